From an optimization exercise on the open Yosys and OpenROAD flow, aimed at small area, a short achievable clock period and few clock cycles; shortcuts taken in it are not production practice. RTL that was checked went through simulation tests only; none was proved equivalent to the original. The runs stand in the order in which they began. Some may have run side by side, so a run need not build on the results above it, and the first need not be the original design. The series may have gaps, and a smaller design here may also do less where the tests do not look. Function not checked in runs 2 to 8, 10 to 21, 23 to 27, 29, 31 to 33, 36, 38, 42, 43 and 45: the RTL went through the layout flow alone. Power is estimated from default activity; no workload was simulated.

[config.mk]
export PLATFORM = sky130hd
export DESIGN_NAME = dani_deframer
export DESIGN_NICKNAME = dani_deframer
export VERILOG_FILES = /design/flow/design.v
export SDC_FILE = /design/flow/constraint.sdc
export NUM_CORES = 4
export LEC_CHECK = 0
export CAP_MARGIN = 20
export CELL_PAD_IN_SITES_DETAIL_PLACEMENT = 2
export CELL_PAD_IN_SITES_GLOBAL_PLACEMENT = 2
export CORE_MARGIN = 2
export CORE_UTILIZATION = 30
export PLACE_DENSITY = 0.5
export SLEW_MARGIN = 20
[constraint.sdc]
create_clock -name core_clock -period 28.0 [get_ports {clk}]
set_input_delay 5.6000 -clock core_clock [delete_from_list [all_inputs] [get_ports {clk}]]
set_output_delay 5.6000 -clock core_clock [all_outputs]
set_load 0.01 [all_outputs]
[design.v]
module dani_deframer (
    input  wire         clk,
    input  wire         rst,            
    input  wire         cfg_proto,      
    input  wire [3:0]   cfg_ctrl_hi,    
    input  wire [7:0]   cfg_sq_code,    
    input  wire [27:0]  cfg_rsplen,     
    input  wire         in_valid,
    input  wire [7:0]   in_data,
    output wire         in_ready,
    output reg          out_valid,
    input  wire         out_ready,
    output reg  [4:0]   out_len,        
    output reg  [143:0] out_frame,      
    output reg  [15:0]  out_drops       
);
    localparam BUFN = 18;
    reg [8*BUFN-1:0] buf_q;     
    reg [4:0]        cnt_q;     
    reg [15:0]       drops_q;   
    reg [4:0]        skip_q;    
    wire [7:0] b0 = buf_q[7:0];
    wire [7:0] b1 = buf_q[15:8];
    wire [7:0] b2 = buf_q[23:16];
    wire [7:0] b3 = buf_q[31:24];
    function [7:0] buf_byte;
        input [8*BUFN-1:0] b;
        input [4:0]        idx;
        integer k;
        begin
            buf_byte = 8'h00;
            for (k = 0; k < BUFN; k = k + 1)
                if (idx == k[4:0]) buf_byte = b[8*k +: 8];
        end
    endfunction
    wire       can_sof   = (b0 == 8'hAA);
    wire [3:0] can_l     = b1[3:0];
    wire       can_plaus = (b1[7:4] == cfg_ctrl_hi) && (can_l >= 4'd1) && (can_l <= 4'd9);
    wire [4:0] can_t     = {1'b0, can_l} + 5'd5;           
    reg [7:0] can_sum;
    integer i;
    always @(*) begin
        can_sum = b2;
        for (i = 4; i < 12; i = i + 1)
            if (i < can_l + 3) can_sum = can_sum + buf_q[8*i +: 8];
    end
    wire [7:0] can_crc   = buf_byte(buf_q, can_t - 5'd2);
    wire [7:0] can_eof   = buf_byte(buf_q, can_t - 5'd1);
    wire       can_valid = (b3[7:3] == 5'd0) && (can_crc == can_sum) && (can_eof == 8'h55);
    wire rs_req = (b0 == 8'hFA);
    wire rs_rsp = (b0 == 8'hFB);
    wire rs_sof = rs_req | rs_rsp;
    reg       rs_def;    
    reg [3:0] rs_n;      
    always @(*) begin
        rs_def = 1'b0;
        rs_n   = 4'd0;
        if (rs_req) begin
            rs_def = 1'b1;
            case (b2)
                8'hF6: rs_n = 4'd3;
                8'hF3: rs_n = 4'd1;
                8'h83: rs_n = 4'd2;
                8'h9B: rs_n = 4'd1;
                8'h96: rs_n = 4'd8;
                8'h97: rs_n = 4'd8;
                default: begin
                    if (b2 == cfg_sq_code) rs_n = 4'd0;
                    else                   rs_def = 1'b0;
                end
            endcase
        end else if (rs_rsp) begin
            case (b2)
                8'hF6: rs_n = cfg_rsplen[3:0];
                8'hF3: rs_n = cfg_rsplen[7:4];
                8'h83: rs_n = cfg_rsplen[11:8];
                8'h9B: rs_n = cfg_rsplen[15:12];
                8'h96: rs_n = cfg_rsplen[19:16];
                8'h97: rs_n = cfg_rsplen[23:20];
                default: rs_n = (b2 == cfg_sq_code) ? cfg_rsplen[27:24] : 4'hF;
            endcase
            rs_def = (rs_n != 4'hF);
        end
    end
    wire [4:0] rs_t = {1'b0, rs_n} + 5'd4;                 
    reg [7:0] rs_sum;
    always @(*) begin
        rs_sum = 8'h00;
        for (i = 0; i < BUFN - 1; i = i + 1)
            if (i < rs_t - 1) rs_sum = rs_sum + buf_q[8*i +: 8];
    end
    wire [7:0] rs_chk   = buf_byte(buf_q, rs_t - 5'd1);
    wire       rs_valid = (rs_chk == rs_sum);
    reg       act_drop;
    reg       act_emit;
    reg [4:0] frame_t;
    always @(*) begin
        act_drop = 1'b0;
        act_emit = 1'b0;
        frame_t  = 5'd0;
        if (skip_q == 5'd0 && cnt_q != 5'd0) begin
            if (!cfg_proto) begin
                frame_t = can_t;
                if (!can_sof)                 act_drop = 1'b1;
                else if (cnt_q < 5'd2)        ;              
                else if (!can_plaus)          act_drop = 1'b1;
                else if (cnt_q < can_t)       ;              
                else if (can_valid)           act_emit = 1'b1;
                else                          act_drop = 1'b1;
            end else begin
                frame_t = rs_t;
                if (!rs_sof)                  act_drop = 1'b1;
                else if (cnt_q < 5'd3)        ;              
                else if (!rs_def)             act_drop = 1'b1;
                else if (cnt_q < rs_t)        ;              
                else if (rs_valid)            act_emit = 1'b1;
                else                          act_drop = 1'b1;
            end
        end
    end
    wire       out_free = !out_valid || out_ready;
    wire       do_emit  = act_emit && out_free;
    wire       remove   = (skip_q != 5'd0) || act_drop || do_emit;
    assign in_ready = (cnt_q != BUFN[4:0]);
    wire   accept   = in_valid && in_ready;
    reg [143:0] frame_bytes;
    always @(*) begin
        for (i = 0; i < BUFN; i = i + 1)
            frame_bytes[8*i +: 8] = (i < frame_t) ? buf_q[8*i +: 8] : 8'h00;
    end
    wire [8*BUFN-1:0] shifted = remove ? {8'h00, buf_q[8*BUFN-1:8]} : buf_q;
    wire [4:0]        kept    = cnt_q - {4'd0, remove};
    reg  [8*BUFN-1:0] buf_d;
    always @(*) begin
        buf_d = shifted;
        for (i = 0; i < BUFN; i = i + 1)
            if (accept && kept == i) buf_d[8*i +: 8] = in_data;
    end
    always @(posedge clk) begin
        buf_q <= buf_d;
        if (rst) begin
            cnt_q     <= 5'd0;
            drops_q   <= 16'd0;
            skip_q    <= 5'd0;
            out_valid <= 1'b0;
        end else begin
            cnt_q <= kept + {4'd0, accept};
            if (skip_q != 5'd0) skip_q <= skip_q - 5'd1;
            else if (do_emit)   skip_q <= frame_t - 5'd1;
            if (act_drop) begin
                if (drops_q != 16'hFFFF) drops_q <= drops_q + 16'd1;
            end else if (do_emit) begin
                drops_q <= 16'd0;
            end
            if (do_emit) begin
                out_valid <= 1'b1;
                out_len   <= frame_t;
                out_frame <= frame_bytes;
                out_drops <= drops_q;
            end else if (out_ready) begin
                out_valid <= 1'b0;
            end
        end
    end
endmodule
[run.sh]
#!/bin/bash
# synth_recipe.tcl (not shown) runs the flow's synth.tcl, then flattens the netlist and writes it again
# the make line also repeats each setting of config.mk as NAME=value (left out here)
make -C /OpenROAD-flow-scripts/flow DESIGN_CONFIG=/design/flow/config.mk WORK_HOME=/design/flow/orfs CLKGATE_MAP_FILE= SYNTH_SCRIPT=/design/flow/synth_recipe.tcl finish
==> run notes, run 1 <==
* Core ar. at 102,000 sq um
* I/O Buffers at 219
* Initial Util at 30.2%
* Yosys top cell area share at 30.2%
* EDFF count, synth at 309
* Worst setup margin at 0.924 ns
* DRC at 0
* Yosys cell types at 110
* Final WL at 189,000 um
* Max cap viols at 0
* Worst Hold Class: reg2reg
* Final hold viol count at 0
* Count leader, synth: nand2_1
* Fraction of registers with async set/reset at 0%
* Ys flop type: edfxtp_1
* Final setup vio count at 0
* First-pass GRT wire length at 263,000 um
* Clk sink count at 336
* Die W at 324 um
* Period utilisation layout at 96.7%
* Slew Viols, Final at 0
* Critical Path AT at 27.48 ns
* DR vias at 33,032
* Synth area leaders: edfxtp_1, ha_1, a21oi_1
* Die area at 105,000 sq um
* Clk buf depth at 3
* Fin Clk Skew at 0.0453 ns
* Initial antenna violation count at 13
* Clk slew on worst S/H paths at 0.06 ns
* Total Nets Final at 4,320
* Min Tclk post-route at 27.08 ns
* Share of cells above drive strength 1 at 17.8%
* Num CTS Buffers at 44
* First-pass detailed-route iteration total at 5
* Die Ht at 324 um
* Routability cong. at 1.01
* WP data required at 28.41 ns
* Seq/Total Area, Yosys at 31.9%
* WL/cell at 34.9 um
* Yosys warns at 1
* Iter 0 DRT Violations at 3,190
* Startpoint types: input port
* Worst Setup End Kind: flop
* Final Core Density at 38.3%
* P&R area growth vs syn at 26.8%
* Area leader, netlist: edfxtp_1
* Slowest stage delay, CP at 0.58 ns
* Htree depth at 2
* Worst Tran Pin Value at 1.13 ns
* Hold buffer count at cts at 0
* Largest net degree at the start of global routing at 91
* FMAX at 36.9 MHz
* Vias per inst at 6.09
* Gr usage total at 35.3%
* Pre-CTS worst setup slack at -0.924 ns
* Post-Syn Area per Cell at 8.69 sq um
* Cell Rows at 117
* Synth Instances at 3,536
* Post-synth top cells: nand2_1, edfxtp_1, a21oi_1, nor2_1, o21ai_0
* Vias in the first global route at 34,486
* IO Count at 220
* Cell Area, Synth at 30,700 sq um
* Critical path type: in2reg
* Most used cell, CP: ha_1
* Clock latency (worst-skew pair) at 0.67 ns
* Fin Hold WS at 0.494 ns
* Outcome: no timing/DRC/antenna violations
* CTS Root Cell: clkbuf_16
* TritonCTS clock tree: done
* Max stage delay cell, worst path: or4b_2
* Final-layout fill cell count at 11,270
* Max FO, Critical Path at 9
* Detailed Place HPWL at 147,000 um
* Seq cells post-synth at 336
* Rel. slew slack at 24.5%
* Total gr overflow at 0
* Final ANT Viol Nets at 0
## worst paths after layout
kind         slack [ns]                     from                      to  cells past startpoint
min                0.49  drops_q[7]$_SDFFE_PP0P_  out_drops[7]$_DFFE_PP_                      0
min reg2reg        0.49  drops_q[7]$_SDFFE_PP0P_  out_drops[7]$_DFFE_PP_                      0
max                0.92            cfg_rsplen[8]     buf_q[96]$_DFFE_PP_                    110
max reg2reg        4.90      buf_q[18]$_DFFE_PP_     buf_q[96]$_DFFE_PP_                    107
## critical path: cells and delay by family
kind / cells / cell delay (ns)
and+or+nand+nor: 29 / 4.33
AOI/OAI and AO/OA: 28 / 5.24
buffers and inverters: 13 / 2.10
muxes: 3 / 0.96
xor gates and xnor gates: 18 / 3.56
adders and majority gates: 19 / 5.64
## through the flow
| step | TNS, ns | cell area, sq um | cells |
|---|---|---|---|
| 3_5_place_dp | -187.20 | 37100 | 5334 |
| 6_report | 0 | 39000 | 5426 |
| 3_3_place_gp | -36.88 | 37100 | 5334 |
| 2_1_floorplan | 0 | 30700 | 3536 |
| 4_1_cts | 0 | 38500 | 5415 |
| 5_1_grt | -0.700 | 39000 | 5423 |
## final cells by class
type | instances | area (sq um) | area share [%]
Tap cell | 1368 | 1710 | 4.39
Antenna cell | 3 | 7.51 | 0.0193
Clock inverter | 23 | 280 | 0.719
Multi-Input combinational cell | 2881 | 20100 | 51.5
Clock buffer | 58 | 1150 | 2.96
Timing Repair Buffer | 616 | 5410 | 13.9
Sequential cell | 336 | 9820 | 25.2
Inverter | 141 | 529 | 1.36
## what timing repair did
item | CTS | global route
gates cloned | 0 | 0
setup endpoints to repair | 265 | 293
gates resized for setup | 6 | 80
setup buffers | 0 | 8
pin swaps | 0 | 19
## cells by family (layout without fill, tap and decap cells)
logic type | Yosys count | count (layout) | share of synthesized area, %
AND/OR/NAND/NOR | 1175 | 1175 | 18.3
AO/OA/AOI/OAI | 1110 | 1110 | 23.5
flip-flops | 336 | 336 | 31.9
buffers and inverters | 319 | 838 | 4.23
adder cells (fa/ha/maj) | 248 | 248 | 10.7
XOR/XNOR | 197 | 197 | 5.88
multiplexers | 151 | 151 | 5.52
other | 0 | 3 | 0
## state kept, by name, indices dropped and copies added, names as in the netlist
signal / cells
out_drops: 16
out_frame: 144
drops_q: 16
skip_q: 5
buf_q: 144
out_valid: 1
cnt_q: 5
out_len: 5
## per-layer routing
metal | global-route usage, % | share of wire (%) | vias up
met5 | 0 | 0.037 | -
met2 | 57.9 | 46 | 1365
li1 | - | - | 14080
met4 | 14.3 | 4.7 | 10
met1 | 46.6 | 42 | 17223
met3 | 4.75 | 7.1 | 354
## cell usage in the layout, fill, tap and decap left out, drive strengths merged, types with 18 or more instances in the layout
cell type      netlist  layout
nor2b               74      74
buf                 55     397
o31ai               26      26
inv                136     137
clkdlybuf4s50        0     219
a211oi              39      39
nor3                63      63
nand3              103     103
nand3b              18      18
dfxtp               27      27
a221o               18      18
clkbuf             123      58
nor2               271     271
xnor2              114     114
nand2              396     396
and2                90      90
mux2               131     131
a221oi              36      36
clkinv               5      21
o221ai              19      19
o22ai               62      62
a21oi              300     300
mux2i               19      19
nand2b              20      20
or3                 19      19
o21ai              259     259
nor4                18      18
and3                26      26
nand4               25      25
edfxtp             309     309
a31oi               38      38
o211ai              27      27
fa                  24      24
o21bai              23      23
xor2                77      77
a21o                70      70
a22oi               19      19
ha                 223     223
o21a                28      28
Testbench counts, summed over its fixed seeds: cycles 32,298.
Power of run 1 is left out: the tool's default activity adds up to more than one toggle a clock period on the data nets, which glitch-free logic cannot reach.
==> run 2, diff against run 1 <==
==> design.v (replaced) <==
module dani_deframer (
    input  wire         clk,
    input  wire         rst,            
    input  wire         cfg_proto,      
    input  wire [3:0]   cfg_ctrl_hi,    
    input  wire [7:0]   cfg_sq_code,    
    input  wire [27:0]  cfg_rsplen,     
    input  wire         in_valid,
    input  wire [7:0]   in_data,
    output wire         in_ready,
    output reg          out_valid,
    input  wire         out_ready,
    output reg  [4:0]   out_len,        
    output wire [143:0] out_frame,      
    output reg  [15:0]  out_drops       
);
    localparam BUFN = 18;
    reg [8*BUFN-1:0] buf_q;     
    reg [4:0]        cnt_q;     
    reg [15:0]       drops_q;   
    reg [4:0]        skip_q;    
    reg              proto_q;   
    reg              sof0_q;    
    reg              hd_drop;   
    reg              hd_cand;   
    reg [4:0]        hd_t;
    integer i;
    function [6:0] hdr_dec;     
        input [7:0] x0, x1, x2;
        input [1:0] p;
        input       proto;
        reg         start, hdr, plaus;
        reg  [3:0]  n;
        reg  [4:0]  t;
        begin
            if (!proto) begin
                start = (x0 == 8'hAA);
                hdr   = (p >= 2'd2);
                plaus = (x1[7:4] == cfg_ctrl_hi) && (x1[3:0] != 4'd0) && (x1[3:0] <= 4'd9);
                t     = {1'b0, x1[3:0]} + 5'd5;
            end else begin
                start = (x0[7:1] == 7'b1111101);
                hdr   = (p == 2'd3);
                plaus = 1'b1;
                n     = 4'd0;
                if (!x0[0]) begin
                    case (x2)
                        8'hF6: n = 4'd3;
                        8'hF3: n = 4'd1;
                        8'h83: n = 4'd2;
                        8'h9B: n = 4'd1;
                        8'h96: n = 4'd8;
                        8'h97: n = 4'd8;
                        default: begin
                            if (x2 != cfg_sq_code) plaus = 1'b0;
                        end
                    endcase
                end else begin
                    case (x2)
                        8'hF6: n = cfg_rsplen[3:0];
                        8'hF3: n = cfg_rsplen[7:4];
                        8'h83: n = cfg_rsplen[11:8];
                        8'h9B: n = cfg_rsplen[15:12];
                        8'h96: n = cfg_rsplen[19:16];
                        8'h97: n = cfg_rsplen[23:20];
                        default: n = (x2 == cfg_sq_code) ? cfg_rsplen[27:24] : 4'hF;
                    endcase
                    plaus = (n != 4'hF);
                end
                t = {1'b0, n} + 5'd4;
            end
            hdr_dec = {((p != 2'd0) && !start) || (start && hdr && !plaus),
                       start && hdr && plaus, t};
        end
    endfunction
    reg [7:0] sum;
    reg [7:0] chk;
    reg       eof_ok;
    always @(*) begin
        sum    = 8'h00;
        chk    = 8'h00;
        eof_ok = 1'b0;
        for (i = 0; i < BUFN; i = i + 1) begin
            if ((i + (proto_q ? 0 : 1) < hd_t) && (proto_q || (i != 0 && i != 1 && i != 3)))
                sum = sum + buf_q[8*i +: 8];
            if (i + (proto_q ? 1 : 2) == hd_t)
                chk = buf_q[8*i +: 8];
            if (i + 1 == hd_t && buf_q[8*i +: 8] == 8'h55)
                eof_ok = 1'b1;
        end
    end
    wire win_ok = (sum == {chk[6:0], 1'b0}) &&
                  (proto_q || (eof_ok && buf_q[31:27] == 5'd0));
    wire skipping = (skip_q != 5'd0);
    wire complete = (cnt_q >= hd_t);
    wire check    = !skipping && hd_cand && complete;
    wire do_emit  = check && win_ok;
    wire do_drop  = !skipping && (hd_drop || (check && !win_ok));
    wire remove   = skipping ? (!out_valid || out_ready) : (hd_drop || check);
    assign in_ready = (cnt_q != BUFN[4:0]);
    wire   accept   = in_valid && in_ready;
    wire [4:0] kept = cnt_q - {4'd0, remove};
    wire [6:0] dec0 = hdr_dec(buf_q[7:0],  buf_q[15:8],  buf_q[23:16],
                              (cnt_q > 5'd2) ? 2'd3 : cnt_q[1:0], proto_q);
    wire [6:0] dec1 = hdr_dec(buf_q[15:8], buf_q[23:16], buf_q[31:24],
                              (cnt_q > 5'd3) ? 2'd3 : (cnt_q == 5'd0 ? 2'd0 : cnt_q[1:0] - 2'd1), proto_q);
    wire [6:0] dec  = remove ? dec1 : dec0;
    reg [8*BUFN-1:0] buf_d;
    always @(*) begin
        for (i = 0; i < BUFN; i = i + 1) begin
            if (i >= kept)
                buf_d[8*i +: 8] = in_data;
            else if (remove)
                buf_d[8*i +: 8] = (i == BUFN - 1) ? 8'h00 : buf_q[8*(i+1) +: 8];
            else
                buf_d[8*i +: 8] = buf_q[8*i +: 8];
        end
    end
    assign out_frame[7:0] = {1'b1, proto_q, 1'b1, proto_q, 1'b1, 1'b0, 1'b1, sof0_q};
    genvar g;
    generate
        for (g = 1; g < BUFN; g = g + 1) begin : g_out
            assign out_frame[8*g +: 8] = (g < out_len) ? buf_q[8*(g-1) +: 8] : 8'h00;
        end
    endgenerate
    always @(posedge clk) begin
        buf_q   <= buf_d;
        proto_q <= cfg_proto;
        if (rst) begin
            cnt_q     <= 5'd0;
            drops_q   <= 16'd0;
            skip_q    <= 5'd0;
            out_valid <= 1'b0;
            hd_drop   <= 1'b0;
            hd_cand   <= 1'b0;
        end else begin
            cnt_q   <= kept + {4'd0, accept};
            hd_drop <= dec[6];
            hd_cand <= dec[5];
            hd_t    <= dec[4:0];
            if (skipping) begin
                if (remove) skip_q <= skip_q - 5'd1;
            end else if (do_emit) begin
                skip_q <= hd_t - 5'd1;
            end
            if (do_drop) begin
                if (drops_q != 16'hFFFF) drops_q <= drops_q + 16'd1;
            end else if (do_emit) begin
                drops_q <= 16'd0;
            end
            if (do_emit) begin
                out_valid <= 1'b1;
                out_len   <= hd_t;
                out_drops <= drops_q;
                sof0_q    <= buf_q[0];
            end else if (out_ready) begin
                out_valid <= 1'b0;
            end
        end
    end
endmodule
==> run 2 against run 1 <==
Still clean on timing, DRC and antenna. Register-to-register slack lost 1.5 ns. First-iteration DRC count shrank 45%. Critical endpoint is now drops_q[15]$_SDFFE_PP0P_. Worst hold slack gained 0.00052 ns. Worst setup slack gained 2.5 ns. Sequential share of layout area shrank 2.7 points. Maximum frequency grew 10%. Global-route usage shrank 4.4 points. Clock-buffer cell count shrank 26. Synthesized cell count shrank 29%. Final cell count shrank 33%. Critical path depth shrank 19.
==> run notes, run 2 <==
* CTS-repair resized insts at 0 (-6)
* Max stage delay cell, worst path: nor2b_1
* P&R area growth vs syn at 18.4%
* Rel. slew slack at 20.3% (-4.3 points)
* Cell Rows at 98 (-16%)
* Routability cong. at 0.937 (-6.9%)
* Clk sink count at 201 (-40%)
* WHS Endpoint: skip_q[4]$_SDFFE_PP0P_
* # Post-CTS Setup Buffers at 0 (unchanged)
* Iter 0 DRT Violations at 1,748 (-45%)
* Top reg by flops: buf_q
* Num CTS Buffers at 27 (-39%)
* DRC at 0 (unchanged)
* Startpoint types: flop
* Max FO, Critical Path at 12 (+3)
* Critical path type: reg2reg
* Worst Setup End Kind: flop
* EDFF count, synth at 171 (-45%)
* Commonest non-fill, non-tap cell in the layout: nand2_1
* Initial Util at 30.2% (about the same)
* Final hold viol count at 0 (unchanged)
* IO Count at 220 (unchanged)
* Clk buf depth at 3 (unchanged)
* Die Ht at 272 um (-16%)
* Worst Tran Pin Value at 1.20 ns (+0.0679 ns)
* WP data required at 28.57 ns (+0.16 ns)
* Post-DP Area at 24,700 sq um (-33%)
* Fraction of registers with async set/reset at 0% (unchanged)
* Delay-heaviest family, CP: compound AO/OA/AOI/OAI gates
* Reg2Reg Depth at 91 (-15%)
* Seq cells post-synth at 201 (-40%)
* Final setup vio count at 0 (unchanged)
* Vias in the first global route at 23,000 (-33%)
* Share of cells above drive strength 1 at 10.7% (-7.1 points)
* Core ar. at 71,400 sq um (-30%)
* Seq/Total Area, Yosys at 26.6% (-5.3 points)
* Placed insts at 3,595 (-33%)
* Htree depth at 1 (-1)
* Final instance area at 25,500 sq um (-35%)
* Max cap viols at 0 (unchanged)
* Setup TNS at 0 ns (unchanged)
* Area leader, netlist: edfxtp_1
* Reg-to-Reg Start: hd_t[0]$_DFFE_PN_
* Synth area leaders: edfxtp_1, ha_1, mux2_2
* Slew Viols, Final at 0 (unchanged)
* Most used cell, CP: ha_1
* RSZ-0062 raised after global routing: false
* Final Core Density at 35.7% (-2.6 points)
* FMAX at 40.6 MHz (+10%)
* DR vias at 21,826 (-34%)
* Critical Path AT at 25.19 ns (-2.29 ns)
* WL/cell at 32.0 um (-8.3%)
* Initial antenna violation count at 6 (-7)
* Clk slew on worst S/H paths at 0.06 ns (about the same)
* Gr usage total at 30.8% (-4.4 points)
* Cell Area, Synth at 21,600 sq um (-30%)
* Worst Hold Class: reg2reg
* Period utilisation layout at 87.9% (-8.8 points)
* Die W at 272 um (-16%)
* Hold_sp: skip_q[4]$_SDFFE_PP0P_
* Total gr overflow at 0 (unchanged)
* Worst r2r dst: drops_q[15]$_SDFFE_PP0P_
* WP buf/inv at 5 (-8)
* Total Nets Final at 2,926 (-32%)
* I/O Buffers at 214 (-2.3%)
* Hold buffer count at cts at 0 (unchanged)
* Yosys cell types at 111 (+0.91%)
* Max FFs per register at 144
* Post-synth top cells: nand2_1, nor2_1, ha_1, edfxtp_1, a21oi_1
* CTS Root Cell: clkbuf_16
* Detailed Place HPWL at 89,800 um (-39%)
* Post-Syn Area per Cell at 8.64 sq um (-0.60%)
* Largest net degree at the start of global routing at 51 (-44%)
* Largest regs: buf_q (144), drops_q (16), out_drops (16)
* Yosys top cell area share at 23.8% (-6.4 points)
* Layout Cells excl Fill at 3,645 (-33%)
* First-pass GRT wire length at 168,000 um (-36%)
* R2R Setup Slk at 3.38 ns (-1.52 ns)
* Fin Clk Skew at 0.0529 ns (+0.00762 ns)
* Yosys warns at 1 (unchanged)
* Hold depth at 2 (+2)
* Final ANT Viol Nets at 0 (unchanged)
* First-pass detailed-route iteration total at 5 (unchanged)
* Commonest non-fill, non-tap cells in the layout: nand2_1, clkdlybuf4s50_1, nor2_1, ha_1, edfxtp_1
* Min Tclk post-route at 24.62 ns (-2.46 ns)
* Synth Instances at 2,494 (-29%)
* Slowest stage delay, CP at 0.70 ns (+0.12 ns)
* Outcome: no timing/DRC/antenna violations
* Clock latency (worst-skew pair) at 0.63 ns (-0.04 ns)
* Vias per inst at 5.99 (-1.6%)
* Final WL at 117,000 um (-38%)
* Die area at 74,000 sq um (-30%)
* TritonCTS clock tree: done
* Ys flop type: edfxtp_1
* Count leader, synth: nand2_1
run 2: cell types whose count changed after synthesis, sizes merged, moves of 46 or more:
cell    previous run  this run
nor2             271       189
o22ai             62        16
a21oi            300       156
edfxtp           309       171
inv              136        68
xnor2            114        48
nand2            396       285
o21ai            259       109
clkbuf           123        65
run 2: kinds of logic (layout without fill, tap and decap cells):
| family | Yosys count | count (layout) | share of synthesized area, % |
|---|---|---|---|
| other cells | 2 | 7 | 0.0348 |
| flops | 201 | 201 | 26.6 |
| mux | 147 | 147 | 7.73 |
| compound gates | 625 | 625 | 19.9 |
| fa+ha+maj | 199 | 199 | 12.1 |
| buf+inv | 182 | 378 | 3.69 |
| xor+xnor | 116 | 116 | 5.10 |
| simple gates | 1022 | 1022 | 24.7 |
run 2: final cells by class:
cell class / count / area [sq um]
fillers: 8013 / 45900
multi-input cells: 2114 / 15100
flip-flops and latches: 201 / 5740
repair buffers: 260 / 2440
well taps: 950 / 1190
clock buffers: 32 / 694
inverters: 70 / 263
clock inverters: 16 / 98.8
diodes: 2 / 5.00
run 2: per-layer routing:
metal	share of wire (%)	track usage, %	vias to the layer above
met5	0	0	-
met4	2.8	8.68	0
met3	4.5	3.11	131
met2	47	51.1	626
met1	46	42.5	11401
li1	-	-	9668
run 2: worst max path at each step:
stage	end	cells after the start	startpoint
6_report	drops_q[15]$_SDFFE_PP0P_	91	hd_t[0]$_DFFE_PN_
2_1_floorplan	out_drops[0]$_DFFE_PP_	89	hd_t[0]$_DFFE_PN_
3_3_place_gp	drops_q[13]$_SDFFE_PP0P_	85	hd_t[1]$_DFFE_PN_
4_1_cts	drops_q[15]$_SDFFE_PP0P_	91	hd_t[0]$_DFFE_PN_
3_5_place_dp	drops_q[15]$_SDFFE_PP0P_	92	proto_q$_DFF_P_
5_1_grt	drops_q[15]$_SDFFE_PP0P_	91	hd_t[0]$_DFFE_PN_
run 2: through the flow:
stage | hold WS [ns] | setup slack [ns]
3_3_place_gp | 0.471 | 4.43
2_1_floorplan | 0.436 | 8.86
3_5_place_dp | 0.496 | 3.84
4_1_cts | 0.503 | 3.69
6_report | 0.494 | 3.38
5_1_grt | 0.522 | 2.17
run 2: worst register-to-register path, delay by kind of cell (launching register included):
| family | cells | cell delay (ns) |
|---|---|---|
| compound gates | 33 | 7.96 |
| xor+xnor | 7 | 2.09 |
| fa+ha+maj | 19 | 6.41 |
| buf+inv | 5 | 0.60 |
| flops | 1 | 0.58 |
| mux | 2 | 0.60 |
| simple gates | 25 | 6.34 |
Power of run 2 is left out for the same reason.
==> run 3, diff against run 2 <==
--- a/design.v
+++ b/design.v
@@ -74,14 +74,15 @@
         end
     endfunction
-    reg [7:0] sum;
+    reg [7:0] term [0:BUFN];
     reg [7:0] chk;
     reg       eof_ok;
     always @(*) begin
-        sum    = 8'h00;
         chk    = 8'h00;
         eof_ok = 1'b0;
         for (i = 0; i < BUFN; i = i + 1) begin
             if ((i + (proto_q ? 0 : 1) < hd_t) && (proto_q || (i != 0 && i != 1 && i != 3)))
-                sum = sum + buf_q[8*i +: 8];
+                term[i] = buf_q[8*i +: 8];
+            else
+                term[i] = 8'h00;
             if (i + (proto_q ? 1 : 2) == hd_t)
                 chk = buf_q[8*i +: 8];
@@ -89,7 +90,31 @@
                 eof_ok = 1'b1;
         end
+        term[BUFN] = ~{chk[6:0], 1'b0};
     end
-    wire win_ok = (sum == {chk[6:0], 1'b0}) &&
-                  (proto_q || (eof_ok && buf_q[31:27] == 5'd0));
+    function [15:0] csa;        
+        input [7:0] a, b, c;
+        begin
+            csa = {((a & b) | (a & c) | (b & c)) << 1, a ^ b ^ c};
+        end
+    endfunction
+    wire [15:0] s1_0 = csa(term[0],  term[1],  term[2]);
+    wire [15:0] s1_1 = csa(term[3],  term[4],  term[5]);
+    wire [15:0] s1_2 = csa(term[6],  term[7],  term[8]);
+    wire [15:0] s1_3 = csa(term[9],  term[10], term[11]);
+    wire [15:0] s1_4 = csa(term[12], term[13], term[14]);
+    wire [15:0] s1_5 = csa(term[15], term[16], term[17]);
+    wire [15:0] s2_0 = csa(s1_0[7:0], s1_0[15:8], s1_1[7:0]);
+    wire [15:0] s2_1 = csa(s1_1[15:8], s1_2[7:0], s1_2[15:8]);
+    wire [15:0] s2_2 = csa(s1_3[7:0], s1_3[15:8], s1_4[7:0]);
+    wire [15:0] s2_3 = csa(s1_4[15:8], s1_5[7:0], s1_5[15:8]);
+    wire [15:0] s3_0 = csa(s2_0[7:0], s2_0[15:8], s2_1[7:0]);
+    wire [15:0] s3_1 = csa(s2_1[15:8], s2_2[7:0], s2_2[15:8]);
+    wire [15:0] s3_2 = csa(s2_3[7:0], s2_3[15:8], term[BUFN]);
+    wire [15:0] s4_0 = csa(s3_0[7:0], s3_0[15:8], s3_1[7:0]);
+    wire [15:0] s4_1 = csa(s3_1[15:8], s3_2[7:0], s3_2[15:8]);
+    wire [15:0] s5_0 = csa(s4_0[7:0], s4_0[15:8], s4_1[7:0]);
+    wire [15:0] s6_0 = csa(s5_0[7:0], s5_0[15:8], s4_1[15:8]);
+    wire sum_ok = ((s6_0[7:0] ^ s6_0[15:8]) == 8'hFF);
+    wire win_ok = sum_ok && (proto_q || (eof_ok && buf_q[31:27] == 5'd0));
     wire skipping = (skip_q != 5'd0);
     wire complete = (cnt_q >= hd_t);
==> run 3 against run 2 <==
Critical path depth fell by 77. Critical endpoint is now buf_q[116]$_DFFE_PP_. Die area down 20%. Design area is 18% lower. Synthesized cell count decreased by 30%. Highest routed layer unchanged. Utilization increased by 1.4 points.
==> run notes, run 3 <==
* Synth area leaders: edfxtp_1, fa_1, mux2_2
* Initial antenna violation count at 2 (-4)
* Min Tclk post-route at 9.64 ns (-14.97 ns)
* Clk sink count at 201 (unchanged)
* Max FFs per register at 144 (unchanged)
* Clk buf depth at 3 (unchanged)
* Commonest non-fill, non-tap cell in the layout: clkdlybuf4s50_1
* Outcome: no timing/DRC/antenna violations
* Htree depth at 1 (unchanged)
* Top reg by flops: buf_q
* Final WL at 80,800 um (-31%)
* Worst Hold Class: reg2reg
* I/O Buffers at 214 (unchanged)
* Synth Instances at 1,749 (-30%)
* FMAX at 104 MHz (+160%)
* Vias per inst at 5.42 (-9.4%)
* Ys flop type: edfxtp_1
* Commonest non-fill, non-tap cells in the layout: clkdlybuf4s50_1, nand2_1, edfxtp_1, nor2b_1, mux2_2
* Worst Setup End Kind: flop
* Yosys warns at 2 (+1)
* Die area at 59,000 sq um (-20%)
* Seq/Total Area, Yosys at 33.5% (+6.9 points)
* Rel. slew slack at 25.6% (+5.4 points)
* Hold buffer count at cts at 0 (unchanged)
* Total Nets Final at 2,157 (-26%)
* Cell Rows at 87 (-11%)
* Post-synth top cells: nand2_1, edfxtp_1, nor2b_1, mux2_2, inv_1
* Final ANT Viol Nets at 0 (unchanged)
* P&R area growth vs syn at 22.1%
* Largest net degree at the start of global routing at 30 (-41%)
* Setup TNS at 0 ns (unchanged)
* Core ar. at 56,400 sq um (-21%)
* CTS Root Cell: clkbuf_16
* Final setup vio count at 0 (unchanged)
* Fin Clk Skew at 0.0191 ns (-0.0338 ns)
* Yosys cell types at 93 (-16%)
* Fraction of registers with async set/reset at 0% (unchanged)
* Initial Util at 30.4% (+0.19 points)
* Critical path type: in2reg
* Detailed Place HPWL at 61,700 um (-31%)
* EDFF count, synth at 171 (unchanged)
* Vias in the first global route at 16,177 (-30%)
* WL/cell at 29.6 um (-7.5%)
* # diodes at 0 (-2)
* Share of cells above drive strength 1 at 11.0% (+0.23 points)
* Cell Area, Synth at 17,100 sq um (-20%)
* Max FO, Critical Path at 29 (+17)
* Clock latency (worst-skew pair) at 0.57 ns (-0.06 ns)
* Iter 0 DRT Violations at 1,001 (-43%)
* Final hold viol count at 0 (unchanged)
* Yosys top cell area share at 30.0% (+6.1 points)
* DR vias at 14,790 (-32%)
* Clk slew on worst S/H paths at 0.06 ns (about the same)
* Period utilisation layout at 34.4% (-53 points)
* Startpoint types: input port
* Num CTS Buffers at 25 (-7.4%)
* Post-Syn Area per Cell at 9.80 sq um (+13%)
* Die Ht at 243 um (-11%)
* CTS-repair resized insts at 0 (unchanged)
* Critical Path AT at 9.87 ns (-15.32 ns)
* Max cap viols at 0 (unchanged)
* Area leader, netlist: edfxtp_1
* Seq cells post-synth at 201 (unchanged)
* Largest regs: buf_q (144), drops_q (16), out_drops (16)
* DRC at 0 (unchanged)
* # Post-CTS Setup Buffers at 0 (unchanged)
* First-pass GRT wire length at 118,000 um (-30%)
* Count leader, synth: nand2_1
* Die W at 243 um (-11%)
* Worst Tran Pin Value at 1.11 ns (-0.0846 ns)
* Routability cong. at 0.883 (-5.8%)
* Slew Viols, Final at 0 (unchanged)
* TritonCTS clock tree: done
* Gr usage total at 27.3% (-3.5 points)
* Total gr overflow at 0 (unchanged)
* WP data required at 28.22 ns (-0.35 ns)
* IO Count at 220 (unchanged)
* RSZ-0062 raised after global routing: false
* First-pass detailed-route iteration total at 6 (+1)
-- run 3: cells by family (layout without fill, tap and decap cells) --
| kind of cell | count (synthesis) | after routing | share of synthesized area, % |
|---|---|---|---|
| other | 2 | 5 | 0.0438 |
| flip-flops | 201 | 201 | 33.5 |
| AND/OR/NAND/NOR | 739 | 739 | 23.1 |
| adder cells (fa/ha/maj) | 154 | 154 | 15.8 |
| XOR/XNOR | 76 | 76 | 4.32 |
| buffers and inverters | 187 | 406 | 4.48 |
| multiplexers | 124 | 124 | 8.27 |
| AO/OA/AOI/OAI | 266 | 266 | 10.6 |
-- run 3: path summary, 6_finish.rpt --
check | slack (ns) | endpoint | startpoint | cells after the start
min | 0.50 | skip_q[3]$_SDFFE_PP0P_ | skip_q[3]$_SDFFE_PP0P_ | 2
max | 18.36 | buf_q[116]$_DFFE_PP_ | out_ready | 14
max reg2reg | 18.60 | out_drops[10]$_DFFE_PP_ | hd_t[0]$_DFFE_PN_ | 28
min reg2reg | 0.50 | skip_q[3]$_SDFFE_PP0P_ | skip_q[3]$_SDFFE_PP0P_ | 2
-- run 3: worst max-delay path: stages --
cell and delay, ns:
clkdlybuf4s50_1 0.39, nand2b_1 0.22, nor2_1 0.13, o21a_1 0.12, buf_4 0.46, inv_1 0.20
ha_1 0.25, ha_1 0.24, xnor2_1 0.21, nor2_1 0.56, a21oi_1 0.17, buf_4 0.23
a21oi_1 0.66, nand2_1 0.41
-- run 3: final cells by class --
cell class / count / area, sq um
Inverter: 108 / 405
Clock buffer: 34 / 679
Multi-Input combinational cell: 1364 / 10700
Timing Repair Buffer: 252 / 2430
Sequential cell: 201 / 5740
Tap cell: 756 / 946
Fill cell: 6178 / 35500
Clock inverter: 12 / 68.8
-- run 3: per-layer routing --
layer / GRT usage, % / part of all wire [%] / vias to the layer above
li1: - / - / 6559
met1: 37.7 / 47 / 7816
met2: 46.0 / 48 / 333
met3: 2.43 / 3.2 / 82
met4: 6.87 / 2.4 / 0
met5: 0 / 0 / -
-- run 3: through the flow --
| stage | area, sq um | hold WS [ns] | setup slack (ns) | utilization [%] | std cells |
|---|---|---|---|---|---|
| final | 20900 | 0.501 | 18.36 | 37.1 | 2727 |
| after global routing | 20900 | 0.525 | 18.06 | 37.1 | 2727 |
| after CTS | 20900 | 0.503 | 18.36 | 37.1 | 2727 |
| after detailed placement | 20200 | 0.488 | 17.76 | 35.8 | 2681 |
| after global placement | 20200 | 0.482 | 17.85 | 35.8 | 2681 |
| after floorplan | 17100 | 0.421 | 18.94 | - | 1752 |
Power of run 3 is left out for the same reason.
==> run 4, diff against run 3 <==
--- a/config.mk
+++ b/config.mk
@@ -6,4 +6,5 @@
 export NUM_CORES = 4
 export LEC_CHECK = 0
+export ABC_CLOCK_PERIOD_IN_PS = 4000
 export CAP_MARGIN = 20
 export CELL_PAD_IN_SITES_DETAIL_PLACEMENT = 2
==> run 4 against run 3 <==
Still clean. Die area did not move. Sequential share of layout area is the same. Register-to-register slack is essentially flat. Utilization unchanged. Area after synthesis unchanged. Design area unchanged. Synthesized cell count unchanged. Highest routed layer unchanged.
==> run notes, run 4 <==
* Post-synth top cells: nand2_1, edfxtp_1, nor2b_1, mux2_2, inv_1
* Max cap viols at 0 (unchanged)
* Slowest stage delay, CP at 0.66 ns (about the same)
* Die area at 59,000 sq um (unchanged)
* P&R area growth vs syn at 22.1% (unchanged)
* Gr usage total at 27.3% (unchanged)
* Routability cong. at 0.883 (unchanged)
* Post-synthesis simple-gate area fraction at 23.1% (unchanged)
* Rel. slew slack at 25.6% (unchanged)
* Outcome: no timing/DRC/antenna violations
* Total gr overflow at 0 (unchanged)
* Layout Cells excl Fill at 2,727 (unchanged)
* Commonest non-fill, non-tap cells in the layout: clkdlybuf4s50_1, nand2_1, edfxtp_1, nor2b_1, mux2_2
* Worst Setup End Kind: flop
* DR vias at 14,790 (unchanged)
* Clk sink count at 201 (unchanged)
* Final-layout fill cell count at 6,178 (unchanged)
* Critical Path AT at 9.87 ns (about the same)
* Seq cells post-synth at 201 (unchanged)
* Fin Clk Skew at 0.0191 ns (unchanged)
* Min Tclk post-route at 9.64 ns (unchanged)
* Largest regs: buf_q (144), drops_q (16), out_drops (16)
* Final setup vio count at 0 (unchanged)
* TritonCTS clock tree: done
* DRC at 0 (unchanged)
* Cell Area, Synth at 17,100 sq um (unchanged)
* I/O Buffers at 214 (unchanged)
* Die W at 243 um (unchanged)
* Xor/xnor share of the synthesized area at 4.32% (unchanged)
* RSZ-0062 raised after global routing: false
* Total Nets Final at 2,157 (unchanged)
* Top reg by flops: buf_q
* Final WL at 80,800 um (unchanged)
* Post-Syn Area per Cell at 9.80 sq um (unchanged)
* First-pass GRT wire length at 118,000 um (unchanged)
* CTS-repair resized insts at 0 (unchanged)
* Slew Viols, Final at 0 (unchanged)
* Multiplexer area fraction after synthesis at 8.27% (unchanged)
* Iter 0 DRT Violations at 1,001 (unchanged)
* Max stage delay cell, worst path: a21oi_1
* CTS Root Cell: clkbuf_16
* Final ANT Viol Nets at 0 (unchanged)
* Worst Tran Pin Value at 1.11 ns (unchanged)
* Largest net degree at the start of global routing at 30 (unchanged)
* Area share of fa/ha/maj cells after synthesis at 15.8% (unchanged)
* Yosys top cell area share at 30.0% (unchanged)
* Commonest non-fill, non-tap cell in the layout: clkdlybuf4s50_1
* First-pass detailed-route iteration total at 6 (unchanged)
* WP buf/inv at 4 (unchanged)
* Vias in the first global route at 16,177 (unchanged)
* Die Ht at 243 um (unchanged)
* FMAX at 104 MHz (unchanged)
* Crit-path cells: clkdlybuf4s50_1 > nand2b_1 > nor2_1 > o21a_1 > buf_4 > inv_1 > ha_1 > ha_1 > xnor2_1 > nor2_1 > a21oi_1 > buf_4 > a21oi_1 > nand2_1
* Synth Instances at 1,749 (unchanged)
* Initial antenna violation count at 2 (unchanged)
* # Post-CTS Setup Buffers at 0 (unchanged)
* Ys flop type: edfxtp_1
* Setup TNS at 0 ns (unchanged)
* Placed insts at 2,681 (unchanged)
* Core ar. at 56,400 sq um (unchanged)
* Htree depth at 1 (unchanged)
* Count leader, synth: nand2_1
* IO Count at 220 (unchanged)
* Hold buffer count at cts at 0 (unchanged)
* Period utilisation layout at 34.4% (unchanged)
* Max FO, Critical Path at 29 (unchanged)
* Delay-heaviest family, CP: simple AND/OR/NAND/NOR gates
* Cell Rows at 87 (unchanged)
* Num CTS Buffers at 25 (unchanged)
* Clock latency (worst-skew pair) at 0.57 ns (about the same)
* Yosys warns at 2 (unchanged)
* Initial Util at 30.4% (unchanged)
* Seq/Total Area, Yosys at 33.5% (unchanged)
* Startpoint types: input port
* Worst Hold Class: reg2reg
* Detailed Place HPWL at 61,700 um (unchanged)
* Clk buf depth at 3 (unchanged)
* Complex-gate fraction of the synthesized area at 10.6% (unchanged)
* Final instance area at 20,900 sq um (unchanged)
* Vias per inst at 5.42 (unchanged)
* Clk slew on worst S/H paths at 0.06 ns (about the same)
* EDFF count, synth at 171 (unchanged)
* WP data required at 28.22 ns (about the same)
* Final hold viol count at 0 (unchanged)
* Critical path type: in2reg
* Synth area leaders: edfxtp_1, fa_1, mux2_2
* Post-DP Area at 20,200 sq um (unchanged)
* Largest family of logic cells by synthesized area: simple AND/OR/NAND/NOR gates
* # diodes at 0 (unchanged)
* WL/cell at 29.6 um (unchanged)
* Max FFs per register at 144 (unchanged)
* Share of cells above drive strength 1 at 11.0% (unchanged)
* Area leader, netlist: edfxtp_1
* Yosys cell types at 93 (unchanged)
* Fraction of registers with async set/reset at 0% (unchanged)
run 4: cell counts after synthesis:
No cell type changed its count.
run 4: stage by stage:
stage | utilization (%) | worst slack [ns] | hold WS (ns)
2_1_floorplan | - | 18.94 | 0.421
3_3_place_gp | 35.8 | 17.85 | 0.482
3_5_place_dp | 35.8 | 17.76 | 0.488
4_1_cts | 37.1 | 18.36 | 0.503
5_1_grt | 37.1 | 18.06 | 0.525
6_report | 37.1 | 18.36 | 0.501
run 4: cells by family (layout without fill, tap and decap cells):
kind of cell | Yosys count | in the layout
simple gates | 739 | 739
compound gates | 266 | 266
flops | 201 | 201
buf+inv | 187 | 406
fa+ha+maj | 154 | 154
mux | 124 | 124
xor+xnor | 76 | 76
other cells | 2 | 5
run 4: final timing paths:
kind,startpoint,to,slack [ns],cells past startpoint
worst max register to register,hd_t[0]$_DFFE_PN_,out_drops[10]$_DFFE_PP_,18.60,28
worst min-delay path,skip_q[3]$_SDFFE_PP0P_,skip_q[3]$_SDFFE_PP0P_,0.50,2
worst min register to register,skip_q[3]$_SDFFE_PP0P_,skip_q[3]$_SDFFE_PP0P_,0.50,2
worst max-delay path,out_ready,buf_q[116]$_DFFE_PP_,18.36,14
run 4: routing by layer:
metal	up-vias	share of wire (%)	global-route usage [%]
li1	6559	-	-
met1	7816	47	37.7
met2	333	48	46.0
met3	82	3.2	2.43
met4	0	2.4	6.87
met5	-	0	0
run 4: worst register-to-register path: cells and delay by family (launching register included):
| kind | cells | cell delay (ns) |
|---|---|---|
| adder cells (fa/ha/maj) | 5 | 2.56 |
| AND/OR/NAND/NOR | 7 | 2.54 |
| XOR/XNOR | 8 | 2.16 |
| AO/OA/AOI/OAI | 5 | 0.76 |
| flip-flops | 1 | 0.60 |
| buffers and inverters | 3 | 0.45 |
run 4: final cells by class:
class / count / area, sq um / area share (%)
timing repair buffer: 252 / 2430 / 11.6
clock buffer: 34 / 679 / 3.25
multi-input combinational: 1364 / 10700 / 51.0
clock inverter: 12 / 68.8 / 0.329
tap: 756 / 946 / 4.52
inverter: 108 / 405 / 1.94
sequential: 201 / 5740 / 27.4
Power of run 4 is left out for the same reason.
--- run 5: outline of the changes from run 4 ---
design.v: 186 -> 186 lines; modules unchanged: 0
  dani_deframer: edited, 186 -> 186 lines, shown in part
==> module dani_deframer, changes in run 5, first 44 of 163 lines <==
@@ -11,7 +11,7 @@
     output reg          out_valid,
     input  wire         out_ready,
-    output reg  [4:0]   out_len,        
+    output wire [4:0]   out_len,        
     output wire [143:0] out_frame,      
-    output reg  [15:0]  out_drops       
+    output wire [15:0]  out_drops       
 );
     localparam BUFN = 18;
@@ -20,6 +20,7 @@
     reg [15:0]       drops_q;   
     reg [4:0]        skip_q;    
+    reg              sof0_q;    
     reg              proto_q;   
-    reg              sof0_q;    
+    reg [7:0]        sq_q;      
     reg              hd_drop;   
     reg              hd_cand;   
@@ -29,10 +30,9 @@
         input [7:0] x0, x1, x2;
         input [1:0] p;
-        input       proto;
         reg         start, hdr, plaus;
         reg  [3:0]  n;
         reg  [4:0]  t;
         begin
-            if (!proto) begin
+            if (!proto_q) begin
                 start = (x0 == 8'hAA);
                 hdr   = (p >= 2'd2);
@@ -53,5 +53,5 @@
                         8'h97: n = 4'd8;
                         default: begin
-                            if (x2 != cfg_sq_code) plaus = 1'b0;
+                            if (x2 != sq_q) plaus = 1'b0;
                         end
                     endcase
@@ -64,5 +64,5 @@
                         8'h96: n = cfg_rsplen[19:16];
                         8'h97: n = cfg_rsplen[23:20];
-                        default: n = (x2 == cfg_sq_code) ? cfg_rsplen[27:24] : 4'hF;
+                        default: n = (x2 == sq_q) ? cfg_rsplen[27:24] : 4'hF;
                     endcase
--- a/config.mk
+++ b/config.mk
@@ -6,5 +6,4 @@
 export NUM_CORES = 4
 export LEC_CHECK = 0
-export ABC_CLOCK_PERIOD_IN_PS = 4000
 export CAP_MARGIN = 20
 export CELL_PAD_IN_SITES_DETAIL_PLACEMENT = 2
==> run 5 against run 4 <==
Still clean on timing, DRC and antenna. First-iteration DRC count grew 30%. Non-clock buffer count shrank 2. Worst hold slack gained 0.024 ns. Area after synthesis shrank 4.4%. Highest routed layer unchanged.
==> run notes, run 5 <==
* Outcome: no timing/DRC/antenna violations
* Post-Syn Area per Cell at 9.99 sq um (+2.0%)
* Total Nets Final at 2,044 (-5.2%)
* Area leader, netlist: edfxtp_1
* Area share of fa/ha/maj cells after synthesis at 16.7% (+0.95 points)
* Largest regs: buf_q (144), drops_q (16), sq_q (8)
* WP data required at 28.42 ns (+0.20 ns)
* Post-synth top cells: edfxtp_1, mux2_2, nor2b_1, nand2_1, and2_1
* Synth area leaders: edfxtp_1, fa_1, mux2_2
* Cell Rows at 85 (-2.3%)
* Vias in the first global route at 15,453 (-4.5%)
* DR vias at 14,492 (-2.0%)
* Max FFs per register at 144 (unchanged)
* Clk buf depth at 2 (-1)
* FMAX at 109 MHz (+4.8%)
* RSZ-0062 raised after global routing: false
* Fraction of registers with async set/reset at 0% (unchanged)
* Total gr overflow at 0 (unchanged)
* Fin Clk Skew at 0.0150 ns (-0.00406 ns)
* # Post-CTS Setup Buffers at 0 (unchanged)
* Critical path type: reg2reg
* Xor/xnor share of the synthesized area at 3.67% (-0.65 points)
* Slowest stage delay, CP at 0.67 ns (about the same)
* Share of cells above drive strength 1 at 12.1% (+1.1 points)
* Top reg by flops: buf_q
* Period utilisation layout at 32.9% (-1.6 points)
* Initial antenna violation count at 4 (+2)
* Die W at 238 um (-2.2%)
* Iter 0 DRT Violations at 1,302 (+30%)
* Worst Setup End Kind: flop
* Die area at 56,500 sq um (-4.3%)
* Final WL at 83,100 um (+2.8%)
* Slew Viols, Final at 0 (unchanged)
* Max FO, Critical Path at 26 (-10%)
* Ys flop type: edfxtp_1
* Most used cell, CP: fa_1
* Cell Area, Synth at 16,400 sq um (-4.4%)
* Met3 usage at 3.52% (+1.1 points)
* Detailed Place HPWL at 63,900 um (+3.5%)
* Multiplexer area fraction after synthesis at 10.4% (+2.1 points)
* P&R area growth vs syn at 21.9%
* Routability cong. at 0.938 (+6.3%)
* Htree depth at 4 (+3)
* DRC at 0 (unchanged)
* Gr usage total at 29.8% (+2.5 points)
* Met2 GRT Util at 48.3% (+2.3 points)
* Largest family of logic cells by synthesized area: simple AND/OR/NAND/NOR gates
* EDFF count, synth at 145 (-15%)
* CTS Root Cell: clkbuf_16
* Core ar. at 53,900 sq um (-4.4%)
* Final ANT Viol Nets at 0 (unchanged)
* Final hold viol count at 0 (unchanged)
* Worst Hold Class: reg2reg
* Seq/Total Area, Yosys at 31.8% (-1.6 points)
* Seq cells post-synth at 188 (-6.5%)
* Hold buffer count at cts at 0 (unchanged)
* Clk slew on worst S/H paths at 0.08 ns (+0.02 ns)
* Startpoint types: flop
* Worst Tran Pin Value at 1.22 ns (+0.103 ns)
* Max cap viols at 0 (unchanged)
* CTS-repair resized insts at 0 (unchanged)
* Final setup vio count at 0 (unchanged)
* Commonest non-fill, non-tap cells in the layout: clkdlybuf4s50_1, edfxtp_1, mux2_2, nor2b_1, nand2_1
* I/O Buffers at 214 (unchanged)
* Met1 Resource Use GR at 41.9% (+4.2 points)
* Initial Util at 30.4% (about the same)
* Largest net degree at the start of global routing at 28 (-6.7%)
* First-pass detailed-route iteration total at 6 (unchanged)
* Max stage delay cell, worst path: a22o_1
* Rel. slew slack at 19.0% (-6.6 points)
* Final-layout fill cell count at 5,888 (-4.7%)
* Critical Path AT at 9.62 ns (-0.25 ns)
* Vias per inst at 5.69 (+5.0%)
* Layer with the highest usage: met2
* First-pass GRT wire length at 118,000 um (+0.33%)
* Yosys top cell area share at 26.6% (-3.4 points)
* Complex-gate fraction of the synthesized area at 11.3% (+0.74 points)
* Die Ht at 238 um (-2.2%)
* Min Tclk post-route at 9.20 ns (-0.441 ns)
* Clock latency (worst-skew pair) at 0.51 ns (-0.06 ns)
* Final Core Density at 37.0% (-0.087 points)
* Commonest non-fill, non-tap cell in the layout: clkdlybuf4s50_1
* Clk sink count at 188 (-6.5%)
* Synth Instances at 1,640 (-6.2%)
* Setup TNS at 0 ns (unchanged)
* Post-synthesis simple-gate area fraction at 21.6% (-1.4 points)
* IO Count at 220 (unchanged)
* Yosys cell types at 76 (-18%)
* Count leader, synth: edfxtp_1
* Yosys warns at 4 (+2)
* TritonCTS clock tree: done
* WL/cell at 32.6 um (+10%)
* Num CTS Buffers at 17 (-32%)
==> run 5: cells by family (layout without fill, tap and decap cells) <==
logic type      after synthesis  in the layout
compound gates              257            257
flops                       188            188
buf+inv                     175            380
mux                         150            150
other cells                   2              7
xor+xnor                     64             64
simple gates                648            648
fa+ha+maj                   156            156
==> run 5: critical path: cells and delay by family (launching register included) <==
family / cells / cell delay, ns
fa+ha+maj: 7 / 3.42
buf+inv: 6 / 0.96
xor+xnor: 7 / 1.53
compound gates: 6 / 2.47
flops: 1 / 0.32
simple gates: 2 / 0.40
==> run 5: through the flow <==
stage	setup slack, ns	instances	cell area (sq um)	hold WS, ns
detailed placement	18.91	2512	19300	0.513
floorplan	20.18	1643	16400	0.441
global route	18.29	2544	20000	0.566
finish	18.80	2546	20000	0.525
CTS	18.83	2544	20000	0.526
global placement	19.06	2512	19300	0.510
==> run 5: worst paths after layout <==
check                                             start                       end  slack (ns)  cells past startpoint
worst max-delay path                    proto_q$_DFF_P_  drops_q[12]$_SDFFE_PP0P_       18.80                     28
worst min-delay path            drops_q[1]$_SDFFE_PP0P_   drops_q[1]$_SDFFE_PP0P_        0.52                      2
worst max register to register          proto_q$_DFF_P_  drops_q[12]$_SDFFE_PP0P_       18.80                     28
worst min register to register  drops_q[1]$_SDFFE_PP0P_   drops_q[1]$_SDFFE_PP0P_        0.52                      2
==> run 5: cell type report <==
cell class                 instances  area (sq um)  area share (%)
inverter                          98           368            1.84
tap                              696           871            4.36
timing repair buffer             250          2410            12.1
multi-input combinational       1280         10500            52.4
clock buffer                      18           429            2.15
clock inverter                    14           196           0.984
sequential                       188          5220            26.1
antenna                            2          5.00          0.0251
==> run 5: layer usage <==
layer | part of all wire (%) | wire (um)
met5 | 0 | 0
met4 | 2.1 | 1760
met3 | 4.6 | 3830
met2 | 47 | 39100
met1 | 46 | 38400
Power of run 5 is left out for the same reason.
==> run 6, diff against run 5 <==
--- a/design.v
+++ b/design.v
@@ -25,12 +25,11 @@
     reg              hd_drop;   
     reg              hd_cand;   
-    reg [4:0]        hd_t;
+    reg [3:0]        hd_v;      
     integer i;
-    function [6:0] hdr_dec;     
+    function [5:0] hdr_dec;     
         input [7:0] x0, x1, x2;
         input [1:0] p;
         reg         start, hdr, plaus;
         reg  [3:0]  n;
-        reg  [4:0]  t;
         begin
             if (!proto_q) begin
@@ -38,5 +37,5 @@
                 hdr   = (p >= 2'd2);
                 plaus = (x1[7:4] == cfg_ctrl_hi) && (x1[3:0] != 4'd0) && (x1[3:0] <= 4'd9);
-                t     = {1'b0, x1[3:0]} + 5'd5;
+                n     = x1[3:0];
             end else begin
                 start = (x0[7:1] == 7'b1111101);
@@ -68,27 +67,25 @@
                     plaus = (n != 4'hF);
                 end
-                t = {1'b0, n} + 5'd4;
             end
             hdr_dec = {((p != 2'd0) && !start) || (start && hdr && !plaus),
-                       start && hdr && plaus, t};
+                       start && hdr && plaus, n};
         end
     endfunction
-    reg [BUFN:0]  lt_e;         
-    reg [7:0]     term [0:BUFN];
-    reg [7:0]     chk;
-    reg           eof_ok;
+    reg [BUFN-1:0] lt_e;        
+    reg [7:0]      term [0:BUFN];
+    reg [7:0]      chk;
+    reg            eof_ok;
     always @(*) begin
-        for (i = 0; i <= BUFN; i = i + 1)
-            lt_e[i] = (i + (proto_q ? 0 : 1) < hd_t);
         chk    = 8'h00;
         eof_ok = 1'b0;
         for (i = 0; i < BUFN; i = i + 1) begin
+            lt_e[i] = (i < 4) || ({1'b0, hd_v} >= i - 3);
             if (lt_e[i] && (proto_q || (i != 0 && i != 1 && i != 3)))
                 term[i] = buf_q[8*i +: 8];
             else
                 term[i] = 8'h00;
-            if (lt_e[i] && !lt_e[i+1])
+            if (i >= 3 && {1'b0, hd_v} == i - 3)
                 chk = chk | buf_q[8*i +: 8];
-            if (i > 0 && lt_e[i-1] && !lt_e[i] && buf_q[8*i +: 8] == 8'h55)
+            if (i >= 4 && {1'b0, hd_v} == i - 4 && buf_q[8*i +: 8] == 8'h55)
                 eof_ok = 1'b1;
         end
@@ -121,4 +118,5 @@
     wire win_ok = sum_ok && (proto_q || (eof_ok && buf_q[31:27] == 5'd0));
     wire skipping = (skip_q[4:1] != 4'd0);
+    wire [4:0] hd_t = {1'b0, hd_v} + (proto_q ? 5'd4 : 5'd5);    
     wire complete = (cnt_q >= hd_t);
     wire check    = !skipping && hd_cand && complete;
@@ -130,7 +128,7 @@
     wire [1:0] p0 = (cnt_q > 5'd2) ? 2'd3 : cnt_q[1:0];
     wire [1:0] p1 = (cnt_q > 5'd3) ? 2'd3 : (cnt_q == 5'd0) ? 2'd0 : cnt_q[1:0] - 2'd1;
-    wire [6:0] dec0 = hdr_dec(buf_q[7:0],  buf_q[15:8],  buf_q[23:16], p0);
-    wire [6:0] dec1 = hdr_dec(buf_q[15:8], buf_q[23:16], buf_q[31:24], p1);
-    wire [6:0] dec  = remove ? dec1 : dec0;
+    wire [5:0] dec0 = hdr_dec(buf_q[7:0],  buf_q[15:8],  buf_q[23:16], p0);
+    wire [5:0] dec1 = hdr_dec(buf_q[15:8], buf_q[23:16], buf_q[31:24], p1);
+    wire [5:0] dec  = remove ? dec1 : dec0;
     reg [BUFN-1:0] ld_in, en;
     always @(*) begin
@@ -155,5 +153,5 @@
         proto_q <= cfg_proto;
         sq_q    <= cfg_sq_code;
-        hd_t    <= dec[4:0];
+        hd_v    <= dec[3:0];
         if (do_emit) sof0_q <= buf_q[0];
         if (rst) begin
@@ -165,7 +163,11 @@
             hd_cand   <= 1'b0;
         end else begin
-            cnt_q   <= cnt_q - {4'd0, remove} + {4'd0, accept};
-            hd_drop <= dec[6];
-            hd_cand <= dec[5];
+            case ({remove, accept})
+                2'b10:   cnt_q <= cnt_q - 5'd1;
+                2'b01:   cnt_q <= cnt_q + 5'd1;
+                default: cnt_q <= cnt_q;
+            endcase
+            hd_drop <= dec[5];
+            hd_cand <= dec[4];
             if (skipping) begin
                 if (remove) skip_q <= skip_q - 5'd1;
==> run 6 against run 5 <==
Critical path depth down 24. Register-to-register slack better by 1.2 ns. Highest routed layer unchanged. Non-clock buffer count up 3. Die area down 2.6%. Sequential cell count down 1. Synthesized cell count down 3.8%.
==> run notes, run 6 <==
* Outcome: no timing/DRC/antenna violations
* I/O Buffers at 214 (unchanged)
* Yosys cell types at 88 (+16%)
* Layout Cells excl Fill at 2,466 (-3.1%)
* Iter 0 DRT Violations at 1,064 (-18%)
* IO Count at 220 (unchanged)
* Area leader, netlist: edfxtp_1
* Cell Area, Synth at 16,000 sq um (-2.7%)
* Clk slew on worst S/H paths at 0.08 ns (about the same)
* TritonCTS clock tree: done
* Clk buf depth at 2 (unchanged)
* Total gr overflow at 0 (unchanged)
* Initial Util at 30.4% (-0.036 points)
* Max FO, Critical Path at 20 (-23%)
* EDFF count, synth at 145 (unchanged)
* Htree depth at 4 (unchanged)
* Detailed Place HPWL at 59,000 um (-7.6%)
* DRC at 0 (unchanged)
* Largest regs: buf_q (144), drops_q (16), sq_q (8)
* # Post-CTS Setup Buffers at 0 (unchanged)
* Complex-gate fraction of the synthesized area at 9.75% (-1.6 points)
* Share of cells above drive strength 1 at 13.5% (+1.4 points)
* Vias per inst at 5.53 (-2.9%)
* CTS Root Cell: clkbuf_16
* Largest family of logic cells by synthesized area: simple AND/OR/NAND/NOR gates
* Clk sink count at 187 (-0.53%)
* Core ar. at 52,600 sq um (-2.5%)
* Commonest non-fill, non-tap cell in the layout: clkdlybuf4s50_1
* Period utilisation layout at 32.2% (-0.71 points)
* Rel. slew slack at 21.7% (+2.7 points)
* Die Ht at 235 um (-1.3%)
* Largest net degree at the start of global routing at 47 (+68%)
* Fin Clk Skew at 0.0178 ns (+0.00279 ns)
* DR vias at 13,625 (-6.0%)
* WP data required at 22.40 ns (-6.02 ns)
* Cell Rows at 84 (-1.2%)
* First-pass detailed-route iteration total at 5 (-1)
* Die W at 235 um (-1.3%)
* Seq cells post-synth at 187 (-0.53%)
* Xor/xnor share of the synthesized area at 3.86% (+0.19 points)
* Initial antenna violation count at 7 (+3)
* FMAX at 111 MHz (+2.2%)
* Yosys warns at 3 (-1)
* Hold depth at 2 (unchanged)
* Area share of fa/ha/maj cells after synthesis at 15.0% (-1.7 points)
* Num CTS Buffers at 17 (unchanged)
* Hold buffer count at cts at 0 (unchanged)
* Synth area leaders: edfxtp_1, fa_1, mux2_2
* Worst Tran Pin Value at 1.17 ns (-0.0456 ns)
* Min Tclk post-route at 9.00 ns (-0.200 ns)
* CTS-repair resized insts at 0 (unchanged)
* Routability cong. at 0.892 (-4.9%)
* Slew Viols, Final at 0 (unchanged)
* Critical Path AT at 3.40 ns (-6.22 ns)
* First-pass GRT wire length at 109,000 um (-8.1%)
* Worst Hold Class: reg2reg
* Count leader, synth: edfxtp_1
* Total Nets Final at 1,943 (-4.9%)
* Clock latency (worst-skew pair) at 0.50 ns (about the same)
* RSZ-0062 raised after global routing: false
* Ys flop type: edfxtp_1
* Final-layout fill cell count at 5,703 (-3.1%)
* Max cap viols at 0 (unchanged)
* Commonest non-fill, non-tap cells in the layout: clkdlybuf4s50_1, edfxtp_1, mux2_2, nand2_1, nor2b_1
* Final hold viol count at 0 (unchanged)
* Multiplexer area fraction after synthesis at 11.5% (+1.2 points)
* Yosys top cell area share at 27.3% (+0.73 points)
* Top reg by flops: buf_q
* Max FFs per register at 144 (unchanged)
* Startpoint types: flop
* Critical path type: reg2out
* Reg2Reg Depth at 23 (-18%)
* Setup TNS at 0 ns (unchanged)
* Placed insts at 2,429 (-3.3%)
* Post-synth top cells: edfxtp_1, mux2_2, nand2_1, nor2b_1, fa_1
* Synth Instances at 1,577 (-3.8%)
* P&R area growth vs syn at 22.1%
* Post-synthesis simple-gate area fraction at 22.3% (+0.66 points)
* Die area at 55,000 sq um (-2.6%)
* Fraction of registers with async set/reset at 0% (unchanged)
* Final ANT Viol Nets at 0 (unchanged)
* Seq/Total Area, Yosys at 32.6% (+0.74 points)
* Final WL at 76,400 um (-8.0%)
* Post-Syn Area per Cell at 10.1 sq um (+1.2%)
* WL/cell at 31.0 um (-5.0%)
* Final setup vio count at 0 (unchanged)
* Vias in the first global route at 14,602 (-5.5%)
* Gr usage total at 28.1% (-1.7 points)
* Worst Setup End Kind: primary output
## run 6: worst max-delay path, stage by stage, from the launching register on
cell             delay, ns
dfxtp_1               0.83
nor2_2                0.33
a21oi_1               0.95
and2_1                0.25
clkdlybuf4s50_1       0.54
## run 6: path summary, 6_finish.rpt
| kind | to | startpoint | slack, ns |
|---|---|---|---|
| hold / removal | drops_q[14]$_SDFFE_PP0P_ | drops_q[14]$_SDFFE_PP0P_ | 0.52 |
| hold reg to reg | drops_q[14]$_SDFFE_PP0P_ | drops_q[14]$_SDFFE_PP0P_ | 0.52 |
| setup / recovery | out_frame[50] | skip_q[4]$_SDFFE_PP0P_ | 19.00 |
| setup reg to reg | drops_q[12]$_SDFFE_PP0P_ | hd_v[2]$_DFF_P_ | 19.99 |
## run 6: metrics by stage
stage               hold WS, ns  worst slack (ns)  utilization, %  cell area (sq um)
floorplan                 0.424             20.55               -              16000
global placement          0.482             19.49            35.9              18900
detailed placement        0.498             19.29            35.9              18900
CTS                       0.516             18.72            37.0              19400
global route              0.559             18.81            37.1              19500
finish                    0.518             19.00            37.1              19500
## run 6: cell families after synthesis
family,after synthesis
xor gates and xnor gates,66
other,2
adders and majority gates,129
DFF,187
and+or+nand+nor,616
muxes,163
buffers and inverters,193
AOI/OAI and AO/OA,221
## run 6: layout make-up
| type | count | area, sq um | share of cell area, % |
|---|---|---|---|
| clock inverter | 14 | 159 | 0.816 |
| sequential | 187 | 5200 | 26.7 |
| clock buffer | 18 | 429 | 2.20 |
| multi-input combinational | 1200 | 10000 | 51.4 |
| antenna | 4 | 10.0 | 0.0514 |
| timing repair buffer | 253 | 2430 | 12.5 |
| inverter | 102 | 383 | 1.97 |
| tap | 688 | 861 | 4.42 |
## run 6: routing by layer
layer  global-route usage [%]  up-vias  part of all wire (%)
met4                     5.42        0                   1.1
li1                         -     5943                     -
met3                     3.25       38                   4.7
met5                        0        -                     0
met1                     40.0     7284                    47
met2                     46.0      360                    47
Power of run 6 is left out for the same reason.
==> run 7, diff against run 6 <==
--- a/design.v
+++ b/design.v
@@ -26,10 +26,14 @@
     reg              hd_cand;   
     reg [3:0]        hd_v;      
+    reg [BUFN-1:4]   hd_lt;     
+    reg              in_rdy_q;  
     integer i;
-    function [5:0] hdr_dec;     
+    function [BUFN+1:0] hdr_dec;   
         input [7:0] x0, x1, x2;
         input [1:0] p;
         reg         start, hdr, plaus;
         reg  [3:0]  n;
+        reg  [BUFN-1:4] lt;
+        integer     k;
         begin
             if (!proto_q) begin
@@ -68,6 +72,8 @@
                 end
             end
+            for (k = 4; k < BUFN; k = k + 1)
+                lt[k] = ({1'b0, n} + (proto_q ? 5'd4 : 5'd5) > k);
             hdr_dec = {((p != 2'd0) && !start) || (start && hdr && !plaus),
-                       start && hdr && plaus, n};
+                       start && hdr && plaus, n, lt};
         end
     endfunction
@@ -80,5 +86,5 @@
         eof_ok = 1'b0;
         for (i = 0; i < BUFN; i = i + 1) begin
-            lt_e[i] = (i < 4) || ({1'b0, hd_v} >= i - 3);
+            lt_e[i] = (i < 4) || (proto_q ? hd_lt[i] : (i + 1 < BUFN && hd_lt[i+1]));
             if (lt_e[i] && (proto_q || (i != 0 && i != 1 && i != 3)))
                 term[i] = buf_q[8*i +: 8];
@@ -123,17 +129,19 @@
     wire do_emit  = check && win_ok;
     wire do_drop  = !skipping && (hd_drop || (check && !win_ok));
-    wire remove   = skipping ? (!out_valid || out_ready) : (hd_drop || (hd_cand && complete));
-    assign in_ready = (cnt_q != BUFN[4:0]);
+    wire rm_rdy   = skipping && out_valid;
+    wire rm_now   = skipping ? !out_valid : (hd_drop || (hd_cand && complete));
+    wire remove   = rm_now || (rm_rdy && out_ready);
+    assign in_ready = in_rdy_q;
     wire   accept   = in_valid && in_ready;
     wire [1:0] p0 = (cnt_q > 5'd2) ? 2'd3 : cnt_q[1:0];
     wire [1:0] p1 = (cnt_q > 5'd3) ? 2'd3 : (cnt_q == 5'd0) ? 2'd0 : cnt_q[1:0] - 2'd1;
-    wire [5:0] dec0 = hdr_dec(buf_q[7:0],  buf_q[15:8],  buf_q[23:16], p0);
-    wire [5:0] dec1 = hdr_dec(buf_q[15:8], buf_q[23:16], buf_q[31:24], p1);
-    wire [5:0] dec  = remove ? dec1 : dec0;
+    wire [BUFN+1:0] dec0 = hdr_dec(buf_q[7:0],  buf_q[15:8],  buf_q[23:16], p0);
+    wire [BUFN+1:0] dec1 = hdr_dec(buf_q[15:8], buf_q[23:16], buf_q[31:24], p1);
+    wire [BUFN+1:0] dec  = remove ? dec1 : dec0;
     reg [BUFN-1:0] ld_in, en;
     always @(*) begin
         for (i = 0; i < BUFN; i = i + 1) begin
             ld_in[i] = (i + 1 >= cnt_q);
-            en[i]    = remove || (i >= cnt_q);
+            en[i]    = (rm_now || (i >= cnt_q)) || (rm_rdy && out_ready);
         end
     end
@@ -141,6 +149,9 @@
     genvar g;
     generate
-        for (g = 1; g < BUFN; g = g + 1) begin : g_out
-            assign out_frame[8*g +: 8] = (g < skip_q) ? buf_q[8*(g-1) +: 8] : 8'h00;
+        for (g = 1; g < 4; g = g + 1) begin : g_out_lo
+            assign out_frame[8*g +: 8] = buf_q[8*(g-1) +: 8];
+        end
+        for (g = 4; g < BUFN; g = g + 1) begin : g_out
+            assign out_frame[8*g +: 8] = hd_lt[g] ? buf_q[8*(g-1) +: 8] : 8'h00;
         end
     endgenerate
@@ -153,8 +164,10 @@
         proto_q <= cfg_proto;
         sq_q    <= cfg_sq_code;
-        hd_v    <= dec[3:0];
+        hd_v    <= dec[BUFN-1:BUFN-4];
+        if (!out_valid && !do_emit) hd_lt <= dec[BUFN-5:0];
         if (do_emit) sof0_q <= buf_q[0];
         if (rst) begin
             cnt_q     <= 5'd0;
+            in_rdy_q  <= 1'b1;
             drops_q   <= 16'd0;
             skip_q    <= 5'd0;
@@ -168,6 +181,7 @@
                 default: cnt_q <= cnt_q;
             endcase
-            hd_drop <= dec[5];
-            hd_cand <= dec[4];
+            in_rdy_q <= !(((cnt_q == BUFN[4:0]) || (cnt_q == BUFN[4:0] - 5'd1 && accept)) && !remove);
+            hd_drop <= dec[BUFN+1];
+            hd_cand <= dec[BUFN];
             if (skipping) begin
                 if (remove) skip_q <= skip_q - 5'd1;
==> run 7 against run 6 <==
Still clean on timing, DRC and antenna. Synthesized cell count grew 11%. Worst hold slack better by 0.017 ns. Area after synthesis is 6.1% higher. Maximum frequency up 4.3%. First-iteration DRC count down 0.38%. Clock-buffer cell count grew 21. Via count grew 8.4%. Die area increased by 6.0%.
==> run notes, run 7 <==
* Max FO, Critical Path at 8 (-60%)
* Vias in the first global route at 16,165 (+11%)
* Initial antenna violation count at 3 (-4)
* Largest net degree at the start of global routing at 46 (-2.1%)
* DRC at 0 (unchanged)
* WP buf/inv at 1 (unchanged)
* Seq cells post-synth at 202 (+8.0%)
* Pre-CTS worst setup slack at 18.77 ns (-0.513 ns)
* First-pass detailed-route iteration total at 5 (unchanged)
* DR vias at 14,766 (+8.4%)
* Max stage delay cell, worst path: o21ai_0
* TritonCTS clock tree: done
* Placed insts at 2,657 (+9.4%)
* Max FFs per register at 144 (unchanged)
* WP data required at 28.32 ns (+5.92 ns)
* Final WL at 81,600 um (+6.7%)
* Post-DP Area at 19,800 sq um (+4.8%)
* Routability cong. at 0.867 (-2.8%)
* Synth Instances at 1,756 (+11%)
* Rel. slew slack at 28.3% (+6.7 points)
* Most used cell, CP: o21ai_0
* Critical Path AT at 8.95 ns (+5.55 ns)
* Clk buf depth at 3 (+1)
* Synth area leaders: edfxtp_1, fa_1, mux2_2
* Htree depth at 1 (-3)
* Period utilisation layout at 30.8% (-1.3 points)
* # Post-CTS Setup Buffers at 0 (unchanged)
* Clk slew on worst S/H paths at 0.06 ns (-0.02 ns)
* Slowest stage delay, CP at 0.66 ns (-0.29 ns)
* Count leader, synth: nand2_1
* CTS-repair resized insts at 0 (unchanged)
* Fraction of registers with async set/reset at 0% (unchanged)
* Total Nets Final at 2,114 (+8.8%)
* Die area at 58,300 sq um (+6.0%)
* Yosys warns at 11 (+8)
* Top reg by flops: buf_q
* Vias per inst at 5.45 (-1.4%)
* Commonest non-fill, non-tap cells in the layout: clkdlybuf4s50_1, nand2_1, edfxtp_1, and2_1, mux2_2
* Ys flop type: edfxtp_1
* First-pass GRT wire length at 118,000 um (+8.2%)
* Clock latency (worst-skew pair) at 0.59 ns (+0.09 ns)
* Min Tclk post-route at 8.63 ns (-0.369 ns)
* Detailed Place HPWL at 61,100 um (+3.5%)
* Num CTS Buffers at 28 (+11)
* Setup TNS at 0 ns (unchanged)
* Post-Syn Area per Cell at 9.64 sq um (-4.7%)
* Post-synth top cells: nand2_1, edfxtp_1, and2_1, mux2_2, inv_1
* Final setup vio count at 0 (unchanged)
* Outcome: no timing/DRC/antenna violations
* Seq/Total Area, Yosys at 33.3% (+0.73 points)
* Die Ht at 242 um (+3.0%)
* Final-layout fill cell count at 6,140 (+7.7%)
* Fin Clk Skew at 0.0188 ns (+0.000943 ns)
* I/O Buffers at 214 (unchanged)
* Final instance area at 20,700 sq um (+6.1%)
* Worst Setup End Kind: flop
* Yosys top cell area share at 28.2% (+0.92 points)
* Cell Rows at 87 (+3.6%)
* Largest regs: buf_q (144), drops_q (16), hd_lt (14)
* Yosys cell types at 82 (-6.8%)
* Startpoint types: input port
* Share of cells above drive strength 1 at 11.1% (-2.4 points)
* WL/cell at 30.1 um (-2.9%)
* Slew Viols, Final at 0 (unchanged)
* Area leader, netlist: edfxtp_1
* EDFF count, synth at 159 (+9.7%)
* Core ar. at 56,100 sq um (+6.7%)
* Critical path type: in2reg
* Worst Tran Pin Value at 1.07 ns (-0.102 ns)
* CTS Root Cell: clkbuf_16
* Final hold viol count at 0 (unchanged)
* P&R area growth vs syn at 22.2% (about the same)
* Clk sink count at 202 (+8.0%)
* Die W at 242 um (+3.0%)
* IO Count at 220 (unchanged)
* Layout Cells excl Fill at 2,711 (+9.9%)
* Hold buffer count at cts at 0 (unchanged)
* Initial Util at 30.2% (-0.17 points)
* Final ANT Viol Nets at 0 (unchanged)
* Worst Hold Class: reg2reg
* Crit-path cells: clkdlybuf4s50_1 > a22oi_1 > o21ai_0 > a221oi_1 > mux2i_1 > a21oi_1 > o21ai_0 > ha_1 > o21a_1 > o21ai_0 > nand2_1 > or3_1
* Worst setup margin at 19.37 ns (+0.369 ns)
* Commonest non-fill, non-tap cell in the layout: clkdlybuf4s50_1
* Gr usage total at 27.6% (-0.52 points)
* Iter 0 DRT Violations at 1,060 (-0.38%)
* Max cap viols at 0 (unchanged)
* FMAX at 116 MHz (+4.3%)
* Delay-heaviest family, CP: compound AO/OA/AOI/OAI gates
* Cell Area, Synth at 16,900 sq um (+6.1%)
* RSZ-0062 raised after global routing: false
* Total gr overflow at 0 (unchanged)
-- run 7: layout make-up --
class / instances / area [sq um] / share of cell area (%)
multi-input combinational: 1338 / 10400 / 50.1
clock buffer: 39 / 785 / 3.79
timing repair buffer: 251 / 2420 / 11.7
clock inverter: 13 / 111 / 0.539
sequential: 202 / 5640 / 27.3
tap: 756 / 946 / 4.58
inverter: 110 / 413 / 2.00
antenna: 2 / 5.00 / 0.0242
-- run 7: worst paths after layout --
kind,depth (start not counted),slack (ns),start,to
min,2,0.54,drops_q[8]$_SDFFE_PP0P_,drops_q[8]$_SDFFE_PP0P_
min reg2reg,2,0.54,drops_q[8]$_SDFFE_PP0P_,drops_q[8]$_SDFFE_PP0P_
max reg2reg,25,19.46,proto_q$_DFF_P_,drops_q[7]$_SDFFE_PP0P_
max,12,19.37,cfg_rsplen[1],hd_lt[6]$_DFFE_PP_
-- run 7: kinds of logic (layout without fill, tap and decap cells) --
family	count (synthesis)	in the layout	share of synthesized area [%]
other	2	7	0.0444
flip-flops	202	202	33.3
XOR/XNOR	69	69	3.81
AND/OR/NAND/NOR	728	728	23.1
AO/OA/AOI/OAI	258	258	10.2
multiplexers	148	148	9.67
buffers and inverters	219	413	5.69
adder cells (fa/ha/maj)	130	130	14.2
-- run 7: through the flow --
step | hold WS [ns] | utilization (%)
floorplan | 0.449 | -
global placement | 0.513 | 35.2
detailed placement | 0.533 | 35.3
CTS | 0.542 | 36.9
global route | 0.576 | 36.9
finish | 0.536 | 36.9
-- run 7: per-layer routing --
metal  vias up  global-route usage [%]  wire, um
li1       6484                       -         -
met1      7768                    35.0     34900
met2       413                    48.4     40600
met3       101                    4.00      3680
met4         0                    7.80      2430
met5         -                       0         0
-- run 7: worst min-delay path: cells and delay by family (launching register included) --
kind	cells	cell delay [ns]
DFF	1	0.35
AOI/OAI and AO/OA	1	0.06
and+or+nand+nor	1	0.08
Power of run 7 is left out for the same reason.
==> run 8, diff against run 7 <==
==> flow/run.sh (new file) <==
#!/bin/bash
# Standard layout, except that the port buffers are the small
# sky130_fd_sc_hd__buf_1 instead of the cell buffer_ports picks by itself.
set -euo pipefail
export BUFFER_PORTS_ARGS="-buffer_cell sky130_fd_sc_hd__buf_1"
bash standard.sh > standard.log 2>&1
==> standard.sh (new file) <==
#!/bin/bash
# synth_recipe.tcl (not shown) runs the flow's synth.tcl, then flattens the netlist and writes it again
# the make line also repeats each setting of config.mk as NAME=value (left out here)
make -C /OpenROAD-flow-scripts/flow DESIGN_CONFIG=/design/flow/config.mk WORK_HOME=/design/flow/orfs CLKGATE_MAP_FILE= SYNTH_SCRIPT=/design/flow/synth_recipe.tcl "${@:-finish}"
removed: run.sh
==> run 8 against run 7 <==
Worst setup slack improved by 0.11 ns. Via count down 0.98%. Largest cell class unchanged. Utilization decreased by 2.3 points. Maximum frequency increased by 1.3%. Still clean on timing, DRC and antenna. Worst hold slack worse by 0.010 ns.
==> run notes, run 8 <==
* Outcome: no timing/DRC/antenna violations
* Worst Setup End Kind: flop
* Pre-CTS worst setup slack at 19.22 ns (+0.445 ns)
* Max cap viols at 0 (unchanged)
* Commonest non-fill, non-tap cells in the layout: buf_1, nand2_1, edfxtp_1, and2_1, mux2_2
* Yosys top cell area share at 28.2% (unchanged)
* Slew Viols, Final at 0 (unchanged)
* Min Tclk post-route at 8.52 ns (-0.115 ns)
* DRC at 0 (unchanged)
* Final ANT Viol Nets at 0 (unchanged)
* Final WL at 81,300 um (-0.36%)
* Htree depth at 1 (unchanged)
* Largest net degree at the start of global routing at 47 (+2.2%)
* Initial Util at 30.2% (unchanged)
* Detailed Place HPWL at 61,100 um (about the same)
* Num CTS Buffers at 27 (-3.6%)
* Count leader, synth: nand2_1
* First-pass detailed-route iteration total at 5 (unchanged)
* WP data required at 28.50 ns (+0.18 ns)
* Routability cong. at 0.900 (+3.7%)
* Clk buf depth at 3 (unchanged)
* Commonest non-fill, non-tap cell in the layout: buf_1
* Clk slew on worst S/H paths at 0.05 ns (about the same)
* Total Nets Final at 2,117 (+0.14%)
* CTS-repair resized insts at 0 (unchanged)
* Critical path type: reg2reg
* FMAX at 117 MHz (+1.3%)
* Worst Tran Pin Value at 1.11 ns (+0.0391 ns)
* Reg-to-Reg Start: proto_q$_DFF_P_
* Area leader, netlist: edfxtp_1
* IO Count at 220 (unchanged)
* WL/cell at 30.0 um (-0.40%)
* Fraction of registers with async set/reset at 0% (unchanged)
* Worst Hold Class: reg2reg
* Post-Syn Area per Cell at 9.64 sq um (unchanged)
* Yosys warns at 11 (unchanged)
* Setup TNS at 0 ns (unchanged)
* CP Launch Point: proto_q$_DFF_P_
* Synth area leaders: edfxtp_1, fa_1, mux2_2
* Slowest stage delay, CP at 0.72 ns (+0.06 ns)
* Rel. slew slack at 25.7% (-2.6 points)
* Max stage delay cell, worst path: mux2i_1
* Worst setup margin at 19.48 ns (+0.115 ns)
* Cell Area, Synth at 16,900 sq um (unchanged)
* Max FO, Critical Path at 38 (+30)
* Total gr overflow at 0 (unchanged)
* I/O Buffers at 214 (unchanged)
* TritonCTS clock tree: done
* Die W at 242 um (unchanged)
* Clk sink count at 202 (unchanged)
* Core ar. at 56,100 sq um (unchanged)
* Hold buffer count at cts at 0 (unchanged)
* Final setup vio count at 0 (unchanged)
* Cell Rows at 87 (unchanged)
* Die area at 58,300 sq um (unchanged)
* Clock latency (worst-skew pair) at 0.59 ns (about the same)
* Yosys cell types at 82 (unchanged)
* Iter 0 DRT Violations at 882 (-17%)
* Post-synth top cells: nand2_1, edfxtp_1, and2_1, mux2_2, inv_1
* Largest regs: buf_q (144), drops_q (16), hd_lt (14)
* Gr usage total at 27.4% (-0.15 points)
* Max FFs per register at 144 (unchanged)
* Synth Instances at 1,756 (unchanged)
* Vias in the first global route at 15,796 (-2.3%)
* Critical Path AT at 9.02 ns (+0.07 ns)
* Die Ht at 242 um (unchanged)
* Most used cell, CP: fa_1
* Final hold viol count at 0 (unchanged)
* Seq cells post-synth at 202 (unchanged)
* Share of cells above drive strength 1 at 11.7% (+0.60 points)
* DR vias at 14,622 (-0.98%)
* Seq/Total Area, Yosys at 33.3% (unchanged)
* CTS Root Cell: clkbuf_16
* P&R area growth vs syn at 14.6%
* Initial antenna violation count at 2 (-1)
* Vias per inst at 5.39 (-1.0%)
* Ys flop type: edfxtp_1
* Startpoint types: flop
* Hold_sp: drops_q[8]$_SDFFE_PP0P_
* Top reg by flops: buf_q
* First-pass GRT wire length at 117,000 um (-0.94%)
* # Post-CTS Setup Buffers at 0 (unchanged)
* Fin Clk Skew at 0.0142 ns (-0.00452 ns)
* RSZ-0062 raised after global routing: false
* EDFF count, synth at 159 (unchanged)
* Period utilisation layout at 30.4% (-0.41 points)
-- run 8: per-layer routing --
layer  GRT usage (%)  share of wire (%)
met1            35.7                 44
met2            48.0                 50
met3            3.32                3.6
met4            7.01                2.6
met5               0                  0
-- run 8: area by class of cell --
cell class	count	area (sq um)
fillers	6215	36700
clock buffers	40	786
well taps	756	946
diodes	1	2.50
clock inverters	10	140
multi-input cells	1338	10300
repair buffers	255	1120
flip-flops and latches	202	5640
inverters	110	413
-- run 8: kinds of logic after synthesis --
family / count (synthesis) / share of synthesized area [%]
xor+xnor: 69 / 3.81
simple gates: 728 / 23.1
other cells: 2 / 0.0444
fa+ha+maj: 130 / 14.2
buf+inv: 219 / 5.69
mux: 148 / 9.67
compound gates: 258 / 10.2
flops: 202 / 33.3
-- run 8: final timing paths --
check,slack (ns),cells after the start,to
setup / recovery,19.48,25,drops_q[11]$_SDFFE_PP0P_
hold / removal,0.53,2,drops_q[8]$_SDFFE_PP0P_
setup reg to reg,19.48,25,drops_q[11]$_SDFFE_PP0P_
hold reg to reg,0.53,2,drops_q[8]$_SDFFE_PP0P_
-- run 8: metrics by stage --
step	std cells	utilization, %	cell area, sq um	hold WS (ns)
2_1_floorplan	1759	-	16900	0.449
3_3_place_gp	2660	32.9	18400	0.510
3_5_place_dp	2660	32.9	18500	0.528
4_1_cts	2710	34.6	19400	0.536
5_1_grt	2711	34.6	19400	0.571
6_report	2712	34.6	19400	0.526
-- run 8: critical path: cells and delay by family, from the launching register on --
kind / cells / cell delay (ns)
XOR/XNOR: 6 / 1.22
adder cells (fa/ha/maj): 6 / 2.99
multiplexers: 2 / 1.35
AND/OR/NAND/NOR: 2 / 0.44
AO/OA/AOI/OAI: 3 / 0.65
buffers and inverters: 6 / 1.40
flip-flops: 1 / 0.31
Power of run 8 is left out for the same reason.
--- run 9: outline of the changes from run 8 ---
design.v: 202 -> 215 lines; modules unchanged: 0
  dani_deframer: edited, 202 -> 215 lines, shown in part
==> module dani_deframer, changes in run 9, first 46 of 162 lines <==
@@ -16,18 +16,22 @@
 );
     localparam BUFN = 18;
+    reg              proto_q;
+    reg [3:0]        ctrl_q;
+    reg [7:0]        sq_q;
+    reg [27:0]       rsplen_q;
     reg [8*BUFN-1:0] buf_q;     
     reg [4:0]        cnt_q;     
+    reg              in_rdy_q;  
     reg [15:0]       drops_q;   
+    reg              drop_q;    
     reg [4:0]        skip_q;    
     reg              sof0_q;    
-    reg              proto_q;   
-    reg [7:0]        sq_q;      
+    reg [BUFN-1:4]   om_q;      
     reg              hd_drop;   
     reg              hd_cand;   
     reg [3:0]        hd_v;      
     reg [BUFN-1:4]   hd_lt;     
-    reg              in_rdy_q;  
     integer i;
-    function [BUFN+1:0] hdr_dec;   
+    function [BUFN+1:0] hdr_dec;    
         input [7:0] x0, x1, x2;
         input [1:0] p;
@@ -40,5 +44,5 @@
                 start = (x0 == 8'hAA);
                 hdr   = (p >= 2'd2);
-                plaus = (x1[7:4] == cfg_ctrl_hi) && (x1[3:0] != 4'd0) && (x1[3:0] <= 4'd9);
+                plaus = (x1[7:4] == ctrl_q) && (x1[3:0] != 4'd0) && (x1[3:0] <= 4'd9);
                 n     = x1[3:0];
             end else begin
@@ -61,11 +65,11 @@
                 end else begin
                     case (x2)
-                        8'hF6: n = cfg_rsplen[3:0];
-                        8'hF3: n = cfg_rsplen[7:4];
-                        8'h83: n = cfg_rsplen[11:8];
-                        8'h9B: n = cfg_rsplen[15:12];
-                        8'h96: n = cfg_rsplen[19:16];
-                        8'h97: n = cfg_rsplen[23:20];
-                        default: n = (x2 == sq_q) ? cfg_rsplen[27:24] : 4'hF;
+                        8'hF6: n = rsplen_q[3:0];
+                        8'hF3: n = rsplen_q[7:4];
==> run 9 against run 8 <==
Area after synthesis grew 3.2%. Non-clock buffer count is 8 lower. Final cell count is 2.9% lower. Clock skew rose by 0.0057 ns. Register-to-register slack better by 1.6 ns. Worst hold slack lost 0.035 ns. Utilization about the same. Critical path depth fell by 23. Synthesized cell count down 5.0%. First-iteration DRC count shrank 11%. Design area up 2.8%. Routed wire length decreased by 1.9%. Critical path type is now reg2out. Highest routed layer unchanged.
==> run notes, run 9 <==
* Max FO, Critical Path at 12 (-68%)
* DR vias at 14,123 (-3.4%)
* Gr usage total at 26.5% (-0.89 points)
* Clock latency (worst-skew pair) at 0.61 ns (+0.02 ns)
* Die W at 245 um (+1.6%)
* Clk slew on worst S/H paths at 0.06 ns (about the same)
* Worst Setup End Kind: primary output
* Share of cells above drive strength 1 at 14.1% (+2.5 points)
* Final ANT Viol Nets at 0 (unchanged)
* Area leader, netlist: edfxtp_1
* Core ar. at 57,600 sq um (+2.7%)
* Initial Util at 30.3% (+0.15 points)
* Clk sink count at 249 (+23%)
* Ys flop type: edfxtp_1
* Vias per inst at 5.36 (-0.51%)
* Max FFs per register at 144 (unchanged)
* Outcome: no timing/DRC/antenna violations
* Rel. slew slack at 21.6% (-4.2 points)
* Clk buf depth at 3 (unchanged)
* Final hold viol count at 0 (unchanged)
* Commonest non-fill, non-tap cells in the layout: and2_1, buf_1, edfxtp_1, mux2_2, nand2_1
* Startpoint types: flop
* Setup TNS at 0 ns (unchanged)
* Cell Area, Synth at 17,500 sq um (+3.2%)
* WL/cell at 30.3 um (+1.0%)
* Top reg by flops: buf_q
* Total Nets Final at 2,025 (-4.3%)
* Max cap viols at 0 (unchanged)
* Period utilisation layout at 26.3% (-4.1 points)
* # diodes at 0 (-1)
* Die area at 60,200 sq um (+3.2%)
* # Post-CTS Setup Buffers at 0 (unchanged)
* Slew Viols, Final at 0 (unchanged)
* WP data required at 22.40 ns (-6.10 ns)
* Critical Path AT at 1.77 ns (-7.25 ns)
* First-pass GRT wire length at 115,000 um (-1.7%)
* Post-Syn Area per Cell at 10.5 sq um (+8.6%)
* Final Core Density at 34.6% (about the same)
* Largest regs: buf_q (144), rsplen_q (28), drops_q (16)
* Seq/Total Area, Yosys at 37.6% (+4.3 points)
* Post-DP Area at 18,900 sq um (+2.5%)
* Hold buffer count at cts at 0 (unchanged)
* Final instance area at 19,900 sq um (+2.8%)
* I/O Buffers at 214 (unchanged)
* Worst Tran Pin Value at 1.17 ns (+0.0644 ns)
* RSZ-0062 raised after global routing: false
* Largest net degree at the start of global routing at 48 (+2.1%)
* Pre-CTS worst setup slack at 20.09 ns (+0.875 ns)
* DRC at 0 (unchanged)
* Die Ht at 245 um (+1.6%)
* EDFF count, synth at 159 (unchanged)
* Detailed Place HPWL at 59,900 um (-2.0%)
* Iter 0 DRT Violations at 788 (-11%)
* Routability cong. at 0.906 (+0.68%)
* Num CTS Buffers at 31 (+15%)
* Vias in the first global route at 15,542 (-1.6%)
* Final WL at 79,700 um (-1.9%)
* FMAX at 136 MHz (+16%)
* Worst Hold Class: reg2reg
* IO Count at 220 (unchanged)
* Fin Clk Skew at 0.0200 ns (+0.00574 ns)
* Synth area leaders: edfxtp_1, fa_1, dfxtp_1
* Yosys top cell area share at 27.3% (-0.88 points)
* Cell Rows at 88 (+1.1%)
* Seq cells post-synth at 249 (+23%)
* Min Tclk post-route at 7.37 ns (-1.15 ns)
* Post-synth top cells: and2_1, edfxtp_1, mux2_2, nand2_1, fa_1
* Total gr overflow at 0 (unchanged)
* Fraction of registers with async set/reset at 0% (unchanged)
* Critical path type: reg2out
* Yosys warns at 7 (-4)
* Yosys cell types at 95 (+16%)
* CTS-repair resized insts at 0 (unchanged)
* Worst setup margin at 20.63 ns (+1.15 ns)
* Synth Instances at 1,669 (-5.0%)
* Initial antenna violation count at 4 (+2)
* Count leader, synth: and2_1
* Htree depth at 1 (unchanged)
* TritonCTS clock tree: done
* Final setup vio count at 0 (unchanged)
* First-pass detailed-route iteration total at 5 (unchanged)
* P&R area growth vs syn at 14.1%
* CTS Root Cell: clkbuf_16
* Commonest non-fill, non-tap cell in the layout: and2_1
==> run 9: logic make-up after synthesis <==
logic type	after synthesis	synth area share (%)
AO/OA/AOI/OAI	235	9.68
AND/OR/NAND/NOR	628	20.5
buffers and inverters	211	5.58
adder cells (fa/ha/maj)	128	13.6
multiplexers	140	9.00
flip-flops	249	37.6
XOR/XNOR	76	3.90
other	2	0.0430
==> run 9: final cells by class <==
type	instances	area, sq um
fill	6301	37700
multi-input combinational	1212	9940
sequential	249	6580
timing repair buffer	247	1060
tap	765	957
clock buffer	41	857
inverter	103	387
clock inverter	16	145
==> run 9: worst max-delay path: stages (launching register included) <==
cell	delay, ns
edfxtp_1	0.78
and2_1	0.23
buf_1	0.16
==> run 9: layer usage <==
metal	global-route usage, %	up-vias	wire length [um]
met5	0	-	0
met4	8.20	0	2720
met3	2.38	106	2520
met2	47.4	324	40500
met1	33.7	7483	34000
li1	-	6210	-
==> run 9: final timing paths <==
kind	from	to	slack [ns]	depth (start not counted)
max	buf_q[31]$_DFFE_PP_	out_frame[39]	20.63	2
min	cnt_q[4]$_SDFFE_PP0P_	in_rdy_q$_SDFF_PP1_	0.49	1
max reg2reg	proto_q$_DFF_P_	skip_q[1]$_SDFFE_PP0P_	21.06	21
min reg2reg	cnt_q[4]$_SDFFE_PP0P_	in_rdy_q$_SDFF_PP1_	0.49	1
==> run 9: metrics by stage <==
step,hold WS (ns),cells
final,0.491,2633
after global routing,0.534,2633
after CTS,0.499,2632
after detailed placement,0.487,2575
after global placement,0.488,2575
after floorplan,0.425,1672
Testbench counts for the RTL of run 9, summed over its fixed seeds: cycles 32,298.
Power of run 9 is left out for the same reason.
==> run 10, diff against run 9 <==
--- a/design.v
+++ b/design.v
@@ -147,9 +147,14 @@
     wire [BUFN+1:0] dec1 = hdr_dec(buf_q[15:8], buf_q[23:16], buf_q[31:24], p1);
     wire [BUFN+1:0] dec  = remove ? dec1 : dec0;
-    reg [BUFN-1:0] ld_in, en;
+    reg [BUFN-1:0] sel_ld, sel_sh, sel_hd;
+    reg [8*BUFN-1:0] buf_d;
     always @(*) begin
         for (i = 0; i < BUFN; i = i + 1) begin
-            ld_in[i] = (i + 1 >= cnt_q);
-            en[i]    = (rm_now || (i >= cnt_q)) || (rm_rdy && out_ready);
+            sel_ld[i] = (i + 1 >= cnt_q) && (rm_now || (i >= cnt_q) || (rm_rdy && out_ready));
+            sel_sh[i] = (i + 1 < cnt_q) && (rm_now || (rm_rdy && out_ready));
+            sel_hd[i] = (i < cnt_q) && !(rm_now || (rm_rdy && out_ready));
+            buf_d[8*i +: 8] = ({8{sel_hd[i]}} & buf_q[8*i +: 8]) |
+                              ({8{sel_ld[i]}} & in_data) |
+                              ({8{sel_sh[i]}} & ((i == BUFN - 1) ? 8'h00 : buf_q[8*(i+1) +: 8]));
         end
     end
@@ -171,7 +176,5 @@
         sq_q     <= cfg_sq_code;
         rsplen_q <= cfg_rsplen;
-        for (i = 0; i < BUFN; i = i + 1)
-            if (en[i])
-                buf_q[8*i +: 8] <= (ld_in[i] || i == BUFN - 1) ? in_data : buf_q[8*(i+1) +: 8];
+        buf_q    <= buf_d;
         hd_v  <= dec[BUFN-1:BUFN-4];
         hd_lt <= dec[BUFN-5:0];
==> run 10 against run 9 <==
First-iteration DRC count rose by 51%. Worst setup slack got worse by 0.69 ns. Sequential share of layout area fell by 6.7 points. Clock skew barely moved. Area after synthesis fell by 2.6%. Critical path depth rose by 8.
==> run notes, run 10 <==
* Iter 0 DRT Violations at 1,186 (+51%)
* Total Nets Final at 2,313 (+14%)
* # Post-CTS Setup Buffers at 0 (unchanged)
* Share of cells above drive strength 1 at 6.12% (-8.0 points)
* Critical path type: in2reg
* P&R area growth vs syn at 14.5%
* Detailed Place HPWL at 64,600 um (+7.9%)
* Crit-path cells: buf_1 > nor2_1 > nand2_1 > o21ai_0 > o21ai_2 > buf_4 > inv_2 > and2_1 > and2b_1 > o21ai_0
* Clk buf depth at 3 (unchanged)
* CTS Root Cell: clkbuf_16
* Cell Rows at 87 (-1.1%)
* FMAX at 124 MHz (-8.5%)
* Count leader, synth: nand2_1
* Delay-heaviest family, CP: simple AND/OR/NAND/NOR gates
* Startpoint types: input port
* Yosys warns at 6 (-1)
* Commonest non-fill, non-tap cells in the layout: nand2_1, dfxtp_1, and2_1, buf_1, inv_1
* Worst Setup End Kind: flop
* Die area at 58,600 sq um (-2.6%)
* First-pass GRT wire length at 127,000 um (+11%)
* Initial Util at 30.2% (-0.10 points)
* Worst setup margin at 19.95 ns (-0.685 ns)
* DR vias at 16,507 (+17%)
* Fin Clk Skew at 0.0201 ns (+0.0000745 ns)
* Seq cells post-synth at 249 (unchanged)
* Clock latency (worst-skew pair) at 0.57 ns (-0.04 ns)
* Pre-CTS worst setup slack at 19.35 ns (-0.742 ns)
* Period utilisation layout at 28.8% (+2.4 points)
* Final ANT Viol Nets at 0 (unchanged)
* WP data required at 28.43 ns (+6.03 ns)
* Cell Area, Synth at 17,000 sq um (-2.6%)
* Final hold viol count at 0 (unchanged)
* Routability cong. at 0.896 (-1.0%)
* WP buf/inv at 3 (+2)
* Largest regs: buf_q (144), rsplen_q (28), drops_q (16)
* Slew Viols, Final at 0 (unchanged)
* CTS-repair resized insts at 0 (unchanged)
* Worst Tran Pin Value at 1.10 ns (-0.0666 ns)
* Fraction of registers with async set/reset at 0% (unchanged)
* Core ar. at 56,300 sq um (-2.3%)
* TritonCTS clock tree: done
* WL/cell at 30.1 um (-0.58%)
* Num CTS Buffers at 34 (+9.7%)
* Htree depth at 2 (+1)
* EDFF count, synth at 15 (-91%)
* Outcome: no timing/DRC/antenna violations
* Post-synth top cells: nand2_1, dfxtp_1, and2_1, inv_1, fa_1
* DRC at 0 (unchanged)
* Min Tclk post-route at 8.05 ns (+0.685 ns)
* Commonest non-fill, non-tap cell in the layout: nand2_1
* Max FO, Critical Path at 37 (+25)
* Hold buffer count at cts at 0 (unchanged)
* Seq/Total Area, Yosys at 30.2% (-7.5 points)
* Final WL at 87,700 um (+10%)
* Slowest stage delay, CP at 0.71 ns (-0.07 ns)
* RSZ-0062 raised after global routing: false
* Die W at 242 um (-1.3%)
* I/O Buffers at 214 (unchanged)
* Clk sink count at 249 (unchanged)
* Max FFs per register at 144 (unchanged)
* Max cap viols at 0 (unchanged)
* First-pass detailed-route iteration total at 8 (+3)
* Rel. slew slack at 24.3% (+2.7 points)
* Gr usage total at 29.5% (+3.0 points)
* Vias per inst at 5.66 (+5.6%)
* Top reg by flops: buf_q
* Post-Syn Area per Cell at 8.59 sq um (-18%)
* Critical Path AT at 8.48 ns (+6.71 ns)
* Worst Hold Class: reg2reg
* Die Ht at 242 um (-1.3%)
* Setup TNS at 0 ns (unchanged)
* Final setup vio count at 0 (unchanged)
* Area leader, netlist: dfxtp_1
* Most used cell, CP: o21ai_0
* Vias in the first global route at 17,623 (+13%)
* Total gr overflow at 0 (unchanged)
* Clk slew on worst S/H paths at 0.05 ns (about the same)
* Yosys cell types at 85 (-11%)
* IO Count at 220 (unchanged)
* Initial antenna violation count at 3 (-1)
* Synth area leaders: dfxtp_1, fa_1, and2_1
* Largest net degree at the start of global routing at 38 (-21%)
* Synth Instances at 1,981 (+19%)
* Yosys top cell area share at 27.5% (+0.20 points)
* Ys flop type: dfxtp_1
* Max stage delay cell, worst path: inv_2
[run 10: cell types whose count changed in the layout (fill, tap and decap cells not counted), moves of 16 or more]
cell | previous run | this run
a22oi_1 | 44 | 101
a222oi_1 | 13 | 48
dfxtp_1 | 89 | 233
nand2_1 | 121 | 266
nor2_1 | 74 | 99
inv_1 | 102 | 145
o21ai_0 | 26 | 42
edfxtp_1 | 159 | 15
mux2_2 | 130 | 2
a221o_1 | 1 | 24
[run 10: per-stage QoR]
| stage | instance area [sq um] | instances | util [%] | hold WS, ns |
|---|---|---|---|---|
| after floorplan | 17000 | 1984 | - | 0.420 |
| after global placement | 18400 | 2851 | 32.6 | 0.488 |
| after detailed placement | 18400 | 2851 | 32.6 | 0.504 |
| after CTS | 19500 | 2912 | 34.6 | 0.531 |
| after global routing | 19500 | 2913 | 34.6 | 0.552 |
| final | 19500 | 2914 | 34.6 | 0.518 |
[run 10: cell families (layout without fill, tap and decap cells)]
family / after synthesis / count (layout) / synth area share (%)
muxes: 11 / 11 / 0.662
adders and majority gates: 128 / 128 / 14.0
and+or+nand+nor: 825 / 825 / 25.9
AOI/OAI and AO/OA: 408 / 408 / 18.0
xor gates and xnor gates: 76 / 76 / 4.00
other: 2 / 6 / 0.0441
buffers and inverters: 282 / 455 / 7.16
DFF: 249 / 249 / 30.2
[run 10: path summary, 6_finish.rpt]
kind,start,endpoint,slack [ns],cells past startpoint
worst max-delay path,out_ready,buf_q[138]$_DFF_P_,19.95,10
worst min-delay path,skip_q[0]$_SDFFE_PP0P_,skip_q[0]$_SDFFE_PP0P_,0.52,2
worst max register to register,proto_q$_DFF_P_,skip_q[0]$_SDFFE_PP0P_,20.84,19
worst min register to register,skip_q[0]$_SDFFE_PP0P_,skip_q[0]$_SDFFE_PP0P_,0.52,2
[run 10: tightest hold or removal path, delay by kind of cell (launching register included)]
family	cells	cell delay, ns
compound gates	2	0.14
flops	1	0.33
[run 10: layer usage]
metal / track usage [%] / share of wire, % / vias up
li1: - / - / 7219
met4: 9.71 / 3.2 / 0
met1: 37.9 / 44 / 8687
met3: 3.05 / 4.0 / 129
met5: 0 / 0 / -
met2: 51.6 / 49 / 472
[run 10: layout make-up]
cell class | count | area (sq um)
clock inverters | 11 | 103
repair buffers | 247 | 1050
clock buffers | 50 | 1010
well taps | 756 | 946
inverters | 147 | 552
flip-flops and latches | 249 | 5140
fillers | 6433 | 36800
multi-input cells | 1453 | 10700
diodes | 1 | 2.50
Power of run 10 is left out for the same reason.
==> run 11, diff against run 10 <==
--- a/design.v
+++ b/design.v
@@ -20,5 +20,6 @@
     reg [7:0]        sq_q;
     reg [27:0]       rsplen_q;
-    reg [8*BUFN-1:0] buf_q;     
+    reg [8*BUFN-1:0] bufn_q;    
+    wire [8*BUFN-1:0] buf_q = ~bufn_q;
     reg [4:0]        cnt_q;     
     reg              in_rdy_q;  
@@ -27,9 +28,10 @@
     reg [4:0]        skip_q;    
     reg              sof0_q;    
-    reg [BUFN-1:4]   om_q;      
+    reg [BUFN-1:4]   omn_q;     
     reg              hd_drop;   
     reg              hd_cand;   
     reg [3:0]        hd_v;      
-    reg [BUFN-1:4]   hd_lt;     
+    reg [BUFN-1:4]   hd_ltn;    
+    wire [BUFN-1:4]  hd_lt = ~hd_ltn;
     integer i;
     function [BUFN+1:0] hdr_dec;    
@@ -99,6 +101,6 @@
             term[i] = lt_t[i] ? buf_q[8*i +: 8] : 8'h00;
         end
+        term[0] = {1'b1, proto_q, 1'b1, proto_q, 1'b1, 1'b0, 1'b1, !proto_q || buf_q[0]};
         if (!proto_q) begin
-            term[0] = 8'hAB;
             term[1] = 8'h00;
             term[3] = 8'h00;
@@ -154,7 +156,7 @@
             sel_sh[i] = (i + 1 < cnt_q) && (rm_now || (rm_rdy && out_ready));
             sel_hd[i] = (i < cnt_q) && !(rm_now || (rm_rdy && out_ready));
-            buf_d[8*i +: 8] = ({8{sel_hd[i]}} & buf_q[8*i +: 8]) |
-                              ({8{sel_ld[i]}} & in_data) |
-                              ({8{sel_sh[i]}} & ((i == BUFN - 1) ? 8'h00 : buf_q[8*(i+1) +: 8]));
+            buf_d[8*i +: 8] = ({8{sel_hd[i]}} & bufn_q[8*i +: 8]) |
+                              ({8{sel_ld[i]}} & ~in_data) |
+                              ({8{sel_sh[i]}} & ((i == BUFN - 1) ? 8'hFF : bufn_q[8*(i+1) +: 8]));
         end
     end
@@ -166,5 +168,5 @@
         end
         for (g = 4; g < BUFN; g = g + 1) begin : g_out
-            assign out_frame[8*g +: 8] = om_q[g] ? buf_q[8*(g-1) +: 8] : 8'h00;
+            assign out_frame[8*g +: 8] = ~(bufn_q[8*(g-1) +: 8] | {8{omn_q[g]}});
         end
     endgenerate
@@ -176,8 +178,8 @@
         sq_q     <= cfg_sq_code;
         rsplen_q <= cfg_rsplen;
-        buf_q    <= buf_d;
+        bufn_q   <= buf_d;
         hd_v  <= dec[BUFN-1:BUFN-4];
-        hd_lt <= dec[BUFN-5:0];
-        if (!out_valid) om_q <= hd_lt;
+        hd_ltn <= ~dec[BUFN-5:0];
+        if (!out_valid) omn_q <= hd_ltn;
         if (do_emit) sof0_q <= buf_q[0];
         if (rst) begin
==> run 11 against run 10 <==
Area after synthesis fell by 5.2%. Synthesized cell count fell by 3.2%. First-iteration DRC count fell by 17%. Still clean. Clock skew fell by 0.0045 ns. Critical path type unchanged. Highest routed layer unchanged.
==> run notes, run 11 <==
* Outcome: no timing/DRC/antenna violations
* Clk slew on worst S/H paths at 0.06 ns (about the same)
* First-pass detailed-route iteration total at 5 (-3)
* Yosys warns at 6 (unchanged)
* Critical Path AT at 8.35 ns (-0.13 ns)
* Placed insts at 2,739 (-3.9%)
* Total Nets Final at 2,258 (-2.4%)
* Cell Rows at 85 (-2.3%)
* Final instance area at 18,600 sq um (-4.8%)
* Iter 0 DRT Violations at 987 (-17%)
* CTS Root Cell: clkbuf_16
* Initial Util at 30.2% (-0.067 points)
* P&R area growth vs syn at 14.9%
* Pre-CTS worst setup slack at 19.60 ns (+0.249 ns)
* First-pass GRT wire length at 121,000 um (-4.9%)
* Layout Cells excl Fill at 2,798 (-4.0%)
* IO Count at 220 (unchanged)
* Slew Viols, Final at 0 (unchanged)
* Commonest non-fill, non-tap cells in the layout: nor2_1, dfxtp_1, buf_1, o21ai_0, inv_1
* CTS-repair resized insts at 0 (unchanged)
* Worst Tran Pin Value at 1.13 ns (+0.0285 ns)
* Fin Clk Skew at 0.0156 ns (-0.00448 ns)
* Die W at 236 um (-2.6%)
* Total gr overflow at 0 (unchanged)
* Period utilisation layout at 28.1% (-0.64 points)
* Final ANT Viol Nets at 0 (unchanged)
* Htree depth at 2 (unchanged)
* Final hold viol count at 0 (unchanged)
* Clock latency (worst-skew pair) at 0.55 ns (-0.02 ns)
* Clk sink count at 249 (unchanged)
* Critical path destination: cnt_q[3]$_SDFFE_PP0P_
* Count leader, synth: nor2_1
* Routability cong. at 0.904 (+0.85%)
* CP Launch Point: out_ready
* Vias per inst at 5.76 (+1.7%)
* Min Tclk post-route at 7.88 ns (-0.179 ns)
* Rel. slew slack at 24.2% (-0.071 points)
* Ys flop type: dfxtp_1
* Synth Instances at 1,917 (-3.2%)
* Worst Hold Class: reg2reg
* Yosys cell types at 96 (+13%)
* Largest net degree at the start of global routing at 60 (+58%)
* TritonCTS clock tree: done
* Max cap viols at 0 (unchanged)
* Max FO, Critical Path at 59 (+59%)
* Seq/Total Area, Yosys at 31.8% (+1.6 points)
* R2R Setup Slk at 20.67 ns (-0.17 ns)
* I/O Buffers at 214 (unchanged)
* Max FFs per register at 144 (unchanged)
* RSZ-0062 raised after global routing: false
* FMAX at 127 MHz (+2.3%)
* # Post-CTS Setup Buffers at 0 (unchanged)
* Post-synth top cells: nor2_1, dfxtp_1, o21ai_0, inv_1, fa_1
* EDFF count, synth at 15 (unchanged)
* WP data required at 28.47 ns (+0.04 ns)
* Worst setup margin at 20.12 ns (+0.179 ns)
* Synth area leaders: dfxtp_1, fa_1, nor2_1
* Area leader, netlist: dfxtp_1
* Detailed Place HPWL at 62,500 um (-3.3%)
* Post-Syn Area per Cell at 8.42 sq um (-2.0%)
* Initial antenna violation count at 1 (-2)
* Commonest non-fill, non-tap cell in the layout: nor2_1
* Core ar. at 53,500 sq um (-4.9%)
* Die Ht at 236 um (-2.6%)
* DRC at 0 (unchanged)
* Num CTS Buffers at 34 (unchanged)
* Clk buf depth at 3 (unchanged)
* Hold buffer count at cts at 0 (unchanged)
* Worst r2r dst: skip_q[4]$_SDFFE_PP0P_
* Cell Area, Synth at 16,100 sq um (-5.2%)
* Final-layout fill cell count at 6,074 (-5.6%)
* Fin Hold WS at 0.537 ns (+0.0185 ns)
* Seq cells post-synth at 249 (unchanged)
* Startpoint types: input port
* WL/cell at 29.9 um (-0.51%)
* Reg2Reg Depth at 18 (-1)
* Reg-to-Reg Start: proto_q$_DFF_P_
* Share of cells above drive strength 1 at 6.85% (+0.73 points)
* Largest regs: bufn_q (144), rsplen_q (28), drops_q (16)
* Final Core Density at 34.7% (+0.052 points)
* Final setup vio count at 0 (unchanged)
* Yosys top cell area share at 29.0% (+1.5 points)
* Top reg by flops: bufn_q
* Final WL at 83,800 um (-4.5%)
* Vias in the first global route at 17,075 (-3.1%)
* Gr usage total at 29.6% (+0.12 points)
* Post-DP Area at 17,500 sq um (-4.7%)
* Die area at 55,700 sq um (-5.1%)
* DR vias at 16,114 (-2.4%)
* Worst Setup End Kind: flop
* Fraction of registers with async set/reset at 0% (unchanged)
* Critical path type: in2reg
* Setup TNS at 0 ns (unchanged)
[run 11: cell types whose count changed in the layout (fill, tap and decap cells not counted), sizes merged, moves of 34 or more]
cell / previous run / this run
and2: 218 / 7
nand2: 266 / 91
o22ai: 7 / 59
o21ai: 56 / 133
nor2: 100 / 329
nor3: 19 / 53
a222oi: 48 / 1
[run 11: worst max-delay path: stages]
cell and delay, ns:
buf_1 0.13, nor2_1 0.16, nand2_1 0.06, o21ai_0 0.10, nand2_2 0.08, buf_4 0.25, inv_2 0.10, buf_4 0.61
ha_1 0.39, mux2_2 0.37, or3_1 0.31, a21oi_1 0.15
[run 11: logic make-up after synthesis]
family / count (synthesis) / synth area share, %
xor gates and xnor gates: 77 / 4.59
DFF: 249 / 31.8
other: 2 / 0.0465
adders and majority gates: 126 / 14.3
and+or+nand+nor: 705 / 21.3
AOI/OAI and AO/OA: 503 / 21.0
muxes: 7 / 0.481
buffers and inverters: 248 / 6.50
[run 11: how the worst min path moves through the flow]
| stage | endpoint | startpoint | depth (start not counted) |
|---|---|---|---|
| 6_report | drops_q[15]$_SDFFE_PP0P_ | drops_q[15]$_SDFFE_PP0P_ | 2 |
| 4_1_cts | drops_q[15]$_SDFFE_PP0P_ | drops_q[15]$_SDFFE_PP0P_ | 2 |
| 3_5_place_dp | drops_q[15]$_SDFFE_PP0P_ | drops_q[15]$_SDFFE_PP0P_ | 2 |
| 2_1_floorplan | omn_q[6]$_DFFE_PN_ | hd_ltn[6]$_DFF_P_ | 0 |
| 3_3_place_gp | bufn_q[136]$_DFF_P_ | bufn_q[136]$_DFF_P_ | 2 |
| 5_1_grt | drops_q[10]$_SDFFE_PP0P_ | drops_q[10]$_SDFFE_PP0P_ | 1 |
[run 11: layout make-up]
type / instances / area (sq um) / share of cell area, %
Antenna cell: 1 / 2.50 / 0.0135
Clock buffer: 50 / 1000 / 5.41
Clock inverter: 8 / 50.0 / 0.270
Inverter: 124 / 465 / 2.51
Multi-Input combinational cell: 1423 / 9970 / 53.8
Sequential cell: 249 / 5140 / 27.7
Tap cell: 696 / 871 / 4.69
Timing Repair Buffer: 247 / 1050 / 5.66
[run 11: routing by layer]
metal | share of wire (%) | global-route usage [%] | vias up
li1 | - | - | 7123
met1 | 43 | 37.9 | 8375
met2 | 48 | 50.2 | 477
met3 | 4.7 | 4.20 | 139
met4 | 3.9 | 11.6 | 0
met5 | 0 | 0 | -
Power of run 11 is left out for the same reason.
==> run 12, diff against run 11 <==
--- a/config.mk
+++ b/config.mk
@@ -11,4 +11,5 @@
 export CORE_MARGIN = 2
 export CORE_UTILIZATION = 30
+export CTS_BUF_LIST = sky130_fd_sc_hd__clkbuf_4 sky130_fd_sc_hd__clkbuf_8
 export PLACE_DENSITY = 0.5
 export SLEW_MARGIN = 20
==> run 12 against run 11 <==
First-iteration DRC count fell by 10%. Maximum frequency rose by 1.2%. Highest routed layer unchanged. Area after synthesis did not move. Design area rose by 0.28%. Utilization rose by 0.098 points. Routed wire length fell by 0.18%. Via count rose by 0.34%. Sequential cell count did not move. Clock skew rose by 0.019 ns. Die area did not move. Non-clock buffer count rose by 1. Global-route usage barely moved.
==> run notes, run 12 <==
* FMAX at 129 MHz (+1.2%)
* WL/cell at 29.6 um (-1.2%)
* Met3 usage at 3.50% (-0.70 points)
* Met2 GRT Util at 50.2% (-0.063 points)
* Clock latency (worst-skew pair) at 0.68 ns (+0.13 ns)
* Yosys top cell area share at 29.0% (unchanged)
* Fraction of registers with async set/reset at 0% (unchanged)
* Slew Viols, Final at 0 (unchanged)
* Clk buf depth at 3 (unchanged)
* Routability cong. at 0.904 (unchanged)
* Startpoint types: input port
* Final setup vio count at 0 (unchanged)
* Worst Hold Class: reg2reg
* I/O Buffers at 214 (unchanged)
* EDFF count, synth at 15 (unchanged)
* TritonCTS clock tree: done
* Vias in the first global route at 17,084 (+0.053%)
* Final hold viol count at 0 (unchanged)
* Reg2Reg Depth at 18 (unchanged)
* Clk slew on worst S/H paths at 0.06 ns (about the same)
* Total Nets Final at 2,273 (+0.66%)
* P&R area growth vs syn at 15.3%
* IO Count at 220 (unchanged)
* Max cap viols at 0 (unchanged)
* RSZ-0062 raised after global routing: false
* Critical path type: in2reg
* Hold depth at 2 (unchanged)
* Synth Instances at 1,917 (unchanged)
* CTS Root Cell: clkbuf_8
* Hold buffer count at cts at 0 (unchanged)
* Top reg by flops: bufn_q
* Worst Tran Pin Value at 1.17 ns (+0.0347 ns)
* Iter 0 DRT Violations at 888 (-10%)
* Worst Setup End Kind: flop
* Final Core Density at 34.8% (+0.098 points)
* Outcome: no timing/DRC/antenna violations
* Cell Area, Synth at 16,100 sq um (unchanged)
* Clk sink count at 249 (unchanged)
* Largest regs: bufn_q (144), rsplen_q (28), drops_q (16)
* Htree depth at 2 (unchanged)
* Post-Syn Area per Cell at 8.42 sq um (unchanged)
* Met1 Resource Use GR at 38.5% (+0.55 points)
* Synth area leaders: dfxtp_1, fa_1, nor2_1
* Initial antenna violation count at 1 (unchanged)
* Die Ht at 236 um (unchanged)
* Area occupied by multi-input gates at 9980 sq um (about the same)
* # Post-CTS Setup Buffers at 0 (unchanged)
* Num CTS Buffers at 48 (+41%)
* FF/Latch Area at 5140 sq um (unchanged)
* Core ar. at 53,500 sq um (unchanged)
* Gr usage total at 29.6% (about the same)
* Final-layout fill cell count at 6,099 (+0.41%)
* Yosys cell types at 96 (unchanged)
* Commonest non-fill, non-tap cells in the layout: nor2_1, dfxtp_1, buf_1, o21ai_0, inv_1
* WP data required at 28.50 ns (+0.03 ns)
* Largest net degree at the start of global routing at 60 (unchanged)
* Final WL at 83,600 um (-0.18%)
* Vias per inst at 5.72 (-0.65%)
* Area leader, netlist: dfxtp_1
* Critical Path AT at 8.28 ns (-0.07 ns)
* Ys flop type: dfxtp_1
* CTS-repair resized insts at 0 (unchanged)
* Die area at 55,700 sq um (unchanged)
* Die W at 236 um (unchanged)
* Max FFs per register at 144 (unchanged)
* Count leader, synth: nor2_1
* Total gr overflow at 0 (unchanged)
* DR vias at 16,169 (+0.34%)
* Period utilisation layout at 27.8% (-0.34 points)
* Layer with the highest usage: met2
* First-pass GRT wire length at 122,000 um (+0.35%)
* Seq/Total Area, Yosys at 31.8% (unchanged)
* Final ANT Viol Nets at 0 (unchanged)
* Seq cells post-synth at 249 (unchanged)
* Max FO, Critical Path at 59 (unchanged)
* Fin Clk Skew at 0.0349 ns (+0.0193 ns)
* Min Tclk post-route at 7.78 ns (-0.0949 ns)
* Detailed Place HPWL at 62,500 um (unchanged)
* DRC at 0 (unchanged)
* Yosys warns at 6 (unchanged)
* Setup TNS at 0 ns (unchanged)
* Commonest non-fill, non-tap cell in the layout: nor2_1
* Share of cells above drive strength 1 at 8.51% (+1.7 points)
* Post-synth top cells: nor2_1, dfxtp_1, o21ai_0, inv_1, fa_1
* First-pass detailed-route iteration total at 5 (unchanged)
* Initial Util at 30.2% (unchanged)
* Cell Rows at 85 (unchanged)
* Rel. slew slack at 21.9% (-2.3 points)
-- run 12: cell counts after synthesis --
No cell type changed its count.
-- run 12: cell type report --
cell class              count  area share [%]
multi-input cells        1423            53.6
flip-flops and latches    249            27.6
repair buffers            248            5.69
clock buffers              75            5.14
well taps                 696            4.68
inverters                 124            2.50
clock inverters             9           0.713
diodes                      2          0.0269
-- run 12: layer usage --
metal / wire length, um / part of all wire [%] / vias to the layer above
met5: 0 / 0 / -
met4: 3160 / 3.8 / 0
met3: 3600 / 4.3 / 137
met2: 40200 / 48 / 447
met1: 36600 / 44 / 8440
li1: - / - / 7145
-- run 12: cell families (layout without fill, tap and decap cells) --
kind of cell	count (synthesis)	count (layout)	synth area share, %
AOI/OAI and AO/OA	503	503	21.0
xor gates and xnor gates	77	77	4.59
adders and majority gates	126	126	14.3
buffers and inverters	248	456	6.50
DFF	249	249	31.8
muxes	7	7	0.481
other	2	7	0.0465
and+or+nand+nor	705	705	21.3
-- run 12: final timing paths --
kind | startpoint | slack (ns) | endpoint
max | out_ready | 20.22 | bufn_q[143]$_DFF_P_
max reg2reg | proto_q$_DFF_P_ | 20.66 | skip_q[4]$_SDFFE_PP0P_
min reg2reg | drops_q[15]$_SDFFE_PP0P_ | 0.54 | drops_q[15]$_SDFFE_PP0P_
min | drops_q[15]$_SDFFE_PP0P_ | 0.54 | drops_q[15]$_SDFFE_PP0P_
-- run 12: critical path, stage by stage --
cell	delay [ns]
buf_1	0.13
nor2_1	0.16
nand2_1	0.06
o21ai_0	0.10
nand2_2	0.08
buf_4	0.25
inv_2	0.10
buf_4	0.63
o21ai_0	0.29
a21boi_0	0.69
o21ai_0	0.17
-- run 12: per-stage QoR --
step,worst slack (ns),cell area (sq um),hold WS (ns),instances
2_1_floorplan,20.05,16200,0.403,1920
3_3_place_gp,19.64,17500,0.510,2739
3_5_place_dp,19.60,17500,0.525,2739
4_1_cts,20.29,18600,0.535,2823
5_1_grt,19.90,18600,0.567,2826
6_report,20.22,18600,0.539,2826
Power of run 12 is left out for the same reason.
==> run 13, diff against run 12 <==
--- a/config.mk
+++ b/config.mk
@@ -6,10 +6,9 @@
 export NUM_CORES = 4
 export LEC_CHECK = 0
-export CAP_MARGIN = 20
+export CAP_MARGIN = 50
 export CELL_PAD_IN_SITES_DETAIL_PLACEMENT = 2
 export CELL_PAD_IN_SITES_GLOBAL_PLACEMENT = 2
 export CORE_MARGIN = 2
 export CORE_UTILIZATION = 30
-export CTS_BUF_LIST = sky130_fd_sc_hd__clkbuf_4 sky130_fd_sc_hd__clkbuf_8
 export PLACE_DENSITY = 0.5
-export SLEW_MARGIN = 20
+export SLEW_MARGIN = 70
==> run 13 against run 12 <==
Global-route usage grew 0.29 points. Worst hold slack better by 0.0045 ns. First-iteration DRC count is 19% higher. Critical path type unchanged. Largest cell class unchanged. Highest routed layer unchanged.
==> run notes, run 13 <==
* Final WL at 84,200 um (+0.68%)
* I/O Buffers at 214 (unchanged)
* Post-Syn Area per Cell at 8.42 sq um (unchanged)
* Num CTS Buffers at 35 (-27%)
* DRC at 0 (unchanged)
* Max FO, Critical Path at 38 (-36%)
* Hold buffer count at cts at 0 (unchanged)
* Commonest non-fill, non-tap cells in the layout: nor2_1, buf_1, dfxtp_1, inv_1, o21ai_0
* Post-synth top cells: nor2_1, dfxtp_1, o21ai_0, inv_1, fa_1
* Vias per inst at 5.76 (+0.60%)
* Fin Clk Skew at 0.0143 ns (-0.0206 ns)
* Initial Util at 30.2% (unchanged)
* Slew Viols, Final at 0 (unchanged)
* Routability cong. at 0.904 (unchanged)
* Final setup vio count at 0 (unchanged)
* CTS-repair resized insts at 0 (unchanged)
* Die area at 55,700 sq um (unchanged)
* # diodes at 0 (-2)
* Top reg by flops: bufn_q
* Count leader, synth: nor2_1
* Synth area leaders: dfxtp_1, fa_1, nor2_1
* Seq cells post-synth at 249 (unchanged)
* Max cap viols at 0 (unchanged)
* Outcome: no timing/DRC/antenna violations
* Total gr overflow at 0 (unchanged)
* Clock latency (worst-skew pair) at 0.56 ns (-0.12 ns)
* Cell Area, Synth at 16,100 sq um (unchanged)
* Htree depth at 2 (unchanged)
* Startpoint types: input port
* Yosys top cell area share at 29.0% (unchanged)
* EDFF count, synth at 15 (unchanged)
* Clk slew on worst S/H paths at 0.05 ns (about the same)
* Reg-to-Reg Start: proto_q$_DFF_P_
* Worst Hold Class: reg2reg
* Final hold viol count at 0 (unchanged)
* Max FFs per register at 144 (unchanged)
* Largest net degree at the start of global routing at 44 (-27%)
* WL/cell at 29.9 um (+1.0%)
* Cell Rows at 85 (unchanged)
* Core ar. at 53,500 sq um (unchanged)
* Initial antenna violation count at 0 (-1)
* Worst Setup End Kind: flop
* Die W at 236 um (unchanged)
* Synth Instances at 1,917 (unchanged)
* Area leader, netlist: dfxtp_1
* Fraction of registers with async set/reset at 0% (unchanged)
* Seq/Total Area, Yosys at 31.8% (unchanged)
* Critical Path AT at 7.88 ns (-0.40 ns)
* Gr usage total at 29.9% (+0.29 points)
* Setup TNS at 0 ns (unchanged)
* Reg2Reg Depth at 20 (+2)
* R2R Setup Slk at 21.23 ns (+0.57 ns)
* IO Count at 220 (unchanged)
* P&R area growth vs syn at 20.4%
* DR vias at 16,208 (+0.24%)
* WHS Endpoint: drops_q[10]$_SDFFE_PP0P_
* WP data required at 28.42 ns (-0.08 ns)
* Vias in the first global route at 17,068 (-0.094%)
* Yosys warns at 6 (unchanged)
* Total Nets Final at 2,275 (+0.088%)
* Commonest non-fill, non-tap cell in the layout: nor2_1
* Clk buf depth at 3 (unchanged)
* Largest regs: bufn_q (144), rsplen_q (28), drops_q (16)
* Die Ht at 236 um (unchanged)
* Hold_sp: drops_q[10]$_SDFFE_PP0P_
* RSZ-0062 raised after global routing: false
* FMAX at 134 MHz (+4.2%)
* Critical path type: in2reg
* First-pass detailed-route iteration total at 5 (unchanged)
* Hold depth at 1 (-1)
* Share of cells above drive strength 1 at 13.5% (+5.0 points)
* Clk sink count at 249 (unchanged)
* # Post-CTS Setup Buffers at 0 (unchanged)
* First-pass GRT wire length at 123,000 um (+1.1%)
* Final ANT Viol Nets at 0 (unchanged)
* Period utilisation layout at 26.7% (-1.1 points)
* CTS Root Cell: clkbuf_16
* Detailed Place HPWL at 63,300 um (+1.4%)
* TritonCTS clock tree: done
* Ys flop type: dfxtp_1
* Iter 0 DRT Violations at 1,056 (+19%)
* Worst r2r dst: skip_q[4]$_SDFFE_PP0P_
* Yosys cell types at 96 (unchanged)
* Min Tclk post-route at 7.46 ns (-0.317 ns)
## run 13: how the worst max path moves through the flow
stage	end	from	slack, ns
floorplan	cnt_q[3]$_SDFFE_PP0P_	out_ready	20.05
global placement	cnt_q[3]$_SDFFE_PP0P_	out_ready	19.64
detailed placement	bufn_q[79]$_DFF_P_	out_ready	19.86
CTS	bufn_q[76]$_DFF_P_	out_ready	20.44
global route	bufn_q[76]$_DFF_P_	out_ready	20.35
finish	bufn_q[72]$_DFF_P_	out_ready	20.54
## run 13: layout make-up
cell class | count | area, sq um
fill | 6077 | 34100
multi-input combinational | 1423 | 10600
sequential | 249 | 5200
timing repair buffer | 263 | 1240
clock buffer | 53 | 1020
tap | 696 | 871
inverter | 124 | 465
clock inverter | 8 | 48.8
## run 13: worst max-delay path: stages
cell      delay (ns)
buf_1           0.13
nor2_1          0.16
nand2_1         0.06
o21ai_0         0.11
nand2_2         0.08
buf_4           0.20
inv_2           0.11
buf_8           0.23
buf_12          0.27
o21ai_0         0.20
nand2b_1        0.18
a21o_1          0.40
o21ai_0         0.13
## run 13: layer usage
layer	up-vias	GRT usage, %	part of all wire [%]
met1	8467	39.0	44
met4	0	10.3	3.5
li1	7163	-	-
met2	455	50.8	48
met3	123	3.76	4.1
met5	-	0	0
## run 13: kinds of logic (layout without fill, tap and decap cells)
family	count (synthesis)	count (layout)	share of synthesized area, %
simple gates	705	705	21.3
flops	249	249	31.8
buf+inv	248	448	6.50
compound gates	503	503	21.0
xor+xnor	77	77	4.59
fa+ha+maj	126	126	14.3
other cells	2	5	0.0465
mux	7	7	0.481
## run 13: through the flow
step / std cells / setup slack (ns) / hold slack [ns] / instance area [sq um] / util, %
detailed placement: 2748 / 19.86 / 0.535 / 18200 / 33.9
CTS: 2809 / 20.44 / 0.545 / 19200 / 36.0
floorplan: 1920 / 20.05 / 0.403 / 16200 / -
finish: 2816 / 20.54 / 0.543 / 19400 / 36.3
global route: 2816 / 20.35 / 0.588 / 19400 / 36.3
global placement: 2739 / 19.64 / 0.510 / 17500 / 32.7
Power of run 13 is left out for the same reason.
==> run 14, diff against run 13 <==
--- a/design.v
+++ b/design.v
@@ -149,14 +149,9 @@
     wire [BUFN+1:0] dec1 = hdr_dec(buf_q[15:8], buf_q[23:16], buf_q[31:24], p1);
     wire [BUFN+1:0] dec  = remove ? dec1 : dec0;
-    reg [BUFN-1:0] sel_ld, sel_sh, sel_hd;
-    reg [8*BUFN-1:0] buf_d;
+    reg [BUFN-1:0] ld_in, en;
     always @(*) begin
         for (i = 0; i < BUFN; i = i + 1) begin
-            sel_ld[i] = (i + 1 >= cnt_q) && (rm_now || (i >= cnt_q) || (rm_rdy && out_ready));
-            sel_sh[i] = (i + 1 < cnt_q) && (rm_now || (rm_rdy && out_ready));
-            sel_hd[i] = (i < cnt_q) && !(rm_now || (rm_rdy && out_ready));
-            buf_d[8*i +: 8] = ({8{sel_hd[i]}} & bufn_q[8*i +: 8]) |
-                              ({8{sel_ld[i]}} & ~in_data) |
-                              ({8{sel_sh[i]}} & ((i == BUFN - 1) ? 8'hFF : bufn_q[8*(i+1) +: 8]));
+            ld_in[i] = (i + 1 >= cnt_q);
+            en[i]    = (rm_now || (i >= cnt_q)) || (rm_rdy && out_ready);
         end
     end
@@ -178,5 +173,7 @@
         sq_q     <= cfg_sq_code;
         rsplen_q <= cfg_rsplen;
-        bufn_q   <= buf_d;
+        for (i = 0; i < BUFN; i = i + 1)
+            if (en[i])
+                bufn_q[8*i +: 8] <= (ld_in[i] || i == BUFN - 1) ? ~in_data : bufn_q[8*(i+1) +: 8];
         hd_v  <= dec[BUFN-1:BUFN-4];
         hd_ltn <= ~dec[BUFN-5:0];
--- a/config.mk
+++ b/config.mk
@@ -6,5 +6,5 @@
 export NUM_CORES = 4
 export LEC_CHECK = 0
-export CAP_MARGIN = 50
+export CAP_MARGIN = 20
 export CELL_PAD_IN_SITES_DETAIL_PLACEMENT = 2
 export CELL_PAD_IN_SITES_GLOBAL_PLACEMENT = 2
@@ -12,3 +12,3 @@
 export CORE_UTILIZATION = 30
 export PLACE_DENSITY = 0.5
-export SLEW_MARGIN = 70
+export SLEW_MARGIN = 20
==> run 14 against run 13 <==
Largest cell class unchanged. Routed wire length shrank 8.3%. Register-to-register slack better by 0.16 ns. Clock-buffer cell count grew 1. Worst hold slack got worse by 0.021 ns. Design area down 3.1%.
==> run notes, run 14 <==
* Fraction of registers with async set/reset at 0% (unchanged)
* Largest regs: bufn_q (144), rsplen_q (28), drops_q (16)
* Htree depth at 1 (-1)
* WP data required at 28.47 ns (+0.05 ns)
* Synth Instances at 1,796 (-6.3%)
* Final WL at 77,200 um (-8.3%)
* Clock latency (worst-skew pair) at 0.59 ns (+0.03 ns)
* EDFF count, synth at 159 (+144)
* Rel. slew slack at 30.0%
* Cell Area, Synth at 16,400 sq um (+1.8%)
* Min Tclk post-route at 8.26 ns (+0.799 ns)
* DR vias at 14,765 (-8.9%)
* Outcome: no timing/DRC/antenna violations
* Setup TNS at 0 ns (unchanged)
* Core ar. at 53,900 sq um (+0.80%)
* Critical Path AT at 8.73 ns (+0.85 ns)
* Final setup vio count at 0 (unchanged)
* Num CTS Buffers at 31 (-11%)
* Layer with the highest usage: met2
* Hold depth at 2 (+1)
* Top reg by flops: bufn_q
* Total Nets Final at 2,147 (-5.6%)
* Detailed Place HPWL at 58,300 um (-7.9%)
* Yosys top cell area share at 29.1% (+0.049 points)
* Synth area leaders: edfxtp_1, fa_1, dfxtp_1
* Yosys cell types at 90 (-6.3%)
* Worst Tran Pin Value at 1.04 ns
* RSZ-0062 raised after global routing: false
* Final instance area at 18,800 sq um (-3.1%)
* Met3 usage at 5.08% (+1.3 points)
* FMAX at 121 MHz (-9.7%)
* Clk sink count at 249 (unchanged)
* # Post-CTS Setup Buffers at 0 (unchanged)
* Worst Setup End Kind: flop
* P&R area growth vs syn at 14.7%
* Share of cells above drive strength 1 at 6.98% (-6.5 points)
* Area leader, netlist: edfxtp_1
* Count leader, synth: nor2_1
* Seq/Total Area, Yosys at 40.0% (+8.2 points)
* DRC at 0 (unchanged)
* First-pass GRT wire length at 111,000 um (-9.9%)
* Total gr overflow at 0 (unchanged)
* CTS-repair resized insts at 0 (unchanged)
* Yosys warns at 7 (+1)
* Vias in the first global route at 15,577 (-8.7%)
* Max FO, Critical Path at 26 (-32%)
* Gr usage total at 27.1% (-2.8 points)
* IO Count at 220 (unchanged)
* Iter 0 DRT Violations at 1,101 (+4.3%)
* R2R Setup Slk at 21.39 ns (+0.16 ns)
* TritonCTS clock tree: done
* Slew Viols, Final at 0 (unchanged)
* Met2 GRT Util at 42.8% (-8.0 points)
* First-pass detailed-route iteration total at 5 (unchanged)
* Max FFs per register at 144 (unchanged)
* Fin Clk Skew at 0.00981 ns (-0.00448 ns)
* Cell Rows at 85 (unchanged)
* I/O Buffers at 214 (unchanged)
* Clk buf depth at 3 (unchanged)
* Final Core Density at 34.9% (-1.4 points)
* Period utilisation layout at 29.5% (+2.9 points)
* Die W at 238 um (+0.86%)
* Post-synth top cells: nor2_1, edfxtp_1, a21oi_1, inv_1, fa_1
* Startpoint types: input port
* CTS Root Cell: clkbuf_16
* Vias per inst at 5.49 (-4.6%)
* Clk slew on worst S/H paths at 0.06 ns (about the same)
* Reg2Reg Depth at 19 (-5.0%)
* Ys flop type: edfxtp_1
* Largest net degree at the start of global routing at 56 (+27%)
* Final hold viol count at 0 (unchanged)
* Post-Syn Area per Cell at 9.14 sq um (+8.6%)
* Worst Hold Class: reg2reg
* Seq cells post-synth at 249 (unchanged)
* Commonest non-fill, non-tap cell in the layout: nor2_1
* Die Ht at 238 um (+0.86%)
* Post-DP Area at 17,800 sq um (-1.7%)
* Hold buffer count at cts at 0 (unchanged)
* WL/cell at 28.7 um (-3.9%)
* Die area at 56,600 sq um (+1.7%)
* Initial antenna violation count at 8 (+8)
* Met1 Resource Use GR at 38.3% (-0.76 points)
* Routability cong. at 0.930 (+2.9%)
* Commonest non-fill, non-tap cells in the layout: nor2_1, buf_1, edfxtp_1, a21oi_1, inv_1
* Max cap viols at 0 (unchanged)
* Critical path type: in2reg
* Initial Util at 30.5% (+0.29 points)
* Final ANT Viol Nets at 0 (unchanged)
[run 14: cell types whose count changed after synthesis, sizes merged, moves of 17 or more]
cell    previous run  this run
dfxtp            234        90
edfxtp            15       159
a22oi             89        11
a21oi             66       134
nor2             329       383
o21ai            133        88
a221o             24         0
o221ai            25         2
xor2              16        39
nor3              53        31
xnor2             59        39
buf               57        40
[run 14: stage by stage]
| stage | hold WS [ns] | cells | setup slack (ns) |
|---|---|---|---|
| after global placement | 0.500 | 2631 | 18.99 |
| final | 0.522 | 2689 | 19.74 |
| after CTS | 0.526 | 2687 | 19.46 |
| after global routing | 0.554 | 2687 | 19.57 |
| after detailed placement | 0.518 | 2631 | 18.85 |
| after floorplan | 0.417 | 1799 | 20.05 |
[run 14: layer usage]
layer  wire [um]  vias up
met5           0        -
met4        2000        0
met3        5380       94
met2       34900      479
met1       35000     7635
li1            -     6557
[run 14: worst max-delay path, stage by stage]
cell and delay [ns]:
buf_1 0.14, nor2_1 0.10, a21oi_4 0.66, or2_1 0.42, inv_2 0.37, ha_1 0.41, or4b_2 0.64, a21oi_1 0.19
xnor2_1 0.13, nor2_1 0.05
[run 14: final timing paths]
kind | startpoint | end
max | out_ready | cnt_q[4]$_SDFFE_PP0P_
max reg2reg | hd_ltn[16]$_DFF_P_ | skip_q[3]$_SDFFE_PP0P_
min | skip_q[1]$_SDFFE_PP0P_ | skip_q[1]$_SDFFE_PP0P_
min reg2reg | skip_q[1]$_SDFFE_PP0P_ | skip_q[1]$_SDFFE_PP0P_
[run 14: cells by family after synthesis]
kind of cell             Yosys count  synth area share, %
AO/OA/AOI/OAI                    368                 13.8
XOR/XNOR                          79                 4.30
adder cells (fa/ha/maj)          126                 14.1
buffers and inverters            233                 5.92
flip-flops                       249                 40.0
multiplexers                      14                0.998
other                              2               0.0457
AND/OR/NAND/NOR                  725                 20.9
[run 14: area by class of cell]
class | instances | area (sq um)
inverters | 125 | 469
repair buffers | 244 | 1030
well taps | 696 | 871
clock buffers | 54 | 962
multi-input cells | 1317 | 8910
flip-flops and latches | 249 | 6580
clock inverters | 2 | 10.0
diodes | 2 | 5.00
fillers | 6018 | 35100
Power of run 14 is left out for the same reason.
==> run 15, diff against run 14 <==
--- a/design.v
+++ b/design.v
@@ -17,7 +17,5 @@
     localparam BUFN = 18;
     reg              proto_q;
-    reg [3:0]        ctrl_q;
     reg [7:0]        sq_q;
-    reg [27:0]       rsplen_q;
     reg [8*BUFN-1:0] bufn_q;    
     wire [8*BUFN-1:0] buf_q = ~bufn_q;
@@ -35,16 +33,14 @@
     wire [BUFN-1:4]  hd_lt = ~hd_ltn;
     integer i;
-    function [BUFN+1:0] hdr_dec;    
+    function [5:0] hdr_dec;     
         input [7:0] x0, x1, x2;
         input [1:0] p;
         reg         start, hdr, plaus;
         reg  [3:0]  n;
-        reg  [BUFN-1:4] lt;
-        integer     k;
         begin
             if (!proto_q) begin
                 start = (x0 == 8'hAA);
                 hdr   = (p >= 2'd2);
-                plaus = (x1[7:4] == ctrl_q) && (x1[3:0] != 4'd0) && (x1[3:0] <= 4'd9);
+                plaus = (x1[7:4] == cfg_ctrl_hi) && (x1[3:0] != 4'd0) && (x1[3:0] <= 4'd9);
                 n     = x1[3:0];
             end else begin
@@ -67,19 +63,17 @@
                 end else begin
                     case (x2)
-                        8'hF6: n = rsplen_q[3:0];
-                        8'hF3: n = rsplen_q[7:4];
-                        8'h83: n = rsplen_q[11:8];
-                        8'h9B: n = rsplen_q[15:12];
-                        8'h96: n = rsplen_q[19:16];
-                        8'h97: n = rsplen_q[23:20];
-                        default: n = (x2 == sq_q) ? rsplen_q[27:24] : 4'hF;
+                        8'hF6: n = cfg_rsplen[3:0];
+                        8'hF3: n = cfg_rsplen[7:4];
+                        8'h83: n = cfg_rsplen[11:8];
+                        8'h9B: n = cfg_rsplen[15:12];
+                        8'h96: n = cfg_rsplen[19:16];
+                        8'h97: n = cfg_rsplen[23:20];
+                        default: n = (x2 == sq_q) ? cfg_rsplen[27:24] : 4'hF;
                     endcase
                     plaus = (n != 4'hF);
                 end
             end
-            for (k = 4; k < BUFN; k = k + 1)
-                lt[k] = proto_q ? ({1'b0, n} >= k - 3) : ({1'b0, n} >= k - 4);
             hdr_dec = {((p != 2'd0) && !start) || (start && hdr && !plaus),
-                       start && hdr && plaus, n, lt};
+                       start && hdr && plaus, n};
         end
     endfunction
@@ -146,7 +140,11 @@
     wire [1:0] p0 = (cnt_q > 5'd2) ? 2'd3 : cnt_q[1:0];
     wire [1:0] p1 = (cnt_q > 5'd3) ? 2'd3 : (cnt_q == 5'd0) ? 2'd0 : cnt_q[1:0] - 2'd1;
-    wire [BUFN+1:0] dec0 = hdr_dec(buf_q[7:0],  buf_q[15:8],  buf_q[23:16], p0);
-    wire [BUFN+1:0] dec1 = hdr_dec(buf_q[15:8], buf_q[23:16], buf_q[31:24], p1);
-    wire [BUFN+1:0] dec  = remove ? dec1 : dec0;
+    wire [5:0] dec0 = hdr_dec(buf_q[7:0],  buf_q[15:8],  buf_q[23:16], p0);
+    wire [5:0] dec1 = hdr_dec(buf_q[15:8], buf_q[23:16], buf_q[31:24], p1);
+    wire [5:0] dec  = remove ? dec1 : dec0;
+    reg [BUFN-1:4] dec_lt;
+    always @(*)
+        for (i = 4; i < BUFN; i = i + 1)
+            dec_lt[i] = proto_q ? ({1'b0, dec[3:0]} >= i - 3) : ({1'b0, dec[3:0]} >= i - 4);
     reg [BUFN-1:0] ld_in, en;
     always @(*) begin
@@ -170,12 +168,10 @@
     always @(posedge clk) begin
         proto_q  <= cfg_proto;
-        ctrl_q   <= cfg_ctrl_hi;
         sq_q     <= cfg_sq_code;
-        rsplen_q <= cfg_rsplen;
         for (i = 0; i < BUFN; i = i + 1)
             if (en[i])
                 bufn_q[8*i +: 8] <= (ld_in[i] || i == BUFN - 1) ? ~in_data : bufn_q[8*(i+1) +: 8];
-        hd_v  <= dec[BUFN-1:BUFN-4];
-        hd_ltn <= ~dec[BUFN-5:0];
+        hd_v  <= dec[3:0];
+        hd_ltn <= ~dec_lt;
         if (!out_valid) omn_q <= hd_ltn;
         if (do_emit) sof0_q <= buf_q[0];
@@ -196,6 +192,6 @@
             endcase
             in_rdy_q <= !(((cnt_q == BUFN[4:0]) || (cnt_q == BUFN[4:0] - 5'd1 && accept)) && !remove);
-            hd_drop <= dec[BUFN+1];
-            hd_cand <= dec[BUFN];
+            hd_drop <= dec[5];
+            hd_cand <= dec[4];
             if (skipping) begin
                 if (remove) skip_q <= skip_q - 5'd1;
==> run 15 against run 14 <==
Still clean on timing, DRC and antenna. First-iteration DRC count fell by 13%. Final cell count down 3.3%. Area after synthesis is 5.6% lower. Utilization decreased by 0.22 points. Worst hold slack got worse by 0.0034 ns. Design area fell by 5.7%. Via count shrank 2.7%. Worst setup slack improved by 0.13 ns. Clock-buffer cell count down 18. Register-to-register slack got worse by 1.0 ns. Critical path type unchanged. Critical endpoint unchanged.
==> run notes, run 15 <==
* Area share of fa/ha/maj cells after synthesis at 14.9% (+0.84 points)
* First-pass GRT wire length at 106,000 um (-4.7%)
* Seq/Total Area, Yosys at 38.3% (-1.8 points)
* Fin Clk Skew at 0.0260 ns (+0.0162 ns)
* Largest regs: bufn_q (144), drops_q (16)
* Total gr overflow at 0 (unchanged)
* Clock latency (worst-skew pair) at 0.59 ns (about the same)
* Met3 usage at 3.84% (-1.2 points)
* Yosys cell types at 79 (-12%)
* Post-Syn Area per Cell at 8.94 sq um (-2.3%)
* Xor/xnor share of the synthesized area at 4.55% (+0.26 points)
* Met2 GRT Util at 43.3% (+0.49 points)
* Met1 Resource Use GR at 38.3% (about the same)
* Period utilisation layout at 29.0% (-0.47 points)
* EDFF count, synth at 159 (unchanged)
* FMAX at 123 MHz (+1.6%)
* Worst Tran Pin Value at 1.07 ns (+0.0302 ns)
* Core ar. at 51,200 sq um (-5.0%)
* Area leader, netlist: edfxtp_1
* Initial Util at 30.3% (-0.18 points)
* Fraction of registers with async set/reset at 0% (unchanged)
* Seq cells post-synth at 217 (-13%)
* IO Count at 220 (unchanged)
* Final-layout fill cell count at 5,802 (-3.6%)
* Post-DP Area at 16,900 sq um (-5.1%)
* RSZ-0062 raised after global routing: false
* Min Tclk post-route at 8.13 ns (-0.132 ns)
* Worst Setup End Kind: flop
* Final hold viol count at 0 (unchanged)
* Cell Area, Synth at 15,500 sq um (-5.6%)
* Vias in the first global route at 14,962 (-3.9%)
* Synth Instances at 1,735 (-3.4%)
* Largest family of logic cells by synthesized area: simple AND/OR/NAND/NOR gates
* Die W at 231 um (-2.8%)
* Cell Rows at 83 (-2.4%)
* Vias per inst at 5.53 (+0.66%)
* Outcome: no timing/DRC/antenna violations
* Rel. slew slack at 28.2% (-1.9 points)
* Multiplexer area fraction after synthesis at 0.767% (-0.23 points)
* Worst Hold Class: reg2reg
* Yosys top cell area share at 30.8% (+1.7 points)
* Total Nets Final at 2,080 (-3.1%)
* Slew Viols, Final at 0 (unchanged)
* Initial antenna violation count at 2 (-6)
* Gr usage total at 27.2% (+0.13 points)
* Final Core Density at 34.7% (-0.22 points)
* Commonest non-fill, non-tap cells in the layout: nor2_1, buf_1, edfxtp_1, inv_1, a21oi_1
* I/O Buffers at 214 (unchanged)
* Htree depth at 1 (unchanged)
* Final instance area at 17,800 sq um (-5.7%)
* Layer with the highest usage: met2
* Setup TNS at 0 ns (unchanged)
* Num CTS Buffers at 27 (-13%)
* Post-synthesis simple-gate area fraction at 21.4% (+0.57 points)
* DRC at 0 (unchanged)
* TritonCTS clock tree: done
* Synth area leaders: edfxtp_1, fa_1, nor2_1
* Clk buf depth at 3 (unchanged)
* Die area at 53,500 sq um (-5.5%)
* Final setup vio count at 0 (unchanged)
* Max cap viols at 0 (unchanged)
* Startpoint types: input port
* Critical path type: in2reg
* Routability cong. at 0.882 (-5.2%)
* # diodes at 0 (-2)
* Hold buffer count at cts at 0 (unchanged)
* Final WL at 73,500 um (-4.8%)
* Clk sink count at 217 (-13%)
* CTS-repair resized insts at 0 (unchanged)
* WL/cell at 28.3 um (-1.6%)
* Largest net degree at the start of global routing at 38 (-32%)
* # Post-CTS Setup Buffers at 0 (unchanged)
* P&R area growth vs syn at 14.7% (about the same)
* Post-synth top cells: nor2_1, edfxtp_1, inv_1, a21oi_1, nand2_1
* Die Ht at 231 um (-2.8%)
* Commonest non-fill, non-tap cell in the layout: nor2_1
* Count leader, synth: nor2_1
* DR vias at 14,371 (-2.7%)
* CTS Root Cell: clkbuf_16
* WP data required at 28.47 ns (about the same)
* Iter 0 DRT Violations at 956 (-13%)
* Yosys warns at 7 (unchanged)
* Share of cells above drive strength 1 at 6.04% (-0.94 points)
* Complex-gate fraction of the synthesized area at 13.7% (-0.095 points)
* First-pass detailed-route iteration total at 5 (unchanged)
* Ys flop type: edfxtp_1
* Top reg by flops: bufn_q
* Final ANT Viol Nets at 0 (unchanged)
* Max FFs per register at 144 (unchanged)
* Critical Path AT at 8.60 ns (-0.13 ns)
* Clk slew on worst S/H paths at 0.06 ns (about the same)
* Detailed Place HPWL at 54,900 um (-5.9%)
* Max FO, Critical Path at 14 (-46%)
==> run 15: changes by cell type in the layout (fill, tap and decap cells not counted), moves of 9 or more <==
cell      delta
or3_1       -16
inv_1       +11
a31oi_1     +10
clkbuf_8     -9
nand2_1      +9
nand2b_1    +10
nor4_1      +11
nor2_1      -14
clkinv_1     +9
xor2_1      -10
a21oi_1     -15
dfxtp_1     -32
xnor2_1     +10
==> run 15: cell families (layout without fill, tap and decap cells) <==
kind of cell,after synthesis,count (layout)
AOI/OAI and AO/OA,347,347
xor gates and xnor gates,79,79
adders and majority gates,126,126
buffers and inverters,247,429
DFF,217,217
muxes,11,11
other,2,5
and+or+nand+nor,706,706
==> run 15: worst paths after layout <==
check,startpoint,endpoint,slack [ns],cells past startpoint
worst max-delay path,out_ready,cnt_q[4]$_SDFFE_PP0P_,19.87,11
worst min-delay path,drops_q[5]$_SDFFE_PP0P_,drops_q[5]$_SDFFE_PP0P_,0.52,2
worst max register to register,proto_q$_DFF_P_,skip_q[1]$_SDFFE_PP0P_,20.37,20
worst min register to register,drops_q[5]$_SDFFE_PP0P_,drops_q[5]$_SDFFE_PP0P_,0.52,2
==> run 15: stage by stage <==
stage	hold slack, ns	std cells	worst slack [ns]
2_1_floorplan	0.403	1738	20.21
3_5_place_dp	0.516	2551	19.26
5_1_grt	0.555	2600	19.75
3_3_place_gp	0.488	2551	19.34
6_report	0.519	2600	19.87
4_1_cts	0.523	2599	19.90
==> run 15: worst max-delay path, stage by stage <==
cell and delay, ns:
buf_1 0.15, nor2_1 0.12, nand2_1 0.19, and2_1 0.34, inv_1 0.49, buf_4 0.39
ha_1 0.30, or4b_2 0.62, a21oi_1 0.19, xnor2_1 0.14, nor2_1 0.05
==> run 15: metal layers <==
layer,vias to the layer above,wire [um]
li1,6320,-
met4,2,2320
met3,122,3660
met2,427,33500
met1,7500,34100
met5,-,8
==> run 15: area by class of cell <==
cell class	instances	area [sq um]	area share, %
well taps	680	851	4.79
clock buffers	36	719	4.05
multi-input cells	1274	8650	48.7
repair buffers	245	1040	5.85
inverters	136	510	2.87
clock inverters	12	68.8	0.387
flip-flops and latches	217	5940	33.4
Power of run 15 is left out for the same reason.
==> run 16, diff against run 15 <==
--- a/design.v
+++ b/design.v
@@ -20,6 +20,5 @@
     reg [8*BUFN-1:0] bufn_q;    
     wire [8*BUFN-1:0] buf_q = ~bufn_q;
-    reg [4:0]        cnt_q;     
-    reg              in_rdy_q;  
+    reg [BUFN-1:0]   occ_q;     
     reg [15:0]       drops_q;   
     reg              drop_q;    
@@ -129,5 +128,5 @@
     wire       skipping = (skip_q[4:1] != 4'd0);
     wire [4:0] hd_t     = {1'b0, hd_v} + (proto_q ? 5'd4 : 5'd5);    
-    wire       complete = (cnt_q >= hd_t);
+    wire       complete = occ_q[3] && ((hd_lt & ~occ_q[BUFN-1:4]) == {(BUFN-4){1'b0}});
     wire       check    = !skipping && hd_cand && complete;
     wire       do_emit  = check && win_ok;
@@ -136,8 +135,8 @@
     wire       rm_now   = skipping ? !out_valid : (hd_drop || (hd_cand && complete));
     wire       remove   = rm_now || (rm_rdy && out_ready);
-    assign in_ready = in_rdy_q;
-    wire   accept   = in_valid && in_rdy_q;
-    wire [1:0] p0 = (cnt_q > 5'd2) ? 2'd3 : cnt_q[1:0];
-    wire [1:0] p1 = (cnt_q > 5'd3) ? 2'd3 : (cnt_q == 5'd0) ? 2'd0 : cnt_q[1:0] - 2'd1;
+    assign in_ready = !occ_q[BUFN-1];
+    wire   accept   = in_valid && !occ_q[BUFN-1];
+    wire [1:0] p0 = occ_q[2] ? 2'd3 : occ_q[1] ? 2'd2 : occ_q[0] ? 2'd1 : 2'd0;
+    wire [1:0] p1 = occ_q[3] ? 2'd3 : occ_q[2] ? 2'd2 : occ_q[1] ? 2'd1 : 2'd0;
     wire [5:0] dec0 = hdr_dec(buf_q[7:0],  buf_q[15:8],  buf_q[23:16], p0);
     wire [5:0] dec1 = hdr_dec(buf_q[15:8], buf_q[23:16], buf_q[31:24], p1);
@@ -150,6 +149,6 @@
     always @(*) begin
         for (i = 0; i < BUFN; i = i + 1) begin
-            ld_in[i] = (i + 1 >= cnt_q);
-            en[i]    = (rm_now || (i >= cnt_q)) || (rm_rdy && out_ready);
+            ld_in[i] = (i == BUFN - 1) || !occ_q[(i + 1) % BUFN];
+            en[i]    = (rm_now || !occ_q[i]) || (rm_rdy && out_ready);
         end
     end
@@ -177,6 +176,5 @@
         if (do_emit) sof0_q <= buf_q[0];
         if (rst) begin
-            cnt_q     <= 5'd0;
-            in_rdy_q  <= 1'b1;
+            occ_q     <= {BUFN{1'b0}};
             drops_q   <= 16'd0;
             drop_q    <= 1'b0;
@@ -186,10 +184,8 @@
             hd_cand   <= 1'b0;
         end else begin
-            case ({remove, accept})
-                2'b10:   cnt_q <= cnt_q - 5'd1;
-                2'b01:   cnt_q <= cnt_q + 5'd1;
-                default: cnt_q <= cnt_q;
-            endcase
-            in_rdy_q <= !(((cnt_q == BUFN[4:0]) || (cnt_q == BUFN[4:0] - 5'd1 && accept)) && !remove);
+            if (accept && !remove)
+                occ_q <= {occ_q[BUFN-2:0], 1'b1};
+            else if (remove && !accept)
+                occ_q <= {1'b0, occ_q[BUFN-1:1]};
             hd_drop <= dec[5];
             hd_cand <= dec[4];
==> run 16 against run 15 <==
Clock skew shrank 0.0026 ns. Final cell count decreased by 3.5%. Non-clock buffer count decreased by 4. Synthesized cell count shrank 6.2%. Critical path depth is 1 lower. Design area rose by 3.0%. First-iteration DRC count decreased by 9.7%.
==> run notes, run 16 <==
* VDD IR max at 0.148 mV
* Initial antenna violation count at 2 (unchanged)
* DR vias at 13,605 (-5.3%)
* Core ar. at 52,400 sq um (+2.4%)
* EDFF count, synth at 159 (unchanged)
* Largest net degree at the start of global routing at 37 (-2.6%)
* Iter 0 DRT Violations at 863 (-9.7%)
* Slew Viols, Final at 0 (unchanged)
* Total Nets Final at 1,965 (-5.5%)
* Critical path destination: occ_q[1]$_SDFFE_PP0P_
* Critical path type: in2reg
* Total power at 1.88 mW
* FMAX at 125 MHz (+1.6%)
* Hold buffer count at cts at 0 (unchanged)
* Synth Instances at 1,627 (-6.2%)
* Final Core Density at 34.9% (+0.18 points)
* Pre-CTS worst setup slack at 19.06 ns (-0.202 ns)
* Reg2Reg Depth at 20 (unchanged)
* CP Launch Point: out_ready
* Worst Tran Pin Value at 1.12 ns (+0.0455 ns)
* Clock latency (worst-skew pair) at 0.60 ns (about the same)
* Clk buf depth at 3 (unchanged)
* Min Tclk post-route at 8.00 ns (-0.130 ns)
* Clk slew on worst S/H paths at 0.06 ns (about the same)
* Max FFs per register at 144 (unchanged)
* Commonest non-fill, non-tap cell in the layout: nor2_1
* # Post-CTS Setup Buffers at 0 (unchanged)
* Cell Area, Synth at 15,900 sq um (+2.2%)
* Share of cells above drive strength 1 at 11.4% (+5.3 points)
* Vias per inst at 5.42 (-1.9%)
* Area leader, netlist: edfxtp_1
* Final-layout fill cell count at 5,874 (+1.2%)
* Gr usage total at 27.1% (-0.16 points)
* Htree depth at 1 (unchanged)
* Final instance area at 18,300 sq um (+3.0%)
* Yosys top cell area share at 30.1% (-0.68 points)
* Worst Hold Class: reg2reg
* Die Ht at 234 um (+1.1%)
* Die area at 54,700 sq um (+2.2%)
* Worst setup margin at 20.00 ns (+0.130 ns)
* Seq/Total Area, Yosys at 39.0% (+0.68 points)
* Num CTS Buffers at 29 (+7.4%)
* Final WL at 73,800 um (+0.37%)
* Reg-to-Reg Start: proto_q$_DFF_P_
* IO Count at 220 (unchanged)
* Ys flop type: edfxtp_1
* Final setup vio count at 0 (unchanged)
* Fin Clk Skew at 0.0234 ns (-0.00258 ns)
* Period utilisation layout at 28.6% (-0.46 points)
* Post-synth top cells: nor2_1, edfxtp_1, inv_1, fa_1, mux2_2
* Fraction of registers with async set/reset at 0% (unchanged)
* Final hold viol count at 0 (unchanged)
* DRC at 0 (unchanged)
* CTS Root Cell: clkbuf_16
* Top reg by flops: bufn_q
* Max FO, Critical Path at 28 (+14)
* First-pass GRT wire length at 105,000 um (-0.14%)
* Yosys cell types at 86 (+8.9%)
* Fin Hold WS at 0.531 ns (+0.0124 ns)
* Outcome: no timing/DRC/antenna violations
* LEAKAGE at 6.68 nW
* Seq cells post-synth at 229 (+5.5%)
* R2R Setup Slk at 20.99 ns (+0.62 ns)
* CTS-repair resized insts at 0 (unchanged)
* Final ANT Viol Nets at 0 (unchanged)
* Die W at 234 um (+1.1%)
* Clk sink count at 229 (+5.5%)
* Yosys warns at 7 (unchanged)
* Pwr dens at 103 nW/um^2
* Post-Syn Area per Cell at 9.74 sq um (+9.0%)
* Placed insts at 2,453 (-3.8%)
* Setup TNS at 0 ns (unchanged)
* RSZ-0062 raised after global routing: false
* First-pass detailed-route iteration total at 4 (-1)
* Critical Path AT at 8.44 ns (-0.16 ns)
* Commonest non-fill, non-tap cells in the layout: nor2_1, buf_1, edfxtp_1, inv_1, fa_1
* Routability cong. at 0.900 (+2.1%)
* Detailed Place HPWL at 56,600 um (+3.2%)
* Synth area leaders: edfxtp_1, fa_1, dfxtp_1
* Hold_sp: hd_drop$_SDFF_PP0_
* P&R area growth vs syn at 15.5%
* Max cap viols at 0 (unchanged)
* Count leader, synth: nor2_1
* Vias in the first global route at 14,525 (-2.9%)
* WP data required at 28.44 ns (-0.03 ns)
* Post-DP Area at 17,300 sq um (+2.0%)
* Rel. slew slack at 25.3% (-2.9 points)
* Total gr overflow at 0 (unchanged)
* WL/cell at 29.4 um (+4.1%)
* Worst r2r dst: skip_q[0]$_SDFFE_PP0P_
* Cell Rows at 84 (+1.2%)
* Initial Util at 30.2% (-0.057 points)
* Worst Setup End Kind: flop
* Startpoint types: input port
* Layout Cells excl Fill at 2,508 (-3.5%)
* I/O Buffers at 214 (unchanged)
* TritonCTS clock tree: done
* Largest regs: bufn_q (144), occ_q (18), drops_q (16)
[run 16: changes by cell type in the layout (fill, tap and decap cells not counted), sizes merged, moves of 12 or more]
cell	before	now
a21oi	116	39
a31oi	28	13
dfxtp	58	70
mux2	7	88
mux2i	4	58
nand2	105	79
nand2b	17	5
nand4	10	32
nor2	369	311
o21ai	80	33
xnor2	49	34
xor2	29	46
[run 16: kinds of logic after synthesis]
kind of cell | after synthesis | synth area share [%]
AO/OA/AOI/OAI | 205 | 8.64
XOR/XNOR | 81 | 4.57
adder cells (fa/ha/maj) | 116 | 13.8
buffers and inverters | 250 | 6.35
flip-flops | 229 | 39.0
multiplexers | 147 | 10.1
other | 2 | 0.0474
AND/OR/NAND/NOR | 597 | 17.6
[run 16: cell type report]
cell class / instances / area (sq um) / area share (%)
clock buffers: 30 / 729 / 3.99
well taps: 688 / 861 / 4.70
inverters: 144 / 541 / 2.95
diodes: 1 / 2.50 / 0.0137
repair buffers: 241 / 1010 / 5.50
flip-flops and latches: 229 / 6180 / 33.8
clock inverters: 24 / 294 / 1.61
multi-input cells: 1151 / 8690 / 47.5
[run 16: worst min path at each step]
| stage | cells after the start | endpoint | slack, ns |
|---|---|---|---|
| global placement | 2 | drops_q[9]$_SDFFE_PP0P_ | 0.51 |
| floorplan | 2 | drop_q$_SDFF_PP0_ | 0.44 |
| finish | 2 | drop_q$_SDFF_PP0_ | 0.53 |
| CTS | 2 | drop_q$_SDFF_PP0_ | 0.55 |
| detailed placement | 2 | drop_q$_SDFF_PP0_ | 0.53 |
| global route | 2 | drop_q$_SDFF_PP0_ | 0.58 |
[run 16: worst max-delay path, cell delays in order]
cell and delay (ns):
buf_1 0.10, nand2b_1 0.22, nand2_1 0.16, nand3_1 0.32
inv_2 0.76, ha_2 0.73, mux2i_1 0.25, nor2_1 0.06
a21oi_1 0.15, nor2_1 0.05
[run 16: layer usage]
metal,GRT usage [%],share of wire [%],wire length (um),vias to the layer above
met5,0,0,0,-
met1,34.9,43,31500,7151
met2,46.2,49,35900,354
li1,-,-,-,5984
met3,3.26,4.1,3050,116
met4,10.7,4.5,3300,0
[run 16: where the power goes]
part / total [mW] / internal [mW] / leakage, nW / switching (mW)
sequential: 0.435 / 0.387 / 2.25 / 0.0472
combinational: 1.04 / 0.427 / 3.94 / 0.610
clock: 0.409 / 0.245 / 0.494 / 0.164
==> run 17, diff against run 16 <==
==> design.v: back to that of run 15 <==
--- a/config.mk
+++ b/config.mk
@@ -12,3 +12,3 @@
 export CORE_UTILIZATION = 30
 export PLACE_DENSITY = 0.5
-export SLEW_MARGIN = 20
+export SLEW_MARGIN = 50
==> run 17 against run 16 <==
Worst setup slack improved by 0.16 ns. Worst hold slack got worse by 0.012 ns. Sequential share of layout area fell by 0.93 points. Still clean. Critical endpoint is now cnt_q[4]$_SDFFE_PP0P_. Sequential cell count fell by 12. Non-clock buffer count rose by 6. Critical path depth rose by 1. Final cell count rose by 3.9%.
==> run notes, run 17 <==
* Commonest non-fill, non-tap cells in the layout: nor2_1, buf_1, edfxtp_1, inv_1, a21oi_1
* Initial antenna violation count at 1 (-1)
* Critical path type: in2reg
* Min Tclk post-route at 7.84 ns (-0.156 ns)
* CTS-repair resized insts at 0 (unchanged)
* Count leader, synth: nor2_1
* Final ANT Viol Nets at 0 (unchanged)
* Share of cells above drive strength 1 at 8.11% (-3.3 points)
* Max FO, Critical Path at 14 (-50%)
* Hold buffer count at cts at 0 (unchanged)
* Total Nets Final at 2,083 (+6.0%)
* DR vias at 14,324 (+5.3%)
* Ys flop type: edfxtp_1
* # Post-CTS Setup Buffers at 0 (unchanged)
* Initial Util at 30.3% (+0.057 points)
* Area occupied by multi-input gates at 8810 sq um (+1.5%)
* Period utilisation layout at 28.0% (-0.56 points)
* First-pass GRT wire length at 106,000 um (+0.84%)
* Final hold viol count at 0 (unchanged)
* Total gr overflow at 0 (unchanged)
* TritonCTS clock tree: done
* Top reg by flops: bufn_q
* Slew Viols, Final at 0 (unchanged)
* Outcome: no timing/DRC/antenna violations
* Max stage delay cell, worst path: or4b_2
* Vias in the first global route at 14,821 (+2.0%)
* Largest regs: bufn_q (144), drops_q (16)
* Die Ht at 231 um (-1.1%)
* Worst Setup End Kind: flop
* Yosys top cell area share at 30.8% (+0.68 points)
* Worst Hold Class: reg2reg
* Startpoint types: input port
* Final WL at 73,800 um (about the same)
* Yosys cell types at 79 (-8.1%)
* Crit-path cells: buf_1 > nor2_1 > nand2_1 > and2_1 > inv_2 > buf_4 > ha_1 > or4b_2 > a21oi_1 > xnor2_1 > nor2_1
* Die area at 53,500 sq um (-2.2%)
* Most used cell, CP: nor2_1
* Max cap viols at 0 (unchanged)
* Slowest stage delay, CP at 0.62 ns (-0.14 ns)
* Seq/Total Area, Yosys at 38.3% (-0.68 points)
* Yosys warns at 7 (unchanged)
* Cell Area, Synth at 15,500 sq um (-2.2%)
* Cell Rows at 83 (-1.2%)
* Commonest non-fill, non-tap cell in the layout: nor2_1
* I/O Buffers at 214 (unchanged)
* Clk buf depth at 3 (unchanged)
* IO Count at 220 (unchanged)
* Htree depth at 1 (unchanged)
* Critical Path AT at 8.33 ns (-0.11 ns)
* Die W at 231 um (-1.1%)
* P&R area growth vs syn at 16.8%
* Max FFs per register at 144 (unchanged)
* Clock latency (worst-skew pair) at 0.61 ns (about the same)
* WP data required at 28.49 ns (+0.05 ns)
* Vias per inst at 5.50 (+1.3%)
* Post-synth top cells: nor2_1, edfxtp_1, inv_1, a21oi_1, nand2_1
* Synth area leaders: edfxtp_1, fa_1, nor2_1
* Worst Tran Pin Value at 0.780 ns (-0.340 ns)
* DRC at 0 (unchanged)
* Fin Clk Skew at 0.0347 ns (+0.0113 ns)
* Setup TNS at 0 ns (unchanged)
* Clk sink count at 217 (-5.2%)
* Seq cells post-synth at 217 (-5.2%)
* Iter 0 DRT Violations at 863 (unchanged)
* Fraction of registers with async set/reset at 0% (unchanged)
* CTS Root Cell: clkbuf_16
* Area leader, netlist: edfxtp_1
* Final setup vio count at 0 (unchanged)
* Detailed Place HPWL at 55,100 um (-2.8%)
* First-pass detailed-route iteration total at 4 (unchanged)
* Num CTS Buffers at 28 (-3.4%)
* Routability cong. at 0.882 (-2.1%)
* Synth Instances at 1,735 (+6.6%)
* Post-Syn Area per Cell at 8.94 sq um (-8.3%)
* RSZ-0062 raised after global routing: false
* Final-layout fill cell count at 5,764 (-1.9%)
* EDFF count, synth at 159 (unchanged)
* WL/cell at 28.3 um (-3.7%)
* Largest net degree at the start of global routing at 38 (+2.7%)
* Core ar. at 51,200 sq um (-2.4%)
* Clk slew on worst S/H paths at 0.06 ns (about the same)
* FF/Latch Area at 5940 sq um (-3.8%)
* FMAX at 127 MHz (+2.0%)
* Gr usage total at 27.4% (+0.36 points)
* Rel. slew slack at 47.9% (+23 points)
-- run 17: cell count changes in the layout (fill, tap and decap cells not counted), sizes merged, moves of 17 or more --
cell   previous run  this run
mux2             88         7
nor2            311       369
nand4            32        10
o21ai            33        80
mux2i            58         4
a21oi            39       116
nand2            79       105
xor2             46        29
-- run 17: layer usage --
metal / GRT usage, % / routed length [um]
met5: 0 / 0
met2: 43.7 / 33900
met3: 4.06 / 3640
met4: 6.41 / 1800
met1: 39.1 / 34500
-- run 17: final timing paths --
check,startpoint,slack (ns),end,cells past startpoint
min reg2reg,drops_q[5]$_SDFFE_PP0P_,0.52,drops_q[5]$_SDFFE_PP0P_,2
min,drops_q[5]$_SDFFE_PP0P_,0.52,drops_q[5]$_SDFFE_PP0P_,2
max reg2reg,proto_q$_DFF_P_,20.91,skip_q[1]$_SDFFE_PP0P_,20
max,out_ready,20.16,cnt_q[4]$_SDFFE_PP0P_,11
-- run 17: cells by family (layout without fill, tap and decap cells) --
kind of cell | count (synthesis) | in the layout | share of synthesized area (%)
and+or+nand+nor | 706 | 706 | 21.4
buffers and inverters | 247 | 433 | 6.34
DFF | 217 | 217 | 38.3
other | 2 | 7 | 0.0484
muxes | 11 | 11 | 0.767
xor gates and xnor gates | 79 | 79 | 4.55
adders and majority gates | 126 | 126 | 14.9
AOI/OAI and AO/OA | 347 | 347 | 13.7
-- run 17: final cells by class --
cell class,count,share of cell area [%]
timing repair buffer,247,5.87
clock inverter,13,0.905
inverter,136,2.83
antenna,2,0.0276
tap,680,4.70
clock buffer,37,4.17
multi-input combinational,1274,48.7
sequential,217,32.8
-- run 17: metrics by stage --
stage | cells | area, sq um | worst slack [ns] | utilization, % | hold WS [ns]
2_1_floorplan | 1738 | 15500 | 20.21 | - | 0.403
5_1_grt | 2604 | 18100 | 20.07 | 35.4 | 0.555
6_report | 2606 | 18100 | 20.16 | 35.4 | 0.519
4_1_cts | 2603 | 18000 | 20.21 | 35.2 | 0.524
3_3_place_gp | 2551 | 16900 | 19.34 | 33.1 | 0.488
3_5_place_dp | 2553 | 17100 | 19.56 | 33.4 | 0.514
-- run 17: critical path, delay by kind of cell --
kind                       cells  cell delay [ns]
AOI/OAI and AO/OA              1             0.19
xor gates and xnor gates       1             0.13
adders and majority gates      1             0.30
buffers and inverters          3             0.78
and+or+nand+nor                5             1.32
Power of run 17 is not shown: default switching activity piles up to over one toggle a cycle in this logic, so the estimate is an artifact.
==> run 18, diff against run 17 <==
--- a/config.mk
+++ b/config.mk
@@ -6,5 +6,5 @@
 export NUM_CORES = 4
 export LEC_CHECK = 0
-export CAP_MARGIN = 20
+export CAP_MARGIN = 50
 export CELL_PAD_IN_SITES_DETAIL_PLACEMENT = 2
 export CELL_PAD_IN_SITES_GLOBAL_PLACEMENT = 2
@@ -12,3 +12,3 @@
 export CORE_UTILIZATION = 30
 export PLACE_DENSITY = 0.5
-export SLEW_MARGIN = 50
+export SLEW_MARGIN = 80
==> run 18 against run 17 <==
Highest routed layer is now met5. Non-clock buffer count increased by 212. Still clean on timing, DRC and antenna. Area after synthesis unchanged. Worst setup slack got worse by 0.54 ns.
==> run notes, run 18 <==
* Met3 usage at 4.38% (+0.32 points)
* WP data required at 28.50 ns (about the same)
* Routability cong. at 0.882 (unchanged)
* RSZ-0062 raised after global routing: false
* I/O Buffers at 214 (unchanged)
* Outcome: no timing/DRC/antenna violations
* Worst Hold Class: reg2reg
* First-pass GRT wire length at 110,000 um (+3.6%)
* Largest net degree at the start of global routing at 27 (-29%)
* Area leader, netlist: edfxtp_1
* Htree depth at 1 (unchanged)
* Slew Viols, Final at 0 (unchanged)
* Yosys cell types at 79 (unchanged)
* Fin Clk Skew at 0.0172 ns (-0.0175 ns)
* Count leader, synth: nor2_1
* Clock latency (worst-skew pair) at 0.58 ns (-0.03 ns)
* Hold_sp: drops_q[5]$_SDFFE_PP0P_
* Num CTS Buffers at 27 (-3.6%)
* Clk slew on worst S/H paths at 0.06 ns (about the same)
* Clk buf depth at 3 (unchanged)
* Worst Setup End Kind: flop
* Commonest non-fill, non-tap cells in the layout: nor2_1, buf_1, edfxtp_1, inv_1, a21oi_1
* Final ANT Viol Nets at 0 (unchanged)
* Yosys warns at 7 (unchanged)
* Synth area leaders: edfxtp_1, fa_1, nor2_1
* Placed insts at 2,738 (+7.2%)
* EDFF count, synth at 159 (unchanged)
* Initial antenna violation count at 3 (+2)
* Die Ht at 231 um (unchanged)
* Share of cells above drive strength 1 at 21.6% (+13 points)
* Seq cells post-synth at 217 (unchanged)
* Max FFs per register at 144 (unchanged)
* Final setup vio count at 0 (unchanged)
* Met1 Resource Use GR at 39.0% (-0.12 points)
* Max stage delay cell, worst path: clkdlybuf4s50_1
* Final instance area at 20,600 sq um (+14%)
* Post-Syn Area per Cell at 8.94 sq um (unchanged)
* WL/cell at 27.0 um (-4.8%)
* CTS Root Cell: clkbuf_16
* Iter 0 DRT Violations at 905 (+4.9%)
* DRC at 0 (unchanged)
* Gr usage total at 28.1% (+0.71 points)
* Cell Area, Synth at 15,500 sq um (unchanged)
* P&R area growth vs syn at 32.9%
* Die area at 53,500 sq um (unchanged)
* Clk sink count at 217 (unchanged)
* FMAX at 119 MHz (-6.4%)
* Reg2Reg Depth at 25 (+25%)
* Met2 GRT Util at 46.1% (+2.4 points)
* IO Count at 220 (unchanged)
* Initial Util at 30.3% (unchanged)
* Commonest non-fill, non-tap cell in the layout: nor2_1
* Die W at 231 um (unchanged)
* Layout Cells excl Fill at 2,815 (+8.0%)
* Layer with the highest usage: met2
* Fraction of registers with async set/reset at 0% (unchanged)
* Post-synth top cells: nor2_1, edfxtp_1, inv_1, a21oi_1, nand2_1
* Cell Rows at 83 (unchanged)
* R2R Setup Slk at 21.27 ns (+0.36 ns)
* # Post-CTS Setup Buffers at 0 (unchanged)
* Reg-to-Reg Start: proto_q$_DFF_P_
* Seq/Total Area, Yosys at 38.3% (unchanged)
* Critical Path AT at 8.88 ns (+0.55 ns)
* DR vias at 14,972 (+4.5%)
* Setup TNS at 0 ns (unchanged)
* Total Nets Final at 2,294 (+10%)
* Final hold viol count at 0 (unchanged)
* TritonCTS clock tree: done
* Period utilisation layout at 29.9% (+1.9 points)
* Yosys top cell area share at 30.8% (unchanged)
* Crit-path cells: buf_1 > a22oi_1 > nor2_1 > a2111oi_4 > clkdlybuf4s50_1 > clkdlybuf4s50_1 > buf_1 > buf_1 > clkdlybuf4s50_1 > a311oi_1 > o32a_2 > nor2b_1 > nor2_1 > nor2_1
* Total gr overflow at 0 (unchanged)
* WHS Endpoint: drops_q[5]$_SDFFE_PP0P_
* Hold buffer count at cts at 0 (unchanged)
* Critical path type: in2reg
* Delay-heaviest family, CP: buffers and inverters
* Core ar. at 51,200 sq um (unchanged)
* Vias in the first global route at 15,947 (+7.6%)
* Final Core Density at 40.2% (+4.9 points)
* WP buf/inv at 6 (+3)
* Min Tclk post-route at 8.38 ns (+0.540 ns)
* Final WL at 75,900 um (+2.8%)
* Largest regs: bufn_q (144), drops_q (16)
* Startpoint types: input port
* Max FO, Critical Path at 6 (-8)
* Vias per inst at 5.32 (-3.2%)
* Worst r2r dst: skip_q[1]$_SDFFE_PP0P_
* Ys flop type: edfxtp_1
* First-pass detailed-route iteration total at 5 (+1)
* Hold depth at 2 (unchanged)
* Max cap viols at 0 (unchanged)
* CTS-repair resized insts at 0 (unchanged)
* Detailed Place HPWL at 59,000 um (+7.1%)
* Post-DP Area at 19,400 sq um (+13%)
* Synth Instances at 1,735 (unchanged)
* Top reg by flops: bufn_q
* Slowest stage delay, CP at 0.54 ns (-0.08 ns)
## run 18: through the flow
stage / hold WS (ns) / setup slack, ns
finish: 0.510 / 19.62
global route: 0.555 / 19.48
CTS: 0.517 / 19.62
detailed placement: 0.508 / 19.04
global placement: 0.488 / 19.34
floorplan: 0.403 / 20.21
## run 18: worst max path at each step
stage	cells after the start	slack (ns)	start	end
6_report	14	19.62	cfg_rsplen[0]	hd_ltn[8]$_DFF_P_
4_1_cts	14	19.62	cfg_rsplen[20]	hd_ltn[8]$_DFF_P_
2_1_floorplan	11	20.21	out_ready	cnt_q[4]$_SDFFE_PP0P_
3_5_place_dp	14	19.04	cfg_rsplen[20]	hd_ltn[8]$_DFF_P_
3_3_place_gp	11	19.34	out_ready	cnt_q[4]$_SDFFE_PP0P_
5_1_grt	14	19.48	cfg_rsplen[0]	hd_ltn[8]$_DFF_P_
## run 18: cell families (layout without fill, tap and decap cells)
| group | Yosys count | in the layout | synth area share [%] |
|---|---|---|---|
| AND/OR/NAND/NOR | 706 | 706 | 21.4 |
| AO/OA/AOI/OAI | 347 | 347 | 13.7 |
| buffers and inverters | 247 | 643 | 6.34 |
| flip-flops | 217 | 217 | 38.3 |
| adder cells (fa/ha/maj) | 126 | 126 | 14.9 |
| XOR/XNOR | 79 | 79 | 4.55 |
| multiplexers | 11 | 11 | 0.767 |
| other | 2 | 6 | 0.0484 |
## run 18: worst reg2reg max path, delay by kind of cell (launching register included)
family	cells	cell delay [ns]
buffers and inverters	11	1.65
adder cells (fa/ha/maj)	6	3.03
AO/OA/AOI/OAI	4	0.83
XOR/XNOR	1	0.18
AND/OR/NAND/NOR	3	0.59
flip-flops	1	0.37
## run 18: area by class of cell
cell class	instances	area (sq um)
Multi-Input combinational cell	1274	9810
Timing Repair Buffer	459	2590
Sequential cell	217	6000
Clock buffer	37	713
Inverter	136	523
Tap cell	680	851
Antenna cell	1	2.50
Fill cell	5687	30600
Clock inverter	11	114
## run 18: routing by layer
layer / share of wire [%] / vias up
met3: 5.1 / 92
met1: 46 / 7738
met5: 0.017 / -
li1: - / 6762
met4: 2.3 / 2
met2: 47 / 378
Power of run 18 is left out for the same reason.
==> run 19, diff against run 18 <==
--- a/config.mk
+++ b/config.mk
@@ -6,9 +6,11 @@
 export NUM_CORES = 4
 export LEC_CHECK = 0
-export CAP_MARGIN = 50
+export CAP_MARGIN = 20
 export CELL_PAD_IN_SITES_DETAIL_PLACEMENT = 2
 export CELL_PAD_IN_SITES_GLOBAL_PLACEMENT = 2
 export CORE_MARGIN = 2
 export CORE_UTILIZATION = 30
+export CTS_CLUSTER_DIAMETER = 100
+export CTS_CLUSTER_SIZE = 22
 export PLACE_DENSITY = 0.5
-export SLEW_MARGIN = 80
+export SLEW_MARGIN = 20
==> run 19 against run 18 <==
Synthesized cell count is the same. Final cell count down 8.5%. Worst setup slack better by 0.20 ns. Design area decreased by 15%. Global-route usage is 1.1 points lower. Sequential cell count is the same. Register-to-register slack got worse by 0.89 ns. Routed wire length is 3.8% lower. First-iteration DRC count is 3.3% higher. Critical endpoint is now cnt_q[4]$_SDFFE_PP0P_.
==> run notes, run 19 <==
* Seq cells post-synth at 217 (unchanged)
* Largest regs: bufn_q (144), drops_q (16)
* Clock latency (worst-skew pair) at 0.54 ns (-0.04 ns)
* CTS-repair resized insts at 0 (unchanged)
* Yosys cell types at 79 (unchanged)
* Top reg by flops: bufn_q
* RSZ-0062 raised after global routing: false
* Hold buffer count at cts at 0 (unchanged)
* Yosys top cell area share at 30.8% (unchanged)
* Die area at 53,500 sq um (unchanged)
* Clk buf depth at 3 (unchanged)
* Final hold viol count at 0 (unchanged)
* TritonCTS clock tree: done
* Final ANT Viol Nets at 0 (unchanged)
* Iter 0 DRT Violations at 935 (+3.3%)
* Area leader, netlist: edfxtp_1
* Fraction of registers with async set/reset at 0% (unchanged)
* Gr usage total at 27.0% (-1.1 points)
* Pre-CTS worst setup slack at 19.26 ns (+0.224 ns)
* Die Ht at 231 um (unchanged)
* Total Nets Final at 2,067 (-9.9%)
* Cell Area, Synth at 15,500 sq um (unchanged)
* Reg2Reg Depth at 20 (-20%)
* Total gr overflow at 0 (unchanged)
* First-pass GRT wire length at 105,000 um (-5.0%)
* Ys flop type: edfxtp_1
* Commonest non-fill, non-tap cells in the layout: nor2_1, buf_1, edfxtp_1, inv_1, a21oi_1
* Commonest non-fill, non-tap cell in the layout: nor2_1
* Clk sink count at 217 (unchanged)
* Final setup vio count at 0 (unchanged)
* Outcome: no timing/DRC/antenna violations
* Clk slew on worst S/H paths at 0.09 ns (+0.03 ns)
* Largest net degree at the start of global routing at 38 (+41%)
* Die W at 231 um (unchanged)
* Fin Clk Skew at 0.0493 ns (+0.0321 ns)
* Worst Setup End Kind: flop
* WP data required at 28.42 ns (-0.08 ns)
* IO Count at 220 (unchanged)
* Final-layout fill cell count at 5,812 (+2.2%)
* Core ar. at 51,200 sq um (unchanged)
* Synth Instances at 1,735 (unchanged)
* Max FFs per register at 144 (unchanged)
* Initial antenna violation count at 2 (-1)
* I/O Buffers at 214 (unchanged)
* WL/cell at 28.3 um (+5.1%)
* Yosys warns at 7 (unchanged)
* Seq/Total Area, Yosys at 38.3% (unchanged)
* Final WL at 73,000 um (-3.8%)
* Num CTS Buffers at 15 (-44%)
* Post-synth top cells: nor2_1, edfxtp_1, inv_1, a21oi_1, nand2_1
* Startpoint types: input port
* Initial Util at 30.3% (unchanged)
* P&R area growth vs syn at 12.6%
* DRC at 0 (unchanged)
* Htree depth at 1 (unchanged)
* Worst Tran Pin Value at 1.08 ns
* Detailed Place HPWL at 54,900 um (-6.9%)
* DR vias at 14,205 (-5.1%)
* Vias per inst at 5.51 (+3.6%)
* Worst Hold Class: reg2reg
* Synth area leaders: edfxtp_1, fa_1, nor2_1
* Cell Rows at 83 (unchanged)
* # diodes at 0 (-1)
* # Post-CTS Setup Buffers at 0 (unchanged)
* Hold depth at 2 (unchanged)
* First-pass detailed-route iteration total at 5 (unchanged)
* Period utilisation layout at 29.2% (-0.73 points)
* Max cap viols at 0 (unchanged)
* Max FO, Critical Path at 14 (+8)
* Count leader, synth: nor2_1
* Share of cells above drive strength 1 at 5.64% (-16 points)
* Vias in the first global route at 14,798 (-7.2%)
* EDFF count, synth at 159 (unchanged)
* Routability cong. at 0.882 (unchanged)
* Slew Viols, Final at 0 (unchanged)
* CTS Root Cell: clkbuf_16
* Rel. slew slack at 27.4%
* FMAX at 122 MHz (+2.5%)
* Worst setup margin at 19.82 ns (+0.203 ns)
* Min Tclk post-route at 8.18 ns (-0.203 ns)
* Setup TNS at 0 ns (unchanged)
* Critical Path AT at 8.60 ns (-0.28 ns)
* Critical path type: in2reg
* Post-Syn Area per Cell at 8.94 sq um (unchanged)
==> run 19: critical path, stage by stage <==
cell and delay, ns:
buf_1 0.15, nor2_1 0.12, nand2_1 0.19, and2_1 0.34, inv_1 0.48, buf_4 0.39
ha_1 0.30, or4b_2 0.62, a21oi_1 0.20, xnor2_1 0.14, nor2_1 0.05
==> run 19: worst paths after layout <==
path                                               from                      end  slack (ns)
worst min register to register  drops_q[5]$_SDFFE_PP0P_  drops_q[5]$_SDFFE_PP0P_        0.52
worst min-delay path            drops_q[5]$_SDFFE_PP0P_  drops_q[5]$_SDFFE_PP0P_        0.52
worst max register to register          proto_q$_DFF_P_   skip_q[1]$_SDFFE_PP0P_       20.38
worst max-delay path                          out_ready    cnt_q[4]$_SDFFE_PP0P_       19.82
==> run 19: stage by stage <==
step / utilization (%) / hold WS, ns / cells / cell area (sq um)
floorplan: - / 0.403 / 1738 / 15500
finish: 34.1 / 0.520 / 2577 / 17500
global route: 34.1 / 0.560 / 2577 / 17500
detailed placement: 33.1 / 0.516 / 2551 / 16900
CTS: 34.0 / 0.528 / 2577 / 17400
global placement: 33.1 / 0.488 / 2551 / 16900
==> run 19: routing by layer <==
layer / global-route usage [%] / wire length [um] / vias to the layer above / part of all wire (%)
li1: - / - / 6285 / -
met4: 7.62 / 2030 / 2 / 2.8
met5: 0 / 8 / - / 0.011
met3: 3.67 / 3500 / 99 / 4.8
met2: 42.9 / 33200 / 405 / 46
met1: 38.3 / 34200 / 7414 / 47
==> run 19: final cells by class <==
| type | count | area (sq um) | area share, % |
|---|---|---|---|
| clock inverter | 8 | 81.3 | 0.466 |
| multi-input combinational | 1274 | 8650 | 49.6 |
| clock buffer | 18 | 387 | 2.22 |
| tap | 680 | 851 | 4.88 |
| inverter | 136 | 510 | 2.93 |
| timing repair buffer | 244 | 1030 | 5.92 |
| sequential | 217 | 5940 | 34.0 |
==> run 19: kinds of logic (layout without fill, tap and decap cells) <==
kind of cell	count (synthesis)	in the layout	share of synthesized area (%)
AND/OR/NAND/NOR	706	706	21.4
adder cells (fa/ha/maj)	126	126	14.9
AO/OA/AOI/OAI	347	347	13.7
flip-flops	217	217	38.3
buffers and inverters	247	406	6.34
other	2	5	0.0484
multiplexers	11	11	0.767
XOR/XNOR	79	79	4.55
Power of run 19 is left out for the same reason.
==> run 20, diff against run 19 <==
--- a/design.v
+++ b/design.v
@@ -20,8 +20,8 @@
     reg [8*BUFN-1:0] bufn_q;    
     wire [8*BUFN-1:0] buf_q = ~bufn_q;
-    reg [4:0]        cnt_q;     
-    reg              in_rdy_q;  
+    reg [BUFN-1:0]   occ_q;     
     reg [15:0]       drops_q;   
     reg              drop_q;    
+    reg              taken_q;   
     reg [4:0]        skip_q;    
     reg              sof0_q;    
@@ -129,5 +129,5 @@
     wire       skipping = (skip_q[4:1] != 4'd0);
     wire [4:0] hd_t     = {1'b0, hd_v} + (proto_q ? 5'd4 : 5'd5);    
-    wire       complete = (cnt_q >= hd_t);
+    wire       complete = occ_q[3] && ((hd_lt & ~occ_q[BUFN-1:4]) == {(BUFN-4){1'b0}});
     wire       check    = !skipping && hd_cand && complete;
     wire       do_emit  = check && win_ok;
@@ -136,11 +136,11 @@
     wire       rm_now   = skipping ? !out_valid : (hd_drop || (hd_cand && complete));
     wire       remove   = rm_now || (rm_rdy && out_ready);
-    assign in_ready = in_rdy_q;
-    wire   accept   = in_valid && in_rdy_q;
-    wire [1:0] p0 = (cnt_q > 5'd2) ? 2'd3 : cnt_q[1:0];
-    wire [1:0] p1 = (cnt_q > 5'd3) ? 2'd3 : (cnt_q == 5'd0) ? 2'd0 : cnt_q[1:0] - 2'd1;
+    assign in_ready = !occ_q[BUFN-1];
+    wire   accept   = in_valid && !occ_q[BUFN-1];
+    wire [1:0] p0 = occ_q[2] ? 2'd3 : occ_q[1] ? 2'd2 : occ_q[0] ? 2'd1 : 2'd0;
+    wire [1:0] p1 = occ_q[3] ? 2'd3 : occ_q[2] ? 2'd2 : occ_q[1] ? 2'd1 : 2'd0;
     wire [5:0] dec0 = hdr_dec(buf_q[7:0],  buf_q[15:8],  buf_q[23:16], p0);
     wire [5:0] dec1 = hdr_dec(buf_q[15:8], buf_q[23:16], buf_q[31:24], p1);
-    wire [5:0] dec  = remove ? dec1 : dec0;
+    wire [5:0] dec  = (rm_now || rm_rdy) ? dec1 : dec0;
     reg [BUFN-1:4] dec_lt;
     always @(*)
@@ -150,6 +150,6 @@
     always @(*) begin
         for (i = 0; i < BUFN; i = i + 1) begin
-            ld_in[i] = (i + 1 >= cnt_q);
-            en[i]    = (rm_now || (i >= cnt_q)) || (rm_rdy && out_ready);
+            ld_in[i] = (i == BUFN - 1) || !occ_q[(i + 1) % BUFN];
+            en[i]    = (rm_now || !occ_q[i]) || (rm_rdy && out_ready);
         end
     end
@@ -177,8 +177,8 @@
         if (do_emit) sof0_q <= buf_q[0];
         if (rst) begin
-            cnt_q     <= 5'd0;
-            in_rdy_q  <= 1'b1;
+            occ_q     <= {BUFN{1'b0}};
             drops_q   <= 16'd0;
             drop_q    <= 1'b0;
+            taken_q   <= 1'b0;
             skip_q    <= 5'd0;
             out_valid <= 1'b0;
@@ -186,14 +186,12 @@
             hd_cand   <= 1'b0;
         end else begin
-            case ({remove, accept})
-                2'b10:   cnt_q <= cnt_q - 5'd1;
-                2'b01:   cnt_q <= cnt_q + 5'd1;
-                default: cnt_q <= cnt_q;
-            endcase
-            in_rdy_q <= !(((cnt_q == BUFN[4:0]) || (cnt_q == BUFN[4:0] - 5'd1 && accept)) && !remove);
+            if (accept)
+                occ_q <= remove ? occ_q : {occ_q[BUFN-2:0], 1'b1};
+            else
+                occ_q <= remove ? {1'b0, occ_q[BUFN-1:1]} : occ_q;
             hd_drop <= dec[5];
             hd_cand <= dec[4];
             if (skipping) begin
-                if (remove) skip_q <= skip_q - 5'd1;
+                if (rm_now || out_ready) skip_q <= skip_q - 5'd1;
             end else if (do_emit) begin
                 skip_q <= hd_t;
@@ -202,7 +200,8 @@
             if (drop_q) begin
                 if (drops_q != 16'hFFFF) drops_q <= drops_q + 16'd1;
-            end else if (out_valid && out_ready) begin
+            end else if (taken_q) begin
                 drops_q <= 16'd0;
             end
+            taken_q <= out_valid && out_ready;
             if (do_emit)
                 out_valid <= 1'b1;
--- a/config.mk
+++ b/config.mk
@@ -11,6 +11,4 @@
 export CORE_MARGIN = 2
 export CORE_UTILIZATION = 30
-export CTS_CLUSTER_DIAMETER = 100
-export CTS_CLUSTER_SIZE = 22
 export PLACE_DENSITY = 0.5
 export SLEW_MARGIN = 20
==> run 20 against run 19 <==
Via count shrank 2.7%. Worst setup slack improved by 0.22 ns. Worst hold slack got worse by 0.024 ns. Maximum frequency grew 2.8%. Final cell count shrank 2.4%. Design area is 5.3% higher. Non-clock buffer count up 3. Critical path depth is 1 lower. Critical path type unchanged. Die area up 2.5%. Synthesized cell count fell by 6.3%.
==> run notes, run 20 <==
* Outcome: no timing/DRC/antenna violations
* Max stage delay cell, worst path: a211oi_1
* Post-synthesis simple-gate area fraction at 17.8% (-3.6 points)
* Hold_sp: out_valid$_SDFFE_PP0P_
* Die Ht at 234 um (+1.2%)
* Clk slew on worst S/H paths at 0.06 ns (-0.03 ns)
* Clk sink count at 230 (+6.0%)
* Final hold viol count at 0 (unchanged)
* Critical Path AT at 8.40 ns (-0.20 ns)
* Post-Syn Area per Cell at 9.78 sq um (+9.4%)
* Final instance area at 18,400 sq um (+5.3%)
* Met2 GRT Util at 43.9% (+0.99 points)
* Worst r2r dst: skip_q[0]$_SDFFE_PP0P_
* Startpoint types: input port
* Setup TNS at 0 ns (unchanged)
* I/O Buffers at 214 (unchanged)
* Max cap viols at 0 (unchanged)
* Hold buffer count at cts at 0 (unchanged)
* Yosys cell types at 74 (-6.3%)
* CTS-repair resized insts at 0 (unchanged)
* Min Tclk post-route at 7.96 ns (-0.224 ns)
* Slew Viols, Final at 0 (unchanged)
* Largest family of logic cells by synthesized area: simple AND/OR/NAND/NOR gates
* Largest regs: bufn_q (144), occ_q (18), drops_q (16)
* Synth area leaders: edfxtp_1, fa_1, dfxtp_1
* Worst Setup End Kind: flop
* Vias in the first global route at 14,558 (-1.6%)
* Rel. slew slack at 23.4% (-4.0 points)
* Total gr overflow at 0 (unchanged)
* Vias per inst at 5.49 (-0.35%)
* RSZ-0062 raised after global routing: false
* Iter 0 DRT Violations at 939 (+0.43%)
* Crit-path cells: buf_1 > or4b_2 > a211oi_1 > a221oi_1 > mux2_2 > o2111a_1 > a211oi_1 > or2_2 > nand2b_1 > nand2_1
* Seq cells post-synth at 230 (+6.0%)
* First-pass GRT wire length at 106,000 um (+1.5%)
* Complex-gate fraction of the synthesized area at 10.2% (-3.4 points)
* Count leader, synth: nor2_1
* # Post-CTS Setup Buffers at 0 (unchanged)
* Gr usage total at 27.2% (+0.21 points)
* Detailed Place HPWL at 56,500 um (+2.9%)
* Worst setup margin at 20.04 ns (+0.224 ns)
* Met3 usage at 4.77% (+1.1 points)
* First-pass detailed-route iteration total at 5 (unchanged)
* CTS Root Cell: clkbuf_16
* DRC at 0 (unchanged)
* IO Count at 220 (unchanged)
* Initial antenna violation count at 4 (+2)
* Core ar. at 52,400 sq um (+2.4%)
* WP data required at 28.44 ns (+0.02 ns)
* Final WL at 74,700 um (+2.3%)
* FMAX at 126 MHz (+2.8%)
* Reg-to-Reg Start: proto_q$_DFF_P_
* Die W at 234 um (+1.2%)
* Top reg by flops: bufn_q
* Multiplexer area fraction after synthesis at 8.97% (+8.2 points)
* Reg2Reg Depth at 18 (-10%)
* Period utilisation layout at 28.4% (-0.80 points)
* Total Nets Final at 1,971 (-4.6%)
* Critical path type: in2reg
* Commonest non-fill, non-tap cell in the layout: nor2_1
* Clock latency (worst-skew pair) at 0.59 ns (+0.05 ns)
* Max FFs per register at 144 (unchanged)
* Clk buf depth at 3 (unchanged)
* Area leader, netlist: edfxtp_1
* TritonCTS clock tree: done
* Fin Clk Skew at 0.0125 ns (-0.0367 ns)
* DR vias at 13,820 (-2.7%)
* Final ANT Viol Nets at 0 (unchanged)
* Final setup vio count at 0 (unchanged)
* Die area at 54,800 sq um (+2.5%)
* Post-DP Area at 17,400 sq um (+2.6%)
* Seq/Total Area, Yosys at 39.0% (+0.70 points)
* Fraction of registers with async set/reset at 0% (unchanged)
* Hold depth at 2 (unchanged)
* Final-layout fill cell count at 5,804 (-0.14%)
* R2R Setup Slk at 20.56 ns (+0.18 ns)
* Pre-CTS worst setup slack at 19.50 ns (+0.237 ns)
* Ys flop type: edfxtp_1
* Cell Rows at 84 (+1.2%)
* Htree depth at 1 (unchanged)
* Area occupied by multi-input gates at 8780 sq um (+1.5%)
* EDFF count, synth at 159 (unchanged)
* Cell Area, Synth at 15,900 sq um (+2.5%)
* Final Core Density at 35.0% (+0.95 points)
* Post-synth top cells: nor2_1, edfxtp_1, inv_1, mux2_2, fa_1
* Yosys warns at 7 (unchanged)
* Initial Util at 30.3% (about the same)
* Yosys top cell area share at 30.0% (-0.75 points)
* Worst Hold Class: reg2reg
* FF/Latch Area at 6200 sq um (+4.4%)
* Routability cong. at 0.915 (+3.8%)
* Commonest non-fill, non-tap cells in the layout: nor2_1, buf_1, edfxtp_1, inv_1, mux2_2
* WHS Endpoint: taken_q$_SDFF_PP0_
* Num CTS Buffers at 29 (+14)
* Layer with the highest usage: met2
* Met1 Resource Use GR at 38.3% (about the same)
* Share of cells above drive strength 1 at 12.1% (+6.5 points)
* Worst Tran Pin Value at 1.15 ns (+0.0634 ns)
* Synth Instances at 1,625 (-6.3%)
* Max FO, Critical Path at 6 (-8)
* Slowest stage delay, CP at 0.76 ns (+0.14 ns)
* P&R area growth vs syn at 15.6%
* WL/cell at 29.7 um (+4.8%)
* Largest net degree at the start of global routing at 34 (-11%)
* Area share of fa/ha/maj cells after synthesis at 13.7% (-1.2 points)
* Xor/xnor share of the synthesized area at 4.33% (-0.22 points)
* Most used cell, CP: a211oi_1
==> run 20: changes by cell type in the layout (fill, tap and decap cells not counted), moves of 12 or more <==
| cell | previous run | this run |
|---|---|---|
| mux2_2 | 7 | 99 |
| nor2_1 | 369 | 283 |
| a21oi_1 | 114 | 37 |
| mux2i_1 | 4 | 31 |
| o21ai_0 | 71 | 45 |
| a22oi_1 | 11 | 25 |
| clkbuf_16 | 15 | 29 |
| nand3_1 | 38 | 24 |
| nand4_1 | 10 | 24 |
| dfxtp_1 | 57 | 70 |
| nand2_1 | 105 | 92 |
| a31oi_1 | 25 | 13 |
==> run 20: how the worst max path moves through the flow <==
stage                  startpoint                 end  slack [ns]  depth (start not counted)
floorplan           cfg_rsplen[5]  hd_ltn[13]$_DFF_P_       20.24                          9
global placement    cfg_rsplen[5]  hd_ltn[13]$_DFF_P_       19.50                         10
detailed placement  cfg_rsplen[5]  hd_ltn[13]$_DFF_P_       19.50                         10
CTS                 cfg_rsplen[5]  hd_ltn[13]$_DFF_P_       20.11                         10
global route        cfg_rsplen[5]  hd_ltn[13]$_DFF_P_       19.90                         10
finish              cfg_rsplen[5]  hd_ltn[13]$_DFF_P_       20.04                         10
==> run 20: worst max-delay path, delay by kind of cell <==
family                 cells  cell delay [ns]
AO/OA/AOI/OAI              4             1.32
buffers and inverters      1             0.10
multiplexers               1             0.31
AND/OR/NAND/NOR            4             1.06
==> run 20: metal layers <==
| metal | vias to the layer above | share of wire, % |
|---|---|---|
| li1 | 6050 | - |
| met1 | 7335 | 47 |
| met2 | 361 | 46 |
| met3 | 74 | 5.5 |
| met4 | 0 | 1.8 |
| met5 | - | 0 |
==> run 20: logic make-up after synthesis <==
family,after synthesis
XOR/XNOR,77
multiplexers,130
flip-flops,230
AO/OA/AOI/OAI,244
other,2
adder cells (fa/ha/maj),115
AND/OR/NAND/NOR,590
buffers and inverters,237
==> run 20: cell type report <==
type                       instances  area share (%)
antenna                            2          0.0272
clock buffer                      37            4.33
clock inverter                    17           0.974
inverter                         134            2.74
multi-input combinational       1161            47.8
sequential                       230            33.7
tap                              688            4.69
timing repair buffer             247            5.73
==> run 20: metrics by stage <==
stage,hold slack (ns),instances
global placement,0.484,2460
finish,0.496,2516
floorplan,0.428,1628
global route,0.527,2514
CTS,0.492,2514
detailed placement,0.479,2460
Power of run 20 is not shown: the default activity estimate is doubtful for this run.
==> run 21, diff against run 20 <==
--- a/config.mk
+++ b/config.mk
@@ -11,4 +11,6 @@
 export CORE_MARGIN = 2
 export CORE_UTILIZATION = 30
+export CTS_CLUSTER_DIAMETER = 100
+export CTS_CLUSTER_SIZE = 22
 export PLACE_DENSITY = 0.5
-export SLEW_MARGIN = 20
+export SLEW_MARGIN = 50
==> run 21 against run 20 <==
Still clean on timing, DRC and antenna. Die area is the same. Final cell count shrank 0.91%. Worst hold slack gained 0.010 ns. Clock-buffer cell count shrank 17. Largest cell class unchanged. Highest routed layer is now met5.
==> run notes, run 21 <==
* Gr usage total at 26.9% (-0.27 points)
* Final hold viol count at 0 (unchanged)
* DRC at 0 (unchanged)
* Max cap viols at 0 (unchanged)
* DR vias at 13,782 (-0.27%)
* Post-Syn Area per Cell at 9.78 sq um (unchanged)
* Fin Clk Skew at 0.0372 ns (+0.0247 ns)
* Fin Hold WS at 0.507 ns (+0.0100 ns)
* Vias per inst at 5.53 (+0.65%)
* FF/Latch Area at 6220 sq um (+0.32%)
* Layout Cells excl Fill at 2,493 (-0.91%)
* Count leader, synth: nor2_1
* Yosys cell types at 74 (unchanged)
* Die area at 54,800 sq um (unchanged)
* # Post-CTS Setup Buffers at 0 (unchanged)
* Total gr overflow at 0 (unchanged)
* Max FFs per register at 144 (unchanged)
* Final WL at 74,200 um (-0.70%)
* Placed insts at 2,460 (unchanged)
* I/O Buffers at 214 (unchanged)
* Total Nets Final at 1,960 (-0.56%)
* Largest net degree at the start of global routing at 34 (unchanged)
* EDFF count, synth at 159 (unchanged)
* TritonCTS clock tree: done
* Clk slew on worst S/H paths at 0.10 ns (+0.04 ns)
* RSZ-0062 raised after global routing: false
* Worst Setup End Kind: flop
* Ys flop type: edfxtp_1
* FMAX at 130 MHz (+3.8%)
* CTS-repair resized insts at 0 (unchanged)
* Iter 0 DRT Violations at 935 (-0.43%)
* Slew Viols, Final at 0 (unchanged)
* Core ar. at 52,400 sq um (unchanged)
* Clk sink count at 230 (unchanged)
* Area occupied by multi-input gates at 8870 sq um (+1.0%)
* Initial Util at 30.3% (unchanged)
* Clk buf depth at 3 (unchanged)
* Share of cells above drive strength 1 at 13.0% (+0.95 points)
* CTS Root Cell: clkbuf_16
* Min Tclk post-route at 7.67 ns (-0.288 ns)
* Yosys top cell area share at 30.0% (unchanged)
* Yosys warns at 7 (unchanged)
* P&R area growth vs syn at 13.5%
* Critical path type: in2reg
* Seq cells post-synth at 230 (unchanged)
* Rel. slew slack at 50.3% (+27 points)
* Critical Path AT at 8.09 ns (-0.31 ns)
* Period utilisation layout at 27.4% (-1.0 points)
* Worst Hold Class: reg2reg
* Largest regs: bufn_q (144), occ_q (18), drops_q (16)
* Die W at 234 um (unchanged)
* Setup TNS at 0 ns (unchanged)
* Seq/Total Area, Yosys at 39.0% (unchanged)
* Hold buffer count at cts at 0 (unchanged)
* Final setup vio count at 0 (unchanged)
* Area leader, netlist: edfxtp_1
* Final ANT Viol Nets at 0 (unchanged)
* IO Count at 220 (unchanged)
* WL/cell at 29.8 um (+0.21%)
* Num CTS Buffers at 16 (-45%)
* Routability cong. at 0.915 (unchanged)
* Commonest non-fill, non-tap cell in the layout: nor2_1
* Final-layout fill cell count at 5,827 (+0.40%)
* Post-DP Area at 17,500 sq um (+0.57%)
* R2R Setup Slk at 20.69 ns (+0.13 ns)
* Die Ht at 234 um (unchanged)
* Final instance area at 18,000 sq um (-1.9%)
* Fraction of registers with async set/reset at 0% (unchanged)
* Max FO, Critical Path at 6 (unchanged)
* Post-synth top cells: nor2_1, edfxtp_1, inv_1, mux2_2, fa_1
* Top reg by flops: bufn_q
* WP data required at 28.42 ns (-0.02 ns)
* Vias in the first global route at 14,397 (-1.1%)
* Commonest non-fill, non-tap cells in the layout: nor2_1, buf_1, edfxtp_1, inv_1, mux2_2
* First-pass GRT wire length at 105,000 um (-1.1%)
* Synth Instances at 1,625 (unchanged)
* Cell Rows at 84 (unchanged)
* Cell Area, Synth at 15,900 sq um (unchanged)
* Outcome: no timing/DRC/antenna violations
* First-pass detailed-route iteration total at 5 (unchanged)
* Initial antenna violation count at 6 (+2)
* Worst Tran Pin Value at 0.739 ns (-0.408 ns)
* Detailed Place HPWL at 56,600 um (+0.26%)
* Htree depth at 1 (unchanged)
* Synth area leaders: edfxtp_1, fa_1, dfxtp_1
* Clock latency (worst-skew pair) at 0.54 ns (-0.05 ns)
* Startpoint types: input port
[run 21: area by class of cell]
| class | instances | area share [%] |
|---|---|---|
| diodes | 4 | 0.0555 |
| clock buffers | 20 | 2.35 |
| clock inverters | 7 | 0.430 |
| inverters | 134 | 2.79 |
| multi-input cells | 1161 | 49.2 |
| flip-flops and latches | 230 | 34.5 |
| well taps | 688 | 4.77 |
| repair buffers | 249 | 5.93 |
[run 21: cell families after synthesis]
logic type      Yosys count  synth area share [%]
buf+inv                 237                  5.91
compound gates          244                  10.2
mux                     130                  8.97
simple gates            590                  17.8
other cells               2                0.0473
xor+xnor                 77                  4.33
fa+ha+maj               115                  13.7
flops                   230                  39.0
[run 21: layer usage]
metal	vias to the layer above	part of all wire (%)	track usage, %
li1	6026	-	-
met1	7287	47	39.0
met4	2	1.7	4.79
met5	-	0.018	0
met2	402	46	43.6
met3	65	5.3	3.25
[run 21: worst paths after layout]
path	from	end	cells after the start
hold / removal	out_valid$_SDFFE_PP0P_	taken_q$_SDFF_PP0_	2
setup / recovery	cfg_rsplen[5]	hd_ltn[13]$_DFF_P_	10
setup reg to reg	proto_q$_DFF_P_	skip_q[0]$_SDFFE_PP0P_	19
hold reg to reg	out_valid$_SDFFE_PP0P_	taken_q$_SDFF_PP0_	2
[run 21: metrics by stage]
stage / util [%] / setup slack (ns)
detailed placement: 33.3 / 19.76
floorplan: - / 20.24
finish: 34.4 / 20.33
CTS: 34.3 / 20.35
global route: 34.4 / 20.12
global placement: 33.1 / 19.50
[run 21: critical path, cell delays in order]
cell	delay, ns
buf_1	0.10
or4b_2	0.59
a211oi_1	0.24
a221oi_1	0.09
mux2_2	0.30
o2111a_1	0.24
a211oi_2	0.50
or2_2	0.23
nand2b_1	0.13
nand2_1	0.06
Power of run 21 is not shown: the default activity estimate is doubtful for this run.
==> run 22, diff against run 21 <==
--- a/design.v
+++ b/design.v
@@ -17,5 +17,7 @@
     localparam BUFN = 18;
     reg              proto_q;
+    reg [3:0]        ctrl_q;
     reg [7:0]        sq_q;
+    reg [27:0]       rsplen_q;
     reg [8*BUFN-1:0] bufn_q;    
     wire [8*BUFN-1:0] buf_q = ~bufn_q;
@@ -42,5 +44,5 @@
                 start = (x0 == 8'hAA);
                 hdr   = (p >= 2'd2);
-                plaus = (x1[7:4] == cfg_ctrl_hi) && (x1[3:0] != 4'd0) && (x1[3:0] <= 4'd9);
+                plaus = (x1[7:4] == ctrl_q) && (x1[3:0] != 4'd0) && (x1[3:0] <= 4'd9);
                 n     = x1[3:0];
             end else begin
@@ -63,11 +65,11 @@
                 end else begin
                     case (x2)
-                        8'hF6: n = cfg_rsplen[3:0];
-                        8'hF3: n = cfg_rsplen[7:4];
-                        8'h83: n = cfg_rsplen[11:8];
-                        8'h9B: n = cfg_rsplen[15:12];
-                        8'h96: n = cfg_rsplen[19:16];
-                        8'h97: n = cfg_rsplen[23:20];
-                        default: n = (x2 == sq_q) ? cfg_rsplen[27:24] : 4'hF;
+                        8'hF6: n = rsplen_q[3:0];
+                        8'hF3: n = rsplen_q[7:4];
+                        8'h83: n = rsplen_q[11:8];
+                        8'h9B: n = rsplen_q[15:12];
+                        8'h96: n = rsplen_q[19:16];
+                        8'h97: n = rsplen_q[23:20];
+                        default: n = (x2 == sq_q) ? rsplen_q[27:24] : 4'hF;
                     endcase
                     plaus = (n != 4'hF);
@@ -169,4 +171,6 @@
         proto_q  <= cfg_proto;
         sq_q     <= cfg_sq_code;
+        ctrl_q   <= cfg_ctrl_hi;
+        rsplen_q <= cfg_rsplen;
         for (i = 0; i < BUFN; i = i + 1)
             if (en[i])
==> run 22 against run 21 <==
Clock-buffer cell count grew 1. Maximum frequency grew 3.2%. Worst setup slack gained 0.24 ns. Critical path depth shrank 8. Non-clock buffer count shrank 14. Utilization shrank 0.42 points. Final cell count grew 0.96%. Design area grew 3.1%.
==> run notes, run 22 <==
* Outcome: no timing/DRC/antenna violations
* Period utilisation layout at 26.6% (-0.84 points)
* Worst Tran Pin Value at 0.743 ns (+0.00433 ns)
* Setup TNS at 0 ns (unchanged)
* RSZ-0062 raised after global routing: false
* Hold buffer count at cts at 0 (unchanged)
* I/O Buffers at 214 (unchanged)
* DR vias at 13,753 (-0.21%)
* Commonest non-fill, non-tap cells in the layout: nor2_1, buf_1, edfxtp_1, inv_1, mux2_2
* Critical Path AT at 1.83 ns (-6.26 ns)
* Clock latency (worst-skew pair) at 0.56 ns (+0.02 ns)
* Max stage delay cell, worst path: edfxtp_1
* Cell Rows at 86 (+2.4%)
* Htree depth at 1 (unchanged)
* Clk buf depth at 3 (unchanged)
* First-pass GRT wire length at 109,000 um (+3.7%)
* Final Core Density at 34.0% (-0.42 points)
* Seq/Total Area, Yosys at 41.3% (+2.3 points)
* Critical path type: reg2out
* Routability cong. at 0.901 (-1.5%)
* Final setup vio count at 0 (unchanged)
* Slowest stage delay, CP at 0.79 ns (+0.20 ns)
* CTS-repair resized insts at 0 (unchanged)
* DRC at 0 (unchanged)
* Post-synth top cells: nor2_1, edfxtp_1, inv_1, mux2_2, dfxtp_1
* EDFF count, synth at 159 (unchanged)
* First-pass detailed-route iteration total at 5 (unchanged)
* Yosys top cell area share at 28.9% (-1.2 points)
* Seq cells post-synth at 262 (+14%)
* P&R area growth vs syn at 12.4%
* # Post-CTS Setup Buffers at 0 (unchanged)
* Commonest non-fill, non-tap cell in the layout: nor2_1
* Yosys warns at 7 (unchanged)
* Fin Clk Skew at 0.0402 ns (+0.00299 ns)
* Yosys cell types at 76 (+2.7%)
* Largest net degree at the start of global routing at 39 (+15%)
* Vias per inst at 5.46 (-1.2%)
* Total gr overflow at 0 (unchanged)
* Num CTS Buffers at 17 (+1)
* Vias in the first global route at 14,549 (+1.1%)
* Synth Instances at 1,651 (+1.6%)
* Clk sink count at 262 (+14%)
* Fin Hold WS at 0.518 ns (+0.0112 ns)
* Max FFs per register at 144 (unchanged)
* Cell Area, Synth at 16,500 sq um (+4.1%)
* Placed insts at 2,486 (+1.1%)
* TritonCTS clock tree: done
* Final WL at 76,200 um (+2.7%)
* WL/cell at 30.3 um (+1.7%)
* Area leader, netlist: edfxtp_1
* Crit-path cells: inv_1 > buf_1
* CTS Root Cell: clkbuf_16
* Synth area leaders: edfxtp_1, dfxtp_1, fa_1
* Total Nets Final at 1,971 (+0.56%)
* Max FO, Critical Path at 9 (+3)
* Final hold viol count at 0 (unchanged)
* Share of cells above drive strength 1 at 13.2% (+0.19 points)
* Final-layout fill cell count at 6,046 (+3.8%)
* Ys flop type: edfxtp_1
* Largest regs: bufn_q (144), rsplen_q (28), occ_q (18)
* Final ANT Viol Nets at 0 (unchanged)
* Worst Setup End Kind: primary output
* Fraction of registers with async set/reset at 0% (unchanged)
* Die W at 239 um (+2.0%)
* Core ar. at 54,800 sq um (+4.4%)
* Die area at 57,000 sq um (+4.0%)
* FMAX at 135 MHz (+3.2%)
* Detailed Place HPWL at 58,800 um (+3.9%)
* Startpoint types: flop
* Post-Syn Area per Cell at 10.0 sq um (+2.4%)
* Gr usage total at 26.6% (-0.30 points)
* IO Count at 220 (unchanged)
* Rel. slew slack at 50.4% (+0.098 points)
* Slew Viols, Final at 0 (unchanged)
* Initial antenna violation count at 1 (-5)
* Die Ht at 239 um (+2.0%)
* Max cap viols at 0 (unchanged)
* Count leader, synth: nor2_1
* Min Tclk post-route at 7.43 ns (-0.235 ns)
* Layout Cells excl Fill at 2,517 (+0.96%)
* Top reg by flops: bufn_q
* Clk slew on worst S/H paths at 0.10 ns (about the same)
* Initial Util at 30.2% (-0.10 points)
* Iter 0 DRT Violations at 893 (-4.5%)
* Worst Hold Class: reg2reg
* # diodes at 0 (-4)
* Delay-heaviest family, CP: flip-flops
* WP data required at 22.40 ns (-6.02 ns)
* WP buf/inv at 2 (+1)
run 22: final timing paths:
kind	endpoint	slack, ns	cells past startpoint	startpoint
hold reg to reg	taken_q$_SDFF_PP0_	0.52	2	out_valid$_SDFFE_PP0P_
setup reg to reg	skip_q[4]$_SDFFE_PP0P_	20.79	22	proto_q$_DFF_P_
setup / recovery	out_frame[24]	20.57	2	bufn_q[16]$_DFFE_PP_
hold / removal	taken_q$_SDFF_PP0_	0.52	2	out_valid$_SDFFE_PP0P_
run 22: stage by stage:
| stage | cell area [sq um] | worst slack (ns) |
|---|---|---|
| after detailed placement | 18000 | 20.45 |
| after CTS | 18500 | 20.50 |
| after global routing | 18600 | 20.49 |
| after floorplan | 16500 | 20.93 |
| after global placement | 17900 | 19.85 |
| final | 18600 | 20.57 |
run 22: logic make-up after synthesis:
logic type / Yosys count / synth area share (%)
mux: 132 / 8.84
compound gates: 253 / 9.90
fa+ha+maj: 115 / 13.1
simple gates: 577 / 16.9
flops: 262 / 41.3
buf+inv: 238 / 5.95
xor+xnor: 72 / 3.90
other cells: 2 / 0.0454
run 22: layout make-up:
cell class | instances | area, sq um | area share [%]
Clock buffer | 21 | 462 | 2.48
Clock inverter | 8 | 83.8 | 0.451
Inverter | 133 | 499 | 2.68
Multi-Input combinational cell | 1154 | 8840 | 47.5
Sequential cell | 262 | 6860 | 36.9
Tap cell | 704 | 881 | 4.74
Timing Repair Buffer | 235 | 973 | 5.23
run 22: routing by layer:
layer | vias up | track usage [%] | part of all wire (%)
li1 | 6065 | - | -
met1 | 7311 | 38.1 | 47
met2 | 325 | 44.4 | 47
met3 | 52 | 2.75 | 3.8
met4 | 0 | 3.81 | 1.5
met5 | - | 0 | 0
run 22: worst reg2reg max path, cell delays in order, from the launching register on:
cell and delay [ns]:
dfxtp_2 0.66, buf_4 0.53, inv_2 0.08, buf_4 0.31
nor2_1 0.25, fa_1 0.42, inv_1 0.11, fa_1 0.45
fa_1 0.55, fa_1 0.56, inv_1 0.06, fa_1 0.53
inv_1 0.05, fa_1 0.44, xor2_1 0.16, xnor2_1 0.29
xnor2_1 0.19, xnor2_1 0.11, xnor2_1 0.21, xnor3_2 0.44
nor3_4 0.35, o21ai_1 0.13, a221oi_1 0.24
Testbench counts for the RTL of run 22, summed over its fixed seeds: cycles 32,298.
Power of run 22 is not shown: the default activity estimate is doubtful for this run.
==> run 23, diff against run 22 <==
--- a/design.v
+++ b/design.v
@@ -17,9 +17,11 @@
     localparam BUFN = 18;
     reg              proto_q;
+    reg              pn_q;      
     reg [3:0]        ctrl_q;
     reg [7:0]        sq_q;
     reg [27:0]       rsplen_q;
-    reg [8*BUFN-1:0] bufn_q;    
-    wire [8*BUFN-1:0] buf_q = ~bufn_q;
+    localparam [8*BUFN-1:0] INV = {{(8*BUFN-24){1'b1}}, 24'd0};
+    reg [8*BUFN-1:0] bufs_q;
+    wire [8*BUFN-1:0] buf_q = bufs_q ^ INV;
     reg [BUFN-1:0]   occ_q;     
     reg [15:0]       drops_q;   
@@ -90,5 +92,5 @@
         for (i = 0; i < BUFN; i = i + 1) begin
             at_eof[i] = lt_t[i] && (i == BUFN - 1 || !lt_t[i+1]);
-            at_chk[i] = proto_q ? at_eof[i] : (i < BUFN - 1 && lt_t[i+1] && (i == BUFN - 2 || !lt_t[i+2]));
+            at_chk[i] = !pn_q ? at_eof[i] : (i < BUFN - 1 && lt_t[i+1] && (i == BUFN - 2 || !lt_t[i+2]));
             if (at_chk[i])
                 chk = chk | buf_q[8*i +: 8];
@@ -97,6 +99,6 @@
             term[i] = lt_t[i] ? buf_q[8*i +: 8] : 8'h00;
         end
-        term[0] = {1'b1, proto_q, 1'b1, proto_q, 1'b1, 1'b0, 1'b1, !proto_q || buf_q[0]};
-        if (!proto_q) begin
+        term[0] = {1'b1, !pn_q, 1'b1, !pn_q, 1'b1, 1'b0, 1'b1, pn_q || buf_q[0]};
+        if (pn_q) begin
             term[1] = 8'h00;
             term[3] = 8'h00;
@@ -160,8 +162,8 @@
     generate
         for (g = 1; g < 4; g = g + 1) begin : g_out_lo
-            assign out_frame[8*g +: 8] = buf_q[8*(g-1) +: 8];
+            assign out_frame[8*g +: 8] = bufs_q[8*(g-1) +: 8];
         end
         for (g = 4; g < BUFN; g = g + 1) begin : g_out
-            assign out_frame[8*g +: 8] = ~(bufn_q[8*(g-1) +: 8] | {8{omn_q[g]}});
+            assign out_frame[8*g +: 8] = ~(bufs_q[8*(g-1) +: 8] | {8{omn_q[g]}});
         end
     endgenerate
@@ -170,4 +172,5 @@
     always @(posedge clk) begin
         proto_q  <= cfg_proto;
+        pn_q     <= !cfg_proto;
         sq_q     <= cfg_sq_code;
         ctrl_q   <= cfg_ctrl_hi;
@@ -175,5 +178,5 @@
         for (i = 0; i < BUFN; i = i + 1)
             if (en[i])
-                bufn_q[8*i +: 8] <= (ld_in[i] || i == BUFN - 1) ? ~in_data : bufn_q[8*(i+1) +: 8];
+                bufs_q[8*i +: 8] <= ((ld_in[i] || i == BUFN - 1) ? in_data : buf_q[8*((i+1)%BUFN) +: 8]) ^ INV[8*i +: 8];
         hd_v  <= dec[3:0];
         hd_ltn <= ~dec_lt;
==> run 23 against run 22 <==
Area after synthesis rose by 1.6%. Final cell count grew 4.7%. Critical path type unchanged. Synthesized cell count up 6.5%. Clock skew decreased by 0.012 ns. Worst setup slack gained 0.17 ns. Non-clock buffer count increased by 6. Critical endpoint is now out_frame[33]. Via count rose by 2.7%. Clock-buffer cell count increased by 3.
==> run notes, run 23 <==
* Outcome: no timing/DRC/antenna violations
* # Post-CTS Setup Buffers at 0 (unchanged)
* Delay-heaviest family, CP: flip-flops
* Min Tclk post-route at 7.26 ns (-0.174 ns)
* Max FFs per register at 144 (unchanged)
* Total Nets Final at 2,043 (+3.7%)
* Htree depth at 1 (unchanged)
* Worst Tran Pin Value at 0.763 ns (+0.0194 ns)
* First-pass detailed-route iteration total at 5 (unchanged)
* P&R area growth vs syn at 11.2%
* Commonest non-fill, non-tap cell in the layout: nor2_1
* Period utilisation layout at 25.9% (-0.62 points)
* Share of cells above drive strength 1 at 8.64% (-4.6 points)
* Yosys warns at 6 (-1)
* Slowest stage delay, CP at 0.81 ns (+0.02 ns)
* Worst Setup End Kind: primary output
* Routability cong. at 0.895 (-0.65%)
* Final ANT Viol Nets at 0 (unchanged)
* Met2 GRT Util at 41.5% (-2.9 points)
* Detailed Place HPWL at 56,000 um (-4.7%)
* Num CTS Buffers at 18 (+1)
* Synth Instances at 1,759 (+6.5%)
* Vias in the first global route at 14,954 (+2.8%)
* Clk sink count at 263 (+0.38%)
* Seq/Total Area, Yosys at 40.8% (-0.53 points)
* Slew Viols, Final at 0 (unchanged)
* WL/cell at 28.3 um (-6.4%)
* Die area at 57,900 sq um (+1.6%)
* Largest net degree at the start of global routing at 49 (+26%)
* Gr usage total at 25.9% (-0.70 points)
* Clk slew on worst S/H paths at 0.09 ns (about the same)
* CTS-repair resized insts at 0 (unchanged)
* I/O Buffers at 214 (unchanged)
* Total gr overflow at 0 (unchanged)
* Die Ht at 241 um (+0.78%)
* Max cap viols at 0 (unchanged)
* Ys flop type: edfxtp_1
* Final WL at 74,700 um (-2.0%)
* Max FO, Critical Path at 10 (+1)
* FF/Latch Area at 6880 sq um (+0.33%)
* Cell Area, Synth at 16,800 sq um (+1.6%)
* Crit-path cells: nor2_1 > buf_1
* RSZ-0062 raised after global routing: false
* IO Count at 220 (unchanged)
* DR vias at 14,128 (+2.7%)
* Vias per inst at 5.36 (-1.9%)
* First-pass GRT wire length at 108,000 um (-0.90%)
* WP data required at 22.40 ns (about the same)
* Clk buf depth at 3 (unchanged)
* Post-Syn Area per Cell at 9.55 sq um (-4.6%)
* DRC at 0 (unchanged)
* Cell Rows at 86 (unchanged)
* Critical path type: reg2out
* Fin Hold WS at 0.502 ns (-0.0160 ns)
* Critical Path AT at 1.66 ns (-0.17 ns)
* WP buf/inv at 1 (-1)
* Top reg by flops: bufs_q
* Final hold viol count at 0 (unchanged)
* FMAX at 138 MHz (+2.4%)
* EDFF count, synth at 159 (unchanged)
* Synth area leaders: edfxtp_1, dfxtp_1, fa_1
* Commonest non-fill, non-tap cells in the layout: nor2_1, buf_1, nand2_1, edfxtp_1, o21ai_0
* Die W at 241 um (+0.78%)
* Met1 Resource Use GR at 37.5% (-0.63 points)
* Layer with the highest usage: met2
* Area occupied by multi-input gates at 8870 sq um (+0.37%)
* Yosys cell types at 90 (+18%)
* Core ar. at 55,200 sq um (+0.79%)
* Final setup vio count at 0 (unchanged)
* Fin Clk Skew at 0.0285 ns (-0.0117 ns)
* Area leader, netlist: edfxtp_1
* Startpoint types: flop
* Seq cells post-synth at 263 (+0.38%)
* Rel. slew slack at 49.1% (-1.2 points)
* Fraction of registers with async set/reset at 0% (unchanged)
* TritonCTS clock tree: done
* Worst Hold Class: reg2reg
* CTS Root Cell: clkbuf_16
* Initial Util at 30.4% (+0.24 points)
* Hold buffer count at cts at 0 (unchanged)
* Count leader, synth: nor2_1
* Iter 0 DRT Violations at 936 (+4.8%)
* # diodes at 0 (unchanged)
* Largest regs: bufs_q (144), rsplen_q (28), occ_q (18)
* Max stage delay cell, worst path: edfxtp_1
* Clock latency (worst-skew pair) at 0.55 ns (about the same)
* Met3 usage at 4.14% (+1.4 points)
* Setup TNS at 0 ns (unchanged)
* Yosys top cell area share at 28.4% (-0.45 points)
* Final-layout fill cell count at 6,209 (+2.7%)
* Initial antenna violation count at 4 (+3)
* Post-synth top cells: nor2_1, nand2_1, edfxtp_1, o21ai_0, dfxtp_1
==> run 23: cell count changes in the layout (fill, tap and decap cells not counted), sizes merged, moves of 9 or more <==
cell	before	now
a21oi	56	43
a22oi	35	23
inv	136	109
mux2	110	18
mux2i	22	31
nand2	85	178
nand3	28	17
nand3b	1	14
nand4	22	10
nor2	288	279
nor4	19	31
o21ai	44	147
xnor2	36	46
==> run 23: routing by layer <==
metal | vias up | share of wire (%)
met5 | - | 0
met4 | 0 | 1.6
met3 | 60 | 5.8
met2 | 437 | 46
met1 | 7374 | 47
li1 | 6257 | -
==> run 23: metrics by stage <==
step                      util (%)  cells  setup WS, ns  instance area [sq um]
final                         33.8   2635         20.74                  18700
after global routing          33.8   2635         20.67                  18700
after CTS                     33.8   2634         20.61                  18600
after detailed placement      32.7   2602         20.29                  18100
after global placement        32.6   2599         20.06                  18000
after floorplan                  -   1762         21.18                  16800
==> run 23: worst reg2reg max path, cell delays in order, from the launching register on <==
cell and delay [ns]:
dfxtp_2 0.33, buf_6 0.47, nor2_1 0.21, fa_1 0.58, inv_1 0.06, fa_1 0.46
fa_1 0.52, fa_1 0.56, inv_1 0.06, fa_1 0.54, inv_1 0.06, fa_1 0.45
xnor2_1 0.16, xnor2_1 0.24, xnor2_1 0.18, xnor2_1 0.10, xnor3_2 0.28, o2111ai_4 0.26
nor3_1 0.49
==> run 23: path summary, 6_finish.rpt <==
path	slack, ns	end	start	cells past startpoint
max	20.74	out_frame[33]	bufs_q[25]$_DFFE_PP_	2
min	0.50	taken_q$_SDFF_PP0_	out_valid$_SDFFE_PP0P_	2
max reg2reg	21.65	sof0_q$_DFFE_PP_	pn_q$_DFF_P_	18
min reg2reg	0.50	taken_q$_SDFF_PP0_	out_valid$_SDFFE_PP0P_	2
==> run 23: kinds of logic (layout without fill, tap and decap cells) <==
family          after synthesis  after routing  synth area share, %
xor+xnor                     77             77                 4.10
simple gates                665            665                 19.0
flops                       263            263                 40.8
other cells                   2              5               0.0447
buf+inv                     252            377                 6.90
compound gates              335            335                 12.5
mux                          50             50                 3.69
fa+ha+maj                   115            115                 12.9
==> run 23: cell type report <==
type | instances | share of cell area [%]
Multi-Input combinational cell | 1247 | 47.5
Inverter | 104 | 2.09
Sequential cell | 263 | 36.8
Clock buffer | 24 | 2.65
Timing Repair Buffer | 241 | 5.50
Clock inverter | 8 | 0.442
Tap cell | 748 | 5.01
Power of run 23 is not shown: the default activity estimate is doubtful for this run.
==> run 24, diff against run 23 <==
--- a/config.mk
+++ b/config.mk
@@ -11,6 +11,6 @@
 export CORE_MARGIN = 2
 export CORE_UTILIZATION = 30
-export CTS_CLUSTER_DIAMETER = 100
-export CTS_CLUSTER_SIZE = 22
+export CTS_CLUSTER_DIAMETER = 120
+export CTS_CLUSTER_SIZE = 26
 export PLACE_DENSITY = 0.5
 export SLEW_MARGIN = 50
==> run 24 against run 23 <==
Still clean on timing, DRC and antenna. Sequential share of layout area increased by 0.29 points. Sequential cell count stayed put. Clock skew is 0.0051 ns lower. Non-clock buffer count is the same. Clock-buffer cell count decreased by 4. Register-to-register slack worse by 0.09 ns. Final cell count decreased by 0.30%. Critical endpoint is now out_frame[36].
==> run notes, run 24 <==
* Outcome: no timing/DRC/antenna violations
* Area occupied by multi-input gates at 8870 sq um (unchanged)
* FMAX at 137 MHz (-0.24%)
* Ys flop type: edfxtp_1
* Rel. slew slack at 47.6% (-1.6 points)
* First-pass GRT wire length at 108,000 um (-0.40%)
* Largest net degree at the start of global routing at 49 (unchanged)
* Gr usage total at 25.8% (-0.093 points)
* Yosys cell types at 90 (unchanged)
* Detailed Place HPWL at 56,000 um (unchanged)
* Pre-CTS worst setup slack at 20.29 ns (unchanged)
* Yosys top cell area share at 28.4% (unchanged)
* Worst Hold Class: reg2reg
* Max cap viols at 0 (unchanged)
* Worst setup margin at 20.72 ns (-0.0175 ns)
* Reg-to-Reg Start: pn_q$_DFF_P_
* Worst Tran Pin Value at 0.787 ns (+0.0238 ns)
* Num CTS Buffers at 14 (-4)
* Post-synth top cells: nor2_1, nand2_1, edfxtp_1, o21ai_0, dfxtp_1
* Slowest stage delay, CP at 0.82 ns (about the same)
* Routability cong. at 0.895 (unchanged)
* WP data required at 22.40 ns (about the same)
* Reg2Reg Depth at 18 (unchanged)
* Initial antenna violation count at 5 (+1)
* CTS Root Cell: clkbuf_16
* WHS Endpoint: taken_q$_SDFF_PP0_
* EDFF count, synth at 159 (unchanged)
* # diodes at 0 (unchanged)
* CTS-repair resized insts at 0 (unchanged)
* Final setup vio count at 0 (unchanged)
* First-pass detailed-route iteration total at 5 (unchanged)
* DR vias at 14,136 (+0.057%)
* Critical path type: reg2out
* Commonest non-fill, non-tap cells in the layout: nor2_1, buf_1, nand2_1, edfxtp_1, o21ai_0
* Vias per inst at 5.38 (+0.36%)
* Total Nets Final at 2,039 (-0.20%)
* Period utilisation layout at 26.0% (+0.063 points)
* Final hold viol count at 0 (unchanged)
* Hold buffer count at cts at 0 (unchanged)
* Crit-path cells: nor2_1 > buf_1
* RSZ-0062 raised after global routing: false
* Clock latency (worst-skew pair) at 0.54 ns (about the same)
* # Post-CTS Setup Buffers at 0 (unchanged)
* I/O Buffers at 214 (unchanged)
* Hold_sp: out_valid$_SDFFE_PP0P_
* Area leader, netlist: edfxtp_1
* Largest regs: bufs_q (144), rsplen_q (28), occ_q (18)
* Final ANT Viol Nets at 0 (unchanged)
* Fraction of registers with async set/reset at 0% (unchanged)
* Cell Rows at 86 (unchanged)
* Commonest non-fill, non-tap cell in the layout: nor2_1
* DRC at 0 (unchanged)
* FF/Latch Area at 6880 sq um (unchanged)
* Seq cells post-synth at 263 (unchanged)
* Synth Instances at 1,759 (unchanged)
* R2R Setup Slk at 21.56 ns (-0.09 ns)
* Clk slew on worst S/H paths at 0.11 ns (+0.02 ns)
* WL/cell at 28.4 um (about the same)
* Setup TNS at 0 ns (unchanged)
* Min Tclk post-route at 7.28 ns (+0.0175 ns)
* Post-Syn Area per Cell at 9.55 sq um (unchanged)
* Worst r2r dst: sof0_q$_DFFE_PP_
* Max stage delay cell, worst path: edfxtp_1
* Clk sink count at 263 (unchanged)
* Max FO, Critical Path at 10 (unchanged)
* Final-layout fill cell count at 6,208 (-0.016%)
* Clk buf depth at 3 (unchanged)
* Initial Util at 30.4% (unchanged)
* Worst Setup End Kind: primary output
* IO Count at 220 (unchanged)
* Slew Viols, Final at 0 (unchanged)
* Fin Clk Skew at 0.0234 ns (-0.00511 ns)
* Core ar. at 55,200 sq um (unchanged)
* Die W at 241 um (unchanged)
* Htree depth at 1 (unchanged)
* Vias in the first global route at 14,888 (-0.44%)
* Total gr overflow at 0 (unchanged)
* Iter 0 DRT Violations at 961 (+2.7%)
* Max FFs per register at 144 (unchanged)
* Critical Path AT at 1.68 ns (+0.02 ns)
* Die area at 57,900 sq um (unchanged)
* Count leader, synth: nor2_1
* Startpoint types: flop
* Seq/Total Area, Yosys at 40.8% (unchanged)
* Hold depth at 2 (unchanged)
* Top reg by flops: bufs_q
* Share of cells above drive strength 1 at 8.25% (-0.39 points)
* P&R area growth vs syn at 10.3%
* Die Ht at 241 um (unchanged)
* Final WL at 74,500 um (-0.25%)
* Synth area leaders: edfxtp_1, dfxtp_1, fa_1
* Cell Area, Synth at 16,800 sq um (unchanged)
* Yosys warns at 6 (unchanged)
* TritonCTS clock tree: done
[run 24: layer usage]
layer,vias up,wire length [um],GRT usage [%]
li1,6244,-,-
met1,7402,34500,37.6
met2,433,34300,41.3
met3,57,4520,3.59
met4,0,1090,4.35
met5,-,0,0
[run 24: area by class of cell]
type	instances	share of cell area (%)
Timing Repair Buffer	241	5.55
Inverter	104	2.11
Tap cell	748	5.05
Sequential cell	263	37.1
Multi-Input combinational cell	1247	47.9
Clock inverter	4	0.142
Clock buffer	20	2.18
[run 24: how the worst max path moves through the flow]
stage | start | endpoint | cells after the start
6_report | bufs_q[28]$_DFFE_PP_ | out_frame[36] | 2
5_1_grt | bufs_q[28]$_DFFE_PP_ | out_frame[36] | 2
4_1_cts | occ_q[17]$_SDFFE_PP0P_ | in_ready | 2
3_5_place_dp | out_ready | occ_q[12]$_SDFFE_PP0P_ | 8
3_3_place_gp | out_ready | occ_q[4]$_SDFFE_PP0P_ | 8
2_1_floorplan | out_ready | occ_q[15]$_SDFFE_PP0P_ | 8
[run 24: logic make-up (layout without fill, tap and decap cells)]
logic type	Yosys count	count (layout)	share of synthesized area, %
buffers and inverters	252	369	6.90
AO/OA/AOI/OAI	335	335	12.5
XOR/XNOR	77	77	4.10
flip-flops	263	263	40.8
adder cells (fa/ha/maj)	115	115	12.9
AND/OR/NAND/NOR	665	665	19.0
multiplexers	50	50	3.69
other	2	5	0.0447
[run 24: critical path, delay by kind of cell (launching register included)]
kind,cells,cell delay (ns)
buf+inv,1,0.17
flops,1,0.82
simple gates,1,0.16
[run 24: through the flow]
stage | utilization (%) | instance area, sq um | instances | hold WS (ns)
5_1_grt | 33.6 | 18500 | 2627 | 0.551
6_report | 33.6 | 18500 | 2627 | 0.496
2_1_floorplan | - | 16800 | 1762 | 0.403
3_5_place_dp | 32.7 | 18100 | 2602 | 0.495
4_1_cts | 33.5 | 18500 | 2626 | 0.506
3_3_place_gp | 32.6 | 18000 | 2599 | 0.476
Power of run 24 is not shown: the default activity estimate is doubtful for this run.
==> run 25, diff against run 24 <==
--- a/config.mk
+++ b/config.mk
@@ -10,7 +10,7 @@
 export CELL_PAD_IN_SITES_GLOBAL_PLACEMENT = 2
 export CORE_MARGIN = 2
-export CORE_UTILIZATION = 30
-export CTS_CLUSTER_DIAMETER = 120
-export CTS_CLUSTER_SIZE = 26
-export PLACE_DENSITY = 0.5
+export CORE_UTILIZATION = 45
+export CTS_CLUSTER_DIAMETER = 100
+export CTS_CLUSTER_SIZE = 22
+export PLACE_DENSITY = 0.65
 export SLEW_MARGIN = 50
==> run 25 against run 24 <==
Worst setup slack gained 0.026 ns. Sequential cell count is the same. Sequential share of layout area grew 0.68 points. Design area shrank 1.8%. Synthesized cell count is the same. Worst hold slack gained 0.021 ns. Still clean. Clock-buffer cell count grew 4. Die area shrank 33%. First-iteration DRC count grew 52%. Register-to-register slack gained 0.09 ns. Clock skew shrank 0.0062 ns. Critical endpoint is now out_frame[34]. Largest cell class unchanged. Global-route usage grew 9.8 points.
==> run notes, run 25 <==
* Outcome: no timing/DRC/antenna violations
* Max FO, Critical Path at 16 (+6)
* Fin Clk Skew at 0.0172 ns (-0.00619 ns)
* I/O Buffers at 214 (unchanged)
* Iter 0 DRT Violations at 1,459 (+52%)
* Initial antenna violation count at 1 (-4)
* Seq cells post-synth at 263 (unchanged)
* TritonCTS clock tree: done
* Final WL at 69,100 um (-7.2%)
* Die Ht at 197 um (-18%)
* Commonest non-fill, non-tap cell in the layout: nor2_1
* CTS-repair resized insts at 0 (unchanged)
* DRC at 0 (unchanged)
* Largest regs: bufs_q (144), rsplen_q (28), occ_q (18)
* First-pass detailed-route iteration total at 5 (unchanged)
* Vias in the first global route at 15,302 (+2.8%)
* Clk slew on worst S/H paths at 0.09 ns (-0.02 ns)
* # Post-CTS Setup Buffers at 0 (unchanged)
* Worst Hold Class: reg2reg
* Yosys cell types at 90 (unchanged)
* Top reg by flops: bufs_q
* EDFF count, synth at 159 (unchanged)
* Slew Viols, Final at 0 (unchanged)
* Post-synth top cells: nor2_1, nand2_1, edfxtp_1, o21ai_0, dfxtp_1
* Final ANT Viol Nets at 0 (unchanged)
* DR vias at 14,706 (+4.0%)
* Reg2Reg Depth at 15 (-3)
* Die W at 197 um (-18%)
* P&R area growth vs syn at 8.37%
* Critical Path AT at 1.65 ns (-0.03 ns)
* Min Tclk post-route at 7.25 ns (-0.0261 ns)
* Post-Syn Area per Cell at 9.55 sq um (unchanged)
* Critical path type: reg2out
* WL/cell at 29.5 um (+3.9%)
* Fraction of registers with async set/reset at 0% (unchanged)
* CTS Root Cell: clkbuf_16
* Cell Area, Synth at 16,800 sq um (unchanged)
* Hold depth at 2 (unchanged)
* Synth area leaders: edfxtp_1, dfxtp_1, fa_1
* Clk sink count at 263 (unchanged)
* Core ar. at 36,700 sq um (-34%)
* R2R Setup Slk at 21.65 ns (+0.09 ns)
* RSZ-0062 raised after global routing: false
* Gr usage total at 35.6% (+9.8 points)
* Commonest non-fill, non-tap cells in the layout: nor2_1, buf_1, nand2_1, edfxtp_1, o21ai_0
* Die area at 38,900 sq um (-33%)
* Share of cells above drive strength 1 at 8.04% (-0.21 points)
* Setup TNS at 0 ns (unchanged)
* Period utilisation layout at 25.9% (-0.093 points)
* Worst Tran Pin Value at 0.759 ns (-0.0281 ns)
* Vias per inst at 6.27 (+16%)
* Max stage delay cell, worst path: edfxtp_1
* Area leader, netlist: edfxtp_1
* Reg-to-Reg Start: pn_q$_DFF_P_
* Max cap viols at 0 (unchanged)
* Largest net degree at the start of global routing at 49 (unchanged)
* IO Count at 220 (unchanged)
* Total Nets Final at 2,036 (-0.15%)
* Clock latency (worst-skew pair) at 0.53 ns (about the same)
* Initial Util at 45.8% (+15 points)
* Hold buffer count at cts at 0 (unchanged)
* Slowest stage delay, CP at 0.84 ns (+0.02 ns)
* Startpoint types: flop
* Total gr overflow at 0 (unchanged)
* Clk buf depth at 3 (unchanged)
* Rel. slew slack at 49.4% (+1.9 points)
* WP data required at 22.40 ns (about the same)
* Ys flop type: edfxtp_1
* Seq/Total Area, Yosys at 40.8% (unchanged)
* FMAX at 138 MHz (+0.36%)
* Htree depth at 1 (unchanged)
* Cell Rows at 70 (-19%)
* Final setup vio count at 0 (unchanged)
* Count leader, synth: nor2_1
* Yosys warns at 6 (unchanged)
* Critical path destination: out_frame[34]
* Routability cong. at 0.950 (+6.1%)
* Worst Setup End Kind: primary output
* First-pass GRT wire length at 102,000 um (-5.3%)
* Yosys top cell area share at 28.4% (unchanged)
* Crit-path cells: nor2_1 > buf_1
* Max FFs per register at 144 (unchanged)
* # diodes at 0 (unchanged)
* Final hold viol count at 0 (unchanged)
* Num CTS Buffers at 16 (+2)
* Synth Instances at 1,759 (unchanged)
* Worst r2r dst: skip_q[2]$_SDFFE_PP0P_
* Detailed Place HPWL at 51,900 um (-7.4%)
* CP Launch Point: bufs_q[26]$_DFFE_PP_
-- run 25: stage by stage --
step / instances / util [%] / setup WS, ns / hold slack, ns / instance area [sq um]
6_report: 2346 / 49.6 / 20.75 / 0.518 / 18200
5_1_grt: 2346 / 49.6 / 20.73 / 0.558 / 18200
3_5_place_dp: 2317 / 48.2 / 20.47 / 0.496 / 17700
3_3_place_gp: 2312 / 47.9 / 19.81 / 0.473 / 17600
4_1_cts: 2345 / 49.5 / 20.72 / 0.509 / 18200
2_1_floorplan: 1762 / - / 21.18 / 0.403 / 16800
-- run 25: area by class of cell --
class                   count  area, sq um
clock buffers              24          462
clock inverters             4         28.8
fillers                  3963        18500
inverters                 104          390
multi-input cells        1247         8870
flip-flops and latches    263         6880
well taps                 468          586
repair buffers            236          991
-- run 25: worst max-delay path: cells and delay by family (launching register included) --
family                 cells  cell delay [ns]
flip-flops                 1             0.84
AND/OR/NAND/NOR            1             0.12
buffers and inverters      1             0.16
-- run 25: worst min-delay path by stage --
| stage | startpoint | to | slack, ns |
|---|---|---|---|
| 2_1_floorplan | hd_ltn[4]$_DFF_P_ | omn_q[4]$_DFFE_PN_ | 0.40 |
| 3_3_place_gp | out_valid$_SDFFE_PP0P_ | taken_q$_SDFF_PP0_ | 0.47 |
| 3_5_place_dp | out_valid$_SDFFE_PP0P_ | taken_q$_SDFF_PP0_ | 0.50 |
| 4_1_cts | out_valid$_SDFFE_PP0P_ | taken_q$_SDFF_PP0_ | 0.51 |
| 5_1_grt | out_valid$_SDFFE_PP0P_ | taken_q$_SDFF_PP0_ | 0.56 |
| 6_report | out_valid$_SDFFE_PP0P_ | taken_q$_SDFF_PP0_ | 0.52 |
-- run 25: routing by layer --
| layer | share of wire [%] | wire length (um) | track usage (%) |
|---|---|---|---|
| met3 | 9.2 | 6380 | 7.38 |
| met5 | 0 | 0 | 0 |
| met4 | 3.1 | 2120 | 10.2 |
| met2 | 46 | 31800 | 57.0 |
| met1 | 42 | 28800 | 49.0 |
-- run 25: cells by family after synthesis --
| kind of cell | share of synthesized area [%] |
|---|---|
| adders and majority gates | 12.9 |
| buffers and inverters | 6.90 |
| muxes | 3.69 |
| DFF | 40.8 |
| xor gates and xnor gates | 4.10 |
| other | 0.0447 |
| and+or+nand+nor | 19.0 |
| AOI/OAI and AO/OA | 12.5 |
Power of run 25 is not shown: the default activity estimate is doubtful for this run.
==> run 26, diff against run 25 <==
--- a/design.v
+++ b/design.v
@@ -24,5 +24,6 @@
     reg [8*BUFN-1:0] bufs_q;
     wire [8*BUFN-1:0] buf_q = bufs_q ^ INV;
-    reg [BUFN-1:0]   occ_q;     
+    reg [4:0]        cnt_q;     
+    reg              in_rdy_q;  
     reg [15:0]       drops_q;   
     reg              drop_q;    
@@ -91,6 +92,6 @@
         eof_ok = 1'b0;
         for (i = 0; i < BUFN; i = i + 1) begin
-            at_eof[i] = lt_t[i] && (i == BUFN - 1 || !lt_t[i+1]);
-            at_chk[i] = !pn_q ? at_eof[i] : (i < BUFN - 1 && lt_t[i+1] && (i == BUFN - 2 || !lt_t[i+2]));
+            at_chk[i] = (i >= 3) && ({1'b0, hd_v} == i - 3);
+            at_eof[i] = (i >= 4) && ({1'b0, hd_v} == i - 4);
             if (at_chk[i])
                 chk = chk | buf_q[8*i +: 8];
@@ -133,5 +134,5 @@
     wire       skipping = (skip_q[4:1] != 4'd0);
     wire [4:0] hd_t     = {1'b0, hd_v} + (proto_q ? 5'd4 : 5'd5);    
-    wire       complete = occ_q[3] && ((hd_lt & ~occ_q[BUFN-1:4]) == {(BUFN-4){1'b0}});
+    wire       complete = (cnt_q >= hd_t);
     wire       check    = !skipping && hd_cand && complete;
     wire       do_emit  = check && win_ok;
@@ -140,8 +141,8 @@
     wire       rm_now   = skipping ? !out_valid : (hd_drop || (hd_cand && complete));
     wire       remove   = rm_now || (rm_rdy && out_ready);
-    assign in_ready = !occ_q[BUFN-1];
-    wire   accept   = in_valid && !occ_q[BUFN-1];
-    wire [1:0] p0 = occ_q[2] ? 2'd3 : occ_q[1] ? 2'd2 : occ_q[0] ? 2'd1 : 2'd0;
-    wire [1:0] p1 = occ_q[3] ? 2'd3 : occ_q[2] ? 2'd2 : occ_q[1] ? 2'd1 : 2'd0;
+    assign in_ready = in_rdy_q;
+    wire   accept   = in_valid && in_rdy_q;
+    wire [1:0] p0 = (cnt_q > 5'd2) ? 2'd3 : cnt_q[1:0];
+    wire [1:0] p1 = (cnt_q > 5'd3) ? 2'd3 : (cnt_q == 5'd0) ? 2'd0 : cnt_q[1:0] - 2'd1;
     wire [5:0] dec0 = hdr_dec(buf_q[7:0],  buf_q[15:8],  buf_q[23:16], p0);
     wire [5:0] dec1 = hdr_dec(buf_q[15:8], buf_q[23:16], buf_q[31:24], p1);
@@ -154,6 +155,6 @@
     always @(*) begin
         for (i = 0; i < BUFN; i = i + 1) begin
-            ld_in[i] = (i == BUFN - 1) || !occ_q[(i + 1) % BUFN];
-            en[i]    = (rm_now || !occ_q[i]) || (rm_rdy && out_ready);
+            ld_in[i] = (i + 1 >= cnt_q);
+            en[i]    = (rm_now || (i >= cnt_q)) || (rm_rdy && out_ready);
         end
     end
@@ -184,5 +185,6 @@
         if (do_emit) sof0_q <= buf_q[0];
         if (rst) begin
-            occ_q     <= {BUFN{1'b0}};
+            cnt_q     <= 5'd0;
+            in_rdy_q  <= 1'b1;
             drops_q   <= 16'd0;
             drop_q    <= 1'b0;
@@ -193,8 +195,6 @@
             hd_cand   <= 1'b0;
         end else begin
-            if (accept)
-                occ_q <= remove ? occ_q : {occ_q[BUFN-2:0], 1'b1};
-            else
-                occ_q <= remove ? {1'b0, occ_q[BUFN-1:1]} : occ_q;
+            cnt_q    <= cnt_q + {{4{remove && !accept}}, remove ^ accept};
+            in_rdy_q <= !(((cnt_q == BUFN[4:0]) || (cnt_q == BUFN[4:0] - 5'd1 && accept)) && !remove);
             hd_drop <= dec[5];
             hd_cand <= dec[4];
--- a/config.mk
+++ b/config.mk
@@ -10,7 +10,7 @@
 export CELL_PAD_IN_SITES_GLOBAL_PLACEMENT = 2
 export CORE_MARGIN = 2
-export CORE_UTILIZATION = 45
-export CTS_CLUSTER_DIAMETER = 100
-export CTS_CLUSTER_SIZE = 22
-export PLACE_DENSITY = 0.65
+export CORE_UTILIZATION = 30
+export CTS_CLUSTER_DIAMETER = 120
+export CTS_CLUSTER_SIZE = 26
+export PLACE_DENSITY = 0.5
 export SLEW_MARGIN = 50
==> run 26 against run 25 <==
Highest routed layer unchanged. Worst setup slack got worse by 0.071 ns. Clock skew rose by 0.0047 ns. Critical path depth stayed put. Non-clock buffer count is 11 higher. Critical path type unchanged. Clock-buffer cell count down 5. Die area grew 46%. Via count shrank 4.2%.
==> run notes, run 26 <==
* Period utilisation layout at 26.2% (+0.26 points)
* Detailed Place HPWL at 58,100 um (+12%)
* Total Nets Final at 2,054 (+0.88%)
* Critical Path AT at 1.72 ns (+0.07 ns)
* Vias in the first global route at 14,997 (-2.0%)
* FMAX at 137 MHz (-0.98%)
* IO Count at 220 (unchanged)
* Reg2Reg Depth at 22 (+7)
* Rel. slew slack at 48.1% (-1.3 points)
* Post-Syn Area per Cell at 9.46 sq um (-0.99%)
* Met1 Resource Use GR at 37.0% (-12 points)
* Die W at 238 um (+21%)
* Reg-to-Reg Start: hd_v[2]$_DFF_P_
* DRC at 0 (unchanged)
* WL/cell at 30.2 um (+2.4%)
* DR vias at 14,084 (-4.2%)
* Share of cells above drive strength 1 at 7.65% (-0.39 points)
* Synth area leaders: edfxtp_1, fa_1, dfxtp_1
* Vias per inst at 5.46 (-13%)
* Initial antenna violation count at 0 (-1)
* CTS-repair resized insts at 0 (unchanged)
* Met3 usage at 2.49% (-4.9 points)
* Worst Tran Pin Value at 0.778 ns (+0.0199 ns)
* Yosys warns at 2 (-4)
* Yosys cell types at 96 (+6.7%)
* P&R area growth vs syn at 11.0%
* Max FFs per register at 144 (unchanged)
* Ys flop type: edfxtp_1
* Largest regs: bufs_q (144), rsplen_q (28), drops_q (16)
* CTS Root Cell: clkbuf_16
* TritonCTS clock tree: done
* Final hold viol count at 0 (unchanged)
* Largest net degree at the start of global routing at 28 (-43%)
* Seq cells post-synth at 251 (-4.6%)
* Critical path type: reg2out
* Initial Util at 30.5% (-15 points)
* Commonest non-fill, non-tap cell in the layout: nor2_1
* Final ANT Viol Nets at 0 (unchanged)
* Num CTS Buffers at 15 (-1)
* Critical path destination: out_frame[95]
* Post-synth top cells: nor2_1, edfxtp_1, nand2_1, o21ai_0, inv_1
* Htree depth at 1 (unchanged)
* Seq/Total Area, Yosys at 40.2% (-0.60 points)
* Iter 0 DRT Violations at 1,022 (-30%)
* CP Launch Point: omn_q[11]$_DFFE_PN_
* Routability cong. at 0.879 (-7.5%)
* Worst Hold Class: reg2reg
* First-pass detailed-route iteration total at 6 (+1)
* Setup TNS at 0 ns (unchanged)
* First-pass GRT wire length at 111,000 um (+9.4%)
* Layer with the highest usage: met2
* Startpoint types: flop
* Commonest non-fill, non-tap cells in the layout: nor2_1, buf_1, edfxtp_1, nand2_1, o21ai_0
* Die area at 56,700 sq um (+46%)
* Top reg by flops: bufs_q
* EDFF count, synth at 159 (unchanged)
* Max cap viols at 0 (unchanged)
* Clk buf depth at 3 (unchanged)
* Area leader, netlist: edfxtp_1
* Cell Rows at 85 (+21%)
* Outcome: no timing/DRC/antenna violations
* Worst Setup End Kind: primary output
* Met2 GRT Util at 47.3% (-9.7 points)
* R2R Setup Slk at 21.06 ns (-0.59 ns)
* Die Ht at 238 um (+21%)
* RSZ-0062 raised after global routing: false
* Slew Viols, Final at 0 (unchanged)
* Fraction of registers with async set/reset at 0% (unchanged)
* Gr usage total at 27.4% (-8.2 points)
* Clk slew on worst S/H paths at 0.11 ns (+0.02 ns)
* # Post-CTS Setup Buffers at 0 (unchanged)
* Clock latency (worst-skew pair) at 0.54 ns (about the same)
* Yosys top cell area share at 29.0% (+0.60 points)
* Total gr overflow at 0 (unchanged)
* Fin Clk Skew at 0.0219 ns (+0.00466 ns)
* Min Tclk post-route at 7.32 ns (+0.0714 ns)
* # diodes at 0 (unchanged)
* WP data required at 22.40 ns (about the same)
* Count leader, synth: nor2_1
* Hold buffer count at cts at 0 (unchanged)
* Synth Instances at 1,740 (-1.1%)
* Max FO, Critical Path at 8 (-8)
* Clk sink count at 251 (-4.6%)
* Worst r2r dst: skip_q[0]$_SDFFE_PP0P_
* Final setup vio count at 0 (unchanged)
* I/O Buffers at 214 (unchanged)
* Cell Area, Synth at 16,500 sq um (-2.1%)
* Core ar. at 54,000 sq um (+47%)
* Final WL at 77,700 um (+12%)
-- run 26: cells by family after synthesis --
logic type	synth area share, %
AND/OR/NAND/NOR	18.6
AO/OA/AOI/OAI	13.2
flip-flops	40.2
buffers and inverters	6.88
adder cells (fa/ha/maj)	14.2
XOR/XNOR	4.22
multiplexers	2.64
other	0.0456
-- run 26: how the worst min path moves through the flow --
stage | start | end | slack, ns | cells past startpoint
floorplan | hd_ltn[10]$_DFF_P_ | omn_q[10]$_DFFE_PN_ | 0.40 | 0
global placement | out_valid$_SDFFE_PP0P_ | taken_q$_SDFF_PP0_ | 0.47 | 2
detailed placement | out_valid$_SDFFE_PP0P_ | taken_q$_SDFF_PP0_ | 0.48 | 2
CTS | out_valid$_SDFFE_PP0P_ | taken_q$_SDFF_PP0_ | 0.50 | 2
global route | out_valid$_SDFFE_PP0P_ | taken_q$_SDFF_PP0_ | 0.51 | 2
finish | out_valid$_SDFFE_PP0P_ | taken_q$_SDFF_PP0_ | 0.48 | 2
-- run 26: layer usage --
| metal | vias to the layer above | routed length (um) |
|---|---|---|
| met5 | - | 0 |
| met4 | 0 | 2160 |
| met3 | 84 | 2910 |
| met2 | 365 | 38300 |
| met1 | 7413 | 34400 |
| li1 | 6222 | - |
-- run 26: through the flow --
| stage | utilization, % | hold WS [ns] | worst slack [ns] | cell area (sq um) | instances |
|---|---|---|---|---|---|
| 6_report | 33.8 | 0.483 | 20.68 | 18300 | 2578 |
| 5_1_grt | 33.8 | 0.514 | 20.63 | 18300 | 2578 |
| 4_1_cts | 33.7 | 0.497 | 20.64 | 18200 | 2577 |
| 3_5_place_dp | 32.8 | 0.481 | 20.26 | 17700 | 2551 |
| 3_3_place_gp | 32.7 | 0.472 | 20.31 | 17700 | 2549 |
| 2_1_floorplan | - | 0.403 | 20.05 | 16500 | 1743 |
-- run 26: layout make-up --
cell class	instances	area (sq um)
fill	6096	35800
tap	696	871
multi-input combinational	1244	8770
clock buffer	19	412
timing repair buffer	247	1060
clock inverter	7	101
sequential	251	6620
inverter	114	428
-- run 26: critical path, stage by stage (launching register included) --
cell      delay, ns
edfxtp_1       0.59
nor2_1         0.40
buf_1          0.19
Power of run 26 is left out: the tool's default activity adds up to more than one toggle a clock period on the data nets, which glitch-free logic cannot reach.
==> run 27, diff against run 26 <==
--- a/design.v
+++ b/design.v
@@ -18,7 +18,4 @@
     reg              proto_q;
     reg              pn_q;      
-    reg [3:0]        ctrl_q;
-    reg [7:0]        sq_q;
-    reg [27:0]       rsplen_q;
     localparam [8*BUFN-1:0] INV = {{(8*BUFN-24){1'b1}}, 24'd0};
     reg [8*BUFN-1:0] bufs_q;
@@ -35,17 +32,19 @@
     reg              hd_cand;   
     reg [3:0]        hd_v;      
-    reg [BUFN-1:4]   hd_ltn;    
+    reg  [BUFN-1:4]  hd_ltn;    
     wire [BUFN-1:4]  hd_lt = ~hd_ltn;
     integer i;
-    function [5:0] hdr_dec;     
+    function [BUFN+1:0] hdr_dec;    
         input [7:0] x0, x1, x2;
         input [1:0] p;
         reg         start, hdr, plaus;
         reg  [3:0]  n;
+        reg  [BUFN-1:4] lt;
+        integer     k;
         begin
             if (!proto_q) begin
                 start = (x0 == 8'hAA);
                 hdr   = (p >= 2'd2);
-                plaus = (x1[7:4] == ctrl_q) && (x1[3:0] != 4'd0) && (x1[3:0] <= 4'd9);
+                plaus = (x1[7:4] == cfg_ctrl_hi) && (x1[3:0] != 4'd0) && (x1[3:0] <= 4'd9);
                 n     = x1[3:0];
             end else begin
@@ -63,22 +62,24 @@
                         8'h97: n = 4'd8;
                         default: begin
-                            if (x2 != sq_q) plaus = 1'b0;
+                            if (x2 != cfg_sq_code) plaus = 1'b0;
                         end
                     endcase
                 end else begin
                     case (x2)
-                        8'hF6: n = rsplen_q[3:0];
-                        8'hF3: n = rsplen_q[7:4];
-                        8'h83: n = rsplen_q[11:8];
-                        8'h9B: n = rsplen_q[15:12];
-                        8'h96: n = rsplen_q[19:16];
-                        8'h97: n = rsplen_q[23:20];
-                        default: n = (x2 == sq_q) ? rsplen_q[27:24] : 4'hF;
+                        8'hF6: n = cfg_rsplen[3:0];
+                        8'hF3: n = cfg_rsplen[7:4];
+                        8'h83: n = cfg_rsplen[11:8];
+                        8'h9B: n = cfg_rsplen[15:12];
+                        8'h96: n = cfg_rsplen[19:16];
+                        8'h97: n = cfg_rsplen[23:20];
+                        default: n = (x2 == cfg_sq_code) ? cfg_rsplen[27:24] : 4'hF;
                     endcase
                     plaus = (n != 4'hF);
                 end
             end
+            for (k = 4; k < BUFN; k = k + 1)
+                lt[k] = pn_q ? ({1'b0, n} >= k - 4) : ({1'b0, n} >= k - 3);
             hdr_dec = {((p != 2'd0) && !start) || (start && hdr && !plaus),
-                       start && hdr && plaus, n};
+                       start && hdr && plaus, n, lt};
         end
     endfunction
@@ -145,11 +146,7 @@
     wire [1:0] p0 = (cnt_q > 5'd2) ? 2'd3 : cnt_q[1:0];
     wire [1:0] p1 = (cnt_q > 5'd3) ? 2'd3 : (cnt_q == 5'd0) ? 2'd0 : cnt_q[1:0] - 2'd1;
-    wire [5:0] dec0 = hdr_dec(buf_q[7:0],  buf_q[15:8],  buf_q[23:16], p0);
-    wire [5:0] dec1 = hdr_dec(buf_q[15:8], buf_q[23:16], buf_q[31:24], p1);
-    wire [5:0] dec  = (rm_now || rm_rdy) ? dec1 : dec0;
-    reg [BUFN-1:4] dec_lt;
-    always @(*)
-        for (i = 4; i < BUFN; i = i + 1)
-            dec_lt[i] = proto_q ? ({1'b0, dec[3:0]} >= i - 3) : ({1'b0, dec[3:0]} >= i - 4);
+    wire [BUFN+1:0] dec0 = hdr_dec(buf_q[7:0],  buf_q[15:8],  buf_q[23:16], p0);
+    wire [BUFN+1:0] dec1 = hdr_dec(buf_q[15:8], buf_q[23:16], buf_q[31:24], p1);
+    wire [BUFN+1:0] dec  = (rm_now || rm_rdy) ? dec1 : dec0;
     reg [BUFN-1:0] ld_in, en;
     always @(*) begin
@@ -174,12 +171,9 @@
         proto_q  <= cfg_proto;
         pn_q     <= !cfg_proto;
-        sq_q     <= cfg_sq_code;
-        ctrl_q   <= cfg_ctrl_hi;
-        rsplen_q <= cfg_rsplen;
         for (i = 0; i < BUFN; i = i + 1)
             if (en[i])
                 bufs_q[8*i +: 8] <= ((ld_in[i] || i == BUFN - 1) ? in_data : buf_q[8*((i+1)%BUFN) +: 8]) ^ INV[8*i +: 8];
-        hd_v  <= dec[3:0];
-        hd_ltn <= ~dec_lt;
+        hd_v  <= dec[BUFN-1:BUFN-4];
+        hd_ltn <= ~dec[BUFN-5:0];
         if (!out_valid) omn_q <= hd_ltn;
         if (do_emit) sof0_q <= buf_q[0];
@@ -197,6 +191,6 @@
             cnt_q    <= cnt_q + {{4{remove && !accept}}, remove ^ accept};
             in_rdy_q <= !(((cnt_q == BUFN[4:0]) || (cnt_q == BUFN[4:0] - 5'd1 && accept)) && !remove);
-            hd_drop <= dec[5];
-            hd_cand <= dec[4];
+            hd_drop <= dec[BUFN+1];
+            hd_cand <= dec[BUFN];
             if (skipping) begin
                 if (rm_now || out_ready) skip_q <= skip_q - 5'd1;
==> run 27 against run 26 <==
Sequential share of layout area is 3.0 points lower. Utilization is 0.40 points lower. Worst hold slack better by 0.022 ns. Final cell count is 0.54% lower. Critical path depth is 7 higher. Still clean. Synthesized cell count is 0.52% higher. Clock-buffer cell count is 5 lower.
==> run notes, run 27 <==
* Yosys top cell area share at 30.2% (+1.2 points)
* Worst Setup End Kind: flop
* Total Nets Final at 2,052 (-0.097%)
* Gr usage total at 28.2% (+0.83 points)
* Post-synthesis simple-gate area fraction at 20.7% (+2.1 points)
* Hold_sp: out_valid$_SDFFE_PP0P_
* TritonCTS clock tree: done
* Slowest stage delay, CP at 0.39 ns (-0.20 ns)
* Top reg by flops: bufs_q
* Worst Hold Class: reg2reg
* Post-Syn Area per Cell at 9.04 sq um (-4.5%)
* Met2 wire len at 39,200 um (+2.3%)
* CTS-repair resized insts at 0 (unchanged)
* Htree depth at 1 (unchanged)
* CTS Root Cell: clkbuf_16
* Fraction of registers with async set/reset at 0% (unchanged)
* Synth area leaders: edfxtp_1, fa_1, nor2_1
* Multiplexer area fraction after synthesis at 2.18% (-0.46 points)
* Post-synth top cells: nor2_1, nand2_1, edfxtp_1, o21ai_0, inv_1
* # diodes at 0 (unchanged)
* Seq/Total Area, Yosys at 36.8% (-3.4 points)
* Commonest non-fill, non-tap cell in the layout: nor2_1
* FMAX at 132 MHz (-3.4%)
* Largest net degree at the start of global routing at 34 (+21%)
* Initial Util at 30.2% (-0.27 points)
* Cell Rows at 84 (-1.2%)
* Final WL at 76,900 um (-1.1%)
* Detailed Place HPWL at 58,800 um (+1.2%)
* Highest routed layer: met4
* Delay-heaviest family, CP: simple AND/OR/NAND/NOR gates
* First-pass GRT wire length at 110,000 um (-1.4%)
* WP buf/inv at 1 (unchanged)
* Critical path type: in2reg
* DR vias at 14,056 (-0.20%)
* IO Count at 220 (unchanged)
* Clk buf depth at 3 (unchanged)
* Die area at 54,500 sq um (-3.9%)
* Reg-to-Reg Start: hd_ltn[9]$_DFF_P_
* Share of cells above drive strength 1 at 7.09% (-0.56 points)
* WP data required at 28.39 ns (+5.99 ns)
* CP Launch Point: cfg_sq_code[5]
* Count leader, synth: nor2_1
* Total gr overflow at 0 (unchanged)
* Seq cells post-synth at 211 (-16%)
* Cell Area, Synth at 15,800 sq um (-4.0%)
* Final ANT Viol Nets at 0 (unchanged)
* Synth Instances at 1,749 (+0.52%)
* Largest regs: bufs_q (144), drops_q (16)
* Max cap viols at 0 (unchanged)
* Slew Viols, Final at 0 (unchanged)
* Initial antenna violation count at 1 (+1)
* P&R area growth vs syn at 10.6%
* # Post-CTS Setup Buffers at 0 (unchanged)
* Final hold viol count at 0 (unchanged)
* First-pass detailed-route iteration total at 5 (-1)
* Largest family of logic cells by synthesized area: simple AND/OR/NAND/NOR gates
* Max FO, Critical Path at 5 (-3)
* Vias in the first global route at 14,958 (-0.26%)
* Final setup vio count at 0 (unchanged)
* Die Ht at 234 um (-2.0%)
* Startpoint types: input port
* Period utilisation layout at 27.1% (+0.93 points)
* Routability cong. at 0.935 (+6.4%)
* Outcome: no timing/DRC/antenna violations
* Met1 WL at 32,500 um (-5.4%)
* Crit-path cells: buf_1 > xor2_1 > nand4_1 > or2_2 > or3_1 > a311oi_1 > a21oi_1 > or2_1 > o32ai_1
* Ys flop type: edfxtp_1
* Commonest non-fill, non-tap cells in the layout: nor2_1, buf_1, nand2_1, edfxtp_1, o21ai_0
* Final Core Density at 33.4% (-0.40 points)
* EDFF count, synth at 159 (unchanged)
* Complex-gate fraction of the synthesized area at 13.7% (+0.58 points)
* Area share of fa/ha/maj cells after synthesis at 14.8% (+0.59 points)
* Rel. slew slack at 49.4% (+1.3 points)
* Yosys cell types at 83 (-14%)
* Vias per inst at 5.48 (+0.35%)
* Hold buffer count at cts at 0 (unchanged)
* I/O Buffers at 214 (unchanged)
* Worst Tran Pin Value at 0.758 ns (-0.0204 ns)
* DRC at 0 (unchanged)
* Max stage delay cell, worst path: or2_2
* WL/cell at 30.0 um (-0.60%)
* Num CTS Buffers at 13 (-2)
* Clk slew on worst S/H paths at 0.10 ns (about the same)
* Clk sink count at 211 (-16%)
* Clock latency (worst-skew pair) at 0.53 ns (about the same)
* RSZ-0062 raised after global routing: false
* Met3 routed wirelength at 2830 um (-2.8%)
* Die W at 234 um (-2.0%)
* Min Tclk post-route at 7.58 ns (+0.260 ns)
* Setup TNS at 0 ns (unchanged)
* Yosys warns at 2 (unchanged)
* Critical Path AT at 7.98 ns (+6.26 ns)
* Area leader, netlist: edfxtp_1
* Xor/xnor share of the synthesized area at 4.51% (+0.29 points)
* Fin Clk Skew at 0.0328 ns (+0.0110 ns)
* Iter 0 DRT Violations at 857 (-16%)
* Max FFs per register at 144 (unchanged)
* Core ar. at 52,300 sq um (-3.1%)
==> run 27: cell count changes after synthesis, sizes merged, moves of 9 or more <==
cell,previous run,this run
clkbuf,71,83
or2,22,31
xnor2,28,41
a222oi,9,0
nand2b,19,9
a211oi,4,14
mux2,31,21
dfxtp,92,52
==> run 27: layer usage <==
metal	GRT usage (%)	vias up
met3	2.71	82
met4	7.93	0
met2	50.5	333
met1	36.1	7406
li1	-	6235
met5	0	-
==> run 27: worst register-to-register path, stage by stage (launching register included) <==
cell     delay, ns
dfxtp_1       0.82
nor2_1        0.21
fa_1          0.59
inv_1         0.06
fa_1          0.57
fa_1          0.45
fa_1          0.50
inv_1         0.06
fa_1          0.53
inv_1         0.05
fa_1          0.46
xor2_1        0.24
xnor2_1       0.16
xnor2_1       0.14
xnor3_1       0.43
xnor2_1       0.42
xnor2_2       0.28
a41oi_4       0.29
or4b_1        0.58
a21oi_1       0.15
==> run 27: final timing paths <==
kind / end / slack, ns / depth (start not counted)
worst max-delay path: hd_ltn[4]$_DFF_P_ / 20.42 / 9
worst min-delay path: taken_q$_SDFF_PP0_ / 0.50 / 2
worst max register to register: skip_q[4]$_SDFFE_PP0P_ / 20.95 / 19
worst min register to register: taken_q$_SDFF_PP0_ / 0.50 / 2
==> run 27: area by class of cell <==
| type | instances | area, sq um |
|---|---|---|
| sequential | 211 | 5820 |
| timing repair buffer | 246 | 1050 |
| clock inverter | 6 | 61.3 |
| tap | 688 | 861 |
| fill | 5960 | 34900 |
| inverter | 119 | 447 |
| multi-input combinational | 1280 | 8910 |
| clock buffer | 14 | 329 |
==> run 27: kinds of logic after synthesis <==
logic type	Yosys count
buffers and inverters	261
adders and majority gates	128
DFF	211
muxes	28
and+or+nand+nor	693
other	2
xor gates and xnor gates	79
AOI/OAI and AO/OA	347
==> run 27: metrics by stage <==
step,instance area (sq um),hold slack (ns),worst slack [ns],std cells
finish,17500,0.504,20.42,2564
global route,17500,0.544,20.18,2564
CTS,17500,0.516,20.44,2563
detailed placement,17100,0.498,19.94,2543
global placement,17000,0.491,19.83,2543
floorplan,15800,0.403,20.03,1752
Power of run 27 is left out for the same reason.
==> run 28, diff against run 27 <==
--- a/design.v
+++ b/design.v
@@ -32,14 +32,15 @@
     reg              hd_cand;   
     reg [3:0]        hd_v;      
-    reg  [BUFN-1:4]  hd_ltn;    
-    wire [BUFN-1:4]  hd_lt = ~hd_ltn;
+    reg  [BUFN-1:4]  hd_lt;     
+    integer j;
+    always @(*)
+        for (j = 4; j < BUFN; j = j + 1)
+            hd_lt[j] = pn_q ? ({1'b0, hd_v} >= j - 4) : ({1'b0, hd_v} >= j - 3);
     integer i;
-    function [BUFN+1:0] hdr_dec;    
+    function [5:0] hdr_dec;     
         input [7:0] x0, x1, x2;
         input [1:0] p;
         reg         start, hdr, plaus;
         reg  [3:0]  n;
-        reg  [BUFN-1:4] lt;
-        integer     k;
         begin
             if (!proto_q) begin
@@ -78,8 +79,6 @@
                 end
             end
-            for (k = 4; k < BUFN; k = k + 1)
-                lt[k] = pn_q ? ({1'b0, n} >= k - 4) : ({1'b0, n} >= k - 3);
             hdr_dec = {((p != 2'd0) && !start) || (start && hdr && !plaus),
-                       start && hdr && plaus, n, lt};
+                       start && hdr && plaus, n};
         end
     endfunction
@@ -146,7 +145,7 @@
     wire [1:0] p0 = (cnt_q > 5'd2) ? 2'd3 : cnt_q[1:0];
     wire [1:0] p1 = (cnt_q > 5'd3) ? 2'd3 : (cnt_q == 5'd0) ? 2'd0 : cnt_q[1:0] - 2'd1;
-    wire [BUFN+1:0] dec0 = hdr_dec(buf_q[7:0],  buf_q[15:8],  buf_q[23:16], p0);
-    wire [BUFN+1:0] dec1 = hdr_dec(buf_q[15:8], buf_q[23:16], buf_q[31:24], p1);
-    wire [BUFN+1:0] dec  = (rm_now || rm_rdy) ? dec1 : dec0;
+    wire [5:0] dec0 = hdr_dec(buf_q[7:0],  buf_q[15:8],  buf_q[23:16], p0);
+    wire [5:0] dec1 = hdr_dec(buf_q[15:8], buf_q[23:16], buf_q[31:24], p1);
+    wire [5:0] dec  = (rm_now || rm_rdy) ? dec1 : dec0;
     reg [BUFN-1:0] ld_in, en;
     always @(*) begin
@@ -174,7 +173,6 @@
             if (en[i])
                 bufs_q[8*i +: 8] <= ((ld_in[i] || i == BUFN - 1) ? in_data : buf_q[8*((i+1)%BUFN) +: 8]) ^ INV[8*i +: 8];
-        hd_v  <= dec[BUFN-1:BUFN-4];
-        hd_ltn <= ~dec[BUFN-5:0];
-        if (!out_valid) omn_q <= hd_ltn;
+        hd_v  <= dec[3:0];
+        if (!out_valid) omn_q <= ~hd_lt;
         if (do_emit) sof0_q <= buf_q[0];
         if (rst) begin
@@ -191,6 +189,6 @@
             cnt_q    <= cnt_q + {{4{remove && !accept}}, remove ^ accept};
             in_rdy_q <= !(((cnt_q == BUFN[4:0]) || (cnt_q == BUFN[4:0] - 5'd1 && accept)) && !remove);
-            hd_drop <= dec[BUFN+1];
-            hd_cand <= dec[BUFN];
+            hd_drop <= dec[5];
+            hd_cand <= dec[4];
             if (skipping) begin
                 if (rm_now || out_ready) skip_q <= skip_q - 5'd1;
==> run 28 against run 27 <==
Still clean. Critical path depth rose by 13. Worst setup slack improved by 0.048 ns. Area after synthesis fell by 4.4%. Design area fell by 2.7%. Critical endpoint is now skip_q[0]$_SDFFE_PP0P_.
==> run notes, run 28 <==
* Yosys warns at 2 (unchanged)
* P&R area growth vs syn at 12.6%
* Clk buf depth at 2 (-1)
* Count leader, synth: nor2_1
* Iter 0 DRT Violations at 757 (-12%)
* Yosys cell types at 82 (-1.2%)
* Final WL at 68,800 um (-11%)
* Num CTS Buffers at 17 (+4)
* Total gr overflow at 0 (unchanged)
* Ys flop type: edfxtp_1
* Max FO, Critical Path at 20 (+15)
* WP data required at 28.38 ns (about the same)
* Htree depth at 4 (+3)
* Multiplexer area fraction after synthesis at 2.10% (-0.082 points)
* Hold buffer count at cts at 0 (unchanged)
* Fin Clk Skew at 0.0139 ns (-0.0189 ns)
* Final-layout fill cell count at 5,673 (-4.8%)
* Startpoint types: flop
* Area share of fa/ha/maj cells after synthesis at 15.5% (+0.69 points)
* Clk slew on worst S/H paths at 0.08 ns (-0.02 ns)
* Share of cells above drive strength 1 at 7.45% (+0.36 points)
* CTS-repair resized insts at 0 (unchanged)
* Total Nets Final at 1,967 (-4.1%)
* Outcome: no timing/DRC/antenna violations
* Synth area leaders: edfxtp_1, fa_1, nor2_1
* Vias in the first global route at 14,336 (-4.2%)
* CTS Root Cell: clkbuf_16
* Commonest non-fill, non-tap cell in the layout: nor2_1
* Commonest non-fill, non-tap cells in the layout: nor2_1, buf_1, edfxtp_1, nand2_1, o21ai_0
* Clock latency (worst-skew pair) at 0.50 ns (-0.03 ns)
* Setup TNS at 0 ns (unchanged)
* EDFF count, synth at 159 (unchanged)
* Post-Syn Area per Cell at 9.15 sq um (+1.3%)
* Largest family of logic cells by synthesized area: simple AND/OR/NAND/NOR gates
* Largest regs: bufs_q (144), drops_q (16), omn_q (14)
* Largest net degree at the start of global routing at 41 (+21%)
* FMAX at 133 MHz (+0.64%)
* Max cap viols at 0 (unchanged)
* First-pass GRT wire length at 101,000 um (-8.0%)
* Die Ht at 228 um (-2.2%)
* Rel. slew slack at 52.9% (+3.5 points)
* Seq/Total Area, Yosys at 36.6% (-0.15 points)
* Routability cong. at 0.863 (-7.8%)
* WL/cell at 27.8 um (-7.2%)
* Xor/xnor share of the synthesized area at 4.96% (+0.45 points)
* Cell Rows at 82 (-2.4%)
* Fraction of registers with async set/reset at 0% (unchanged)
* Clk sink count at 197 (-6.6%)
* DR vias at 13,311 (-5.3%)
* IO Count at 220 (unchanged)
* First-pass detailed-route iteration total at 5 (unchanged)
* Synth Instances at 1,651 (-5.6%)
* # Post-CTS Setup Buffers at 0 (unchanged)
* Die W at 228 um (-2.2%)
* Final hold viol count at 0 (unchanged)
* # diodes at 0 (unchanged)
* Seq cells post-synth at 197 (-6.6%)
* Slew Viols, Final at 0 (unchanged)
* Die area at 52,200 sq um (-4.3%)
* Worst Tran Pin Value at 0.704 ns (-0.0545 ns)
* Yosys top cell area share at 31.6% (+1.4 points)
* Top reg by flops: bufs_q
* Vias per inst at 5.39 (-1.7%)
* Worst Hold Class: reg2reg
* Min Tclk post-route at 7.53 ns (-0.0482 ns)
* Gr usage total at 26.6% (-1.6 points)
* Critical Path AT at 7.92 ns (-0.06 ns)
* Complex-gate fraction of the synthesized area at 12.5% (-1.2 points)
* Final setup vio count at 0 (unchanged)
* Initial antenna violation count at 1 (unchanged)
* Initial Util at 30.2% (+0.038 points)
* Final ANT Viol Nets at 0 (unchanged)
* R2R Setup Slk at 20.47 ns (-0.48 ns)
* TritonCTS clock tree: done
* Worst Setup End Kind: flop
* DRC at 0 (unchanged)
* Period utilisation layout at 26.9% (-0.17 points)
* Detailed Place HPWL at 52,200 um (-11%)
* Post-synth top cells: nor2_1, edfxtp_1, nand2_1, o21ai_0, inv_1
* Critical path type: reg2reg
* I/O Buffers at 214 (unchanged)
* Core ar. at 50,000 sq um (-4.5%)
* Max FFs per register at 144 (unchanged)
* Cell Area, Synth at 15,100 sq um (-4.4%)
* Area leader, netlist: edfxtp_1
* Post-synthesis simple-gate area fraction at 21.2% (+0.53 points)
* RSZ-0062 raised after global routing: false
==> run 28: cell types whose count changed after synthesis, moves of 7 or more <==
cell / change
xor2_1: +7
dfxtp_1: -14
a21oi_1: -14
a211o_1: -8
or2_2: -9
nand2_1: -12
o221ai_1: -7
buf_2: -13
nor4bb_1: +7
xnor2_1: -9
inv_1: -7
nor2b_1: -7
a211oi_1: -12
o21ai_1: +8
==> run 28: layout make-up <==
type,count,area (sq um),share of cell area [%]
clock buffer,20,447,2.63
multi-input combinational,1217,8630,50.7
clock inverter,12,116,0.684
timing repair buffer,242,1030,6.05
sequential,197,5540,32.5
inverter,111,417,2.45
tap,672,841,4.94
==> run 28: logic make-up (layout without fill, tap and decap cells) <==
family / count (synthesis) / count (layout)
AO/OA/AOI/OAI: 305 / 305
adder cells (fa/ha/maj): 128 / 128
multiplexers: 28 / 28
XOR/XNOR: 79 / 79
AND/OR/NAND/NOR: 672 / 672
flip-flops: 197 / 197
other: 2 / 5
buffers and inverters: 240 / 385
==> run 28: final timing paths <==
path,cells after the start,startpoint,end
min,2,out_valid$_SDFFE_PP0P_,taken_q$_SDFF_PP0_
max,22,hd_v[1]$_DFF_P_,skip_q[0]$_SDFFE_PP0P_
max reg2reg,22,hd_v[1]$_DFF_P_,skip_q[0]$_SDFFE_PP0P_
min reg2reg,2,out_valid$_SDFFE_PP0P_,taken_q$_SDFF_PP0_
==> run 28: metal layers <==
metal,up-vias,GRT usage [%],part of all wire [%]
met1,7076,34.7,45
met4,0,6.17,1.7
met2,258,46.6,51
met3,55,3.64,3.2
met5,-,0,0
li1,5922,-,-
==> run 28: stage by stage <==
step	std cells	setup WS [ns]	cell area, sq um	utilization, %	hold WS (ns)
6_report	2471	20.47	17000	34.1	0.503
3_5_place_dp	2438	20.18	16400	32.8	0.477
3_3_place_gp	2436	19.66	16300	32.7	0.483
5_1_grt	2471	20.12	17000	34.1	0.525
2_1_floorplan	1654	20.01	15100	-	0.429
4_1_cts	2470	20.31	17000	34.0	0.503
==> run 28: critical path, stage by stage (launching register included) <==
cell	delay (ns)
dfxtp_1	0.47
buf_4	0.31
or3_1	0.43
nor3_2	0.51
nor2_1	0.14
fa_1	0.53
inv_1	0.05
fa_1	0.47
fa_1	0.53
fa_1	0.57
inv_1	0.06
fa_1	0.53
inv_1	0.06
fa_1	0.43
xor2_1	0.17
xnor2_1	0.19
xnor2_1	0.16
xnor3_1	0.35
xnor3_1	0.21
xor3_2	0.54
o31a_1	0.42
a21oi_1	0.17
a21oi_1	0.07
Testbench counts for the RTL of run 28, summed over its fixed seeds: cycles 32,298.
Power of run 28 is left out for the same reason.
==> run 29, diff against run 28 <==
--- a/design.v
+++ b/design.v
@@ -31,16 +31,17 @@
     reg              hd_drop;   
     reg              hd_cand;   
-    reg [3:0]        hd_v;      
+    reg [4:0]        hd_w;      
     reg  [BUFN-1:4]  hd_lt;     
     integer j;
     always @(*)
         for (j = 4; j < BUFN; j = j + 1)
-            hd_lt[j] = pn_q ? ({1'b0, hd_v} >= j - 4) : ({1'b0, hd_v} >= j - 3);
+            hd_lt[j] = (hd_w >= j - 3);
     integer i;
-    function [5:0] hdr_dec;     
+    function [6:0] hdr_dec;     
         input [7:0] x0, x1, x2;
         input [1:0] p;
         reg         start, hdr, plaus;
         reg  [3:0]  n;
+        reg  [4:0]  w;
         begin
             if (!proto_q) begin
@@ -49,4 +50,5 @@
                 plaus = (x1[7:4] == cfg_ctrl_hi) && (x1[3:0] != 4'd0) && (x1[3:0] <= 4'd9);
                 n     = x1[3:0];
+                w     = {1'b0, x1[3:0]} + 5'd1;
             end else begin
                 start = (x0[7:1] == 7'b1111101);
@@ -78,7 +80,8 @@
                     plaus = (n != 4'hF);
                 end
+                w = {1'b0, n};
             end
             hdr_dec = {((p != 2'd0) && !start) || (start && hdr && !plaus),
-                       start && hdr && plaus, n};
+                       start && hdr && plaus, w};
         end
     endfunction
@@ -92,6 +95,6 @@
         eof_ok = 1'b0;
         for (i = 0; i < BUFN; i = i + 1) begin
-            at_chk[i] = (i >= 3) && ({1'b0, hd_v} == i - 3);
-            at_eof[i] = (i >= 4) && ({1'b0, hd_v} == i - 4);
+            at_eof[i] = lt_t[i] && (i == BUFN - 1 || !lt_t[i+1]);
+            at_chk[i] = !pn_q ? at_eof[i] : (i < BUFN - 1 && lt_t[i+1] && (i == BUFN - 2 || !lt_t[i+2]));
             if (at_chk[i])
                 chk = chk | buf_q[8*i +: 8];
@@ -133,5 +136,5 @@
     wire win_ok = sum_ok && (proto_q || (eof_ok && buf_q[31:27] == 5'd0));
     wire       skipping = (skip_q[4:1] != 4'd0);
-    wire [4:0] hd_t     = {1'b0, hd_v} + (proto_q ? 5'd4 : 5'd5);    
+    wire [4:0] hd_t     = hd_w + 5'd4;    
     wire       complete = (cnt_q >= hd_t);
     wire       check    = !skipping && hd_cand && complete;
@@ -145,7 +148,7 @@
     wire [1:0] p0 = (cnt_q > 5'd2) ? 2'd3 : cnt_q[1:0];
     wire [1:0] p1 = (cnt_q > 5'd3) ? 2'd3 : (cnt_q == 5'd0) ? 2'd0 : cnt_q[1:0] - 2'd1;
-    wire [5:0] dec0 = hdr_dec(buf_q[7:0],  buf_q[15:8],  buf_q[23:16], p0);
-    wire [5:0] dec1 = hdr_dec(buf_q[15:8], buf_q[23:16], buf_q[31:24], p1);
-    wire [5:0] dec  = (rm_now || rm_rdy) ? dec1 : dec0;
+    wire [6:0] dec0 = hdr_dec(buf_q[7:0],  buf_q[15:8],  buf_q[23:16], p0);
+    wire [6:0] dec1 = hdr_dec(buf_q[15:8], buf_q[23:16], buf_q[31:24], p1);
+    wire [6:0] dec  = (rm_now || rm_rdy) ? dec1 : dec0;
     reg [BUFN-1:0] ld_in, en;
     always @(*) begin
@@ -173,5 +176,5 @@
             if (en[i])
                 bufs_q[8*i +: 8] <= ((ld_in[i] || i == BUFN - 1) ? in_data : buf_q[8*((i+1)%BUFN) +: 8]) ^ INV[8*i +: 8];
-        hd_v  <= dec[3:0];
+        hd_w  <= dec[4:0];
         if (!out_valid) omn_q <= ~hd_lt;
         if (do_emit) sof0_q <= buf_q[0];
@@ -189,6 +192,6 @@
             cnt_q    <= cnt_q + {{4{remove && !accept}}, remove ^ accept};
             in_rdy_q <= !(((cnt_q == BUFN[4:0]) || (cnt_q == BUFN[4:0] - 5'd1 && accept)) && !remove);
-            hd_drop <= dec[5];
-            hd_cand <= dec[4];
+            hd_drop <= dec[6];
+            hd_cand <= dec[5];
             if (skipping) begin
                 if (rm_now || out_ready) skip_q <= skip_q - 5'd1;
==> run 29 against run 28 <==
First-iteration DRC count rose by 9.6%. Critical path depth down 6. Synthesized cell count up 4.4%. Final cell count up 3.6%. Area after synthesis up 3.4%. Worst setup slack worse by 0.10 ns. Non-clock buffer count is 8 higher. Clock-buffer cell count fell by 3. Routed wire length is 4.6% higher. Via count up 4.3%. Die area rose by 3.3%. Critical endpoint is now cnt_q[4]$_SDFF_PP0_. Largest cell class unchanged.
==> run notes, run 29 <==
* Outcome: no timing/DRC/antenna violations
* Final Core Density at 34.2% (+0.15 points)
* FMAX at 131 MHz (-1.4%)
* Total gr overflow at 0 (unchanged)
* RSZ-0062 raised after global routing: false
* Largest family of logic cells by synthesized area: simple AND/OR/NAND/NOR gates
* Vias per inst at 5.43 (+0.75%)
* Fin Clk Skew at 0.0164 ns (+0.00253 ns)
* Yosys warns at 6 (+4)
* Final ANT Viol Nets at 0 (unchanged)
* # diodes at 0 (unchanged)
* CTS-repair resized insts at 0 (unchanged)
* Multiplexer area fraction after synthesis at 2.05% (-0.045 points)
* Seq cells post-synth at 198 (+0.51%)
* Largest net degree at the start of global routing at 37 (-9.8%)
* Startpoint types: input port
* IO Count at 220 (unchanged)
* Max cap viols at 0 (unchanged)
* Share of cells above drive strength 1 at 6.76% (-0.69 points)
* Area leader, netlist: edfxtp_1
* I/O Buffers at 214 (unchanged)
* # Post-CTS Setup Buffers at 0 (unchanged)
* Worst Hold Class: reg2reg
* Clk slew on worst S/H paths at 0.08 ns (about the same)
* Htree depth at 4 (unchanged)
* Rel. slew slack at 48.6% (-4.4 points)
* Die W at 232 um (+1.7%)
* Crit-path cells: buf_1 > nor2_1 > nand2_1 > nand2_1 > buf_4 > inv_1 > ha_1 > inv_1 > ha_1 > inv_1 > fa_1 > inv_1 > a21o_1 > a21oi_1 > xnor2_1 > nor2_1
* Num CTS Buffers at 17 (unchanged)
* DR vias at 13,889 (+4.3%)
* Initial antenna violation count at 1 (unchanged)
* Area share of fa/ha/maj cells after synthesis at 16.0% (+0.43 points)
* Post-synth top cells: nor2_1, nand2_1, edfxtp_1, o21ai_0, inv_1
* Max FFs per register at 144 (unchanged)
* Clk sink count at 198 (+0.51%)
* Xor/xnor share of the synthesized area at 5.08% (+0.12 points)
* Max FO, Critical Path at 20 (unchanged)
* Synth Instances at 1,724 (+4.4%)
* Yosys top cell area share at 30.6% (-1.0 points)
* Seq/Total Area, Yosys at 35.6% (-1.1 points)
* P&R area growth vs syn at 12.6% (about the same)
* Vias in the first global route at 14,777 (+3.1%)
* Fraction of registers with async set/reset at 0% (unchanged)
* CTS Root Cell: clkbuf_16
* WP buf/inv at 6 (+2)
* Post-Syn Area per Cell at 9.06 sq um (-0.97%)
* Largest regs: bufs_q (144), drops_q (16), omn_q (14)
* Complex-gate fraction of the synthesized area at 13.3% (+0.82 points)
* Gr usage total at 27.1% (+0.46 points)
* Iter 0 DRT Violations at 830 (+9.6%)
* Final hold viol count at 0 (unchanged)
* Min Tclk post-route at 7.64 ns (+0.103 ns)
* Initial Util at 30.4% (+0.15 points)
* Worst Tran Pin Value at 0.764 ns (+0.0609 ns)
* Final WL at 71,900 um (+4.6%)
* Critical path type: in2reg
* Count leader, synth: nor2_1
* Core ar. at 51,400 sq um (+2.9%)
* Detailed Place HPWL at 54,600 um (+4.6%)
* Setup TNS at 0 ns (unchanged)
* Post-synthesis simple-gate area fraction at 21.0% (-0.23 points)
* Top reg by flops: bufs_q
* Cell Area, Synth at 15,600 sq um (+3.4%)
* Total Nets Final at 2,058 (+4.6%)
* WP data required at 28.38 ns (about the same)
* Cell Rows at 83 (+1.2%)
* Critical Path AT at 8.02 ns (+0.10 ns)
* Synth area leaders: edfxtp_1, fa_1, nor2_1
* Clk buf depth at 2 (unchanged)
* Die Ht at 232 um (+1.7%)
* Hold buffer count at cts at 0 (unchanged)
* TritonCTS clock tree: done
* Commonest non-fill, non-tap cells in the layout: nor2_1, buf_1, nand2_1, edfxtp_1, o21ai_0
* EDFF count, synth at 159 (unchanged)
* Commonest non-fill, non-tap cell in the layout: nor2_1
* DRC at 0 (unchanged)
* Final setup vio count at 0 (unchanged)
* WL/cell at 28.1 um (+1.0%)
* Max stage delay cell, worst path: fa_1
* Delay-heaviest family, CP: adder cells
* Yosys cell types at 82 (unchanged)
* First-pass detailed-route iteration total at 5 (unchanged)
* First-pass GRT wire length at 104,000 um (+2.7%)
* Worst Setup End Kind: flop
* Period utilisation layout at 27.3% (+0.37 points)
* Die area at 53,900 sq um (+3.3%)
* Ys flop type: edfxtp_1
* Slew Viols, Final at 0 (unchanged)
* Clock latency (worst-skew pair) at 0.50 ns (about the same)
* Most used cell, CP: inv_1
* Routability cong. at 0.949 (+10%)
* Slowest stage delay, CP at 0.41 ns (-0.16 ns)
-- run 29: cell type report --
| class | count | area [sq um] |
|---|---|---|
| Clock buffer | 17 | 425 |
| Clock inverter | 15 | 164 |
| Fill cell | 5818 | 33800 |
| Inverter | 119 | 447 |
| Multi-Input combinational cell | 1280 | 9070 |
| Sequential cell | 198 | 5560 |
| Tap cell | 680 | 851 |
| Timing Repair Buffer | 250 | 1070 |
-- run 29: through the flow --
| stage | hold slack [ns] | std cells | area, sq um | setup WS (ns) |
|---|---|---|---|---|
| global route | 0.542 | 2559 | 17600 | 20.16 |
| finish | 0.512 | 2559 | 17600 | 20.36 |
| global placement | 0.489 | 2525 | 16900 | 19.93 |
| CTS | 0.519 | 2557 | 17500 | 20.37 |
| floorplan | 0.449 | 1727 | 15600 | 20.07 |
| detailed placement | 0.506 | 2525 | 17000 | 19.87 |
-- run 29: tightest hold or removal path, delay by kind of cell (launching register included) --
kind / cells / cell delay [ns]
flops: 1 / 0.34
simple gates: 1 / 0.06
compound gates: 1 / 0.06
-- run 29: worst paths after layout --
path	from	end	slack (ns)	depth (start not counted)
worst min register to register	skip_q[0]$_SDFFE_PP0P_	skip_q[0]$_SDFFE_PP0P_	0.51	2
worst min-delay path	skip_q[0]$_SDFFE_PP0P_	skip_q[0]$_SDFFE_PP0P_	0.51	2
worst max-delay path	out_ready	cnt_q[4]$_SDFF_PP0_	20.36	16
worst max register to register	hd_w[2]$_DFF_P_	skip_q[4]$_SDFFE_PP0P_	20.47	25
-- run 29: kinds of logic after synthesis --
group                    count (synthesis)
flip-flops                             198
multiplexers                            28
XOR/XNOR                                81
other                                    2
buffers and inverters                  249
adder cells (fa/ha/maj)                140
AND/OR/NAND/NOR                        691
AO/OA/AOI/OAI                          335
-- run 29: per-layer routing --
| metal | wire [um] | vias up | global-route usage [%] |
|---|---|---|---|
| met5 | 0 | - | 0 |
| li1 | - | 6185 | - |
| met1 | 30500 | 7283 | 34.1 |
| met2 | 36400 | 349 | 47.2 |
| met3 | 3220 | 72 | 4.44 |
| met4 | 1760 | 0 | 8.17 |
Power of run 29 is left out for the same reason.
==> run 30, diff against run 29 <==
==> design.v: back to that of run 28 <==
--- a/config.mk
+++ b/config.mk
@@ -10,7 +10,7 @@
 export CELL_PAD_IN_SITES_GLOBAL_PLACEMENT = 2
 export CORE_MARGIN = 2
-export CORE_UTILIZATION = 30
+export CORE_UTILIZATION = 45
 export CTS_CLUSTER_DIAMETER = 120
 export CTS_CLUSTER_SIZE = 26
-export PLACE_DENSITY = 0.5
+export PLACE_DENSITY = 0.65
 export SLEW_MARGIN = 50
==> run 30 against run 29 <==
Still clean. Maximum frequency fell by 2.4%. Critical path depth fell by 1. Routed wire length fell by 6.0%. Clock skew is 0.00098 ns higher. Critical endpoint unchanged.
==> run notes, run 30 <==
* Reg2Reg Depth at 22 (-12%)
* Slew Viols, Final at 0 (unchanged)
* Cell Area, Synth at 15,100 sq um (-3.3%)
* Clock latency (worst-skew pair) at 0.49 ns (about the same)
* Crit-path cells: buf_1 > nand2b_1 > o21ai_2 > buf_4 > inv_1 > ha_1 > inv_1 > ha_1 > inv_1 > fa_1 > inv_1 > a21o_1 > a21oi_1 > xnor2_1 > nor2_1
* Outcome: no timing/DRC/antenna violations
* Share of cells above drive strength 1 at 7.14% (+0.38 points)
* Hold buffer count at cts at 0 (unchanged)
* Die Ht at 187 um (-19%)
* Synth Instances at 1,651 (-4.2%)
* Cell Rows at 67 (-19%)
* CP Launch Point: out_ready
* Period utilisation layout at 28.0% (+0.68 points)
* Routability cong. at 0.955 (+0.62%)
* FMAX at 128 MHz (-2.4%)
* Fin Clk Skew at 0.0174 ns (+0.000984 ns)
* Yosys warns at 2 (-4)
* Total Nets Final at 1,960 (-4.8%)
* Die area at 35,000 sq um (-35%)
* Vias in the first global route at 15,262 (+3.3%)
* Final WL at 67,600 um (-6.0%)
* Max cap viols at 0 (unchanged)
* EDFF count, synth at 159 (unchanged)
* Area leader, netlist: edfxtp_1
* Critical path type: in2reg
* Final ANT Viol Nets at 0 (unchanged)
* Htree depth at 4 (unchanged)
* Largest net degree at the start of global routing at 41 (+11%)
* Max stage delay cell, worst path: fa_1
* Commonest non-fill, non-tap cell in the layout: nor2_1
* Initial Util at 45.4% (+15 points)
* Top reg by flops: bufs_q
* Vias per inst at 6.28 (+16%)
* Min Tclk post-route at 7.83 ns (+0.191 ns)
* Final setup vio count at 0 (unchanged)
* Post-synth top cells: nor2_1, edfxtp_1, nand2_1, o21ai_0, inv_1
* Clk sink count at 197 (-0.51%)
* CTS-repair resized insts at 0 (unchanged)
* Critical Path AT at 8.19 ns (+0.17 ns)
* Fraction of registers with async set/reset at 0% (unchanged)
* First-pass detailed-route iteration total at 5 (unchanged)
* Final Core Density at 50.2% (+16 points)
* Synth area leaders: edfxtp_1, fa_1, nor2_1
* # diodes at 0 (unchanged)
* Seq cells post-synth at 197 (-0.51%)
* Die W at 187 um (-19%)
* Clk buf depth at 2 (unchanged)
* DR vias at 14,064 (+1.3%)
* Count leader, synth: nor2_1
* Critical path destination: cnt_q[4]$_SDFF_PP0_
* WL/cell at 30.2 um (+7.4%)
* I/O Buffers at 214 (unchanged)
* IO Count at 220 (unchanged)
* Gr usage total at 38.8% (+12 points)
* Worst Setup End Kind: flop
* # Post-CTS Setup Buffers at 0 (unchanged)
* Total gr overflow at 0 (unchanged)
* Initial antenna violation count at 1 (unchanged)
* Reg-to-Reg Start: hd_v[1]$_DFF_P_
* Max FFs per register at 144 (unchanged)
* FF/Latch Area at 5540 sq um (-0.32%)
* Most used cell, CP: inv_1
* Detailed Place HPWL at 48,700 um (-11%)
* Slowest stage delay, CP at 0.44 ns (+0.03 ns)
* Final-layout fill cell count at 3,640 (-37%)
* P&R area growth vs syn at 10.6%
* Largest regs: bufs_q (144), drops_q (16), omn_q (14)
* Ys flop type: edfxtp_1
* Seq/Total Area, Yosys at 36.6% (+1.1 points)
* Worst r2r dst: out_valid$_SDFFE_PP0P_
* First-pass GRT wire length at 101,000 um (-3.1%)
* Worst Hold Class: reg2reg
* DRC at 0 (unchanged)
* Iter 0 DRT Violations at 1,238 (+49%)
* Clk slew on worst S/H paths at 0.08 ns (about the same)
* WP data required at 28.36 ns (-0.02 ns)
* Worst Tran Pin Value at 0.719 ns (-0.0450 ns)
* Yosys top cell area share at 31.6% (+1.0 points)
* Post-Syn Area per Cell at 9.15 sq um (+0.98%)
* Fin Hold WS at 0.520 ns (+0.00847 ns)
* Yosys cell types at 82 (unchanged)
* RSZ-0062 raised after global routing: false
* Setup TNS at 0 ns (unchanged)
* Rel. slew slack at 51.9% (+3.3 points)
* Commonest non-fill, non-tap cells in the layout: nor2_1, buf_1, edfxtp_1, nand2_1, o21ai_0
* Final hold viol count at 0 (unchanged)
* Core ar. at 33,300 sq um (-35%)
* R2R Setup Slk at 20.26 ns (-0.21 ns)
* Startpoint types: input port
* CTS Root Cell: clkbuf_16
* Max FO, Critical Path at 20 (unchanged)
* TritonCTS clock tree: done
* Num CTS Buffers at 17 (unchanged)
* Area occupied by multi-input gates at 8610 sq um (-5.1%)
[run 30: worst min path at each step]
stage	from	endpoint	cells past startpoint
6_report	hd_drop$_SDFF_PP0_	drop_q$_SDFF_PP0_	2
5_1_grt	hd_drop$_SDFF_PP0_	drop_q$_SDFF_PP0_	2
4_1_cts	hd_drop$_SDFF_PP0_	drop_q$_SDFF_PP0_	2
3_5_place_dp	hd_drop$_SDFF_PP0_	drop_q$_SDFF_PP0_	2
3_3_place_gp	out_valid$_SDFFE_PP0P_	taken_q$_SDFF_PP0_	2
2_1_floorplan	hd_drop$_SDFF_PP0_	drop_q$_SDFF_PP0_	2
[run 30: metal layers]
metal | vias up | global-route usage [%] | part of all wire [%]
met1 | 7265 | 48.5 | 40
li1 | 5895 | - | -
met4 | 2 | 19.7 | 4.9
met2 | 716 | 65.6 | 49
met3 | 186 | 5.59 | 6.6
met5 | - | 0 | 0.019
[run 30: area by class of cell]
cell class,instances,area share (%)
clock buffer,17,2.55
inverter,111,2.49
clock inverter,15,1.16
timing repair buffer,235,5.78
tap,448,3.36
sequential,197,33.1
multi-input combinational,1217,51.5
[run 30: cells by family after synthesis]
kind of cell               after synthesis  share of synthesized area (%)
xor gates and xnor gates                79                           4.96
and+or+nand+nor                        672                           21.2
muxes                                   28                           2.10
other                                    2                         0.0497
AOI/OAI and AO/OA                      305                           12.5
adders and majority gates              128                           15.5
buffers and inverters                  240                           7.02
DFF                                    197                           36.6
[run 30: through the flow]
step / std cells / setup WS [ns] / instance area, sq um
after floorplan: 1654 / 20.01 / 15100
after global placement: 2207 / 20.03 / 16000
after detailed placement: 2207 / 19.73 / 16000
after CTS: 2239 / 20.13 / 16700
after global routing: 2240 / 19.95 / 16700
final: 2240 / 20.17 / 16700
[run 30: worst max-delay path, delay by kind of cell]
kind                     cells  cell delay [ns]
AO/OA/AOI/OAI                3             0.36
XOR/XNOR                     1             0.20
adder cells (fa/ha/maj)      3             0.93
buffers and inverters        6             0.85
AND/OR/NAND/NOR              2             0.25
Testbench counts for the RTL of run 30, summed over its fixed seeds: cycles 32,298.
Power of run 30 is left out for the same reason.
==> run 31, diff against run 30 <==
--- a/design.v
+++ b/design.v
@@ -18,4 +18,5 @@
     reg              proto_q;
     reg              pn_q;      
+    reg [7:0]        sq_q;
     localparam [8*BUFN-1:0] INV = {{(8*BUFN-24){1'b1}}, 24'd0};
     reg [8*BUFN-1:0] bufs_q;
@@ -63,5 +64,5 @@
                         8'h97: n = 4'd8;
                         default: begin
-                            if (x2 != cfg_sq_code) plaus = 1'b0;
+                            if (x2 != sq_q) plaus = 1'b0;
                         end
                     endcase
@@ -74,5 +75,5 @@
                         8'h96: n = cfg_rsplen[19:16];
                         8'h97: n = cfg_rsplen[23:20];
-                        default: n = (x2 == cfg_sq_code) ? cfg_rsplen[27:24] : 4'hF;
+                        default: n = (x2 == sq_q) ? cfg_rsplen[27:24] : 4'hF;
                     endcase
                     plaus = (n != 4'hF);
@@ -170,4 +171,5 @@
         proto_q  <= cfg_proto;
         pn_q     <= !cfg_proto;
+        sq_q     <= cfg_sq_code;
         for (i = 0; i < BUFN; i = i + 1)
             if (en[i])
--- a/config.mk
+++ b/config.mk
@@ -10,7 +10,7 @@
 export CELL_PAD_IN_SITES_GLOBAL_PLACEMENT = 2
 export CORE_MARGIN = 2
-export CORE_UTILIZATION = 45
+export CORE_UTILIZATION = 30
 export CTS_CLUSTER_DIAMETER = 120
 export CTS_CLUSTER_SIZE = 26
-export PLACE_DENSITY = 0.65
+export PLACE_DENSITY = 0.5
 export SLEW_MARGIN = 50
==> run 31 against run 30 <==
First-iteration DRC count fell by 26%. Design area rose by 1.9%. Non-clock buffer count rose by 7. Critical endpoint unchanged. Largest cell class unchanged.
==> run notes, run 31 <==
* Post-Syn Area per Cell at 9.22 sq um (+0.79%)
* P&R area growth vs syn at 10.9%
* DRC at 0 (unchanged)
* Worst Setup End Kind: flop
* Cell Area, Synth at 15,400 sq um (+1.6%)
* Startpoint types: input port
* Vias per inst at 5.43 (-14%)
* Hold depth at 2 (unchanged)
* IO Count at 220 (unchanged)
* Core ar. at 50,400 sq um (+51%)
* Commonest non-fill, non-tap cell in the layout: nor2_1
* Yosys warns at 2 (unchanged)
* I/O Buffers at 214 (unchanged)
* Worst Hold Class: reg2reg
* Multiplexer area fraction after synthesis at 2.65% (+0.55 points)
* Yosys top cell area share at 31.1% (-0.51 points)
* WP data required at 28.40 ns (+0.04 ns)
* First-pass detailed-route iteration total at 5 (unchanged)
* Critical Path AT at 8.00 ns (-0.19 ns)
* Largest regs: bufs_q (144), drops_q (16), omn_q (14)
* Share of cells above drive strength 1 at 6.73% (-0.41 points)
* TritonCTS clock tree: done
* Seq cells post-synth at 205 (+4.1%)
* Vias in the first global route at 14,382 (-5.8%)
* Setup TNS at 0 ns (unchanged)
* Max cap viols at 0 (unchanged)
* Largest family of logic cells by synthesized area: simple AND/OR/NAND/NOR gates
* Die area at 53,000 sq um (+51%)
* First-pass GRT wire length at 105,000 um (+4.1%)
* Die Ht at 230 um (+23%)
* # diodes at 0 (unchanged)
* Clk sink count at 205 (+4.1%)
* Fraction of registers with async set/reset at 0% (unchanged)
* Htree depth at 1 (-3)
* Min Tclk post-route at 7.59 ns (-0.235 ns)
* Synth Instances at 1,665 (+0.85%)
* Initial Util at 30.5% (-15 points)
* DR vias at 13,402 (-4.7%)
* # Post-CTS Setup Buffers at 0 (unchanged)
* Detailed Place HPWL at 53,700 um (+10%)
* Top reg by flops: bufs_q
* Final ANT Viol Nets at 0 (unchanged)
* Area share of fa/ha/maj cells after synthesis at 15.3% (-0.25 points)
* Commonest non-fill, non-tap cells in the layout: nor2_1, buf_1, edfxtp_1, nand2_1, o21ai_0
* Total gr overflow at 0 (unchanged)
* WL/cell at 29.4 um (-2.8%)
* Final setup vio count at 0 (unchanged)
* Clk slew on worst S/H paths at 0.11 ns (+0.03 ns)
* Die W at 230 um (+23%)
* Synth area leaders: edfxtp_1, fa_1, nor2_1
* Slew Viols, Final at 0 (unchanged)
* Routability cong. at 0.908 (-5.0%)
* Max FO, Critical Path at 20 (unchanged)
* CTS-repair resized insts at 0 (unchanged)
* Clk buf depth at 3 (+1)
* EDFF count, synth at 159 (unchanged)
* Post-synth top cells: nor2_1, edfxtp_1, nand2_1, o21ai_0, inv_1
* Initial antenna violation count at 4 (+3)
* Gr usage total at 27.1% (-12 points)
* Seq/Total Area, Yosys at 37.1% (+0.45 points)
* FMAX at 132 MHz (+3.1%)
* Num CTS Buffers at 13 (-4)
* Total Nets Final at 1,974 (+0.71%)
* Period utilisation layout at 27.1% (-0.84 points)
* Worst Tran Pin Value at 0.709 ns (-0.0104 ns)
* Iter 0 DRT Violations at 916 (-26%)
* Ys flop type: edfxtp_1
* Final hold viol count at 0 (unchanged)
* Max FFs per register at 144 (unchanged)
* Rel. slew slack at 52.7% (+0.87 points)
* Clock latency (worst-skew pair) at 0.53 ns (+0.04 ns)
* Critical path type: in2reg
* Post-synthesis simple-gate area fraction at 20.2% (-0.96 points)
* Final WL at 72,500 um (+7.2%)
* Fin Clk Skew at 0.0364 ns (+0.0190 ns)
* Cell Rows at 82 (+22%)
* CTS Root Cell: clkbuf_16
* Largest net degree at the start of global routing at 39 (-4.9%)
* Outcome: no timing/DRC/antenna violations
* Complex-gate fraction of the synthesized area at 12.8% (+0.29 points)
* Count leader, synth: nor2_1
* Hold buffer count at cts at 0 (unchanged)
* Area leader, netlist: edfxtp_1
* Reg2Reg Depth at 24 (+9.1%)
* Final-layout fill cell count at 5,692 (+56%)
* RSZ-0062 raised after global routing: false
* Yosys cell types at 79 (-3.7%)
* Xor/xnor share of the synthesized area at 4.87% (-0.097 points)
==> run 31: cell types whose count changed after synthesis, sizes merged, moves of 7 or more <==
| cell | previous run | this run |
|---|---|---|
| clkbuf | 84 | 71 |
| o22ai | 44 | 33 |
| a221oi | 1 | 8 |
| xor2 | 44 | 28 |
| mux2i | 8 | 17 |
| nor3 | 26 | 19 |
| a31oi | 4 | 11 |
| buf | 45 | 61 |
| xnor2 | 31 | 53 |
| dfxtp | 38 | 46 |
==> run 31: final timing paths <==
check | startpoint | to | slack [ns]
hold reg to reg | out_valid$_SDFFE_PP0P_ | taken_q$_SDFF_PP0_ | 0.48
setup / recovery | out_ready | cnt_q[4]$_SDFF_PP0_ | 20.41
setup reg to reg | hd_v[2]$_DFF_P_ | skip_q[1]$_SDFFE_PP0P_ | 20.55
hold / removal | out_valid$_SDFFE_PP0P_ | taken_q$_SDFF_PP0_ | 0.48
==> run 31: metrics by stage <==
stage                     hold WS (ns)  cells  util (%)  area (sq um)  setup WS (ns)
after floorplan                  0.449   1668         -         15400          19.96
after global placement           0.463   2448      32.8         16500          19.90
after detailed placement         0.470   2448      32.9         16600          19.87
after CTS                        0.487   2468      33.7         17000          20.42
after global routing             0.525   2470      33.8         17000          20.11
final                            0.484   2470      33.8         17000          20.41
==> run 31: final cells by class <==
cell class              instances  area [sq um]  area share [%]
repair buffers                242          1020            5.98
multi-input cells            1223          8660            50.9
clock inverters                 5          66.3           0.389
clock buffers                  15           333            1.95
inverters                     108           405            2.38
flip-flops and latches        205          5700            33.5
well taps                     672           841            4.94
==> run 31: logic make-up after synthesis <==
group / after synthesis
flip-flops: 205
adder cells (fa/ha/maj): 128
XOR/XNOR: 82
AND/OR/NAND/NOR: 660
buffers and inverters: 240
multiplexers: 35
AO/OA/AOI/OAI: 313
other: 2
==> run 31: critical path: stages <==
cell and delay [ns]:
buf_1 0.10, nand2b_1 0.24, o21ai_2 0.15, buf_4 0.38, inv_1 0.09, ha_1 0.29
inv_1 0.06, ha_1 0.16, inv_1 0.06, fa_1 0.40, inv_1 0.08, a21o_1 0.10
a21oi_1 0.07, xnor2_1 0.16, nor2_1 0.05
==> run 31: layer usage <==
layer	global-route usage, %	vias up	share of wire, %
li1	-	5955	-
met1	36.2	7061	45
met2	47.1	296	49
met3	2.33	90	3.1
met4	7.18	0	2.9
met5	0	-	0
Power of run 31 is left out for the same reason.
==> run 32, diff against run 31 <==
--- a/design.v
+++ b/design.v
@@ -18,5 +18,4 @@
     reg              proto_q;
     reg              pn_q;      
-    reg [7:0]        sq_q;
     localparam [8*BUFN-1:0] INV = {{(8*BUFN-24){1'b1}}, 24'd0};
     reg [8*BUFN-1:0] bufs_q;
@@ -64,5 +63,5 @@
                         8'h97: n = 4'd8;
                         default: begin
-                            if (x2 != sq_q) plaus = 1'b0;
+                            if (x2 != cfg_sq_code) plaus = 1'b0;
                         end
                     endcase
@@ -75,5 +74,5 @@
                         8'h96: n = cfg_rsplen[19:16];
                         8'h97: n = cfg_rsplen[23:20];
-                        default: n = (x2 == sq_q) ? cfg_rsplen[27:24] : 4'hF;
+                        default: n = (x2 == cfg_sq_code) ? cfg_rsplen[27:24] : 4'hF;
                     endcase
                     plaus = (n != 4'hF);
@@ -144,9 +143,10 @@
     assign in_ready = in_rdy_q;
     wire   accept   = in_valid && in_rdy_q;
-    wire [1:0] p0 = (cnt_q > 5'd2) ? 2'd3 : cnt_q[1:0];
-    wire [1:0] p1 = (cnt_q > 5'd3) ? 2'd3 : (cnt_q == 5'd0) ? 2'd0 : cnt_q[1:0] - 2'd1;
-    wire [5:0] dec0 = hdr_dec(buf_q[7:0],  buf_q[15:8],  buf_q[23:16], p0);
-    wire [5:0] dec1 = hdr_dec(buf_q[15:8], buf_q[23:16], buf_q[31:24], p1);
-    wire [5:0] dec  = (rm_now || rm_rdy) ? dec1 : dec0;
+    wire       hd_unk = !skipping && !hd_drop && !hd_cand;
+    wire [1:0] p0  = (cnt_q > 5'd2) ? 2'd3 : cnt_q[1:0];
+    wire [1:0] p1  = (cnt_q > 5'd3) ? 2'd3 : (cnt_q == 5'd0) ? 2'd0 : cnt_q[1:0] - 2'd1;
+    wire [23:0] dx = hd_unk ? buf_q[23:0] : buf_q[31:8];
+    wire [5:0] dec = hdr_dec(dx[7:0], dx[15:8], dx[23:16], hd_unk ? p0 : p1);
+    wire       dec_ld = skipping || hd_unk || rm_now;
     reg [BUFN-1:0] ld_in, en;
     always @(*) begin
@@ -171,9 +171,8 @@
         proto_q  <= cfg_proto;
         pn_q     <= !cfg_proto;
-        sq_q     <= cfg_sq_code;
         for (i = 0; i < BUFN; i = i + 1)
             if (en[i])
                 bufs_q[8*i +: 8] <= ((ld_in[i] || i == BUFN - 1) ? in_data : buf_q[8*((i+1)%BUFN) +: 8]) ^ INV[8*i +: 8];
-        hd_v  <= dec[3:0];
+        if (dec_ld) hd_v <= dec[3:0];
         if (!out_valid) omn_q <= ~hd_lt;
         if (do_emit) sof0_q <= buf_q[0];
@@ -191,6 +190,8 @@
             cnt_q    <= cnt_q + {{4{remove && !accept}}, remove ^ accept};
             in_rdy_q <= !(((cnt_q == BUFN[4:0]) || (cnt_q == BUFN[4:0] - 5'd1 && accept)) && !remove);
-            hd_drop <= dec[5];
-            hd_cand <= dec[4];
+            if (dec_ld) begin
+                hd_drop <= dec[5];
+                hd_cand <= dec[4];
+            end
             if (skipping) begin
                 if (rm_now || out_ready) skip_q <= skip_q - 5'd1;
==> run 32 against run 31 <==
Final cell count is 1.0% higher. Sequential share of layout area shrank 0.90 points. Worst hold slack improved by 0.0027 ns. Worst setup slack worse by 0.27 ns. Via count up 0.68%. Highest routed layer is now met5.
==> run notes, run 32 <==
* Hold buffer count at cts at 0 (unchanged)
* Initial antenna violation count at 1 (-3)
* First-pass detailed-route iteration total at 5 (unchanged)
* Yosys top cell area share at 32.4% (+1.3 points)
* Cell Area, Synth at 15,100 sq um (-1.5%)
* Critical path type: in2reg
* RSZ-0062 raised after global routing: false
* Routability cong. at 0.913 (+0.55%)
* Final-layout fill cell count at 5,680 (-0.21%)
* Final instance area at 17,100 sq um (+0.51%)
* Critical Path AT at 8.25 ns (+0.25 ns)
* Min Tclk post-route at 7.86 ns (+0.271 ns)
* Outcome: no timing/DRC/antenna violations
* Post-synth top cells: nor2_1, edfxtp_1, a21oi_1, inv_1, fa_1
* Startpoint types: input port
* Final WL at 70,700 um (-2.4%)
* Final ANT Viol Nets at 0 (unchanged)
* Final hold viol count at 0 (unchanged)
* Final setup vio count at 0 (unchanged)
* Commonest non-fill, non-tap cells in the layout: nor2_1, buf_1, edfxtp_1, a21oi_1, inv_1
* Synth Instances at 1,670 (+0.30%)
* Top reg by flops: bufs_q
* P&R area growth vs syn at 13.1%
* Count leader, synth: nor2_1
* Commonest non-fill, non-tap cell in the layout: nor2_1
* WP data required at 28.39 ns (about the same)
* Vias in the first global route at 14,201 (-1.3%)
* Fin Clk Skew at 0.0151 ns (-0.0213 ns)
* Worst Setup End Kind: flop
* TritonCTS clock tree: done
* Vias per inst at 5.41 (-0.33%)
* Num CTS Buffers at 17 (+4)
* Fraction of registers with async set/reset at 0% (unchanged)
* Die Ht at 229 um (-0.73%)
* Core ar. at 50,000 sq um (-0.81%)
* Share of cells above drive strength 1 at 8.12% (+1.4 points)
* Ys flop type: edfxtp_1
* Worst Tran Pin Value at 0.722 ns (+0.0125 ns)
* Worst Hold Class: reg2reg
* I/O Buffers at 214 (unchanged)
* Slew Viols, Final at 0 (unchanged)
* Final Core Density at 34.3% (+0.45 points)
* # diodes at 0 (unchanged)
* Yosys cell types at 78 (-1.3%)
* DRC at 0 (unchanged)
* Rel. slew slack at 51.9% (-0.83 points)
* Clk slew on worst S/H paths at 0.08 ns (-0.03 ns)
* Area leader, netlist: edfxtp_1
* Detailed Place HPWL at 53,300 um (-0.70%)
* DR vias at 13,493 (+0.68%)
* Clock latency (worst-skew pair) at 0.51 ns (-0.02 ns)
* EDFF count, synth at 163 (+2.5%)
* Clk buf depth at 2 (-1)
* Die W at 229 um (-0.73%)
* FMAX at 127 MHz (-3.4%)
* Total Nets Final at 1,991 (+0.86%)
* Cell Rows at 82 (unchanged)
* Gr usage total at 27.4% (+0.27 points)
* Seq/Total Area, Yosys at 36.9% (-0.24 points)
* Clk sink count at 197 (-3.9%)
* CTS-repair resized insts at 0 (unchanged)
* Yosys warns at 2 (unchanged)
* Iter 0 DRT Violations at 1,083 (+18%)
* Max FO, Critical Path at 14 (-30%)
* Setup TNS at 0 ns (unchanged)
* Total gr overflow at 0 (unchanged)
* Max cap viols at 0 (unchanged)
* WL/cell at 28.4 um (-3.4%)
* Synth area leaders: edfxtp_1, fa_1, nor2_1
* IO Count at 220 (unchanged)
* Largest regs: bufs_q (144), drops_q (16), omn_q (14)
* Htree depth at 4 (+3)
* First-pass GRT wire length at 103,000 um (-1.9%)
* # Post-CTS Setup Buffers at 0 (unchanged)
* Post-Syn Area per Cell at 9.06 sq um (-1.8%)
* Max FFs per register at 144 (unchanged)
* Area occupied by multi-input gates at 8630 sq um (-0.32%)
* CTS Root Cell: clkbuf_16
* Period utilisation layout at 28.1% (+0.97 points)
* Die area at 52,200 sq um (-1.4%)
* Seq cells post-synth at 197 (-3.9%)
* Largest net degree at the start of global routing at 45 (+15%)
* Initial Util at 30.3% (-0.20 points)
* Post-DP Area at 16,500 sq um (-0.79%)
* FF/Latch Area at 5580 sq um (-2.2%)
## run 32: cell types whose count changed in the layout (fill, tap and decap cells not counted), moves of 16 or more
cell and delta:
a21oi_1 +66, nand2_1 -55, nor3_1 +19, o21ai_0 -44, xnor2_1 -16, nor2_1 +39
## run 32: critical path, cell delays in order
cell and delay (ns):
buf_1 0.08, nand2b_1 0.20, o21ai_1 0.14, buf_4 0.30, inv_1 0.37, ha_1 0.40
inv_1 0.05, ha_1 0.16, inv_1 0.06, fa_1 0.39, inv_1 0.07, a21o_1 0.10
a21oi_1 0.08, xnor2_1 0.17, nor2_1 0.05
## run 32: per-layer routing
layer	GRT usage [%]	share of wire [%]	vias to the layer above
li1	-	-	6000
met1	38.6	47	7047
met2	42.5	45	371
met3	5.73	5.6	73
met4	7.29	2.3	2
met5	0	0.018	-
## run 32: path summary, 6_finish.rpt
check	end	startpoint	slack (ns)	cells after the start
min reg2reg	taken_q$_SDFF_PP0_	out_valid$_SDFFE_PP0P_	0.49	2
max reg2reg	skip_q[1]$_SDFFE_PP0P_	hd_v[1]$_DFFE_PP_	20.82	23
min	taken_q$_SDFF_PP0_	out_valid$_SDFFE_PP0P_	0.49	2
max	cnt_q[4]$_SDFF_PP0_	out_ready	20.14	15
## run 32: kinds of logic (layout without fill, tap and decap cells)
family | count (synthesis) | count (layout) | share of synthesized area, %
AND/OR/NAND/NOR | 670 | 670 | 21.0
AO/OA/AOI/OAI | 329 | 329 | 13.0
buffers and inverters | 242 | 392 | 7.05
flip-flops | 197 | 197 | 36.9
adder cells (fa/ha/maj) | 128 | 128 | 15.5
XOR/XNOR | 58 | 58 | 3.50
multiplexers | 44 | 44 | 3.07
other | 2 | 5 | 0.0496
## run 32: layout make-up
class                   count  area share [%]
clock buffers              19            2.71
clock inverters            13           0.768
inverters                 119            2.61
multi-input cells        1234            50.5
flip-flops and latches    197            32.6
well taps                 672            4.91
repair buffers            241            5.97
## run 32: stage by stage
stage | cells | setup slack (ns) | hold slack, ns
6_report | 2495 | 20.14 | 0.487
5_1_grt | 2495 | 19.92 | 0.539
4_1_cts | 2493 | 20.15 | 0.502
3_5_place_dp | 2461 | 19.58 | 0.489
3_3_place_gp | 2461 | 19.70 | 0.480
2_1_floorplan | 1673 | 20.29 | 0.479
Power of run 32 is left out for the same reason.
==> run 33, diff against run 32 <==
--- a/design.v
+++ b/design.v
@@ -32,9 +32,10 @@
     reg              hd_cand;   
     reg [3:0]        hd_v;      
+    reg [3:0]        hd_vn;     
     reg  [BUFN-1:4]  hd_lt;     
     integer j;
     always @(*)
         for (j = 4; j < BUFN; j = j + 1)
-            hd_lt[j] = pn_q ? ({1'b0, hd_v} >= j - 4) : ({1'b0, hd_v} >= j - 3);
+            hd_lt[j] = proto_q ? ({1'b0, ~hd_vn} >= j - 3) : ({1'b0, ~hd_vn} >= j - 4);
     integer i;
     function [5:0] hdr_dec;     
@@ -143,10 +144,9 @@
     assign in_ready = in_rdy_q;
     wire   accept   = in_valid && in_rdy_q;
-    wire       hd_unk = !skipping && !hd_drop && !hd_cand;
-    wire [1:0] p0  = (cnt_q > 5'd2) ? 2'd3 : cnt_q[1:0];
-    wire [1:0] p1  = (cnt_q > 5'd3) ? 2'd3 : (cnt_q == 5'd0) ? 2'd0 : cnt_q[1:0] - 2'd1;
-    wire [23:0] dx = hd_unk ? buf_q[23:0] : buf_q[31:8];
-    wire [5:0] dec = hdr_dec(dx[7:0], dx[15:8], dx[23:16], hd_unk ? p0 : p1);
-    wire       dec_ld = skipping || hd_unk || rm_now;
+    wire [1:0] p0 = (cnt_q > 5'd2) ? 2'd3 : cnt_q[1:0];
+    wire [1:0] p1 = (cnt_q > 5'd3) ? 2'd3 : (cnt_q == 5'd0) ? 2'd0 : cnt_q[1:0] - 2'd1;
+    wire [5:0] dec0 = hdr_dec(buf_q[7:0],  buf_q[15:8],  buf_q[23:16], p0);
+    wire [5:0] dec1 = hdr_dec(buf_q[15:8], buf_q[23:16], buf_q[31:24], p1);
+    wire [5:0] dec  = (rm_now || rm_rdy) ? dec1 : dec0;
     reg [BUFN-1:0] ld_in, en;
     always @(*) begin
@@ -174,5 +174,6 @@
             if (en[i])
                 bufs_q[8*i +: 8] <= ((ld_in[i] || i == BUFN - 1) ? in_data : buf_q[8*((i+1)%BUFN) +: 8]) ^ INV[8*i +: 8];
-        if (dec_ld) hd_v <= dec[3:0];
+        hd_v  <= dec[3:0];
+        hd_vn <= ~dec[3:0];
         if (!out_valid) omn_q <= ~hd_lt;
         if (do_emit) sof0_q <= buf_q[0];
@@ -190,8 +191,6 @@
             cnt_q    <= cnt_q + {{4{remove && !accept}}, remove ^ accept};
             in_rdy_q <= !(((cnt_q == BUFN[4:0]) || (cnt_q == BUFN[4:0] - 5'd1 && accept)) && !remove);
-            if (dec_ld) begin
-                hd_drop <= dec[5];
-                hd_cand <= dec[4];
-            end
+            hd_drop <= dec[5];
+            hd_cand <= dec[4];
             if (skipping) begin
                 if (rm_now || out_ready) skip_q <= skip_q - 5'd1;
==> run 33 against run 32 <==
Design area fell by 0.11%. Die area rose by 1.6%. Clock skew rose by 0.0095 ns. Utilization decreased by 0.32 points. Non-clock buffer count is 7 higher. Register-to-register slack worse by 0.32 ns.
==> run notes, run 33 <==
* Largest net degree at the start of global routing at 30 (-33%)
* Clk slew on worst S/H paths at 0.11 ns (+0.03 ns)
* Seq/Total Area, Yosys at 36.5% (-0.32 points)
* Delay-heaviest family, CP: simple AND/OR/NAND/NOR gates
* Clk buf depth at 3 (+1)
* P&R area growth vs syn at 11.2%
* Pre-CTS worst setup slack at 19.94 ns (+0.354 ns)
* Post-DP Area at 16,700 sq um (+1.5%)
* Rel. slew slack at 51.3% (-0.59 points)
* Met3 routed wirelength at 3150 um (-20%)
* Fin Clk Skew at 0.0246 ns (+0.00950 ns)
* Die W at 230 um (+0.78%)
* Post-synth top cells: nor2_1, nand2_1, edfxtp_1, o21ai_0, inv_1
* Max stage delay cell, worst path: or3b_2
* Clk sink count at 201 (+2.0%)
* Count leader, synth: nor2_1
* Max cap viols at 0 (unchanged)
* Slew Viols, Final at 0 (unchanged)
* First-pass detailed-route iteration total at 5 (unchanged)
* Yosys cell types at 76 (-2.6%)
* Max FFs per register at 144 (unchanged)
* Hold buffer count at cts at 0 (unchanged)
* Commonest non-fill, non-tap cell in the layout: nor2_1
* CTS-repair resized insts at 0 (unchanged)
* WP buf/inv at 1 (-5)
* Vias per inst at 5.52 (+2.0%)
* Final hold viol count at 0 (unchanged)
* Worst setup margin at 20.43 ns (+0.297 ns)
* R2R Setup Slk at 20.50 ns (-0.32 ns)
* DR vias at 13,902 (+3.0%)
* Met1 WL at 32,000 um (-3.8%)
* Total Nets Final at 2,024 (+1.7%)
* Detailed Place HPWL at 57,300 um (+7.6%)
* Setup TNS at 0 ns (unchanged)
* # diodes at 0 (unchanged)
* Commonest non-fill, non-tap cells in the layout: nor2_1, buf_1, nand2_1, edfxtp_1, o21ai_0
* Met2 wire len at 38,100 um (+19%)
* Stages on the worst setup path at 10 (-5)
* TritonCTS clock tree: done
* Htree depth at 1 (-3)
* Gr usage total at 28.3% (+0.94 points)
* Min Tclk post-route at 7.57 ns (-0.297 ns)
* Period utilisation layout at 27.0% (-1.1 points)
* First-pass GRT wire length at 109,000 um (+5.7%)
* Largest regs: bufs_q (144), drops_q (16), omn_q (14)
* Seq cells post-synth at 201 (+2.0%)
* Top reg by flops: bufs_q
* Worst Setup End Kind: flop
* Worst Hold Class: reg2reg
* Critical Path AT at 8.02 ns (-0.23 ns)
* Yosys warns at 2 (unchanged)
* Total gr overflow at 0 (unchanged)
* Share of cells above drive strength 1 at 6.39% (-1.7 points)
* Cell Area, Synth at 15,400 sq um (+1.6%)
* WL/cell at 30.1 um (+6.0%)
* RSZ-0062 raised after global routing: false
* FMAX at 132 MHz (+3.9%)
* Initial Util at 30.5% (+0.23 points)
* CTS Root Cell: clkbuf_16
* Critical path type: in2reg
* Reg-to-Reg Start: hd_vn[3]$_DFF_P_
* DRC at 0 (unchanged)
* Die area at 53,000 sq um (+1.6%)
* Reg2Reg Depth at 21 (-8.7%)
* Cell Rows at 82 (unchanged)
* IO Count at 220 (unchanged)
* Yosys top cell area share at 31.1% (-1.3 points)
* Iter 0 DRT Violations at 977 (-9.8%)
* Synth area leaders: edfxtp_1, fa_1, nor2_1
* WP data required at 28.45 ns (+0.06 ns)
* Final WL at 75,700 um (+7.0%)
* Worst Tran Pin Value at 0.725 ns (+0.00328 ns)
* Initial antenna violation count at 3 (+2)
* I/O Buffers at 214 (unchanged)
* Crit-path cells: buf_1 > xor2_1 > nand4_1 > or3_1 > mux2i_1 > nor3_1 > a221oi_1 > a41oi_1 > or3b_2 > a21oi_1
* Final ANT Viol Nets at 0 (unchanged)
* Num CTS Buffers at 12 (-5)
* Outcome: no timing/DRC/antenna violations
* Core ar. at 50,400 sq um (+0.82%)
* Die Ht at 230 um (+0.78%)
* Worst r2r dst: skip_q[3]$_SDFFE_PP0P_
* Slowest stage delay, CP at 0.50 ns (+0.10 ns)
* Final instance area at 17,100 sq um (-0.11%)
* Startpoint types: input port
* Fraction of registers with async set/reset at 0% (unchanged)
* Highest routed layer: met4
* Routability cong. at 0.947 (+3.8%)
* Post-Syn Area per Cell at 9.02 sq um (-0.44%)
* Synth Instances at 1,704 (+2.0%)
* Vias in the first global route at 14,627 (+3.0%)
* Clock latency (worst-skew pair) at 0.52 ns (about the same)
* Area leader, netlist: edfxtp_1
* # Post-CTS Setup Buffers at 0 (unchanged)
* Max FO, Critical Path at 4 (-10)
* Final setup vio count at 0 (unchanged)
* Final-layout fill cell count at 5,726 (+0.81%)
* Ys flop type: edfxtp_1
* Critical path destination: hd_cand$_SDFF_PP0_
* EDFF count, synth at 159 (-2.5%)
* CP Launch Point: cfg_sq_code[5]
-- run 33: tightest hold or removal path, delay by kind of cell, from the launching register on --
kind,cells,cell delay [ns]
DFF,1,0.36
and+or+nand+nor,2,0.10
-- run 33: cell type report --
cell class / count / area (sq um) / share of cell area, %
tap: 672 / 841 / 4.92
sequential: 201 / 5620 / 32.9
multi-input combinational: 1259 / 8730 / 51.1
inverter: 121 / 454 / 2.66
timing repair buffer: 248 / 1070 / 6.28
clock buffer: 15 / 343 / 2.01
clock inverter: 3 / 35.0 / 0.205
-- run 33: worst min-delay path by stage --
stage                      startpoint                  to  slack (ns)  cells past startpoint
5_1_grt        out_valid$_SDFFE_PP0P_  taken_q$_SDFF_PP0_        0.54                      2
2_1_floorplan     bufs_q[0]$_DFFE_PP_    sof0_q$_DFFE_PP_        0.45                      0
3_5_place_dp   out_valid$_SDFFE_PP0P_  taken_q$_SDFF_PP0_        0.49                      2
3_3_place_gp   out_valid$_SDFFE_PP0P_  taken_q$_SDFF_PP0_        0.48                      2
6_report       out_valid$_SDFFE_PP0P_  taken_q$_SDFF_PP0_        0.50                      2
4_1_cts        out_valid$_SDFFE_PP0P_  taken_q$_SDFF_PP0_        0.51                      2
-- run 33: per-stage QoR --
stage | hold WS (ns) | util (%) | instances
after CTS | 0.510 | 33.9 | 2519
after detailed placement | 0.493 | 33.2 | 2501
final | 0.500 | 33.9 | 2519
after global placement | 0.484 | 33.0 | 2496
after global routing | 0.538 | 33.9 | 2519
after floorplan | 0.449 | - | 1707
-- run 33: kinds of logic (layout without fill, tap and decap cells) --
kind of cell / count (synthesis) / in the layout / share of synthesized area (%)
mux: 33 / 33 / 2.38
fa+ha+maj: 128 / 128 / 15.3
buf+inv: 247 / 387 / 7.10
compound gates: 336 / 336 / 13.3
xor+xnor: 76 / 76 / 4.61
simple gates: 681 / 681 / 20.7
other cells: 2 / 5 / 0.0489
flops: 201 / 201 / 36.5
-- run 33: per-layer routing --
| metal | vias up | global-route usage [%] |
|---|---|---|
| li1 | 6092 | - |
| met1 | 7302 | 36.4 |
| met2 | 406 | 50.5 |
| met3 | 102 | 2.53 |
| met4 | 0 | 8.19 |
| met5 | - | 0 |
Power of run 33 is left out for the same reason.
==> run 34, diff against run 33 <==
--- a/design.v
+++ b/design.v
@@ -32,10 +32,9 @@
     reg              hd_cand;   
     reg [3:0]        hd_v;      
-    reg [3:0]        hd_vn;     
     reg  [BUFN-1:4]  hd_lt;     
     integer j;
     always @(*)
         for (j = 4; j < BUFN; j = j + 1)
-            hd_lt[j] = proto_q ? ({1'b0, ~hd_vn} >= j - 3) : ({1'b0, ~hd_vn} >= j - 4);
+            hd_lt[j] = pn_q ? ({1'b0, hd_v} >= j - 4) : ({1'b0, hd_v} >= j - 3);
     integer i;
     function [5:0] hdr_dec;     
@@ -175,5 +174,4 @@
                 bufs_q[8*i +: 8] <= ((ld_in[i] || i == BUFN - 1) ? in_data : buf_q[8*((i+1)%BUFN) +: 8]) ^ INV[8*i +: 8];
         hd_v  <= dec[3:0];
-        hd_vn <= ~dec[3:0];
         if (!out_valid) omn_q <= ~hd_lt;
         if (do_emit) sof0_q <= buf_q[0];
--- a/config.mk
+++ b/config.mk
@@ -14,3 +14,3 @@
 export CTS_CLUSTER_SIZE = 26
 export PLACE_DENSITY = 0.5
-export SLEW_MARGIN = 50
+export SLEW_MARGIN = 20
==> run 34 against run 33 <==
Sequential cell count down 4. Highest routed layer unchanged. Final cell count fell by 1.9%. Clock skew fell by 0.013 ns. Sequential share of layout area fell by 0.19 points.
==> run notes, run 34 <==
* Startpoint types: flop
* Share of cells above drive strength 1 at 6.74% (+0.35 points)
* Min Tclk post-route at 7.99 ns (+0.422 ns)
* Largest net degree at the start of global routing at 41 (+37%)
* I/O Buffers at 214 (unchanged)
* RSZ-0062 raised after global routing: false
* Crit-path cells: buf_4 > or3_1 > nor3_1 > nor2_1 > fa_1 > inv_1 > fa_1 > fa_1 > fa_1 > inv_1 > fa_1 > inv_1 > fa_1 > xor2_1 > xnor2_1 > xnor2_1 > xnor3_1 > xnor3_1 > xor3_2 > nor4_1
* Routability cong. at 0.863 (-9.0%)
* Yosys warns at 2 (unchanged)
* Die area at 52,200 sq um (-1.7%)
* Die Ht at 228 um (-0.84%)
* Ys flop type: edfxtp_1
* Total Nets Final at 1,964 (-3.0%)
* Worst Tran Pin Value at 1.12 ns (+0.399 ns)
* Vias in the first global route at 14,432 (-1.3%)
* Iter 0 DRT Violations at 786 (-20%)
* Clk buf depth at 2 (-1)
* Max stage delay cell, worst path: nor3_1
* Layout Cells excl Fill at 2,470 (-1.9%)
* Core ar. at 50,000 sq um (-0.81%)
* Worst Setup End Kind: flop
* Clk sink count at 197 (-2.0%)
* Slew Viols, Final at 0 (unchanged)
* Critical path type: reg2reg
* CTS-repair resized insts at 0 (unchanged)
* Hold depth at 2 (unchanged)
* Rel. slew slack at 24.9% (-26 points)
* Slowest stage delay, CP at 0.80 ns (+0.30 ns)
* Area leader, netlist: edfxtp_1
* Initial Util at 30.2% (-0.28 points)
* Yosys cell types at 82 (+7.9%)
* FMAX at 125 MHz (-5.3%)
* First-pass detailed-route iteration total at 5 (unchanged)
* Initial antenna violation count at 2 (-1)
* Final WL at 68,900 um (-9.0%)
* Final Core Density at 33.9% (about the same)
* DR vias at 13,253 (-4.7%)
* TritonCTS clock tree: done
* Max FFs per register at 144 (unchanged)
* P&R area growth vs syn at 12.2%
* Cell Area, Synth at 15,100 sq um (-1.7%)
* Post-DP Area at 16,300 sq um (-2.3%)
* Synth area leaders: edfxtp_1, fa_1, nor2_1
* Post-synth top cells: nor2_1, edfxtp_1, nand2_1, o21ai_0, inv_1
* IO Count at 220 (unchanged)
* Final hold viol count at 0 (unchanged)
* Htree depth at 4 (+3)
* Largest regs: bufs_q (144), drops_q (16), omn_q (14)
* Final ANT Viol Nets at 0 (unchanged)
* # Post-CTS Setup Buffers at 0 (unchanged)
* Top reg by flops: bufs_q
* Placed insts at 2,436 (-2.6%)
* Commonest non-fill, non-tap cell in the layout: nor2_1
* Max cap viols at 0 (unchanged)
* Period utilisation layout at 28.5% (+1.5 points)
* WP data required at 28.13 ns (-0.32 ns)
* Post-Syn Area per Cell at 9.15 sq um (+1.4%)
* Vias per inst at 5.37 (-2.8%)
* CTS Root Cell: clkbuf_16
* Cell Rows at 82 (unchanged)
* EDFF count, synth at 159 (unchanged)
* Seq cells post-synth at 197 (-2.0%)
* Count leader, synth: nor2_1
* Setup TNS at 0 ns (unchanged)
* Commonest non-fill, non-tap cells in the layout: nor2_1, buf_1, edfxtp_1, nand2_1, o21ai_0
* Worst Hold Class: reg2reg
* Clock latency (worst-skew pair) at 0.50 ns (-0.02 ns)
* Yosys top cell area share at 31.6% (+0.54 points)
* Max FO, Critical Path at 20 (+16)
* WL/cell at 27.9 um (-7.1%)
* Gr usage total at 26.7% (-1.7 points)
* Fin Clk Skew at 0.0114 ns (-0.0132 ns)
* Die W at 228 um (-0.84%)
* Hold buffer count at cts at 0 (unchanged)
* Outcome: no timing/DRC/antenna violations
* Num CTS Buffers at 17 (+5)
* Clk slew on worst S/H paths at 0.08 ns (-0.03 ns)
* Total gr overflow at 0 (unchanged)
* Detailed Place HPWL at 51,900 um (-9.4%)
* Synth Instances at 1,651 (-3.1%)
* Final instance area at 16,900 sq um (-0.89%)
* DRC at 0 (unchanged)
* Critical Path AT at 8.12 ns (+0.10 ns)
* Final-layout fill cell count at 5,682 (-0.77%)
* First-pass GRT wire length at 102,000 um (-6.4%)
* Final setup vio count at 0 (unchanged)
* Reg2Reg Depth at 20 (-4.8%)
* Fraction of registers with async set/reset at 0% (unchanged)
* Seq/Total Area, Yosys at 36.6% (+0.11 points)
* Most used cell, CP: fa_1
[run 34: cell types whose count changed after synthesis, sizes merged, moves of 6 or more]
cell    before  now
a21oi       70   58
a31oi       10    4
and3        11    5
inv        120  110
mux2i       14    8
nand2      160  153
nand2b      31   14
nand4       15   23
o221ai       6    0
o22ai       37   44
or2         10   19
or3b         6    0
[run 34: critical path: cells and delay by family, from the launching register on]
family	cells	cell delay (ns)
adders and majority gates	6	3.11
DFF	1	0.48
xor gates and xnor gates	6	1.62
buffers and inverters	4	0.49
and+or+nand+nor	4	1.91
[run 34: cell type report]
class	instances	area (sq um)	share of cell area, %
Timing Repair Buffer	239	993	5.86
Antenna cell	2	5.00	0.0295
Sequential cell	197	5540	32.7
Clock buffer	19	443	2.61
Tap cell	672	841	4.96
Multi-Input combinational cell	1217	8560	50.5
Inverter	111	417	2.46
Clock inverter	13	146	0.864
[run 34: cell families after synthesis]
| kind of cell | Yosys count | share of synthesized area, % |
|---|---|---|
| AO/OA/AOI/OAI | 305 | 12.5 |
| XOR/XNOR | 79 | 4.96 |
| adder cells (fa/ha/maj) | 128 | 15.5 |
| buffers and inverters | 240 | 7.02 |
| flip-flops | 197 | 36.6 |
| multiplexers | 28 | 2.10 |
| other | 2 | 0.0497 |
| AND/OR/NAND/NOR | 672 | 21.2 |
[run 34: worst paths after layout]
path	from	end	slack (ns)
worst max-delay path	hd_v[1]$_DFF_P_	sof0_q$_DFFE_PP_	20.01
worst min-delay path	out_valid$_SDFFE_PP0P_	taken_q$_SDFF_PP0_	0.49
worst max register to register	hd_v[1]$_DFF_P_	sof0_q$_DFFE_PP_	20.01
worst min register to register	out_valid$_SDFFE_PP0P_	taken_q$_SDFF_PP0_	0.49
[run 34: routing by layer]
layer	routed length, um	vias up	global-route usage (%)
li1	-	5908	-
met4	1230	0	6.41
met1	31000	7008	35.2
met3	2010	59	3.48
met2	34700	278	46.3
met5	0	-	0
[run 34: metrics by stage]
step	hold WS [ns]	setup slack (ns)
4_1_cts	0.498	20.00
3_3_place_gp	0.483	19.66
2_1_floorplan	0.429	20.01
3_5_place_dp	0.476	19.61
6_report	0.486	20.01
5_1_grt	0.511	19.64
Testbench counts for the RTL of run 34, summed over its fixed seeds: cycles 32,298.
Power of run 34 is left out for the same reason.
==> run 35, diff against run 34 <==
--- a/config.mk
+++ b/config.mk
@@ -12,5 +12,5 @@
 export CORE_UTILIZATION = 30
 export CTS_CLUSTER_DIAMETER = 120
-export CTS_CLUSTER_SIZE = 26
+export CTS_CLUSTER_SIZE = 30
 export PLACE_DENSITY = 0.5
-export SLEW_MARGIN = 20
+export SLEW_MARGIN = 50
==> run 35 against run 34 <==
Area after synthesis did not move. Clock-buffer cell count increased by 1. Via count is 0.44% higher. Global-route usage fell by 0.065 points. Utilization increased by 0.14 points. Design area grew 0.41%. Synthesized cell count did not move. Clock skew up 0.0025 ns. Routed wire length decreased by 0.24%. Maximum frequency up 6.0%.
==> run notes, run 35 <==
* P&R area growth vs syn at 12.6%
* # diodes at 0 (-2)
* Worst Tran Pin Value at 0.704 ns (-0.421 ns)
* Cell Area, Synth at 15,100 sq um (unchanged)
* Critical Path AT at 7.92 ns (-0.20 ns)
* Die W at 228 um (unchanged)
* WL/cell at 27.8 um (-0.28%)
* Num CTS Buffers at 17 (unchanged)
* Die Ht at 228 um (unchanged)
* First-pass GRT wire length at 101,000 um (-0.50%)
* Hold_sp: out_valid$_SDFFE_PP0P_
* Clk buf depth at 2 (unchanged)
* R2R Setup Slk at 20.47 ns (+0.46 ns)
* CTS-repair resized insts at 0 (unchanged)
* Detailed Place HPWL at 52,200 um (+0.46%)
* Clk slew on worst S/H paths at 0.08 ns (about the same)
* Top reg by flops: bufs_q
* Outcome: no timing/DRC/antenna violations
* Worst Hold Class: reg2reg
* Final WL at 68,800 um (-0.24%)
* Largest net degree at the start of global routing at 41 (unchanged)
* Startpoint types: flop
* Post-Syn Area per Cell at 9.15 sq um (unchanged)
* Ys flop type: edfxtp_1
* Setup TNS at 0 ns (unchanged)
* Xor/xnor share of the synthesized area at 4.96% (unchanged)
* Initial antenna violation count at 1 (-1)
* Vias in the first global route at 14,336 (-0.67%)
* Core ar. at 50,000 sq um (unchanged)
* Share of cells above drive strength 1 at 7.45% (+0.71 points)
* TritonCTS clock tree: done
* Max FFs per register at 144 (unchanged)
* IO Count at 220 (unchanged)
* Final Core Density at 34.1% (+0.14 points)
* Max FO, Critical Path at 20 (unchanged)
* Count leader, synth: nor2_1
* Post-DP Area at 16,400 sq um (+0.50%)
* Clock latency (worst-skew pair) at 0.50 ns (about the same)
* EDFF count, synth at 159 (unchanged)
* Die area at 52,200 sq um (unchanged)
* First-pass detailed-route iteration total at 5 (unchanged)
* Worst Setup End Kind: flop
* Fraction of registers with async set/reset at 0% (unchanged)
* Iter 0 DRT Violations at 757 (-3.7%)
* Yosys warns at 2 (unchanged)
* FMAX at 133 MHz (+6.0%)
* WP data required at 28.38 ns (+0.25 ns)
* Htree depth at 4 (unchanged)
* Period utilisation layout at 26.9% (-1.6 points)
* Slew Viols, Final at 0 (unchanged)
* # Post-CTS Setup Buffers at 0 (unchanged)
* WHS Endpoint: taken_q$_SDFF_PP0_
* Multiplexer area fraction after synthesis at 2.10% (unchanged)
* Total Nets Final at 1,967 (+0.15%)
* Gr usage total at 26.6% (-0.065 points)
* Final ANT Viol Nets at 0 (unchanged)
* Final instance area at 17,000 sq um (+0.41%)
* Hold buffer count at cts at 0 (unchanged)
* Hold depth at 2 (unchanged)
* Seq cells post-synth at 197 (unchanged)
* Yosys cell types at 82 (unchanged)
* RSZ-0062 raised after global routing: false
* Fin Clk Skew at 0.0139 ns (+0.00250 ns)
* Max cap viols at 0 (unchanged)
* Area leader, netlist: edfxtp_1
* Final setup vio count at 0 (unchanged)
* Clk sink count at 197 (unchanged)
* Synth Instances at 1,651 (unchanged)
* DR vias at 13,311 (+0.44%)
* Routability cong. at 0.863 (unchanged)
* Vias per inst at 5.39 (+0.40%)
* Seq/Total Area, Yosys at 36.6% (unchanged)
* Post-synth top cells: nor2_1, edfxtp_1, nand2_1, o21ai_0, inv_1
* Layout Cells excl Fill at 2,471 (+0.040%)
* Rel. slew slack at 52.9% (+28 points)
* Area share of fa/ha/maj cells after synthesis at 15.5% (unchanged)
* Largest family of logic cells by synthesized area: simple AND/OR/NAND/NOR gates
* Final hold viol count at 0 (unchanged)
* Min Tclk post-route at 7.53 ns (-0.456 ns)
* CTS Root Cell: clkbuf_16
* Complex-gate fraction of the synthesized area at 12.5% (unchanged)
* Worst r2r dst: skip_q[0]$_SDFFE_PP0P_
* Placed insts at 2,438 (+0.082%)
* Total gr overflow at 0 (unchanged)
* DRC at 0 (unchanged)
* Yosys top cell area share at 31.6% (unchanged)
* Critical path type: reg2reg
* Largest regs: bufs_q (144), drops_q (16), omn_q (14)
* I/O Buffers at 214 (unchanged)
* Post-synthesis simple-gate area fraction at 21.2% (unchanged)
* Reg-to-Reg Start: hd_v[1]$_DFF_P_
* Synth area leaders: edfxtp_1, fa_1, nor2_1
* Commonest non-fill, non-tap cells in the layout: nor2_1, buf_1, edfxtp_1, nand2_1, o21ai_0
* Initial Util at 30.2% (unchanged)
* Reg2Reg Depth at 22 (+10%)
* Cell Rows at 82 (unchanged)
* Commonest non-fill, non-tap cell in the layout: nor2_1
==> run 35: cells by family (layout without fill, tap and decap cells) <==
family | Yosys count | in the layout
AO/OA/AOI/OAI | 305 | 305
XOR/XNOR | 79 | 79
adder cells (fa/ha/maj) | 128 | 128
buffers and inverters | 240 | 385
flip-flops | 197 | 197
multiplexers | 28 | 28
other | 2 | 5
AND/OR/NAND/NOR | 672 | 672
==> run 35: metal layers <==
layer  track usage, %  vias up  share of wire, %
met3             3.64       55               3.2
met4             6.17        0               1.7
met2             46.6      258                51
li1                 -     5922                 -
met1             34.7     7076                45
met5                0        -                 0
==> run 35: worst max path at each step <==
| stage | depth (start not counted) | to | from |
|---|---|---|---|
| finish | 22 | skip_q[0]$_SDFFE_PP0P_ | hd_v[1]$_DFF_P_ |
| CTS | 20 | sof0_q$_DFFE_PP_ | hd_v[1]$_DFF_P_ |
| global placement | 14 | cnt_q[4]$_SDFF_PP0_ | out_ready |
| detailed placement | 14 | cnt_q[4]$_SDFF_PP0_ | out_ready |
| global route | 22 | skip_q[1]$_SDFFE_PP0P_ | hd_v[1]$_DFF_P_ |
| floorplan | 15 | cnt_q[4]$_SDFF_PP0_ | out_ready |
==> run 35: layout make-up <==
type                            instances  area [sq um]
Tap cell                              672           841
Timing Repair Buffer                  242          1030
Inverter                              111           417
Multi-Input combinational cell       1217          8630
Fill cell                            5673         33000
Sequential cell                       197          5540
Clock inverter                         12           116
Clock buffer                           20           447
==> run 35: worst max-delay path, stage by stage, from the launching register on <==
cell and delay, ns:
dfxtp_1 0.47, buf_4 0.31, or3_1 0.43, nor3_2 0.51, nor2_1 0.14, fa_1 0.53, inv_1 0.05, fa_1 0.47
fa_1 0.53, fa_1 0.57, inv_1 0.06, fa_1 0.53, inv_1 0.06, fa_1 0.43, xor2_1 0.17, xnor2_1 0.19
xnor2_1 0.16, xnor3_1 0.35, xnor3_1 0.21, xor3_2 0.54, o31a_1 0.42, a21oi_1 0.17, a21oi_1 0.07
==> run 35: metrics by stage <==
step | worst slack (ns) | hold slack, ns
floorplan | 20.01 | 0.429
global placement | 19.66 | 0.483
detailed placement | 20.18 | 0.477
CTS | 20.31 | 0.503
global route | 20.12 | 0.525
finish | 20.47 | 0.503
Power of run 35 is left out for the same reason.
==> run 36, diff against run 35 <==
--- a/design.v
+++ b/design.v
@@ -28,5 +28,4 @@
     reg [4:0]        skip_q;    
     reg              sof0_q;    
-    reg [BUFN-1:4]   omn_q;     
     reg              hd_drop;   
     reg              hd_cand;   
@@ -162,5 +161,5 @@
         end
         for (g = 4; g < BUFN; g = g + 1) begin : g_out
-            assign out_frame[8*g +: 8] = ~(bufs_q[8*(g-1) +: 8] | {8{omn_q[g]}});
+            assign out_frame[8*g +: 8] = (g < skip_q) ? ~bufs_q[8*(g-1) +: 8] : 8'h00;
         end
     endgenerate
@@ -174,5 +173,4 @@
                 bufs_q[8*i +: 8] <= ((ld_in[i] || i == BUFN - 1) ? in_data : buf_q[8*((i+1)%BUFN) +: 8]) ^ INV[8*i +: 8];
         hd_v  <= dec[3:0];
-        if (!out_valid) omn_q <= ~hd_lt;
         if (do_emit) sof0_q <= buf_q[0];
         if (rst) begin
--- a/config.mk
+++ b/config.mk
@@ -12,5 +12,5 @@
 export CORE_UTILIZATION = 30
 export CTS_CLUSTER_DIAMETER = 120
-export CTS_CLUSTER_SIZE = 30
+export CTS_CLUSTER_SIZE = 26
 export PLACE_DENSITY = 0.5
 export SLEW_MARGIN = 50
==> run 36 against run 35 <==
Clock-buffer cell count decreased by 3. Design area increased by 0.17%. Non-clock buffer count is 5 lower. Critical path depth stayed put. Still clean on timing, DRC and antenna. Highest routed layer unchanged. Maximum frequency shrank 5.7%. First-iteration DRC count up 56%.
==> run notes, run 36 <==
* Die W at 228 um (-0.30%)
* Max cap viols at 0 (unchanged)
* Initial Util at 30.5% (+0.31 points)
* Commonest non-fill, non-tap cells in the layout: nor2_1, buf_1, edfxtp_1, nand2_1, inv_1
* Final ANT Viol Nets at 0 (unchanged)
* Multiplexer area fraction after synthesis at 3.23% (+1.1 points)
* Post-DP Area at 16,400 sq um (-0.19%)
* Rel. slew slack at 50.6% (-2.4 points)
* Yosys warns at 2 (unchanged)
* Clk slew on worst S/H paths at 0.08 ns (about the same)
* Min Tclk post-route at 7.99 ns (+0.459 ns)
* EDFF count, synth at 145 (-8.8%)
* Hold buffer count at cts at 0 (unchanged)
* DR vias at 13,741 (+3.2%)
* Final Core Density at 34.7% (+0.62 points)
* Die area at 51,800 sq um (-0.59%)
* Outcome: no timing/DRC/antenna violations
* Total Nets Final at 1,993 (+1.3%)
* Routability cong. at 0.895 (+3.8%)
* DRC at 0 (unchanged)
* Vias per inst at 5.52 (+2.5%)
* First-pass detailed-route iteration total at 5 (unchanged)
* Synth area leaders: edfxtp_1, fa_1, nor2_1
* Num CTS Buffers at 17 (unchanged)
* Post-synth top cells: nor2_1, edfxtp_1, nand2_1, inv_1, o21ai_0
* Period utilisation layout at 28.5% (+1.6 points)
* Detailed Place HPWL at 56,000 um (+7.3%)
* Die Ht at 228 um (-0.30%)
* Cell Area, Synth at 15,000 sq um (-0.60%)
* Setup TNS at 0 ns (unchanged)
* Gr usage total at 28.4% (+1.9 points)
* Fin Hold WS at 0.472 ns (-0.0310 ns)
* Vias in the first global route at 14,576 (+1.7%)
* Final hold viol count at 0 (unchanged)
* IO Count at 220 (unchanged)
* Worst Hold Class: reg2reg
* Ys flop type: edfxtp_1
* Htree depth at 4 (unchanged)
* CTS-repair resized insts at 0 (unchanged)
* First-pass GRT wire length at 106,000 um (+4.9%)
* Post-Syn Area per Cell at 9.00 sq um (-1.7%)
* Core ar. at 49,200 sq um (-1.6%)
* Yosys top cell area share at 29.0% (-2.6 points)
* Worst Setup End Kind: flop
* Xor/xnor share of the synthesized area at 4.47% (-0.49 points)
* CTS Root Cell: clkbuf_16
* Synth Instances at 1,669 (+1.1%)
* Max FFs per register at 144 (unchanged)
* I/O Buffers at 214 (unchanged)
* Fraction of registers with async set/reset at 0% (unchanged)
* Seq/Total Area, Yosys at 34.1% (-2.6 points)
* # diodes at 0 (unchanged)
* Post-synthesis simple-gate area fraction at 21.6% (+0.40 points)
* Startpoint types: flop
* Clk sink count at 183 (-7.1%)
* Seq cells post-synth at 183 (-7.1%)
* Initial antenna violation count at 4 (+3)
* Area leader, netlist: edfxtp_1
* Slew Viols, Final at 0 (unchanged)
* WL/cell at 29.7 um (+6.6%)
* Total gr overflow at 0 (unchanged)
* # Post-CTS Setup Buffers at 0 (unchanged)
* Cell Rows at 81 (-1.2%)
* Clk buf depth at 2 (unchanged)
* Count leader, synth: nor2_1
* Area share of fa/ha/maj cells after synthesis at 15.6% (+0.094 points)
* Critical Path AT at 8.43 ns (+0.51 ns)
* Largest net degree at the start of global routing at 47 (+15%)
* P&R area growth vs syn at 13.5%
* Clock latency (worst-skew pair) at 0.51 ns (about the same)
* Iter 0 DRT Violations at 1,181 (+56%)
* Largest family of logic cells by synthesized area: simple AND/OR/NAND/NOR gates
* Final WL at 73,800 um (+7.3%)
* Final setup vio count at 0 (unchanged)
* TritonCTS clock tree: done
* Share of cells above drive strength 1 at 9.32% (+1.9 points)
* WP data required at 28.44 ns (+0.06 ns)
* Commonest non-fill, non-tap cell in the layout: nor2_1
* R2R Setup Slk at 20.01 ns (-0.46 ns)
* Largest regs: bufs_q (144), drops_q (16)
* Final instance area at 17,000 sq um (+0.17%)
* Critical path type: reg2reg
* RSZ-0062 raised after global routing: false
* Yosys cell types at 90 (+9.8%)
* Worst Tran Pin Value at 0.742 ns (+0.0382 ns)
* Top reg by flops: bufs_q
* FMAX at 125 MHz (-5.7%)
* Max FO, Critical Path at 46 (+130%)
* Complex-gate fraction of the synthesized area at 13.9% (+1.4 points)
* Fin Clk Skew at 0.0204 ns (+0.00653 ns)
run 36: changes by cell type in the layout (fill, tap and decap cells not counted), sizes merged, moves of 9 or more:
cell and delta:
a21oi +41, xor2 -30, o21ai -21, xnor2 +21
edfxtp -14, nand3 +13, mux2 +12, nand2 -9
run 36: cells by family (layout without fill, tap and decap cells):
kind of cell | count (synthesis) | after routing
adder cells (fa/ha/maj) | 128 | 128
AND/OR/NAND/NOR | 678 | 678
other | 2 | 5
buffers and inverters | 232 | 385
XOR/XNOR | 70 | 70
multiplexers | 42 | 42
AO/OA/AOI/OAI | 334 | 334
flip-flops | 183 | 183
run 36: through the flow:
| step | instances | setup slack, ns |
|---|---|---|
| floorplan | 1672 | 19.93 |
| global placement | 2456 | 19.89 |
| detailed placement | 2457 | 19.80 |
| CTS | 2489 | 20.00 |
| global route | 2489 | 19.66 |
| finish | 2489 | 20.01 |
run 36: critical path: stages (launching register included):
cell     delay [ns]
dfxtp_2        0.31
buf_4          0.32
or4_1          0.80
nor2_1         0.56
nor2_1         0.13
fa_1           0.52
inv_1          0.05
fa_1           0.46
fa_1           0.52
fa_1           0.55
inv_1          0.06
fa_1           0.53
inv_1          0.05
fa_1           0.44
xnor2_1        0.19
xnor2_1        0.11
xnor2_1        0.31
xnor3_2        0.32
xnor3_1        0.34
xnor3_2        0.47
a32oi_4        0.18
or4b_1         0.54
a21oi_1        0.14
run 36: path summary, 6_finish.rpt:
path / start / endpoint / depth (start not counted)
hold / removal: out_valid$_SDFFE_PP0P_ / taken_q$_SDFF_PP0_ / 2
setup / recovery: hd_v[2]$_DFF_P_ / skip_q[4]$_SDFFE_PP0P_ / 22
setup reg to reg: hd_v[2]$_DFF_P_ / skip_q[4]$_SDFFE_PP0P_ / 22
hold reg to reg: out_valid$_SDFFE_PP0P_ / taken_q$_SDFF_PP0_ / 2
run 36: per-layer routing:
| layer | up-vias | global-route usage [%] | wire length, um |
|---|---|---|---|
| li1 | 6049 | - | - |
| met1 | 7139 | 39.3 | 33800 |
| met2 | 461 | 44.5 | 33400 |
| met3 | 92 | 5.76 | 4550 |
| met4 | 0 | 9.40 | 2060 |
| met5 | - | 0 | 0 |
run 36: cell type report:
type	count	area, sq um
fillers	5576	32100
multi-input cells	1257	9020
flip-flops and latches	183	5120
repair buffers	237	996
well taps	664	831
inverters	116	435
clock buffers	17	425
clock inverters	15	215
Power of run 36 is left out for the same reason.
==> run 37, diff against run 36 <==
--- a/design.v
+++ b/design.v
@@ -28,4 +28,5 @@
     reg [4:0]        skip_q;    
     reg              sof0_q;    
+    reg [BUFN-1:4]   omn_q;     
     reg              hd_drop;   
     reg              hd_cand;   
@@ -161,5 +162,5 @@
         end
         for (g = 4; g < BUFN; g = g + 1) begin : g_out
-            assign out_frame[8*g +: 8] = (g < skip_q) ? ~bufs_q[8*(g-1) +: 8] : 8'h00;
+            assign out_frame[8*g +: 8] = ~(bufs_q[8*(g-1) +: 8] | {8{omn_q[g]}});
         end
     endgenerate
@@ -173,4 +174,5 @@
                 bufs_q[8*i +: 8] <= ((ld_in[i] || i == BUFN - 1) ? in_data : buf_q[8*((i+1)%BUFN) +: 8]) ^ INV[8*i +: 8];
         hd_v  <= dec[3:0];
+        if (!out_valid) omn_q <= ~hd_lt;
         if (do_emit) sof0_q <= buf_q[0];
         if (rst) begin
--- a/config.mk
+++ b/config.mk
@@ -11,6 +11,6 @@
 export CORE_MARGIN = 2
 export CORE_UTILIZATION = 30
-export CTS_CLUSTER_DIAMETER = 120
-export CTS_CLUSTER_SIZE = 26
+export CTS_CLUSTER_DIAMETER = 250
+export CTS_CLUSTER_SIZE = 32
 export PLACE_DENSITY = 0.5
 export SLEW_MARGIN = 50
==> run 37 against run 36 <==
Still clean on timing, DRC and antenna. Sequential share of layout area grew 2.5 points. Via count is 3.1% lower. Final cell count down 0.72%. Clock-buffer cell count rose by 3. Maximum frequency increased by 6.1%. Worst hold slack improved by 0.031 ns. Critical path depth did not move. Non-clock buffer count rose by 5. Critical endpoint is now skip_q[0]$_SDFFE_PP0P_.
==> run notes, run 37 <==
* RSZ-0062 raised after global routing: false
* Max FFs per register at 144 (unchanged)
* Num CTS Buffers at 17 (unchanged)
* Clk sink count at 197 (+7.7%)
* Final Core Density at 34.1% (-0.62 points)
* Die W at 228 um (+0.30%)
* EDFF count, synth at 159 (+9.7%)
* Top reg by flops: bufs_q
* Initial Util at 30.2% (-0.31 points)
* Crit-path cells: buf_4 > or3_1 > nor3_2 > nor2_1 > fa_1 > inv_1 > fa_1 > fa_1 > fa_1 > inv_1 > fa_1 > inv_1 > fa_1 > xor2_1 > xnor2_1 > xnor2_1 > xnor3_1 > xnor3_1 > xor3_2 > o31a_1 > a21oi_1 > a21oi_1
* Worst Hold Class: reg2reg
* Detailed Place HPWL at 52,200 um (-6.8%)
* Met2 GRT Util at 46.6% (+2.1 points)
* Die area at 52,200 sq um (+0.60%)
* First-pass GRT wire length at 101,000 um (-4.6%)
* Hold_sp: out_valid$_SDFFE_PP0P_
* Gr usage total at 26.6% (-1.9 points)
* Ys flop type: edfxtp_1
* Synth Instances at 1,651 (-1.1%)
* Max FO, Critical Path at 20 (-57%)
* Post-synth top cells: nor2_1, edfxtp_1, nand2_1, o21ai_0, inv_1
* I/O Buffers at 214 (unchanged)
* Final ANT Viol Nets at 0 (unchanged)
* Seq/Total Area, Yosys at 36.6% (+2.6 points)
* Largest regs: bufs_q (144), drops_q (16), omn_q (14)
* IO Count at 220 (unchanged)
* Met3 usage at 3.64% (-2.1 points)
* Synth area leaders: edfxtp_1, fa_1, nor2_1
* Max stage delay cell, worst path: fa_1
* Worst Tran Pin Value at 0.704 ns (-0.0382 ns)
* Critical Path AT at 7.92 ns (-0.51 ns)
* Core ar. at 50,000 sq um (+1.7%)
* Final WL at 68,800 um (-6.8%)
* Share of cells above drive strength 1 at 7.45% (-1.9 points)
* Clock latency (worst-skew pair) at 0.50 ns (about the same)
* Reg-to-Reg Start: hd_v[1]$_DFF_P_
* Clk slew on worst S/H paths at 0.08 ns (about the same)
* Initial antenna violation count at 1 (-3)
* Cell Area, Synth at 15,100 sq um (+0.61%)
* FMAX at 133 MHz (+6.1%)
* Max cap viols at 0 (unchanged)
* R2R Setup Slk at 20.47 ns (+0.46 ns)
* Yosys top cell area share at 31.6% (+2.6 points)
* Yosys warns at 2 (unchanged)
* Largest net degree at the start of global routing at 41 (-13%)
* Vias per inst at 5.39 (-2.4%)
* WL/cell at 27.8 um (-6.1%)
* Iter 0 DRT Violations at 757 (-36%)
* Die Ht at 228 um (+0.30%)
* Routability cong. at 0.863 (-3.7%)
* Total Nets Final at 1,967 (-1.3%)
* DR vias at 13,311 (-3.1%)
* Outcome: no timing/DRC/antenna violations
* Worst Setup End Kind: flop
* Hold buffer count at cts at 0 (unchanged)
* TritonCTS clock tree: done
* Seq cells post-synth at 197 (+7.7%)
* Commonest non-fill, non-tap cells in the layout: nor2_1, buf_1, edfxtp_1, nand2_1, o21ai_0
* Yosys cell types at 82 (-8.9%)
* CTS-repair resized insts at 0 (unchanged)
* Most used cell, CP: fa_1
* Met1 Resource Use GR at 34.7% (-4.5 points)
* First-pass detailed-route iteration total at 5 (unchanged)
* Layer with the highest usage: met2
* Slew Viols, Final at 0 (unchanged)
* Post-Syn Area per Cell at 9.15 sq um (+1.7%)
* P&R area growth vs syn at 12.6%
* Clk buf depth at 2 (unchanged)
* Final-layout fill cell count at 5,673 (+1.7%)
* Fraction of registers with async set/reset at 0% (unchanged)
* Final setup vio count at 0 (unchanged)
* Vias in the first global route at 14,336 (-1.6%)
* DRC at 0 (unchanged)
* CTS Root Cell: clkbuf_16
* Rel. slew slack at 52.9% (+2.4 points)
* Slowest stage delay, CP at 0.57 ns (-0.23 ns)
* Htree depth at 4 (unchanged)
* # Post-CTS Setup Buffers at 0 (unchanged)
* Final hold viol count at 0 (unchanged)
* Count leader, synth: nor2_1
* Critical path type: reg2reg
* Startpoint types: flop
* Period utilisation layout at 26.9% (-1.6 points)
* Cell Rows at 82 (+1.2%)
* CP Launch Point: hd_v[1]$_DFF_P_
* Commonest non-fill, non-tap cell in the layout: nor2_1
* WP data required at 28.38 ns (-0.06 ns)
* Min Tclk post-route at 7.53 ns (-0.459 ns)
* Area leader, netlist: edfxtp_1
* Fin Clk Skew at 0.0139 ns (-0.00653 ns)
* # diodes at 0 (unchanged)
* Setup TNS at 0 ns (unchanged)
* Total gr overflow at 0 (unchanged)
==> run 37: stage by stage <==
step	instance area [sq um]	worst slack, ns	instances	hold slack (ns)
6_report	17000	20.47	2471	0.503
5_1_grt	17000	20.12	2471	0.525
4_1_cts	17000	20.31	2470	0.503
3_5_place_dp	16400	20.18	2438	0.477
3_3_place_gp	16300	19.66	2436	0.483
2_1_floorplan	15100	20.01	1654	0.429
==> run 37: path summary, 6_finish.rpt <==
path,to,depth (start not counted)
min reg2reg,taken_q$_SDFF_PP0_,2
max reg2reg,skip_q[0]$_SDFFE_PP0P_,22
max,skip_q[0]$_SDFFE_PP0P_,22
min,taken_q$_SDFF_PP0_,2
==> run 37: area by class of cell <==
type | instances | area (sq um) | share of cell area [%]
Multi-Input combinational cell | 1217 | 8630 | 50.7
Sequential cell | 197 | 5540 | 32.5
Timing Repair Buffer | 242 | 1030 | 6.05
Tap cell | 672 | 841 | 4.94
Clock buffer | 20 | 447 | 2.63
Inverter | 111 | 417 | 2.45
Clock inverter | 12 | 116 | 0.684
==> run 37: cells by family (layout without fill, tap and decap cells) <==
logic type,count (synthesis),after routing,share of synthesized area (%)
AOI/OAI and AO/OA,305,305,12.5
buffers and inverters,240,385,7.02
other,2,5,0.0497
and+or+nand+nor,672,672,21.2
DFF,197,197,36.6
muxes,28,28,2.10
xor gates and xnor gates,79,79,4.96
adders and majority gates,128,128,15.5
==> run 37: metal layers <==
metal / wire (um) / part of all wire, %
met1: 30600 / 45
met2: 34800 / 51
met3: 2180 / 3.2
met4: 1190 / 1.7
met5: 0 / 0
==> run 37: critical path: cells and delay by family (launching register included) <==
kind,cells,cell delay [ns]
buffers and inverters,4,0.48
and+or+nand+nor,3,1.08
DFF,1,0.47
xor gates and xnor gates,6,1.62
AOI/OAI and AO/OA,3,0.66
adders and majority gates,6,3.06
Testbench counts for the RTL of run 37, summed over its fixed seeds: cycles 32,298.
Power of run 37 is left out for the same reason.
==> run 38, diff against run 37 <==
--- a/design.v
+++ b/design.v
@@ -31,16 +31,17 @@
     reg              hd_drop;   
     reg              hd_cand;   
-    reg [3:0]        hd_v;      
+    reg [4:0]        hd_w;      
     reg  [BUFN-1:4]  hd_lt;     
     integer j;
     always @(*)
         for (j = 4; j < BUFN; j = j + 1)
-            hd_lt[j] = pn_q ? ({1'b0, hd_v} >= j - 4) : ({1'b0, hd_v} >= j - 3);
+            hd_lt[j] = (hd_w >= j - 3);
     integer i;
-    function [5:0] hdr_dec;     
+    function [6:0] hdr_dec;     
         input [7:0] x0, x1, x2;
         input [1:0] p;
         reg         start, hdr, plaus;
         reg  [3:0]  n;
+        reg  [4:0]  w;
         begin
             if (!proto_q) begin
@@ -49,4 +50,5 @@
                 plaus = (x1[7:4] == cfg_ctrl_hi) && (x1[3:0] != 4'd0) && (x1[3:0] <= 4'd9);
                 n     = x1[3:0];
+                w     = {1'b0, x1[3:0]} + 5'd1;
             end else begin
                 start = (x0[7:1] == 7'b1111101);
@@ -78,7 +80,8 @@
                     plaus = (n != 4'hF);
                 end
+                w = {1'b0, n};
             end
             hdr_dec = {((p != 2'd0) && !start) || (start && hdr && !plaus),
-                       start && hdr && plaus, n};
+                       start && hdr && plaus, w};
         end
     endfunction
@@ -92,6 +95,6 @@
         eof_ok = 1'b0;
         for (i = 0; i < BUFN; i = i + 1) begin
-            at_chk[i] = (i >= 3) && ({1'b0, hd_v} == i - 3);
-            at_eof[i] = (i >= 4) && ({1'b0, hd_v} == i - 4);
+            at_eof[i] = (i >= 3) && (hd_w == i - 3);
+            at_chk[i] = pn_q ? ((i >= 2) && (hd_w == i - 2)) : at_eof[i];
             if (at_chk[i])
                 chk = chk | buf_q[8*i +: 8];
@@ -133,5 +136,5 @@
     wire win_ok = sum_ok && (proto_q || (eof_ok && buf_q[31:27] == 5'd0));
     wire       skipping = (skip_q[4:1] != 4'd0);
-    wire [4:0] hd_t     = {1'b0, hd_v} + (proto_q ? 5'd4 : 5'd5);    
+    wire [4:0] hd_t     = hd_w + 5'd4;    
     wire       complete = (cnt_q >= hd_t);
     wire       check    = !skipping && hd_cand && complete;
@@ -145,7 +148,7 @@
     wire [1:0] p0 = (cnt_q > 5'd2) ? 2'd3 : cnt_q[1:0];
     wire [1:0] p1 = (cnt_q > 5'd3) ? 2'd3 : (cnt_q == 5'd0) ? 2'd0 : cnt_q[1:0] - 2'd1;
-    wire [5:0] dec0 = hdr_dec(buf_q[7:0],  buf_q[15:8],  buf_q[23:16], p0);
-    wire [5:0] dec1 = hdr_dec(buf_q[15:8], buf_q[23:16], buf_q[31:24], p1);
-    wire [5:0] dec  = (rm_now || rm_rdy) ? dec1 : dec0;
+    wire [6:0] dec0 = hdr_dec(buf_q[7:0],  buf_q[15:8],  buf_q[23:16], p0);
+    wire [6:0] dec1 = hdr_dec(buf_q[15:8], buf_q[23:16], buf_q[31:24], p1);
+    wire [6:0] dec  = (rm_now || rm_rdy) ? dec1 : dec0;
     reg [BUFN-1:0] ld_in, en;
     always @(*) begin
@@ -173,5 +176,5 @@
             if (en[i])
                 bufs_q[8*i +: 8] <= ((ld_in[i] || i == BUFN - 1) ? in_data : buf_q[8*((i+1)%BUFN) +: 8]) ^ INV[8*i +: 8];
-        hd_v  <= dec[3:0];
+        hd_w  <= dec[4:0];
         if (!out_valid) omn_q <= ~hd_lt;
         if (do_emit) sof0_q <= buf_q[0];
@@ -189,6 +192,6 @@
             cnt_q    <= cnt_q + {{4{remove && !accept}}, remove ^ accept};
             in_rdy_q <= !(((cnt_q == BUFN[4:0]) || (cnt_q == BUFN[4:0] - 5'd1 && accept)) && !remove);
-            hd_drop <= dec[5];
-            hd_cand <= dec[4];
+            hd_drop <= dec[6];
+            hd_cand <= dec[5];
             if (skipping) begin
                 if (rm_now || out_ready) skip_q <= skip_q - 5'd1;
--- a/config.mk
+++ b/config.mk
@@ -11,6 +11,6 @@
 export CORE_MARGIN = 2
 export CORE_UTILIZATION = 30
-export CTS_CLUSTER_DIAMETER = 250
-export CTS_CLUSTER_SIZE = 32
+export CTS_CLUSTER_DIAMETER = 120
+export CTS_CLUSTER_SIZE = 26
 export PLACE_DENSITY = 0.5
 export SLEW_MARGIN = 50
==> run 38 against run 37 <==
Critical path depth up 5. Still clean on timing, DRC and antenna. Sequential share of layout area down 1.1 points. Maximum frequency down 5.1%. Design area up 3.9%. Sequential cell count up 1. Worst setup slack worse by 0.41 ns. Clock skew down 0.00053 ns. Global-route usage up 1.4 points. Routed wire length up 9.7%. Via count up 6.4%. Die area up 4.5%. Final cell count up 5.5%.
==> run notes, run 38 <==
* Die area at 54,500 sq um (+4.5%)
* Worst r2r dst: skip_q[4]$_SDFFE_PP0P_
* Fin Hold WS at 0.495 ns (-0.00759 ns)
* Initial Util at 30.2% (-0.059 points)
* First-pass GRT wire length at 108,000 um (+7.1%)
* Max stage delay cell, worst path: fa_1
* Final setup vio count at 0 (unchanged)
* Yosys warns at 2 (unchanged)
* Yosys cell types at 87 (+6.1%)
* Synth Instances at 1,777 (+7.6%)
* CTS Root Cell: clkbuf_16
* Commonest non-fill, non-tap cell in the layout: nor2_1
* Iter 0 DRT Violations at 855 (+13%)
* Rel. slew slack at 48.1% (-4.8 points)
* Die Ht at 233 um (+2.2%)
* Ys flop type: edfxtp_1
* Clk buf depth at 2 (unchanged)
* Yosys top cell area share at 30.2% (-1.4 points)
* Clock latency (worst-skew pair) at 0.50 ns (about the same)
* Max cap viols at 0 (unchanged)
* Seq/Total Area, Yosys at 35.2% (-1.5 points)
* Count leader, synth: nor2_1
* Hold_sp: out_valid$_SDFFE_PP0P_
* Cell Area, Synth at 15,800 sq um (+4.5%)
* Slew Viols, Final at 0 (unchanged)
* DR vias at 14,165 (+6.4%)
* Fraction of registers with async set/reset at 0% (unchanged)
* Vias per inst at 5.43 (+0.83%)
* Startpoint types: flop
* WL/cell at 28.9 um (+4.0%)
* Cell Rows at 84 (+2.4%)
* Critical Path AT at 8.34 ns (+0.42 ns)
* Fin Clk Skew at 0.0134 ns (-0.000525 ns)
* Synth area leaders: edfxtp_1, fa_1, nor2_1
* Final WL at 75,500 um (+9.7%)
* Hold buffer count at cts at 0 (unchanged)
* Post-synth top cells: nor2_1, nand2_1, edfxtp_1, o21ai_0, inv_1
* Clk sink count at 198 (+0.51%)
* Top reg by flops: bufs_q
* Max FFs per register at 144 (unchanged)
* IO Count at 220 (unchanged)
* R2R Setup Slk at 20.06 ns (-0.41 ns)
* Worst Tran Pin Value at 0.778 ns (+0.0743 ns)
* Htree depth at 4 (unchanged)
* Reg2Reg Depth at 27 (+23%)
* Period utilisation layout at 28.4% (+1.5 points)
* Gr usage total at 28.0% (+1.4 points)
* Area leader, netlist: edfxtp_1
* TritonCTS clock tree: done
* Initial antenna violation count at 0 (-1)
* Commonest non-fill, non-tap cells in the layout: nor2_1, buf_1, nand2_1, edfxtp_1, o21ai_0
* Die W at 233 um (+2.2%)
* Reg-to-Reg Start: hd_w[2]$_DFF_P_
* Total Nets Final at 2,098 (+6.7%)
* Detailed Place HPWL at 57,700 um (+10%)
* Core ar. at 52,300 sq um (+4.8%)
* Critical path type: reg2reg
* FMAX at 126 MHz (-5.1%)
* Post-Syn Area per Cell at 8.89 sq um (-2.9%)
* Worst Hold Class: reg2reg
* CP Launch Point: hd_w[2]$_DFF_P_
* EDFF count, synth at 159 (unchanged)
* Routability cong. at 0.918 (+6.4%)
* Total gr overflow at 0 (unchanged)
* Num CTS Buffers at 17 (unchanged)
* Share of cells above drive strength 1 at 7.14% (-0.31 points)
* Worst Setup End Kind: flop
* CTS-repair resized insts at 0 (unchanged)
* Vias in the first global route at 14,771 (+3.0%)
* Most used cell, CP: fa_1
* Seq cells post-synth at 198 (+0.51%)
* Clk slew on worst S/H paths at 0.08 ns (about the same)
* Max FO, Critical Path at 17 (-15%)
* Final ANT Viol Nets at 0 (unchanged)
* I/O Buffers at 214 (unchanged)
* Largest regs: bufs_q (144), drops_q (16), omn_q (14)
* # Post-CTS Setup Buffers at 0 (unchanged)
* First-pass detailed-route iteration total at 5 (unchanged)
* DRC at 0 (unchanged)
* Outcome: no timing/DRC/antenna violations
* Critical path destination: skip_q[4]$_SDFFE_PP0P_
* WP data required at 28.40 ns (+0.02 ns)
* Largest net degree at the start of global routing at 41 (unchanged)
* RSZ-0062 raised after global routing: false
* P&R area growth vs syn at 11.9%
* Min Tclk post-route at 7.94 ns (+0.406 ns)
* Final hold viol count at 0 (unchanged)
* Slowest stage delay, CP at 0.55 ns (-0.02 ns)
* Setup TNS at 0 ns (unchanged)
## run 38: per-stage QoR
| stage | cell area, sq um | setup slack, ns | util, % | instances |
|---|---|---|---|---|
| floorplan | 15800 | 20.07 | - | 1780 |
| global placement | 17000 | 19.97 | 32.5 | 2572 |
| detailed placement | 17100 | 19.94 | 32.6 | 2573 |
| CTS | 17600 | 20.12 | 33.7 | 2605 |
| global route | 17700 | 19.71 | 33.8 | 2607 |
| finish | 17700 | 20.06 | 33.8 | 2608 |
## run 38: metal layers
metal	routed length (um)	global-route usage, %
met1	33700	37.2
met3	2440	3.17
met2	37500	48.1
met5	0	0
met4	1800	7.73
## run 38: worst max-delay path, delay by kind of cell (launching register included)
| kind | cells | cell delay [ns] |
|---|---|---|
| adders and majority gates | 7 | 3.42 |
| buffers and inverters | 6 | 0.89 |
| xor gates and xnor gates | 7 | 1.60 |
| AOI/OAI and AO/OA | 4 | 1.03 |
| and+or+nand+nor | 3 | 0.54 |
| DFF | 1 | 0.31 |
## run 38: area by class of cell
class,count,area [sq um]
fill,5979,34700
multi-input combinational,1320,9190
sequential,198,5560
timing repair buffer,242,1040
tap,688,861
inverter,127,477
clock buffer,21,440
clock inverter,11,116
antenna,1,2.50
## run 38: how the worst min path moves through the flow
stage,end,slack [ns],depth (start not counted)
3_5_place_dp,skip_q[3]$_SDFFE_PP0P_,0.49,2
6_report,taken_q$_SDFF_PP0_,0.49,2
4_1_cts,skip_q[3]$_SDFFE_PP0P_,0.50,2
3_3_place_gp,taken_q$_SDFF_PP0_,0.47,2
5_1_grt,taken_q$_SDFF_PP0_,0.54,2
2_1_floorplan,sof0_q$_DFFE_PP_,0.45,0
## run 38: logic make-up (layout without fill, tap and decap cells)
| logic type | Yosys count | after routing | synth area share, % |
|---|---|---|---|
| AO/OA/AOI/OAI | 349 | 349 | 13.8 |
| XOR/XNOR | 74 | 74 | 4.34 |
| adder cells (fa/ha/maj) | 139 | 139 | 15.7 |
| buffers and inverters | 262 | 401 | 7.26 |
| flip-flops | 198 | 198 | 35.2 |
| multiplexers | 24 | 24 | 1.85 |
| other | 2 | 6 | 0.0476 |
| AND/OR/NAND/NOR | 729 | 729 | 21.8 |
Power of run 38 is left out for the same reason.
==> run 39, diff against run 38 <==
==> design.v: back to that of run 28 <==
--- a/config.mk
+++ b/config.mk
@@ -14,3 +14,3 @@
 export CTS_CLUSTER_SIZE = 26
 export PLACE_DENSITY = 0.5
-export SLEW_MARGIN = 50
+export SLEW_MARGIN = 40
==> run 39 against run 38 <==
First-iteration DRC count is 12% lower. Worst hold slack worse by 0.0091 ns. Area after synthesis fell by 4.3%. Clock skew is 0.0025 ns higher. Sequential share of layout area grew 1.2 points. Critical path depth is 7 lower. Worst setup slack improved by 0.21 ns. Critical endpoint is now sof0_q$_DFFE_PP_. Sequential cell count decreased by 1. Die area decreased by 4.3%. Non-clock buffer count down 2. Largest cell class unchanged. Clock-buffer cell count is 3 lower. Register-to-register slack gained 0.21 ns.
==> run notes, run 39 <==
* Iter 0 DRT Violations at 752 (-12%)
* Hold buffer count at cts at 0 (unchanged)
* Max stage delay cell, worst path: nor4_1
* Critical path type: reg2reg
* Outcome: no timing/DRC/antenna violations
* Met2 wire len at 34,500 um (-8.1%)
* TritonCTS clock tree: done
* Post-synthesis simple-gate area fraction at 21.2% (-0.58 points)
* CTS Root Cell: clkbuf_16
* Core ar. at 50,000 sq um (-4.5%)
* WP data required at 28.14 ns (-0.26 ns)
* Largest regs: bufs_q (144), drops_q (16), omn_q (14)
* Post-synth top cells: nor2_1, edfxtp_1, nand2_1, o21ai_0, inv_1
* Worst Setup End Kind: flop
* Cell Area, Synth at 15,100 sq um (-4.3%)
* DRC at 0 (unchanged)
* # diodes at 0 (-1)
* FMAX at 129 MHz (+2.7%)
* Slowest stage delay, CP at 0.62 ns (+0.07 ns)
* Count leader, synth: nor2_1
* Final WL at 68,600 um (-9.1%)
* P&R area growth vs syn at 12.3%
* Clk buf depth at 2 (unchanged)
* Post-Syn Area per Cell at 9.15 sq um (+2.9%)
* Final setup vio count at 0 (unchanged)
* Clk slew on worst S/H paths at 0.08 ns (about the same)
* Seq/Total Area, Yosys at 36.6% (+1.5 points)
* Clk sink count at 197 (-0.51%)
* Most used cell, CP: fa_1
* Initial antenna violation count at 0 (unchanged)
* First-pass GRT wire length at 102,000 um (-5.7%)
* Max cap viols at 0 (unchanged)
* Vias per inst at 5.36 (-1.3%)
* Commonest non-fill, non-tap cell in the layout: nor2_1
* Setup TNS at 0 ns (unchanged)
* WL/cell at 27.8 um (-4.0%)
* Fraction of registers with async set/reset at 0% (unchanged)
* CTS-repair resized insts at 0 (unchanged)
* Synth Instances at 1,651 (-7.1%)
* Yosys cell types at 82 (-5.7%)
* Max FFs per register at 144 (unchanged)
* Area share of fa/ha/maj cells after synthesis at 15.5% (-0.20 points)
* Crit-path cells: buf_4 > or3_1 > nor3_2 > nor2_1 > fa_1 > inv_1 > fa_1 > fa_1 > fa_1 > inv_1 > fa_1 > inv_1 > fa_1 > xor2_1 > xnor2_1 > xnor2_1 > xnor3_1 > xnor3_1 > xor3_2 > nor4_1
* Top reg by flops: bufs_q
* Area leader, netlist: edfxtp_1
* Ys flop type: edfxtp_1
* Total gr overflow at 0 (unchanged)
* Total Nets Final at 1,965 (-6.3%)
* # Post-CTS Setup Buffers at 0 (unchanged)
* Met1 WL at 30,700 um (-9.1%)
* First-pass detailed-route iteration total at 5 (unchanged)
* Die area at 52,200 sq um (-4.3%)
* Final hold viol count at 0 (unchanged)
* Period utilisation layout at 27.6% (-0.76 points)
* Initial Util at 30.2% (+0.059 points)
* Fin Clk Skew at 0.0159 ns (+0.00250 ns)
* Clock latency (worst-skew pair) at 0.50 ns (about the same)
* Largest net degree at the start of global routing at 41 (unchanged)
* Vias in the first global route at 14,412 (-2.4%)
* Multiplexer area fraction after synthesis at 2.10% (+0.25 points)
* IO Count at 220 (unchanged)
* RSZ-0062 raised after global routing: false
* Yosys top cell area share at 31.6% (+1.4 points)
* Die W at 228 um (-2.2%)
* Worst Tran Pin Value at 0.875 ns (+0.0974 ns)
* Worst Hold Class: reg2reg
* Critical Path AT at 7.87 ns (-0.47 ns)
* Slew Viols, Final at 0 (unchanged)
* Gr usage total at 26.8% (-1.2 points)
* Htree depth at 4 (unchanged)
* Largest family of logic cells by synthesized area: simple AND/OR/NAND/NOR gates
* Min Tclk post-route at 7.73 ns (-0.212 ns)
* Synth area leaders: edfxtp_1, fa_1, nor2_1
* Final Core Density at 33.9% (+0.17 points)
* Routability cong. at 0.863 (-6.0%)
* Highest routed layer: met4
* Commonest non-fill, non-tap cells in the layout: nor2_1, buf_1, edfxtp_1, nand2_1, o21ai_0
* Share of cells above drive strength 1 at 6.96% (-0.18 points)
* Rel. slew slack at 41.4% (-6.7 points)
* Cell Rows at 82 (-2.4%)
* Xor/xnor share of the synthesized area at 4.96% (+0.62 points)
* DR vias at 13,234 (-6.6%)
* Die Ht at 228 um (-2.2%)
* Yosys warns at 2 (unchanged)
* Seq cells post-synth at 197 (-0.51%)
* Num CTS Buffers at 17 (unchanged)
* I/O Buffers at 214 (unchanged)
* Max FO, Critical Path at 20 (+3)
* Complex-gate fraction of the synthesized area at 12.5% (-1.3 points)
* Detailed Place HPWL at 52,200 um (-9.4%)
* EDFF count, synth at 159 (unchanged)
* Met3 routed wirelength at 2020 um (-17%)
* Startpoint types: flop
* Final ANT Viol Nets at 0 (unchanged)
## run 39: worst paths after layout
check | startpoint | end | slack [ns] | depth (start not counted)
worst min register to register | out_valid$_SDFFE_PP0P_ | taken_q$_SDFF_PP0_ | 0.49 | 2
worst min-delay path | out_valid$_SDFFE_PP0P_ | taken_q$_SDFF_PP0_ | 0.49 | 2
worst max register to register | hd_v[1]$_DFF_P_ | sof0_q$_DFFE_PP_ | 20.27 | 20
worst max-delay path | hd_v[1]$_DFF_P_ | sof0_q$_DFFE_PP_ | 20.27 | 20
## run 39: critical path, delay by kind of cell, from the launching register on
family                     cells  cell delay [ns]
and+or+nand+nor                4             1.70
adders and majority gates      6             3.07
buffers and inverters          4             0.47
DFF                            1             0.47
xor gates and xnor gates       6             1.64
## run 39: cell type report
cell class	instances	area, sq um
inverter	111	417
timing repair buffer	240	1010
clock inverter	14	144
fill	5684	33000
tap	672	841
sequential	197	5540
multi-input combinational	1217	8570
clock buffer	18	439
## run 39: logic make-up after synthesis
kind of cell             after synthesis
other                                  2
XOR/XNOR                              79
AND/OR/NAND/NOR                      672
adder cells (fa/ha/maj)              128
flip-flops                           197
buffers and inverters                240
AO/OA/AOI/OAI                        305
multiplexers                          28
## run 39: per-layer routing
metal	vias to the layer above	GRT usage, %
met1	6993	35.0
li1	5913	-
met2	261	46.5
met5	-	0
met4	0	7.35
met3	67	3.38
## run 39: stage by stage
stage,cells,hold slack (ns),area [sq um],setup WS (ns)
finish,2469,0.486,17000,20.27
floorplan,1654,0.429,15100,20.01
CTS,2469,0.498,17000,20.29
detailed placement,2437,0.480,16400,19.96
global placement,2436,0.483,16300,19.66
global route,2469,0.533,17000,19.91
Testbench counts for the RTL of run 39, summed over its fixed seeds: cycles 32,298.
Power of run 39 is left out for the same reason.
==> run 40, diff against run 39 <==
--- a/config.mk
+++ b/config.mk
@@ -14,3 +14,3 @@
 export CTS_CLUSTER_SIZE = 26
 export PLACE_DENSITY = 0.5
-export SLEW_MARGIN = 40
+export SLEW_MARGIN = 60
==> run 40 against run 39 <==
Global-route usage down 0.10 points. First-iteration DRC count up 1.1%. Register-to-register slack better by 0.21 ns. Sequential share of layout area down 0.36 points. Critical endpoint is now skip_q[0]$_SDFFE_PP0P_. Largest cell class unchanged.
==> run notes, run 40 <==
* I/O Buffers at 214 (unchanged)
* TritonCTS clock tree: done
* Vias per inst at 5.34 (-0.34%)
* Final hold viol count at 0 (unchanged)
* Die area at 52,200 sq um (unchanged)
* Commonest non-fill, non-tap cell in the layout: nor2_1
* Commonest non-fill, non-tap cells in the layout: nor2_1, buf_1, edfxtp_1, nand2_1, o21ai_0
* Final Core Density at 34.3% (+0.40 points)
* DR vias at 13,243 (+0.068%)
* Most used cell, CP: fa_1
* Outcome: no timing/DRC/antenna violations
* FMAX at 133 MHz (+2.8%)
* Final-layout fill cell count at 5,677 (-0.12%)
* Post-DP Area at 16,500 sq um (+0.86%)
* Crit-path cells: buf_4 > or3_1 > a21oi_2 > nor2_1 > fa_1 > inv_1 > fa_1 > fa_1 > fa_1 > inv_1 > fa_1 > inv_1 > fa_1 > xor2_1 > xnor2_1 > xnor2_1 > xnor3_1 > xnor3_1 > xor3_2 > o31a_1 > a21oi_1 > a21oi_1
* Vias in the first global route at 14,299 (-0.78%)
* Die W at 228 um (unchanged)
* Max stage delay cell, worst path: fa_1
* Max FFs per register at 144 (unchanged)
* Final instance area at 17,200 sq um (+1.2%)
* Seq/Total Area, Yosys at 36.6% (unchanged)
* Critical Path AT at 7.89 ns (+0.02 ns)
* WP data required at 28.38 ns (+0.24 ns)
* Synth Instances at 1,651 (unchanged)
* Synth area leaders: edfxtp_1, fa_1, nor2_1
* Total Nets Final at 1,974 (+0.46%)
* Htree depth at 4 (unchanged)
* Initial antenna violation count at 2 (+2)
* Area leader, netlist: edfxtp_1
* First-pass GRT wire length at 101,000 um (-0.68%)
* Yosys warns at 2 (unchanged)
* Critical path type: reg2reg
* Clk buf depth at 2 (unchanged)
* Yosys top cell area share at 31.6% (unchanged)
* Rel. slew slack at 56.1% (+15 points)
* Count leader, synth: nor2_1
* Max cap viols at 0 (unchanged)
* Clk slew on worst S/H paths at 0.08 ns (about the same)
* DRC at 0 (unchanged)
* Period utilisation layout at 26.8% (-0.76 points)
* P&R area growth vs syn at 13.6%
* Worst Tran Pin Value at 0.653 ns (-0.222 ns)
* Largest net degree at the start of global routing at 41 (unchanged)
* Core ar. at 50,000 sq um (unchanged)
* Routability cong. at 0.863 (unchanged)
* First-pass detailed-route iteration total at 4 (-1)
* Worst Hold Class: reg2reg
* Gr usage total at 26.7% (-0.10 points)
* WL/cell at 27.8 um (about the same)
* Final WL at 68,900 um (+0.45%)
* Slew Viols, Final at 0 (unchanged)
* Fin Clk Skew at 0.0203 ns (+0.00437 ns)
* Final setup vio count at 0 (unchanged)
* Post-synth top cells: nor2_1, edfxtp_1, nand2_1, o21ai_0, inv_1
* Iter 0 DRT Violations at 760 (+1.1%)
* Share of cells above drive strength 1 at 8.42% (+1.5 points)
* Post-Syn Area per Cell at 9.15 sq um (unchanged)
* RSZ-0062 raised after global routing: false
* IO Count at 220 (unchanged)
* Max FO, Critical Path at 20 (unchanged)
* Detailed Place HPWL at 52,300 um (+0.14%)
* Fin Hold WS at 0.487 ns (+0.00115 ns)
* Setup TNS at 0 ns (unchanged)
* CTS Root Cell: clkbuf_16
* Largest regs: bufs_q (144), drops_q (16), omn_q (14)
* Slowest stage delay, CP at 0.57 ns (-0.05 ns)
* Fraction of registers with async set/reset at 0% (unchanged)
* Yosys cell types at 82 (unchanged)
* Clock latency (worst-skew pair) at 0.50 ns (about the same)
* Total gr overflow at 0 (unchanged)
* Cell Rows at 82 (unchanged)
* # Post-CTS Setup Buffers at 0 (unchanged)
* Initial Util at 30.2% (unchanged)
* Cell Area, Synth at 15,100 sq um (unchanged)
* FF/Latch Area at 5540 sq um (about the same)
* Final ANT Viol Nets at 0 (unchanged)
* Area occupied by multi-input gates at 8680 sq um (+1.2%)
* CTS-repair resized insts at 0 (unchanged)
* Clk sink count at 197 (unchanged)
* Min Tclk post-route at 7.52 ns (-0.213 ns)
* Top reg by flops: bufs_q
* EDFF count, synth at 159 (unchanged)
* Hold buffer count at cts at 0 (unchanged)
* Seq cells post-synth at 197 (unchanged)
* Startpoint types: flop
* Die Ht at 228 um (unchanged)
* Worst Setup End Kind: flop
* Num CTS Buffers at 17 (unchanged)
* Ys flop type: edfxtp_1
run 40: path summary, 6_finish.rpt:
path                                        startpoint                     end  slack (ns)  cells past startpoint
worst max-delay path                   hd_v[1]$_DFF_P_  skip_q[0]$_SDFFE_PP0P_       20.48                     22
worst min-delay path            out_valid$_SDFFE_PP0P_      taken_q$_SDFF_PP0_        0.49                      2
worst max register to register         hd_v[1]$_DFF_P_  skip_q[0]$_SDFFE_PP0P_       20.48                     22
worst min register to register  out_valid$_SDFFE_PP0P_      taken_q$_SDFF_PP0_        0.49                      2
run 40: metal layers:
| metal | part of all wire, % | track usage [%] | routed length (um) | vias up |
|---|---|---|---|---|
| li1 | - | - | - | 5933 |
| met1 | 45 | 35.2 | 31300 | 7015 |
| met2 | 50 | 46.3 | 34600 | 232 |
| met3 | 2.4 | 3.07 | 1670 | 63 |
| met4 | 2.0 | 7.07 | 1370 | 0 |
| met5 | 0 | 0 | 0 | - |
run 40: logic make-up after synthesis:
group / count (synthesis) / synth area share, %
simple gates: 672 / 21.2
compound gates: 305 / 12.5
buf+inv: 240 / 7.02
flops: 197 / 36.6
fa+ha+maj: 128 / 15.5
xor+xnor: 79 / 4.96
mux: 28 / 2.10
other cells: 2 / 0.0497
run 40: critical path: cells and delay by family, from the launching register on:
family	cells	cell delay [ns]
buf+inv	4	0.51
xor+xnor	6	1.64
flops	1	0.49
compound gates	4	1.12
fa+ha+maj	6	3.05
simple gates	2	0.57
run 40: cell type report:
| class | count | share of cell area (%) |
|---|---|---|
| inverters | 111 | 2.43 |
| flip-flops and latches | 197 | 32.3 |
| multi-input cells | 1217 | 50.6 |
| clock inverters | 12 | 0.831 |
| well taps | 672 | 4.90 |
| diodes | 1 | 0.0146 |
| clock buffers | 20 | 2.60 |
| repair buffers | 249 | 6.37 |
run 40: through the flow:
| step | instances | worst slack (ns) |
|---|---|---|
| 4_1_cts | 2475 | 20.45 |
| 3_5_place_dp | 2443 | 20.14 |
| 5_1_grt | 2479 | 20.14 |
| 6_report | 2479 | 20.48 |
| 3_3_place_gp | 2436 | 19.66 |
| 2_1_floorplan | 1654 | 20.01 |
Power of run 40 is left out for the same reason.
==> run 41, diff against run 40 <==
==> run.sh (new file) <==
#!/bin/bash
# synth_recipe.tcl (not shown) runs the flow's synth.tcl, then flattens the netlist and writes it again
# the make line also repeats each setting of config.mk as NAME=value (left out here)
make -C /OpenROAD-flow-scripts/flow DESIGN_CONFIG=/design/flow/config.mk WORK_HOME=/design/flow/orfs CLKGATE_MAP_FILE= SYNTH_SCRIPT=/design/flow/synth_recipe.tcl finish
--- a/config.mk
+++ b/config.mk
@@ -14,3 +14,3 @@
 export CTS_CLUSTER_SIZE = 26
 export PLACE_DENSITY = 0.5
-export SLEW_MARGIN = 60
+export SLEW_MARGIN = 50
removed: flow/run.sh
removed: standard.sh
==> run 41 against run 40 <==
Still clean on timing, DRC and antenna. Die area did not move. Sequential cell count unchanged. Area after synthesis unchanged. Sequential share of layout area decreased by 2.1 points. Design area rose by 7.0%. Global-route usage grew 0.18 points. Via count grew 0.96%. Synthesized cell count did not move. Utilization up 2.4 points.
==> run notes, run 41 <==
* Slew Viols, Final at 0 (unchanged)
* Initial antenna violation count at 4 (+2)
* Post-Syn Area per Cell at 9.15 sq um (unchanged)
* Yosys top cell area share at 31.6% (unchanged)
* Initial Util at 30.2% (unchanged)
* Max FFs per register at 144 (unchanged)
* Yosys cell types at 82 (unchanged)
* Largest net degree at the start of global routing at 41 (unchanged)
* Commonest non-fill, non-tap cells in the layout: nor2_1, clkdlybuf4s50_1, edfxtp_1, nand2_1, o21ai_0
* Num CTS Buffers at 17 (unchanged)
* Max cap viols at 0 (unchanged)
* Cell Rows at 82 (unchanged)
* WL/cell at 28.0 um (+0.70%)
* Final-layout fill cell count at 5,545 (-2.3%)
* EDFF count, synth at 159 (unchanged)
* Hold depth at 2 (unchanged)
* DRC at 0 (unchanged)
* Iter 0 DRT Violations at 923 (+21%)
* Die W at 228 um (unchanged)
* RSZ-0062 raised after global routing: false
* Reg2Reg Depth at 20 (-9.1%)
* IO Count at 220 (unchanged)
* Max FO, Critical Path at 20 (unchanged)
* Share of cells above drive strength 1 at 7.56% (-0.86 points)
* First-pass GRT wire length at 101,000 um (about the same)
* Routability cong. at 0.882 (+2.3%)
* Final ANT Viol Nets at 0 (unchanged)
* Startpoint types: input port
* Cell Area, Synth at 15,100 sq um (unchanged)
* Setup TNS at 0 ns (unchanged)
* Detailed Place HPWL at 52,100 um (-0.43%)
* Final setup vio count at 0 (unchanged)
* Synth Instances at 1,651 (unchanged)
* Vias per inst at 5.40 (+1.1%)
* Post-synth top cells: nor2_1, edfxtp_1, nand2_1, o21ai_0, inv_1
* Vias in the first global route at 14,517 (+1.5%)
* Yosys warns at 2 (unchanged)
* Final WL at 69,300 um (+0.53%)
* Min Tclk post-route at 7.90 ns (+0.387 ns)
* Core ar. at 50,000 sq um (unchanged)
* Fin Hold WS at 0.512 ns (+0.0247 ns)
* Clock latency (worst-skew pair) at 0.51 ns (about the same)
* Worst Setup End Kind: flop
* Final hold viol count at 0 (unchanged)
* Clk buf depth at 2 (unchanged)
* CTS-repair resized insts at 0 (unchanged)
* Largest regs: bufs_q (144), drops_q (16), omn_q (14)
* Gr usage total at 26.8% (+0.18 points)
* Count leader, synth: nor2_1
* Placed insts at 2,439 (-0.16%)
* Seq cells post-synth at 197 (unchanged)
* P&R area growth vs syn at 21.5%
* Fin Clk Skew at 0.0260 ns (+0.00576 ns)
* Synth area leaders: edfxtp_1, fa_1, nor2_1
* First-pass detailed-route iteration total at 5 (+1)
* Critical path type: in2reg
* Area leader, netlist: edfxtp_1
* CTS Root Cell: clkbuf_16
* # Post-CTS Setup Buffers at 0 (unchanged)
* Htree depth at 4 (unchanged)
* Worst Tran Pin Value at 0.725 ns (+0.0723 ns)
* Die area at 52,200 sq um (unchanged)
* Clk slew on worst S/H paths at 0.08 ns (about the same)
* Hold buffer count at cts at 0 (unchanged)
* Total gr overflow at 0 (unchanged)
* Fraction of registers with async set/reset at 0% (unchanged)
* Layout Cells excl Fill at 2,475 (-0.16%)
* Die Ht at 228 um (unchanged)
* Clk sink count at 197 (unchanged)
* Period utilisation layout at 28.2% (+1.4 points)
* Outcome: no timing/DRC/antenna violations
* Seq/Total Area, Yosys at 36.6% (unchanged)
* WP data required at 28.39 ns (about the same)
* Top reg by flops: bufs_q
* DR vias at 13,370 (+0.96%)
* Ys flop type: edfxtp_1
* Total Nets Final at 1,968 (-0.30%)
* Critical Path AT at 8.29 ns (+0.40 ns)
* Commonest non-fill, non-tap cell in the layout: nor2_1
* I/O Buffers at 214 (unchanged)
* Rel. slew slack at 51.2% (-4.8 points)
* FMAX at 127 MHz (-4.9%)
* TritonCTS clock tree: done
* Worst Hold Class: reg2reg
[run 41: cell counts after synthesis]
Identical to the previous run, type by type.
[run 41: cell type report]
type | instances | area [sq um] | share of cell area (%)
clock inverters | 12 | 105 | 0.573
flip-flops and latches | 197 | 5540 | 30.2
multi-input cells | 1217 | 8610 | 46.9
diodes | 3 | 7.51 | 0.0409
inverters | 111 | 417 | 2.27
well taps | 672 | 841 | 4.58
repair buffers | 243 | 2350 | 12.8
clock buffers | 20 | 489 | 2.67
[run 41: per-stage QoR]
| stage | setup slack, ns | cell area (sq um) | utilization, % |
|---|---|---|---|
| floorplan | 20.01 | 15100 | - |
| global placement | 19.62 | 17700 | 35.4 |
| detailed placement | 19.58 | 17700 | 35.5 |
| CTS | 20.12 | 18300 | 36.7 |
| global route | 19.95 | 18400 | 36.7 |
| finish | 20.10 | 18400 | 36.7 |
[run 41: kinds of logic (layout without fill, tap and decap cells)]
family | Yosys count | in the layout | share of synthesized area (%)
and+or+nand+nor | 672 | 672 | 21.2
adders and majority gates | 128 | 128 | 15.5
xor gates and xnor gates | 79 | 79 | 4.96
other | 2 | 8 | 0.0497
DFF | 197 | 197 | 36.6
muxes | 28 | 28 | 2.10
AOI/OAI and AO/OA | 305 | 305 | 12.5
buffers and inverters | 240 | 386 | 7.02
[run 41: final timing paths]
kind	start	endpoint	slack, ns
max	out_ready	cnt_q[4]$_SDFF_PP0_	20.10
min	out_valid$_SDFFE_PP0P_	taken_q$_SDFF_PP0_	0.51
max reg2reg	pn_q$_DFF_P_	sof0_q$_DFFE_PP_	20.43
min reg2reg	out_valid$_SDFFE_PP0P_	taken_q$_SDFF_PP0_	0.51
[run 41: critical path, stage by stage]
cell	delay, ns
clkdlybuf4s50_1	0.45
nand2b_1	0.21
o21ai_4	0.13
buf_4	0.37
inv_1	0.09
ha_1	0.30
inv_1	0.06
ha_1	0.15
inv_1	0.05
fa_1	0.40
inv_1	0.08
a21o_1	0.11
a21oi_1	0.07
xnor2_1	0.15
nor2_1	0.05
[run 41: layer usage]
metal / vias up / track usage (%) / wire length [um]
met1: 6962 / 34.9 / 29600
met5: - / 0 / 11
met4: 2 / 10.1 / 2320
met2: 385 / 45.4 / 34100
met3: 90 / 3.77 / 3190
li1: 5931 / - / -
Power of run 41 is left out for the same reason.
==> run 42, diff against run 41 <==
--- a/design.v
+++ b/design.v
@@ -9,5 +9,5 @@
     input  wire [7:0]   in_data,
     output wire         in_ready,
-    output reg          out_valid,
+    output wire         out_valid,
     input  wire         out_ready,
     output wire [4:0]   out_len,        
@@ -26,4 +26,7 @@
     reg              drop_q;    
     reg              taken_q;   
+    reg              chk_q;     
+    reg              ok_q;      
+    reg              ov_q;      
     reg [4:0]        skip_q;    
     reg              sof0_q;    
@@ -132,10 +135,10 @@
     wire sum_ok = ((s6_0[7:0] ^ s6_0[15:8]) == 8'hFF);
     wire win_ok = sum_ok && (proto_q || (eof_ok && buf_q[31:27] == 5'd0));
-    wire       skipping = (skip_q[4:1] != 4'd0);
+    wire       fail_now = chk_q && !ok_q;
+    assign     out_valid = (chk_q && ok_q) || ov_q;
+    wire       skipping = (skip_q[4:1] != 4'd0) && !fail_now;
     wire [4:0] hd_t     = {1'b0, hd_v} + (proto_q ? 5'd4 : 5'd5);    
     wire       complete = (cnt_q >= hd_t);
     wire       check    = !skipping && hd_cand && complete;
-    wire       do_emit  = check && win_ok;
-    wire       do_drop  = (!skipping && hd_drop) || (check && !win_ok);
     wire       rm_rdy   = skipping && out_valid;
     wire       rm_now   = skipping ? !out_valid : (hd_drop || (hd_cand && complete));
@@ -175,5 +178,5 @@
         hd_v  <= dec[3:0];
         if (!out_valid) omn_q <= ~hd_lt;
-        if (do_emit) sof0_q <= buf_q[0];
+        if (check) sof0_q <= buf_q[0];
         if (rst) begin
             cnt_q     <= 5'd0;
@@ -183,5 +186,6 @@
             taken_q   <= 1'b0;
             skip_q    <= 5'd0;
-            out_valid <= 1'b0;
+            chk_q     <= 1'b0;
+            ov_q      <= 1'b0;
             hd_drop   <= 1'b0;
             hd_cand   <= 1'b0;
@@ -193,9 +197,13 @@
             if (skipping) begin
                 if (rm_now || out_ready) skip_q <= skip_q - 5'd1;
-            end else if (do_emit) begin
+            end else if (check) begin
                 skip_q <= hd_t;
+            end else begin
+                skip_q <= 5'd0;
             end
-            drop_q <= do_drop;
-            if (drop_q) begin
+            chk_q <= check;
+            ok_q  <= win_ok;
+            drop_q <= !skipping && hd_drop;
+            if (drop_q || fail_now) begin
                 if (drops_q != 16'hFFFF) drops_q <= drops_q + 16'd1;
             end else if (taken_q) begin
@@ -203,8 +211,5 @@
             end
             taken_q <= out_valid && out_ready;
-            if (do_emit)
-                out_valid <= 1'b1;
-            else if (out_ready)
-                out_valid <= 1'b0;
+            ov_q    <= out_valid && !out_ready;
         end
     end
==> flow/run.sh (new file) <==
#!/bin/bash
# Standard layout, except that the port buffers are the small
# sky130_fd_sc_hd__buf_1 instead of the cell buffer_ports picks by itself.
set -euo pipefail
export BUFFER_PORTS_ARGS="-buffer_cell sky130_fd_sc_hd__buf_1"
bash standard.sh > standard.log 2>&1
==> standard.sh (new file) <==
#!/bin/bash
# synth_recipe.tcl (not shown) runs the flow's synth.tcl, then flattens the netlist and writes it again
# the make line also repeats each setting of config.mk as NAME=value (left out here)
make -C /OpenROAD-flow-scripts/flow DESIGN_CONFIG=/design/flow/config.mk WORK_HOME=/design/flow/orfs CLKGATE_MAP_FILE= SYNTH_SCRIPT=/design/flow/synth_recipe.tcl "${@:-finish}"
removed: run.sh
==> run 42 against run 41 <==
Clock-buffer cell count unchanged. Area after synthesis up 3.1%. Design area decreased by 5.0%. Routed wire length increased by 5.4%. Maximum frequency is 0.12% higher. Critical path type unchanged.
==> run notes, run 42 <==
* Outcome: no timing/DRC/antenna violations
* Cell Rows at 83 (+1.2%)
* IO Count at 220 (unchanged)
* Post-Syn Area per Cell at 9.22 sq um (+0.75%)
* Max cap viols at 0 (unchanged)
* Worst Setup End Kind: flop
* Commonest non-fill, non-tap cells in the layout: nor2_1, buf_1, edfxtp_1, nand2_1, o21ai_0
* Critical path type: in2reg
* Routability cong. at 0.895 (+1.4%)
* Cell Area, Synth at 15,600 sq um (+3.1%)
* Fraction of registers with async set/reset at 0% (unchanged)
* Num CTS Buffers at 17 (unchanged)
* Max FO, Critical Path at 20 (unchanged)
* WP data required at 28.39 ns (about the same)
* Ys flop type: edfxtp_1
* Critical Path AT at 8.29 ns (about the same)
* Clk sink count at 199 (+1.0%)
* Seq/Total Area, Yosys at 35.9% (-0.77 points)
* RSZ-0062 raised after global routing: false
* CTS Root Cell: clkbuf_16
* Synth area leaders: edfxtp_1, fa_1, nor2_1
* P&R area growth vs syn at 12.0%
* Iter 0 DRT Violations at 894 (-3.1%)
* Final hold viol count at 0 (unchanged)
* First-pass detailed-route iteration total at 7 (+2)
* Yosys warns at 2 (unchanged)
* # diodes at 0 (-3)
* Worst Hold Class: reg2reg
* Clock latency (worst-skew pair) at 0.51 ns (about the same)
* Detailed Place HPWL at 55,100 um (+5.9%)
* Synth Instances at 1,689 (+2.3%)
* Slew Viols, Final at 0 (unchanged)
* Commonest non-fill, non-tap cell in the layout: nor2_1
* Initial Util at 30.3% (+0.12 points)
* Initial antenna violation count at 2 (-2)
* Core ar. at 51,300 sq um (+2.7%)
* CTS-repair resized insts at 0 (unchanged)
* Clk slew on worst S/H paths at 0.08 ns (about the same)
* I/O Buffers at 214 (unchanged)
* EDFF count, synth at 160 (+0.63%)
* Final ANT Viol Nets at 0 (unchanged)
* Yosys cell types at 98 (+20%)
* Vias in the first global route at 14,614 (+0.67%)
* Setup TNS at 0 ns (unchanged)
* Final-layout fill cell count at 5,781 (+4.3%)
* Area leader, netlist: edfxtp_1
* Htree depth at 4 (unchanged)
* Fin Clk Skew at 0.0131 ns (-0.0129 ns)
* Die W at 232 um (+1.5%)
* Final WL at 73,000 um (+5.4%)
* DR vias at 13,602 (+1.7%)
* Gr usage total at 27.6% (+0.82 points)
* # Post-CTS Setup Buffers at 0 (unchanged)
* Total gr overflow at 0 (unchanged)
* Seq cells post-synth at 199 (+1.0%)
* Largest net degree at the start of global routing at 40 (-2.4%)
* Yosys top cell area share at 30.9% (-0.75 points)
* FMAX at 127 MHz (+0.12%)
* Largest regs: bufs_q (144), drops_q (16), omn_q (14)
* Rel. slew slack at 50.6% (-0.62 points)
* Vias per inst at 5.40 (about the same)
* Total Nets Final at 2,006 (+1.9%)
* Worst Tran Pin Value at 0.741 ns (+0.0153 ns)
* WL/cell at 29.0 um (+3.6%)
* DRC at 0 (unchanged)
* Die Ht at 232 um (+1.5%)
* First-pass GRT wire length at 106,000 um (+4.8%)
* TritonCTS clock tree: done
* Max FFs per register at 144 (unchanged)
* Hold buffer count at cts at 0 (unchanged)
* Clk buf depth at 2 (unchanged)
* Post-synth top cells: nor2_1, edfxtp_1, nand2_1, o21ai_0, inv_1
* Min Tclk post-route at 7.89 ns (-0.00940 ns)
* Share of cells above drive strength 1 at 8.87% (+1.3 points)
* Top reg by flops: bufs_q
* Die area at 53,700 sq um (+3.0%)
* Final setup vio count at 0 (unchanged)
* Startpoint types: input port
* Count leader, synth: nor2_1
* Period utilisation layout at 28.2% (-0.034 points)
## run 42: changes by cell type in the layout (fill, tap and decap cells not counted), moves of 14 or more
cell | previous run | this run
a21oi_1 | 56 | 71
buf_1 | 0 | 211
clkdlybuf4s50_1 | 212 | 0
xnor2_1 | 31 | 45
xor2_1 | 44 | 29
## run 42: cells by family (layout without fill, tap and decap cells)
family / Yosys count / after routing / synth area share [%]
AOI/OAI and AO/OA: 355 / 355 / 14.4
xor gates and xnor gates: 76 / 76 / 4.41
adders and majority gates: 128 / 128 / 15.1
buffers and inverters: 248 / 394 / 7.27
DFF: 199 / 199 / 35.9
muxes: 30 / 30 / 2.24
other: 2 / 5 / 0.0482
and+or+nand+nor: 651 / 651 / 20.7
## run 42: through the flow
stage | area (sq um) | hold slack, ns | utilization [%] | std cells | setup slack, ns
finish | 17400 | 0.506 | 34.0 | 2518 | 20.11
CTS | 17400 | 0.520 | 34.0 | 2518 | 20.13
global route | 17400 | 0.515 | 34.0 | 2518 | 19.88
global placement | 16800 | 0.510 | 32.7 | 2484 | 19.75
detailed placement | 16900 | 0.523 | 32.8 | 2486 | 19.58
floorplan | 15600 | 0.446 | - | 1692 | 20.11
## run 42: cell type report
| cell class | count | area (sq um) | area share, % |
|---|---|---|---|
| clock inverter | 12 | 101 | 0.581 |
| inverter | 115 | 432 | 2.48 |
| multi-input combinational | 1245 | 8930 | 51.2 |
| sequential | 199 | 5590 | 32.1 |
| tap | 680 | 851 | 4.88 |
| clock buffer | 20 | 479 | 2.75 |
| timing repair buffer | 247 | 1060 | 6.06 |
## run 42: path summary, 6_finish.rpt
check,cells after the start,end,from,slack (ns)
worst max-delay path,16,cnt_q[4]$_SDFF_PP0_,out_ready,20.11
worst min-delay path,1,drop_q$_SDFF_PP0_,hd_drop$_SDFF_PP0_,0.51
worst max register to register,18,ok_q$_DFFE_PN_,hd_v[3]$_DFF_P_,21.07
worst min register to register,1,drop_q$_SDFF_PP0_,hd_drop$_SDFF_PP0_,0.51
## run 42: critical path, cell delays in order
cell	delay (ns)
buf_1	0.10
nor2_1	0.25
nand2_1	0.20
nand2_1	0.13
buf_4	0.41
inv_1	0.10
ha_1	0.30
inv_1	0.08
ha_1	0.19
inv_1	0.07
fa_1	0.42
inv_1	0.08
a21o_1	0.10
a21oi_1	0.07
xnor2_1	0.15
nor2_1	0.05
## run 42: per-layer routing
layer,vias to the layer above,track usage (%),wire (um)
met5,-,0,0
met4,0,8.51,1880
met2,289,47.8,36600
met1,7147,36.0,32300
met3,65,3.32,2250
li1,6101,-,-
Power of run 42 is left out for the same reason.
==> run 43, diff against run 42 <==
--- a/design.v
+++ b/design.v
@@ -145,4 +145,6 @@
     wire       remove   = rm_now || (rm_rdy && out_ready);
     assign in_ready = in_rdy_q;
+    wire [4:0] cnt_p1 = cnt_q + 5'd1;
+    wire [4:0] cnt_m1 = cnt_q - 5'd1;
     wire   accept   = in_valid && in_rdy_q;
     wire [1:0] p0 = (cnt_q > 5'd2) ? 2'd3 : cnt_q[1:0];
@@ -191,5 +193,5 @@
             hd_cand   <= 1'b0;
         end else begin
-            cnt_q    <= cnt_q + {{4{remove && !accept}}, remove ^ accept};
+            cnt_q    <= remove ? (accept ? cnt_q : cnt_m1) : (accept ? cnt_p1 : cnt_q);
             in_rdy_q <= !(((cnt_q == BUFN[4:0]) || (cnt_q == BUFN[4:0] - 5'd1 && accept)) && !remove);
             hd_drop <= dec[5];
==> run 43 against run 42 <==
Worst hold slack better by 0.025 ns. First-iteration DRC count is 1.6% higher. Area after synthesis is 0.79% lower. Utilization is 0.19 points lower. Design area is 0.98% lower. Non-clock buffer count is 8 lower. Routed wire length is 0.68% lower. Critical endpoint is now hd_v[1]$_DFF_P_.
==> run notes, run 43 <==
* Final setup vio count at 0 (unchanged)
* Layer with the highest usage: met2
* IO Count at 220 (unchanged)
* Setup TNS at 0 ns (unchanged)
* R2R Setup Slk at 20.88 ns (-0.19 ns)
* Gr usage total at 27.4% (-0.28 points)
* Detailed Place HPWL at 55,000 um (-0.19%)
* Hold buffer count at cts at 0 (unchanged)
* FMAX at 133 MHz (+5.1%)
* Count leader, synth: nor2_1
* Routability cong. at 0.909 (+1.6%)
* TritonCTS clock tree: done
* RSZ-0062 raised after global routing: false
* Commonest non-fill, non-tap cells in the layout: nor2_1, buf_1, nand2_1, edfxtp_1, o21ai_0
* Post-synth top cells: nor2_1, edfxtp_1, nand2_1, o21ai_0, inv_1
* Largest regs: bufs_q (144), drops_q (16), omn_q (14)
* Final-layout fill cell count at 5,787 (+0.10%)
* Met2 GRT Util at 47.0% (-0.80 points)
* Num CTS Buffers at 17 (unchanged)
* Worst Hold Class: reg2reg
* Initial Util at 30.2% (-0.12 points)
* Initial antenna violation count at 1 (-1)
* Largest net degree at the start of global routing at 37 (-7.5%)
* Fin Clk Skew at 0.0119 ns (-0.00123 ns)
* Critical Path AT at 7.89 ns (-0.40 ns)
* Synth Instances at 1,713 (+1.4%)
* Core ar. at 51,100 sq um (-0.40%)
* Htree depth at 4 (unchanged)
* Die Ht at 231 um (-0.39%)
* Die W at 231 um (-0.39%)
* WL/cell at 28.8 um (-0.76%)
* Post-Syn Area per Cell at 9.02 sq um (-2.2%)
* CTS-repair resized insts at 0 (unchanged)
* Vias per inst at 5.46 (+1.2%)
* Met3 usage at 4.01% (+0.70 points)
* Worst Setup End Kind: flop
* Total Nets Final at 2,005 (-0.050%)
* Iter 0 DRT Violations at 908 (+1.6%)
* Seq/Total Area, Yosys at 36.2% (+0.28 points)
* I/O Buffers at 214 (unchanged)
* WP data required at 28.38 ns (about the same)
* Seq cells post-synth at 199 (unchanged)
* Synth area leaders: edfxtp_1, fa_1, nor2_1
* Met1 Resource Use GR at 34.6% (-1.4 points)
* Yosys cell types at 81 (-17%)
* CTS Root Cell: clkbuf_16
* Max FFs per register at 144 (unchanged)
* Max cap viols at 0 (unchanged)
* # Post-CTS Setup Buffers at 0 (unchanged)
* Fraction of registers with async set/reset at 0% (unchanged)
* Clk buf depth at 2 (unchanged)
* Commonest non-fill, non-tap cell in the layout: nor2_1
* Ys flop type: edfxtp_1
* Max FO, Critical Path at 5 (-75%)
* Slew Viols, Final at 0 (unchanged)
* Min Tclk post-route at 7.51 ns (-0.386 ns)
* Total gr overflow at 0 (unchanged)
* Worst setup margin at 20.49 ns (+0.386 ns)
* Period utilisation layout at 26.8% (-1.4 points)
* Yosys top cell area share at 31.1% (+0.24 points)
* Share of cells above drive strength 1 at 6.74% (-2.1 points)
* Top reg by flops: bufs_q
* Worst Tran Pin Value at 0.738 ns (-0.00300 ns)
* Area leader, netlist: edfxtp_1
* Clk slew on worst S/H paths at 0.09 ns (about the same)
* P&R area growth vs syn at 11.8%
* Critical path type: in2reg
* Vias in the first global route at 14,785 (+1.2%)
* Outcome: no timing/DRC/antenna violations
* Clock latency (worst-skew pair) at 0.51 ns (about the same)
* Cell Area, Synth at 15,400 sq um (-0.79%)
* First-pass GRT wire length at 104,000 um (-2.1%)
* Die area at 53,300 sq um (-0.78%)
* Final ANT Viol Nets at 0 (unchanged)
* Rel. slew slack at 50.6% (about the same)
* First-pass detailed-route iteration total at 7 (unchanged)
* Pre-CTS worst setup slack at 19.97 ns (+0.396 ns)
* Startpoint types: input port
* Yosys warns at 2 (unchanged)
* Final hold viol count at 0 (unchanged)
* EDFF count, synth at 160 (unchanged)
* DR vias at 13,771 (+1.2%)
* Cell Rows at 83 (unchanged)
* Clk sink count at 199 (unchanged)
* DRC at 0 (unchanged)
* Final WL at 72,500 um (-0.68%)
* # diodes at 0 (unchanged)
[run 43: changes by cell type after synthesis, sizes merged, moves of 9 or more]
cell | previous run | this run
clkbuf | 66 | 94
mux2 | 19 | 4
buf | 67 | 53
nand4 | 13 | 26
and3 | 9 | 21
nand2 | 149 | 161
o211ai | 1 | 11
a21oi | 73 | 64
[run 43: layout make-up]
type	count	area, sq um	area share [%]
inverter	109	409	2.37
clock inverter	15	154	0.891
tap	680	851	4.93
timing repair buffer	239	1010	5.86
multi-input combinational	1261	8830	51.1
sequential	199	5590	32.4
clock buffer	17	425	2.46
[run 43: path summary, 6_finish.rpt]
kind                                     endpoint          startpoint  cells past startpoint
worst max-delay path              hd_v[1]$_DFF_P_      cfg_sq_code[4]                      7
worst min-delay path            drop_q$_SDFF_PP0_  hd_drop$_SDFF_PP0_                      1
worst min register to register  drop_q$_SDFF_PP0_  hd_drop$_SDFF_PP0_                      1
worst max register to register     ok_q$_DFFE_PN_     hd_v[3]$_DFF_P_                     19
[run 43: cell families after synthesis]
logic type                 after synthesis  synth area share, %
buffers and inverters                  256                 7.25
muxes                                   19                 1.59
AOI/OAI and AO/OA                      346                 13.7
other                                    2               0.0486
xor gates and xnor gates                76                 4.75
and+or+nand+nor                        690                 21.6
adders and majority gates              125                 14.9
DFF                                    199                 36.2
[run 43: layer usage]
| metal | wire length (um) | up-vias |
|---|---|---|
| li1 | - | 6129 |
| met1 | 31400 | 7182 |
| met2 | 35700 | 357 |
| met3 | 2680 | 103 |
| met4 | 2640 | 0 |
| met5 | 0 | - |
[run 43: stage by stage]
| step | hold WS (ns) | instance area [sq um] | cells | utilization [%] |
|---|---|---|---|---|
| floorplan | 0.458 | 15500 | 1716 | - |
| global route | 0.540 | 17300 | 2520 | 33.8 |
| CTS | 0.537 | 17200 | 2518 | 33.7 |
| global placement | 0.514 | 16600 | 2486 | 32.5 |
| detailed placement | 0.528 | 16600 | 2486 | 32.5 |
| finish | 0.531 | 17300 | 2520 | 33.8 |
[run 43: critical path, cell delays in order]
cell and delay (ns):
buf_1 0.18, xnor2_1 0.15, nand4_1 0.27, or3_1 0.43
a2111oi_0 0.63, a21oi_1 0.16, mux4_2 0.47
Power of run 43 is left out for the same reason.
==> run 44, diff against run 43 <==
--- a/design.v
+++ b/design.v
@@ -18,4 +18,5 @@
     reg              proto_q;
     reg              pn_q;      
+    reg [7:0]        sq_q;
     localparam [8*BUFN-1:0] INV = {{(8*BUFN-24){1'b1}}, 24'd0};
     reg [8*BUFN-1:0] bufs_q;
@@ -66,5 +67,5 @@
                         8'h97: n = 4'd8;
                         default: begin
-                            if (x2 != cfg_sq_code) plaus = 1'b0;
+                            if (x2 != sq_q) plaus = 1'b0;
                         end
                     endcase
@@ -77,5 +78,5 @@
                         8'h96: n = cfg_rsplen[19:16];
                         8'h97: n = cfg_rsplen[23:20];
-                        default: n = (x2 == cfg_sq_code) ? cfg_rsplen[27:24] : 4'hF;
+                        default: n = (x2 == sq_q) ? cfg_rsplen[27:24] : 4'hF;
                     endcase
                     plaus = (n != 4'hF);
@@ -175,4 +176,5 @@
         proto_q  <= cfg_proto;
         pn_q     <= !cfg_proto;
+        sq_q     <= cfg_sq_code;
         for (i = 0; i < BUFN; i = i + 1)
             if (en[i])
==> run 44 against run 43 <==
Final cell count increased by 0.56%. Sequential share of layout area is 0.81 points higher. Via count decreased by 0.48%. Highest routed layer unchanged. First-iteration DRC count increased by 17%. Utilization shrank 0.076 points. Critical path depth is 3 lower. Maximum frequency increased by 3.6%. Routed wire length shrank 1.5%. Area after synthesis rose by 1.1%. Die area up 1.1%. Design area grew 0.38%. Non-clock buffer count increased by 6.
==> run notes, run 44 <==
* First-pass GRT wire length at 103,000 um (-1.1%)
* Commonest non-fill, non-tap cell in the layout: nor2_1
* Seq/Total Area, Yosys at 36.8% (+0.64 points)
* Worst Setup End Kind: primary output
* Count leader, synth: nor2_1
* RSZ-0062 raised after global routing: false
* Total Nets Final at 2,027 (+1.1%)
* Final hold viol count at 0 (unchanged)
* Gr usage total at 26.3% (-1.0 points)
* Largest regs: bufs_q (144), drops_q (16), omn_q (14)
* Yosys cell types at 89 (+9.9%)
* Vias in the first global route at 14,657 (-0.87%)
* Die Ht at 232 um (+0.53%)
* Initial antenna violation count at 4 (+3)
* Core ar. at 51,400 sq um (+0.61%)
* Initial Util at 30.4% (+0.14 points)
* Yosys top cell area share at 30.8% (-0.33 points)
* Clk buf depth at 3 (+1)
* Synth area leaders: edfxtp_1, fa_1, nor2_1
* Largest net degree at the start of global routing at 46 (+24%)
* Iter 0 DRT Violations at 1,064 (+17%)
* WP data required at 22.40 ns (-5.98 ns)
* WL/cell at 28.2 um (-2.0%)
* Cell Area, Synth at 15,600 sq um (+1.1%)
* Htree depth at 1 (-3)
* Clk sink count at 207 (+4.0%)
* Detailed Place HPWL at 54,200 um (-1.6%)
* Min Tclk post-route at 7.24 ns (-0.263 ns)
* P&R area growth vs syn at 11.0%
* # diodes at 0 (unchanged)
* Vias per inst at 5.41 (-1.0%)
* CTS-repair resized insts at 0 (unchanged)
* Max FO, Critical Path at 17 (+12)
* Top reg by flops: bufs_q
* Die W at 232 um (+0.53%)
* Post-Syn Area per Cell at 9.07 sq um (+0.61%)
* Clk slew on worst S/H paths at 0.11 ns (+0.02 ns)
* Fraction of registers with async set/reset at 0% (unchanged)
* Worst Hold Class: reg2reg
* Rel. slew slack at 48.4% (-2.3 points)
* Final WL at 71,500 um (-1.5%)
* Post-synth top cells: nor2_1, nand2_1, edfxtp_1, o21ai_0, inv_1
* I/O Buffers at 214 (unchanged)
* Worst Tran Pin Value at 0.755 ns (+0.0171 ns)
* Seq cells post-synth at 207 (+4.0%)
* Max FFs per register at 144 (unchanged)
* Die area at 53,900 sq um (+1.1%)
* Period utilisation layout at 25.9% (-0.94 points)
* Clock latency (worst-skew pair) at 0.51 ns (about the same)
* FMAX at 138 MHz (+3.6%)
* Fin Clk Skew at 0.0229 ns (+0.0110 ns)
* First-pass detailed-route iteration total at 5 (-2)
* Synth Instances at 1,721 (+0.47%)
* Cell Rows at 83 (unchanged)
* Area leader, netlist: edfxtp_1
* Total gr overflow at 0 (unchanged)
* Final setup vio count at 0 (unchanged)
* Final ANT Viol Nets at 0 (unchanged)
* IO Count at 220 (unchanged)
* # Post-CTS Setup Buffers at 0 (unchanged)
* Critical path type: reg2out
* Commonest non-fill, non-tap cells in the layout: nor2_1, buf_1, nand2_1, edfxtp_1, o21ai_0
* Setup TNS at 0 ns (unchanged)
* Critical Path AT at 1.64 ns (-6.25 ns)
* Hold buffer count at cts at 0 (unchanged)
* Share of cells above drive strength 1 at 6.80% (+0.057 points)
* Layout Cells excl Fill at 2,534 (+0.56%)
* Startpoint types: flop
* Num CTS Buffers at 12 (-5)
* Routability cong. at 0.930 (+2.3%)
* Max cap viols at 0 (unchanged)
* Placed insts at 2,513 (+1.1%)
* Outcome: no timing/DRC/antenna violations
* TritonCTS clock tree: done
* EDFF count, synth at 160 (unchanged)
* CTS Root Cell: clkbuf_16
* DR vias at 13,705 (-0.48%)
* Yosys warns at 2 (unchanged)
* Ys flop type: edfxtp_1
* Slew Viols, Final at 0 (unchanged)
* DRC at 0 (unchanged)
run 44: worst max-delay path, cell delays in order, from the launching register on:
cell      delay, ns
edfxtp_1       0.43
a21oi_2        0.14
buf_4          0.33
inv_1          0.09
buf_1          0.14
run 44: metal layers:
| layer | share of wire, % | vias up | GRT usage, % | routed length (um) |
|---|---|---|---|---|
| met1 | 44 | 7126 | 34.4 | 31100 |
| met4 | 3.4 | 0 | 8.17 | 2400 |
| met5 | 0 | - | 0 | 0 |
| met2 | 50 | 322 | 46.0 | 35700 |
| met3 | 3.2 | 97 | 2.36 | 2280 |
| li1 | - | 6160 | - | - |
run 44: cell families after synthesis:
family / after synthesis / share of synthesized area, %
AOI/OAI and AO/OA: 349 / 14.0
xor gates and xnor gates: 79 / 4.70
adders and majority gates: 125 / 14.7
buffers and inverters: 240 / 6.84
DFF: 207 / 36.8
muxes: 20 / 1.71
other: 2 / 0.0481
and+or+nand+nor: 699 / 21.2
run 44: metrics by stage:
stage | hold WS (ns) | utilization [%] | cell area [sq um] | setup slack [ns]
2_1_floorplan | 0.449 | - | 15600 | 20.68
3_3_place_gp | 0.513 | 32.8 | 16800 | 20.07
3_5_place_dp | 0.522 | 32.9 | 16900 | 20.36
4_1_cts | 0.543 | 33.6 | 17300 | 20.71
5_1_grt | 0.558 | 33.7 | 17300 | 20.67
6_report | 0.531 | 33.7 | 17300 | 20.76
run 44: layout make-up:
class	count	area, sq um
Timing Repair Buffer	245	1040
Clock buffer	16	337
Clock inverter	3	55.1
Fill cell	5883	34100
Inverter	106	398
Tap cell	680	851
Sequential cell	207	5750
Multi-Input combinational cell	1277	8900
run 44: path summary, 6_finish.rpt:
path	startpoint	to	slack, ns	cells past startpoint
worst min register to register	hd_drop$_SDFF_PP0_	drop_q$_SDFF_PP0_	0.53	1
worst min-delay path	hd_drop$_SDFF_PP0_	drop_q$_SDFF_PP0_	0.53	1
worst max register to register	hd_v[1]$_DFF_P_	ok_q$_DFFE_PN_	21.09	20
worst max-delay path	ok_q$_DFFE_PN_	out_valid	20.76	4
Testbench counts for the RTL of run 44, summed over its fixed seeds: cycles 32,298.
Power of run 44 is left out for the same reason.
==> run 45, diff against run 44 <==
--- a/design.v
+++ b/design.v
@@ -9,5 +9,5 @@
     input  wire [7:0]   in_data,
     output wire         in_ready,
-    output wire         out_valid,
+    output reg          out_valid,
     input  wire         out_ready,
     output wire [4:0]   out_len,        
@@ -29,5 +29,4 @@
     reg              chk_q;     
     reg              ok_q;      
-    reg              ov_q;      
     reg [4:0]        skip_q;    
     reg              sof0_q;    
@@ -137,5 +136,4 @@
     wire win_ok = sum_ok && (proto_q || (eof_ok && buf_q[31:27] == 5'd0));
     wire       fail_now = chk_q && !ok_q;
-    assign     out_valid = (chk_q && ok_q) || ov_q;
     wire       skipping = (skip_q[4:1] != 4'd0) && !fail_now;
     wire [4:0] hd_t     = {1'b0, hd_v} + (proto_q ? 5'd4 : 5'd5);    
@@ -183,4 +181,5 @@
         if (!out_valid) omn_q <= ~hd_lt;
         if (check) sof0_q <= buf_q[0];
+        ok_q <= win_ok;
         if (rst) begin
             cnt_q     <= 5'd0;
@@ -191,5 +190,5 @@
             skip_q    <= 5'd0;
             chk_q     <= 1'b0;
-            ov_q      <= 1'b0;
+            out_valid <= 1'b0;
             hd_drop   <= 1'b0;
             hd_cand   <= 1'b0;
@@ -207,5 +206,4 @@
             end
             chk_q <= check;
-            ok_q  <= win_ok;
             drop_q <= !skipping && hd_drop;
             if (drop_q || fail_now) begin
@@ -215,5 +213,5 @@
             end
             taken_q <= out_valid && out_ready;
-            ov_q    <= out_valid && !out_ready;
+            out_valid <= (check && win_ok) || (out_valid && !out_ready);
         end
     end
==> run 45 against run 44 <==
Synthesized cell count is 0.64% higher. Register-to-register slack got worse by 0.20 ns. Critical path depth up 3. Worst hold slack worse by 0.017 ns. First-iteration DRC count shrank 25%. Non-clock buffer count is 1 higher. Sequential cell count unchanged. Final cell count grew 0.59%. Still clean on timing, DRC and antenna. Via count rose by 0.15%. Worst setup slack lost 0.063 ns. Clock skew increased by 0.0068 ns.
==> run notes, run 45 <==
* Vias in the first global route at 14,742 (+0.58%)
* Count leader, synth: nor2_1
* I/O Buffers at 214 (unchanged)
* DRC at 0 (unchanged)
* Hold depth at 2 (+1)
* Routability cong. at 0.858 (-7.8%)
* Die Ht at 235 um (+1.2%)
* TritonCTS clock tree: done
* Die W at 235 um (+1.2%)
* Max FFs per register at 144 (unchanged)
* Num CTS Buffers at 13 (+1)
* Min Tclk post-route at 7.31 ns (+0.0627 ns)
* IO Count at 220 (unchanged)
* Clock latency (worst-skew pair) at 0.53 ns (+0.02 ns)
* Final setup vio count at 0 (unchanged)
* Yosys top cell area share at 29.9% (-0.92 points)
* RSZ-0062 raised after global routing: false
* First-pass detailed-route iteration total at 5 (unchanged)
* DR vias at 13,725 (+0.15%)
* Largest net degree at the start of global routing at 44 (-4.3%)
* Clk slew on worst S/H paths at 0.11 ns (about the same)
* Post-Syn Area per Cell at 9.23 sq um (+1.8%)
* WL/cell at 28.2 um (-0.13%)
* Synth Instances at 1,732 (+0.64%)
* Final ANT Viol Nets at 0 (unchanged)
* Final hold viol count at 0 (unchanged)
* Die area at 55,200 sq um (+2.4%)
* Clk sink count at 207 (unchanged)
* Cell Area, Synth at 16,000 sq um (+2.4%)
* Largest regs: bufs_q (144), drops_q (16), omn_q (14)
* WP data required at 28.41 ns (+6.01 ns)
* Final-layout fill cell count at 5,909 (+0.44%)
* Cell Rows at 84 (+1.2%)
* FMAX at 137 MHz (-0.86%)
* Iter 0 DRT Violations at 802 (-25%)
* Final WL at 71,800 um (+0.46%)
* Period utilisation layout at 26.1% (+0.22 points)
* Clk buf depth at 3 (unchanged)
* Gr usage total at 25.6% (-0.74 points)
* Reg2Reg Depth at 20 (unchanged)
* Critical path type: in2reg
* Total Nets Final at 2,030 (+0.15%)
* Top reg by flops: bufs_q
* Commonest non-fill, non-tap cells in the layout: nor2_1, buf_1, edfxtp_1, nand2_1, o21ai_0
* Post-synth top cells: nor2_1, edfxtp_1, nand2_1, o21ai_0, inv_1
* Critical Path AT at 7.72 ns (+6.08 ns)
* Yosys warns at 2 (unchanged)
* Worst Setup End Kind: flop
* Placed insts at 2,522 (+0.36%)
* Startpoint types: input port
* Htree depth at 1 (unchanged)
* Worst Hold Class: reg2reg
* Total gr overflow at 0 (unchanged)
* Fraction of registers with async set/reset at 0% (unchanged)
* Vias per inst at 5.38 (-0.44%)
* Share of cells above drive strength 1 at 7.70% (+0.90 points)
* Max cap viols at 0 (unchanged)
* Rel. slew slack at 51.0% (+2.6 points)
* Core ar. at 52,700 sq um (+2.4%)
* CTS Root Cell: clkbuf_16
* Initial Util at 30.4% (about the same)
* CTS-repair resized insts at 0 (unchanged)
* First-pass GRT wire length at 105,000 um (+2.3%)
* Max FO, Critical Path at 20 (+3)
* Worst Tran Pin Value at 0.735 ns (-0.0194 ns)
* Hold buffer count at cts at 0 (unchanged)
* Detailed Place HPWL at 53,500 um (-1.2%)
* Initial antenna violation count at 3 (-1)
* Yosys cell types at 109 (+22%)
* Outcome: no timing/DRC/antenna violations
* Commonest non-fill, non-tap cell in the layout: nor2_1
* Final Core Density at 33.5% (-0.26 points)
* Setup TNS at 0 ns (unchanged)
* Area leader, netlist: edfxtp_1
* EDFF count, synth at 159 (-0.63%)
* Slew Viols, Final at 0 (unchanged)
* Ys flop type: edfxtp_1
* Fin Clk Skew at 0.0297 ns (+0.00677 ns)
* P&R area growth vs syn at 10.2%
* Layout Cells excl Fill at 2,549 (+0.59%)
* Seq cells post-synth at 207 (unchanged)
* Synth area leaders: edfxtp_1, fa_1, nor2_1
* Seq/Total Area, Yosys at 35.9% (-0.94 points)
* # Post-CTS Setup Buffers at 0 (unchanged)
run 45: changes by cell type in the layout (fill, tap and decap cells not counted), moves of 7 or more:
cell | previous run | this run
mux2i_1 | 3 | 19
mux2_2 | 13 | 6
a221oi_1 | 2 | 15
nand3b_1 | 5 | 13
nand2_1 | 169 | 151
o22ai_1 | 40 | 20
nor4bb_1 | 18 | 25
run 45: per-layer routing:
| metal | track usage [%] | wire length [um] |
|---|---|---|
| met4 | 4.41 | 1250 |
| met3 | 2.06 | 1960 |
| met5 | 0 | 0 |
| met2 | 45.7 | 36500 |
| met1 | 34.2 | 32000 |
run 45: worst max-delay path: stages:
cell	delay [ns]
buf_1	0.10
nor2_1	0.21
nand2_1	0.20
nand2_1	0.14
buf_4	0.40
nand2_1	0.37
or4b_2	0.69
run 45: cell families (layout without fill, tap and decap cells):
group | after synthesis | after routing | share of synthesized area, %
other cells | 2 | 8 | 0.0470
buf+inv | 250 | 373 | 7.40
flops | 207 | 207 | 35.9
compound gates | 347 | 347 | 13.9
mux | 28 | 28 | 2.03
xor+xnor | 71 | 71 | 4.23
simple gates | 702 | 702 | 22.1
fa+ha+maj | 125 | 125 | 14.4
run 45: area by class of cell:
cell class                      instances  area (sq um)  area share, %
Antenna cell                            3          7.51         0.0426
Clock buffer                           15           333           1.89
Clock inverter                          6          72.6          0.412
Inverter                              106           398           2.26
Multi-Input combinational cell       1278          9160           52.0
Sequential cell                       207          5740           32.6
Tap cell                              688           861           4.89
Timing Repair Buffer                  246          1050           5.98
run 45: worst paths after layout:
path	start	to	slack, ns
min	drops_q[12]$_SDFFE_PP0P_	drops_q[12]$_SDFFE_PP0P_	0.51
max	out_ready	in_rdy_q$_SDFF_PP1_	20.69
max reg2reg	hd_v[0]$_DFF_P_	out_valid$_SDFF_PP0_	20.89
min reg2reg	drops_q[12]$_SDFFE_PP0P_	drops_q[12]$_SDFFE_PP0P_	0.51
run 45: per-stage QoR:
stage / area [sq um] / hold WS [ns] / setup slack [ns]
after floorplan: 16000 / 0.449 / 20.80
after global placement: 17100 / 0.501 / 20.19
after detailed placement: 17200 / 0.515 / 20.15
after CTS: 17600 / 0.531 / 20.70
after global routing: 17600 / 0.571 / 20.54
final: 17600 / 0.514 / 20.69
Power of run 45 is left out for the same reason.
==> run 46, diff against run 45 <==
--- a/design.v
+++ b/design.v
@@ -9,5 +9,5 @@
     input  wire [7:0]   in_data,
     output wire         in_ready,
-    output reg          out_valid,
+    output wire         out_valid,
     input  wire         out_ready,
     output wire [4:0]   out_len,        
@@ -29,4 +29,5 @@
     reg              chk_q;     
     reg              ok_q;      
+    reg              ov_q;      
     reg [4:0]        skip_q;    
     reg              sof0_q;    
@@ -136,4 +137,5 @@
     wire win_ok = sum_ok && (proto_q || (eof_ok && buf_q[31:27] == 5'd0));
     wire       fail_now = chk_q && !ok_q;
+    assign     out_valid = (chk_q && ok_q) || ov_q;
     wire       skipping = (skip_q[4:1] != 4'd0) && !fail_now;
     wire [4:0] hd_t     = {1'b0, hd_v} + (proto_q ? 5'd4 : 5'd5);    
@@ -190,5 +192,5 @@
             skip_q    <= 5'd0;
             chk_q     <= 1'b0;
-            out_valid <= 1'b0;
+            ov_q      <= 1'b0;
             hd_drop   <= 1'b0;
             hd_cand   <= 1'b0;
@@ -213,5 +215,5 @@
             end
             taken_q <= out_valid && out_ready;
-            out_valid <= (check && win_ok) || (out_valid && !out_ready);
+            ov_q    <= out_valid && !out_ready;
         end
     end
==> run 46 against run 45 <==
Still clean. Utilization is 0.21 points higher. Final cell count is 1.6% lower. Area after synthesis is 2.9% lower. Clock-buffer cell count stayed put. Non-clock buffer count is 3 lower. Die area is 2.9% lower. Worst hold slack better by 0.028 ns. Routed wire length is 0.27% higher. Design area is 2.2% lower. Via count is 0.87% higher. Largest cell class unchanged.
==> run notes, run 46 <==
* Clk sink count at 207 (unchanged)
* Initial Util at 30.3% (-0.057 points)
* Gr usage total at 26.7% (+1.1 points)
* Detailed Place HPWL at 55,100 um (+3.0%)
* Clock latency (worst-skew pair) at 0.52 ns (about the same)
* Top reg by flops: bufs_q
* Count leader, synth: nor2_1
* Startpoint types: flop
* Routability cong. at 0.909 (+6.0%)
* Critical path type: reg2out
* Max FFs per register at 144 (unchanged)
* Period utilisation layout at 25.7% (-0.41 points)
* Largest family of logic cells by synthesized area: simple AND/OR/NAND/NOR gates
* Commonest non-fill, non-tap cells in the layout: nor2_1, buf_1, nand2_1, edfxtp_1, o21ai_0
* Final hold viol count at 0 (unchanged)
* Hold buffer count at cts at 0 (unchanged)
* Clk buf depth at 3 (unchanged)
* Synth Instances at 1,703 (-1.7%)
* CTS-repair resized insts at 0 (unchanged)
* Max FO, Critical Path at 5 (-75%)
* Clk slew on worst S/H paths at 0.11 ns (about the same)
* Rel. slew slack at 51.4% (+0.45 points)
* RSZ-0062 raised after global routing: false
* Final setup vio count at 0 (unchanged)
* Htree depth at 1 (unchanged)
* Final instance area at 17,200 sq um (-2.2%)
* I/O Buffers at 214 (unchanged)
* Critical Path AT at 1.59 ns (-6.13 ns)
* Cell Rows at 83 (-1.2%)
* Final-layout fill cell count at 5,825 (-1.4%)
* Fraction of registers with async set/reset at 0% (unchanged)
* Total gr overflow at 0 (unchanged)
* First-pass detailed-route iteration total at 7 (+2)
* Reg-to-Reg Start: hd_v[1]$_DFF_P_
* Die Ht at 231 um (-1.5%)
* Synth area leaders: edfxtp_1, fa_1, nor2_1
* Xor/xnor share of the synthesized area at 4.79% (+0.56 points)
* Initial antenna violation count at 2 (-1)
* Max cap viols at 0 (unchanged)
* Area share of fa/ha/maj cells after synthesis at 14.8% (+0.44 points)
* Share of cells above drive strength 1 at 6.72% (-0.97 points)
* DRC at 0 (unchanged)
* # diodes at 0 (-3)
* Worst setup margin at 20.81 ns (+0.116 ns)
* EDFF count, synth at 159 (unchanged)
* IO Count at 220 (unchanged)
* Hold_sp: drops_q[12]$_SDFFE_PP0P_
* First-pass GRT wire length at 104,000 um (-1.5%)
* Core ar. at 51,200 sq um (-2.8%)
* Yosys warns at 2 (unchanged)
* Ys flop type: edfxtp_1
* Iter 0 DRT Violations at 963 (+20%)
* Complex-gate fraction of the synthesized area at 14.4% (+0.49 points)
* Outcome: no timing/DRC/antenna violations
* Yosys cell types at 82 (-25%)
* Largest net degree at the start of global routing at 48 (+9.1%)
* Post-DP Area at 16,800 sq um (-2.0%)
* Final WL at 72,000 um (+0.27%)
* Post-synth top cells: nor2_1, nand2_1, edfxtp_1, o21ai_0, inv_1
* Vias in the first global route at 14,214 (-3.6%)
* CTS Root Cell: clkbuf_16
* Cell Area, Synth at 15,500 sq um (-2.9%)
* Total Nets Final at 2,003 (-1.3%)
* Slew Viols, Final at 0 (unchanged)
* Seq/Total Area, Yosys at 37.0% (+1.1 points)
* # Post-CTS Setup Buffers at 0 (unchanged)
* Largest regs: bufs_q (144), drops_q (16), omn_q (14)
* Post-Syn Area per Cell at 9.11 sq um (-1.3%)
* P&R area growth vs syn at 11.1%
* Multiplexer area fraction after synthesis at 1.97% (-0.067 points)
* Post-synthesis simple-gate area fraction at 20.2% (-1.9 points)
* CP Launch Point: bufs_q[40]$_DFFE_PP_
* WP data required at 22.40 ns (-6.01 ns)
* Vias per inst at 5.52 (+2.5%)
* Yosys top cell area share at 30.8% (+0.91 points)
* Num CTS Buffers at 12 (-1)
* Setup TNS at 0 ns (unchanged)
* Die area at 53,600 sq um (-2.9%)
* Final ANT Viol Nets at 0 (unchanged)
* WL/cell at 28.7 um (+1.9%)
* Fin Hold WS at 0.543 ns (+0.0284 ns)
* DR vias at 13,845 (+0.87%)
* Commonest non-fill, non-tap cell in the layout: nor2_1
* Area leader, netlist: edfxtp_1
* Worst Hold Class: reg2reg
* FMAX at 139 MHz (+1.6%)
* Seq cells post-synth at 207 (unchanged)
* Min Tclk post-route at 7.19 ns (-0.116 ns)
* Worst Setup End Kind: primary output
* TritonCTS clock tree: done
* Fin Clk Skew at 0.0214 ns (-0.00828 ns)
* Worst Tran Pin Value at 0.729 ns (-0.00682 ns)
* Die W at 231 um (-1.5%)
* Pre-CTS worst setup slack at 20.39 ns (+0.245 ns)
[run 46: cell count changes after synthesis, moves of 8 or more]
cell,delta
clkbuf_1,+12
a21oi_1,-12
nand3b_1,-10
nor4_1,+8
a221oi_1,-14
mux2i_1,-11
nand2_1,+27
xor2_1,+11
buf_2,-10
nor4bb_1,-9
o21ai_0,+17
o221ai_1,+9
[run 46: cell families after synthesis]
family | count (synthesis)
AOI/OAI and AO/OA | 355
xor gates and xnor gates | 80
adders and majority gates | 125
buffers and inverters | 242
DFF | 207
muxes | 20
other | 2
and+or+nand+nor | 672
[run 46: area by class of cell]
| cell class | count | area (sq um) | area share, % |
|---|---|---|---|
| Sequential cell | 207 | 5740 | 33.3 |
| Multi-Input combinational cell | 1257 | 8840 | 51.3 |
| Tap cell | 680 | 851 | 4.94 |
| Timing Repair Buffer | 243 | 1040 | 6.01 |
| Clock inverter | 3 | 28.8 | 0.167 |
| Clock buffer | 15 | 354 | 2.05 |
| Inverter | 104 | 390 | 2.26 |
[run 46: worst paths after layout]
path | to | slack (ns) | depth (start not counted)
min reg2reg | drops_q[12]$_SDFFE_PP0P_ | 0.54 | 2
max | out_frame[48] | 20.81 | 2
max reg2reg | ok_q$_DFF_P_ | 21.07 | 21
min | drops_q[12]$_SDFFE_PP0P_ | 0.54 | 2
[run 46: routing by layer]
| metal | part of all wire, % | up-vias | global-route usage (%) |
|---|---|---|---|
| met1 | 47 | 7273 | 38.9 |
| met4 | 1.6 | 0 | 3.95 |
| met5 | 0 | - | 0 |
| met3 | 5.0 | 50 | 2.13 |
| met2 | 47 | 417 | 44.0 |
| li1 | - | 6105 | - |
[run 46: worst max-delay path: stages (launching register included)]
cell	delay (ns)
edfxtp_1	0.67
nor2_1	0.23
buf_1	0.18
[run 46: metrics by stage]
| step | utilization (%) | std cells |
|---|---|---|
| after detailed placement | 32.9 | 2489 |
| after floorplan | - | 1706 |
| after CTS | 33.6 | 2507 |
| final | 33.7 | 2509 |
| after global routing | 33.7 | 2509 |
| after global placement | 32.7 | 2488 |
Testbench counts for the RTL of run 46, summed over its fixed seeds: cycles 32,298.
Power of run 46 is left out for the same reason.
==> run 47, diff against run 46 <==
==> config.mk (replaced) <==
export PLATFORM = sky130hd
export DESIGN_NAME = dani_deframer
export DESIGN_NICKNAME = dani_deframer
export VERILOG_FILES = /design/flow/design.v
export SDC_FILE = /design/flow/constraint.sdc
export NUM_CORES = 4
export LEC_CHECK = 0
export CAP_MARGIN = 20
export CELL_PAD_IN_SITES_DETAIL_PLACEMENT = 1
export CELL_PAD_IN_SITES_GLOBAL_PLACEMENT = 1
export CORE_MARGIN = 2
export CORE_UTILIZATION = 30
export PLACE_DENSITY = 0.5
export SLEW_MARGIN = 50
==> run 47 against run 46 <==
Design area grew 2.9%. Worst hold slack lost 0.020 ns. Critical path depth is the same. Final cell count grew 1.4%. Utilization grew 0.99 points. Clock skew shrank 0.0095 ns. Sequential cell count is the same. Critical path type unchanged. Synthesized cell count is the same. Clock-buffer cell count grew 15. Worst setup slack gained 0.00060 ns. First-iteration DRC count grew 14%.
==> run notes, run 47 <==
* IO Count at 220 (unchanged)
* Die W at 231 um (unchanged)
* Vias in the first global route at 14,026 (-1.3%)
* Stages on the worst setup path at 2 (unchanged)
* Max FFs per register at 144 (unchanged)
* DR vias at 13,757 (-0.64%)
* Critical Path AT at 1.59 ns (about the same)
* Area leader, netlist: edfxtp_1
* RSZ-0062 raised after global routing: false
* Seq cells post-synth at 207 (unchanged)
* Max FO, Critical Path at 11 (+6)
* Hold_sp: skip_q[2]$_SDFFE_PP0P_
* Post-Syn Area per Cell at 9.11 sq um (unchanged)
* DRC at 0 (unchanged)
* # Post-CTS Setup Buffers at 0 (unchanged)
* Final WL at 68,700 um (-4.5%)
* Total gr overflow at 0 (unchanged)
* Outcome: no timing/DRC/antenna violations
* First-pass GRT wire length at 98,800 um (-4.8%)
* Pre-CTS worst setup slack at 20.51 ns (+0.121 ns)
* Worst r2r dst: ok_q$_DFF_P_
* Slew Viols, Final at 0 (unchanged)
* Final hold viol count at 0 (unchanged)
* Post-synth top cells: nor2_1, nand2_1, edfxtp_1, o21ai_0, inv_1
* EDFF count, synth at 159 (unchanged)
* Largest net degree at the start of global routing at 48 (unchanged)
* CP Launch Point: bufs_q[29]$_DFFE_PP_
* Fin Hold WS at 0.523 ns (-0.0197 ns)
* Largest regs: bufs_q (144), drops_q (16), omn_q (14)
* Worst Hold Class: reg2reg
* Fraction of registers with async set/reset at 0% (unchanged)
* Reg-to-Reg Start: hd_v[3]$_DFF_P_
* Crit-path cells: nor2_1 > buf_1
* Yosys warns at 2 (unchanged)
* TritonCTS clock tree: done
* Final setup vio count at 0 (unchanged)
* First-pass detailed-route iteration total at 5 (-2)
* Hold buffer count at cts at 0 (unchanged)
* Commonest non-fill, non-tap cells in the layout: nor2_1, buf_1, nand2_1, edfxtp_1, o21ai_0
* Die Ht at 231 um (unchanged)
* Synth Instances at 1,703 (unchanged)
* WP data required at 22.40 ns (about the same)
* Vias per inst at 5.41 (-2.0%)
* Die area at 53,600 sq um (unchanged)
* Setup TNS at 0 ns (unchanged)
* Yosys top cell area share at 30.8% (unchanged)
* Core ar. at 51,200 sq um (unchanged)
* Initial Util at 30.3% (unchanged)
* CTS-repair resized insts at 0 (unchanged)
* Cell Area, Synth at 15,500 sq um (unchanged)
* Num CTS Buffers at 27 (+15)
* Critical path destination: out_frame[37]
* Cell Rows at 83 (unchanged)
* Share of cells above drive strength 1 at 7.89% (+1.2 points)
* WL/cell at 27.0 um (-5.8%)
* Worst setup margin at 20.81 ns (+0.000600 ns)
* Commonest non-fill, non-tap cell in the layout: nor2_1
* Critical path type: reg2out
* WP buf/inv at 1 (unchanged)
* Clock latency (worst-skew pair) at 0.56 ns (+0.04 ns)
* Final-layout fill cell count at 6,013 (+3.2%)
* P&R area growth vs syn at 14.4%
* Startpoint types: flop
* Gr usage total at 25.4% (-1.3 points)
* Detailed Place HPWL at 51,900 um (-5.8%)
* Worst Tran Pin Value at 0.719 ns (-0.00953 ns)
* Clk slew on worst S/H paths at 0.06 ns (-0.05 ns)
* FMAX at 139 MHz (about the same)
* I/O Buffers at 214 (unchanged)
* Iter 0 DRT Violations at 1,100 (+14%)
* Reg2Reg Depth at 22 (+4.8%)
* Top reg by flops: bufs_q
* Total Nets Final at 2,021 (+0.90%)
* Yosys cell types at 82 (unchanged)
* Count leader, synth: nor2_1
* Period utilisation layout at 25.7% (about the same)
* Final ANT Viol Nets at 0 (unchanged)
* Final Core Density at 34.7% (+0.99 points)
* Synth area leaders: edfxtp_1, fa_1, nor2_1
* Routability cong. at 0.899 (-1.2%)
* R2R Setup Slk at 21.05 ns (-0.02 ns)
* Ys flop type: edfxtp_1
* CTS Root Cell: clkbuf_16
* Htree depth at 1 (unchanged)
* Rel. slew slack at 51.5% (about the same)
* Min Tclk post-route at 7.19 ns (-0.000600 ns)
* Clk sink count at 207 (unchanged)
* Seq/Total Area, Yosys at 37.0% (unchanged)
* Initial antenna violation count at 0 (-2)
* Delay-heaviest family, CP: flip-flops
* Max cap viols at 0 (unchanged)
* Fin Clk Skew at 0.0119 ns (-0.00951 ns)
* Worst Setup End Kind: primary output
* Slowest stage delay, CP at 0.77 ns (+0.10 ns)
* Clk buf depth at 3 (unchanged)
* Max stage delay cell, worst path: edfxtp_1
run 47: cell counts after synthesis:
No cell type changed its count.
run 47: worst register-to-register path: cells and delay by family (launching register included):
family          cells  cell delay [ns]
simple gates        3             1.06
buf+inv             5             0.64
fa+ha+maj           6             3.02
xor+xnor            7             1.52
compound gates      1             0.32
flops               1             0.31
run 47: how the worst min path moves through the flow:
stage                                           to  slack, ns  cells past startpoint
after floorplan                  drop_q$_SDFF_PP0_       0.46                      1
after global placement    drops_q[12]$_SDFFE_PP0P_       0.51                      2
after detailed placement    skip_q[2]$_SDFFE_PP0P_       0.52                      2
after CTS                   skip_q[2]$_SDFFE_PP0P_       0.53                      2
after global routing             drop_q$_SDFF_PP0_       0.56                      1
final                       skip_q[2]$_SDFFE_PP0P_       0.52                      2
run 47: stage by stage:
step / area (sq um) / cells
finish: 17700 / 2544
global route: 17700 / 2543
CTS: 17700 / 2542
detailed placement: 16900 / 2493
global placement: 16700 / 2489
floorplan: 15500 / 1706
run 47: area by class of cell:
type	count	area, sq um	area share (%)
Multi-Input combinational cell	1257	8840	49.8
Sequential cell	207	5740	32.3
Timing Repair Buffer	246	1070	6.05
Tap cell	680	851	4.79
Clock buffer	30	697	3.93
Inverter	104	390	2.20
Clock inverter	19	150	0.846
Antenna cell	1	2.50	0.0141
run 47: routing by layer:
| metal | vias to the layer above | global-route usage (%) | part of all wire, % |
|---|---|---|---|
| met4 | 0 | 6.39 | 2.5 |
| li1 | 6153 | - | - |
| met5 | - | 0 | 0 |
| met3 | 101 | 4.17 | 6.2 |
| met1 | 7027 | 35.8 | 46 |
| met2 | 476 | 40.4 | 45 |
run 47: cell families (layout without fill, tap and decap cells):
kind of cell | after synthesis | count (layout) | synth area share, %
AND/OR/NAND/NOR | 672 | 672 | 20.2
AO/OA/AOI/OAI | 355 | 355 | 14.4
buffers and inverters | 242 | 399 | 6.83
flip-flops | 207 | 207 | 37.0
adder cells (fa/ha/maj) | 125 | 125 | 14.8
XOR/XNOR | 80 | 80 | 4.79
multiplexers | 20 | 20 | 1.97
other | 2 | 6 | 0.0484
Power of run 47 is left out for the same reason.
==> run 48, diff against run 47 <==
--- a/config.mk
+++ b/config.mk
@@ -7,8 +7,8 @@
 export LEC_CHECK = 0
 export CAP_MARGIN = 20
-export CELL_PAD_IN_SITES_DETAIL_PLACEMENT = 1
-export CELL_PAD_IN_SITES_GLOBAL_PLACEMENT = 1
+export CELL_PAD_IN_SITES_DETAIL_PLACEMENT = 2
+export CELL_PAD_IN_SITES_GLOBAL_PLACEMENT = 2
 export CORE_MARGIN = 2
-export CORE_UTILIZATION = 30
-export PLACE_DENSITY = 0.5
+export CORE_UTILIZATION = 38
+export PLACE_DENSITY = 0.55
 export SLEW_MARGIN = 50
==> run 48 against run 47 <==
Design area down 1.5%. First-iteration DRC count up 30%. Worst hold slack better by 0.015 ns. Synthesized cell count unchanged. Critical path type unchanged. Routed wire length up 0.91%. Non-clock buffer count down 1. Utilization up 8.4 points. Area after synthesis unchanged.
==> run notes, run 48 <==
* Slowest stage delay, CP at 0.83 ns (+0.06 ns)
* Fraction of registers with async set/reset at 0% (unchanged)
* Initial antenna violation count at 1 (+1)
* Worst r2r dst: ok_q$_DFF_P_
* WP data required at 22.40 ns (about the same)
* CP Launch Point: bufs_q[41]$_DFFE_PP_
* Seq cells post-synth at 207 (unchanged)
* Clk sink count at 207 (unchanged)
* Iter 0 DRT Violations at 1,431 (+30%)
* Max stage delay cell, worst path: edfxtp_1
* Die area at 42,500 sq um (-21%)
* WP buf/inv at 1 (unchanged)
* # Post-CTS Setup Buffers at 0 (unchanged)
* Total Nets Final at 2,019 (-0.099%)
* Routability cong. at 0.959 (+6.7%)
* Reg2Reg Depth at 21 (-4.5%)
* Cell Rows at 74 (-11%)
* I/O Buffers at 214 (unchanged)
* P&R area growth vs syn at 12.6%
* Synth area leaders: edfxtp_1, fa_1, nor2_1
* Clock latency (worst-skew pair) at 0.56 ns (about the same)
* Min Tclk post-route at 7.28 ns (+0.0918 ns)
* Rel. slew slack at 47.8% (-3.6 points)
* WL/cell at 29.0 um (+7.2%)
* Seq/Total Area, Yosys at 37.0% (unchanged)
* Stages on the worst setup path at 2 (unchanged)
* Area leader, netlist: edfxtp_1
* IO Count at 220 (unchanged)
* Final Core Density at 43.1% (+8.4 points)
* Cell Area, Synth at 15,500 sq um (unchanged)
* Worst Tran Pin Value at 0.776 ns (+0.0567 ns)
* Period utilisation layout at 26.0% (+0.33 points)
* Area occupied by multi-input gates at 8810 sq um (-0.42%)
* FF/Latch Area at 5740 sq um (about the same)
* Startpoint types: flop
* Commonest non-fill, non-tap cells in the layout: nor2_1, buf_1, nand2_1, edfxtp_1, o21ai_0
* RSZ-0062 raised after global routing: false
* Die Ht at 206 um (-11%)
* Critical path type: reg2out
* Slew Viols, Final at 0 (unchanged)
* Yosys cell types at 82 (unchanged)
* Final instance area at 17,500 sq um (-1.5%)
* Max FFs per register at 144 (unchanged)
* FMAX at 137 MHz (-1.3%)
* Post-DP Area at 16,600 sq um (-1.4%)
* Synth Instances at 1,703 (unchanged)
* Final ANT Viol Nets at 0 (unchanged)
* TritonCTS clock tree: done
* Final setup vio count at 0 (unchanged)
* Die W at 206 um (-11%)
* Detailed Place HPWL at 51,900 um (-0.10%)
* Hold buffer count at cts at 0 (unchanged)
* Setup TNS at 0 ns (unchanged)
* Core ar. at 40,600 sq um (-21%)
* Post-synth top cells: nor2_1, nand2_1, edfxtp_1, o21ai_0, inv_1
* CTS-repair resized insts at 0 (unchanged)
* Post-Syn Area per Cell at 9.11 sq um (unchanged)
* R2R Setup Slk at 21.05 ns (about the same)
* Critical Path AT at 1.68 ns (+0.09 ns)
* Clk slew on worst S/H paths at 0.06 ns (about the same)
* Count leader, synth: nor2_1
* Critical path destination: out_frame[49]
* Commonest non-fill, non-tap cell in the layout: nor2_1
* First-pass detailed-route iteration total at 5 (unchanged)
* Max FO, Critical Path at 5 (-6)
* CTS Root Cell: clkbuf_16
* Reg-to-Reg Start: hd_v[1]$_DFF_P_
* Fin Clk Skew at 0.0176 ns (+0.00571 ns)
* Worst Hold Class: reg2reg
* First-pass GRT wire length at 101,000 um (+2.5%)
* Final-layout fill cell count at 4,457 (-26%)
* Crit-path cells: nor2_1 > buf_1
* Top reg by flops: bufs_q
* Outcome: no timing/DRC/antenna violations
* Worst Setup End Kind: primary output
* Delay-heaviest family, CP: flip-flops
* Final hold viol count at 0 (unchanged)
* Vias per inst at 5.94 (+9.8%)
* Share of cells above drive strength 1 at 7.47% (-0.42 points)
* DR vias at 14,214 (+3.3%)
* Yosys top cell area share at 30.8% (unchanged)
* Clk buf depth at 3 (unchanged)
* Num CTS Buffers at 26 (-3.7%)
* Initial Util at 38.3% (+8.0 points)
* Largest net degree at the start of global routing at 51 (+6.3%)
* Ys flop type: edfxtp_1
* Yosys warns at 2 (unchanged)
* EDFF count, synth at 159 (unchanged)
* Gr usage total at 32.9% (+7.5 points)
* Max cap viols at 0 (unchanged)
* Largest regs: bufs_q (144), drops_q (16), omn_q (14)
* DRC at 0 (unchanged)
* Total gr overflow at 0 (unchanged)
* Vias in the first global route at 14,870 (+6.0%)
* Final WL at 69,300 um (+0.91%)
* Htree depth at 1 (unchanged)
## run 48: routing by layer
metal | wire, um | part of all wire, % | GRT usage (%) | vias to the layer above
li1 | - | - | - | 6173
met1 | 30900 | 45 | 46.8 | 7359
met2 | 31800 | 46 | 52.6 | 563
met3 | 4720 | 6.8 | 5.23 | 117
met4 | 1890 | 2.7 | 7.58 | 2
met5 | 14 | 0.020 | 0 | -
## run 48: worst min-delay path by stage
stage / to / from / depth (start not counted) / slack, ns
after floorplan: drop_q$_SDFF_PP0_ / hd_drop$_SDFF_PP0_ / 1 / 0.46
after global placement: drops_q[12]$_SDFFE_PP0P_ / drops_q[12]$_SDFFE_PP0P_ / 2 / 0.51
after detailed placement: drops_q[14]$_SDFFE_PP0P_ / drops_q[14]$_SDFFE_PP0P_ / 2 / 0.54
after CTS: drops_q[12]$_SDFFE_PP0P_ / drops_q[12]$_SDFFE_PP0P_ / 2 / 0.55
after global routing: drop_q$_SDFF_PP0_ / hd_drop$_SDFF_PP0_ / 1 / 0.57
final: drops_q[12]$_SDFFE_PP0P_ / drops_q[12]$_SDFFE_PP0P_ / 2 / 0.54
## run 48: per-stage QoR
step / hold WS [ns] / setup slack [ns] / std cells
3_5_place_dp: 0.536 / 20.45 / 2345
3_3_place_gp: 0.509 / 20.46 / 2344
6_report: 0.538 / 20.72 / 2394
4_1_cts: 0.546 / 20.74 / 2393
5_1_grt: 0.566 / 20.70 / 2393
2_1_floorplan: 0.458 / 20.73 / 1706
## run 48: worst reg2reg max path: cells and delay by family (launching register included)
| kind | cells | cell delay [ns] |
|---|---|---|
| buf+inv | 4 | 0.73 |
| fa+ha+maj | 6 | 2.90 |
| compound gates | 2 | 0.68 |
| flops | 1 | 0.31 |
| xor+xnor | 7 | 1.49 |
| simple gates | 2 | 0.77 |
## run 48: kinds of logic after synthesis
group / Yosys count / share of synthesized area (%)
adders and majority gates: 125 / 14.8
buffers and inverters: 242 / 6.83
DFF: 207 / 37.0
xor gates and xnor gates: 80 / 4.79
AOI/OAI and AO/OA: 355 / 14.4
other: 2 / 0.0484
muxes: 20 / 1.97
and+or+nand+nor: 672 / 20.2
## run 48: final cells by class
cell class                 count  share of cell area (%)
antenna                        1                  0.0143
clock buffer                  36                    4.11
clock inverter                12                   0.601
inverter                     104                    2.23
multi-input combinational   1257                    50.4
sequential                   207                    32.8
tap                          532                    3.81
timing repair buffer         245                    6.00
Power of run 48 is left out for the same reason.

==> separate check: timing with driven ports <==
In the flow no input, the clock included, has a driving cell. The finished layouts below were timed again as built, in two steps. Step 1 sets driving cells, clkbuf_16 on the clock port and buf_2 on the other inputs (assumed; they add their load-dependent delay and slew). Step 2 moves the port delays by t, midway between the first and last clock arrival at a register: inputs arrive t later, outputs are due t later. That takes back most of the time a late clock gives input paths. Three values: no drivers, after step 1, after step 2; two values: the first two.
run | shift t [ns] | slack for setup (ns) | worst hold slack (ns) | worst data-port slew with drivers (ns) | cell pins on the clock port's net
run 1 | 0.726 | 0.924 / 0.971 / 0.245 | 0.494 / 0.494 / 0.494 | 0.06 | 1
run 2 | 0.667 | 3.381 / 3.381 / 3.381 | 0.494 / 0.494 / 0.494 | 0.04 | 1
run 3 | 0.625 | 18.356 / 18.392 / 17.768 | 0.501 / 0.501 / 0.501 | 0.06 | 1
run 4 | 0.625 | 18.356 / 18.392 / 17.768 | 0.501 / 0.501 / 0.501 | 0.06 | 1
run 5 | 0.560 | 18.797 / 18.797 / 18.797 | 0.525 / 0.525 / 0.525 | 0.07 | 1
run 6 | 0.555 | 18.997 / 18.936 / 19.491 | 0.518 / 0.518 / 0.518 | 0.06 | 1
run 7 | 0.642 | 19.366 / 19.406 / 18.764 | 0.536 / 0.536 / 0.536 | 0.04 | 1
run 8 | 0.645 | 19.480 / 19.480 / 19.237 | 0.526 / 0.526 / 0.526 | 0.06 | 1
run 9 | 0.661 | 20.631 / 20.570 / 20.143 | 0.491 / 0.491 / 0.491 | 0.04 | 1
run 10 | 0.625 | 19.946 / 19.989 / 19.363 | 0.518 / 0.518 / 0.518 | 0.04 | 1
run 11 | 0.602 | 20.125 / 20.160 / 19.558 | 0.537 / 0.537 / 0.537 | 0.04 | 1
run 12 | 0.714 | 20.220 / 20.252 / 19.538 | 0.539 / 0.539 / 0.539 | 0.04 | 1
run 13 | 0.613 | 20.536 / 20.576 / 19.964 | 0.543 / 0.543 / 0.543 | 0.04 | 1
run 14 | 0.649 | 19.737 / 19.757 / 19.108 | 0.522 / 0.522 / 0.522 | 0.04 | 1
run 15 | 0.641 | 19.869 / 19.893 / 19.251 | 0.519 / 0.519 / 0.519 | 0.04 | 1
run 16 | 0.655 | 19.999 / 20.041 / 19.387 | 0.531 / 0.531 / 0.531 | 0.05 | 1
run 17 | 0.647 | 20.156 / 20.174 / 19.526 | 0.519 / 0.519 / 0.519 | 0.04 | 1
run 18 | 0.633 | 19.616 / 19.658 / 19.024 | 0.510 / 0.510 / 0.510 | 0.04 | 1
run 19 | 0.577 | 19.819 / 19.839 / 19.262 | 0.520 / 0.520 / 0.520 | 0.04 | 1
run 20 | 0.647 | 20.043 / 20.081 / 19.434 | 0.496 / 0.496 / 0.496 | 0.04 | 1
run 21 | 0.583 | 20.331 / 20.362 / 19.779 | 0.507 / 0.507 / 0.507 | 0.05 | 1
run 22 | 0.600 | 20.566 / 20.502 / 20.461 | 0.518 / 0.518 / 0.518 | 0.04 | 1
run 23 | 0.593 | 20.740 / 20.681 / 20.647 | 0.502 / 0.502 / 0.502 | 0.05 | 1
run 24 | 0.586 | 20.723 / 20.662 / 20.648 | 0.496 / 0.496 / 0.496 | 0.05 | 1
run 25 | 0.575 | 20.749 / 20.695 / 20.455 | 0.518 / 0.518 / 0.518 | 0.05 | 1
run 26 | 0.593 | 20.677 / 20.617 / 20.315 | 0.483 / 0.483 / 0.483 | 0.04 | 1
run 27 | 0.577 | 20.417 / 20.460 / 19.883 | 0.504 / 0.504 / 0.504 | 0.06 | 1
run 28 | 0.556 | 20.466 / 20.466 / 20.187 | 0.503 / 0.503 / 0.503 | 0.06 | 1
run 29 | 0.552 | 20.362 / 20.400 / 19.848 | 0.512 / 0.512 / 0.512 | 0.05 | 1
run 30 | 0.538 | 20.171 / 20.204 / 19.666 | 0.520 / 0.520 / 0.520 | 0.04 | 1
run 31 | 0.568 | 20.406 / 20.443 / 19.875 | 0.484 / 0.484 / 0.484 | 0.06 | 1
run 32 | 0.563 | 20.135 / 20.165 / 19.602 | 0.487 / 0.487 / 0.487 | 0.04 | 1
run 33 | 0.569 | 20.432 / 20.470 / 19.902 | 0.500 / 0.500 / 0.500 | 0.06 | 1
run 34 | 0.560 | 20.010 / 20.010 / 19.622 | 0.486 / 0.486 / 0.486 | 0.07 | 1
run 35 | 0.556 | 20.466 / 20.466 / 20.187 | 0.503 / 0.503 / 0.503 | 0.06 | 1
run 36 | 0.560 | 20.007 / 20.007 / 19.769 | 0.472 / 0.472 / 0.472 | 0.05 | 1
run 37 | 0.556 | 20.466 / 20.466 / 20.187 | 0.503 / 0.503 / 0.503 | 0.06 | 1
run 38 | 0.558 | 20.059 / 20.059 / 19.975 | 0.495 / 0.495 / 0.495 | 0.05 | 1
run 39 | 0.558 | 20.271 / 20.271 / 19.999 | 0.486 / 0.486 / 0.486 | 0.07 | 1
run 40 | 0.550 | 20.484 / 20.484 / 20.159 | 0.487 / 0.487 / 0.487 | 0.06 | 1
run 41 | 0.553 | 20.097 / 20.120 / 19.567 | 0.512 / 0.512 / 0.512 | 0.09 | 1
run 42 | 0.562 | 20.106 / 20.148 / 19.586 | 0.506 / 0.506 / 0.506 | 0.06 | 1
run 43 | 0.565 | 20.492 / 20.524 / 19.959 | 0.531 / 0.531 / 0.531 | 0.06 | 1
run 44 | 0.560 | 20.755 / 20.695 / 20.397 | 0.531 / 0.531 / 0.531 | 0.07 | 1
run 45 | 0.581 | 20.692 / 20.732 / 20.151 | 0.514 / 0.514 / 0.514 | 0.08 | 1
run 46 | 0.567 | 20.808 / 20.749 / 20.417 | 0.543 / 0.543 / 0.543 | 0.04 | 1
run 47 | 0.611 | 20.809 / 20.748 / 20.448 | 0.523 / 0.523 / 0.523 | 0.04 | 1
run 48 | 0.613 | 20.717 / 20.657 / 20.400 | 0.538 / 0.538 / 0.538 | 0.03 | 1
After both steps every run listed still meets setup and hold. The setup slack of run 12, which loses most, moves by +0.032 ns with the drivers and by -0.682 ns with both steps.
